This is an optimization exercise on Yosys and OpenROAD, whose aim is small area, a short achievable clock period and few clock cycles per item, not a production implementation.
RTL that was checked went through simulation tests only; none was proved equivalent to the original.
Order is by start time. A run may have started before the one above it ended, and the first run may already hold edits.
The series may have gaps, and a smaller design here may also do less where the tests do not look.
Only the layout flow was run in runs 8, 9, 11 to 13, 17 to 19 and 23; the RTL was not checked for function there.
Power figures rest on the tool's default switching activity, not on a simulated workload.

==> flow/design.v <==
module ws_arith (
    input  wire        clk,
    input  wire        rst,
    input  wire        in_valid,
    output wire        in_ready,
    input  wire [1:0]  in_op,
    input  wire        in_w8,
    input  wire [31:0] in_a,
    input  wire [31:0] in_b,
    output wire        out_valid,
    input  wire        out_ready,
    output wire [31:0] out_data
);
    localparam OP_SCALE = 2'd0;
    localparam OP_ENC   = 2'd1;
    localparam OP_DEC   = 2'd2;
    localparam [31:0] QNAN   = 32'h7FC00000;
    localparam [31:0] F32767 = 32'h46FFFE00;   
    localparam [31:0] F127   = 32'h42FE0000;   
    localparam S_IDLE = 2'd0;
    localparam S_PREP = 2'd1;
    localparam S_DIV  = 2'd2;
    localparam S_OUT  = 2'd3;
    reg [1:0]  state;
    reg [1:0]  op_r;
    reg        w8_r;
    reg [31:0] a_r;
    reg [31:0] b_r;
    reg [31:0] res;
    reg [24:0] rem;       
    reg [23:0] dvs;       
    reg [26:0] quo;       
    reg [4:0]  cnt;
    reg signed [10:0] qexp;   
    reg        qsign;
    assign in_ready  = (state == S_IDLE);
    assign out_valid = (state == S_OUT);
    assign out_data  = res;
    function [4:0] lz24(input [23:0] v);
        integer i;
        reg found;
        begin
            lz24 = 5'd24;
            found = 1'b0;
            for (i = 23; i >= 0; i = i - 1) begin
                if (!found && v[i]) begin
                    lz24 = 23 - i;
                    found = 1'b1;
                end
            end
        end
    endfunction
    function [5:0] lz40(input [39:0] v);
        integer i;
        reg found;
        begin
            lz40 = 6'd40;
            found = 1'b0;
            for (i = 39; i >= 0; i = i - 1) begin
                if (!found && v[i]) begin
                    lz40 = 39 - i;
                    found = 1'b1;
                end
            end
        end
    endfunction
    function [31:0] round_pack(input sgn, input signed [10:0] bexp, input [25:0] sig);
        reg [25:0] v;
        reg        st;
        reg [10:0] sh;
        reg [30:0] mag;
        reg        rup;
        integer    i;
        begin
            v  = sig;
            st = 1'b0;
            if (bexp < 11'sd1) begin
                sh = 11'sd1 - bexp;
                if (sh > 11'd26) sh = 11'd26;
                for (i = 0; i < 26; i = i + 1) begin
                    if (i < sh) begin
                        st = st | v[0];
                        v  = v >> 1;
                    end
                end
            end
            st  = st | v[0];
            rup = v[1] & (st | v[2]);
            if (bexp >= 11'sd255) begin
                mag = 31'h7F800000;
            end else if (bexp < 11'sd1) begin
                mag = {8'd0, v[24:2]} + {30'd0, rup};
            end else begin
                mag = {bexp[7:0] - 8'd1, 23'd0} + {7'd0, v[25:2]} + {30'd0, rup};
            end
            round_pack = {sgn, mag};
        end
    endfunction
    function [34:0] unpack(input [31:0] f);   
        reg [4:0]  lz;
        reg [23:0] m;
        reg signed [10:0] e;
        begin
            if (f[30:23] == 8'd0) begin
                m  = {1'b0, f[22:0]};
                lz = lz24(m);
                m  = m << lz;
                e  = -11'sd126 - {6'd0, lz};
            end else begin
                m = {1'b1, f[22:0]};
                e = {3'd0, f[30:23]} - 11'sd127;
            end
            unpack = {e, m};
        end
    endfunction
    function [31:0] code_of(input [31:0] q, input w8);
        reg [15:0] qmax;
        reg [7:0]  e;
        reg [23:0] sig;
        reg [24:0] sum;
        reg [15:0] n;
        begin
            qmax = w8 ? 16'd127 : 16'd32767;
            e    = q[30:23];
            sig  = {1'b1, q[22:0]};
            if (e == 8'd255 && q[22:0] != 23'd0) begin
                n = 16'd0;                         
            end else if (e >= 8'd142) begin
                n = qmax;                          
            end else if (e >= 8'd126) begin
                sum = {1'b0, sig} + (25'd1 << (149 - e));
                sum = sum >> (150 - e);
                n   = sum[15:0];
                if (n > qmax) n = qmax;
            end else if (q[30:0] == 31'h3EFFFFFF) begin
                n = 16'd1;                         
            end else begin
                n = 16'd0;
            end
            code_of = q[31] ? -{16'd0, n} : {16'd0, n};
        end
    endfunction
    function [31:0] dec_mul(input [15:0] k, input [31:0] y);
        reg        ks;
        reg [15:0] km;
        reg [23:0] ym;
        reg signed [10:0] ye;
        reg [39:0] p;
        reg [5:0]  lz;
        reg [39:0] pn;
        reg        sgn;
        begin
            ks  = k[15];
            km  = ks ? -k : k;
            sgn = ks ^ y[31];
            if (y[30:23] == 8'hFF && y[22:0] != 23'd0) begin
                dec_mul = QNAN;
            end else if (y[30:23] == 8'hFF) begin
                dec_mul = (km == 16'd0) ? QNAN : {sgn, 8'hFF, 23'd0};
            end else if (km == 16'd0 || y[30:0] == 31'd0) begin
                dec_mul = {sgn, 31'd0};
            end else begin
                if (y[30:23] == 8'd0) begin
                    ym = {1'b0, y[22:0]};
                    ye = -11'sd126;
                end else begin
                    ym = {1'b1, y[22:0]};
                    ye = {3'd0, y[30:23]} - 11'sd127;
                end
                p  = {24'd0, km} * {16'd0, ym};
                lz = lz40(p);
                pn = p << lz;
                dec_mul = round_pack(sgn, ye + 11'sd16 - {5'd0, lz} + 11'sd127,
                                     {pn[39:15], |pn[14:0]});
            end
        end
    endfunction
    wire [31:0] dx = a_r;
    wire [31:0] dy = (op_r == OP_SCALE) ? (w8_r ? F127 : F32767) : b_r;
    wire x_nan  = (dx[30:23] == 8'hFF) && (dx[22:0] != 23'd0);
    wire y_nan  = (dy[30:23] == 8'hFF) && (dy[22:0] != 23'd0);
    wire x_inf  = (dx[30:0] == 31'h7F800000);
    wire y_inf  = (dy[30:0] == 31'h7F800000);
    wire x_zero = (dx[30:0] == 31'd0);
    wire y_zero = (dy[30:0] == 31'd0);
    wire d_sign = dx[31] ^ dy[31];
    wire [34:0] ux = unpack(dx);
    wire [34:0] uy = unpack(dy);
    wire [26:0] quo_fin = quo;
    wire        q_st    = (rem != 25'd0);
    wire [25:0] q_sig   = quo_fin[26] ? {quo_fin[26:2], quo_fin[1] | quo_fin[0] | q_st}
                                      : {quo_fin[25:1], quo_fin[0] | q_st};
    wire signed [10:0] q_bexp = qexp + 11'sd127 - (quo_fin[26] ? 11'sd0 : 11'sd1);
    wire [31:0] q_val   = round_pack(qsign, q_bexp, q_sig);
    wire [25:0] trial   = {1'b0, rem} - {2'b0, dvs};
    wire        q_bit   = !trial[25];
    wire [24:0] rem_nxt = q_bit ? trial[24:0] : rem;
    always @(posedge clk) begin
        if (rst) begin
            state <= S_IDLE;
        end else begin
            case (state)
                S_IDLE: begin
                    if (in_valid) begin
                        op_r  <= in_op;
                        w8_r  <= in_w8;
                        a_r   <= in_a;
                        b_r   <= in_b;
                        state <= S_PREP;
                    end
                end
                S_PREP: begin
                    if (op_r == OP_DEC) begin
                        res   <= dec_mul(w8_r ? {{8{a_r[7]}}, a_r[7:0]} : a_r[15:0], b_r);
                        state <= S_OUT;
                    end else if (op_r == 2'd3) begin
                        res   <= 32'd0;
                        state <= S_OUT;
                    end else if (x_nan || y_nan || (x_inf && y_inf) || (x_zero && y_zero)) begin
                        res   <= (op_r == OP_ENC) ? 32'd0 : QNAN;
                        state <= S_OUT;
                    end else if (x_inf || y_zero) begin
                        res   <= (op_r == OP_ENC) ? code_of({d_sign, 31'h7F800000}, w8_r)
                                                  : {d_sign, 31'h7F800000};
                        state <= S_OUT;
                    end else if (x_zero || y_inf) begin
                        res   <= (op_r == OP_ENC) ? 32'd0 : {d_sign, 31'd0};
                        state <= S_OUT;
                    end else begin
                        rem   <= {1'b0, ux[23:0]};
                        dvs   <= uy[23:0];
                        qexp  <= $signed(ux[34:24]) - $signed(uy[34:24]);
                        qsign <= d_sign;
                        quo   <= 27'd0;
                        cnt   <= 5'd0;
                        state <= S_DIV;
                    end
                end
                S_DIV: begin
                    if (cnt == 5'd27) begin
                        res   <= (op_r == OP_ENC) ? code_of(q_val, w8_r) : q_val;
                        state <= S_OUT;
                    end else begin
                        quo <= {quo[25:0], q_bit};
                        rem <= {rem_nxt[23:0], 1'b0};
                        cnt <= cnt + 5'd1;
                    end
                end
                S_OUT: begin
                    if (out_ready) state <= S_IDLE;
                end
                default: state <= S_IDLE;
            endcase
        end
    end
endmodule
==> flow/run.sh <==
#!/bin/bash
# synth_recipe.tcl (not shown) runs the flow's synth.tcl, then flattens the netlist and writes it again
# the make line also repeats each setting of config.mk as NAME=value (left out here)
make -C /OpenROAD-flow-scripts/flow DESIGN_CONFIG=/design/flow/config.mk WORK_HOME=/design/flow/orfs CLKGATE_MAP_FILE= SYNTH_SCRIPT=/design/flow/synth_recipe.tcl finish
==> flow/config.mk <==
export PLATFORM = sky130hd
export DESIGN_NAME = ws_arith
export DESIGN_NICKNAME = ws_arith
export VERILOG_FILES = /design/flow/design.v
export SDC_FILE = /design/flow/constraint.sdc
export NUM_CORES = 4
export LEC_CHECK = 0
export CAP_MARGIN = 20
export CORE_MARGIN = 2
export CORE_UTILIZATION = 30
export SLEW_MARGIN = 20
==> flow/constraint.sdc <==
create_clock -name core_clock -period 17.0 [get_ports {clk}]
set_input_delay 3.4000 -clock core_clock [delete_from_list [all_inputs] [get_ports {clk}]]
set_output_delay 3.4000 -clock core_clock [all_outputs]
set_load 0.01 [all_outputs]
==> flow_summary.rst, run 1 <==
.. list-table::
   :header-rows: 1

   * - Metric
     - Value
   * - Run status
     - no timing/DRC/antenna violations
   * - Total number of clock tree sinks
     - 194
   * - Detailed Place HPWL
     - 189000 µm
   * - Required time at the endpoint of the critical path
     - 17420 ps
   * - Area occupied by multi-input gates
     - 39300 µm²
   * - Floorplan row count
     - 146
   * - Buffer cell driving the clock tree root
     - sky130_fd_sc_hd__clkbuf_16
   * - Largest stage delay on the critical path
     - 540 ps
   * - Total routing resource utilization after global routing
     - 0.279
   * - Path type of the worst setup path
     - reg -> reg
   * - Layout Area Growth over Synthesis
     - 24.6%
   * - Drc violations
     - 0
   * - Avg Inst Size Synth
     - 7.36 µm²
   * - Total of buffers placed on input and output ports
     - 104
   * - Critical path's slowest cell
     - sky130_fd_sc_hd__fa_1
   * - Post-Synthesis Net Count
     - 7083
   * - # IOs
     - 105
   * - Most frequent cell on the critical path
     - sky130_fd_sc_hd__buf_4
   * - DRC marker count from the first detailed-route iteration
     - 6710
   * - Critical Path AT
     - 16780 ps
   * - Final net count
     - 7840
   * - Gate Count Post-Synth
     - 6467
   * - Vias/cell
     - 6.01
   * - Proportion of register bits with asynchronous set or reset after synthesis
     - 0
   * - Starting density of the core
     - 0.301
   * - Share of the synthesized area in compound gates (AO/OA/AOI/OAI)
     - 0.275
   * - Element type at the critical path end
     - register
   * - Distinct cells, synth
     - 130
   * - Area of the die
     - 162000 µm²
   * - Insertion delay of the later-clocked pin in the worst-skew pair
     - 550 ps
   * - Post-synthesis mux area share
     - 0.0529
   * - DR pass1 iterations
     - 8
   * - Number of instances in the placed design
     - 9255
   * - Primary FF master, synth
     - sky130_fd_sc_hd__edfxtp_1
   * - Count of endpoints failing hold in the final timing report
     - 0
   * - Netlist area before placement
     - 47600 µm²
   * - Via count of the first global-routing pass
     - 53100
   * - Final setup fails
     - 0
   * - Synthesized-area fraction occupied by and/or/nand/nor cells
     - 0.250
   * - Wire length of the first global-routing pass
     - 348000 µm
   * - Number of buffers on the longest clock path
     - 2
   * - Transition time at the pin with the least slew margin
     - 1150 ps
   * - Chip height
     - 402 µm
   * - Register area
     - 5810 µm²
   * - Hold buffers post-CTS
     - 0
   * - Largest family of logic cells by synthesized area
     - compound AO/OA/AOI/OAI gates
   * - Overall die width
     - 402 µm
   * - Rel. slew slack
     - 0.216
   * - Final RePlAce weighted congestion
     - 1.02
   * - H-tree levels
     - 4
   * - Register clock-pin slew on the reported worst setup and hold paths
     - 90 ps
   * - Kind of start point of the critical path
     - register
   * - Peak fanout along the critical path
     - 7
   * - Number of antenna violations at the first check in global routing
     - 8
   * - Pin count of the biggest net entering global routing
     - 72
   * - Post-Layout Cell Count
     - 9311
   * - Skew final
     - 20.5 ps
   * - TritonCTS clock tree
     - built
   * - Post-synthesis share of cell area spent on xor and xnor gates
     - 0.0325
   * - R2r setup slk
     - 630 ps
   * - Number of register bits inferred by synthesis
     - 194
   * - Reported max-cap violation count
     - 0
   * - Tcrit/Tclk final
     - 0.963
   * - Clock buffers created by TritonCTS
     - 17
   * - Core region area
     - 158000 µm²
   * - Most used cells in the layout excluding fill and tap cells
     - sky130_fd_sc_hd__buf_4 (1019), sky130_fd_sc_hd__nand2_1 (849), sky130_fd_sc_hd__nor2_1 (516)
   * - Synthesized-area fraction occupied by adder cells
     - 0.192
   * - Number of enable-type register cells in the synthesized netlist
     - 192
   * - Max Freq
     - 61.1 MHz
   * - DRT antenna net count
     - 0
   * - HP Class
     - reg -> reg
   * - Share of the yosys chip area belonging to registers
     - 0.122
   * - Overall via count from detail_route
     - 56000
   * - Final critical delay including setup and external delays
     - 16370 ps
   * - Total routed wirelength
     - 235000 µm
   * - Count of synthesis-stage warnings from yosys
     - 1
   * - Most common cell after layout, fill and taps aside
     - sky130_fd_sc_hd__buf_4
   * - Share of post-route cells with drive strength above 1
     - 0.199
   * - Detailed-route wire length per cell
     - 25.2 µm
   * - Number of fill cells
     - 16500
   * - Total congestion overflow
     - 0
   * - Count of final max-slew check failures
     - 0
## Yosys cell counts, types with 52 or more instances
cell type                    n  share of area
sky130_fd_sc_hd__nor2_1    530          0.042
sky130_fd_sc_hd__edfxtp_1  192           0.12
sky130_fd_sc_hd__ha_1      234          0.061
sky130_fd_sc_hd__nand2_1   849          0.067
sky130_fd_sc_hd__inv_1     514          0.041
sky130_fd_sc_hd__o21ai_0   381          0.040
sky130_fd_sc_hd__and3_1     68         0.0089
sky130_fd_sc_hd__nor4_1     67         0.0088
sky130_fd_sc_hd__clkbuf_1  326          0.026
sky130_fd_sc_hd__xor2_1     60          0.011
sky130_fd_sc_hd__nand3_1   205          0.022
sky130_fd_sc_hd__o22ai_1    52         0.0068
sky130_fd_sc_hd__mux2i_1   166          0.035
sky130_fd_sc_hd__fa_1      311           0.13
sky130_fd_sc_hd__o31ai_1    62         0.0098
sky130_fd_sc_hd__and2_1    195          0.026
sky130_fd_sc_hd__a31oi_1   116          0.015
sky130_fd_sc_hd__a21oi_1   443          0.047
sky130_fd_sc_hd__a21o_1     94          0.015
sky130_fd_sc_hd__xnor2_1   107          0.020
sky130_fd_sc_hd__o211ai_1   97          0.015
sky130_fd_sc_hd__a211oi_1   99          0.016
sky130_fd_sc_hd__nor3_1    204          0.021
sky130_fd_sc_hd__nand4_1    68         0.0089
## worst paths after layout
check                       start                    to  cells past startpoint
max              a_r[0]$_DFFE_PP_     res[13]$_DFFE_PP_                     71
min          quo[0]$_SDFFCE_PN0P_  quo[1]$_SDFFCE_PN0P_                      1
max reg2reg      a_r[0]$_DFFE_PP_     res[13]$_DFFE_PP_                     71
min reg2reg  quo[0]$_SDFFCE_PN0P_  quo[1]$_SDFFCE_PN0P_                      1
## routing by layer
metal | vias to the layer above | track usage | share of wire
met4 | 8 | 0.0911 | 0.036
met1 | 27300 | 0.399 | 0.44
li1 | 25000 | - | -
met2 | 3109 | 0.421 | 0.42
met3 | 508 | 0.0514 | 0.096
met5 | - | 0.00654 | 0.00074
## kinds of logic (layout without fill, tap and decap cells)
| family | count (synthesis) | after routing |
|---|---|---|
| and+or+nand+nor | 2470 | 2470 |
| muxes | 224 | 224 |
| adders and majority gates | 545 | 545 |
| buffers and inverters | 928 | 1698 |
| AOI/OAI and AO/OA | 1934 | 1934 |
| xor gates and xnor gates | 171 | 171 |
| other | 1 | 3 |
| DFF | 194 | 194 |
## critical path: cells and delay by family (launching register included)
kind / cells / cell delay [ps]
AO/OA/AOI/OAI: 25 / 4990
XOR/XNOR: 2 / 400
adder cells (fa/ha/maj): 10 / 4200
buffers and inverters: 14 / 2120
flip-flops: 1 / 430
AND/OR/NAND/NOR: 20 / 4070
## registers in the layout (all words and copies together) (netlist names)
name   count
a_r       32
b_r       32
res       32
quo       27
rem       25
dvs       24
qexp      11
cnt        5
op_r       2
state      2
qsign      1
w8_r       1
## timing repair
item                                    4_1_cts  5_1_grt
endpoints found under the setup margin       20       32
setup buffers                                 1       21
resized for setup                            20      182
pin swaps                                     3       75
## stage by stage
stage	util	setup slack, ps	setup TNS, ps	instance area, µm²	hold WS (ps)
5_1_grt	0.375	-48.9	-403	59300	604
3_3_place_gp	0.365	-517	-3580	57700	550
6_report	0.375	635	0	59300	563
3_5_place_dp	0.365	-470	-2900	57700	545
2_1_floorplan	-	44.7	0	47700	526
4_1_cts	0.369	-2.26	-2.26	58400	565
## area by class of cell
| class | count | share of cell area |
|---|---|---|
| Timing Repair Buffer | 1144 | 0.153 |
| Sequential cell | 194 | 0.0979 |
| Clock buffer | 19 | 0.00747 |
| Antenna cell | 2 | 0.0000844 |
| Inverter | 522 | 0.0331 |
| Tap cell | 2072 | 0.0437 |
| Multi-Input combinational cell | 5345 | 0.662 |
| Clock inverter | 13 | 0.00249 |
Testbench counts, summed over its fixed seeds: cycles 66,772, items 3,936.
Power of run 1 is not shown: default switching activity piles up to over one toggle a cycle in this logic, so the estimate is an artifact.
==> run 2: changes to the inputs <==
==> flow/design.v (replaced) <==
module ws_arith (
    input  wire        clk,
    input  wire        rst,
    input  wire        in_valid,
    output wire        in_ready,
    input  wire [1:0]  in_op,
    input  wire        in_w8,
    input  wire [31:0] in_a,
    input  wire [31:0] in_b,
    output wire        out_valid,
    input  wire        out_ready,
    output wire [31:0] out_data
);
    localparam OP_SCALE = 2'd0;
    localparam OP_ENC   = 2'd1;
    localparam OP_DEC   = 2'd2;
    localparam [31:0] QNAN   = 32'h7FC00000;
    localparam [31:0] F32767 = 32'h46FFFE00;   
    localparam [31:0] F127   = 32'h42FE0000;   
    localparam U_IDLE = 3'd0;
    localparam U_PRE  = 3'd1;    
    localparam U_IT   = 3'd2;    
    localparam U_RND  = 3'd3;    
    localparam U_CHK  = 3'd4;    
    localparam U_IMM  = 3'd5;    
    localparam K_ZERO = 2'd0;
    localparam K_INF  = 2'd1;
    localparam K_NAN  = 2'd2;
    reg        bv;
    reg [1:0]  b_op;
    reg        b_w8;
    reg [31:0] b_a;
    reg [31:0] b_b;
    assign in_ready = !bv;
    reg [2:0]  us;
    reg [1:0]  u_op;
    reg        u_w8;
    reg        u_sgn;
    reg [1:0]  u_kind;
    reg [24:0] R;        
    reg [23:0] D;        
    reg [24:0] Q;        
    reg signed [9:0] W;  
    reg        lead;     
    reg        spec;     
    reg [4:0]  cnt;      
    reg        neg;      
    reg        seen;     
    reg        g1, g2, st;   
    reg        ov;
    reg [31:0] od;
    assign out_valid = ov;
    assign out_data  = od;
    wire [31:0] lx = b_a;
    wire [31:0] ly = (b_op == OP_SCALE) ? (b_w8 ? F127 : F32767) : b_b;
    wire [7:0]  lxe = lx[30:23];
    wire [7:0]  lye = ly[30:23];
    wire lx_nan  = (lxe == 8'hFF) && (lx[22:0] != 23'd0);
    wire ly_nan  = (lye == 8'hFF) && (ly[22:0] != 23'd0);
    wire lx_inf  = (lx[30:0] == 31'h7F800000);
    wire ly_inf  = (ly[30:0] == 31'h7F800000);
    wire lx_zero = (lx[30:0] == 31'd0);
    wire ly_zero = (ly[30:0] == 31'd0);
    wire [15:0] lk = b_w8 ? {{8{b_a[7]}}, b_a[7:0]} : b_a[15:0];
    wire lk_zero = (lk == 16'd0);
    wire l_div  = !b_op[1];
    wire l_dec  = (b_op == OP_DEC);
    wire [7:0] lxe1 = (lxe == 8'd0) ? 8'd1 : lxe;
    wire [7:0] lye1 = (lye == 8'd0) ? 8'd1 : lye;
    wire signed [9:0] lw_div = $signed({2'b00, lxe1}) - $signed({2'b00, lye1}) + 10'sd127;
    reg       l_imm;
    reg [1:0] l_kind;
    reg       l_sgn;
    always @* begin
        l_imm  = 1'b0;
        l_kind = K_ZERO;
        l_sgn  = l_dec ? (lk[15] ^ ly[31]) : (lx[31] ^ ly[31]);
        if (b_op == 2'd3) begin
            l_imm = 1'b1; l_kind = K_ZERO; l_sgn = 1'b0;
        end else if (l_dec) begin
            if (ly_nan || (ly_inf && lk_zero)) begin
                l_imm = 1'b1; l_kind = K_NAN;
            end else if (ly_inf) begin
                l_imm = 1'b1; l_kind = K_INF;
            end else if (lk_zero || ly_zero) begin
                l_imm = 1'b1; l_kind = K_ZERO;
            end
        end else begin
            if (lx_nan || ly_nan || (lx_inf && ly_inf) || (lx_zero && ly_zero)) begin
                l_imm = 1'b1; l_kind = K_NAN;
            end else if (lx_inf || ly_zero) begin
                l_imm = 1'b1; l_kind = K_INF;
            end else if (lx_zero || ly_inf) begin
                l_imm = 1'b1; l_kind = K_ZERO;
            end
        end
        if (l_imm && l_kind == K_ZERO && b_op[0]) l_sgn = 1'b0;    
    end
    wire u_div = !u_op[1];
    wire u_enc = (u_op == OP_ENC);
    wire kb    = Q[0] ^ (neg & seen);
    wire [23:0] addend = u_div ? ~D : (kb ? D : 24'd0);
    wire [25:0] sum    = {1'b0, R} + {1'b0, u_div, addend} + {25'd0, u_div};
    wire        qb     = sum[25];                        
    wire [24:0] rsel   = (u_div && !qb) ? R : sum[24:0];
    wire [24:0] r_div  = {rsel[23:0], 1'b0};
    wire [24:0] r_mul  = {1'b0, sum[24:1]};
    wire [9:0]  w_dn   = W - 10'sd1;
    wire [9:0]  w_up   = W + 10'sd1;
    wire w_ge143 = (W >= 10'sd143);
    wire w_ge127 = (W >= 10'sd127);
    wire w_eq126 = (W == 10'sd126);
    wire w_le124 = (W <= 10'sd124);
    reg  e_fin, e_inc, e_sat, e_chk;
    always @* begin
        e_fin = 1'b0; e_inc = 1'b0; e_sat = 1'b0; e_chk = 1'b0;
        if (w_ge143) begin
            if (qb) begin e_fin = 1'b1; e_sat = 1'b1; end
        end else if (w_ge127) begin
        end else if (w_eq126) begin
            if (qb) begin e_fin = 1'b1; e_inc = 1'b1; end
        end else if (!lead) begin
            if (w_le124 || !qb) e_fin = 1'b1;            
        end else if (spec) begin
            if (cnt == 5'd2) begin
                if (qb) begin e_fin = 1'b1; e_inc = 1'b1; end
            end else if (cnt == 5'd1) begin
                if (qb) e_chk = 1'b1; else e_fin = 1'b1;
            end else begin
                if (!qb) e_fin = 1'b1;
            end
        end else begin
            if (!qb) e_fin = 1'b1;
            else if (cnt == 5'd1) begin e_fin = 1'b1; e_inc = 1'b1; end
        end
    end
    wire s_done = Q[23] || (W == -10'sd23);
    wire k_done = neg ? ((&Q[15:1]) && (seen || Q[0])) : !(|Q[15:1]);
    wire m_fin  = k_done && !W[9];       
    wire it_fin = u_enc ? e_fin : (u_op == OP_DEC) ? m_fin : 1'b0;
    wire [23:0] acc = r_mul[23:0];
    wire        g1n = sum[0];
    wire        stn = st | g2;
    reg  signed [9:0] f_e;
    reg  [22:0] f_m;
    reg         f_g, f_s;
    always @* begin
        if (us == U_RND) begin
            f_e = Q[24] ? (W + 10'sd25) : 10'sd0;
            f_m = Q[23:1];
            f_g = Q[0];
            f_s = |R;
        end else if (acc[23]) begin
            f_e = w_up;
            f_m = acc[22:0];
            f_g = g1n;
            f_s = g1 | stn;
        end else if (W >= 10'sd1) begin
            f_e = W;
            f_m = {acc[21:0], g1n};
            f_g = g1;
            f_s = stn;
        end else begin
            f_e = 10'sd0;
            f_m = acc[22:0];
            f_g = g1n;
            f_s = g1 | stn;
        end
    end
    wire        f_rup = f_g & (f_s | f_m[0]);
    wire        f_ovf = !f_e[9] && (f_e[8] || (&f_e[7:0]));
    wire [30:0] f_mag = f_ovf ? 31'h7F800000 : ({f_e[7:0], f_m} + {30'd0, f_rup});
    wire [31:0] f_res = {u_sgn, f_mag};
    wire        c_inc = (us == U_CHK) ? (|R) : e_inc;
    wire        c_sat = (us == U_IMM) ? 1'b1 : e_sat;
    wire [16:0] c_n   = {1'b0, Q[15:0]} + {16'd0, c_inc};
    wire        c_big = c_sat || (u_w8 ? (|c_n[16:7]) : (|c_n[16:15]));
    wire [15:0] c_m   = c_big ? (u_w8 ? 16'd127 : 16'd32767) : c_n[15:0];
    wire [31:0] c_res = u_sgn ? (32'd0 - {16'd0, c_m}) : {16'd0, c_m};
    reg [31:0] res;
    always @* begin
        if (us == U_IMM) begin
            case (u_kind)
                K_NAN:   res = u_enc ? 32'd0 : QNAN;
                K_INF:   res = u_enc ? c_res : {u_sgn, 31'h7F800000};
                default: res = {u_sgn, 31'd0};
            endcase
        end else if (u_enc || us == U_CHK) begin
            res = c_res;
        end else begin
            res = f_res;
        end
    end
    wire fin  = ((us == U_IT) && it_fin) || (us == U_RND) || (us == U_CHK) || (us == U_IMM);
    wire done = fin && (!ov || out_ready);
    wire load = bv && ((us == U_IDLE) || done);
    always @(posedge clk) begin
        if (in_ready) begin
            b_op <= in_op;
            b_w8 <= in_w8;
            b_a  <= in_a;
            b_b  <= in_b;
        end
        if (rst)
            bv <= 1'b0;
        else if (in_ready)
            bv <= in_valid;
        else if (load)
            bv <= 1'b0;
    end
    always @(posedge clk) begin
        if (rst)
            ov <= 1'b0;
        else if (done)
            ov <= 1'b1;
        else if (out_ready)
            ov <= 1'b0;
        if (done)
            od <= res;
    end
    always @(posedge clk) begin
        if (rst) begin
            us <= U_IDLE;
        end else if (load) begin
            u_op   <= b_op;
            u_w8   <= b_w8;
            u_sgn  <= l_sgn;
            u_kind <= l_kind;
            R      <= l_div ? {1'b0, (lxe != 8'd0), lx[22:0]} : 25'd0;
            D      <= {(lye != 8'd0), ly[22:0]};
            Q      <= l_div ? 25'd0 : {9'd0, lk};
            W      <= l_div ? lw_div : $signed({2'b00, lye1});
            lead   <= 1'b0;
            spec   <= 1'b0;
            neg    <= lk[15];
            seen   <= 1'b0;
            g1     <= 1'b0;
            g2     <= 1'b0;
            st     <= 1'b0;
            us     <= l_imm ? U_IMM : (lye == 8'd0) ? U_PRE : U_IT;
        end else if (done) begin
            us <= U_IDLE;
        end else begin
            case (us)
                U_PRE: begin
                    D <= {D[22:0], 1'b0};
                    W <= u_div ? w_up : w_dn;
                    if (D[22]) us <= U_IT;
                end
                U_IT: begin
                    if (!fin) begin
                        if (u_div) begin
                            R <= r_div;
                            W <= w_dn;
                            if (!u_enc || w_ge127) Q <= {Q[23:0], qb};
                            if (u_enc) begin
                                lead <= lead | qb;
                                cnt  <= (!lead && qb) ? 5'd24 : cnt - 5'd1;
                                if (!lead && qb && (W == 10'sd125)) spec <= 1'b1;
                                if (e_chk) us <= U_CHK;
                            end else if (s_done) begin
                                us <= U_RND;
                            end
                        end else begin
                            R    <= r_mul;
                            W    <= w_up;
                            Q    <= {Q[24:16], Q[15], Q[15:1]};
                            seen <= seen | Q[0];
                            g1   <= g1n;
                            g2   <= g1;
                            st   <= stn;
                        end
                    end
                end
                default: ;
            endcase
        end
    end
endmodule
==> run 2 against run 1 <==
Against the previous run: area after synthesis down 69%; routed wire length shrank 79%; register-to-register slack improved by 6900 ps; critical path type unchanged.
==> flow_summary.rst, run 2 <==
.. list-table::
   :header-rows: 1

   * - Metric
     - Value
   * - Run status
     - no timing/DRC/antenna violations
   * - Count of synthesis-stage warnings from yosys
     - 1
   * - Busiest layer in global routing
     - met2
   * - Hold buffers post-CTS
     - 0
   * - Top cell type's share of synthesized area
     - 0.404
   * - Post-cts gate resize count
     - 0
   * - Most common cell after layout, fill and taps aside
     - sky130_fd_sc_hd__nand2_1
   * - Dominant cell type by area after synthesis
     - sky130_fd_sc_hd__edfxtp_1
   * - Floorplan row count
     - 81
   * - Register clock-pin slew on the reported worst setup and hold paths
     - 60 ps
   * - DRC marker count from the first detailed-route iteration
     - 1279
   * - Via count of the first global-routing pass
     - 12700
   * - Transition time at the pin with the least slew margin
     - 1030 ps
   * - Final setup fails
     - 0
   * - Element type at the critical path end
     - register
   * - Reported max-cap violation count
     - 0
   * - Tcrit/Tclk final
     - 0.554
   * - DRT antenna net count
     - 0
   * - Met1 GRT Util
     - 0.264
   * - Share of post-route cells with drive strength above 1
     - 0.0578
   * - Proportion of register bits with asynchronous set or reset after synthesis
     - 0
   * - Peak fanout along the critical path
     - 26
   * - Critical path's slowest cell
     - sky130_fd_sc_hd__edfxtp_1
   * - Buffer cell driving the clock tree root
     - sky130_fd_sc_hd__clkbuf_16
   * - Global routing met3 resource utilization
     - 0.0247
   * - Overall via count from detail_route
     - 13600
   * - Number of antenna violations at the first check in global routing
     - 0
   * - FF-to-FF End
     - od[29]$_DFFE_PP_
   * - Core region area
     - 49100 µm²
   * - Drc violations
     - 0
   * - Pin count of the biggest net entering global routing
     - 99
   * - Required time at the endpoint of the critical path
     - 17270 ps
   * - Clock buffers created by TritonCTS
     - 24
   * - Share of the yosys chip area belonging to registers
     - 0.411
   * - Total routed wirelength
     - 48900 µm
   * - Total congestion overflow
     - 0
   * - Most used cells in the layout excluding fill and tap cells
     - sky130_fd_sc_hd__nand2_1 (209), sky130_fd_sc_hd__edfxtp_1 (201), sky130_fd_sc_hd__o21ai_0 (158)
   * - Unrepaired setup endpoints after global routing
     - no
   * - Post-Route Setup TNS
     - 0 ps
   * - Total number of clock tree sinks
     - 206
   * - Final RePlAce weighted congestion
     - 0.912
   * - Largest stage delay on the critical path
     - 640 ps
   * - Share of the synthesized area in compound gates (AO/OA/AOI/OAI)
     - 0.206
   * - Detailed-route wire length per cell
     - 20.1 µm
   * - Count of final max-slew check failures
     - 0
   * - Chip height
     - 227 µm
   * - Synthesized-area fraction occupied by and/or/nand/nor cells
     - 0.221
   * - Leakage power total
     - 6.07 nW
   * - Startpoint of the lowest-slack register-to-register path
     - u_op[1]$_DFFE_PP_
   * - CP Buf/Inv Count
     - 6
   * - Largest family of logic cells by synthesized area
     - simple AND/OR/NAND/NOR gates
   * - Distinct cells, synth
     - 88
   * - PD cells
     - 178 nW/µm²
   * - Worst voltage drop across the vdd grid
     - 0.0843 mV
   * - Max Freq
     - 106 MHz
   * - Insertion delay of the later-clocked pin in the worst-skew pair
     - 560 ps
   * - Final net count
     - 1870
   * - Largest cells by area after synthesis
     - sky130_fd_sc_hd__edfxtp_1 (40%), sky130_fd_sc_hd__o21ai_0 (5.3%), sky130_fd_sc_hd__nand2_1 (5.3%)
   * - Synthesized-area fraction occupied by adder cells
     - 0.0442
   * - Area of the die
     - 51600 µm²
   * - Vias/cell
     - 5.58
   * - Antenna cell count
     - 0
   * - Starting density of the core
     - 0.305
   * - Timing startpoint of the critical path
     - u_op[1]$_DFFE_PP_
   * - Overall die width
     - 227 µm
   * - Cell depth of the worst flop-to-flop path
     - 39
   * - Skew final
     - 20.2 ps
   * - Number of buffers on the longest clock path
     - 3
   * - Delay-heaviest family, CP
     - compound AO/OA/AOI/OAI gates
   * - Worst hold path endpoint
     - D[18]$_DFFE_PP_
   * - Critical Path AT
     - 9690 ps
   * - H-tree levels
     - 1
   * - Total of buffers placed on input and output ports
     - 104
   * - Number of enable-type register cells in the synthesized netlist
     - 201
   * - Regs by FF count
     - b_a (32), b_b (32), od (32)
   * - Detailed Place HPWL
     - 37100 µm
   * - Final critical delay including setup and external delays
     - 9420 ps
   * - # IOs
     - 105
   * - Hold path depth
     - 2
   * - Final-layout worst hold slack
     - 567 ps
   * - Startpoint of the lowest-slack hold path
     - b_b[18]$_DFFE_PN_
   * - Wire length of the first global-routing pass
     - 75100 µm
   * - Post-synthesis share of cell area spent on xor and xnor gates
     - 0.0498
   * - Met2 track utilization from global routing
     - 0.295
   * - Post-synthesis mux area share
     - 0.0268
   * - Most numerous cell in the Yosys netlist
     - sky130_fd_sc_hd__nand2_1
   * - Netlist area before placement
     - 14900 µm²
   * - Path type of the worst setup path
     - reg -> reg
   * - Post-Synthesis Net Count
     - 1835
   * - Primary FF master, synth
     - sky130_fd_sc_hd__edfxtp_1
   * - Layout Area Growth over Synthesis
     - 16.6%
   * - Kind of start point of the critical path
     - register
   * - Commonest cells in the netlist
     - sky130_fd_sc_hd__nand2_1 (209), sky130_fd_sc_hd__edfxtp_1 (201), sky130_fd_sc_hd__o21ai_0 (158), sky130_fd_sc_hd__a21oi_1 (155), sky130_fd_sc_hd__nor2_1 (137)
   * - Count of endpoints failing hold in the final timing report
     - 0
   * - Number of post-CTS setup repair buffers
     - 0
   * - Gate Count Post-Synth
     - 1713
   * - Rel. slew slack
     - 0.307
   * - Total routing resource utilization after global routing
     - 0.187
   * - TritonCTS clock tree
     - built
   * - DR pass1 iterations
     - 5
   * - Number of register bits inferred by synthesis
     - 206
   * - Avg Inst Size Synth
     - 8.72 µm²
   * - HP Class
     - reg -> reg
   * - R2r setup slk
     - 7580 ps
[run 2: cell types whose count changed after synthesis, sizes merged, moves of 139 or more]
cell    before  now
nor2       533  138
clkbuf     326  101
nor3       218   54
o21ai      417  166
fa         311    3
nand2      853  209
a21oi      445  156
and2       195   14
nand3      209   70
inv        518   43
ha         234   48
[run 2: final cells by class]
type | instances | area (µm²)
Fill cell | 5118 | 31600
Multi-Input combinational cell | 1345 | 8210
Sequential cell | 206 | 6140
Timing Repair Buffer | 127 | 1210
Tap cell | 664 | 831
Clock buffer | 29 | 619
Clock inverter | 15 | 248
Inverter | 44 | 165
[run 2: worst reg2reg max path: cells and delay by family, from the launching register on]
kind | cells | cell delay [ps]
AOI/OAI and AO/OA | 13 | 3490
adders and majority gates | 5 | 1180
buffers and inverters | 6 | 1030
DFF | 1 | 640
and+or+nand+nor | 15 | 2780
[run 2: how the worst max path moves through the flow]
| stage | endpoint | depth (start not counted) |
|---|---|---|
| 2_1_floorplan | od[23]$_DFFE_PP_ | 42 |
| 3_3_place_gp | od[29]$_DFFE_PP_ | 39 |
| 3_5_place_dp | od[28]$_DFFE_PP_ | 39 |
| 4_1_cts | od[28]$_DFFE_PP_ | 39 |
| 5_1_grt | od[23]$_DFFE_PP_ | 39 |
| 6_report | od[29]$_DFFE_PP_ | 39 |
[run 2: where the power goes]
group | switching (mW) | total (mW) | internal (mW)
clock network | 0.220 | 0.572 | 0.352
logic | 1.06 | 1.65 | 0.589
registers | 0.124 | 0.880 | 0.756
total | 1.41 | 3.10 | 1.70
[run 2: cell families (layout without fill, tap and decap cells)]
family          after synthesis  after routing
mux                          39             39
xor+xnor                     85             85
fa+ha+maj                    51             51
simple gates                666            666
compound gates              504            504
flops                       206            206
buf+inv                     162            215
[run 2: metrics by stage]
stage | utilization | power, mW | setup WS, ps | cells | instance area (µm²)
6_report | 0.355 | 3.10 | 7580 | 2430 | 17400
5_1_grt | 0.355 | 3.29 | 6920 | 2430 | 17400
4_1_cts | 0.355 | 3.09 | 7820 | 2430 | 17400
3_5_place_dp | 0.337 | 2.51 | 7860 | 2386 | 16500
3_3_place_gp | 0.337 | 2.49 | 8080 | 2386 | 16500
2_1_floorplan | - | 1.94 | 8360 | 1713 | 14900
[run 2: routing by layer]
| metal | vias to the layer above | wire [µm] |
|---|---|---|
| li1 | 6422 | - |
| met1 | 6497 | 22100 |
| met2 | 558 | 22000 |
| met3 | 85 | 3270 |
| met4 | 0 | 1490 |
| met5 | - | 0 |
Testbench counts for the RTL of run 2, summed over its fixed seeds: cycles 20,617, items 3,936.
==> run 3: changes to the inputs <==
--- a/flow/config.mk
+++ b/flow/config.mk
@@ -7,2 +7,3 @@
 export LEC_CHECK = 0
+export ABC_AREA = 1
 export CAP_MARGIN = 20
==> run 3 against run 2 <==
Against the previous run: first-iteration DRC count increased by 1.1%; worst hold slack improved by 6.9 ps; clock power increased by 2%; synthesized cell count increased by 21%; critical endpoint unchanged; largest cell class unchanged; largest power group unchanged.
==> flow_summary.rst, run 3 <==
.. list-table::
   :header-rows: 1

   * - Metric
     - Value
   * - Element type at the critical path end
     - register
   * - Skew final
     - 29.9 ps
   * - Most numerous cell in the Yosys netlist
     - sky130_fd_sc_hd__nand2_1
   * - Worst voltage drop across the vdd grid
     - 0.0837 mV
   * - Detailed-route wire length per cell
     - 17.8 µm
   * - Via count of the first global-routing pass
     - 13900
   * - Total routing resource utilization after global routing
     - 0.185
   * - Required time at the endpoint of the critical path
     - 17330 ps
   * - Startpoint of the lowest-slack register-to-register path
     - neg$_DFFE_PP_
   * - R2r setup slk
     - 10220 ps
   * - Primary FF master, synth
     - sky130_fd_sc_hd__edfxtp_1
   * - Kind of start point of the critical path
     - register
   * - H-tree levels
     - 1
   * - Avg Inst Size Synth
     - 7.58 µm²
   * - Vias/cell
     - 5.15
   * - Transition time at the pin with the least slew margin
     - 1000 ps
   * - Count of synthesis-stage warnings from yosys
     - 1
   * - Wire length of the first global-routing pass
     - 78400 µm
   * - Number of register bits inferred by synthesis
     - 206
   * - Commonest cells in the netlist
     - sky130_fd_sc_hd__nand2_1 (532), sky130_fd_sc_hd__inv_1 (236), sky130_fd_sc_hd__edfxtp_1 (201), sky130_fd_sc_hd__nor2_1 (196), sky130_fd_sc_hd__nand3_1 (163)
   * - Detailed Place HPWL
     - 39400 µm
   * - Number of enable-type register cells in the synthesized netlist
     - 201
   * - Critical Path AT
     - 7100 ps
   * - Final critical delay including setup and external delays
     - 6780 ps
   * - Unrepaired setup endpoints after global routing
     - no
   * - Number of buffers on the longest clock path
     - 3
   * - Clock buffers created by TritonCTS
     - 27
   * - Peak fanout along the critical path
     - 24
   * - Largest cells by area after synthesis
     - sky130_fd_sc_hd__edfxtp_1 (38%), sky130_fd_sc_hd__nand2_1 (13%), sky130_fd_sc_hd__inv_1 (5.6%)
   * - Dominant cell type by area after synthesis
     - sky130_fd_sc_hd__edfxtp_1
   * - HP Class
     - reg -> reg
   * - Share of post-route cells with drive strength above 1
     - 0.0795
   * - Path type of the worst setup path
     - reg -> reg
   * - Starting density of the core
     - 0.305
   * - Final net count
     - 2265
   * - Critical path's slowest cell
     - sky130_fd_sc_hd__ha_1
   * - Antenna cell count
     - 0
   * - Chip height
     - 233 µm
   * - Netlist area before placement
     - 15700 µm²
   * - Top cell type's share of synthesized area
     - 0.385
   * - Drc violations
     - 0
   * - Timing startpoint of the critical path
     - neg$_DFFE_PP_
   * - Total of buffers placed on input and output ports
     - 104
   * - Number of instances in the placed design
     - 2792
   * - Count of endpoints failing hold in the final timing report
     - 0
   * - Regs by FF count
     - b_a (32), b_b (32), od (32)
   * - Count of final max-slew check failures
     - 0
   * - FF-to-FF End
     - od[29]$_DFFE_PP_
   * - Largest stage delay on the critical path
     - 460 ps
   * - Pin count of the biggest net entering global routing
     - 72
   * - Final setup fails
     - 0
   * - Share of the yosys chip area belonging to registers
     - 0.391
   * - Overall die width
     - 233 µm
   * - # IOs
     - 105
   * - Core region area
     - 51500 µm²
   * - Gate Count Post-Synth
     - 2071
   * - Post-cts gate resize count
     - 0
   * - Overall via count from detail_route
     - 14600
   * - Register clock-pin slew on the reported worst setup and hold paths
     - 60 ps
   * - Destination of the critical timing path
     - od[29]$_DFFE_PP_
   * - DR pass1 iterations
     - 6
   * - Total number of clock tree sinks
     - 206
   * - Most used cells in the layout excluding fill and tap cells
     - sky130_fd_sc_hd__nand2_1 (532), sky130_fd_sc_hd__inv_1 (234), sky130_fd_sc_hd__edfxtp_1 (201)
   * - Max Freq
     - 148 MHz
   * - DRC marker count from the first detailed-route iteration
     - 1293
   * - Total routed wirelength
     - 50500 µm
   * - Insertion delay of the later-clocked pin in the worst-skew pair
     - 590 ps
   * - Tcrit/Tclk final
     - 0.399
   * - Most common cell after layout, fill and taps aside
     - sky130_fd_sc_hd__nand2_1
   * - Number of post-CTS setup repair buffers
     - 0
   * - PD cells
     - 175 nW/µm²
   * - Rel. slew slack
     - 0.333
   * - Run status
     - no timing/DRC/antenna violations
   * - Leakage power total
     - 7.65 nW
   * - Buffer cell driving the clock tree root
     - sky130_fd_sc_hd__clkbuf_16
   * - TritonCTS clock tree
     - built
   * - Post-Route Setup TNS
     - 0 ps
   * - DRT antenna net count
     - 0
   * - Number of antenna violations at the first check in global routing
     - 0
   * - Hold buffers post-CTS
     - 0
   * - Reported max-cap violation count
     - 0
   * - Post-Synthesis Net Count
     - 2193
   * - Cell depth of the worst flop-to-flop path
     - 40
   * - Total congestion overflow
     - 0
   * - Floorplan row count
     - 83
   * - Layout Area Growth over Synthesis
     - 16.3%
   * - Proportion of register bits with asynchronous set or reset after synthesis
     - 0
   * - Area of the die
     - 54100 µm²
   * - Distinct cells, synth
     - 65
   * - Final RePlAce weighted congestion
     - 0.930
   * - Post-Layout Cell Count
     - 2844
[run 3: worst min-delay path by stage]
stage,startpoint,endpoint,cells after the start
2_1_floorplan,b_op[1]$_DFFE_PN_,u_op[1]$_DFFE_PP_,0
3_3_place_gp,st$_SDFFCE_PP0P_,st$_SDFFCE_PP0P_,2
3_5_place_dp,b_op[0]$_DFFE_PN_,u_op[0]$_DFFE_PP_,0
4_1_cts,b_op[0]$_DFFE_PN_,u_op[0]$_DFFE_PP_,0
5_1_grt,b_op[0]$_DFFE_PN_,u_op[0]$_DFFE_PP_,0
6_report,b_op[1]$_DFFE_PN_,u_op[1]$_DFFE_PP_,0
[run 3: cells by family (layout without fill, tap and decap cells)]
kind of cell / count (synthesis) / after routing / synth area share
simple gates: 1077 / 1077 / 0.313
compound gates: 339 / 339 / 0.130
buf+inv: 332 / 425 / 0.0864
flops: 206 / 206 / 0.391
xor+xnor: 64 / 64 / 0.0357
fa+ha+maj: 51 / 51 / 0.0421
mux: 2 / 2 / 0.00128
[run 3: worst max-delay path: cells and delay by family (launching register included)]
kind                     cells  cell delay, ps
AND/OR/NAND/NOR             30            3650
adder cells (fa/ha/maj)      3             930
buffers and inverters        3             640
flip-flops                   1             430
AO/OA/AOI/OAI                2             420
XOR/XNOR                     2             380
[run 3: metal layers]
| metal | part of all wire | routed length, µm | GRT usage | vias to the layer above |
|---|---|---|---|---|
| li1 | - | - | - | 7163 |
| met1 | 0.45 | 22600 | 0.253 | 6856 |
| met2 | 0.46 | 23200 | 0.305 | 550 |
| met3 | 0.069 | 3460 | 0.0238 | 70 |
| met4 | 0.025 | 1270 | 0.0529 | 0 |
| met5 | 0 | 0 | 0 | - |
[run 3: layout make-up]
class / instances / area (µm²)
clock inverter: 16 / 181
inverter: 257 / 966
sequential: 206 / 6140
tap: 680 / 851
clock buffer: 34 / 722
multi-input combinational: 1533 / 8210
fill: 5441 / 33300
timing repair buffer: 118 / 1170
[run 3: report_power, final]
group	leakage [nW]	switching (mW)	internal, mW
clock network	0.437	0.235	0.348
logic	5.25	1.20	0.557
registers	1.96	0.103	0.754
total	7.65	1.54	1.66
[run 3: through the flow]
step | instance area (µm²) | util | total power [mW] | setup WS (ps) | hold WS [ps]
2_1_floorplan | 15700 | - | 2.06 | 11310 | 474
3_3_place_gp | 17300 | 0.336 | 2.58 | 9810 | 550
3_5_place_dp | 17300 | 0.336 | 2.59 | 9830 | 559
4_1_cts | 18200 | 0.353 | 3.19 | 10220 | 573
5_1_grt | 18200 | 0.354 | 3.45 | 9690 | 598
6_report | 18200 | 0.354 | 3.19 | 10220 | 574
==> run 4: changes to the inputs <==
--- a/flow/design.v
+++ b/flow/design.v
@@ -51,4 +51,5 @@
     reg [31:0] od;
+    reg        oc;
     assign out_valid = ov;
-    assign out_data  = od;
+    assign out_data  = od + {31'd0, oc};
     wire [31:0] lx = b_a;
@@ -169,24 +170,32 @@
     end
-    wire        f_rup = f_g & (f_s | f_m[0]);
     wire        f_ovf = !f_e[9] && (f_e[8] || (&f_e[7:0]));
-    wire [30:0] f_mag = f_ovf ? 31'h7F800000 : ({f_e[7:0], f_m} + {30'd0, f_rup});
-    wire [31:0] f_res = {u_sgn, f_mag};
+    wire [31:0] f_x   = f_ovf ? {u_sgn, 31'h7F800000} : {u_sgn, f_e[7:0], f_m};
+    wire        f_c   = !f_ovf && f_g && (f_s || f_m[0]);
     wire        c_inc = (us == U_CHK) ? (|R) : e_inc;
     wire        c_sat = (us == U_IMM) ? 1'b1 : e_sat;
-    wire [16:0] c_n   = {1'b0, Q[15:0]} + {16'd0, c_inc};
-    wire        c_big = c_sat || (u_w8 ? (|c_n[16:7]) : (|c_n[16:15]));
-    wire [15:0] c_m   = c_big ? (u_w8 ? 16'd127 : 16'd32767) : c_n[15:0];
-    wire [31:0] c_res = u_sgn ? (32'd0 - {16'd0, c_m}) : {16'd0, c_m};
-    reg [31:0] res;
-    always @* begin
+    wire        c_big = c_sat || (u_w8 ? ((|Q[15:7]) || (c_inc && (&Q[6:0])))
+                                       : (Q[15] || (c_inc && (&Q[14:0]))));
+    wire [15:0] c_q   = c_big ? (u_w8 ? 16'd127 : 16'd32767) : Q[15:0];
+    wire        c_i   = !c_big && c_inc;
+    wire [31:0] c_x   = u_sgn ? {16'hFFFF, ~c_q} : {16'h0000, c_q};
+    wire        c_c   = c_i ^ u_sgn;
+    reg [31:0] res_x;
+    reg        res_c;
+    always @* begin
+        res_c = 1'b0;
         if (us == U_IMM) begin
             case (u_kind)
-                K_NAN:   res = u_enc ? 32'd0 : QNAN;
-                K_INF:   res = u_enc ? c_res : {u_sgn, 31'h7F800000};
-                default: res = {u_sgn, 31'd0};
+                K_NAN:   res_x = u_enc ? 32'd0 : QNAN;
+                K_INF:   begin
+                    res_x = u_enc ? c_x : {u_sgn, 31'h7F800000};
+                    res_c = u_enc & c_c;
+                end
+                default: res_x = {u_sgn, 31'd0};
             endcase
         end else if (u_enc || us == U_CHK) begin
-            res = c_res;
-        end else begin
-            res = f_res;
+            res_x = c_x;
+            res_c = c_c;
+        end else begin
+            res_x = f_x;
+            res_c = f_c;
         end
@@ -217,4 +226,6 @@
             ov <= 1'b0;
-        if (done)
-            od <= res;
+        if (done) begin
+            od <= res_x;
+            oc <= res_c;
+        end
     end
==> run 4 against run 3 <==
Against the previous run: routed wire length shrank 14%; synthesized cell count down 12%; setup slack lost 440 ps; non-clock buffer count fell by 4; cell area down 7.3%; critical endpoint is now out_data[30]; fmax decreased by 6.1%; register-to-register slack better by 780 ps; global-route usage decreased by 1.4 points; sequential cell count is 1 higher; first-iteration DRC count increased by 6.2%; die area decreased by 7.0%; still clean; critical path type is now reg -> out.
==> flow_summary.rst, run 4 <==
.. list-table::
   :header-rows: 1

   * - Metric
     - Value
   * - Run status
     - no timing/DRC/antenna violations
   * - Peak fanout along the critical path
     - 4
   * - Primary FF master, synth
     - sky130_fd_sc_hd__edfxtp_1
   * - Element type at the critical path end
     - output port
   * - Post-cts gate resize count
     - 0
   * - Share of the yosys chip area belonging to registers
     - 0.423
   * - Starting density of the core
     - 0.304
   * - DRT antenna net count
     - 0
   * - Net switching power figure
     - 1.31 mW
   * - Logic gate share of total power
     - 0.512
   * - Most used cells in the layout excluding fill and tap cells
     - sky130_fd_sc_hd__nand2_1 (449), sky130_fd_sc_hd__edfxtp_1 (202), sky130_fd_sc_hd__inv_1 (193)
   * - Share of post-route cells with drive strength above 1
     - 0.0628
   * - Clock buffers created by TritonCTS
     - 26
   * - Proportion of register bits with asynchronous set or reset after synthesis
     - 0
   * - Number of post-CTS setup repair buffers
     - 0
   * - Leakage power total
     - 7.02 nW
   * - Area of the die
     - 50300 µm²
   * - Overall die width
     - 224 µm
   * - Most numerous cell in the Yosys netlist
     - sky130_fd_sc_hd__nand2_1
   * - Worst voltage drop across the vdd grid
     - 0.0827 mV
   * - Startpoint of the lowest-slack hold path
     - us[0]$_SDFFE_PP0P_
   * - Kind of start point of the critical path
     - register
   * - Count of synthesis-stage warnings from yosys
     - 1
   * - Required time at the endpoint of the critical path
     - 13600 ps
   * - Post-Layout Cell Count
     - 2527
   * - Hold buffers post-CTS
     - 0
   * - Timing startpoint of the critical path
     - od[0]$_DFFE_PP_
   * - Total congestion overflow
     - 0
   * - Switch share
     - 0.456
   * - R2r setup slk
     - 11000 ps
   * - Number of register bits inferred by synthesis
     - 207
   * - Worst-path cell chain
     - ha_1 > ha_1 > nand3_1 > nor2_1 > nand3_1 > nor2_1 > nand4_1 > inv_1 > nand2_1 > nor2_1 > nand2_1 > nor2_1 > nand4_1 > nor2_1 > nand3_1 > xnor2_1 > clkdlybuf4s50_1
   * - Total of buffers placed on input and output ports
     - 104
   * - Critical path's slowest cell
     - sky130_fd_sc_hd__clkdlybuf4s50_1
   * - Layout Area Growth over Synthesis
     - 16.1%
   * - Largest cells by area after synthesis
     - sky130_fd_sc_hd__edfxtp_1 (42%), sky130_fd_sc_hd__nand2_1 (12%), sky130_fd_sc_hd__inv_1 (5.0%)
   * - Detailed Place HPWL
     - 33300 µm
   * - Count of endpoints failing hold in the final timing report
     - 0
   * - DRC marker count from the first detailed-route iteration
     - 1373
   * - Insertion delay of the later-clocked pin in the worst-skew pair
     - 560 ps
   * - Final critical delay including setup and external delays
     - 7220 ps
   * - Avg Inst Size Synth
     - 7.98 µm²
   * - Commonest cells in the netlist
     - sky130_fd_sc_hd__nand2_1 (449), sky130_fd_sc_hd__edfxtp_1 (202), sky130_fd_sc_hd__inv_1 (194), sky130_fd_sc_hd__nor2_1 (152), sky130_fd_sc_hd__nand3_1 (128)
   * - Final RePlAce weighted congestion
     - 0.897
   * - Via count of the first global-routing pass
     - 12200
   * - HP Class
     - reg -> reg
   * - Portion of total power attributed to sequential cells
     - 0.304
   * - Antenna cell count
     - 0
   * - Internal power contribution
     - 1.57 mW
   * - Cell depth of the worst flop-to-flop path
     - 23
   * - Final setup fails
     - 0
   * - Count of final max-slew check failures
     - 0
   * - Total routing resource utilization after global routing
     - 0.171
   * - Wire length of the first global-routing pass
     - 68300 µm
   * - Number of enable-type register cells in the synthesized netlist
     - 202
   * - Post-Route Setup TNS
     - 0 ps
   * - Regs by FF count
     - b_a (32), b_b (32), od (32)
   * - Number of fill cells
     - 4972
   * - Register clock-pin slew on the reported worst setup and hold paths
     - 60 ps
   * - TritonCTS clock tree
     - built
   * - Reported max-cap violation count
     - 0
   * - Vias/cell
     - 5.17
   * - Distinct cells, synth
     - 60
   * - Skew final
     - 19.4 ps
   * - Rel. slew slack
     - 0.283
   * - Tcrit/Tclk final
     - 0.425
   * - Hold path depth
     - 2
   * - Unrepaired setup endpoints after global routing
     - no
   * - Total number of clock tree sinks
     - 207
   * - Path type of the worst setup path
     - reg -> out
   * - Netlist area before placement
     - 14600 µm²
   * - Clock share of power
     - 0.184
   * - Number of instances in the placed design
     - 2479
   * - Floorplan row count
     - 80
   * - Top cell type's share of synthesized area
     - 0.416
   * - Gate Count Post-Synth
     - 1825
   * - Core region area
     - 47800 µm²
   * - FF-to-FF End
     - W[5]$_DFFE_PP_
   * - DR pass1 iterations
     - 6
   * - Startpoint of the lowest-slack register-to-register path
     - Q[0]$_DFFE_PP_
   * - Most common cell after layout, fill and taps aside
     - sky130_fd_sc_hd__nand2_1
   * - H-tree levels
     - 1
   * - Max Freq
     - 139 MHz
   * - Overall via count from detail_route
     - 13100
   * - Most frequent cell on the critical path
     - sky130_fd_sc_hd__nor2_1
   * - Buffer cell driving the clock tree root
     - sky130_fd_sc_hd__clkbuf_16
   * - Number of buffers on the longest clock path
     - 3
   * - Pin count of the biggest net entering global routing
     - 71
   * - Transition time at the pin with the least slew margin
     - 1070 ps
   * - Post-Synthesis Net Count
     - 1945
   * - Number of antenna violations at the first check in global routing
     - 0
   * - Detailed-route wire length per cell
     - 17.2 µm
   * - Total routed wirelength
     - 43400 µm
   * - Dominant cell type by area after synthesis
     - sky130_fd_sc_hd__edfxtp_1
   * - Worst hold path endpoint
     - us[0]$_SDFFE_PP0P_
   * - Final net count
     - 2012
   * - Chip height
     - 224 µm
   * - # IOs
     - 105
   * - Largest stage delay on the critical path
     - 550 ps
   * - PD cells
     - 170 nW/µm²
   * - Critical Path AT
     - 3820 ps
   * - Drc violations
     - 0
-- run 4: critical path: cells and delay by family, from the launching register on --
family	cells	cell delay, ps
adders and majority gates	2	340
buffers and inverters	2	650
DFF	1	330
and+or+nand+nor	12	1810
xor gates and xnor gates	1	140
-- run 4: cell families (layout without fill, tap and decap cells) --
group                    count (synthesis)  in the layout  share of synthesized area
AO/OA/AOI/OAI                          356            356                      0.151
XOR/XNOR                                74             74                     0.0445
adder cells (fa/ha/maj)                 49             49                     0.0436
buffers and inverters                  290            377                     0.0800
flip-flops                             207            207                      0.423
multiplexers                             1              1                   0.000687
AND/OR/NAND/NOR                        848            848                      0.257
-- run 4: layout make-up --
type	instances	area (µm²)	share of cell area
tap	615	769	0.0455
multi-input combinational	1328	7250	0.428
sequential	207	6170	0.365
timing repair buffer	114	1120	0.0662
clock inverter	14	103	0.00607
inverter	215	807	0.0477
clock buffer	34	702	0.0415
-- run 4: worst max-delay path by stage --
stage / end / cells past startpoint / slack, ps
after global placement: out_data[30] / 17 / 10380
final: out_data[30] / 17 / 9780
after floorplan: out_data[30] / 16 / 11130
after global routing: out_data[30] / 17 / 9370
after detailed placement: out_data[30] / 17 / 10310
after CTS: out_data[30] / 17 / 9710
-- run 4: layer usage --
metal | up-vias | track usage | wire length [µm]
li1 | 6390 | - | -
met1 | 6063 | 0.253 | 20600
met2 | 529 | 0.257 | 18400
met3 | 74 | 0.0255 | 3280
met4 | 0 | 0.0464 | 1100
met5 | - | 0 | 0
-- run 4: stage by stage --
step	hold WS, ps	utilization	area [µm²]	setup WS (ps)	total power [mW]
after global routing	575	0.354	16900	9370	3.10
after global placement	512	0.336	16100	10380	2.31
after detailed placement	524	0.337	16100	10310	2.33
final	536	0.354	16900	9780	2.88
after CTS	533	0.354	16900	9710	2.87
after floorplan	492	-	14600	11130	1.87
-- run 4: power by group through the flow --
stage               sequential, mW  clock (mW)  combinational [mW]
finish                       0.876       0.529                1.47
global route                 0.890       0.562                1.64
CTS                          0.874       0.541                1.46
detailed placement           0.884           0                1.45
global placement             0.881           0                1.43
floorplan                    0.833           0                1.04
Testbench counts for the RTL of run 4, summed over its fixed seeds: cycles 20,617, items 3,936.
==> run 5: changes to the inputs <==
--- a/flow/design.v
+++ b/flow/design.v
@@ -48,2 +48,3 @@
     reg        seen;     
+    reg        kb;       
     reg        g1, g2, st;   
@@ -52,4 +53,6 @@
     reg        oc;
-    assign out_valid = ov;
-    assign out_data  = od + {31'd0, oc};
+    reg        qv;
+    reg [31:0] oq;
+    assign out_valid = qv;
+    assign out_data  = oq;
     wire [31:0] lx = b_a;
@@ -101,3 +104,2 @@
     wire u_enc = (u_op == OP_ENC);
-    wire kb    = Q[0] ^ (neg & seen);
     wire [23:0] addend = u_div ? ~D : (kb ? D : 24'd0);
@@ -202,5 +204,7 @@
     end
-    wire fin  = ((us == U_IT) && it_fin) || (us == U_RND) || (us == U_CHK) || (us == U_IMM);
-    wire done = fin && (!ov || out_ready);
-    wire load = bv && ((us == U_IDLE) || done);
+    wire xfer  = ov && (!qv || out_ready);
+    wire stall = ov && !xfer;
+    wire fin   = ((us == U_IT) && it_fin) || (us == U_RND) || (us == U_CHK) || (us == U_IMM);
+    wire done  = fin && !stall;
+    wire load  = bv && !stall && ((us == U_IDLE) || fin);
     always @(posedge clk) begin
@@ -220,8 +224,9 @@
     always @(posedge clk) begin
-        if (rst)
+        if (rst) begin
             ov <= 1'b0;
-        else if (done)
-            ov <= 1'b1;
-        else if (out_ready)
-            ov <= 1'b0;
+            qv <= 1'b0;
+        end else begin
+            ov <= done || (ov && !xfer);
+            qv <= xfer || (qv && !out_ready);
+        end
         if (done) begin
@@ -230,7 +235,23 @@
         end
+        if (xfer)
+            oq <= od + {31'd0, oc};
     end
     always @(posedge clk) begin
-        if (rst) begin
+        if (rst)
             us <= U_IDLE;
-        end else if (load) begin
+        else if (load)
+            us <= l_imm ? U_IMM : (lye == 8'd0) ? U_PRE : U_IT;
+        else if (done)
+            us <= U_IDLE;
+        else if (!stall) begin
+            if (us == U_PRE && D[22])
+                us <= U_IT;
+            if (us == U_IT && u_enc && e_chk)
+                us <= U_CHK;
+            if (us == U_IT && u_op == OP_SCALE && s_done)
+                us <= U_RND;
+        end
+    end
+    always @(posedge clk) begin
+        if (load) begin
             u_op   <= b_op;
@@ -247,2 +268,3 @@
             seen   <= 1'b0;
+            kb     <= lk[0];
             g1     <= 1'b0;
@@ -250,6 +272,3 @@
             st     <= 1'b0;
-            us     <= l_imm ? U_IMM : (lye == 8'd0) ? U_PRE : U_IT;
-        end else if (done) begin
-            us <= U_IDLE;
-        end else begin
+        end else if (!stall) begin
             case (us)
@@ -258,27 +277,22 @@
                     W <= u_div ? w_up : w_dn;
-                    if (D[22]) us <= U_IT;
                 end
                 U_IT: begin
-                    if (!fin) begin
-                        if (u_div) begin
-                            R <= r_div;
-                            W <= w_dn;
-                            if (!u_enc || w_ge127) Q <= {Q[23:0], qb};
-                            if (u_enc) begin
-                                lead <= lead | qb;
-                                cnt  <= (!lead && qb) ? 5'd24 : cnt - 5'd1;
-                                if (!lead && qb && (W == 10'sd125)) spec <= 1'b1;
-                                if (e_chk) us <= U_CHK;
-                            end else if (s_done) begin
-                                us <= U_RND;
-                            end
-                        end else begin
-                            R    <= r_mul;
-                            W    <= w_up;
-                            Q    <= {Q[24:16], Q[15], Q[15:1]};
-                            seen <= seen | Q[0];
-                            g1   <= g1n;
-                            g2   <= g1;
-                            st   <= stn;
+                    if (u_div) begin
+                        R <= r_div;
+                        W <= w_dn;
+                        if (!u_enc || w_ge127) Q <= {Q[23:0], qb};
+                        if (u_enc) begin
+                            lead <= lead | qb;
+                            cnt  <= (!lead && qb) ? 5'd24 : cnt - 5'd1;
+                            if (!lead && qb && (W == 10'sd125)) spec <= 1'b1;
                         end
+                    end else begin
+                        R    <= r_mul;
+                        W    <= w_up;
+                        Q    <= {Q[24:16], Q[15], Q[15:1]};
+                        seen <= seen | Q[0];
+                        kb   <= Q[1] ^ (neg & (seen | Q[0]));
+                        g1   <= g1n;
+                        g2   <= g1;
+                        st   <= stn;
                     end
==> run 5 against run 4 <==
Against the previous run: worst hold slack worse by 61 ps; count of clock-buffer cells in the layout stayed put; register-to-register slack worse by 60 ps; still clean; cell count is 7.4% higher.
==> flow_summary.rst, run 5 <==
.. list-table::
   :header-rows: 1

   * - Metric
     - Value
   * - Utilization after layout
     - 0.355
   * - Core region area
     - 51500 µm²
   * - Routed length on met1
     - 21800 µm
   * - Final critical delay including setup and external delays
     - 6520 ps
   * - Clock buffers created by TritonCTS
     - 29
   * - Most frequent cell on the critical path
     - sky130_fd_sc_hd__inv_1
   * - Proportion of register bits with asynchronous set or reset after synthesis
     - 0
   * - Number of buffers on the longest clock path
     - 3
   * - Share of the yosys chip area belonging to registers
     - 0.454
   * - Starting density of the core
     - 0.304
   * - Top layer used by detailed routing
     - met4
   * - Netlist area before placement
     - 15700 µm²
   * - Via count of the first global-routing pass
     - 13200
   * - Share of post-route cells with drive strength above 1
     - 0.0674
   * - Number of antenna violations at the first check in global routing
     - 0
   * - Delay-heaviest family, CP
     - simple AND/OR/NAND/NOR gates
   * - Final setup fails
     - 0
   * - Overall die width
     - 232 µm
   * - Met3 routed WL
     - 3330 µm
   * - Register clock-pin slew on the reported worst setup and hold paths
     - 60 ps
   * - Number of enable-type register cells in the synthesized netlist
     - 229
   * - Final net count
     - 2132
   * - Buffer cell driving the clock tree root
     - sky130_fd_sc_hd__clkbuf_16
   * - Number of register bits inferred by synthesis
     - 241
   * - Detailed Place HPWL
     - 38100 µm
   * - Floorplan row count
     - 83
   * - Worst-path cell chain
     - clkdlybuf4s50_1 > inv_1 > nand2_1 > nor2_1 > inv_1 > nand2_1 > inv_1 > nand2_4 > inv_2 > buf_4 > nor4_1
   * - Distinct cells, synth
     - 56
   * - Met2 WL post-DR
     - 21400 µm
   * - Total routed wirelength
     - 49100 µm
   * - Max Freq
     - 153 MHz
   * - Total congestion overflow
     - 0
   * - Count of final max-slew check failures
     - 0
   * - Count of synthesis-stage warnings from yosys
     - 1
   * - Area of the die
     - 54000 µm²
   * - Path type of the worst setup path
     - in -> reg
   * - Primary FF master, synth
     - sky130_fd_sc_hd__edfxtp_1
   * - Gate Count Post-Synth
     - 1940
   * - Total routing resource utilization after global routing
     - 0.178
   * - H-tree levels
     - 1
   * - Detailed-route wire length per cell
     - 18.1 µm
   * - Largest stage delay on the critical path
     - 760 ps
   * - Register area
     - 7120 µm²
   * - Antenna cell count
     - 0
   * - Unrepaired setup endpoints after global routing
     - no
   * - Skew final
     - 13.4 ps
   * - Reported max-cap violation count
     - 0
   * - Final-layout worst hold slack
     - 475 ps
   * - Insertion delay of the later-clocked pin in the worst-skew pair
     - 560 ps
   * - Post-cts gate resize count
     - 0
   * - Total number of clock tree sinks
     - 241
   * - Number of post-CTS setup repair buffers
     - 0
   * - Post-Synthesis Net Count
     - 2060
   * - Wire length of the first global-routing pass
     - 74900 µm
   * - Vias/cell
     - 5.12
   * - DRC marker count from the first detailed-route iteration
     - 1180
   * - Post-Place Setup Slack
     - 9950 ps
   * - Kind of start point of the critical path
     - primary input
   * - TritonCTS clock tree
     - built
   * - # IOs
     - 105
   * - Most numerous cell in the Yosys netlist
     - sky130_fd_sc_hd__nand2_1
   * - DR pass1 iterations
     - 5
   * - Required time at the endpoint of the critical path
     - 17180 ps
   * - Pin count of the biggest net entering global routing
     - 67
   * - Element type at the critical path end
     - register
   * - Transition time at the pin with the least slew margin
     - 1040 ps
   * - Overall via count from detail_route
     - 13900
   * - Dominant cell type by area after synthesis
     - sky130_fd_sc_hd__edfxtp_1
   * - Most common cell after layout, fill and taps aside
     - sky130_fd_sc_hd__nand2_1
   * - Final worst slack
     - 10480 ps
   * - Area occupied by multi-input gates
     - 7370 µm²
   * - Rel. slew slack
     - 0.303
   * - Post-Route Setup TNS
     - 0 ps
   * - Final RePlAce weighted congestion
     - 0.982
   * - Avg Inst Size Synth
     - 8.07 µm²
   * - Largest cells by area after synthesis
     - sky130_fd_sc_hd__edfxtp_1 (44%), sky130_fd_sc_hd__nand2_1 (12%), sky130_fd_sc_hd__inv_1 (4.8%)
   * - Total of buffers placed on input and output ports
     - 104
   * - Layout Area Growth over Synthesis
     - 16.6%
   * - Drc violations
     - 0
   * - Hold buffers post-CTS
     - 0
   * - Commonest cells in the netlist
     - sky130_fd_sc_hd__nand2_1 (493), sky130_fd_sc_hd__edfxtp_1 (229), sky130_fd_sc_hd__inv_1 (199), sky130_fd_sc_hd__nor2_1 (192), sky130_fd_sc_hd__nand3_1 (130)
   * - Number of fill cells
     - 5392
   * - Critical path's slowest cell
     - sky130_fd_sc_hd__nor4_1
   * - Most used cells in the layout excluding fill and tap cells
     - sky130_fd_sc_hd__nand2_1 (492), sky130_fd_sc_hd__edfxtp_1 (229), sky130_fd_sc_hd__inv_1 (198)
   * - Count of endpoints failing hold in the final timing report
     - 0
   * - Top cell type's share of synthesized area
     - 0.439
   * - Critical Path AT
     - 6700 ps
   * - CP Buf/Inv Count
     - 6
   * - Tcrit/Tclk final
     - 0.384
   * - Chip height
     - 232 µm
   * - DRT antenna net count
     - 0
   * - Run status
     - no timing/DRC/antenna violations
   * - Peak fanout along the critical path
     - 54
   * - HP Class
     - reg -> reg
## run 5: per-layer routing
metal | GRT usage | up-vias
li1 | - | 6709
met2 | 0.277 | 551
met1 | 0.242 | 6499
met4 | 0.0870 | 0
met3 | 0.0268 | 120
met5 | 0 | -
## run 5: area by class of cell
cell class                      count  area share
Timing Repair Buffer              117      0.0634
Inverter                          215      0.0443
Sequential cell                   241       0.390
Clock buffer                       34      0.0408
Multi-Input combinational cell   1408       0.404
Clock inverter                     18      0.0115
Tap cell                          680      0.0466
## run 5: metrics by stage
stage | area [µm²] | cells
global placement | 17300 | 2660
finish | 18300 | 2713
detailed placement | 17300 | 2660
global route | 18300 | 2713
floorplan | 15700 | 1940
CTS | 18200 | 2712
## run 5: path summary, 6_finish.rpt
kind                      from                    to  slack, ps  depth (start not counted)
max                  out_ready  cnt[0]$_SDFFCE_PP0P_      10480                         11
min            st$_SDFFE_PN0P_       st$_SDFFE_PN0P_        470                          1
max reg2reg  u_op[1]$_DFFE_PN_  cnt[0]$_SDFFCE_PP0P_      10940                         24
min reg2reg    st$_SDFFE_PN0P_       st$_SDFFE_PN0P_        470                          1
## run 5: cell families after synthesis
| group | count (synthesis) | share of synthesized area |
|---|---|---|
| flip-flops | 241 | 0.454 |
| adder cells (fa/ha/maj) | 49 | 0.0406 |
| XOR/XNOR | 70 | 0.0391 |
| buffers and inverters | 291 | 0.0763 |
| AO/OA/AOI/OAI | 326 | 0.119 |
| AND/OR/NAND/NOR | 963 | 0.270 |
Testbench counts for the RTL of run 5, summed over its fixed seeds: cycles 20,625, items 3,936.
Power of run 5 is not shown: the default activity estimate is doubtful for this run.
==> run 6: changes to the inputs <==
--- a/flow/config.mk
+++ b/flow/config.mk
@@ -10,3 +10,3 @@
 export CORE_MARGIN = 2
-export CORE_UTILIZATION = 30
+export CORE_UTILIZATION = 55
 export SLEW_MARGIN = 20
==> run 6 against run 5 <==
Against the previous run: still clean on timing, DRC and antenna; synthesized cell count is the same; routed wire length shrank 12%; register-to-register slack lost 280 ps; area after synthesis is the same.
==> flow_summary.rst, run 6 <==
.. list-table::
   :header-rows: 1

   * - Metric
     - Value
   * - Count of endpoints failing hold in the final timing report
     - 0
   * - Netlist area before placement
     - 15700 µm²
   * - DR pass1 iterations
     - 5
   * - Commonest cells in the netlist
     - sky130_fd_sc_hd__nand2_1 (493), sky130_fd_sc_hd__edfxtp_1 (229), sky130_fd_sc_hd__inv_1 (199), sky130_fd_sc_hd__nor2_1 (192), sky130_fd_sc_hd__nand3_1 (130)
   * - FF-to-FF End
     - R[10]$_DFFE_PP_
   * - Count of synthesis-stage warnings from yosys
     - 1
   * - Final net count
     - 2129
   * - Final-layout worst hold slack
     - 502 ps
   * - Transition time at the pin with the least slew margin
     - 1060 ps
   * - Count of final max-slew check failures
     - 0
   * - Distinct cells, synth
     - 56
   * - Max Freq
     - 158 MHz
   * - Destination of the critical timing path
     - R[10]$_DFFE_PP_
   * - Total congestion overflow
     - 0
   * - Cell depth of the worst flop-to-flop path
     - 21
   * - Overall die width
     - 173 µm
   * - Final critical delay including setup and external delays
     - 6340 ps
   * - Most used cells in the layout excluding fill and tap cells
     - sky130_fd_sc_hd__nand2_1 (493), sky130_fd_sc_hd__edfxtp_1 (229), sky130_fd_sc_hd__inv_1 (197)
   * - Avg Inst Size Synth
     - 8.07 µm²
   * - Pin count of the biggest net entering global routing
     - 55
   * - Rel. slew slack
     - 0.291
   * - Total routing resource utilization after global routing
     - 0.286
   * - Post-Synthesis Net Count
     - 2060
   * - Wire length of the first global-routing pass
     - 68700 µm
   * - Share of the synthesized area in compound gates (AO/OA/AOI/OAI)
     - 0.119
   * - Post-synthesis share of cell area spent on xor and xnor gates
     - 0.0391
   * - Drc violations
     - 0
   * - Path type of the worst setup path
     - reg -> reg
   * - Final RePlAce weighted congestion
     - 0.938
   * - Required time at the endpoint of the critical path
     - 17190 ps
   * - Hold buffers post-CTS
     - 0
   * - HP Class
     - reg -> reg
   * - Area of the die
     - 29800 µm²
   * - Critical Path AT
     - 6530 ps
   * - Unrepaired setup endpoints after global routing
     - no
   * - Number of post-CTS setup repair buffers
     - 0
   * - Proportion of register bits with asynchronous set or reset after synthesis
     - 0
   * - Largest family of logic cells by synthesized area
     - simple AND/OR/NAND/NOR gates
   * - Antenna cell count
     - 0
   * - Primary FF master, synth
     - sky130_fd_sc_hd__edfxtp_1
   * - Synthesized-area fraction occupied by adder cells
     - 0.0406
   * - Element type at the critical path end
     - register
   * - Reported max-cap violation count
     - 0
   * - Top cell type's share of synthesized area
     - 0.439
   * - Post-cts gate resize count
     - 0
   * - DRC marker count from the first detailed-route iteration
     - 1294
   * - Synthesized-area fraction occupied by and/or/nand/nor cells
     - 0.270
   * - Chip height
     - 173 µm
   * - Vias/cell
     - 5.71
   * - Run status
     - no timing/DRC/antenna violations
   * - Most common cell after layout, fill and taps aside
     - sky130_fd_sc_hd__nand2_1
   * - Detailed-route wire length per cell
     - 18.0 µm
   * - Final setup fails
     - 0
   * - Share of the yosys chip area belonging to registers
     - 0.454
   * - TritonCTS clock tree
     - built
   * - Total number of clock tree sinks
     - 241
   * - Skew final
     - 32.6 ps
   * - Post-Route Setup TNS
     - 0 ps
   * - Number of enable-type register cells in the synthesized netlist
     - 229
   * - Kind of start point of the critical path
     - register
   * - Most numerous cell in the Yosys netlist
     - sky130_fd_sc_hd__nand2_1
   * - Number of antenna violations at the first check in global routing
     - 0
   * - Peak fanout along the critical path
     - 54
   * - Total routed wirelength
     - 43400 µm
   * - Startpoint of the lowest-slack hold path
     - spec$_SDFFE_PN0P_
   * - Total of buffers placed on input and output ports
     - 104
   * - Largest cells by area after synthesis
     - sky130_fd_sc_hd__edfxtp_1 (44%), sky130_fd_sc_hd__nand2_1 (12%), sky130_fd_sc_hd__inv_1 (4.8%)
   * - Overall via count from detail_route
     - 13800
   * - Startpoint of the lowest-slack register-to-register path
     - u_op[1]$_DFFE_PN_
   * - DRT antenna net count
     - 0
   * - Starting density of the core
     - 0.561
   * - Insertion delay of the later-clocked pin in the worst-skew pair
     - 570 ps
   * - Layout Area Growth over Synthesis
     - 13.7%
   * - Clock buffers created by TritonCTS
     - 28
   * - Buffer cell driving the clock tree root
     - sky130_fd_sc_hd__clkbuf_16
   * - Floorplan row count
     - 61
   * - Gate Count Post-Synth
     - 1940
   * - Tcrit/Tclk final
     - 0.373
   * - Core region area
     - 27900 µm²
   * - Detailed Place HPWL
     - 32900 µm
   * - H-tree levels
     - 1
   * - # IOs
     - 105
   * - Via count of the first global-routing pass
     - 12900
   * - Register clock-pin slew on the reported worst setup and hold paths
     - 70 ps
   * - Post-synthesis mux area share
     - 0
   * - R2r setup slk
     - 10660 ps
   * - Share of post-route cells with drive strength above 1
     - 0.0640
   * - Dominant cell type by area after synthesis
     - sky130_fd_sc_hd__edfxtp_1
   * - Number of buffers on the longest clock path
     - 3
   * - Timing startpoint of the critical path
     - u_op[1]$_DFFE_PN_
   * - Number of register bits inferred by synthesis
     - 241
[run 6: worst min-delay path by stage]
stage                                   end  cells after the start
after floorplan           u_op[1]$_DFFE_PN_                      0
after global placement      st$_SDFFE_PN0P_                      1
after detailed placement    st$_SDFFE_PN0P_                      1
after CTS                   st$_SDFFE_PN0P_                      1
after global routing        st$_SDFFE_PN0P_                      1
final                     spec$_SDFFE_PN0P_                      2
[run 6: routing by layer]
layer	wire length (µm)	global-route usage	vias to the layer above
met5	0	0	-
li1	-	-	6703
met3	3290	0.0352	97
met1	18500	0.394	6355
met2	20000	0.469	597
met4	1590	0.0992	0
[run 6: cell type report]
| type | instances | area (µm²) |
|---|---|---|
| inverters | 215 | 810 |
| flip-flops and latches | 241 | 7120 |
| multi-input cells | 1408 | 7370 |
| clock inverters | 19 | 189 |
| well taps | 378 | 473 |
| clock buffers | 33 | 719 |
| fillers | 2390 | 10100 |
| repair buffers | 115 | 1130 |
[run 6: metrics by stage]
stage	setup slack [ps]	util	area [µm²]	cells
2_1_floorplan	11540	-	15700	1940
3_3_place_gp	10080	0.604	16900	2356
3_5_place_dp	10020	0.604	16900	2356
4_1_cts	10550	0.637	17800	2408
5_1_grt	10100	0.637	17800	2409
6_report	10660	0.637	17800	2409
[run 6: cells by family after synthesis]
group,Yosys count
AO/OA/AOI/OAI,326
adder cells (fa/ha/maj),49
AND/OR/NAND/NOR,963
flip-flops,241
buffers and inverters,291
XOR/XNOR,70
[run 6: critical path, cell delays in order (launching register included)]
cell and delay [ps]:
sky130_fd_sc_hd__edfxtp_1 750, sky130_fd_sc_hd__nand2_1 720, sky130_fd_sc_hd__a21oi_1 390, sky130_fd_sc_hd__ha_1 330
sky130_fd_sc_hd__a21oi_1 250, sky130_fd_sc_hd__nand2_1 90, sky130_fd_sc_hd__nand2_1 70, sky130_fd_sc_hd__nand2_1 90
sky130_fd_sc_hd__a21oi_2 270, sky130_fd_sc_hd__nand2_4 160, sky130_fd_sc_hd__ha_1 320, sky130_fd_sc_hd__nand2_1 70
sky130_fd_sc_hd__nand3_1 70, sky130_fd_sc_hd__nand2_1 60, sky130_fd_sc_hd__nand3_1 60, sky130_fd_sc_hd__nand2_1 60
sky130_fd_sc_hd__nand2_1 70, sky130_fd_sc_hd__nand3_2 80, sky130_fd_sc_hd__nand2_4 300, sky130_fd_sc_hd__inv_2 760
sky130_fd_sc_hd__nor2_1 170, sky130_fd_sc_hd__inv_1 770
Power of run 6 is not shown: the default activity estimate is doubtful for this run.
==> run 7: changes to the inputs <==
--- a/flow/design.v
+++ b/flow/design.v
@@ -19,8 +19,8 @@
     localparam [31:0] F127   = 32'h42FE0000;   
-    localparam U_IDLE = 3'd0;
-    localparam U_PRE  = 3'd1;    
-    localparam U_IT   = 3'd2;    
-    localparam U_RND  = 3'd3;    
-    localparam U_CHK  = 3'd4;    
-    localparam U_IMM  = 3'd5;    
+    localparam U_PRE  = 3'b000;    
+    localparam U_IT   = 3'b001;    
+    localparam U_IDLE = 3'b100;
+    localparam U_IMM  = 3'b101;    
+    localparam U_RND  = 3'b110;    
+    localparam U_CHK  = 3'b111;    
     localparam K_ZERO = 2'd0;
@@ -33,3 +33,2 @@
     reg [31:0] b_b;
-    assign in_ready = !bv;
     reg [2:0]  us;
@@ -98,2 +97,4 @@
                 l_imm = 1'b1; l_kind = K_ZERO;
+            end else if (b_op == OP_ENC && lye != 8'd0 && lw_div <= 10'sd124) begin
+                l_imm = 1'b1; l_kind = K_ZERO;           
             end
@@ -205,3 +206,3 @@
     wire xfer  = ov && (!qv || out_ready);
-    wire stall = ov && !xfer;
+    wire stall = ov && qv;
     wire fin   = ((us == U_IT) && it_fin) || (us == U_RND) || (us == U_CHK) || (us == U_IMM);
@@ -209,2 +210,3 @@
     wire load  = bv && !stall && ((us == U_IDLE) || fin);
+    assign in_ready = !bv || (us[2] && !(ov && qv));
     always @(posedge clk) begin
==> run 7 against run 6 <==
Against the previous run: setup slack gained 750 ps; global-route usage grew 0.65 points; worst hold slack lost 52 ps; register-to-register slack gained 750 ps; non-clock buffer count grew 2; sequential cell count is the same; area after synthesis grew 1.1%; count of clock-buffer cells in the layout grew 1; critical path depth grew 2; critical path type unchanged; cell count grew 0.66%; die area grew 1.0%; synthesized cell count grew 0.52%; still clean on timing, DRC and antenna.
==> flow_summary.rst, run 7 <==
.. list-table::
   :header-rows: 1

   * - Metric
     - Value
   * - Kind of start point of the critical path
     - register
   * - Most common cell after layout, fill and taps aside
     - sky130_fd_sc_hd__nand2_1
   * - Largest family of logic cells by synthesized area
     - simple AND/OR/NAND/NOR gates
   * - Final setup fails
     - 0
   * - Number of post-CTS setup repair buffers
     - 0
   * - Number of buffers on the longest clock path
     - 3
   * - Total congestion overflow
     - 0
   * - Post-Synthesis Net Count
     - 2071
   * - Primary FF master, synth
     - sky130_fd_sc_hd__edfxtp_1
   * - Number of antenna violations at the first check in global routing
     - 0
   * - Layout Area Growth over Synthesis
     - 14.1%
   * - Cell depth of the worst setup path
     - 23
   * - Skew final
     - 20.3 ps
   * - Final RePlAce weighted congestion
     - 0.976
   * - Hold path depth
     - 2
   * - Vias/cell
     - 5.71
   * - Detailed Place HPWL
     - 33700 µm
   * - R2r setup slk
     - 11410 ps
   * - Total routing resource utilization after global routing
     - 0.292
   * - Chip height
     - 174 µm
   * - Hold buffers post-CTS
     - 0
   * - Area of the die
     - 30200 µm²
   * - Synthesized-area fraction occupied by adder cells
     - 0.0409
   * - H-tree levels
     - 1
   * - Count of final max-slew check failures
     - 0
   * - Starting density of the core
     - 0.554
   * - Critical path's slowest cell
     - sky130_fd_sc_hd__nand2_1
   * - Synthesized-area fraction occupied by and/or/nand/nor cells
     - 0.261
   * - Required time at the endpoint of the critical path
     - 17290 ps
   * - Instance area at placement
     - 17000 µm²
   * - DRC marker count from the first detailed-route iteration
     - 1588
   * - Count of endpoints failing hold in the final timing report
     - 0
   * - Largest cells by area after synthesis
     - sky130_fd_sc_hd__edfxtp_1 (43%), sky130_fd_sc_hd__nand2_1 (12%), sky130_fd_sc_hd__inv_1 (5.0%)
   * - Drc violations
     - 0
   * - Avg Inst Size Synth
     - 8.12 µm²
   * - Most used cells in the layout excluding fill and tap cells
     - sky130_fd_sc_hd__nand2_1 (507), sky130_fd_sc_hd__edfxtp_1 (229), sky130_fd_sc_hd__inv_1 (210)
   * - Pin count of the biggest net entering global routing
     - 68
   * - Number of register bits inferred by synthesis
     - 241
   * - Floorplan row count
     - 62
   * - Dominant cell type by area after synthesis
     - sky130_fd_sc_hd__edfxtp_1
   * - Delay-heaviest family, CP
     - simple AND/OR/NAND/NOR gates
   * - DR pass1 iterations
     - 5
   * - Number of enable-type register cells in the synthesized netlist
     - 229
   * - Most frequent cell on the critical path
     - sky130_fd_sc_hd__nand2_1
   * - Commonest cells in the netlist
     - sky130_fd_sc_hd__nand2_1 (507), sky130_fd_sc_hd__edfxtp_1 (229), sky130_fd_sc_hd__inv_1 (212), sky130_fd_sc_hd__nor2_1 (175), sky130_fd_sc_hd__nand3_1 (133)
   * - Rel. slew slack
     - 0.386
   * - TritonCTS clock tree
     - built
   * - Run status
     - no timing/DRC/antenna violations
   * - Core region area
     - 28500 µm²
   * - Register clock-pin slew on the reported worst setup and hold paths
     - 60 ps
   * - Largest stage delay on the critical path
     - 590 ps
   * - Share of the yosys chip area belonging to registers
     - 0.450
   * - Final critical delay including setup and external delays
     - 5590 ps
   * - Total routed wirelength
     - 44100 µm
   * - Antenna cell count
     - 0
   * - Worst-path cell chain
     - buf_4 > nand2_1 > a21oi_1 > ha_1 > nand2_2 > inv_1 > a21oi_1 > nand2_1 > a21oi_2 > nand2_2 > ha_1 > nand2_1 > nand3_1 > nand2_1 > nand2_1 > nand3_1 > nand3_1 > nand2_4 > nand2_8 > nand2_4 > inv_2 > a21oi_1 > o21ai_1
   * - Critical Path AT
     - 5880 ps
   * - Gate Count Post-Synth
     - 1950
   * - Final net count
     - 2140
   * - Unrepaired setup endpoints after global routing
     - no
   * - Wire length of the first global-routing pass
     - 70100 µm
   * - Overall die width
     - 174 µm
   * - Post-cts gate resize count
     - 0
   * - Layout Cell Area excl Fill
     - 18100 µm²
   * - Post-Route Setup TNS
     - 0 ps
   * - Via count of the first global-routing pass
     - 13000
   * - Netlist area before placement
     - 15800 µm²
   * - Buffer cell driving the clock tree root
     - sky130_fd_sc_hd__clkbuf_16
   * - Proportion of register bits with asynchronous set or reset after synthesis
     - 0
   * - Share of post-route cells with drive strength above 1
     - 0.0603
   * - Top cell type's share of synthesized area
     - 0.434
   * - Peak fanout along the critical path
     - 63
   * - Reported max-cap violation count
     - 0
   * - Max Freq
     - 179 MHz
   * - Share of the synthesized area in compound gates (AO/OA/AOI/OAI)
     - 0.124
   * - Post-synthesis share of cell area spent on xor and xnor gates
     - 0.0398
   * - Path type of the worst setup path
     - reg -> reg
   * - Overall via count from detail_route
     - 13800
   * - Cell depth of the worst flop-to-flop path
     - 23
   * - Total number of clock tree sinks
     - 241
   * - Element type at the critical path end
     - register
   * - Insertion delay of the later-clocked pin in the worst-skew pair
     - 560 ps
   * - CP Buf/Inv Count
     - 3
   * - DRT antenna net count
     - 0
   * - Detailed-route wire length per cell
     - 18.2 µm
   * - Total of buffers placed on input and output ports
     - 104
   * - Clock buffers created by TritonCTS
     - 28
   * - Transition time at the pin with the least slew margin
     - 918 ps
   * - Count of synthesis-stage warnings from yosys
     - 1
   * - Post-synthesis mux area share
     - 0
   * - Tcrit/Tclk final
     - 0.329
   * - HP Class
     - reg -> reg
   * - Most numerous cell in the Yosys netlist
     - sky130_fd_sc_hd__nand2_1
   * - Utilization after layout
     - 0.633
   * - Distinct cells, synth
     - 58
   * - # IOs
     - 105
==> run 7: through the flow <==
step / worst slack (ps) / hold WS [ps] / instances
2_1_floorplan: 11540 / 422 / 1950
3_3_place_gp: 11550 / 434 / 2371
3_5_place_dp: 11450 / 438 / 2371
4_1_cts: 11430 / 449 / 2423
5_1_grt: 11000 / 470 / 2425
6_report: 11410 / 451 / 2425
==> run 7: kinds of logic after synthesis <==
family                   count (synthesis)
flip-flops                             241
AO/OA/AOI/OAI                          331
adder cells (fa/ha/maj)                 50
buffers and inverters                  308
XOR/XNOR                                72
AND/OR/NAND/NOR                        948
==> run 7: worst min-delay path, stage by stage, from the launching register on <==
cell	delay (ps)
sky130_fd_sc_hd__dfxtp_1	310
sky130_fd_sc_hd__inv_1	50
sky130_fd_sc_hd__a21oi_1	50
==> run 7: path summary, 6_finish.rpt <==
kind	to	startpoint
max	Q[12]$_DFFE_PP_	u_op[1]$_DFFE_PP_
min	seen$_SDFFE_PP0P_	seen$_SDFFE_PP0P_
max reg2reg	Q[12]$_DFFE_PP_	u_op[1]$_DFFE_PP_
min reg2reg	seen$_SDFFE_PP0P_	seen$_SDFFE_PP0P_
==> run 7: area by class of cell <==
type                       count  area, µm²
tap                          384        480
fill                        2533      10500
sequential                   241       7120
inverter                     230        868
clock buffer                  34        744
timing repair buffer         117       1180
clock inverter                18        273
multi-input combinational   1401       7400
==> run 7: layer usage <==
layer / routed length [µm] / GRT usage / vias to the layer above
met4: 1260 / 0.0847 / 0
met1: 19400 / 0.423 / 6330
met3: 4300 / 0.0515 / 86
met2: 19200 / 0.454 / 680
li1: - / - / 6753
met5: 0 / 0 / -
Testbench counts for the RTL of run 7, summed over its fixed seeds: cycles 20,734, items 3,936.
Power of run 7 is not shown: the default activity estimate is doubtful for this run.
==> run 8: changes to the inputs <==
--- a/flow/design.v
+++ b/flow/design.v
@@ -28,7 +28,2 @@
     localparam K_NAN  = 2'd2;
-    reg        bv;
-    reg [1:0]  b_op;
-    reg        b_w8;
-    reg [31:0] b_a;
-    reg [31:0] b_b;
     reg [2:0]  us;
@@ -47,3 +42,5 @@
     reg        seen;     
-    reg        kb;       
+    reg        dinv;     
+    reg        aen;      
+    reg        rdy;      
     reg        g1, g2, st;   
@@ -56,4 +53,4 @@
     assign out_data  = oq;
-    wire [31:0] lx = b_a;
-    wire [31:0] ly = (b_op == OP_SCALE) ? (b_w8 ? F127 : F32767) : b_b;
+    wire [31:0] lx = in_a;
+    wire [31:0] ly = (in_op == OP_SCALE) ? (in_w8 ? F127 : F32767) : in_b;
     wire [7:0]  lxe = lx[30:23];
@@ -66,6 +63,6 @@
     wire ly_zero = (ly[30:0] == 31'd0);
-    wire [15:0] lk = b_w8 ? {{8{b_a[7]}}, b_a[7:0]} : b_a[15:0];
+    wire [15:0] lk = in_w8 ? {{8{in_a[7]}}, in_a[7:0]} : in_a[15:0];
     wire lk_zero = (lk == 16'd0);
-    wire l_div  = !b_op[1];
-    wire l_dec  = (b_op == OP_DEC);
+    wire l_div  = !in_op[1];
+    wire l_dec  = (in_op == OP_DEC);
     wire [7:0] lxe1 = (lxe == 8'd0) ? 8'd1 : lxe;
@@ -80,3 +77,3 @@
         l_sgn  = l_dec ? (lk[15] ^ ly[31]) : (lx[31] ^ ly[31]);
-        if (b_op == 2'd3) begin
+        if (in_op == 2'd3) begin
             l_imm = 1'b1; l_kind = K_ZERO; l_sgn = 1'b0;
@@ -97,3 +94,3 @@
                 l_imm = 1'b1; l_kind = K_ZERO;
-            end else if (b_op == OP_ENC && lye != 8'd0 && lw_div <= 10'sd124) begin
+            end else if (in_op == OP_ENC && lye != 8'd0 && lw_div <= 10'sd124) begin
                 l_imm = 1'b1; l_kind = K_ZERO;           
@@ -101,3 +98,3 @@
         end
-        if (l_imm && l_kind == K_ZERO && b_op[0]) l_sgn = 1'b0;    
+        if (l_imm && l_kind == K_ZERO && in_op[0]) l_sgn = 1'b0;    
     end
@@ -105,4 +102,4 @@
     wire u_enc = (u_op == OP_ENC);
-    wire [23:0] addend = u_div ? ~D : (kb ? D : 24'd0);
-    wire [25:0] sum    = {1'b0, R} + {1'b0, u_div, addend} + {25'd0, u_div};
+    wire [23:0] addend = D & {24{aen}};
+    wire [25:0] sum    = {1'b0, R} + {1'b0, dinv, addend} + {25'd0, dinv};
     wire        qb     = sum[25];                        
@@ -143,2 +140,4 @@
     wire m_fin  = k_done && !W[9];       
+    wire k_done_nx = neg ? ((&Q[15:2]) && (seen || Q[0] || Q[1])) : !(|Q[15:2]);
+    wire lk_done   = lk[15] ? ((&lk[15:1]) && lk[0]) : !(|lk[15:1]);
     wire it_fin = u_enc ? e_fin : (u_op == OP_DEC) ? m_fin : 1'b0;
@@ -209,18 +208,4 @@
     wire done  = fin && !stall;
-    wire load  = bv && !stall && ((us == U_IDLE) || fin);
-    assign in_ready = !bv || (us[2] && !(ov && qv));
-    always @(posedge clk) begin
-        if (in_ready) begin
-            b_op <= in_op;
-            b_w8 <= in_w8;
-            b_a  <= in_a;
-            b_b  <= in_b;
-        end
-        if (rst)
-            bv <= 1'b0;
-        else if (in_ready)
-            bv <= in_valid;
-        else if (load)
-            bv <= 1'b0;
-    end
+    assign in_ready = rdy && !(ov && qv);
+    wire   load     = in_valid && in_ready;
     always @(posedge clk) begin
@@ -242,2 +227,18 @@
         if (rst)
+            rdy <= 1'b1;
+        else if (load)
+            rdy <= l_imm || (l_dec && lye != 8'd0 && lk_done);
+        else if (done)
+            rdy <= 1'b1;
+        else if (!stall) begin
+            case (us)
+                U_PRE:   rdy <= (u_op == OP_DEC) && (D[22] ^ dinv) && k_done && !w_dn[9];
+                U_IT:    rdy <= (u_op == OP_DEC) ? (k_done_nx && !w_up[9])
+                                                 : u_enc ? e_chk : s_done;
+                default: ;
+            endcase
+        end
+    end
+    always @(posedge clk) begin
+        if (rst)
             us <= U_IDLE;
@@ -248,3 +249,3 @@
         else if (!stall) begin
-            if (us == U_PRE && D[22])
+            if (us == U_PRE && (D[22] ^ dinv))
                 us <= U_IT;
@@ -258,4 +259,4 @@
         if (load) begin
-            u_op   <= b_op;
-            u_w8   <= b_w8;
+            u_op   <= in_op;
+            u_w8   <= in_w8;
             u_sgn  <= l_sgn;
@@ -263,3 +264,5 @@
             R      <= l_div ? {1'b0, (lxe != 8'd0), lx[22:0]} : 25'd0;
-            D      <= {(lye != 8'd0), ly[22:0]};
+            D      <= {(lye != 8'd0), ly[22:0]} ^ {24{l_div}};
+            dinv   <= l_div;
+            aen    <= l_div | lk[0];
             Q      <= l_div ? 25'd0 : {9'd0, lk};
@@ -270,3 +273,2 @@
             seen   <= 1'b0;
-            kb     <= lk[0];
             g1     <= 1'b0;
@@ -277,3 +279,3 @@
                 U_PRE: begin
-                    D <= {D[22:0], 1'b0};
+                    D <= {D[22:0], dinv};
                     W <= u_div ? w_up : w_dn;
@@ -295,3 +297,3 @@
                         seen <= seen | Q[0];
-                        kb   <= Q[1] ^ (neg & (seen | Q[0]));
+                        aen  <= Q[1] ^ (neg & (seen | Q[0]));
                         g1   <= g1n;
==> run 8 against run 7 <==
Against the previous run: still clean; area after synthesis decreased by 12%; critical path depth increased by 4; cell count decreased by 5.7%; routed wire length decreased by 8.2%; fmax decreased by 23%; register-to-register slack improved by 770 ps; critical path type is now in -> reg; largest cell class unchanged.
==> flow_summary.rst, run 8 <==
.. list-table::
   :header-rows: 1

   * - Metric
     - Value
   * - Run status
     - no timing/DRC/antenna violations
   * - Net switching power figure
     - 1.57 mW
   * - Hold buffers post-CTS
     - 0
   * - R2r setup slk
     - 12180 ps
   * - Buffer cell driving the clock tree root
     - sky130_fd_sc_hd__clkbuf_16
   * - Tcrit/Tclk final
     - 0.426
   * - Skew final
     - 13.9 ps
   * - Count of synthesis-stage warnings from yosys
     - 1
   * - Worst voltage drop across the vdd grid
     - 0.175 mV
   * - CP Buf/Inv Count
     - 3
   * - Delay-heaviest family, CP
     - simple AND/OR/NAND/NOR gates
   * - Total routed wirelength
     - 40500 µm
   * - Max Freq
     - 138 MHz
   * - TritonCTS clock tree
     - built
   * - Unrepaired setup endpoints after global routing
     - no
   * - Most numerous cell in the Yosys netlist
     - sky130_fd_sc_hd__nand2_1
   * - Element type at the critical path end
     - register
   * - Largest cells by area after synthesis
     - sky130_fd_sc_hd__edfxtp_1 (35%), sky130_fd_sc_hd__nand2_1 (14%), sky130_fd_sc_hd__inv_1 (5.9%)
   * - Post-cts gate resize count
     - 0
   * - DRT antenna net count
     - 0
   * - Kind of start point of the critical path
     - primary input
   * - Count of final max-slew check failures
     - 0
   * - Wire length of the first global-routing pass
     - 63600 µm
   * - Drc violations
     - 0
   * - Post-Route Setup TNS
     - 0 ps
   * - Regs by FF count
     - od (32), oq (32)
   * - Register clock-pin slew on the reported worst setup and hold paths
     - 70 ps
   * - Critical Path AT
     - 7430 ps
   * - Antenna cell count
     - 0
   * - Critical path's slowest cell
     - sky130_fd_sc_hd__clkdlybuf4s50_1
   * - Vias/cell
     - 5.77
   * - Overall via count from detail_route
     - 13200
   * - Number of enable-type register cells in the synthesized netlist
     - 163
   * - PD cells
     - 199 nW/µm²
   * - Detailed Place HPWL
     - 31900 µm
   * - Transition time at the pin with the least slew margin
     - 1120 ps
   * - Post-Synthesis Net Count
     - 2006
   * - Primary FF master, synth
     - sky130_fd_sc_hd__edfxtp_1
   * - Reported max-cap violation count
     - 0
   * - Avg Inst Size Synth
     - 7.37 µm²
   * - Overall die width
     - 163 µm
   * - Number of buffers on the longest clock path
     - 2
   * - Path type of the worst setup path
     - in -> reg
   * - Final setup fails
     - 0
   * - DRC marker count from the first detailed-route iteration
     - 1406
   * - Dominant cell type by area after synthesis
     - sky130_fd_sc_hd__edfxtp_1
   * - Total congestion overflow
     - 0
   * - Layout Area Growth over Synthesis
     - 12.8%
   * - Pin count of the biggest net entering global routing
     - 66
   * - Core region area
     - 25000 µm²
   * - Starting density of the core
     - 0.557
   * - Via count of the first global-routing pass
     - 12300
   * - Gate Count Post-Synth
     - 1885
   * - Cell depth of the worst flop-to-flop path
     - 27
   * - Hold path depth
     - 2
   * - HP Class
     - reg -> reg
   * - Portion of total power attributed to sequential cells
     - 0.291
   * - Netlist area before placement
     - 13900 µm²
   * - Register area
     - 5130 µm²
   * - Final-layout worst hold slack
     - 479 ps
   * - Area of the die
     - 26500 µm²
   * - Internal power contribution
     - 1.54 mW
   * - Number of post-CTS setup repair buffers
     - 0
   * - Clock buffers created by TritonCTS
     - 17
   * - Insertion delay of the later-clocked pin in the worst-skew pair
     - 440 ps
   * - Floorplan row count
     - 58
   * - Chip height
     - 163 µm
   * - Clock share of power
     - 0.129
   * - # IOs
     - 105
   * - Largest stage delay on the critical path
     - 760 ps
   * - Most used cells in the layout excluding fill and tap cells
     - sky130_fd_sc_hd__nand2_1 (517), sky130_fd_sc_hd__inv_1 (220), sky130_fd_sc_hd__nor2_1 (164)
   * - Peak fanout along the critical path
     - 11
   * - Most frequent cell on the critical path
     - sky130_fd_sc_hd__nand2_1
   * - Most common cell after layout, fill and taps aside
     - sky130_fd_sc_hd__nand2_1
   * - Total routing resource utilization after global routing
     - 0.308
   * - Number of antenna violations at the first check in global routing
     - 0
   * - Proportion of register bits with asynchronous set or reset after synthesis
     - 0
   * - H-tree levels
     - 4
   * - Top cell type's share of synthesized area
     - 0.352
   * - Startpoint of the lowest-slack hold path
     - seen$_SDFFE_PP0P_
   * - Number of fill cells
     - 2289
   * - Cell depth of the worst setup path
     - 27
   * - Final net count
     - 2065
   * - Area occupied by multi-input gates
     - 7540 µm²
   * - Commonest cells in the netlist
     - sky130_fd_sc_hd__nand2_1 (519), sky130_fd_sc_hd__inv_1 (220), sky130_fd_sc_hd__nor2_1 (165), sky130_fd_sc_hd__edfxtp_1 (163), sky130_fd_sc_hd__nand3_1 (139)
   * - Logic gate share of total power
     - 0.580
   * - DR pass1 iterations
     - 7
   * - Number of register bits inferred by synthesis
     - 175
   * - Leakage power total
     - 6.95 nW
   * - Rel. slew slack
     - 0.250
   * - Final RePlAce weighted congestion
     - 0.941
   * - Share of the yosys chip area belonging to registers
     - 0.370
   * - Timing startpoint of the critical path
     - in_op[0]
   * - Total of buffers placed on input and output ports
     - 104
   * - Share of post-route cells with drive strength above 1
     - 0.0542
   * - Required time at the endpoint of the critical path
     - 17190 ps
   * - Total number of clock tree sinks
     - 175
   * - Startpoint of the lowest-slack register-to-register path
     - aen$_DFFE_PP_
   * - Final critical delay including setup and external delays
     - 7240 ps
   * - Switch share
     - 0.504
   * - Distinct cells, synth
     - 59
   * - Count of endpoints failing hold in the final timing report
     - 0
   * - Detailed-route wire length per cell
     - 17.7 µm
-- run 8: cell types whose count changed after synthesis, moves of 8 or more --
| cell | change |
|---|---|
| sky130_fd_sc_hd__edfxtp_1 | -66 |
| sky130_fd_sc_hd__nor4_1 | +10 |
| sky130_fd_sc_hd__nor3_1 | +8 |
| sky130_fd_sc_hd__inv_2 | -8 |
| sky130_fd_sc_hd__nor2_1 | -10 |
| sky130_fd_sc_hd__o31ai_1 | -10 |
| sky130_fd_sc_hd__o221ai_1 | +16 |
| sky130_fd_sc_hd__clkbuf_1 | +15 |
| sky130_fd_sc_hd__inv_1 | +8 |
| sky130_fd_sc_hd__nand2_1 | +12 |
| sky130_fd_sc_hd__a21oi_1 | -39 |
-- run 8: cell families after synthesis --
group                      after synthesis  share of synthesized area
buffers and inverters                  304                     0.0892
DFF                                    175                      0.370
muxes                                    6                    0.00486
xor gates and xnor gates                73                     0.0460
AOI/OAI and AO/OA                      302                      0.133
and+or+nand+nor                        975                      0.311
adders and majority gates               50                     0.0466
-- run 8: power by group through the flow --
stage	Sequential [mW]	Combinational [mW]	Clock [mW]
floorplan	0.844	1.33	0
global placement	0.907	1.74	0
detailed placement	0.911	1.76	0
CTS	0.903	1.77	0.404
global route	0.926	2.02	0.421
finish	0.905	1.80	0.401
-- run 8: path summary, 6_finish.rpt --
check	endpoint
setup / recovery	u_sgn$_SDFFCE_PP0P_
hold / removal	seen$_SDFFE_PP0P_
setup reg to reg	od[0]$_DFFE_PP_
hold reg to reg	seen$_SDFFE_PP0P_
-- run 8: metrics by stage --
stage                     setup WS (ps)  cell area [µm²]  std cells  power (mW)   util
after global routing               9410            15700       2287        3.36  0.628
after CTS                          9840            15700       2287        3.08  0.627
after global placement             9440            15100       2255        2.65  0.603
final                              9760            15700       2287        3.11  0.628
after floorplan                   10610            13900       1885        2.17      -
after detailed placement           9390            15100       2255        2.67  0.603
-- run 8: tightest hold or removal path, delay by kind of cell (launching register included) --
| family | cells | cell delay, ps |
|---|---|---|
| flip-flops | 1 | 330 |
| AND/OR/NAND/NOR | 1 | 70 |
| AO/OA/AOI/OAI | 1 | 40 |
-- run 8: routing by layer --
| metal | vias to the layer above | wire length, µm | track usage |
|---|---|---|---|
| li1 | 6512 | - | - |
| met1 | 6001 | 16800 | 0.404 |
| met2 | 592 | 18900 | 0.512 |
| met3 | 88 | 3240 | 0.0509 |
| met4 | 0 | 1530 | 0.117 |
| met5 | - | 0 | 0 |
-- run 8: area by class of cell --
type | count | share of cell area
clock buffer | 17 | 0.0272
clock inverter | 15 | 0.0112
inverter | 230 | 0.0551
multi-input combinational | 1406 | 0.481
sequential | 175 | 0.328
tap | 330 | 0.0264
timing repair buffer | 114 | 0.0712
==> run 9: changes to the inputs <==
--- a/flow/design.v
+++ b/flow/design.v
@@ -67,5 +67,9 @@
     wire l_dec  = (in_op == OP_DEC);
-    wire [7:0] lxe1 = (lxe == 8'd0) ? 8'd1 : lxe;
-    wire [7:0] lye1 = (lye == 8'd0) ? 8'd1 : lye;
-    wire signed [9:0] lw_div = $signed({2'b00, lxe1}) - $signed({2'b00, lye1}) + 10'sd127;
+    wire [23:0] lxm = (lxe != 8'd0) ? {1'b1, lx[22:0]} : {lx[22:0], 1'b0};
+    wire [23:0] lym = (lye != 8'd0) ? {1'b1, ly[22:0]} : {ly[22:0], 1'b0};
+    wire [7:0] lbe  = in_b[30:23];
+    wire signed [9:0] lw_enc = $signed({2'b00, lxe}) - $signed({2'b00, lbe}) + 10'sd127;
+    wire signed [9:0] lw_scl = $signed({2'b00, lxe}) - (in_w8 ? 10'sd6 : 10'sd14);
+    wire signed [9:0] lw_ld  = (in_op == OP_SCALE) ? lw_scl :
+                               (in_op == OP_ENC)   ? lw_enc : $signed({2'b00, lbe});
     reg       l_imm;
@@ -78,3 +82,3 @@
         if (in_op == 2'd3) begin
-            l_imm = 1'b1; l_kind = K_ZERO; l_sgn = 1'b0;
+            l_imm = 1'b1; l_kind = K_ZERO;
         end else if (l_dec) begin
@@ -94,8 +98,6 @@
                 l_imm = 1'b1; l_kind = K_ZERO;
-            end else if (in_op == OP_ENC && lye != 8'd0 && lw_div <= 10'sd124) begin
-                l_imm = 1'b1; l_kind = K_ZERO;           
             end
         end
-        if (l_imm && l_kind == K_ZERO && in_op[0]) l_sgn = 1'b0;    
     end
+    wire l_ezero = (in_op == OP_ENC) && (lbe != 8'd0) && ({1'b0, lbe} >= {1'b0, lxe} + 9'd3);
     wire u_div = !u_op[1];
@@ -194,3 +196,3 @@
                 end
-                default: res_x = {u_sgn, 31'd0};
+                default: res_x = {u_sgn & !u_op[0], 31'd0};    
             endcase
@@ -229,3 +231,3 @@
         else if (load)
-            rdy <= l_imm || (l_dec && lye != 8'd0 && lk_done);
+            rdy <= l_imm || l_ezero || (l_dec && lym[23] && lk_done);
         else if (done)
@@ -245,3 +247,3 @@
         else if (load)
-            us <= l_imm ? U_IMM : (lye == 8'd0) ? U_PRE : U_IT;
+            us <= l_imm ? U_IMM : !lym[23] ? U_PRE : U_IT;
         else if (done)
@@ -263,4 +265,4 @@
             u_kind <= l_kind;
-            R      <= l_div ? {1'b0, (lxe != 8'd0), lx[22:0]} : 25'd0;
-            D      <= {(lye != 8'd0), ly[22:0]} ^ {24{l_div}};
+            R      <= l_div ? {1'b0, lxm} : 25'd0;
+            D      <= lym ^ {24{l_div}};
             dinv   <= l_div;
@@ -268,3 +270,3 @@
             Q      <= l_div ? 25'd0 : {9'd0, lk};
-            W      <= l_div ? lw_div : $signed({2'b00, lye1});
+            W      <= lw_ld;
             lead   <= 1'b0;
==> run 9 against run 8 <==
Against the previous run: first-iteration DRC count is 20% higher; fmax is 5.9% higher; synthesized cell count is 9.4% higher; critical path type unchanged; critical endpoint is now us[0]$_SDFFE_PP0P_; highest routed layer unchanged.
==> flow_summary.rst, run 9 <==
.. list-table::
   :header-rows: 1

   * - Metric
     - Value
   * - Run status
     - no timing/DRC/antenna violations
   * - Register clock-pin slew on the reported worst setup and hold paths
     - 80 ps
   * - Critical Path AT
     - 7220 ps
   * - Dominant cell type by area after synthesis
     - sky130_fd_sc_hd__edfxtp_1
   * - Required time at the endpoint of the critical path
     - 17380 ps
   * - Number of enable-type register cells in the synthesized netlist
     - 163
   * - Core region area
     - 26800 µm²
   * - Starting density of the core
     - 0.556
   * - Avg Inst Size Synth
     - 7.22 µm²
   * - Area of the die
     - 28400 µm²
   * - Pin count of the biggest net entering global routing
     - 49
   * - HP Class
     - reg -> reg
   * - Buffer cell driving the clock tree root
     - sky130_fd_sc_hd__clkbuf_16
   * - Proportion of register bits with asynchronous set or reset after synthesis
     - 0
   * - Reported max-cap violation count
     - 0
   * - H-tree levels
     - 4
   * - Path type of the worst setup path
     - in -> reg
   * - Rel. slew slack
     - 0.267
   * - R2r setup slk
     - 11610 ps
   * - Most common cell after layout, fill and taps aside
     - sky130_fd_sc_hd__nand2_1
   * - Netlist area before placement
     - 14900 µm²
   * - Leakage power total
     - 7.59 nW
   * - Final-layout worst hold slack
     - 481 ps
   * - Final RePlAce weighted congestion
     - 0.978
   * - Peak fanout along the critical path
     - 34
   * - Clock buffers created by TritonCTS
     - 17
   * - Total number of clock tree sinks
     - 175
   * - Vias/cell
     - 5.92
   * - Element type at the critical path end
     - register
   * - Distinct cells, synth
     - 64
   * - Top cell type's share of synthesized area
     - 0.329
   * - Kind of start point of the critical path
     - primary input
   * - Skew final
     - 16.3 ps
   * - Startpoint of the lowest-slack register-to-register path
     - aen$_DFFE_PP_
   * - Transition time at the pin with the least slew margin
     - 1100 ps
   * - Post-Route Setup TNS
     - 0 ps
   * - Number of post-CTS setup repair buffers
     - 0
   * - Most numerous cell in the Yosys netlist
     - sky130_fd_sc_hd__nand2_1
   * - Final critical delay including setup and external delays
     - 6840 ps
   * - Post-Synthesis Net Count
     - 2197
   * - Drc violations
     - 0
   * - FF-to-FF End
     - oc$_DFFE_PP_
   * - Utilization after layout
     - 0.624
   * - Final net count
     - 2257
   * - Hold buffers post-CTS
     - 0
   * - DRT antenna net count
     - 0
   * - Primary FF master, synth
     - sky130_fd_sc_hd__edfxtp_1
   * - Layout Area Growth over Synthesis
     - 12.3%
   * - Insertion delay of the later-clocked pin in the worst-skew pair
     - 450 ps
   * - Count of final max-slew check failures
     - 0
   * - Largest cells by area after synthesis
     - sky130_fd_sc_hd__edfxtp_1 (33%), sky130_fd_sc_hd__nand2_1 (14%), sky130_fd_sc_hd__inv_1 (6.8%)
   * - Total routed wirelength
     - 46000 µm
   * - Max Freq
     - 146 MHz
   * - Unrepaired setup endpoints after global routing
     - no
   * - Chip height
     - 169 µm
   * - TritonCTS clock tree
     - built
   * - Worst voltage drop across the vdd grid
     - 0.126 mV
   * - Overall die width
     - 169 µm
   * - Timing startpoint of the critical path
     - in_op[1]
   * - Commonest cells in the netlist
     - sky130_fd_sc_hd__nand2_1 (551), sky130_fd_sc_hd__inv_1 (268), sky130_fd_sc_hd__edfxtp_1 (163), sky130_fd_sc_hd__nor2_1 (151)
   * - Total congestion overflow
     - 0
   * - Cell depth of the worst flop-to-flop path
     - 19
   * - Via count of the first global-routing pass
     - 13500
   * - Wire length of the first global-routing pass
     - 72200 µm
   * - Number of fill cells
     - 2501
   * - PD cells
     - 204 nW/µm²
   * - Number of register bits inferred by synthesis
     - 175
   * - Floorplan row count
     - 60
   * - Detailed Place HPWL
     - 35100 µm
   * - Power after layout
     - 3.40 mW
   * - Overall via count from detail_route
     - 14700
   * - Count of endpoints failing hold in the final timing report
     - 0
   * - Share of the yosys chip area belonging to registers
     - 0.345
   * - Detailed-route wire length per cell
     - 18.6 µm
   * - Tcrit/Tclk final
     - 0.402
   * - Gate Count Post-Synth
     - 2063
   * - Number of antenna violations at the first check in global routing
     - 0
   * - Regs by FF count
     - od (32), oq (32)
   * - Number of buffers on the longest clock path
     - 2
   * - DR pass1 iterations
     - 7
   * - # IOs
     - 105
   * - Share of post-route cells with drive strength above 1
     - 0.0552
   * - Antenna cell count
     - 0
   * - Total routing resource utilization after global routing
     - 0.322
   * - Most used cells in the layout excluding fill and tap cells
     - sky130_fd_sc_hd__nand2_1 (551), sky130_fd_sc_hd__inv_1 (268), sky130_fd_sc_hd__edfxtp_1 (163)
   * - Post-cts gate resize count
     - 0
   * - Count of synthesis-stage warnings from yosys
     - 1
   * - Final setup fails
     - 0
   * - Destination of the critical timing path
     - us[0]$_SDFFE_PP0P_
   * - DRC marker count from the first detailed-route iteration
     - 1690
   * - Total of buffers placed on input and output ports
     - 104
-- run 9: cell count changes after synthesis, sizes merged, moves of 7 or more --
cell	change
ha	+13
inv	+53
nand3	-11
xnor2	-10
o21ai	+34
a221oi	+7
nand2	+36
a21oi	+47
xor2	+17
-- run 9: power by group --
group / switching, mW / internal (mW)
combinational: 1.39 / 0.646
sequential: 0.164 / 0.775
clock: 0.226 / 0.208
-- run 9: worst max-delay path, stage by stage --
cell and delay, ps:
sky130_fd_sc_hd__clkdlybuf4s50_1 710, sky130_fd_sc_hd__nor2_8 440, sky130_fd_sc_hd__inv_2 210, sky130_fd_sc_hd__a21oi_1 270
sky130_fd_sc_hd__nand3_1 740, sky130_fd_sc_hd__inv_1 610, sky130_fd_sc_hd__nand3_1 130, sky130_fd_sc_hd__nand2_1 100
sky130_fd_sc_hd__nor2_2 50, sky130_fd_sc_hd__nand2_1 60, sky130_fd_sc_hd__nand2_1 60, sky130_fd_sc_hd__nand3_1 70
sky130_fd_sc_hd__nand2_1 60, sky130_fd_sc_hd__nand2_1 70, sky130_fd_sc_hd__nand3_1 90, sky130_fd_sc_hd__a21oi_2 140
-- run 9: cells by family after synthesis --
family	Yosys count	share of synthesized area
adder cells (fa/ha/maj)	63	0.0544
XOR/XNOR	80	0.0471
AO/OA/AOI/OAI	402	0.165
buffers and inverters	355	0.0966
AND/OR/NAND/NOR	988	0.292
flip-flops	175	0.345
-- run 9: worst min-delay path by stage --
| stage | from | endpoint | cells past startpoint | slack, ps |
|---|---|---|---|---|
| 6_report | st$_SDFFE_PP0P_ | st$_SDFFE_PP0P_ | 2 | 480 |
| 5_1_grt | g1$_SDFFE_PP0P_ | g2$_SDFFE_PP0P_ | 2 | 540 |
| 4_1_cts | st$_SDFFE_PP0P_ | st$_SDFFE_PP0P_ | 2 | 480 |
| 3_5_place_dp | st$_SDFFE_PP0P_ | st$_SDFFE_PP0P_ | 2 | 460 |
| 3_3_place_gp | st$_SDFFE_PP0P_ | st$_SDFFE_PP0P_ | 2 | 450 |
| 2_1_floorplan | st$_SDFFE_PP0P_ | st$_SDFFE_PP0P_ | 2 | 440 |
-- run 9: layout make-up --
| cell class | instances | area (µm²) | share of cell area |
|---|---|---|---|
| well taps | 341 | 427 | 0.0255 |
| clock inverters | 15 | 215 | 0.0129 |
| multi-input cells | 1533 | 8330 | 0.498 |
| repair buffers | 114 | 1140 | 0.0679 |
| flip-flops and latches | 175 | 5130 | 0.307 |
| clock buffers | 17 | 425 | 0.0254 |
| inverters | 282 | 1060 | 0.0634 |
-- run 9: per-stage QoR --
stage,cell area (µm²),setup WS (ps),cells
CTS,16700,10190,2476
global placement,16100,9820,2444
detailed placement,16100,9730,2444
floorplan,14900,11510,2063
finish,16700,10160,2477
global route,16700,9660,2477
-- run 9: layer usage --
layer / track usage / vias up / routed length, µm
met5: 0 / - / 0
met4: 0.120 / 0 / 1580
li1: - / 7114 / -
met3: 0.0414 / 104 / 3540
met1: 0.433 / 6795 / 19500
met2: 0.533 / 653 / 21400
==> run 10: changes to the inputs <==
--- a/flow/design.v
+++ b/flow/design.v
@@ -207,2 +207,3 @@
     wire xfer  = ov && (!qv || out_ready);
+    wire oq_en = !qv || out_ready;
     wire stall = ov && qv;
@@ -210,31 +211,21 @@
     wire done  = fin && !stall;
-    assign in_ready = rdy && !(ov && qv);
+    reg    irdy;
+    assign in_ready = irdy;
     wire   load     = in_valid && in_ready;
-    always @(posedge clk) begin
-        if (rst) begin
-            ov <= 1'b0;
-            qv <= 1'b0;
-        end else begin
-            ov <= done || (ov && !xfer);
-            qv <= xfer || (qv && !out_ready);
-        end
-        if (done) begin
-            od <= res_x;
-            oc <= res_c;
-        end
-        if (xfer)
-            oq <= od + {31'd0, oc};
-    end
-    always @(posedge clk) begin
+    wire ov_n = !rst && (done || (ov && !xfer));
+    wire qv_n = !rst && (xfer || (qv && !out_ready));
+    reg  rdy_n;
+    always @* begin
+        rdy_n = rdy;
         if (rst)
-            rdy <= 1'b1;
+            rdy_n = 1'b1;
         else if (load)
-            rdy <= l_imm || l_ezero || (l_dec && lym[23] && lk_done);
+            rdy_n = l_imm || l_ezero || (l_dec && lym[23] && lk_done);
         else if (done)
-            rdy <= 1'b1;
+            rdy_n = 1'b1;
         else if (!stall) begin
             case (us)
-                U_PRE:   rdy <= (u_op == OP_DEC) && (D[22] ^ dinv) && k_done && !w_dn[9];
-                U_IT:    rdy <= (u_op == OP_DEC) ? (k_done_nx && !w_up[9])
-                                                 : u_enc ? e_chk : s_done;
+                U_PRE:   rdy_n = (u_op == OP_DEC) && (D[22] ^ dinv) && k_done && !w_dn[9];
+                U_IT:    rdy_n = (u_op == OP_DEC) ? (k_done_nx && !w_up[9])
+                                                  : u_enc ? e_chk : s_done;
                 default: ;
@@ -244,2 +235,14 @@
     always @(posedge clk) begin
+        ov   <= ov_n;
+        qv   <= qv_n;
+        rdy  <= rdy_n;
+        irdy <= rdy_n && !(ov_n && qv_n);
+        if (done) begin
+            od <= res_x;
+            oc <= res_c;
+        end
+        if (oq_en)
+            oq <= od + {31'd0, oc};
+    end
+    always @(posedge clk) begin
         if (rst)
@@ -260,3 +263,3 @@
     always @(posedge clk) begin
-        if (load) begin
+        if (in_ready) begin
             u_op   <= in_op;
==> run 10 against run 9 <==
Against the previous run: sequential cell count grew 1; synthesized cell count fell by 0.29%; critical path type unchanged; largest cell class unchanged; cell area is 0.22% lower; clock power down 4%; still clean; die area down 0.33%; register-to-register slack better by 620 ps; area after synthesis down 0.34%; cell count is the same; sequential power is 2% higher; sequential share of layout area rose by 0.19 points; global-route usage increased by 0.69 points.
==> flow_summary.rst, run 10 <==
.. list-table::
   :header-rows: 1

   * - Metric
     - Value
   * - Critical path's slowest cell
     - sky130_fd_sc_hd__clkdlybuf4s50_1
   * - Number of antenna violations at the first check in global routing
     - 0
   * - Share of the yosys chip area belonging to registers
     - 0.347
   * - Synthesized-area fraction occupied by adder cells
     - 0.0546
   * - Pin count of the biggest net entering global routing
     - 43
   * - Detailed-route wire length per cell
     - 18.7 µm
   * - Run status
     - no timing/DRC/antenna violations
   * - Post-Synthesis Net Count
     - 2191
   * - Element type at the critical path end
     - register
   * - Drc violations
     - 0
   * - Post-Layout Cell Count
     - 2477
   * - Peak fanout along the critical path
     - 30
   * - Final setup fails
     - 0
   * - DRT antenna net count
     - 0
   * - Primary FF master, synth
     - sky130_fd_sc_hd__edfxtp_1
   * - Worst voltage drop across the vdd grid
     - 0.0988 mV
   * - Starting density of the core
     - 0.555
   * - Path type of the worst setup path
     - in -> reg
   * - Hold buffers post-CTS
     - 0
   * - Dominant cell type by area after synthesis
     - sky130_fd_sc_hd__edfxtp_1
   * - Detailed Place HPWL
     - 35800 µm
   * - Clock buffers created by TritonCTS
     - 17
   * - PD cells
     - 205 nW/µm²
   * - Number of buffers on the longest clock path
     - 2
   * - Post-synthesis mux area share
     - 0
   * - Delay-heaviest family, CP
     - simple AND/OR/NAND/NOR gates
   * - Number of enable-type register cells in the synthesized netlist
     - 163
   * - Proportion of register bits with asynchronous set or reset after synthesis
     - 0
   * - Post-Route Setup TNS
     - 0 ps
   * - Most numerous cell in the Yosys netlist
     - sky130_fd_sc_hd__nand2_1
   * - Kind of start point of the critical path
     - primary input
   * - Floorplan row count
     - 60
   * - Reported max-cap violation count
     - 0
   * - DR pass1 iterations
     - 6
   * - Number of instances in the placed design
     - 2444
   * - Number of register bits inferred by synthesis
     - 176
   * - H-tree levels
     - 4
   * - Number of fill cells
     - 2508
   * - Largest cells by area after synthesis
     - sky130_fd_sc_hd__edfxtp_1 (33%), sky130_fd_sc_hd__nand2_1 (13%), sky130_fd_sc_hd__inv_1 (6.8%)
   * - Top cell type's share of synthesized area
     - 0.330
   * - Area of the die
     - 28300 µm²
   * - # IOs
     - 105
   * - Regs by FF count
     - od (32), oq (32)
   * - Critical Path AT
     - 6770 ps
   * - Largest family of logic cells by synthesized area
     - simple AND/OR/NAND/NOR gates
   * - Insertion delay of the later-clocked pin in the worst-skew pair
     - 450 ps
   * - Netlist area before placement
     - 14800 µm²
   * - Via count of the first global-routing pass
     - 13700
   * - Synthesized-area fraction occupied by and/or/nand/nor cells
     - 0.286
   * - HP Class
     - reg -> reg
   * - Count of endpoints failing hold in the final timing report
     - 0
   * - Vias/cell
     - 5.90
   * - Skew final
     - 20.2 ps
   * - Gate Count Post-Synth
     - 2057
   * - Avg Inst Size Synth
     - 7.21 µm²
   * - Final worst slack
     - 10620 ps
   * - Total routed wirelength
     - 46400 µm
   * - Post-synthesis share of cell area spent on xor and xnor gates
     - 0.0460
   * - Most used cells in the layout excluding fill and tap cells
     - sky130_fd_sc_hd__nand2_1 (526), sky130_fd_sc_hd__inv_1 (270), sky130_fd_sc_hd__edfxtp_1 (163)
   * - Antenna cell count
     - 0
   * - Total number of clock tree sinks
     - 176
   * - Most common cell after layout, fill and taps aside
     - sky130_fd_sc_hd__nand2_1
   * - Register clock-pin slew on the reported worst setup and hold paths
     - 80 ps
   * - Worst-path cell chain
     - clkdlybuf4s50_1 > nor2_4 > nand2_1 > o21ai_0 > nand4_1 > nor4_1 > nand2_1 > nand4_1 > nand2_1 > nand2_1 > nand3b_1 > nand2_1 > nand3_2 > o21ai_1 > inv_1
   * - DRC marker count from the first detailed-route iteration
     - 1644
   * - Count of final max-slew check failures
     - 0
   * - Leakage power total
     - 7.53 nW
   * - Final net count
     - 2257
   * - Count of synthesis-stage warnings from yosys
     - 1
   * - Final-layout worst hold slack
     - 474 ps
   * - Tcrit/Tclk final
     - 0.375
   * - Utilization after layout
     - 0.625
   * - Chip height
     - 168 µm
   * - Largest stage delay on the critical path
     - 650 ps
   * - Final RePlAce weighted congestion
     - 1.06
   * - Wire length of the first global-routing pass
     - 73500 µm
   * - Required time at the endpoint of the critical path
     - 17390 ps
   * - Layout Area Growth over Synthesis
     - 12.5%
   * - Number of post-CTS setup repair buffers
     - 0
   * - Core region area
     - 26700 µm²
   * - Buffer cell driving the clock tree root
     - sky130_fd_sc_hd__clkbuf_16
   * - Overall die width
     - 168 µm
   * - Post-cts gate resize count
     - 0
   * - Max Freq
     - 157 MHz
   * - Rel. slew slack
     - 0.325
   * - Transition time at the pin with the least slew margin
     - 1000 ps
   * - Most frequent cell on the critical path
     - sky130_fd_sc_hd__nand2_1
   * - Total routing resource utilization after global routing
     - 0.329
   * - CP Buf/Inv Count
     - 2
   * - Unrepaired setup endpoints after global routing
     - no
   * - Share of post-route cells with drive strength above 1
     - 0.0520
   * - TritonCTS clock tree
     - built
   * - Post-Place Setup Slack
     - 10270 ps
   * - Share of the synthesized area in compound gates (AO/OA/AOI/OAI)
     - 0.170
   * - Distinct cells, synth
     - 66
   * - Total of buffers placed on input and output ports
     - 104
   * - Overall via count from detail_route
     - 14600
   * - Commonest cells in the netlist
     - sky130_fd_sc_hd__nand2_1 (526), sky130_fd_sc_hd__inv_1 (270), sky130_fd_sc_hd__edfxtp_1 (163), sky130_fd_sc_hd__o21ai_0 (156), sky130_fd_sc_hd__nor2_1 (151)
   * - Total congestion overflow
     - 0
   * - Final critical delay including setup and external delays
     - 6380 ps
run 10: changes by cell type after synthesis, moves of 5 or more:
cell	delta
sky130_fd_sc_hd__a221oi_1	-8
sky130_fd_sc_hd__inv_2	-6
sky130_fd_sc_hd__nand2_1	-25
sky130_fd_sc_hd__nand3_2	+7
sky130_fd_sc_hd__nand4_1	+7
sky130_fd_sc_hd__nor2_2	-8
sky130_fd_sc_hd__nor4_1	-5
sky130_fd_sc_hd__o21ai_0	+25
sky130_fd_sc_hd__o221ai_1	-7
sky130_fd_sc_hd__xnor2_1	+8
sky130_fd_sc_hd__xor2_1	-10
run 10: cell type report:
type,instances,area [µm²],area share
clock buffer,17,425,0.0255
clock inverter,15,176,0.0106
inverter,279,1050,0.0628
multi-input combinational,1528,8270,0.496
sequential,176,5150,0.309
tap,341,427,0.0256
timing repair buffer,121,1190,0.0711
run 10: cell families after synthesis:
kind of cell,count (synthesis)
AND/OR/NAND/NOR,962
flip-flops,176
AO/OA/AOI/OAI,425
XOR/XNOR,78
adder cells (fa/ha/maj),63
buffers and inverters,353
run 10: worst paths after layout:
path	start	endpoint	slack, ps	cells after the start
max reg2reg	aen$_DFFE_PP_	od[4]$_DFFE_PP_	12230	27
min reg2reg	st$_SDFFE_PP0P_	st$_SDFFE_PP0P_	470	2
max	in_op[1]	irdy$_DFF_P_	10620	15
min	st$_SDFFE_PP0P_	st$_SDFFE_PP0P_	470	2
run 10: power breakdown:
group	total [mW]	internal [mW]	switching [mW]
combinational	2.06	0.665	1.39
sequential	0.956	0.779	0.177
clock	0.416	0.202	0.214
total	3.43	1.65	1.78
run 10: per-stage QoR:
stage                     total power, mW  area, µm²
after CTS                            3.38      16700
after detailed placement             2.96      16100
final                                3.43      16700
after global placement               2.94      16100
after global routing                 3.69      16700
after floorplan                      2.35      14800
run 10: metal layers:
layer  vias up  track usage  share of wire
met5         -            0              0
met4         0        0.100          0.023
met3        79       0.0616          0.092
met2       714        0.540           0.46
met1      6697        0.442           0.43
li1       7112            -              -
run 10: worst min-delay path, cell delays in order (launching register included):
cell	delay [ps]
sky130_fd_sc_hd__dfxtp_1	330
sky130_fd_sc_hd__a21oi_1	40
sky130_fd_sc_hd__nor2_1	70
Testbench counts for the RTL of run 10, summed over its fixed seeds: cycles 20,580, items 3,936.
==> run 11: changes to the inputs <==
--- a/flow/design.v
+++ b/flow/design.v
@@ -22,3 +22,2 @@
     localparam U_IDLE = 3'b100;
-    localparam U_IMM  = 3'b101;    
     localparam U_RND  = 3'b110;    
@@ -32,3 +31,5 @@
     reg        u_sgn;
-    reg [1:0]  u_kind;
+    reg        fx_nan, fx_inf, fx_zero;    
+    reg        fy_nan, fy_inf, fy_zero;    
+    reg        fk_zero;
     reg [24:0] R;        
@@ -74,29 +75,3 @@
                                (in_op == OP_ENC)   ? lw_enc : $signed({2'b00, lbe});
-    reg       l_imm;
-    reg [1:0] l_kind;
-    reg       l_sgn;
-    always @* begin
-        l_imm  = 1'b0;
-        l_kind = K_ZERO;
-        l_sgn  = l_dec ? (lk[15] ^ ly[31]) : (lx[31] ^ ly[31]);
-        if (in_op == 2'd3) begin
-            l_imm = 1'b1; l_kind = K_ZERO;
-        end else if (l_dec) begin
-            if (ly_nan || (ly_inf && lk_zero)) begin
-                l_imm = 1'b1; l_kind = K_NAN;
-            end else if (ly_inf) begin
-                l_imm = 1'b1; l_kind = K_INF;
-            end else if (lk_zero || ly_zero) begin
-                l_imm = 1'b1; l_kind = K_ZERO;
-            end
-        end else begin
-            if (lx_nan || ly_nan || (lx_inf && ly_inf) || (lx_zero && ly_zero)) begin
-                l_imm = 1'b1; l_kind = K_NAN;
-            end else if (lx_inf || ly_zero) begin
-                l_imm = 1'b1; l_kind = K_INF;
-            end else if (lx_zero || ly_inf) begin
-                l_imm = 1'b1; l_kind = K_ZERO;
-            end
-        end
-    end
+    wire l_sgn = l_dec ? (lk[15] ^ ly[31]) : (lx[31] ^ ly[31]);
     wire l_ezero = (in_op == OP_ENC) && (lbe != 8'd0) && ({1'b0, lbe} >= {1'b0, lxe} + 9'd3);
@@ -104,2 +79,9 @@
     wire u_enc = (u_op == OP_ENC);
+    wire u_dec = (u_op == OP_DEC);
+    wire sp_nan = u_dec ? (fy_nan || (fy_inf && fk_zero))
+                        : (fx_nan || fy_nan || (fx_inf && fy_inf) || (fx_zero && fy_zero));
+    wire sp_inf = u_dec ? fy_inf : (fx_inf || fy_zero);
+    wire sp_any = (u_op == 2'd3) ||
+                  (u_dec ? (fy_nan || fy_inf || fk_zero || fy_zero)
+                         : (fx_nan || fy_nan || fx_inf || fy_inf || fx_zero || fy_zero));
     wire [23:0] addend = D & {24{aen}};
@@ -178,3 +160,3 @@
     wire        c_inc = (us == U_CHK) ? (|R) : e_inc;
-    wire        c_sat = (us == U_IMM) ? 1'b1 : e_sat;
+    wire        c_sat = sp_any ? 1'b1 : e_sat;
     wire        c_big = c_sat || (u_w8 ? ((|Q[15:7]) || (c_inc && (&Q[6:0])))
@@ -189,11 +171,12 @@
         res_c = 1'b0;
-        if (us == U_IMM) begin
-            case (u_kind)
-                K_NAN:   res_x = u_enc ? 32'd0 : QNAN;
-                K_INF:   begin
-                    res_x = u_enc ? c_x : {u_sgn, 31'h7F800000};
-                    res_c = u_enc & c_c;
-                end
-                default: res_x = {u_sgn & !u_op[0], 31'd0};    
-            endcase
+        if (sp_any) begin
+            if (u_op == 2'd3)
+                res_x = 32'd0;
+            else if (sp_nan)
+                res_x = u_enc ? 32'd0 : QNAN;
+            else if (sp_inf) begin
+                res_x = u_enc ? c_x : {u_sgn, 31'h7F800000};
+                res_c = u_enc & c_c;
+            end else
+                res_x = {u_sgn & !u_op[0], 31'd0};    
         end else if (u_enc || us == U_CHK) begin
@@ -209,3 +192,4 @@
     wire stall = ov && qv;
-    wire fin   = ((us == U_IT) && it_fin) || (us == U_RND) || (us == U_CHK) || (us == U_IMM);
+    wire fin   = ((us == U_IT) && (it_fin || sp_any)) || ((us == U_PRE) && sp_any) ||
+                 (us == U_RND) || (us == U_CHK);
     wire done  = fin && !stall;
@@ -222,3 +206,4 @@
         else if (load)
-            rdy_n = l_imm || l_ezero || (l_dec && lym[23] && lk_done);
+            rdy_n = (in_op == 2'd3) || ((in_op == OP_ENC) && (lx_zero || l_ezero)) ||
+                    (l_dec && (lk_zero || (lym[23] && lk_done)));
         else if (done)
@@ -250,3 +235,3 @@
         else if (load)
-            us <= l_imm ? U_IMM : !lym[23] ? U_PRE : U_IT;
+            us <= !lym[23] ? U_PRE : U_IT;
         else if (done)
@@ -267,3 +252,9 @@
             u_sgn  <= l_sgn;
-            u_kind <= l_kind;
+            fx_nan  <= lx_nan;
+            fx_inf  <= lx_inf;
+            fx_zero <= lx_zero;
+            fy_nan  <= ly_nan;
+            fy_inf  <= ly_inf;
+            fy_zero <= ly_zero;
+            fk_zero <= lk_zero;
             R      <= l_div ? {1'b0, lxm} : 25'd0;
==> run 11 against run 10 <==
Against the previous run: first-iteration DRC count decreased by 12%; routed wire length fell by 8.3%; still clean; clock power fell by 4%; fmax grew 3.7%.
==> flow_summary.rst, run 11 <==
.. list-table::
   :header-rows: 1

   * - Metric
     - Value
   * - Run status
     - no timing/DRC/antenna violations
   * - Number of buffers on the longest clock path
     - 2
   * - HP Class
     - reg -> reg
   * - Instance area at placement
     - 15800 µm²
   * - Floorplan row count
     - 59
   * - Total routed wirelength
     - 42600 µm
   * - Count of endpoints failing hold in the final timing report
     - 0
   * - Insertion delay of the later-clocked pin in the worst-skew pair
     - 450 ps
   * - Count of final max-slew check failures
     - 0
   * - Leakage power total
     - 7.28 nW
   * - Total routing resource utilization after global routing
     - 0.305
   * - Hold buffers post-CTS
     - 0
   * - Number of enable-type register cells in the synthesized netlist
     - 168
   * - DRC marker count from the first detailed-route iteration
     - 1452
   * - Final RePlAce weighted congestion
     - 0.941
   * - Detailed-route wire length per cell
     - 17.9 µm
   * - Most frequent cell on the critical path
     - sky130_fd_sc_hd__o21ai_0
   * - Vias/cell
     - 5.90
   * - Total congestion overflow
     - 0
   * - H-tree levels
     - 4
   * - Primary FF master, synth
     - sky130_fd_sc_hd__edfxtp_1
   * - Reported max-cap violation count
     - 0
   * - Via count of the first global-routing pass
     - 13100
   * - Final critical delay including setup and external delays
     - 6150 ps
   * - Register clock-pin slew on the reported worst setup and hold paths
     - 70 ps
   * - Kind of start point of the critical path
     - primary input
   * - Post-cts gate resize count
     - 0
   * - # IOs
     - 105
   * - Starting density of the core
     - 0.559
   * - Delay-heaviest family, CP
     - buffers and inverters
   * - Drc violations
     - 0
   * - Core region area
     - 26100 µm²
   * - Share of post-route cells with drive strength above 1
     - 0.0469
   * - Regs by FF count
     - od (32), oq (32)
   * - Critical Path AT
     - 6480 ps
   * - PD cells
     - 141 nW/µm²
   * - Utilization after layout
     - 0.629
   * - Post-Synthesis Net Count
     - 2108
   * - Overall via count from detail_route
     - 14100
   * - Number of post-CTS setup repair buffers
     - 0
   * - Post-Route Setup TNS
     - 0 ps
   * - Avg Inst Size Synth
     - 7.37 µm²
   * - Largest stage delay on the critical path
     - 670 ps
   * - Skew final
     - 15.2 ps
   * - Top cell type's share of synthesized area
     - 0.346
   * - Worst voltage drop across the vdd grid
     - 0.0608 mV
   * - Detailed Place HPWL
     - 33000 µm
   * - TritonCTS clock tree
     - built
   * - Most common cell after layout, fill and taps aside
     - sky130_fd_sc_hd__nand2_1
   * - Peak fanout along the critical path
     - 7
   * - Pin count of the biggest net entering global routing
     - 49
   * - Netlist area before placement
     - 14600 µm²
   * - Buffer cell driving the clock tree root
     - sky130_fd_sc_hd__clkbuf_16
   * - Path type of the worst setup path
     - in -> reg
   * - Max Freq
     - 163 MHz
   * - Post-Place Setup Slack
     - 10460 ps
   * - Transition time at the pin with the least slew margin
     - 1100 ps
   * - Layout Cell Area excl Fill
     - 16400 µm²
   * - Antenna cell count
     - 0
   * - Number of register bits inferred by synthesis
     - 181
   * - Proportion of register bits with asynchronous set or reset after synthesis
     - 0
   * - Wire length of the first global-routing pass
     - 68100 µm
   * - Required time at the endpoint of the critical path
     - 17330 ps
   * - Worst-path cell chain
     - clkdlybuf4s50_1 > inv_1 > ha_1 > nor2_1 > inv_1 > o21ai_0 > nand2_1 > ha_1 > a21oi_1 > o21ai_0 > nand2_1 > a21boi_0 > o21a_1 > nor3_1 > o21ai_0 > nand2_1 > nand3_1 > o21ai_0 > inv_1
   * - Dominant cell type by area after synthesis
     - sky130_fd_sc_hd__edfxtp_1
   * - Unrepaired setup endpoints after global routing
     - no
   * - Clock buffers created by TritonCTS
     - 17
   * - Final net count
     - 2168
   * - CP Buf/Inv Count
     - 4
   * - Number of antenna violations at the first check in global routing
     - 0
   * - Most used cells in the layout excluding fill and tap cells
     - sky130_fd_sc_hd__nand2_1 (455), sky130_fd_sc_hd__inv_1 (256), sky130_fd_sc_hd__nor2_1 (174)
   * - Chip height
     - 167 µm
   * - DR pass1 iterations
     - 6
   * - Share of the yosys chip area belonging to registers
     - 0.364
   * - Commonest cells in the netlist
     - sky130_fd_sc_hd__nand2_1 (456), sky130_fd_sc_hd__inv_1 (256), sky130_fd_sc_hd__nor2_1 (176), sky130_fd_sc_hd__edfxtp_1 (168), sky130_fd_sc_hd__a21oi_1 (145)
   * - Rel. slew slack
     - 0.269
   * - Power after layout
     - 2.32 mW
   * - Most numerous cell in the Yosys netlist
     - sky130_fd_sc_hd__nand2_1
   * - Element type at the critical path end
     - register
   * - Gate Count Post-Synth
     - 1976
   * - Area of the die
     - 27800 µm²
   * - Total number of clock tree sinks
     - 181
   * - Tcrit/Tclk final
     - 0.362
   * - Final setup fails
     - 0
   * - DRT antenna net count
     - 0
   * - Count of synthesis-stage warnings from yosys
     - 1
   * - Total of buffers placed on input and output ports
     - 104
   * - Layout Area Growth over Synthesis
     - 12.5%
   * - Final worst slack
     - 10850 ps
   * - Distinct cells, synth
     - 64
   * - Critical path's slowest cell
     - sky130_fd_sc_hd__clkdlybuf4s50_1
   * - Largest cells by area after synthesis
     - sky130_fd_sc_hd__edfxtp_1 (35%), sky130_fd_sc_hd__nand2_1 (12%), sky130_fd_sc_hd__inv_1 (6.6%)
   * - Overall die width
     - 167 µm
[run 11: cell count changes in the layout (fill, tap and decap cells not counted), moves of 9 or more]
| cell | change |
|---|---|
| sky130_fd_sc_hd__nor2_1 | +24 |
| sky130_fd_sc_hd__mux2i_1 | +10 |
| sky130_fd_sc_hd__nand4_1 | -15 |
| sky130_fd_sc_hd__o211ai_1 | -9 |
| sky130_fd_sc_hd__inv_1 | -14 |
| sky130_fd_sc_hd__o21ai_0 | -18 |
| sky130_fd_sc_hd__a21oi_1 | +13 |
| sky130_fd_sc_hd__o221ai_1 | +9 |
| sky130_fd_sc_hd__nand2_1 | -71 |
| sky130_fd_sc_hd__nor3_1 | -9 |
[run 11: cells by family (layout without fill, tap and decap cells)]
kind of cell / Yosys count / count (layout) / synth area share
compound gates: 421 / 421 / 0.172
buf+inv: 338 / 411 / 0.0913
fa+ha+maj: 61 / 61 / 0.0540
flops: 181 / 181 / 0.364
xor+xnor: 78 / 78 / 0.0469
simple gates: 887 / 887 / 0.265
mux: 10 / 10 / 0.00687
[run 11: layer usage]
| layer | share of wire | track usage | wire length [µm] | vias up |
|---|---|---|---|---|
| met2 | 0.45 | 0.494 | 19300 | 640 |
| met1 | 0.43 | 0.415 | 18400 | 6454 |
| met5 | 0 | 0 | 0 | - |
| li1 | - | - | - | 6883 |
| met4 | 0.035 | 0.113 | 1470 | 0 |
| met3 | 0.079 | 0.0468 | 3380 | 92 |
[run 11: cell type report]
cell class	count	area, µm²
Fill cell	2391	9670
Multi-Input combinational cell	1457	7940
Sequential cell	181	5310
Timing Repair Buffer	120	1160
Inverter	259	972
Clock buffer	18	429
Tap cell	335	419
Clock inverter	14	156
[run 11: worst register-to-register path: cells and delay by family (launching register included)]
kind | cells | cell delay, ps
AOI/OAI and AO/OA | 5 | 1200
adders and majority gates | 2 | 530
buffers and inverters | 3 | 410
DFF | 1 | 910
and+or+nand+nor | 15 | 1390
[run 11: metrics by stage]
stage / hold slack [ps] / instances
6_report: 455 / 2384
5_1_grt: 476 / 2384
4_1_cts: 454 / 2384
3_5_place_dp: 443 / 2352
3_3_place_gp: 442 / 2352
2_1_floorplan: 431 / 1976
[run 11: report_power, final]
group	total (mW)	internal, mW	switching (mW)
clock	0.401	0.198	0.202
sequential	0.728	0.629	0.0987
combinational	1.19	0.394	0.795
[run 11: final timing paths]
path         slack [ps]  cells past startpoint                 to               from
max               10850                     19       irdy$_DFF_P_           in_a[24]
min                 450                      2  seen$_SDFFE_PP0P_  seen$_SDFFE_PP0P_
max reg2reg       12330                     25    od[0]$_DFFE_PP_      aen$_DFFE_PP_
min reg2reg         450                      2  seen$_SDFFE_PP0P_  seen$_SDFFE_PP0P_
==> run 12: changes to the inputs <==
--- a/flow/design.v
+++ b/flow/design.v
@@ -55,11 +55,11 @@
     wire [31:0] lx = in_a;
-    wire [31:0] ly = (in_op == OP_SCALE) ? (in_w8 ? F127 : F32767) : in_b;
+    wire        l_scl = (in_op == OP_SCALE);
     wire [7:0]  lxe = lx[30:23];
-    wire [7:0]  lye = ly[30:23];
+    wire [7:0]  lbe = in_b[30:23];
     wire lx_nan  = (lxe == 8'hFF) && (lx[22:0] != 23'd0);
-    wire ly_nan  = (lye == 8'hFF) && (ly[22:0] != 23'd0);
+    wire ly_nan  = !l_scl && (lbe == 8'hFF) && (in_b[22:0] != 23'd0);
     wire lx_inf  = (lx[30:0] == 31'h7F800000);
-    wire ly_inf  = (ly[30:0] == 31'h7F800000);
+    wire ly_inf  = !l_scl && (in_b[30:0] == 31'h7F800000);
     wire lx_zero = (lx[30:0] == 31'd0);
-    wire ly_zero = (ly[30:0] == 31'd0);
+    wire ly_zero = !l_scl && (in_b[30:0] == 31'd0);
     wire [15:0] lk = in_w8 ? {{8{in_a[7]}}, in_a[7:0]} : in_a[15:0];
@@ -69,4 +69,4 @@
     wire [23:0] lxm = (lxe != 8'd0) ? {1'b1, lx[22:0]} : {lx[22:0], 1'b0};
-    wire [23:0] lym = (lye != 8'd0) ? {1'b1, ly[22:0]} : {ly[22:0], 1'b0};
-    wire [7:0] lbe  = in_b[30:23];
+    wire [23:0] lbm = (lbe != 8'd0) ? {1'b1, in_b[22:0]} : {in_b[22:0], 1'b0};
+    wire [23:0] lym = l_scl ? (in_w8 ? 24'hFE0000 : 24'hFFFE00) : lbm;
     wire signed [9:0] lw_enc = $signed({2'b00, lxe}) - $signed({2'b00, lbe}) + 10'sd127;
@@ -75,3 +75,3 @@
                                (in_op == OP_ENC)   ? lw_enc : $signed({2'b00, lbe});
-    wire l_sgn = l_dec ? (lk[15] ^ ly[31]) : (lx[31] ^ ly[31]);
+    wire l_sgn = (l_dec ? lk[15] : lx[31]) ^ (in_b[31] && !l_scl);
     wire l_ezero = (in_op == OP_ENC) && (lbe != 8'd0) && ({1'b0, lbe} >= {1'b0, lxe} + 9'd3);
==> run 12 against run 11 <==
Against the previous run: setup slack barely moved; die area fell by 0.76%; clock power barely moved; sequential cell count did not move; sequential share of layout area rose by 0.10 points; area after synthesis fell by 0.78%; routed wire length fell by 2.6%.
==> flow_summary.rst, run 12 <==
.. list-table::
   :header-rows: 1

   * - Metric
     - Value
   * - Tcrit/Tclk final
     - 0.362
   * - Antenna cell count
     - 0
   * - Total of buffers placed on input and output ports
     - 104
   * - Count of final max-slew check failures
     - 0
   * - Chip height
     - 166 µm
   * - H-tree levels
     - 4
   * - Top cell type's share of synthesized area
     - 0.349
   * - Final net count
     - 2175
   * - Post-cts gate resize count
     - 0
   * - Area of the die
     - 27600 µm²
   * - Most used cells in the layout excluding fill and tap cells
     - sky130_fd_sc_hd__nand2_1 (494), sky130_fd_sc_hd__inv_1 (250), sky130_fd_sc_hd__edfxtp_1 (168)
   * - Number of buffers on the longest clock path
     - 2
   * - Total congestion overflow
     - 0
   * - Run status
     - no timing/DRC/antenna violations
   * - Starting density of the core
     - 0.558
   * - Reported max-cap violation count
     - 0
   * - Instance area at placement
     - 15700 µm²
   * - Proportion of register bits with asynchronous set or reset after synthesis
     - 0
   * - HP Class
     - reg -> reg
   * - Skew final
     - 16.4 ps
   * - Share of post-route cells with drive strength above 1
     - 0.0447
   * - Most common cell after layout, fill and taps aside
     - sky130_fd_sc_hd__nand2_1
   * - Dominant cell type by area after synthesis
     - sky130_fd_sc_hd__edfxtp_1
   * - Rel. slew slack
     - 0.310
   * - Peak fanout along the critical path
     - 7
   * - Number of register bits inferred by synthesis
     - 181
   * - Register clock-pin slew on the reported worst setup and hold paths
     - 70 ps
   * - Final setup fails
     - 0
   * - Path type of the worst setup path
     - in -> reg
   * - Most numerous cell in the Yosys netlist
     - sky130_fd_sc_hd__nand2_1
   * - Core region area
     - 25900 µm²
   * - Wire length of the first global-routing pass
     - 66700 µm
   * - DRT antenna net count
     - 0
   * - Primary FF master, synth
     - sky130_fd_sc_hd__edfxtp_1
   * - Final RePlAce weighted congestion
     - 0.978
   * - Distinct cells, synth
     - 55
   * - Final worst slack
     - 10850 ps
   * - Via count of the first global-routing pass
     - 12700
   * - Number of enable-type register cells in the synthesized netlist
     - 168
   * - Detailed-route wire length per cell
     - 17.3 µm
   * - Utilization after layout
     - 0.630
   * - Max Freq
     - 163 MHz
   * - Overall die width
     - 166 µm
   * - Post-Layout Cell Count
     - 2391
   * - Netlist area before placement
     - 14500 µm²
   * - Post-Route Setup TNS
     - 0 ps
   * - Share of the yosys chip area belonging to registers
     - 0.367
   * - Commonest cells in the netlist
     - sky130_fd_sc_hd__nand2_1 (494), sky130_fd_sc_hd__inv_1 (250), sky130_fd_sc_hd__edfxtp_1 (168), sky130_fd_sc_hd__nor2_1 (162), sky130_fd_sc_hd__nand3_1 (137)
   * - Overall via count from detail_route
     - 13900
   * - Kind of start point of the critical path
     - primary input
   * - Drc violations
     - 0
   * - Final critical delay including setup and external delays
     - 6150 ps
   * - Buffer cell driving the clock tree root
     - sky130_fd_sc_hd__clkbuf_16
   * - Regs by FF count
     - od (32), oq (32)
   * - # IOs
     - 105
   * - Post-Synthesis Net Count
     - 2110
   * - Pin count of the biggest net entering global routing
     - 60
   * - Number of post-CTS setup repair buffers
     - 0
   * - Startpoint of the lowest-slack register-to-register path
     - aen$_DFFE_PP_
   * - Final-layout worst hold slack
     - 476 ps
   * - Layout Area Growth over Synthesis
     - 13.0%
   * - Total routing resource utilization after global routing
     - 0.301
   * - Hold buffers post-CTS
     - 0
   * - Detailed Place HPWL
     - 32200 µm
   * - DR pass1 iterations
     - 8
   * - Total routed wirelength
     - 41400 µm
   * - Count of endpoints failing hold in the final timing report
     - 0
   * - Worst voltage drop across the vdd grid
     - 0.0849 mV
   * - Floorplan row count
     - 59
   * - DRC marker count from the first detailed-route iteration
     - 1451
   * - Number of antenna violations at the first check in global routing
     - 0
   * - FF-to-FF End
     - od[27]$_DFFE_PP_
   * - Largest cells by area after synthesis
     - sky130_fd_sc_hd__edfxtp_1 (35%), sky130_fd_sc_hd__nand2_1 (13%), sky130_fd_sc_hd__inv_1 (6.5%)
   * - Unrepaired setup endpoints after global routing
     - no
   * - Required time at the endpoint of the critical path
     - 17320 ps
   * - Transition time at the pin with the least slew margin
     - 1030 ps
   * - Clock buffers created by TritonCTS
     - 17
   * - R2r setup slk
     - 11810 ps
   * - Gate Count Post-Synth
     - 1978
   * - Number of instances in the placed design
     - 2359
   * - Element type at the critical path end
     - register
   * - Count of synthesis-stage warnings from yosys
     - 1
   * - Leakage power total
     - 7.35 nW
   * - Hold path depth
     - 2
   * - Layout Cell Area excl Fill
     - 16300 µm²
   * - Insertion delay of the later-clocked pin in the worst-skew pair
     - 450 ps
   * - Post-Place Setup Slack
     - 10500 ps
   * - Power after layout
     - 2.30 mW
   * - Worst hold path endpoint
     - st$_SDFFE_PP0P_
   * - Cell depth of the worst flop-to-flop path
     - 25
   * - Avg Inst Size Synth
     - 7.31 µm²
   * - Vias/cell
     - 5.83
   * - TritonCTS clock tree
     - built
   * - Total number of clock tree sinks
     - 181
   * - Critical Path AT
     - 6470 ps
   * - PD cells
     - 141 nW/µm²
   * - Startpoint of the lowest-slack hold path
     - st$_SDFFE_PP0P_
run 12: cell families after synthesis:
group / count (synthesis) / synth area share
AND/OR/NAND/NOR: 913 / 0.271
adder cells (fa/ha/maj): 61 / 0.0544
multiplexers: 3 / 0.00208
XOR/XNOR: 80 / 0.0485
flip-flops: 181 / 0.367
AO/OA/AOI/OAI: 404 / 0.167
buffers and inverters: 336 / 0.0902
run 12: worst max path at each step:
| stage | start | endpoint | slack [ps] | depth (start not counted) |
|---|---|---|---|---|
| after CTS | in_a[24] | irdy$_DFF_P_ | 10890 | 18 |
| after global routing | in_a[24] | irdy$_DFF_P_ | 10500 | 18 |
| after global placement | in_a[24] | irdy$_DFF_P_ | 10590 | 18 |
| final | in_a[24] | irdy$_DFF_P_ | 10850 | 18 |
| after floorplan | in_a[23] | W[8]$_DFFE_PP_ | 11450 | 16 |
| after detailed placement | in_a[24] | irdy$_DFF_P_ | 10500 | 18 |
run 12: layout make-up:
type,count,area [µm²]
clock buffers,18,429
clock inverters,14,161
fillers,2377,9580
inverters,260,976
multi-input cells,1461,7860
flip-flops and latches,181,5310
well taps,335,419
repair buffers,122,1180
run 12: routing by layer:
layer / routed length (µm) / GRT usage / part of all wire
met1: 18100 / 0.416 / 0.44
met2: 18600 / 0.485 / 0.45
met3: 3390 / 0.0419 / 0.082
met4: 1360 / 0.107 / 0.033
met5: 0 / 0 / 0
run 12: power breakdown:
| group | leakage, nW | total [mW] | switching, mW | internal (mW) |
|---|---|---|---|---|
| combinational | 5.23 | 1.18 | 0.790 | 0.390 |
| sequential | 1.84 | 0.722 | 0.0906 | 0.632 |
| clock | 0.284 | 0.399 | 0.201 | 0.198 |
run 12: critical path: stages:
cell	delay (ps)
sky130_fd_sc_hd__clkdlybuf4s50_1	660
sky130_fd_sc_hd__inv_1	140
sky130_fd_sc_hd__ha_1	220
sky130_fd_sc_hd__nor2_1	140
sky130_fd_sc_hd__inv_1	100
sky130_fd_sc_hd__o21ai_0	140
sky130_fd_sc_hd__o21ai_0	100
sky130_fd_sc_hd__ha_1	300
sky130_fd_sc_hd__a21oi_1	130
sky130_fd_sc_hd__nand2_1	70
sky130_fd_sc_hd__nand3_1	70
sky130_fd_sc_hd__a21boi_0	80
sky130_fd_sc_hd__o21ai_0	230
sky130_fd_sc_hd__a21oi_1	160
sky130_fd_sc_hd__o21ai_0	230
sky130_fd_sc_hd__nand3_1	130
sky130_fd_sc_hd__o21ai_0	100
sky130_fd_sc_hd__inv_1	70
==> run 13: changes to the inputs <==
--- a/flow/design.v
+++ b/flow/design.v
@@ -76,3 +76,2 @@
     wire l_sgn = (l_dec ? lk[15] : lx[31]) ^ (in_b[31] && !l_scl);
-    wire l_ezero = (in_op == OP_ENC) && (lbe != 8'd0) && ({1'b0, lbe} >= {1'b0, lxe} + 9'd3);
     wire u_div = !u_op[1];
@@ -206,3 +205,3 @@
         else if (load)
-            rdy_n = (in_op == 2'd3) || ((in_op == OP_ENC) && (lx_zero || l_ezero)) ||
+            rdy_n = (in_op == 2'd3) || ((in_op == OP_ENC) && lx_zero) ||
                     (l_dec && (lk_zero || (lym[23] && lk_done)));
==> run 13 against run 12 <==
Against the previous run: still clean; fmax grew 3.3%; sequential cell count did not move; clock skew is 3.1 ps lower; cell count is 0.46% lower.
==> flow_summary.rst, run 13 <==
.. list-table::
   :header-rows: 1

   * - Metric
     - Value
   * - Critical Path AT
     - 6330 ps
   * - Number of fill cells
     - 2445
   * - Regs by FF count
     - od (32), oq (32)
   * - Final RePlAce weighted congestion
     - 0.975
   * - Avg Inst Size Synth
     - 7.32 µm²
   * - Vias/cell
     - 5.91
   * - Total routing resource utilization after global routing
     - 0.318
   * - Total routed wirelength
     - 42800 µm
   * - Final critical delay including setup and external delays
     - 5960 ps
   * - Run status
     - no timing/DRC/antenna violations
   * - Kind of start point of the critical path
     - primary input
   * - Floorplan row count
     - 59
   * - Total of buffers placed on input and output ports
     - 104
   * - Share of post-route cells with drive strength above 1
     - 0.0479
   * - Number of enable-type register cells in the synthesized netlist
     - 168
   * - Pin count of the biggest net entering global routing
     - 55
   * - Share of the yosys chip area belonging to registers
     - 0.370
   * - Dominant cell type by area after synthesis
     - sky130_fd_sc_hd__edfxtp_1
   * - Antenna cell count
     - 0
   * - Path type of the worst setup path
     - in -> reg
   * - Transition time at the pin with the least slew margin
     - 1070 ps
   * - Distinct cells, synth
     - 60
   * - Startpoint of the lowest-slack register-to-register path
     - aen$_DFFE_PP_
   * - HP Class
     - reg -> reg
   * - Overall via count from detail_route
     - 14100
   * - Wire length of the first global-routing pass
     - 67700 µm
   * - Buffer cell driving the clock tree root
     - sky130_fd_sc_hd__clkbuf_16
   * - Proportion of register bits with asynchronous set or reset after synthesis
     - 0
   * - Final net count
     - 2153
   * - Top cell type's share of synthesized area
     - 0.352
   * - R2r setup slk
     - 12070 ps
   * - DRT antenna net count
     - 0
   * - Cell depth of the worst flop-to-flop path
     - 22
   * - Element type at the critical path end
     - register
   * - Total number of clock tree sinks
     - 181
   * - Total congestion overflow
     - 0
   * - Core region area
     - 25800 µm²
   * - Area of the die
     - 27400 µm²
   * - DRC marker count from the first detailed-route iteration
     - 1763
   * - Timing startpoint of the critical path
     - in_w8
   * - Starting density of the core
     - 0.555
   * - Count of synthesis-stage warnings from yosys
     - 1
   * - Commonest cells in the netlist
     - sky130_fd_sc_hd__nand2_1 (508), sky130_fd_sc_hd__inv_1 (250), sky130_fd_sc_hd__edfxtp_1 (168), sky130_fd_sc_hd__o21ai_0 (139), sky130_fd_sc_hd__nor2_1 (136)
   * - Layout Area Growth over Synthesis
     - 13.5%
   * - Detailed-route wire length per cell
     - 18.0 µm
   * - Number of buffers on the longest clock path
     - 2
   * - Most common cell after layout, fill and taps aside
     - sky130_fd_sc_hd__nand2_1
   * - Largest cells by area after synthesis
     - sky130_fd_sc_hd__edfxtp_1 (35%), sky130_fd_sc_hd__nand2_1 (13%), sky130_fd_sc_hd__inv_1 (6.5%)
   * - Drc violations
     - 0
   * - Max Freq
     - 168 MHz
   * - Insertion delay of the later-clocked pin in the worst-skew pair
     - 440 ps
   * - Rel. slew slack
     - 0.288
   * - TritonCTS clock tree
     - built
   * - Final-layout worst hold slack
     - 485 ps
   * - Gate Count Post-Synth
     - 1961
   * - Most numerous cell in the Yosys netlist
     - sky130_fd_sc_hd__nand2_1
   * - Number of register bits inferred by synthesis
     - 181
   * - Required time at the endpoint of the critical path
     - 17380 ps
   * - Hold buffers post-CTS
     - 0
   * - Reported max-cap violation count
     - 0
   * - Count of final max-slew check failures
     - 0
   * - Peak fanout along the critical path
     - 9
   * - Primary FF master, synth
     - sky130_fd_sc_hd__edfxtp_1
   * - Detailed Place HPWL
     - 33200 µm
   * - Clock buffers created by TritonCTS
     - 17
   * - DR pass1 iterations
     - 6
   * - # IOs
     - 105
   * - Post-Synthesis Net Count
     - 2082
   * - Overall die width
     - 166 µm
   * - Destination of the critical timing path
     - irdy$_DFF_P_
   * - Netlist area before placement
     - 14400 µm²
   * - FF-to-FF End
     - oc$_DFFE_PP_
   * - Final setup fails
     - 0
   * - Post-Route Setup TNS
     - 0 ps
   * - Number of post-CTS setup repair buffers
     - 0
   * - Register clock-pin slew on the reported worst setup and hold paths
     - 80 ps
   * - Post-cts gate resize count
     - 0
   * - Count of endpoints failing hold in the final timing report
     - 0
   * - Most used cells in the layout excluding fill and tap cells
     - sky130_fd_sc_hd__nand2_1 (508), sky130_fd_sc_hd__inv_1 (249), sky130_fd_sc_hd__edfxtp_1 (168)
   * - Chip height
     - 166 µm
   * - H-tree levels
     - 4
   * - Via count of the first global-routing pass
     - 13000
   * - Tcrit/Tclk final
     - 0.350
   * - Number of antenna violations at the first check in global routing
     - 0
   * - Skew final
     - 13.3 ps
   * - Unrepaired setup endpoints after global routing
     - no
==> run 13: changes by cell type after synthesis, moves of 6 or more <==
cell                       previous run  this run
sky130_fd_sc_hd__nor2_1             162       136
sky130_fd_sc_hd__nand3_1            137       115
sky130_fd_sc_hd__nand2_1            494       508
sky130_fd_sc_hd__o21ai_0            126       139
sky130_fd_sc_hd__ha_1                58        47
sky130_fd_sc_hd__clkbuf_1            60        50
sky130_fd_sc_hd__nor4_1              19        28
sky130_fd_sc_hd__nand3_2              1         7
sky130_fd_sc_hd__o21ai_1              7        13
==> run 13: cell type report <==
class / count / area, µm² / share of cell area
clock buffers: 17 / 425 / 0.0261
clock inverters: 15 / 211 / 0.0130
inverters: 265 / 995 / 0.0611
multi-input cells: 1446 / 7750 / 0.476
flip-flops and latches: 181 / 5310 / 0.326
well taps: 335 / 419 / 0.0257
repair buffers: 121 / 1180 / 0.0722
==> run 13: worst min-delay path by stage <==
stage	from	end	slack, ps	cells past startpoint
finish	spec$_SDFFE_PP0P_	spec$_SDFFE_PP0P_	480	2
global route	spec$_SDFFE_PP0P_	spec$_SDFFE_PP0P_	510	2
CTS	spec$_SDFFE_PP0P_	spec$_SDFFE_PP0P_	480	2
detailed placement	spec$_SDFFE_PP0P_	spec$_SDFFE_PP0P_	470	2
global placement	st$_SDFFE_PP0P_	st$_SDFFE_PP0P_	460	2
floorplan	st$_SDFFE_PP0P_	st$_SDFFE_PP0P_	440	2
==> run 13: cells by family after synthesis <==
kind of cell,after synthesis,share of synthesized area
xor+xnor,77,0.0470
mux,1,0.000698
buf+inv,334,0.0909
fa+ha+maj,50,0.0452
compound gates,418,0.173
flops,181,0.370
simple gates,900,0.273
==> run 13: per-layer routing <==
layer  part of all wire  GRT usage
met3              0.087     0.0649
met5                  0          0
met2               0.46      0.507
met4              0.030      0.113
met1               0.43      0.429
==> run 13: through the flow <==
stage / worst slack, ps / utilization / area (µm²) / cells
final: 11040 / 0.630 / 16300 / 2380
after global routing: 10990 / 0.630 / 16300 / 2380
after CTS: 11220 / 0.630 / 16300 / 2380
after detailed placement: 10810 / 0.605 / 15600 / 2348
after global placement: 10870 / 0.605 / 15600 / 2347
after floorplan: 11540 / - / 14400 / 1961
==> run 13: critical path, cell delays in order <==
cell                              delay (ps)
sky130_fd_sc_hd__clkdlybuf4s50_1         700
sky130_fd_sc_hd__nand2_1                 260
sky130_fd_sc_hd__inv_1                   130
sky130_fd_sc_hd__a21oi_1                 240
sky130_fd_sc_hd__nand3_1                 140
sky130_fd_sc_hd__nor4_1                  730
sky130_fd_sc_hd__nand2_1                 170
sky130_fd_sc_hd__nand2_1                 150
sky130_fd_sc_hd__a21oi_1                  70
sky130_fd_sc_hd__nand2_1                  60
sky130_fd_sc_hd__nand2_1                  50
sky130_fd_sc_hd__nand2_1                  60
sky130_fd_sc_hd__o21ai_0                  90
sky130_fd_sc_hd__inv_1                    70
Power of run 13 is not shown: the default activity estimate is doubtful for this run.
==> run 14: changes to the inputs <==
--- a/flow/design.v
+++ b/flow/design.v
@@ -65,12 +65,12 @@
     wire [15:0] lk = in_w8 ? {{8{in_a[7]}}, in_a[7:0]} : in_a[15:0];
-    wire lk_zero = (lk == 16'd0);
+    wire lk_zero = in_w8 ? (in_a[7:0] == 8'd0) : (in_a[15:0] == 16'd0);
+    wire lk_one  = in_w8 ? ((in_a[7:1] == 7'd0) || (in_a[7:0] == 8'hFF))
+                         : ((in_a[15:1] == 15'd0) || (in_a[15:0] == 16'hFFFF));
     wire l_div  = !in_op[1];
     wire l_dec  = (in_op == OP_DEC);
-    wire [23:0] lxm = (lxe != 8'd0) ? {1'b1, lx[22:0]} : {lx[22:0], 1'b0};
-    wire [23:0] lbm = (lbe != 8'd0) ? {1'b1, in_b[22:0]} : {in_b[22:0], 1'b0};
+    wire [23:0] lxm  = {(lxe != 8'd0), lx[22:0]};
+    wire [23:0] lbm  = {(lbe != 8'd0), in_b[22:0]};
+    wire [7:0]  lxe1 = {lxe[7:1], lxe[0] | (lxe == 8'd0)};
+    wire [7:0]  lbe1 = {lbe[7:1], lbe[0] | (lbe == 8'd0)};
     wire [23:0] lym = l_scl ? (in_w8 ? 24'hFE0000 : 24'hFFFE00) : lbm;
-    wire signed [9:0] lw_enc = $signed({2'b00, lxe}) - $signed({2'b00, lbe}) + 10'sd127;
-    wire signed [9:0] lw_scl = $signed({2'b00, lxe}) - (in_w8 ? 10'sd6 : 10'sd14);
-    wire signed [9:0] lw_ld  = (in_op == OP_SCALE) ? lw_scl :
-                               (in_op == OP_ENC)   ? lw_enc : $signed({2'b00, lbe});
     wire l_sgn = (l_dec ? lk[15] : lx[31]) ^ (in_b[31] && !l_scl);
@@ -93,6 +93,8 @@
     wire [9:0]  w_up   = W + 10'sd1;
-    wire w_ge143 = (W >= 10'sd143);
-    wire w_ge127 = (W >= 10'sd127);
-    wire w_eq126 = (W == 10'sd126);
-    wire w_le124 = (W <= 10'sd124);
+    wire signed [9:0] Wt = u_enc ? (W - $signed({2'b00, Q[24:17]}) + 10'sd127) :
+                           (u_op == OP_SCALE) ? (W - (u_w8 ? 10'sd6 : 10'sd14)) : W;
+    wire w_ge143 = (Wt >= 10'sd143);
+    wire w_ge127 = (Wt >= 10'sd127);
+    wire w_eq126 = (Wt == 10'sd126);
+    wire w_le124 = (Wt <= 10'sd124);
     reg  e_fin, e_inc, e_sat, e_chk;
@@ -120,3 +122,3 @@
     end
-    wire s_done = Q[23] || (W == -10'sd23);
+    wire s_done = Q[23] || (Wt == -10'sd23);
     wire k_done = neg ? ((&Q[15:1]) && (seen || Q[0])) : !(|Q[15:1]);
@@ -134,3 +136,3 @@
         if (us == U_RND) begin
-            f_e = Q[24] ? (W + 10'sd25) : 10'sd0;
+            f_e = Q[24] ? (Wt + 10'sd25) : 10'sd0;
             f_m = Q[23:1];
@@ -206,3 +208,3 @@
             rdy_n = (in_op == 2'd3) || ((in_op == OP_ENC) && lx_zero) ||
-                    (l_dec && (lk_zero || (lym[23] && lk_done)));
+                    (l_dec && (lk_zero || (lbm[23] && lk_one)));
         else if (done)
@@ -262,4 +264,4 @@
             aen    <= l_div | lk[0];
-            Q      <= l_div ? 25'd0 : {9'd0, lk};
-            W      <= lw_ld;
+            Q      <= l_dec ? {9'd0, lk} : (in_op == OP_ENC) ? {lbe1, 17'd0} : 25'd0;
+            W      <= {2'b00, l_dec ? lbe1 : lxe1};
             lead   <= 1'b0;
@@ -281,3 +283,6 @@
                         W <= w_dn;
-                        if (!u_enc || w_ge127) Q <= {Q[23:0], qb};
+                        if (!u_enc)
+                            Q <= {Q[23:0], qb};
+                        else if (w_ge127)
+                            Q[15:0] <= {Q[14:0], qb};
                         if (u_enc) begin
@@ -285,3 +290,3 @@
                             cnt  <= (!lead && qb) ? 5'd24 : cnt - 5'd1;
-                            if (!lead && qb && (W == 10'sd125)) spec <= 1'b1;
+                            if (!lead && qb && (Wt == 10'sd125)) spec <= 1'b1;
                         end
==> run 14 against run 13 <==
Against the previous run: sequential share of layout area down 0.19 points; critical endpoint is now Q[4]$_DFFE_PP_; core utilization decreased by 0.054 points; largest cell class unchanged; die area increased by 0.68%; critical path type unchanged; setup slack got worse by 650 ps.
==> flow_summary.rst, run 14 <==
.. list-table::
   :header-rows: 1

   * - Metric
     - Value
   * - Register clock-pin slew on the reported worst setup and hold paths
     - 80 ps
   * - Starting density of the core
     - 0.558
   * - Core region area
     - 25900 µm²
   * - Final net count
     - 2147
   * - R2r setup slk
     - 11890 ps
   * - Count of endpoints failing hold in the final timing report
     - 0
   * - Hold buffers post-CTS
     - 0
   * - Path type of the worst setup path
     - in -> reg
   * - Skew final
     - 17.4 ps
   * - Number of fill cells
     - 2352
   * - DRT antenna net count
     - 0
   * - Element type at the critical path end
     - register
   * - Top cell type's share of synthesized area
     - 0.345
   * - Total number of clock tree sinks
     - 181
   * - PD cells
     - 137 nW/µm²
   * - Unrepaired setup endpoints after global routing
     - no
   * - Register area
     - 5290 µm²
   * - Primary FF master, synth
     - sky130_fd_sc_hd__edfxtp_1
   * - Critical Path AT
     - 6880 ps
   * - Share of post-route cells with drive strength above 1
     - 0.0666
   * - Number of enable-type register cells in the synthesized netlist
     - 166
   * - Tcrit/Tclk final
     - 0.388
   * - Most numerous cell in the Yosys netlist
     - sky130_fd_sc_hd__nand2_1
   * - Via count of the first global-routing pass
     - 13000
   * - HP Class
     - reg -> reg
   * - Final worst slack
     - 10400 ps
   * - Regs by FF count
     - od (32), oq (32)
   * - Leakage power total
     - 7.26 nW
   * - Share of the yosys chip area belonging to registers
     - 0.366
   * - Clock buffers created by TritonCTS
     - 17
   * - Kind of start point of the critical path
     - primary input
   * - Layout Cell Area excl Fill
     - 16300 µm²
   * - H-tree levels
     - 4
   * - TritonCTS clock tree
     - built
   * - Detailed-route wire length per cell
     - 18.3 µm
   * - CP Buf/Inv Count
     - 4
   * - Hold path depth
     - 2
   * - Rel. slew slack
     - 0.251
   * - Run status
     - no timing/DRC/antenna violations
   * - Proportion of register bits with asynchronous set or reset after synthesis
     - 0
   * - Total congestion overflow
     - 0
   * - Peak fanout along the critical path
     - 23
   * - Distinct cells, synth
     - 68
   * - Final RePlAce weighted congestion
     - 0.969
   * - Commonest cells in the netlist
     - sky130_fd_sc_hd__nand2_1 (492), sky130_fd_sc_hd__inv_1 (241), sky130_fd_sc_hd__edfxtp_1 (166), sky130_fd_sc_hd__nand3_1 (152), sky130_fd_sc_hd__nor2_1 (146)
   * - Worst voltage drop across the vdd grid
     - 0.0725 mV
   * - Most common cell after layout, fill and taps aside
     - sky130_fd_sc_hd__nand2_1
   * - DR pass1 iterations
     - 6
   * - DRC marker count from the first detailed-route iteration
     - 1882
   * - Floorplan row count
     - 59
   * - Layout Area Growth over Synthesis
     - 12.9%
   * - Number of register bits inferred by synthesis
     - 181
   * - Post-Route Setup TNS
     - 0 ps
   * - Chip height
     - 166 µm
   * - Drc violations
     - 0
   * - Gate Count Post-Synth
     - 1946
   * - Number of post-CTS setup repair buffers
     - 0
   * - Startpoint of the lowest-slack hold path
     - st$_SDFFE_PP0P_
   * - Critical path's slowest cell
     - sky130_fd_sc_hd__clkdlybuf4s50_1
   * - Post-Place Setup Slack
     - 10010 ps
   * - Number of antenna violations at the first check in global routing
     - 0
   * - Most frequent cell on the critical path
     - sky130_fd_sc_hd__inv_1
   * - Wire length of the first global-routing pass
     - 68900 µm
   * - Total routed wirelength
     - 43300 µm
   * - Count of synthesis-stage warnings from yosys
     - 1
   * - Post-Synthesis Net Count
     - 2078
   * - Detailed Place HPWL
     - 33800 µm
   * - Avg Inst Size Synth
     - 7.43 µm²
   * - Antenna cell count
     - 0
   * - Buffer cell driving the clock tree root
     - sky130_fd_sc_hd__clkbuf_16
   * - Area of the die
     - 27600 µm²
   * - Worst hold path endpoint
     - st$_SDFFE_PP0P_
   * - Overall die width
     - 166 µm
   * - Overall via count from detail_route
     - 13900
   * - Netlist area before placement
     - 14500 µm²
   * - FF-to-FF End
     - od[23]$_DFFE_PP_
   * - Instance area at placement
     - 15700 µm²
   * - Pin count of the biggest net entering global routing
     - 64
   * - Area occupied by multi-input gates
     - 7830 µm²
   * - Vias/cell
     - 5.88
   * - Final critical delay including setup and external delays
     - 6600 ps
   * - Number of buffers on the longest clock path
     - 2
   * - Startpoint of the lowest-slack register-to-register path
     - aen$_DFFE_PP_
   * - Cell depth of the worst flop-to-flop path
     - 26
   * - Transition time at the pin with the least slew margin
     - 1110 ps
   * - Largest cells by area after synthesis
     - sky130_fd_sc_hd__edfxtp_1 (34%), sky130_fd_sc_hd__nand2_1 (13%), sky130_fd_sc_hd__inv_1 (6.3%)
   * - # IOs
     - 105
   * - Total of buffers placed on input and output ports
     - 104
   * - Largest stage delay on the critical path
     - 1030 ps
   * - Max Freq
     - 151 MHz
   * - Total routing resource utilization after global routing
     - 0.313
   * - Count of final max-slew check failures
     - 0
   * - Most used cells in the layout excluding fill and tap cells
     - sky130_fd_sc_hd__nand2_1 (492), sky130_fd_sc_hd__inv_1 (241), sky130_fd_sc_hd__edfxtp_1 (166)
   * - Worst-path cell chain
     - clkdlybuf4s50_1 > inv_1 > nor2_1 > inv_1 > nor2_1 > inv_1 > o21ai_0
   * - Dominant cell type by area after synthesis
     - sky130_fd_sc_hd__edfxtp_1
   * - Final setup fails
     - 0
   * - Required time at the endpoint of the critical path
     - 17280 ps
   * - Insertion delay of the later-clocked pin in the worst-skew pair
     - 440 ps
   * - Reported max-cap violation count
     - 0
   * - Delay-heaviest family, CP
     - buffers and inverters
   * - Post-cts gate resize count
     - 0
run 14: changes by cell type after synthesis, sizes merged, moves of 6 or more:
cell and change:
nand3 +43, o21ai -21, nor2 +19, o22ai +17, buf +7, a21oi -16
o21a +6, nand2 -10, clkbuf -8, ha +11, xor2 -9, o211ai -34
run 14: cell families after synthesis:
kind of cell / share of synthesized area
AND/OR/NAND/NOR: 0.298
AO/OA/AOI/OAI: 0.149
buffers and inverters: 0.0933
flip-flops: 0.366
XOR/XNOR: 0.0400
adder cells (fa/ha/maj): 0.0544
run 14: power breakdown:
group	switching, mW	internal [mW]
Clock	0.211	0.204
Combinational	0.761	0.377
Sequential	0.0854	0.606
run 14: worst max-delay path by stage:
stage                        start        endpoint  slack (ps)  depth (start not counted)
final                     in_op[1]  Q[4]$_DFFE_PP_       10400                          7
after global routing      in_op[1]  Q[5]$_DFFE_PP_       10230                          7
after CTS                 in_op[1]  Q[4]$_DFFE_PP_       10470                          7
after detailed placement  in_op[1]  Q[4]$_DFFE_PP_       10010                          7
after global placement    in_op[1]  Q[0]$_DFFE_PP_       10080                          7
after floorplan            in_a[4]    irdy$_DFF_P_       12330                         11
run 14: area by class of cell:
class,instances,share of cell area
multi-input cells,1434,0.480
flip-flops and latches,181,0.324
repair buffers,118,0.0715
inverters,263,0.0610
clock buffers,17,0.0261
well taps,335,0.0257
clock inverters,15,0.0121
run 14: routing by layer:
layer	vias to the layer above	GRT usage	routed length (µm)
li1	6762	-	-
met1	6344	0.422	18200
met2	693	0.512	20000
met3	99	0.0441	3510
met4	0	0.122	1640
met5	-	0	0
run 14: stage by stage:
| step | utilization | power [mW] | hold WS (ps) | instances |
|---|---|---|---|---|
| 3_3_place_gp | 0.605 | 1.79 | 449 | 2330 |
| 4_1_cts | 0.629 | 2.22 | 480 | 2362 |
| 6_report | 0.630 | 2.24 | 484 | 2363 |
| 5_1_grt | 0.630 | 2.40 | 510 | 2363 |
| 2_1_floorplan | - | 1.47 | 437 | 1946 |
| 3_5_place_dp | 0.605 | 1.80 | 462 | 2330 |
run 14: worst reg2reg max path: stages, from the launching register on:
cell and delay [ps]:
sky130_fd_sc_hd__edfxtp_1 700, sky130_fd_sc_hd__nand2_1 160, sky130_fd_sc_hd__inv_1 80, sky130_fd_sc_hd__fa_1 450
sky130_fd_sc_hd__fa_1 420, sky130_fd_sc_hd__nand3_1 90, sky130_fd_sc_hd__nand2_1 90, sky130_fd_sc_hd__nand2_1 70
sky130_fd_sc_hd__nand2_1 50, sky130_fd_sc_hd__nand2_1 140, sky130_fd_sc_hd__o21ai_1 150, sky130_fd_sc_hd__nand3_1 170
sky130_fd_sc_hd__nand4_1 130, sky130_fd_sc_hd__nand2_2 290, sky130_fd_sc_hd__inv_2 200, sky130_fd_sc_hd__nor2_8 350
sky130_fd_sc_hd__inv_2 290, sky130_fd_sc_hd__o22ai_1 180, sky130_fd_sc_hd__nand2_1 70, sky130_fd_sc_hd__o21ai_1 100
sky130_fd_sc_hd__inv_2 60, sky130_fd_sc_hd__nand2_4 270, sky130_fd_sc_hd__nand2_1 100, sky130_fd_sc_hd__nand2_1 70
sky130_fd_sc_hd__nand2_1 60, sky130_fd_sc_hd__nand2_1 70, sky130_fd_sc_hd__nand2_1 50
Testbench counts for the RTL of run 14, summed over its fixed seeds: cycles 21,142, items 3,936.
==> run 15: changes to the inputs <==
--- a/flow/config.mk
+++ b/flow/config.mk
@@ -11,2 +11,2 @@
 export CORE_UTILIZATION = 55
-export SLEW_MARGIN = 20
+export SLEW_MARGIN = 60
==> run 15 against run 14 <==
Against the previous run: via count is 0.56% higher; fmax is 24% higher; core utilization is 0.17 points higher; count of clock-buffer cells in the layout stayed put; highest routed layer unchanged.
==> flow_summary.rst, run 15 <==
.. list-table::
   :header-rows: 1

   * - Metric
     - Value
   * - Floorplan row count
     - 59
   * - Net switching power figure
     - 1.06 mW
   * - Distinct cells, synth
     - 68
   * - Number of post-CTS setup repair buffers
     - 0
   * - Run status
     - no timing/DRC/antenna violations
   * - Layout Area Growth over Synthesis
     - 13.2%
   * - Buffer cell driving the clock tree root
     - sky130_fd_sc_hd__clkbuf_16
   * - Most used cells in the layout excluding fill and tap cells
     - sky130_fd_sc_hd__nand2_1 (492), sky130_fd_sc_hd__inv_1 (238), sky130_fd_sc_hd__edfxtp_1 (166)
   * - Primary FF master, synth
     - sky130_fd_sc_hd__edfxtp_1
   * - Gate Count Post-Synth
     - 1946
   * - Number of register bits inferred by synthesis
     - 181
   * - Instance area at placement
     - 15700 µm²
   * - R2r setup slk
     - 12090 ps
   * - Element type at the critical path end
     - register
   * - Path type of the worst setup path
     - in -> reg
   * - Final critical delay including setup and external delays
     - 5320 ps
   * - DR pass1 iterations
     - 6
   * - Commonest cells in the netlist
     - sky130_fd_sc_hd__nand2_1 (492), sky130_fd_sc_hd__inv_1 (241), sky130_fd_sc_hd__edfxtp_1 (166), sky130_fd_sc_hd__nand3_1 (152), sky130_fd_sc_hd__nor2_1 (146)
   * - Total number of clock tree sinks
     - 181
   * - Post-Layout Cell Count
     - 2365
   * - Portion of total power attributed to sequential cells
     - 0.307
   * - Pin count of the biggest net entering global routing
     - 64
   * - Number of antenna violations at the first check in global routing
     - 0
   * - Total congestion overflow
     - 0
   * - Kind of start point of the critical path
     - primary input
   * - Proportion of register bits with asynchronous set or reset after synthesis
     - 0
   * - Worst voltage drop across the vdd grid
     - 0.0763 mV
   * - PD cells
     - 137 nW/µm²
   * - Count of endpoints failing hold in the final timing report
     - 0
   * - Startpoint of the lowest-slack register-to-register path
     - aen$_DFFE_PP_
   * - Final RePlAce weighted congestion
     - 0.969
   * - Post-Route Setup TNS
     - 0 ps
   * - Final-layout worst hold slack
     - 482 ps
   * - Hold path depth
     - 2
   * - Total routed wirelength
     - 43400 µm
   * - Regs by FF count
     - od (32), oq (32)
   * - Peak fanout along the critical path
     - 23
   * - Overall die width
     - 166 µm
   * - Number of instances in the placed design
     - 2333
   * - Tcrit/Tclk final
     - 0.313
   * - Final net count
     - 2149
   * - Register clock-pin slew on the reported worst setup and hold paths
     - 80 ps
   * - Antenna cell count
     - 0
   * - Timing startpoint of the critical path
     - in_op[1]
   * - TritonCTS clock tree
     - built
   * - Insertion delay of the later-clocked pin in the worst-skew pair
     - 450 ps
   * - Number of enable-type register cells in the synthesized netlist
     - 166
   * - Clock buffers created by TritonCTS
     - 17
   * - Reported max-cap violation count
     - 0
   * - Total of buffers placed on input and output ports
     - 104
   * - Netlist area before placement
     - 14500 µm²
   * - Most numerous cell in the Yosys netlist
     - sky130_fd_sc_hd__nand2_1
   * - Leakage power total
     - 7.26 nW
   * - Final setup fails
     - 0
   * - Detailed-route wire length per cell
     - 18.4 µm
   * - # IOs
     - 105
   * - Post-cts gate resize count
     - 0
   * - Wire length of the first global-routing pass
     - 69500 µm
   * - Largest cells by area after synthesis
     - sky130_fd_sc_hd__edfxtp_1 (34%), sky130_fd_sc_hd__nand2_1 (13%), sky130_fd_sc_hd__inv_1 (6.3%)
   * - Hold buffers post-CTS
     - 0
   * - Count of synthesis-stage warnings from yosys
     - 1
   * - Worst hold path endpoint
     - seen$_SDFFE_PP0P_
   * - FF-to-FF End
     - od[23]$_DFFE_PP_
   * - Overall via count from detail_route
     - 14000
   * - Layout Cell Area excl Fill
     - 16400 µm²
   * - Startpoint of the lowest-slack hold path
     - seen$_SDFFE_PP0P_
   * - Transition time at the pin with the least slew margin
     - 587 ps
   * - Area of the die
     - 27600 µm²
   * - Max Freq
     - 188 MHz
   * - Total routing resource utilization after global routing
     - 0.315
   * - Count of final max-slew check failures
     - 0
   * - Unrepaired setup endpoints after global routing
     - no
   * - Critical Path AT
     - 5600 ps
   * - Share of post-route cells with drive strength above 1
     - 0.0739
   * - Number of buffers on the longest clock path
     - 2
   * - Post-Synthesis Net Count
     - 2078
   * - Chip height
     - 166 µm
   * - Internal power contribution
     - 1.19 mW
   * - Via count of the first global-routing pass
     - 13100
   * - Cell depth of the worst flop-to-flop path
     - 26
   * - Most common cell after layout, fill and taps aside
     - sky130_fd_sc_hd__nand2_1
   * - DRC marker count from the first detailed-route iteration
     - 1835
   * - Top cell type's share of synthesized area
     - 0.345
   * - Logic gate share of total power
     - 0.509
   * - Vias/cell
     - 5.91
   * - Avg Inst Size Synth
     - 7.43 µm²
   * - H-tree levels
     - 4
   * - Starting density of the core
     - 0.558
   * - Detailed Place HPWL
     - 33800 µm
   * - HP Class
     - reg -> reg
   * - Dominant cell type by area after synthesis
     - sky130_fd_sc_hd__edfxtp_1
   * - Core region area
     - 25900 µm²
   * - Drc violations
     - 0
   * - Switch share
     - 0.472
   * - Skew final
     - 18.5 ps
   * - Rel. slew slack
     - 0.606
   * - DRT antenna net count
     - 0
   * - Share of the yosys chip area belonging to registers
     - 0.366
   * - Clock share of power
     - 0.184
   * - Required time at the endpoint of the critical path
     - 17280 ps
## run 15: cell type report
class / instances / area [µm²]
Fill cell: 2353 / 9550
Multi-Input combinational cell: 1434 / 7880
Sequential cell: 181 / 5290
Timing Repair Buffer: 120 / 1160
Inverter: 263 / 997
Clock buffer: 17 / 425
Tap cell: 335 / 419
Clock inverter: 15 / 203
## run 15: per-stage QoR
step | power, mW | utilization | setup slack [ps]
5_1_grt | 2.41 | 0.631 | 11530
6_report | 2.25 | 0.631 | 11680
2_1_floorplan | 1.47 | - | 12330
3_3_place_gp | 1.79 | 0.605 | 10080
3_5_place_dp | 1.81 | 0.607 | 11260
4_1_cts | 2.22 | 0.631 | 11720
## run 15: critical path, stage by stage
cell and delay, ps:
sky130_fd_sc_hd__buf_2 360, sky130_fd_sc_hd__inv_1 300, sky130_fd_sc_hd__nor2_2 430, sky130_fd_sc_hd__inv_1 320
sky130_fd_sc_hd__nor2_2 410, sky130_fd_sc_hd__inv_1 160, sky130_fd_sc_hd__o21ai_0 210
## run 15: power by group through the flow
stage	clock network [mW]	registers, mW	logic [mW]
global placement	0	0.699	1.10
detailed placement	0	0.697	1.11
floorplan	0	0.671	0.796
global route	0.433	0.701	1.27
CTS	0.416	0.688	1.12
finish	0.415	0.690	1.14
## run 15: how the worst max path moves through the flow
stage / end / cells past startpoint
finish: Q[4]$_DFFE_PP_ / 7
global route: Q[4]$_DFFE_PP_ / 7
CTS: Q[4]$_DFFE_PP_ / 7
detailed placement: Q[4]$_DFFE_PP_ / 7
global placement: Q[0]$_DFFE_PP_ / 7
floorplan: irdy$_DFF_P_ / 11
## run 15: logic make-up (layout without fill, tap and decap cells)
kind of cell / after synthesis / after routing / synth area share
AND/OR/NAND/NOR: 946 / 946 / 0.298
XOR/XNOR: 66 / 66 / 0.0400
buffers and inverters: 331 / 415 / 0.0933
flip-flops: 181 / 181 / 0.366
AO/OA/AOI/OAI: 361 / 361 / 0.149
adder cells (fa/ha/maj): 61 / 61 / 0.0544
## run 15: metal layers
layer | vias up | global-route usage | wire length (µm)
met3 | 91 | 0.0377 | 3470
met4 | 0 | 0.121 | 1620
met1 | 6474 | 0.433 | 18300
met2 | 644 | 0.510 | 20000
li1 | 6767 | - | -
met5 | - | 0 | 0
==> run 16: changes to the inputs <==
--- a/flow/config.mk
+++ b/flow/config.mk
@@ -8,5 +8,5 @@
 export ABC_AREA = 1
-export CAP_MARGIN = 20
+export CAP_MARGIN = 50
 export CORE_MARGIN = 2
 export CORE_UTILIZATION = 55
-export SLEW_MARGIN = 60
+export SLEW_MARGIN = 80
==> run 16 against run 15 <==
Against the previous run: still clean on timing, DRC and antenna; sequential power down 1%; power up 5.3%; cell area up 6.1%; critical path depth up 5; clock skew down 0.72 ps; worst hold slack worse by 2.6 ps; synthesized cell count unchanged; area after synthesis unchanged; core utilization up 3.9 points; routed wire length up 1.8%; highest routed layer unchanged.
==> flow_summary.rst, run 16 <==
.. list-table::
   :header-rows: 1

   * - Metric
     - Value
   * - Chip height
     - 166 µm
   * - Total of buffers placed on input and output ports
     - 104
   * - Final net count
     - 2199
   * - Required time at the endpoint of the critical path
     - 17370 ps
   * - Worst hold path endpoint
     - seen$_SDFFE_PP0P_
   * - Largest cells by area after synthesis
     - sky130_fd_sc_hd__edfxtp_1 (34%), sky130_fd_sc_hd__nand2_1 (13%), sky130_fd_sc_hd__inv_1 (6.3%)
   * - Final RePlAce weighted congestion
     - 0.969
   * - Share of post-route cells with drive strength above 1
     - 0.127
   * - Netlist area before placement
     - 14500 µm²
   * - Regs by FF count
     - od (32), oq (32)
   * - Element type at the critical path end
     - register
   * - HP Class
     - reg -> reg
   * - Core region area
     - 25900 µm²
   * - Top cell type's share of synthesized area
     - 0.345
   * - Critical Path AT
     - 5540 ps
   * - Pin count of the biggest net entering global routing
     - 37
   * - Number of post-CTS setup repair buffers
     - 0
   * - Total congestion overflow
     - 0
   * - Hold buffers post-CTS
     - 0
   * - Number of enable-type register cells in the synthesized netlist
     - 166
   * - Total routing resource utilization after global routing
     - 0.316
   * - TritonCTS clock tree
     - built
   * - Post-Synthesis Net Count
     - 2078
   * - Number of antenna violations at the first check in global routing
     - 0
   * - Critical path's slowest cell
     - sky130_fd_sc_hd__clkdlybuf4s50_1
   * - Drc violations
     - 0
   * - Commonest cells in the netlist
     - sky130_fd_sc_hd__nand2_1 (492), sky130_fd_sc_hd__inv_1 (241), sky130_fd_sc_hd__edfxtp_1 (166), sky130_fd_sc_hd__nand3_1 (152), sky130_fd_sc_hd__nor2_1 (146)
   * - Post-Place Setup Slack
     - 11450 ps
   * - Rel. slew slack
     - 0.785
   * - Leakage power total
     - 7.60 nW
   * - Via count of the first global-routing pass
     - 13300
   * - FF-to-FF End
     - od[0]$_DFFE_PP_
   * - Total number of clock tree sinks
     - 181
   * - Peak fanout along the critical path
     - 3
   * - DR pass1 iterations
     - 8
   * - Largest stage delay on the critical path
     - 420 ps
   * - Most common cell after layout, fill and taps aside
     - sky130_fd_sc_hd__nand2_1
   * - Dominant cell type by area after synthesis
     - sky130_fd_sc_hd__edfxtp_1
   * - Clock buffers created by TritonCTS
     - 17
   * - Delay-heaviest family, CP
     - simple AND/OR/NAND/NOR gates
   * - Proportion of register bits with asynchronous set or reset after synthesis
     - 0
   * - Most numerous cell in the Yosys netlist
     - sky130_fd_sc_hd__nand2_1
   * - Utilization after layout
     - 0.670
   * - Register clock-pin slew on the reported worst setup and hold paths
     - 80 ps
   * - Path type of the worst setup path
     - in -> reg
   * - Power after layout
     - 2.37 mW
   * - Detailed-route wire length per cell
     - 18.3 µm
   * - Startpoint of the lowest-slack register-to-register path
     - aen$_DFFE_PP_
   * - Gate Count Post-Synth
     - 1946
   * - Post-cts gate resize count
     - 0
   * - Overall die width
     - 166 µm
   * - R2r setup slk
     - 12080 ps
   * - Skew final
     - 17.8 ps
   * - Reported max-cap violation count
     - 0
   * - Worst-path cell chain
     - clkdlybuf4s50_1 > inv_1 > nand4_1 > nor4_4 > inv_1 > nor2_1 > nand4_1 > nor2_1 > o21ai_0 > nand2_1 > o21ai_1 > a21oi_1
   * - Area of the die
     - 27600 µm²
   * - Starting density of the core
     - 0.558
   * - Final worst slack
     - 11830 ps
   * - Number of register bits inferred by synthesis
     - 181
   * - Final setup fails
     - 0
   * - Avg Inst Size Synth
     - 7.43 µm²
   * - Number of buffers on the longest clock path
     - 2
   * - DRC marker count from the first detailed-route iteration
     - 1764
   * - Final critical delay including setup and external delays
     - 5170 ps
   * - # IOs
     - 105
   * - DRT antenna net count
     - 0
   * - Buffer cell driving the clock tree root
     - sky130_fd_sc_hd__clkbuf_16
   * - Transition time at the pin with the least slew margin
     - 322 ps
   * - PD cells
     - 136 nW/µm²
   * - Antenna cell count
     - 0
   * - Unrepaired setup endpoints after global routing
     - no
   * - Count of final max-slew check failures
     - 0
   * - Worst voltage drop across the vdd grid
     - 0.0754 mV
   * - H-tree levels
     - 4
   * - Total routed wirelength
     - 44200 µm
   * - Overall via count from detail_route
     - 14200
   * - Count of synthesis-stage warnings from yosys
     - 1
   * - Post-Route Setup TNS
     - 0 ps
   * - Tcrit/Tclk final
     - 0.304
   * - Most used cells in the layout excluding fill and tap cells
     - sky130_fd_sc_hd__nand2_1 (486), sky130_fd_sc_hd__inv_1 (229), sky130_fd_sc_hd__edfxtp_1 (166)
   * - Detailed Place HPWL
     - 34500 µm
   * - Wire length of the first global-routing pass
     - 69700 µm
   * - Timing startpoint of the critical path
     - in_a[5]
   * - CP Buf/Inv Count
     - 3
   * - Count of endpoints failing hold in the final timing report
     - 0
   * - Cell depth of the worst flop-to-flop path
     - 29
   * - Max Freq
     - 193 MHz
   * - Floorplan row count
     - 59
   * - Layout Area Growth over Synthesis
     - 20.2%
   * - Startpoint of the lowest-slack hold path
     - seen$_SDFFE_PP0P_
   * - Hold path depth
     - 2
   * - Insertion delay of the later-clocked pin in the worst-skew pair
     - 450 ps
   * - Kind of start point of the critical path
     - primary input
   * - Vias/cell
     - 5.88
   * - Distinct cells, synth
     - 68
   * - Primary FF master, synth
     - sky130_fd_sc_hd__edfxtp_1
   * - Run status
     - no timing/DRC/antenna violations
   * - Share of the yosys chip area belonging to registers
     - 0.366
[run 16: cell count changes in the layout (fill, tap and decap cells not counted), sizes merged]
cell           delta
clkinv            -3
buf              +35
clkbuf            +5
clkdlybuf4s15     +5
inv               +3
clkdlybuf4s18     +3
clkdlybuf4s25     +1
dlymetal6s2s      +1
[run 16: area by class of cell]
type / count / area, µm²
tap: 335 / 419
clock inverter: 15 / 200
multi-input combinational: 1434 / 8390
inverter: 263 / 1020
fill: 2201 / 8550
timing repair buffer: 170 / 1620
clock buffer: 17 / 425
sequential: 181 / 5290
[run 16: how the worst max path moves through the flow]
stage                endpoint  slack (ps)  depth (start not counted)
2_1_floorplan    irdy$_DFF_P_       12330                         11
3_3_place_gp   Q[0]$_DFFE_PP_       10080                          7
3_5_place_dp     irdy$_DFF_P_       11450                         12
4_1_cts          irdy$_DFF_P_       11890                         12
5_1_grt          irdy$_DFF_P_       11780                         12
6_report         irdy$_DFF_P_       11830                         12
[run 16: cells by family (layout without fill, tap and decap cells)]
family / Yosys count / after routing / share of synthesized area
simple gates: 946 / 946 / 0.298
compound gates: 361 / 361 / 0.149
buf+inv: 331 / 465 / 0.0933
flops: 181 / 181 / 0.366
xor+xnor: 66 / 66 / 0.0400
fa+ha+maj: 61 / 61 / 0.0544
[run 16: worst min-delay path: cells and delay by family, from the launching register on]
| kind | cells | cell delay (ps) |
|---|---|---|
| and+or+nand+nor | 1 | 70 |
| AOI/OAI and AO/OA | 1 | 40 |
| DFF | 1 | 330 |
[run 16: power breakdown]
group          internal, mW  switching, mW  total (mW)
sequential            0.606         0.0746       0.681
clock                 0.203          0.214       0.417
combinational         0.445          0.825        1.27
total                  1.25           1.11        2.37
[run 16: per-layer routing]
metal / global-route usage / part of all wire
met1: 0.415 / 0.41
met2: 0.513 / 0.47
met4: 0.139 / 0.040
met5: 0 / 0
met3: 0.0558 / 0.089
[run 16: through the flow]
step / area, µm² / hold WS [ps] / std cells
after global routing: 17400 / 511 / 2415
after floorplan: 14500 / 437 / 1946
after global placement: 15700 / 449 / 2330
after CTS: 17100 / 476 / 2410
after detailed placement: 16500 / 458 / 2378
final: 17400 / 480 / 2415
==> run 17: changes to the inputs <==
--- a/flow/design.v
+++ b/flow/design.v
@@ -208,3 +208,3 @@
             rdy_n = (in_op == 2'd3) || ((in_op == OP_ENC) && lx_zero) ||
-                    (l_dec && (lk_zero || (lbm[23] && lk_one)));
+                    (l_dec && lk_zero);
         else if (done)
--- a/flow/config.mk
+++ b/flow/config.mk
@@ -8,5 +8,5 @@
 export ABC_AREA = 1
-export CAP_MARGIN = 50
+export CAP_MARGIN = 20
 export CORE_MARGIN = 2
 export CORE_UTILIZATION = 55
-export SLEW_MARGIN = 80
+export SLEW_MARGIN = 60
==> run 17 against run 16 <==
Against the previous run: still clean; synthesized cell count down 1.1%; cell area down 7.5%; cell count down 3.3%; area after synthesis down 2.5%; clock skew down 3.2 ps; routed wire length down 3.3%; sequential cell count unchanged; critical endpoint is now Q[12]$_DFFE_PP_.
==> flow_summary.rst, run 17 <==
.. list-table::
   :header-rows: 1

   * - Metric
     - Value
   * - Run status
     - no timing/DRC/antenna violations
   * - Share of the yosys chip area belonging to registers
     - 0.375
   * - Total of buffers placed on input and output ports
     - 104
   * - Layout Area Growth over Synthesis
     - 14.0%
   * - Peak fanout along the critical path
     - 18
   * - Number of buffers on the longest clock path
     - 2
   * - Insertion delay of the later-clocked pin in the worst-skew pair
     - 450 ps
   * - Chip height
     - 164 µm
   * - Post-Route Setup TNS
     - 0 ps
   * - Antenna cell count
     - 0
   * - Number of instances in the placed design
     - 2304
   * - Primary FF master, synth
     - sky130_fd_sc_hd__edfxtp_1
   * - Required time at the endpoint of the critical path
     - 17270 ps
   * - Final critical delay including setup and external delays
     - 5510 ps
   * - Area of the die
     - 26900 µm²
   * - Clock buffers created by TritonCTS
     - 17
   * - Netlist area before placement
     - 14100 µm²
   * - Total congestion overflow
     - 0
   * - # IOs
     - 105
   * - Max Freq
     - 182 MHz
   * - Distinct cells, synth
     - 58
   * - Element type at the critical path end
     - register
   * - Total routing resource utilization after global routing
     - 0.322
   * - Total number of clock tree sinks
     - 181
   * - Worst voltage drop across the vdd grid
     - 0.0878 mV
   * - Skew final
     - 14.5 ps
   * - Dominant cell type by area after synthesis
     - sky130_fd_sc_hd__edfxtp_1
   * - Post-cts gate resize count
     - 0
   * - Final setup fails
     - 0
   * - Utilization after layout
     - 0.638
   * - Hold buffers post-CTS
     - 0
   * - H-tree levels
     - 4
   * - Core region area
     - 25200 µm²
   * - Regs by FF count
     - od (32), oq (32)
   * - Share of post-route cells with drive strength above 1
     - 0.0459
   * - Drc violations
     - 0
   * - Tcrit/Tclk final
     - 0.324
   * - Instance area at placement
     - 15400 µm²
   * - Proportion of register bits with asynchronous set or reset after synthesis
     - 0
   * - Most common cell after layout, fill and taps aside
     - sky130_fd_sc_hd__nand2_1
   * - Reported max-cap violation count
     - 0
   * - Vias/cell
     - 5.89
   * - Floorplan row count
     - 58
   * - Count of endpoints failing hold in the final timing report
     - 0
   * - Most numerous cell in the Yosys netlist
     - sky130_fd_sc_hd__nand2_1
   * - Buffer cell driving the clock tree root
     - sky130_fd_sc_hd__clkbuf_16
   * - Wire length of the first global-routing pass
     - 67300 µm
   * - Detailed Place HPWL
     - 33100 µm
   * - Count of synthesis-stage warnings from yosys
     - 1
   * - Layout Cell Area excl Fill
     - 16100 µm²
   * - Number of fill cells
     - 2251
   * - Gate Count Post-Synth
     - 1925
   * - Final RePlAce weighted congestion
     - 0.974
   * - DRC marker count from the first detailed-route iteration
     - 1536
   * - Post-Synthesis Net Count
     - 2057
   * - TritonCTS clock tree
     - built
   * - Final worst slack
     - 11490 ps
   * - Count of final max-slew check failures
     - 0
   * - Critical Path AT
     - 5780 ps
   * - Post-Layout Cell Count
     - 2336
   * - Final-layout worst hold slack
     - 473 ps
   * - Cell depth of the worst flop-to-flop path
     - 24
   * - Number of register bits inferred by synthesis
     - 181
   * - Number of antenna violations at the first check in global routing
     - 0
   * - Total routed wirelength
     - 42700 µm
   * - Rel. slew slack
     - 0.597
   * - Unrepaired setup endpoints after global routing
     - no
   * - Power after layout
     - 2.23 mW
   * - Hold path depth
     - 2
   * - Final net count
     - 2125
   * - Most used cells in the layout excluding fill and tap cells
     - sky130_fd_sc_hd__nand2_1 (521), sky130_fd_sc_hd__inv_1 (227), sky130_fd_sc_hd__edfxtp_1 (166)
   * - Via count of the first global-routing pass
     - 12500
   * - Overall via count from detail_route
     - 13800
   * - Detailed-route wire length per cell
     - 18.3 µm
   * - HP Class
     - reg -> reg
   * - Number of enable-type register cells in the synthesized netlist
     - 166
   * - Register clock-pin slew on the reported worst setup and hold paths
     - 80 ps
   * - Transition time at the pin with the least slew margin
     - 603 ps
   * - Leakage power total
     - 7.11 nW
   * - Post-Place Setup Slack
     - 10920 ps
   * - Avg Inst Size Synth
     - 7.32 µm²
   * - DRT antenna net count
     - 0
   * - DR pass1 iterations
     - 6
   * - Largest cells by area after synthesis
     - sky130_fd_sc_hd__edfxtp_1 (35%), sky130_fd_sc_hd__nand2_1 (14%), sky130_fd_sc_hd__inv_1 (6.2%)
   * - Number of post-CTS setup repair buffers
     - 0
   * - PD cells
     - 139 nW/µm²
   * - Commonest cells in the netlist
     - sky130_fd_sc_hd__nand2_1 (523), sky130_fd_sc_hd__inv_1 (232), sky130_fd_sc_hd__edfxtp_1 (166), sky130_fd_sc_hd__nand3_1 (155), sky130_fd_sc_hd__nor2_1 (145)
   * - Kind of start point of the critical path
     - primary input
   * - Overall die width
     - 164 µm
   * - Starting density of the core
     - 0.560
   * - Top cell type's share of synthesized area
     - 0.354
   * - Pin count of the biggest net entering global routing
     - 83
   * - Path type of the worst setup path
     - in -> reg
-- run 17: logic make-up (layout without fill, tap and decap cells) --
| kind of cell | Yosys count | in the layout | synth area share |
|---|---|---|---|
| and+or+nand+nor | 955 | 955 | 0.292 |
| AOI/OAI and AO/OA | 344 | 344 | 0.147 |
| buffers and inverters | 314 | 395 | 0.0872 |
| DFF | 181 | 181 | 0.375 |
| xor gates and xnor gates | 70 | 70 | 0.0435 |
| adders and majority gates | 61 | 61 | 0.0557 |
-- run 17: worst max-delay path, stage by stage --
cell and delay [ps]:
sky130_fd_sc_hd__buf_2 310, sky130_fd_sc_hd__clkinv_1 550, sky130_fd_sc_hd__nor2_2 580, sky130_fd_sc_hd__inv_1 350
sky130_fd_sc_hd__nor2_4 360, sky130_fd_sc_hd__nand2_1 120, sky130_fd_sc_hd__o221ai_1 90
-- run 17: final cells by class --
class                   instances  area (µm²)  area share
clock inverters                15         219      0.0136
flip-flops and latches        181        5290       0.329
multi-input cells            1430        7640       0.475
inverters                     243         917      0.0571
repair buffers                120        1160      0.0724
clock buffers                  17         425      0.0265
well taps                     330         413      0.0257
-- run 17: final timing paths --
| check | to | from | slack [ps] |
|---|---|---|---|
| setup / recovery | Q[12]$_DFFE_PP_ | in_op[1] | 11490 |
| hold / removal | spec$_SDFFE_PP0P_ | spec$_SDFFE_PP0P_ | 470 |
| setup reg to reg | od[20]$_DFFE_PP_ | aen$_DFFE_PP_ | 11910 |
| hold reg to reg | spec$_SDFFE_PP0P_ | spec$_SDFFE_PP0P_ | 470 |
-- run 17: report_power, final --
part	internal, mW	leakage, nW	switching [mW]
combinational	0.371	4.95	0.743
clock	0.229	0.313	0.207
sequential	0.606	1.85	0.0772
-- run 17: metal layers --
metal,GRT usage,vias to the layer above,wire length [µm],share of wire
met5,0,-,0,0
met4,0.130,0,1680,0.039
met3,0.0351,105,3090,0.072
met2,0.512,636,19400,0.45
met1,0.451,6312,18500,0.43
li1,-,6706,-,-
==> run 18: changes to the inputs <==
--- a/flow/design.v
+++ b/flow/design.v
@@ -197,4 +197,8 @@
     reg    irdy;
+    reg    spc;
     assign in_ready = irdy;
-    wire   load     = in_valid && in_ready;
+    wire   accept   = in_valid && in_ready;
+    wire   sload    = done && !in_ready && in_valid;
+    wire   load     = (accept && !spc) || sload;       
+    wire   dp_load  = (in_ready && !spc) || done;      
     wire ov_n = !rst && (done || (ov && !xfer));
@@ -208,3 +212,3 @@
             rdy_n = (in_op == 2'd3) || ((in_op == OP_ENC) && lx_zero) ||
-                    (l_dec && lk_zero);
+                    (l_dec && (lk_zero || (lbm[23] && lk_one)));
         else if (done)
@@ -224,3 +228,4 @@
         rdy  <= rdy_n;
-        irdy <= rdy_n && !(ov_n && qv_n);
+        spc  <= !rst && sload;
+        irdy <= !rst && (sload || (rdy_n && !(ov_n && qv_n)));
         if (done) begin
@@ -249,3 +254,3 @@
     always @(posedge clk) begin
-        if (in_ready) begin
+        if (dp_load) begin
             u_op   <= in_op;
==> run 18 against run 17 <==
Against the previous run: count of clock-buffer cells in the layout unchanged; worst hold slack better by 23 ps; first-iteration DRC count up 7.7%; largest cell class unchanged; non-clock buffer count up 2; still clean on timing, DRC and antenna; cell count is 1.8% higher; core utilization shrank 0.55 points; via count grew 1.1%; fmax fell by 5.0%.
==> flow_summary.rst, run 18 <==
.. list-table::
   :header-rows: 1

   * - Metric
     - Value
   * - # IOs
     - 105
   * - Startpoint of the lowest-slack register-to-register path
     - Q[18]$_DFFE_PP_
   * - Number of instances in the placed design
     - 2346
   * - Clock buffers created by TritonCTS
     - 17
   * - Post-Route Setup TNS
     - 0 ps
   * - Post-synthesis mux area share
     - 0.00139
   * - Post-Layout Cell Count
     - 2378
   * - Layout Area Growth over Synthesis
     - 13.5%
   * - Largest family of logic cells by synthesized area
     - simple AND/OR/NAND/NOR gates
   * - FF-to-FF End
     - R[24]$_SDFFCE_PN0P_
   * - Cell depth of the worst setup path
     - 14
   * - Final net count
     - 2162
   * - Rel. slew slack
     - 0.576
   * - Core region area
     - 25900 µm²
   * - HP Class
     - reg -> reg
   * - Detailed Place HPWL
     - 33600 µm
   * - Met2 WL post-DR
     - 20200 µm
   * - Floorplan row count
     - 59
   * - Avg Inst Size Synth
     - 7.38 µm²
   * - Primary FF master, synth
     - sky130_fd_sc_hd__edfxtp_1
   * - Most used cells in the layout excluding fill and tap cells
     - sky130_fd_sc_hd__nand2_1 (488), sky130_fd_sc_hd__inv_1 (244), sky130_fd_sc_hd__nand3_1 (168)
   * - Insertion delay of the later-clocked pin in the worst-skew pair
     - 440 ps
   * - Post-cts gate resize count
     - 0
   * - Dominant cell type by area after synthesis
     - sky130_fd_sc_hd__edfxtp_1
   * - Total congestion overflow
     - 0
   * - Count of endpoints failing hold in the final timing report
     - 0
   * - Max Freq
     - 173 MHz
   * - Skew final
     - 17.5 ps
   * - Met3 routed WL
     - 3290 µm
   * - Buffer cell driving the clock tree root
     - sky130_fd_sc_hd__clkbuf_16
   * - Most common cell after layout, fill and taps aside
     - sky130_fd_sc_hd__nand2_1
   * - Total routed wirelength
     - 43400 µm
   * - DRC marker count from the first detailed-route iteration
     - 1654
   * - Share of post-route cells with drive strength above 1
     - 0.0675
   * - Wire length of the first global-routing pass
     - 69500 µm
   * - Vias/cell
     - 5.85
   * - Destination of the critical timing path
     - irdy$_DFF_P_
   * - Post-Synthesis Net Count
     - 2089
   * - Chip height
     - 166 µm
   * - Pin count of the biggest net entering global routing
     - 93
   * - Cell depth of the worst flop-to-flop path
     - 21
   * - Area of the die
     - 27600 µm²
   * - Number of buffers on the longest clock path
     - 2
   * - Reported max-cap violation count
     - 0
   * - Overall die width
     - 166 µm
   * - Element type at the critical path end
     - register
   * - Total of buffers placed on input and output ports
     - 104
   * - DR pass1 iterations
     - 7
   * - Layout Cell Area excl Fill
     - 16400 µm²
   * - Delay-heaviest family, CP
     - simple AND/OR/NAND/NOR gates
   * - Area occupied by multi-input gates
     - 7850 µm²
   * - Final worst slack
     - 11200 ps
   * - Antenna cell count
     - 0
   * - Count of synthesis-stage warnings from yosys
     - 1
   * - Share of the yosys chip area belonging to registers
     - 0.367
   * - Number of enable-type register cells in the synthesized netlist
     - 166
   * - Run status
     - no timing/DRC/antenna violations
   * - Count of final max-slew check failures
     - 0
   * - R2r setup slk
     - 11920 ps
   * - Starting density of the core
     - 0.557
   * - Synthesized-area fraction occupied by adder cells
     - 0.0544
   * - Drc violations
     - 0
   * - Number of post-CTS setup repair buffers
     - 0
   * - Post-Place Setup Slack
     - 10970 ps
   * - Via count of the first global-routing pass
     - 13000
   * - Transition time at the pin with the least slew margin
     - 630 ps
   * - H-tree levels
     - 4
   * - Distinct cells, synth
     - 61
   * - Register area
     - 5310 µm²
   * - Path type of the worst setup path
     - in -> reg
   * - Required time at the endpoint of the critical path
     - 17380 ps
   * - Kind of start point of the critical path
     - primary input
   * - Startpoint of the lowest-slack hold path
     - seen$_SDFFE_PN0P_
   * - Instance area at placement
     - 15700 µm²
   * - Largest cells by area after synthesis
     - sky130_fd_sc_hd__edfxtp_1 (35%), sky130_fd_sc_hd__nand2_1 (13%), sky130_fd_sc_hd__inv_1 (6.4%)
   * - Unrepaired setup endpoints after global routing
     - no
   * - Overall via count from detail_route
     - 13900
   * - Timing startpoint of the critical path
     - in_a[7]
   * - Critical Path AT
     - 6170 ps
   * - Number of register bits inferred by synthesis
     - 182
   * - CP Buf/Inv Count
     - 4
   * - Post-synthesis share of cell area spent on xor and xnor gates
     - 0.0455
   * - Largest stage delay on the critical path
     - 510 ps
   * - Synthesized-area fraction occupied by and/or/nand/nor cells
     - 0.294
   * - Worst-path cell chain
     - clkdlybuf4s50_1 > inv_1 > nand4_1 > nor4_1 > inv_1 > nor2_1 > inv_1 > nor2_1 > nand3_1 > nor2_1 > o21ai_0 > o21ai_0 > nand3_1 > nand2_1
   * - Netlist area before placement
     - 14400 µm²
   * - Register clock-pin slew on the reported worst setup and hold paths
     - 70 ps
   * - Number of antenna violations at the first check in global routing
     - 0
   * - Total routing resource utilization after global routing
     - 0.313
   * - DRT antenna net count
     - 0
   * - Commonest cells in the netlist
     - sky130_fd_sc_hd__nand2_1 (488), sky130_fd_sc_hd__inv_1 (246), sky130_fd_sc_hd__nand3_1 (168), sky130_fd_sc_hd__edfxtp_1 (166), sky130_fd_sc_hd__nor2_1 (143)
   * - Critical path's slowest cell
     - sky130_fd_sc_hd__o21ai_0
   * - Top cell type's share of synthesized area
     - 0.345
   * - Hold buffers post-CTS
     - 0
   * - Most numerous cell in the Yosys netlist
     - sky130_fd_sc_hd__nand2_1
   * - Tcrit/Tclk final
     - 0.341
   * - Total number of clock tree sinks
     - 182
   * - Final critical delay including setup and external delays
     - 5800 ps
   * - TritonCTS clock tree
     - built
   * - Final setup fails
     - 0
   * - Peak fanout along the critical path
     - 3
   * - Proportion of register bits with asynchronous set or reset after synthesis
     - 0
   * - Share of the synthesized area in compound gates (AO/OA/AOI/OAI)
     - 0.144
   * - Regs by FF count
     - od (32), oq (32)
   * - Gate Count Post-Synth
     - 1957
   * - Detailed-route wire length per cell
     - 18.3 µm
   * - Final RePlAce weighted congestion
     - 1.03
   * - Number of fill cells
     - 2389
   * - Routed length on met1
     - 18700 µm
   * - Top layer used by detailed routing
     - met4
==> run 18: per-layer routing <==
layer | vias to the layer above | GRT usage
li1 | 6781 | -
met1 | 6400 | 0.434
met2 | 664 | 0.512
met5 | - | 0
met3 | 70 | 0.0403
met4 | 0 | 0.100
==> run 18: kinds of logic after synthesis <==
| family | after synthesis |
|---|---|
| fa+ha+maj | 61 |
| xor+xnor | 75 |
| simple gates | 948 |
| mux | 2 |
| compound gates | 354 |
| buf+inv | 335 |
| flops | 182 |
==> run 18: worst min path at each step <==
stage | to | slack [ps] | cells after the start
3_3_place_gp | st$_SDFFE_PN0P_ | 460 | 2
3_5_place_dp | st$_SDFFE_PN0P_ | 480 | 2
6_report | seen$_SDFFE_PN0P_ | 500 | 2
5_1_grt | us[1]$_SDFFE_PP0P_ | 540 | 2
4_1_cts | st$_SDFFE_PN0P_ | 490 | 2
2_1_floorplan | seen$_SDFFE_PN0P_ | 450 | 2
==> run 18: area by class of cell <==
cell class	instances	area share
Inverter	267	0.0616
Sequential cell	182	0.324
Timing Repair Buffer	122	0.0725
Clock buffer	17	0.0260
Clock inverter	15	0.0118
Tap cell	335	0.0256
Multi-Input combinational cell	1440	0.479
==> run 18: worst reg2reg max path, stage by stage, from the launching register on <==
cell and delay (ps):
sky130_fd_sc_hd__edfxtp_1 360, sky130_fd_sc_hd__inv_1 240, sky130_fd_sc_hd__ha_1 290, sky130_fd_sc_hd__ha_1 250, sky130_fd_sc_hd__fa_1 470, sky130_fd_sc_hd__xnor2_1 170
sky130_fd_sc_hd__nand2_1 70, sky130_fd_sc_hd__nand3b_2 180, sky130_fd_sc_hd__nor2_1 200, sky130_fd_sc_hd__nand3_1 110, sky130_fd_sc_hd__nor2_2 160, sky130_fd_sc_hd__nand3_1 100
sky130_fd_sc_hd__nand2_1 140, sky130_fd_sc_hd__inv_2 60, sky130_fd_sc_hd__nand3_1 80, sky130_fd_sc_hd__nand2_1 60, sky130_fd_sc_hd__nand2_2 100, sky130_fd_sc_hd__nand2_4 260
sky130_fd_sc_hd__inv_2 210, sky130_fd_sc_hd__nand2_8 210, sky130_fd_sc_hd__nor2_1 410, sky130_fd_sc_hd__clkinv_2 520
==> run 18: metrics by stage <==
step                      hold slack [ps]   util
after floorplan                       452      -
after global placement                465  0.604
after detailed placement              477  0.608
after CTS                             494  0.632
after global routing                  544  0.632
final                                 496  0.632
Power of run 18 is not shown: the default activity estimate is doubtful for this run.
==> run 19: changes to the inputs <==
--- a/flow/design.v
+++ b/flow/design.v
@@ -17,4 +17,2 @@
     localparam [31:0] QNAN   = 32'h7FC00000;
-    localparam [31:0] F32767 = 32'h46FFFE00;   
-    localparam [31:0] F127   = 32'h42FE0000;   
     localparam U_PRE  = 3'b000;    
@@ -24,5 +22,2 @@
     localparam U_CHK  = 3'b111;    
-    localparam K_ZERO = 2'd0;
-    localparam K_INF  = 2'd1;
-    localparam K_NAN  = 2'd2;
     reg [2:0]  us;
@@ -50,2 +45,5 @@
     reg        oc;
+    reg        on;           
+    reg [2:0]  oe;           
+    reg        og2, ost;     
     reg        qv;
@@ -66,4 +64,2 @@
     wire lk_zero = in_w8 ? (in_a[7:0] == 8'd0) : (in_a[15:0] == 16'd0);
-    wire lk_one  = in_w8 ? ((in_a[7:1] == 7'd0) || (in_a[7:0] == 8'hFF))
-                         : ((in_a[15:1] == 15'd0) || (in_a[15:0] == 16'hFFFF));
     wire l_div  = !in_op[1];
@@ -126,3 +122,2 @@
     wire k_done_nx = neg ? ((&Q[15:2]) && (seen || Q[0] || Q[1])) : !(|Q[15:2]);
-    wire lk_done   = lk[15] ? ((&lk[15:1]) && lk[0]) : !(|lk[15:1]);
     wire it_fin = u_enc ? e_fin : (u_op == OP_DEC) ? m_fin : 1'b0;
@@ -131,31 +126,5 @@
     wire        stn = st | g2;
-    reg  signed [9:0] f_e;
-    reg  [22:0] f_m;
-    reg         f_g, f_s;
-    always @* begin
-        if (us == U_RND) begin
-            f_e = Q[24] ? (Wt + 10'sd25) : 10'sd0;
-            f_m = Q[23:1];
-            f_g = Q[0];
-            f_s = |R;
-        end else if (acc[23]) begin
-            f_e = w_up;
-            f_m = acc[22:0];
-            f_g = g1n;
-            f_s = g1 | stn;
-        end else if (W >= 10'sd1) begin
-            f_e = W;
-            f_m = {acc[21:0], g1n};
-            f_g = g1;
-            f_s = stn;
-        end else begin
-            f_e = 10'sd0;
-            f_m = acc[22:0];
-            f_g = g1n;
-            f_s = g1 | stn;
-        end
-    end
-    wire        f_ovf = !f_e[9] && (f_e[8] || (&f_e[7:0]));
-    wire [31:0] f_x   = f_ovf ? {u_sgn, 31'h7F800000} : {u_sgn, f_e[7:0], f_m};
-    wire        f_c   = !f_ovf && f_g && (f_s || f_m[0]);
+    wire [9:0]  s_e   = Q[24] ? (Wt + 10'sd25) : 10'sd1;
+    wire        rnd   = (us == U_RND);
+    wire [9:0]  n_e   = rnd ? s_e : w_up;
     wire        c_inc = (us == U_CHK) ? (|R) : e_inc;
@@ -186,6 +155,7 @@
         end else begin
-            res_x = f_x;
-            res_c = f_c;
+            res_x = {u_sgn, n_e[6:0], rnd ? Q[24:1] : acc};
+            res_c = rnd ? Q[0] : g1n;
         end
     end
+    wire res_n = !sp_any && !u_enc && (us != U_CHK);    
     wire xfer  = ov && (!qv || out_ready);
@@ -212,3 +182,3 @@
             rdy_n = (in_op == 2'd3) || ((in_op == OP_ENC) && lx_zero) ||
-                    (l_dec && (lk_zero || (lbm[23] && lk_one)));
+                    (l_dec && lk_zero);
         else if (done)
@@ -224,2 +194,28 @@
     end
+    wire signed [9:0] o_ep = {oe, od[30:24]};
+    wire [23:0] o_acc = od[23:0];
+    reg  signed [9:0] o_fe;
+    reg  [22:0] o_fm;
+    reg         o_fg, o_fs;
+    always @* begin
+        if (o_acc[23]) begin
+            o_fe = o_ep;
+            o_fm = o_acc[22:0];
+            o_fg = oc;
+            o_fs = og2 | ost;
+        end else if (o_ep >= 10'sd2) begin
+            o_fe = o_ep - 10'sd1;
+            o_fm = {o_acc[21:0], oc};
+            o_fg = og2;
+            o_fs = ost;
+        end else begin
+            o_fe = 10'sd0;
+            o_fm = o_acc[22:0];
+            o_fg = oc;
+            o_fs = og2 | ost;
+        end
+    end
+    wire        o_ovf = !o_fe[9] && (o_fe[8] || (&o_fe[7:0]));
+    wire [31:0] o_x   = !on ? od : o_ovf ? {od[31], 31'h7F800000} : {od[31], o_fe[7:0], o_fm};
+    wire        o_c   = !on ? oc : (!o_ovf && o_fg && (o_fs || o_fm[0]));
     always @(posedge clk) begin
@@ -231,7 +227,11 @@
         if (done) begin
-            od <= res_x;
-            oc <= res_c;
+            od  <= res_x;
+            oc  <= res_c;
+            on  <= res_n;
+            oe  <= n_e[9:7];
+            og2 <= g1 && !rnd;
+            ost <= rnd ? (|R) : stn;
         end
         if (oq_en)
-            oq <= od + {31'd0, oc};
+            oq <= o_x + {31'd0, o_c};
     end
==> run 19 against run 18 <==
Against the previous run: still clean; sequential share of layout area is 0.39 points lower; synthesized cell count increased by 8.3%; worst hold slack lost 16 ps; die area increased by 5.0%; register-to-register slack lost 40 ps; setup slack better by 450 ps; non-clock buffer count is the same; cell area is 4.6% higher; clock skew rose by 4.4 ps.
==> flow_summary.rst, run 19 <==
.. list-table::
   :header-rows: 1

   * - Metric
     - Value
   * - Skew final
     - 21.9 ps
   * - Post-Route Setup TNS
     - 0 ps
   * - CP Buf/Inv Count
     - 5
   * - Most common cell after layout, fill and taps aside
     - sky130_fd_sc_hd__nand2_1
   * - Drc violations
     - 0
   * - Element type at the critical path end
     - register
   * - Reported max-cap violation count
     - 0
   * - Kind of start point of the critical path
     - primary input
   * - Register clock-pin slew on the reported worst setup and hold paths
     - 90 ps
   * - Post-Synthesis Net Count
     - 2251
   * - Final net count
     - 2320
   * - Most frequent cell on the critical path
     - sky130_fd_sc_hd__buf_4
   * - Proportion of register bits with asynchronous set or reset after synthesis
     - 0
   * - Synthesized-area fraction occupied by adder cells
     - 0.0518
   * - Via count of the first global-routing pass
     - 13900
   * - Hold buffers post-CTS
     - 0
   * - Overall via count from detail_route
     - 15000
   * - Final-layout worst hold slack
     - 480 ps
   * - Final RePlAce weighted congestion
     - 1.04
   * - DRT antenna net count
     - 0
   * - HP Class
     - reg -> reg
   * - Vias/cell
     - 5.92
   * - Starting density of the core
     - 0.562
   * - Required time at the endpoint of the critical path
     - 17290 ps
   * - Path type of the worst setup path
     - in -> reg
   * - Dominant cell type by area after synthesis
     - sky130_fd_sc_hd__edfxtp_1
   * - Detailed Place HPWL
     - 36200 µm
   * - Commonest cells in the netlist
     - sky130_fd_sc_hd__nand2_1 (614), sky130_fd_sc_hd__inv_1 (244), sky130_fd_sc_hd__nor2_1 (187), sky130_fd_sc_hd__edfxtp_1 (172), sky130_fd_sc_hd__nand3_1 (155)
   * - Peak fanout along the critical path
     - 23
   * - Count of final max-slew check failures
     - 0
   * - Buffer cell driving the clock tree root
     - sky130_fd_sc_hd__clkbuf_16
   * - Wire length of the first global-routing pass
     - 72800 µm
   * - Distinct cells, synth
     - 59
   * - Unrepaired setup endpoints after global routing
     - no
   * - Chip height
     - 170 µm
   * - Critical path's slowest cell
     - sky130_fd_sc_hd__clkdlybuf4s50_1
   * - Tcrit/Tclk final
     - 0.314
   * - Share of the yosys chip area belonging to registers
     - 0.361
   * - Number of register bits inferred by synthesis
     - 188
   * - Core region area
     - 27000 µm²
   * - Clock buffers created by TritonCTS
     - 17
   * - Most used cells in the layout excluding fill and tap cells
     - sky130_fd_sc_hd__nand2_1 (611), sky130_fd_sc_hd__inv_1 (240), sky130_fd_sc_hd__nor2_1 (183)
   * - Area of the die
     - 29000 µm²
   * - H-tree levels
     - 4
   * - Number of buffers on the longest clock path
     - 2
   * - Floorplan row count
     - 60
   * - Share of the synthesized area in compound gates (AO/OA/AOI/OAI)
     - 0.144
   * - Largest cells by area after synthesis
     - sky130_fd_sc_hd__edfxtp_1 (34%), sky130_fd_sc_hd__nand2_1 (15%), sky130_fd_sc_hd__inv_1 (6.0%)
   * - Total congestion overflow
     - 0
   * - Final critical delay including setup and external delays
     - 5350 ps
   * - Insertion delay of the later-clocked pin in the worst-skew pair
     - 450 ps
   * - Overall die width
     - 170 µm
   * - TritonCTS clock tree
     - built
   * - Post-Place Setup Slack
     - 11280 ps
   * - Critical Path AT
     - 5630 ps
   * - Avg Inst Size Synth
     - 7.17 µm²
   * - Number of enable-type register cells in the synthesized netlist
     - 172
   * - Number of antenna violations at the first check in global routing
     - 0
   * - Top cell type's share of synthesized area
     - 0.340
   * - Primary FF master, synth
     - sky130_fd_sc_hd__edfxtp_1
   * - Max Freq
     - 187 MHz
   * - Number of post-CTS setup repair buffers
     - 0
   * - DRC marker count from the first detailed-route iteration
     - 1597
   * - Count of synthesis-stage warnings from yosys
     - 1
   * - Post-synthesis mux area share
     - 0.00132
   * - Final setup fails
     - 0
   * - Rel. slew slack
     - 0.607
   * - DR pass1 iterations
     - 7
   * - Synthesized-area fraction occupied by and/or/nand/nor cells
     - 0.313
   * - Pin count of the biggest net entering global routing
     - 85
   * - Layout Area Growth over Synthesis
     - 12.9%
   * - Share of post-route cells with drive strength above 1
     - 0.0695
   * - Total routing resource utilization after global routing
     - 0.323
   * - Gate Count Post-Synth
     - 2119
   * - Largest stage delay on the critical path
     - 450 ps
   * - Largest family of logic cells by synthesized area
     - simple AND/OR/NAND/NOR gates
   * - Detailed-route wire length per cell
     - 18.3 µm
   * - Antenna cell count
     - 0
   * - # IOs
     - 105
   * - Delay-heaviest family, CP
     - buffers and inverters
   * - Utilization after layout
     - 0.634
   * - Regs by FF count
     - od (32), oq (32)
   * - Final worst slack
     - 11660 ps
   * - Count of endpoints failing hold in the final timing report
     - 0
   * - Post-cts gate resize count
     - 0
   * - Netlist area before placement
     - 15200 µm²
   * - Transition time at the pin with the least slew margin
     - 584 ps
   * - Post-synthesis share of cell area spent on xor and xnor gates
     - 0.0375
   * - Most numerous cell in the Yosys netlist
     - sky130_fd_sc_hd__nand2_1
   * - Total number of clock tree sinks
     - 188
   * - Run status
     - no timing/DRC/antenna violations
   * - Number of fill cells
     - 2505
   * - Worst-path cell chain
     - clkdlybuf4s50_1 > buf_4 > inv_2 > buf_4 > nor2_1 > buf_4 > nand2_1 > o211ai_1
   * - Total routed wirelength
     - 46600 µm
   * - Total of buffers placed on input and output ports
     - 104
-- run 19: cell types whose count changed after synthesis, sizes merged, moves of 9 or more --
cell / before / now
nand3: 175 / 160
nand2: 503 / 628
nor3: 28 / 19
nor2: 156 / 211
nand4: 47 / 30
o21ai: 143 / 154
nand3b: 4 / 17
o22ai: 10 / 21
a31oi: 23 / 10
-- run 19: layout make-up --
class / count / area [µm²] / share of cell area
Clock buffer: 17 / 425 / 0.0248
Clock inverter: 14 / 173 / 0.0101
Multi-Input combinational cell: 1597 / 8460 / 0.493
Tap cell: 341 / 427 / 0.0249
Timing Repair Buffer: 122 / 1180 / 0.0690
Sequential cell: 188 / 5490 / 0.320
Inverter: 262 / 993 / 0.0579
-- run 19: path summary, 6_finish.rpt --
kind,endpoint,slack [ps],cells after the start,from
setup / recovery,Q[11]$_DFFE_PP_,11660,8,in_op[1]
hold / removal,seen$_SDFFE_PN0P_,480,2,seen$_SDFFE_PN0P_
setup reg to reg,R[1]$_DFFE_PP_,11880,23,W[1]$_DFFE_PP_
hold reg to reg,seen$_SDFFE_PN0P_,480,2,seen$_SDFFE_PN0P_
-- run 19: through the flow --
step	cell area (µm²)	instances
6_report	17100	2541
5_1_grt	17100	2541
4_1_cts	17100	2541
3_5_place_dp	16500	2510
3_3_place_gp	16400	2503
2_1_floorplan	15200	2119
-- run 19: metal layers --
| layer | vias to the layer above | part of all wire | GRT usage |
|---|---|---|---|
| met2 | 739 | 0.47 | 0.540 |
| met4 | 0 | 0.045 | 0.146 |
| met3 | 134 | 0.074 | 0.0398 |
| met1 | 6919 | 0.41 | 0.421 |
| li1 | 7254 | - | - |
| met5 | - | 0 | 0 |
-- run 19: worst register-to-register path, delay by kind of cell, from the launching register on --
kind,cells,cell delay (ps)
adders and majority gates,3,990
AOI/OAI and AO/OA,1,120
DFF,1,480
buffers and inverters,5,950
and+or+nand+nor,14,2230
-- run 19: cell families after synthesis --
kind of cell             Yosys count
XOR/XNOR                          65
flip-flops                       188
multiplexers                       2
buffers and inverters            334
AO/OA/AOI/OAI                    369
adder cells (fa/ha/maj)           61
AND/OR/NAND/NOR                 1100
Power of run 19 is not shown: the default activity estimate is doubtful for this run.
==> run 20: changes to the inputs <==
--- a/flow/design.v
+++ b/flow/design.v
@@ -17,2 +17,4 @@
     localparam [31:0] QNAN   = 32'h7FC00000;
+    localparam [31:0] F32767 = 32'h46FFFE00;   
+    localparam [31:0] F127   = 32'h42FE0000;   
     localparam U_PRE  = 3'b000;    
@@ -22,2 +24,5 @@
     localparam U_CHK  = 3'b111;    
+    localparam K_ZERO = 2'd0;
+    localparam K_INF  = 2'd1;
+    localparam K_NAN  = 2'd2;
     reg [2:0]  us;
@@ -64,2 +69,4 @@
     wire lk_zero = in_w8 ? (in_a[7:0] == 8'd0) : (in_a[15:0] == 16'd0);
+    wire lk_one  = in_w8 ? ((in_a[7:1] == 7'd0) || (in_a[7:0] == 8'hFF))
+                         : ((in_a[15:1] == 15'd0) || (in_a[15:0] == 16'hFFFF));
     wire l_div  = !in_op[1];
@@ -122,2 +129,3 @@
     wire k_done_nx = neg ? ((&Q[15:2]) && (seen || Q[0] || Q[1])) : !(|Q[15:2]);
+    wire lk_done   = lk[15] ? ((&lk[15:1]) && lk[0]) : !(|lk[15:1]);
     wire it_fin = u_enc ? e_fin : (u_op == OP_DEC) ? m_fin : 1'b0;
@@ -167,8 +175,4 @@
     reg    irdy;
-    reg    spc;
     assign in_ready = irdy;
-    wire   accept   = in_valid && in_ready;
-    wire   sload    = done && !in_ready && in_valid;
-    wire   load     = (accept && !spc) || sload;       
-    wire   dp_load  = (in_ready && !spc) || done;      
+    wire   load     = in_valid && in_ready;
     wire ov_n = !rst && (done || (ov && !xfer));
@@ -224,4 +228,3 @@
         rdy  <= rdy_n;
-        spc  <= !rst && sload;
-        irdy <= !rst && (sload || (rdy_n && !(ov_n && qv_n)));
+        irdy <= rdy_n && !(ov_n && qv_n);
         if (done) begin
@@ -254,3 +257,3 @@
     always @(posedge clk) begin
-        if (dp_load) begin
+        if (in_ready) begin
             u_op   <= in_op;
==> run 20 against run 19 <==
Against the previous run: fmax up 4.9%; largest cell class unchanged; first-iteration DRC count is 20% lower; non-clock buffer count shrank 2; global-route usage is 1.3 points lower; setup slack improved by 250 ps; cell count fell by 3.9%; synthesized cell count is 5.0% lower; sequential share of layout area up 0.39 points; die area decreased by 1.7%; via count down 5.6%; worst hold slack worse by 11 ps.
==> flow_summary.rst, run 20 <==
.. list-table::
   :header-rows: 1

   * - Metric
     - Value
   * - Detailed Place HPWL
     - 34100 µm
   * - Vias/cell
     - 5.81
   * - Most numerous cell in the Yosys netlist
     - sky130_fd_sc_hd__nand2_1
   * - Primary FF master, synth
     - sky130_fd_sc_hd__edfxtp_1
   * - TritonCTS clock tree
     - built
   * - # IOs
     - 105
   * - Met2 WL post-DR
     - 20800 µm
   * - Netlist area before placement
     - 14900 µm²
   * - Gate Count Post-Synth
     - 2014
   * - Number of post-CTS setup repair buffers
     - 0
   * - Avg Inst Size Synth
     - 7.40 µm²
   * - Number of enable-type register cells in the synthesized netlist
     - 172
   * - Unrepaired setup endpoints after global routing
     - no
   * - Tcrit/Tclk final
     - 0.300
   * - Detailed-route wire length per cell
     - 17.9 µm
   * - Number of antenna violations at the first check in global routing
     - 0
   * - Max Freq
     - 196 MHz
   * - Top cell type's share of synthesized area
     - 0.346
   * - Starting density of the core
     - 0.556
   * - Most used cells in the layout excluding fill and tap cells
     - sky130_fd_sc_hd__nand2_1 (506), sky130_fd_sc_hd__inv_1 (271), sky130_fd_sc_hd__edfxtp_1 (172)
   * - Transition time at the pin with the least slew margin
     - 578 ps
   * - Clock buffers created by TritonCTS
     - 17
   * - H-tree levels
     - 4
   * - Run status
     - no timing/DRC/antenna violations
   * - CP Buf/Inv Count
     - 3
   * - Overall via count from detail_route
     - 14200
   * - Leakage power total
     - 7.46 nW
   * - Total of buffers placed on input and output ports
     - 104
   * - DR pass1 iterations
     - 5
   * - Via count of the first global-routing pass
     - 13400
   * - Regs by FF count
     - od (32), oq (32)
   * - Final net count
     - 2221
   * - Post-Synthesis Net Count
     - 2146
   * - Count of synthesis-stage warnings from yosys
     - 1
   * - Final critical delay including setup and external delays
     - 5090 ps
   * - Rel. slew slack
     - 0.612
   * - Register clock-pin slew on the reported worst setup and hold paths
     - 80 ps
   * - Top layer used by detailed routing
     - met4
   * - Post-Route Setup TNS
     - 0 ps
   * - Wire length of the first global-routing pass
     - 70000 µm
   * - Most common cell after layout, fill and taps aside
     - sky130_fd_sc_hd__nand2_1
   * - Routed length on met1
     - 18600 µm
   * - Reported max-cap violation count
     - 0
   * - Buffer cell driving the clock tree root
     - sky130_fd_sc_hd__clkbuf_16
   * - Overall die width
     - 169 µm
   * - Pin count of the biggest net entering global routing
     - 58
   * - Count of final max-slew check failures
     - 0
   * - Insertion delay of the later-clocked pin in the worst-skew pair
     - 450 ps
   * - Core region area
     - 26800 µm²
   * - Total routing resource utilization after global routing
     - 0.310
   * - Distinct cells, synth
     - 68
   * - Count of endpoints failing hold in the final timing report
     - 0
   * - DRT antenna net count
     - 0
   * - Total congestion overflow
     - 0
   * - Met3 routed WL
     - 2990 µm
   * - Proportion of register bits with asynchronous set or reset after synthesis
     - 0
   * - Hold buffers post-CTS
     - 0
   * - Power after layout
     - 2.17 mW
   * - Largest stage delay on the critical path
     - 510 ps
   * - Commonest cells in the netlist
     - sky130_fd_sc_hd__nand2_1 (507), sky130_fd_sc_hd__inv_1 (274), sky130_fd_sc_hd__edfxtp_1 (172), sky130_fd_sc_hd__nor2_1 (165), sky130_fd_sc_hd__o21ai_0 (140)
   * - Layout Area Growth over Synthesis
     - 13.2%
   * - Antenna cell count
     - 0
   * - Worst-path cell chain
     - clkdlybuf4s50_1 > nor4_1 > nand4_1 > nor3_1 > inv_1 > nor2_1 > inv_1 > nor2_1 > nand2_1 > nand3_1 > nand2_1 > a21oi_1
   * - Critical Path AT
     - 5460 ps
   * - Peak fanout along the critical path
     - 3
   * - Dominant cell type by area after synthesis
     - sky130_fd_sc_hd__edfxtp_1
   * - Worst voltage drop across the vdd grid
     - 0.0664 mV
   * - DRC marker count from the first detailed-route iteration
     - 1276
   * - Floorplan row count
     - 60
   * - Path type of the worst setup path
     - in -> reg
   * - Final RePlAce weighted congestion
     - 0.941
   * - Critical path's slowest cell
     - sky130_fd_sc_hd__nor4_1
   * - Delay-heaviest family, CP
     - simple AND/OR/NAND/NOR gates
   * - HP Class
     - reg -> reg
   * - Total number of clock tree sinks
     - 187
   * - Required time at the endpoint of the critical path
     - 17370 ps
   * - Chip height
     - 169 µm
   * - PD cells
     - 128 nW/µm²
   * - Skew final
     - 27.3 ps
   * - Final-layout worst hold slack
     - 469 ps
   * - Number of buffers on the longest clock path
     - 2
   * - Number of register bits inferred by synthesis
     - 187
   * - Total routed wirelength
     - 43800 µm
   * - Share of post-route cells with drive strength above 1
     - 0.0733
   * - Largest cells by area after synthesis
     - sky130_fd_sc_hd__edfxtp_1 (35%), sky130_fd_sc_hd__nand2_1 (13%), sky130_fd_sc_hd__inv_1 (6.9%)
   * - Element type at the critical path end
     - register
   * - Share of the yosys chip area belonging to registers
     - 0.366
   * - Post-cts gate resize count
     - 0
   * - Area of the die
     - 28400 µm²
   * - Drc violations
     - 0
   * - Kind of start point of the critical path
     - primary input
   * - Final setup fails
     - 0
[run 20: changes by cell type after synthesis, sizes merged, moves of 9 or more]
cell	before	now
o211ai	26	15
nor2	211	178
nand3	160	128
nand3b	17	5
a21oi	97	106
buf	35	22
nand4	30	41
nand2	628	533
inv	256	285
o221ai	6	20
o22ai	21	44
[run 20: cell families (layout without fill, tap and decap cells)]
family,Yosys count,in the layout,share of synthesized area
flops,187,187,0.366
compound gates,385,385,0.156
buf+inv,353,441,0.0932
mux,5,5,0.00344
fa+ha+maj,61,61,0.0527
simple gates,951,951,0.285
xor+xnor,72,72,0.0428
[run 20: final timing paths]
kind | cells past startpoint | end | slack [ps] | startpoint
worst min register to register | 2 | st$_SDFFE_PP0P_ | 470 | st$_SDFFE_PP0P_
worst max-delay path | 12 | irdy$_DFF_P_ | 11910 | in_a[11]
worst max register to register | 28 | od[11]$_DFFE_PP_ | 12670 | aen$_DFFE_PP_
worst min-delay path | 2 | st$_SDFFE_PP0P_ | 470 | st$_SDFFE_PP0P_
[run 20: worst min-delay path, cell delays in order, from the launching register on]
cell and delay [ps]:
sky130_fd_sc_hd__dfxtp_1 330, sky130_fd_sc_hd__a21oi_1 40, sky130_fd_sc_hd__nor2_1 70
[run 20: layout make-up]
| class | count | area (µm²) |
|---|---|---|
| fillers | 2474 | 9910 |
| multi-input cells | 1474 | 8120 |
| flip-flops and latches | 187 | 5470 |
| repair buffers | 120 | 1160 |
| inverters | 289 | 1090 |
| well taps | 341 | 427 |
| clock buffers | 17 | 425 |
| clock inverters | 15 | 194 |
[run 20: per-stage QoR]
stage / setup WS [ps] / cells / util / instance area [µm²]
5_1_grt: 11710 / 2443 / 0.630 / 16900
6_report: 11910 / 2443 / 0.630 / 16900
2_1_floorplan: 12070 / 2014 / - / 14900
3_3_place_gp: 10350 / 2408 / 0.604 / 16200
3_5_place_dp: 11220 / 2411 / 0.606 / 16300
4_1_cts: 11700 / 2443 / 0.629 / 16900
[run 20: power breakdown]
part,internal (mW),switching (mW),total (mW)
Clock,0.202,0.220,0.422
Sequential,0.634,0.0840,0.718
Combinational,0.357,0.671,1.03
Total,1.19,0.975,2.17
[run 20: metal layers]
metal	vias to the layer above	track usage
li1	6967	-
met1	6573	0.409
met2	587	0.526
met3	73	0.0369
met4	0	0.112
met5	-	0
Testbench counts for the RTL of run 20, summed over its fixed seeds: cycles 21,243, items 3,936.
==> run 21: changes to the inputs <==
--- a/flow/config.mk
+++ b/flow/config.mk
@@ -7,3 +7,2 @@
 export LEC_CHECK = 0
-export ABC_AREA = 1
 export CAP_MARGIN = 20
==> run 21 against run 20 <==
Against the previous run: routed wire length fell by 0.93%; cell count fell by 15%; count of clock-buffer cells in the layout did not move; critical path depth rose by 7; worst hold slack barely moved; fmax fell by 13%; global-route usage fell by 0.35 points; cell area fell by 2.3%; synthesized cell count fell by 16%; via count fell by 5.4%; sequential cell count did not move; clock power fell by 7.3%; largest cell class unchanged; highest routed layer unchanged.
==> flow_summary.rst, run 21 <==
.. list-table::
   :header-rows: 1

   * - Metric
     - Value
   * - Worst voltage drop across the vdd grid
     - 0.0939 mV
   * - DR pass1 iterations
     - 7
   * - DRC marker count from the first detailed-route iteration
     - 1502
   * - Leakage power total
     - 6.20 nW
   * - HP Class
     - reg -> reg
   * - Antenna cell count
     - 0
   * - Final critical delay including setup and external delays
     - 5880 ps
   * - Final net count
     - 1866
   * - Critical Path AT
     - 6050 ps
   * - Register clock-pin slew on the reported worst setup and hold paths
     - 70 ps
   * - Total number of clock tree sinks
     - 187
   * - Startpoint of the lowest-slack register-to-register path
     - aen$_DFFE_PP_
   * - Synthesized-area fraction occupied by and/or/nand/nor cells
     - 0.211
   * - Number of enable-type register cells in the synthesized netlist
     - 172
   * - Most used cells in the layout excluding fill and tap cells
     - sky130_fd_sc_hd__nand2_1 (191), sky130_fd_sc_hd__edfxtp_1 (172), sky130_fd_sc_hd__a21oi_1 (153)
   * - Count of final max-slew check failures
     - 0
   * - Kind of start point of the critical path
     - register
   * - Number of post-CTS setup repair buffers
     - 0
   * - Avg Inst Size Synth
     - 8.64 µm²
   * - Share of post-route cells with drive strength above 1
     - 0.0687
   * - Transition time at the pin with the least slew margin
     - 594 ps
   * - Layout Area Growth over Synthesis
     - 13.4%
   * - Gate Count Post-Synth
     - 1684
   * - Core region area
     - 26000 µm²
   * - Switch share
     - 0.437
   * - Commonest cells in the netlist
     - sky130_fd_sc_hd__nand2_1 (192), sky130_fd_sc_hd__edfxtp_1 (172), sky130_fd_sc_hd__a21oi_1 (153), sky130_fd_sc_hd__o21ai_0 (138), sky130_fd_sc_hd__nor2_1 (135)
   * - Post-Synthesis Net Count
     - 1816
   * - Post-Route Setup TNS
     - 0 ps
   * - Instance area at placement
     - 15900 µm²
   * - Max Freq
     - 170 MHz
   * - PD cells
     - 138 nW/µm²
   * - Starting density of the core
     - 0.560
   * - Drc violations
     - 0
   * - Met2 track utilization from global routing
     - 0.492
   * - DRT antenna net count
     - 0
   * - Distinct cells, synth
     - 88
   * - Largest cells by area after synthesis
     - sky130_fd_sc_hd__edfxtp_1 (36%), sky130_fd_sc_hd__a21oi_1 (5.3%), sky130_fd_sc_hd__ha_1 (5.0%)
   * - Vias/cell
     - 6.45
   * - Post-Layout Cell Count
     - 2082
   * - Logic gate share of total power
     - 0.489
   * - Overall via count from detail_route
     - 13400
   * - Peak fanout along the critical path
     - 26
   * - Insertion delay of the later-clocked pin in the worst-skew pair
     - 450 ps
   * - Overall die width
     - 167 µm
   * - Netlist area before placement
     - 14500 µm²
   * - Most common cell after layout, fill and taps aside
     - sky130_fd_sc_hd__nand2_1
   * - Number of register bits inferred by synthesis
     - 187
   * - Top cell type's share of synthesized area
     - 0.355
   * - Share of the yosys chip area belonging to registers
     - 0.376
   * - Rel. slew slack
     - 0.601
   * - Proportion of register bits with asynchronous set or reset after synthesis
     - 0
   * - Final-layout worst hold slack
     - 469 ps
   * - Count of endpoints failing hold in the final timing report
     - 0
   * - Global routing met3 resource utilization
     - 0.0356
   * - TritonCTS clock tree
     - built
   * - Clock share of power
     - 0.172
   * - Detailed Place HPWL
     - 33100 µm
   * - Clock buffers created by TritonCTS
     - 17
   * - Count of synthesis-stage warnings from yosys
     - 1
   * - Required time at the endpoint of the critical path
     - 17160 ps
   * - Share of the synthesized area in compound gates (AO/OA/AOI/OAI)
     - 0.224
   * - Largest family of logic cells by synthesized area
     - compound AO/OA/AOI/OAI gates
   * - Met1 GRT Util
     - 0.428
   * - Floorplan row count
     - 59
   * - Layout Cell Area excl Fill
     - 16500 µm²
   * - Final RePlAce weighted congestion
     - 0.928
   * - Primary FF master, synth
     - sky130_fd_sc_hd__edfxtp_1
   * - Skew final
     - 16.4 ps
   * - Synthesized-area fraction occupied by adder cells
     - 0.0547
   * - Dominant cell type by area after synthesis
     - sky130_fd_sc_hd__edfxtp_1
   * - Total routed wirelength
     - 43400 µm
   * - Hold buffers post-CTS
     - 0
   * - Total routing resource utilization after global routing
     - 0.306
   * - Post-synthesis share of cell area spent on xor and xnor gates
     - 0.0554
   * - Regs by FF count
     - od (32), oq (32)
   * - Wire length of the first global-routing pass
     - 67900 µm
   * - Buffer cell driving the clock tree root
     - sky130_fd_sc_hd__clkbuf_16
   * - Number of instances in the placed design
     - 2048
   * - Via count of the first global-routing pass
     - 12400
   * - Portion of total power attributed to sequential cells
     - 0.338
   * - Final setup fails
     - 0
   * - Run status
     - no timing/DRC/antenna violations
   * - Number of antenna violations at the first check in global routing
     - 0
   * - H-tree levels
     - 4
   * - Element type at the critical path end
     - register
   * - Detailed-route wire length per cell
     - 20.8 µm
   * - R2r setup slk
     - 11120 ps
   * - Area of the die
     - 27800 µm²
   * - Most numerous cell in the Yosys netlist
     - sky130_fd_sc_hd__nand2_1
   * - Chip height
     - 167 µm
   * - Timing startpoint of the critical path
     - aen$_DFFE_PP_
   * - Net switching power figure
     - 992 µW
   * - # IOs
     - 105
   * - Busiest layer in global routing
     - met2
   * - Reported max-cap violation count
     - 0
   * - Tcrit/Tclk final
     - 0.346
   * - Startpoint of the lowest-slack hold path
     - st$_SDFFE_PP0P_
   * - Total congestion overflow
     - 0
   * - Post-synthesis mux area share
     - 0.0389
   * - Post-cts gate resize count
     - 0
   * - Number of buffers on the longest clock path
     - 2
   * - Path type of the worst setup path
     - reg -> reg
   * - Internal power contribution
     - 1.28 mW
   * - Total of buffers placed on input and output ports
     - 104
   * - Unrepaired setup endpoints after global routing
     - no
   * - Pin count of the biggest net entering global routing
     - 89
[run 21: changes by cell type after synthesis, moves of 19 or more]
cell / delta
sky130_fd_sc_hd__xnor2_1: +34
sky130_fd_sc_hd__nand3_1: -66
sky130_fd_sc_hd__mux2i_1: +39
sky130_fd_sc_hd__nor2_1: -30
sky130_fd_sc_hd__clkbuf_1: +28
sky130_fd_sc_hd__nand2_1: -315
sky130_fd_sc_hd__nor3_1: +30
sky130_fd_sc_hd__and2_1: +36
sky130_fd_sc_hd__a21oi_1: +48
sky130_fd_sc_hd__inv_1: -225
sky130_fd_sc_hd__nand4_1: -19
sky130_fd_sc_hd__nand2_2: -20
[run 21: area by class of cell]
class | instances | area (µm²)
sequential | 187 | 5470
fill | 2268 | 9480
clock inverter | 15 | 126
timing repair buffer | 128 | 1250
multi-input combinational | 1347 | 8610
tap | 335 | 419
inverter | 53 | 203
clock buffer | 17 | 425
[run 21: stage by stage]
step                      power [mW]  utilization  setup WS, ps
after CTS                       2.24        0.633         11180
after detailed placement        1.85        0.611         11200
after global placement          1.82        0.606         11100
final                           2.27        0.635         11120
after global routing            2.40        0.635         10840
after floorplan                 1.49            -         11450
[run 21: layer usage]
metal | up-vias | part of all wire | wire (µm)
met5 | - | 0 | 0
met4 | 0 | 0.037 | 1590
met3 | 107 | 0.065 | 2800
met2 | 590 | 0.45 | 19700
met1 | 6357 | 0.45 | 19300
li1 | 6385 | - | -
[run 21: final timing paths]
check	to	depth (start not counted)
setup / recovery	od[2]$_DFFE_PP_	19
hold / removal	st$_SDFFE_PP0P_	2
hold reg to reg	st$_SDFFE_PP0P_	2
setup reg to reg	od[2]$_DFFE_PP_	19
[run 21: power groups by stage]
stage	sequential, mW	combinational (mW)	clock (mW)
2_1_floorplan	0.728	0.760	0
3_3_place_gp	0.782	1.04	0
3_5_place_dp	0.776	1.07	0
4_1_cts	0.766	1.08	0.393
5_1_grt	0.782	1.21	0.411
6_report	0.769	1.11	0.391
[run 21: critical path, stage by stage, from the launching register on]
cell                       delay, ps
sky130_fd_sc_hd__edfxtp_1        360
sky130_fd_sc_hd__buf_4           200
sky130_fd_sc_hd__buf_4           180
sky130_fd_sc_hd__and2_1          160
sky130_fd_sc_hd__ha_1            350
sky130_fd_sc_hd__a21o_1          200
sky130_fd_sc_hd__a31oi_1         250
sky130_fd_sc_hd__a211o_1         220
sky130_fd_sc_hd__and2_1          260
sky130_fd_sc_hd__a21oi_1         190
sky130_fd_sc_hd__a31oi_2         250
sky130_fd_sc_hd__clkinv_2        420
sky130_fd_sc_hd__ha_1            380
sky130_fd_sc_hd__and3_1          180
sky130_fd_sc_hd__a311oi_1        410
sky130_fd_sc_hd__a221oi_4        170
sky130_fd_sc_hd__a221oi_2        500
sky130_fd_sc_hd__a21oi_4         200
sky130_fd_sc_hd__o21a_1          200
sky130_fd_sc_hd__or4_1           530
[run 21: cell families (layout without fill, tap and decap cells)]
group	after synthesis	count (layout)
buffers and inverters	150	213
multiplexers	55	55
AO/OA/AOI/OAI	514	514
XOR/XNOR	92	92
flip-flops	187	187
adder cells (fa/ha/maj)	62	62
AND/OR/NAND/NOR	624	624
==> run 22: changes to the inputs <==
--- a/flow/config.mk
+++ b/flow/config.mk
@@ -7,2 +7,3 @@
 export LEC_CHECK = 0
+export ABC_AREA = 1
 export CAP_MARGIN = 20
@@ -10,2 +11,2 @@
 export CORE_UTILIZATION = 55
-export SLEW_MARGIN = 60
+export SLEW_MARGIN = 50
==> run 22 against run 21 <==
Against the previous run: still clean on timing, DRC and antenna; clock skew up 8.5 ps; area after synthesis up 2.5%; clock power up 5.6%; die area up 2.5%; largest power group unchanged; highest routed layer unchanged.
==> flow_summary.rst, run 22 <==
.. list-table::
   :header-rows: 1

   * - Metric
     - Value
   * - Run status
     - no timing/DRC/antenna violations
   * - Register area
     - 5470 µm²
   * - Largest cells by area after synthesis
     - sky130_fd_sc_hd__edfxtp_1 (35%), sky130_fd_sc_hd__nand2_1 (13%), sky130_fd_sc_hd__inv_1 (6.9%)
   * - Rel. slew slack
     - 0.538
   * - Count of synthesis-stage warnings from yosys
     - 1
   * - Element type at the critical path end
     - register
   * - PD cells
     - 128 nW/µm²
   * - Antenna cell count
     - 0
   * - Chip height
     - 169 µm
   * - Most common cell after layout, fill and taps aside
     - sky130_fd_sc_hd__nand2_1
   * - Unrepaired setup endpoints after global routing
     - no
   * - Worst hold path endpoint
     - st$_SDFFE_PP0P_
   * - Area of the die
     - 28400 µm²
   * - Proportion of register bits with asynchronous set or reset after synthesis
     - 0
   * - Count of final max-slew check failures
     - 0
   * - Post-cts gate resize count
     - 0
   * - Most used cells in the layout excluding fill and tap cells
     - sky130_fd_sc_hd__nand2_1 (506), sky130_fd_sc_hd__inv_1 (273), sky130_fd_sc_hd__edfxtp_1 (172)
   * - Path type of the worst setup path
     - in -> reg
   * - Kind of start point of the critical path
     - primary input
   * - Final setup fails
     - 0
   * - Register clock-pin slew on the reported worst setup and hold paths
     - 80 ps
   * - Utilization after layout
     - 0.628
   * - Post-Route Setup TNS
     - 0 ps
   * - Total routing resource utilization after global routing
     - 0.308
   * - Insertion delay of the later-clocked pin in the worst-skew pair
     - 450 ps
   * - Startpoint of the lowest-slack register-to-register path
     - aen$_DFFE_PP_
   * - Final RePlAce weighted congestion
     - 0.941
   * - Pin count of the biggest net entering global routing
     - 58
   * - Detailed-route wire length per cell
     - 17.9 µm
   * - # IOs
     - 105
   * - Number of fill cells
     - 2494
   * - Leakage power total
     - 7.44 nW
   * - Number of instances in the placed design
     - 2409
   * - Total routed wirelength
     - 43700 µm
   * - Commonest cells in the netlist
     - sky130_fd_sc_hd__nand2_1 (507), sky130_fd_sc_hd__inv_1 (274), sky130_fd_sc_hd__edfxtp_1 (172), sky130_fd_sc_hd__nor2_1 (165), sky130_fd_sc_hd__o21ai_0 (140)
   * - Number of buffers on the longest clock path
     - 2
   * - Largest stage delay on the critical path
     - 840 ps
   * - Startpoint of the lowest-slack hold path
     - st$_SDFFE_PP0P_
   * - Floorplan row count
     - 60
   * - Max Freq
     - 164 MHz
   * - Top cell type's share of synthesized area
     - 0.346
   * - Instance area at placement
     - 16200 µm²
   * - Most numerous cell in the Yosys netlist
     - sky130_fd_sc_hd__nand2_1
   * - Most frequent cell on the critical path
     - sky130_fd_sc_hd__inv_1
   * - Overall via count from detail_route
     - 14200
   * - Skew final
     - 24.8 ps
   * - H-tree levels
     - 4
   * - Area occupied by multi-input gates
     - 8090 µm²
   * - HP Class
     - reg -> reg
   * - Cell depth of the worst flop-to-flop path
     - 29
   * - Final-layout worst hold slack
     - 472 ps
   * - Required time at the endpoint of the critical path
     - 17260 ps
   * - Wire length of the first global-routing pass
     - 69600 µm
   * - Gate Count Post-Synth
     - 2014
   * - Reported max-cap violation count
     - 0
   * - Worst voltage drop across the vdd grid
     - 0.0699 mV
   * - Number of register bits inferred by synthesis
     - 187
   * - Transition time at the pin with the least slew margin
     - 688 ps
   * - Primary FF master, synth
     - sky130_fd_sc_hd__edfxtp_1
   * - Via count of the first global-routing pass
     - 13300
   * - Number of post-CTS setup repair buffers
     - 0
   * - Hold path depth
     - 2
   * - R2r setup slk
     - 12540 ps
   * - Critical Path AT
     - 6350 ps
   * - Distinct cells, synth
     - 68
   * - Detailed Place HPWL
     - 34100 µm
   * - Post-synthesis share of cell area spent on xor and xnor gates
     - 0.0428
   * - Final net count
     - 2219
   * - Layout Area Growth over Synthesis
     - 12.8%
   * - Number of enable-type register cells in the synthesized netlist
     - 172
   * - Synthesized-area fraction occupied by adder cells
     - 0.0527
   * - DRC marker count from the first detailed-route iteration
     - 1197
   * - Count of endpoints failing hold in the final timing report
     - 0
   * - FF-to-FF End
     - od[11]$_DFFE_PP_
   * - Clock buffers created by TritonCTS
     - 17
   * - Critical path's slowest cell
     - sky130_fd_sc_hd__clkdlybuf4s50_1
   * - Post-Layout Cell Count
     - 2441
   * - Total congestion overflow
     - 0
   * - Total of buffers placed on input and output ports
     - 104
   * - Dominant cell type by area after synthesis
     - sky130_fd_sc_hd__edfxtp_1
   * - Drc violations
     - 0
   * - Layout Cell Area excl Fill
     - 16800 µm²
   * - Tcrit/Tclk final
     - 0.358
   * - Number of antenna violations at the first check in global routing
     - 0
   * - Share of post-route cells with drive strength above 1
     - 0.0681
   * - Regs by FF count
     - od (32), oq (32)
   * - Largest family of logic cells by synthesized area
     - simple AND/OR/NAND/NOR gates
   * - Hold buffers post-CTS
     - 0
   * - Share of the yosys chip area belonging to registers
     - 0.366
   * - Final critical delay including setup and external delays
     - 6090 ps
   * - Total number of clock tree sinks
     - 187
   * - Post-Synthesis Net Count
     - 2146
   * - Buffer cell driving the clock tree root
     - sky130_fd_sc_hd__clkbuf_16
   * - Overall die width
     - 169 µm
   * - Synthesized-area fraction occupied by and/or/nand/nor cells
     - 0.285
   * - Starting density of the core
     - 0.556
   * - Netlist area before placement
     - 14900 µm²
   * - TritonCTS clock tree
     - built
   * - Vias/cell
     - 5.83
   * - Avg Inst Size Synth
     - 7.40 µm²
   * - Core region area
     - 26800 µm²
   * - DR pass1 iterations
     - 5
   * - Peak fanout along the critical path
     - 18
   * - Share of the synthesized area in compound gates (AO/OA/AOI/OAI)
     - 0.156
   * - Post-synthesis mux area share
     - 0.00344
   * - DRT antenna net count
     - 0
   * - Worst-path cell chain
     - clkdlybuf4s50_1 > inv_1 > nor2_1 > inv_1 > nor2_2 > nand2_1 > o221ai_1
## run 22: changes by cell type after synthesis, moves of 36 or more
cell | before | now
sky130_fd_sc_hd__a21oi_1 | 153 | 105
sky130_fd_sc_hd__nand3_1 | 54 | 120
sky130_fd_sc_hd__and2_1 | 38 | 2
sky130_fd_sc_hd__inv_1 | 49 | 274
sky130_fd_sc_hd__mux2i_1 | 43 | 4
sky130_fd_sc_hd__nand2_1 | 192 | 507
## run 22: cell type report
| class | instances | share of cell area |
|---|---|---|
| repair buffers | 118 | 0.0684 |
| clock inverters | 14 | 0.0103 |
| inverters | 289 | 0.0648 |
| flip-flops and latches | 187 | 0.325 |
| clock buffers | 18 | 0.0255 |
| multi-input cells | 1474 | 0.481 |
| well taps | 341 | 0.0254 |
## run 22: per-layer routing
metal / global-route usage / vias to the layer above / part of all wire
li1: - / 6964 / -
met1: 0.408 / 6603 / 0.43
met2: 0.519 / 583 / 0.47
met3: 0.0393 / 87 / 0.068
met4: 0.115 / 0 / 0.035
met5: 0 / - / 0
## run 22: cell families after synthesis
kind of cell | after synthesis
simple gates | 951
compound gates | 385
buf+inv | 353
flops | 187
xor+xnor | 72
fa+ha+maj | 61
mux | 5
## run 22: per-stage QoR
| stage | setup slack, ps | total power, mW |
|---|---|---|
| 6_report | 10910 | 2.16 |
| 5_1_grt | 10650 | 2.30 |
| 4_1_cts | 10980 | 2.14 |
| 2_1_floorplan | 12070 | 1.41 |
| 3_3_place_gp | 10350 | 1.71 |
| 3_5_place_dp | 10520 | 1.73 |
## run 22: critical path, delay by kind of cell
family / cells / cell delay, ps
and+or+nand+nor: 3 / 1190
buffers and inverters: 3 / 1660
AOI/OAI and AO/OA: 1 / 90
## run 22: worst max path at each step
stage / start / end / slack, ps / cells past startpoint
2_1_floorplan: in_op[1] / Q[13]$_DFFE_PP_ / 12070 / 8
5_1_grt: in_op[1] / Q[11]$_DFFE_PP_ / 10650 / 7
4_1_cts: in_op[1] / Q[7]$_DFFE_PP_ / 10980 / 7
6_report: in_op[1] / Q[11]$_DFFE_PP_ / 10910 / 7
3_5_place_dp: in_op[1] / Q[7]$_DFFE_PP_ / 10520 / 7
3_3_place_gp: in_op[1] / Q[4]$_DFFE_PP_ / 10350 / 7
## run 22: power breakdown
group          internal [mW]  leakage [nW]  switching (mW)
sequential             0.634          1.91          0.0850
clock                  0.200         0.292           0.213
combinational          0.356          5.24           0.670
total                   1.19          7.44           0.968
==> run 23: changes to the inputs <==
--- a/flow/design.v
+++ b/flow/design.v
@@ -44,2 +44,4 @@
     reg        dinv;     
+    reg        rz;       
+    reg        qf;       
     reg        aen;      
@@ -88,4 +90,5 @@
                          : (fx_nan || fy_nan || fx_inf || fy_inf || fx_zero || fy_zero));
-    wire [23:0] addend = D & {24{aen}};
-    wire [25:0] sum    = {1'b0, R} + {1'b0, dinv, addend} + {25'd0, dinv};
+    wire [23:0] addend = (D ^ {24{dinv}}) & {24{aen}};
+    wire [24:0] rx     = R & {25{!rz}};
+    wire [25:0] sum    = {1'b0, rx} + {1'b0, dinv, addend} + {25'd0, dinv};
     wire        qb     = sum[25];                        
@@ -125,3 +128,3 @@
     end
-    wire s_done = Q[23] || (Wt == -10'sd23);
+    wire s_done = (Q[23] && !qf) || (Wt == -10'sd23);
     wire k_done = neg ? ((&Q[15:1]) && (seen || Q[0])) : !(|Q[15:1]);
@@ -139,5 +142,6 @@
     wire        c_sat = sp_any ? 1'b1 : e_sat;
-    wire        c_big = c_sat || (u_w8 ? ((|Q[15:7]) || (c_inc && (&Q[6:0])))
-                                       : (Q[15] || (c_inc && (&Q[14:0]))));
-    wire [15:0] c_q   = c_big ? (u_w8 ? 16'd127 : 16'd32767) : Q[15:0];
+    wire [15:0] Qi    = Q[15:0] & {16{!qf}};       
+    wire        c_big = c_sat || (u_w8 ? ((|Qi[15:7]) || (c_inc && (&Qi[6:0])))
+                                       : (Qi[15] || (c_inc && (&Qi[14:0]))));
+    wire [15:0] c_q   = c_big ? (u_w8 ? 16'd127 : 16'd32767) : Qi;
     wire        c_i   = !c_big && c_inc;
@@ -191,3 +195,3 @@
             case (us)
-                U_PRE:   rdy_n = (u_op == OP_DEC) && (D[22] ^ dinv) && k_done && !w_dn[9];
+                U_PRE:   rdy_n = (u_op == OP_DEC) && D[22] && k_done && !w_dn[9];
                 U_IT:    rdy_n = (u_op == OP_DEC) ? (k_done_nx && !w_up[9])
@@ -248,3 +252,3 @@
         else if (!stall) begin
-            if (us == U_PRE && (D[22] ^ dinv))
+            if (us == U_PRE && D[22])
                 us <= U_IT;
@@ -268,7 +272,9 @@
             fk_zero <= lk_zero;
-            R      <= l_div ? {1'b0, lxm} : 25'd0;
-            D      <= lym ^ {24{l_div}};
+            R      <= {1'b0, lxm};
+            D      <= lym;
             dinv   <= l_div;
+            rz     <= l_dec;
+            qf     <= 1'b1;
             aen    <= l_div | lk[0];
-            Q      <= l_dec ? {9'd0, lk} : (in_op == OP_ENC) ? {lbe1, 17'd0} : 25'd0;
+            Q      <= {lbe1, 1'b0, lk};
             W      <= {2'b00, l_dec ? lbe1 : lxe1};
@@ -284,3 +290,3 @@
                 U_PRE: begin
-                    D <= {D[22:0], dinv};
+                    D <= {D[22:0], 1'b0};
                     W <= u_div ? w_up : w_dn;
@@ -288,2 +294,3 @@
                 U_IT: begin
+                    qf <= 1'b0;
                     if (u_div) begin
@@ -292,5 +299,5 @@
                         if (!u_enc)
-                            Q <= {Q[23:0], qb};
-                        else if (w_ge127)
-                            Q[15:0] <= {Q[14:0], qb};
+                            Q <= {Q[23:0] & {24{!qf}}, qb};
+                        else
+                            Q[15:0] <= w_ge127 ? {Qi[14:0], qb} : Qi;
                         if (u_enc) begin
@@ -302,2 +309,3 @@
                         R    <= r_mul;
+                        rz   <= 1'b0;
                         W    <= w_up;
--- a/flow/config.mk
+++ b/flow/config.mk
@@ -11,2 +11,2 @@
 export CORE_UTILIZATION = 55
-export SLEW_MARGIN = 50
+export SLEW_MARGIN = 60
==> run 23 against run 22 <==
Against the previous run: still clean on timing, DRC and antenna; cell count rose by 6.5%; via count up 4.4%; combinational power is 5% lower; clock power down 3%; fmax up 18%; power decreased by 4.2%; routed wire length grew 4.2%; synthesized cell count rose by 6.2%; global-route usage up 0.59 points; non-clock buffer count up 8; sequential share of layout area is 0.80 points lower; sequential power decreased by 4.7%.
==> flow_summary.rst, run 23 <==
.. list-table::
   :header-rows: 1

   * - Metric
     - Value
   * - Critical path's slowest cell
     - sky130_fd_sc_hd__edfxtp_1
   * - PD cells
     - 119 nW/µm²
   * - Most common cell after layout, fill and taps aside
     - sky130_fd_sc_hd__nand2_1
   * - DR pass1 iterations
     - 6
   * - Skew final
     - 16.9 ps
   * - Detailed-route wire length per cell
     - 17.5 µm
   * - Final worst slack
     - 11810 ps
   * - Buffer cell driving the clock tree root
     - sky130_fd_sc_hd__clkbuf_16
   * - Netlist area before placement
     - 15400 µm²
   * - Count of synthesis-stage warnings from yosys
     - 1
   * - Final critical delay including setup and external delays
     - 5190 ps
   * - Area occupied by multi-input gates
     - 8440 µm²
   * - Pin count of the biggest net entering global routing
     - 64
   * - Regs by FF count
     - od (32), oq (32)
   * - Hold buffers post-CTS
     - 0
   * - Vias/cell
     - 5.71
   * - Gate Count Post-Synth
     - 2139
   * - Count of final max-slew check failures
     - 0
   * - Power after layout
     - 2.07 mW
   * - Count of endpoints failing hold in the final timing report
     - 0
   * - Total routing resource utilization after global routing
     - 0.314
   * - Drc violations
     - 0
   * - H-tree levels
     - 4
   * - Reported max-cap violation count
     - 0
   * - Final setup fails
     - 0
   * - Total routed wirelength
     - 45600 µm
   * - Register clock-pin slew on the reported worst setup and hold paths
     - 70 ps
   * - Peak fanout along the critical path
     - 39
   * - Most numerous cell in the Yosys netlist
     - sky130_fd_sc_hd__nand2_1
   * - HP Class
     - reg -> reg
   * - Critical Path AT
     - 5390 ps
   * - Final net count
     - 2341
   * - Share of post-route cells with drive strength above 1
     - 0.0639
   * - Floorplan row count
     - 61
   * - Number of antenna violations at the first check in global routing
     - 0
   * - Register area
     - 5500 µm²
   * - Final-layout worst hold slack
     - 472 ps
   * - Dominant cell type by area after synthesis
     - sky130_fd_sc_hd__edfxtp_1
   * - Final RePlAce weighted congestion
     - 0.953
   * - Share of the yosys chip area belonging to registers
     - 0.358
   * - DRT antenna net count
     - 0
   * - Element type at the critical path end
     - register
   * - Run status
     - no timing/DRC/antenna violations
   * - Detailed Place HPWL
     - 35800 µm
   * - Post-Synthesis Net Count
     - 2271
   * - Largest stage delay on the critical path
     - 640 ps
   * - Number of fill cells
     - 2607
   * - Total number of clock tree sinks
     - 189
   * - Rel. slew slack
     - 0.610
   * - Total congestion overflow
     - 0
   * - Transition time at the pin with the least slew margin
     - 582 ps
   * - Largest cells by area after synthesis
     - sky130_fd_sc_hd__edfxtp_1 (33%), sky130_fd_sc_hd__nand2_1 (12%), sky130_fd_sc_hd__inv_1 (7.1%)
   * - Avg Inst Size Synth
     - 7.18 µm²
   * - Antenna cell count
     - 0
   * - Wire length of the first global-routing pass
     - 71600 µm
   * - Clock buffers created by TritonCTS
     - 17
   * - Insertion delay of the later-clocked pin in the worst-skew pair
     - 460 ps
   * - Worst voltage drop across the vdd grid
     - 0.0677 mV
   * - Chip height
     - 171 µm
   * - Most used cells in the layout excluding fill and tap cells
     - sky130_fd_sc_hd__nand2_1 (510), sky130_fd_sc_hd__inv_1 (287), sky130_fd_sc_hd__nor2_1 (220)
   * - Distinct cells, synth
     - 60
   * - Tcrit/Tclk final
     - 0.305
   * - Number of buffers on the longest clock path
     - 2
   * - Required time at the endpoint of the critical path
     - 17210 ps
   * - Core region area
     - 27600 µm²
   * - Post-Route Setup TNS
     - 0 ps
   * - Primary FF master, synth
     - sky130_fd_sc_hd__edfxtp_1
   * - Post-Place Setup Slack
     - 11510 ps
   * - DRC marker count from the first detailed-route iteration
     - 1283
   * - Path type of the worst setup path
     - reg -> reg
   * - Top cell type's share of synthesized area
     - 0.334
   * - Overall die width
     - 171 µm
   * - Total of buffers placed on input and output ports
     - 104
   * - Layout Area Growth over Synthesis
     - 13.0%
   * - Number of enable-type register cells in the synthesized netlist
     - 171
   * - TritonCTS clock tree
     - built
   * - Post-cts gate resize count
     - 0
   * - Most frequent cell on the critical path
     - sky130_fd_sc_hd__nand2_1
   * - Via count of the first global-routing pass
     - 13700
   * - Area of the die
     - 29300 µm²
   * - Unrepaired setup endpoints after global routing
     - no
   * - Number of register bits inferred by synthesis
     - 189
   * - # IOs
     - 105
   * - Overall via count from detail_route
     - 14900
   * - Max Freq
     - 193 MHz
   * - Commonest cells in the netlist
     - sky130_fd_sc_hd__nand2_1 (510), sky130_fd_sc_hd__inv_1 (291), sky130_fd_sc_hd__nor2_1 (225), sky130_fd_sc_hd__edfxtp_1 (171), sky130_fd_sc_hd__o21ai_0 (153)
   * - Kind of start point of the critical path
     - register
   * - Leakage power total
     - 7.63 nW
   * - Number of post-CTS setup repair buffers
     - 0
   * - Proportion of register bits with asynchronous set or reset after synthesis
     - 0
   * - Starting density of the core
     - 0.556
run 23: changes by cell type after synthesis, moves of 7 or more:
cell,previous run,this run
sky130_fd_sc_hd__nor2_1,165,225
sky130_fd_sc_hd__inv_1,274,291
sky130_fd_sc_hd__o221ai_1,20,8
sky130_fd_sc_hd__o211ai_1,15,34
sky130_fd_sc_hd__a31oi_1,4,17
sky130_fd_sc_hd__clkbuf_1,42,57
sky130_fd_sc_hd__nand3b_1,5,16
sky130_fd_sc_hd__nor3_2,7,0
sky130_fd_sc_hd__o22ai_1,36,45
sky130_fd_sc_hd__o21ai_0,140,153
run 23: final timing paths:
check                   from  cells past startpoint  slack [ps]               to
max           dinv$_DFFE_PP_                     28       11810  od[5]$_DFFE_PP_
min          g1$_SDFFE_PP0P_                      2         470  g2$_SDFFE_PP0P_
max reg2reg   dinv$_DFFE_PP_                     28       11810  od[5]$_DFFE_PP_
min reg2reg  g1$_SDFFE_PP0P_                      2         470  g2$_SDFFE_PP0P_
run 23: kinds of logic after synthesis:
| group | after synthesis | share of synthesized area |
|---|---|---|
| simple gates | 1008 | 0.287 |
| buf+inv | 381 | 0.0972 |
| xor+xnor | 65 | 0.0371 |
| mux | 5 | 0.00334 |
| compound gates | 430 | 0.166 |
| fa+ha+maj | 61 | 0.0512 |
| flops | 189 | 0.358 |
run 23: layer usage:
| layer | up-vias | GRT usage | share of wire | routed length (µm) |
|---|---|---|---|---|
| li1 | 7385 | - | - | - |
| met3 | 101 | 0.0426 | 0.060 | 2750 |
| met2 | 528 | 0.532 | 0.48 | 21800 |
| met4 | 0 | 0.130 | 0.036 | 1630 |
| met1 | 6843 | 0.405 | 0.43 | 19400 |
| met5 | - | 0 | 0 | 0 |
run 23: final cells by class:
cell class                      instances  area share
Inverter                              306      0.0673
Sequential cell                       189       0.317
Timing Repair Buffer                  126      0.0698
Multi-Input combinational cell       1569       0.486
Tap cell                              378      0.0273
Clock buffer                           18      0.0247
Clock inverter                         14     0.00750
run 23: worst max-delay path: cells and delay by family (launching register included):
| kind | cells | cell delay, ps |
|---|---|---|
| AO/OA/AOI/OAI | 5 | 950 |
| adder cells (fa/ha/maj) | 2 | 720 |
| buffers and inverters | 4 | 560 |
| flip-flops | 1 | 640 |
| AND/OR/NAND/NOR | 17 | 2010 |
run 23: metrics by stage:
step	utilization	instances	instance area [µm²]
2_1_floorplan	-	2139	15400
3_3_place_gp	0.603	2562	16700
3_5_place_dp	0.607	2568	16800
4_1_cts	0.627	2600	17300
5_1_grt	0.628	2600	17300
6_report	0.628	2600	17300
run 23: report_power, final:
group | switching, mW | leakage (nW) | total, mW | internal (mW)
clock network | 0.194 | 0.275 | 0.399 | 0.205
logic | 0.645 | 5.46 | 0.982 | 0.338
registers | 0.0634 | 1.90 | 0.685 | 0.622
total | 0.902 | 7.63 | 2.07 | 1.16
==> run 24: changes to the inputs <==
==> flow/design.v: back to that of run 20 <==
--- a/flow/config.mk
+++ b/flow/config.mk
@@ -10,3 +10,3 @@
 export CORE_MARGIN = 2
-export CORE_UTILIZATION = 55
-export SLEW_MARGIN = 60
+export CORE_UTILIZATION = 60
+export SLEW_MARGIN = 65
==> run 24 against run 23 <==
Against the previous run: sequential power grew 4.7%; clock power is 2% higher; core utilization rose by 6.7 points; global-route usage is 1.7 points higher; sequential share of layout area grew 0.58 points; sequential cell count shrank 2; routed wire length is 5.8% lower; die area decreased by 11%; via count shrank 3.6%; highest routed layer unchanged; non-clock buffer count fell by 3; cell area is 2.3% lower; critical endpoint is now irdy$_DFF_P_.
==> flow_summary.rst, run 24 <==
.. list-table::
   :header-rows: 1

   * - Metric
     - Value
   * - Run status
     - no timing/DRC/antenna violations
   * - Commonest cells in the netlist
     - sky130_fd_sc_hd__nand2_1 (507), sky130_fd_sc_hd__inv_1 (274), sky130_fd_sc_hd__edfxtp_1 (172), sky130_fd_sc_hd__nor2_1 (165), sky130_fd_sc_hd__o21ai_0 (140)
   * - PD cells
     - 128 nW/µm²
   * - Count of final max-slew check failures
     - 0
   * - Post-cts gate resize count
     - 0
   * - Hold buffers post-CTS
     - 0
   * - Hold path depth
     - 2
   * - Overall die width
     - 162 µm
   * - Area of the die
     - 26100 µm²
   * - Chip height
     - 162 µm
   * - Most used cells in the layout excluding fill and tap cells
     - sky130_fd_sc_hd__nand2_1 (503), sky130_fd_sc_hd__inv_1 (268), sky130_fd_sc_hd__edfxtp_1 (172)
   * - Met2 WL post-DR
     - 20300 µm
   * - Avg Inst Size Synth
     - 7.40 µm²
   * - Number of register bits inferred by synthesis
     - 187
   * - Drc violations
     - 0
   * - Routed length on met1
     - 17500 µm
   * - Insertion delay of the later-clocked pin in the worst-skew pair
     - 450 ps
   * - Total routing resource utilization after global routing
     - 0.332
   * - Max Freq
     - 197 MHz
   * - Peak fanout along the critical path
     - 3
   * - Count of synthesis-stage warnings from yosys
     - 1
   * - Share of the yosys chip area belonging to registers
     - 0.366
   * - Critical Path AT
     - 5440 ps
   * - Number of post-CTS setup repair buffers
     - 0
   * - Number of fill cells
     - 2103
   * - Vias/cell
     - 5.90
   * - Netlist area before placement
     - 14900 µm²
   * - Regs by FF count
     - od (32), oq (32)
   * - Total routed wirelength
     - 42900 µm
   * - Required time at the endpoint of the critical path
     - 17370 ps
   * - Worst-path cell chain
     - clkdlybuf4s50_1 > nor4_1 > nand4_1 > nor3_1 > inv_1 > nor2_1 > inv_1 > nor2_1 > nand2_1 > nand3_1 > nand2_1 > a21oi_1
   * - Share of post-route cells with drive strength above 1
     - 0.0812
   * - Worst voltage drop across the vdd grid
     - 0.0745 mV
   * - Final setup fails
     - 0
   * - Path type of the worst setup path
     - in -> reg
   * - Cell depth of the worst flop-to-flop path
     - 30
   * - DRT antenna net count
     - 0
   * - Leakage power total
     - 7.49 nW
   * - Number of buffers on the longest clock path
     - 2
   * - DRC marker count from the first detailed-route iteration
     - 1564
   * - Final RePlAce weighted congestion
     - 0.981
   * - Final net count
     - 2224
   * - Total number of clock tree sinks
     - 187
   * - Worst hold path endpoint
     - st$_SDFFE_PP0P_
   * - Pin count of the biggest net entering global routing
     - 60
   * - Core region area
     - 24400 µm²
   * - Timing startpoint of the critical path
     - in_a[3]
   * - Layout Area Growth over Synthesis
     - 13.6%
   * - Post-Route Setup TNS
     - 0 ps
   * - Floorplan row count
     - 57
   * - Met3 routed WL
     - 3370 µm
   * - Reported max-cap violation count
     - 0
   * - Top cell type's share of synthesized area
     - 0.346
   * - Gate Count Post-Synth
     - 2014
   * - Buffer cell driving the clock tree root
     - sky130_fd_sc_hd__clkbuf_16
   * - Clock buffers created by TritonCTS
     - 17
   * - Starting density of the core
     - 0.611
   * - Kind of start point of the critical path
     - primary input
   * - Transition time at the pin with the least slew margin
     - 541 ps
   * - Most numerous cell in the Yosys netlist
     - sky130_fd_sc_hd__nand2_1
   * - Most common cell after layout, fill and taps aside
     - sky130_fd_sc_hd__nand2_1
   * - Largest cells by area after synthesis
     - sky130_fd_sc_hd__edfxtp_1 (35%), sky130_fd_sc_hd__nand2_1 (13%), sky130_fd_sc_hd__inv_1 (6.9%)
   * - Top layer used by detailed routing
     - met4
   * - Distinct cells, synth
     - 68
   * - Detailed Place HPWL
     - 33100 µm
   * - Unrepaired setup endpoints after global routing
     - no
   * - Primary FF master, synth
     - sky130_fd_sc_hd__edfxtp_1
   * - Count of endpoints failing hold in the final timing report
     - 0
   * - Startpoint of the lowest-slack hold path
     - st$_SDFFE_PP0P_
   * - Skew final
     - 22.0 ps
   * - FF-to-FF End
     - od[11]$_DFFE_PP_
   * - DR pass1 iterations
     - 7
   * - Largest stage delay on the critical path
     - 460 ps
   * - TritonCTS clock tree
     - built
   * - Startpoint of the lowest-slack register-to-register path
     - aen$_DFFE_PP_
   * - Post-Layout Cell Count
     - 2429
   * - Via count of the first global-routing pass
     - 13500
   * - Wire length of the first global-routing pass
     - 68600 µm
   * - Critical path's slowest cell
     - sky130_fd_sc_hd__clkdlybuf4s50_1
   * - Register area
     - 5470 µm²
   * - H-tree levels
     - 4
   * - Dominant cell type by area after synthesis
     - sky130_fd_sc_hd__edfxtp_1
   * - R2r setup slk
     - 12490 ps
   * - Tcrit/Tclk final
     - 0.298
   * - Number of antenna violations at the first check in global routing
     - 0
   * - HP Class
     - reg -> reg
   * - Post-Synthesis Net Count
     - 2146
   * - Overall via count from detail_route
     - 14300
   * - Register clock-pin slew on the reported worst setup and hold paths
     - 80 ps
   * - Element type at the critical path end
     - register
   * - Rel. slew slack
     - 0.637
   * - Detailed-route wire length per cell
     - 17.7 µm
   * - Number of instances in the placed design
     - 2393
   * - Proportion of register bits with asynchronous set or reset after synthesis
     - 0
   * - Total of buffers placed on input and output ports
     - 104
   * - Antenna cell count
     - 0
   * - # IOs
     - 105
   * - Final critical delay including setup and external delays
     - 5070 ps
   * - Total congestion overflow
     - 0
   * - Area occupied by multi-input gates
     - 8190 µm²
   * - Number of enable-type register cells in the synthesized netlist
     - 172
==> run 24: critical path, delay by kind of cell <==
kind	cells	cell delay [ps]
AO/OA/AOI/OAI	1	120
buffers and inverters	3	630
AND/OR/NAND/NOR	8	1290
==> run 24: area by class of cell <==
class	count	area share
repair buffers	123	0.0703
multi-input cells	1474	0.483
well taps	324	0.0239
clock inverters	14	0.00997
flip-flops and latches	187	0.323
clock buffers	18	0.0253
inverters	289	0.0646
==> run 24: report_power, final <==
part / switching [mW] / total [mW] / internal (mW) / leakage [nW]
Combinational: 0.677 / 1.04 / 0.363 / 5.29
Clock: 0.208 / 0.407 / 0.199 / 0.287
Sequential: 0.0828 / 0.717 / 0.634 / 1.91
Total: 0.967 / 2.16 / 1.20 / 7.49
==> run 24: worst max-delay path by stage <==
stage / to / slack, ps / cells past startpoint
final: irdy$_DFF_P_ / 11930 / 12
after global routing: irdy$_DFF_P_ / 11800 / 12
after CTS: in_ready / 11860 / 1
after detailed placement: Q[4]$_DFFE_PP_ / 11380 / 7
after global placement: Q[5]$_DFFE_PP_ / 10440 / 7
after floorplan: Q[13]$_DFFE_PP_ / 12070 / 8
==> run 24: cell families after synthesis <==
family                   after synthesis  share of synthesized area
XOR/XNOR                              72                     0.0428
multiplexers                           5                    0.00344
AND/OR/NAND/NOR                      951                      0.285
adder cells (fa/ha/maj)               61                     0.0527
AO/OA/AOI/OAI                        385                      0.156
flip-flops                           187                      0.366
buffers and inverters                353                     0.0932
==> run 24: metal layers <==
layer / up-vias / global-route usage
met3: 122 / 0.0523
met4: 0 / 0.142
li1: 6972 / -
met2: 704 / 0.551
met1: 6526 / 0.433
met5: - / 0
==> run 24: stage by stage <==
step	hold slack [ps]	util	instance area [µm²]	power [mW]	worst slack (ps)
floorplan	431	-	14900	1.41	12070
global placement	447	0.663	16200	1.70	10440
detailed placement	462	0.667	16300	1.73	11380
CTS	479	0.691	16900	2.13	11860
global route	523	0.695	16900	2.31	11800
finish	472	0.695	16900	2.16	11930
Testbench counts for the RTL of run 24, summed over its fixed seeds: cycles 21,243, items 3,936.
==> run 25: changes to the inputs <==
--- a/flow/config.mk
+++ b/flow/config.mk
@@ -11,2 +11,2 @@
 export CORE_UTILIZATION = 60
-export SLEW_MARGIN = 65
+export SLEW_MARGIN = 70
==> run 25 against run 24 <==
Against the previous run: still clean on timing, DRC and antenna; core utilization rose by 0.55 points; critical endpoint unchanged; sequential share of layout area fell by 0.26 points; clock skew rose by 2.6 ps.
==> flow_summary.rst, run 25 <==
.. list-table::
   :header-rows: 1

   * - Metric
     - Value
   * - Run status
     - no timing/DRC/antenna violations
   * - Unrepaired setup endpoints after global routing
     - no
   * - Most numerous cell in the Yosys netlist
     - sky130_fd_sc_hd__nand2_1
   * - Detailed Place HPWL
     - 33200 µm
   * - Total of buffers placed on input and output ports
     - 104
   * - Final setup fails
     - 0
   * - Number of fill cells
     - 2029
   * - Register clock-pin slew on the reported worst setup and hold paths
     - 80 ps
   * - Tcrit/Tclk final
     - 0.295
   * - Count of synthesis-stage warnings from yosys
     - 1
   * - Largest cells by area after synthesis
     - sky130_fd_sc_hd__edfxtp_1 (35%), sky130_fd_sc_hd__nand2_1 (13%), sky130_fd_sc_hd__inv_1 (6.9%)
   * - Most common cell after layout, fill and taps aside
     - sky130_fd_sc_hd__nand2_1
   * - Commonest cells in the netlist
     - sky130_fd_sc_hd__nand2_1 (507), sky130_fd_sc_hd__inv_1 (274), sky130_fd_sc_hd__edfxtp_1 (172), sky130_fd_sc_hd__nor2_1 (165), sky130_fd_sc_hd__o21ai_0 (140)
   * - Reported max-cap violation count
     - 0
   * - Number of enable-type register cells in the synthesized netlist
     - 172
   * - Skew final
     - 24.6 ps
   * - Element type at the critical path end
     - register
   * - Number of register bits inferred by synthesis
     - 187
   * - Critical Path AT
     - 5390 ps
   * - Post-Layout Cell Count
     - 2431
   * - Worst-path cell chain
     - clkdlybuf4s50_1 > nor4_1 > nand4_1 > nor3_1 > inv_1 > o21ai_0 > o21ai_0 > nand3_1 > nand2_1 > a21oi_1
   * - Regs by FF count
     - od (32), oq (32)
   * - H-tree levels
     - 4
   * - Number of instances in the placed design
     - 2397
   * - Via count of the first global-routing pass
     - 13500
   * - Area of the die
     - 26100 µm²
   * - Core region area
     - 24400 µm²
   * - Startpoint of the lowest-slack register-to-register path
     - aen$_DFFE_PP_
   * - Antenna cell count
     - 0
   * - HP Class
     - reg -> reg
   * - Primary FF master, synth
     - sky130_fd_sc_hd__edfxtp_1
   * - DRC marker count from the first detailed-route iteration
     - 1485
   * - Share of post-route cells with drive strength above 1
     - 0.0907
   * - Number of antenna violations at the first check in global routing
     - 0
   * - Post-Synthesis Net Count
     - 2146
   * - Proportion of register bits with asynchronous set or reset after synthesis
     - 0
   * - PD cells
     - 128 nW/µm²
   * - Most frequent cell on the critical path
     - sky130_fd_sc_hd__o21ai_0
   * - Hold buffers post-CTS
     - 0
   * - Largest stage delay on the critical path
     - 460 ps
   * - Leakage power total
     - 7.54 nW
   * - Total routed wirelength
     - 43100 µm
   * - DRT antenna net count
     - 0
   * - Rel. slew slack
     - 0.640
   * - Delay-heaviest family, CP
     - simple AND/OR/NAND/NOR gates
   * - Buffer cell driving the clock tree root
     - sky130_fd_sc_hd__clkbuf_16
   * - Critical path's slowest cell
     - sky130_fd_sc_hd__clkdlybuf4s50_1
   * - TritonCTS clock tree
     - built
   * - Insertion delay of the later-clocked pin in the worst-skew pair
     - 460 ps
   * - Most used cells in the layout excluding fill and tap cells
     - sky130_fd_sc_hd__nand2_1 (501), sky130_fd_sc_hd__inv_1 (267), sky130_fd_sc_hd__edfxtp_1 (172)
   * - Transition time at the pin with the least slew margin
     - 534 ps
   * - Path type of the worst setup path
     - in -> reg
   * - Max Freq
     - 199 MHz
   * - Peak fanout along the critical path
     - 3
   * - Wire length of the first global-routing pass
     - 69300 µm
   * - Dominant cell type by area after synthesis
     - sky130_fd_sc_hd__edfxtp_1
   * - Required time at the endpoint of the critical path
     - 17370 ps
   * - Netlist area before placement
     - 14900 µm²
   * - Worst voltage drop across the vdd grid
     - 0.0804 mV
   * - Total routing resource utilization after global routing
     - 0.334
   * - Count of final max-slew check failures
     - 0
   * - # IOs
     - 105
   * - Post-Route Setup TNS
     - 0 ps
   * - Startpoint of the lowest-slack hold path
     - st$_SDFFE_PP0P_
   * - Distinct cells, synth
     - 68
   * - Pin count of the biggest net entering global routing
     - 60
   * - Top cell type's share of synthesized area
     - 0.346
   * - Kind of start point of the critical path
     - primary input
   * - Post-cts gate resize count
     - 0
   * - Clock buffers created by TritonCTS
     - 17
   * - Vias/cell
     - 5.98
   * - Chip height
     - 162 µm
   * - Final RePlAce weighted congestion
     - 0.981
   * - Final net count
     - 2226
   * - Count of endpoints failing hold in the final timing report
     - 0
   * - Total congestion overflow
     - 0
   * - Timing startpoint of the critical path
     - in_a[3]
   * - Number of buffers on the longest clock path
     - 2
   * - Final critical delay including setup and external delays
     - 5020 ps
   * - Avg Inst Size Synth
     - 7.40 µm²
   * - Starting density of the core
     - 0.611
   * - Total number of clock tree sinks
     - 187
   * - Layout Area Growth over Synthesis
     - 14.5%
   * - Gate Count Post-Synth
     - 2014
   * - Drc violations
     - 0
   * - Overall via count from detail_route
     - 14500
   * - Overall die width
     - 162 µm
   * - Detailed-route wire length per cell
     - 17.7 µm
   * - Share of the yosys chip area belonging to registers
     - 0.366
   * - R2r setup slk
     - 12440 ps
   * - CP Buf/Inv Count
     - 2
   * - Number of post-CTS setup repair buffers
     - 0
   * - DR pass1 iterations
     - 6
   * - Floorplan row count
     - 57
run 25: cell types whose count changed in the layout (fill, tap and decap cells not counted), moves of 3 or more:
| cell | previous run | this run |
|---|---|---|
| sky130_fd_sc_hd__xnor2_2 | 1 | 5 |
| sky130_fd_sc_hd__o22ai_1 | 35 | 32 |
| sky130_fd_sc_hd__nor4_1 | 22 | 19 |
| sky130_fd_sc_hd__buf_4 | 13 | 10 |
| sky130_fd_sc_hd__o22ai_2 | 8 | 11 |
| sky130_fd_sc_hd__xnor2_1 | 21 | 17 |
run 25: area by class of cell:
cell class	instances	area (µm²)	area share
clock buffer	18	429	0.0251
clock inverter	14	169	0.00989
inverter	289	1100	0.0642
multi-input combinational	1474	8300	0.486
sequential	187	5470	0.320
tap	324	405	0.0237
timing repair buffer	125	1210	0.0709
run 25: routing by layer:
metal | vias to the layer above | track usage | share of wire
li1 | 6977 | - | -
met1 | 6611 | 0.441 | 0.40
met2 | 807 | 0.557 | 0.47
met3 | 136 | 0.0444 | 0.087
met4 | 0 | 0.142 | 0.043
met5 | - | 0 | 0
run 25: path summary, 6_finish.rpt:
| path | to | cells after the start |
|---|---|---|
| worst min register to register | st$_SDFFE_PP0P_ | 2 |
| worst min-delay path | st$_SDFFE_PP0P_ | 2 |
| worst max-delay path | irdy$_DFF_P_ | 10 |
| worst max register to register | od[11]$_DFFE_PP_ | 30 |
run 25: logic make-up after synthesis:
| group | synth area share |
|---|---|
| and+or+nand+nor | 0.285 |
| buffers and inverters | 0.0932 |
| muxes | 0.00344 |
| xor gates and xnor gates | 0.0428 |
| AOI/OAI and AO/OA | 0.156 |
| adders and majority gates | 0.0527 |
| DFF | 0.366 |
run 25: worst min-delay path, cell delays in order, from the launching register on:
cell	delay (ps)
sky130_fd_sc_hd__dfxtp_1	330
sky130_fd_sc_hd__a21oi_1	40
sky130_fd_sc_hd__nor2_1	60
run 25: report_power, final:
part	total, mW	switching, mW	internal, mW
Combinational	1.06	0.689	0.372
Sequential	0.718	0.0837	0.634
Clock	0.409	0.209	0.199
run 25: metrics by stage:
| step | util | total power [mW] | area (µm²) | hold WS [ps] | setup slack, ps |
|---|---|---|---|---|---|
| floorplan | - | 1.41 | 14900 | 431 | 12070 |
| global placement | 0.663 | 1.70 | 16200 | 447 | 10440 |
| detailed placement | 0.671 | 1.74 | 16400 | 449 | 11560 |
| CTS | 0.696 | 2.14 | 17000 | 469 | 12010 |
| global route | 0.700 | 2.33 | 17100 | 526 | 11850 |
| finish | 0.700 | 2.19 | 17100 | 463 | 11980 |
==> run 26: changes to the inputs <==
--- a/flow/config.mk
+++ b/flow/config.mk
@@ -8,5 +8,5 @@
 export ABC_AREA = 1
-export CAP_MARGIN = 20
+export CAP_MARGIN = 40
 export CORE_MARGIN = 2
-export CORE_UTILIZATION = 60
+export CORE_UTILIZATION = 55
 export SLEW_MARGIN = 70
==> run 26 against run 25 <==
Against the previous run: still clean; sequential cell count is the same; power shrank 0.30%; clock power grew 1%; critical endpoint is now in_ready; largest cell class unchanged.
==> flow_summary.rst, run 26 <==
.. list-table::
   :header-rows: 1

   * - Metric
     - Value
   * - Avg Inst Size Synth
     - 7.40 µm²
   * - Vias/cell
     - 5.81
   * - Final setup fails
     - 0
   * - Final worst slack
     - 11970 ps
   * - Cell depth of the worst flop-to-flop path
     - 28
   * - Skew final
     - 25.7 ps
   * - Post-Synthesis Net Count
     - 2146
   * - Worst voltage drop across the vdd grid
     - 0.0743 mV
   * - Register clock-pin slew on the reported worst setup and hold paths
     - 80 ps
   * - Final-layout worst hold slack
     - 468 ps
   * - Starting density of the core
     - 0.556
   * - Detailed-route wire length per cell
     - 17.9 µm
   * - Worst hold path endpoint
     - st$_SDFFE_PP0P_
   * - Regs by FF count
     - od (32), oq (32)
   * - Rel. slew slack
     - 0.675
   * - Pin count of the biggest net entering global routing
     - 58
   * - Primary FF master, synth
     - sky130_fd_sc_hd__edfxtp_1
   * - Post-Place Setup Slack
     - 11520 ps
   * - Wire length of the first global-routing pass
     - 69600 µm
   * - TritonCTS clock tree
     - built
   * - Reported max-cap violation count
     - 0
   * - Leakage power total
     - 7.51 nW
   * - Antenna cell count
     - 0
   * - Post-cts gate resize count
     - 0
   * - HP Class
     - reg -> reg
   * - Top cell type's share of synthesized area
     - 0.346
   * - Netlist area before placement
     - 14900 µm²
   * - Count of synthesis-stage warnings from yosys
     - 1
   * - Post-Route Setup TNS
     - 0 ps
   * - Startpoint of the lowest-slack register-to-register path
     - aen$_DFFE_PP_
   * - Power after layout
     - 2.18 mW
   * - Number of fill cells
     - 2480
   * - Final critical delay including setup and external delays
     - 5030 ps
   * - Insertion delay of the later-clocked pin in the worst-skew pair
     - 450 ps
   * - Floorplan row count
     - 60
   * - Worst-path cell chain
     - clkdlybuf4s50_1
   * - Unrepaired setup endpoints after global routing
     - no
   * - Number of antenna violations at the first check in global routing
     - 0
   * - Most numerous cell in the Yosys netlist
     - sky130_fd_sc_hd__nand2_1
   * - Element type at the critical path end
     - output port
   * - Total routed wirelength
     - 43800 µm
   * - Largest cells by area after synthesis
     - sky130_fd_sc_hd__edfxtp_1 (35%), sky130_fd_sc_hd__nand2_1 (13%), sky130_fd_sc_hd__inv_1 (6.9%)
   * - Overall die width
     - 169 µm
   * - Number of post-CTS setup repair buffers
     - 0
   * - Total congestion overflow
     - 0
   * - Commonest cells in the netlist
     - sky130_fd_sc_hd__nand2_1 (507), sky130_fd_sc_hd__inv_1 (274), sky130_fd_sc_hd__edfxtp_1 (172), sky130_fd_sc_hd__nor2_1 (165), sky130_fd_sc_hd__o21ai_0 (140)
   * - # IOs
     - 105
   * - Hold buffers post-CTS
     - 0
   * - PD cells
     - 128 nW/µm²
   * - Delay-heaviest family, CP
     - buffers and inverters
   * - Gate Count Post-Synth
     - 2014
   * - Via count of the first global-routing pass
     - 13400
   * - Buffer cell driving the clock tree root
     - sky130_fd_sc_hd__clkbuf_16
   * - Number of enable-type register cells in the synthesized netlist
     - 172
   * - Transition time at the pin with the least slew margin
     - 484 ps
   * - Detailed Place HPWL
     - 34200 µm
   * - Cell depth of the worst setup path
     - 1
   * - Final RePlAce weighted congestion
     - 0.941
   * - Final net count
     - 2226
   * - Number of buffers on the longest clock path
     - 2
   * - Utilization after layout
     - 0.636
   * - Most common cell after layout, fill and taps aside
     - sky130_fd_sc_hd__nand2_1
   * - CP Buf/Inv Count
     - 1
   * - DR pass1 iterations
     - 6
   * - Share of the yosys chip area belonging to registers
     - 0.366
   * - H-tree levels
     - 4
   * - Startpoint of the lowest-slack hold path
     - st$_SDFFE_PP0P_
   * - Peak fanout along the critical path
     - 26
   * - Drc violations
     - 0
   * - Tcrit/Tclk final
     - 0.296
   * - Clock buffers created by TritonCTS
     - 17
   * - Count of final max-slew check failures
     - 0
   * - Overall via count from detail_route
     - 14200
   * - Core region area
     - 26800 µm²
   * - FF-to-FF End
     - od[11]$_DFFE_PP_
   * - Count of endpoints failing hold in the final timing report
     - 0
   * - Critical Path AT
     - 1630 ps
   * - Share of post-route cells with drive strength above 1
     - 0.0897
   * - Layout Area Growth over Synthesis
     - 14.4%
   * - Critical path's slowest cell
     - sky130_fd_sc_hd__clkdlybuf4s50_1
   * - DRT antenna net count
     - 0
   * - Number of register bits inferred by synthesis
     - 187
   * - Distinct cells, synth
     - 68
   * - Kind of start point of the critical path
     - register
   * - Run status
     - no timing/DRC/antenna violations
   * - Largest stage delay on the critical path
     - 610 ps
   * - Most used cells in the layout excluding fill and tap cells
     - sky130_fd_sc_hd__nand2_1 (501), sky130_fd_sc_hd__inv_1 (267), sky130_fd_sc_hd__edfxtp_1 (172)
   * - Total number of clock tree sinks
     - 187
   * - Chip height
     - 169 µm
   * - Hold path depth
     - 2
   * - Max Freq
     - 199 MHz
   * - Proportion of register bits with asynchronous set or reset after synthesis
     - 0
   * - Area of the die
     - 28400 µm²
   * - Total of buffers placed on input and output ports
     - 104
   * - DRC marker count from the first detailed-route iteration
     - 1394
   * - Path type of the worst setup path
     - reg -> out
   * - R2r setup slk
     - 12410 ps
   * - Required time at the endpoint of the critical path
     - 13600 ps
   * - Total routing resource utilization after global routing
     - 0.308
   * - Dominant cell type by area after synthesis
     - sky130_fd_sc_hd__edfxtp_1
[run 26: how the worst max path moves through the flow]
stage,from,endpoint,slack [ps]
after floorplan,in_op[1],Q[13]$_DFFE_PP_,12070
after global placement,in_op[1],Q[4]$_DFFE_PP_,10350
after detailed placement,in_a[3],irdy$_DFF_P_,11520
after CTS,irdy$_DFF_P_,in_ready,11970
after global routing,in_a[11],irdy$_DFF_P_,11800
final,irdy$_DFF_P_,in_ready,11970
[run 26: routing by layer]
layer	track usage	vias up	share of wire
li1	-	6982	-
met5	0	-	0
met3	0.0472	84	0.072
met1	0.403	6578	0.42
met4	0.124	0	0.034
met2	0.515	588	0.47
[run 26: area by class of cell]
type	count	area [µm²]	share of cell area
tap	341	427	0.0250
multi-input combinational	1474	8270	0.485
clock buffer	18	429	0.0252
inverter	289	1100	0.0644
sequential	187	5470	0.321
timing repair buffer	125	1190	0.0698
clock inverter	14	170	0.00998
[run 26: power by group]
group / total [mW] / internal [mW] / leakage [nW] / switching, mW
combinational: 1.05 / 0.368 / 5.31 / 0.681
sequential: 0.718 / 0.634 / 1.91 / 0.0836
clock: 0.414 / 0.200 / 0.291 / 0.214
[run 26: per-stage QoR]
| stage | area [µm²] | cells |
|---|---|---|
| floorplan | 14900 | 2014 |
| global placement | 16200 | 2408 |
| detailed placement | 16400 | 2416 |
| CTS | 17000 | 2448 |
| global route | 17100 | 2448 |
| finish | 17100 | 2448 |
[run 26: cells by family (layout without fill, tap and decap cells)]
logic type | Yosys count | count (layout) | share of synthesized area
flops | 187 | 187 | 0.366
mux | 5 | 5 | 0.00344
xor+xnor | 72 | 72 | 0.0428
buf+inv | 353 | 446 | 0.0932
compound gates | 385 | 385 | 0.156
fa+ha+maj | 61 | 61 | 0.0527
simple gates | 951 | 951 | 0.285
[run 26: worst register-to-register path, delay by kind of cell (launching register included)]
family / cells / cell delay [ps]
compound gates: 3 / 440
simple gates: 18 / 1960
fa+ha+maj: 2 / 650
buf+inv: 5 / 820
flops: 1 / 480
==> run 27: changes to the inputs <==
--- a/flow/config.mk
+++ b/flow/config.mk
@@ -8,3 +8,3 @@
 export ABC_AREA = 1
-export CAP_MARGIN = 40
+export CAP_MARGIN = 20
 export CORE_MARGIN = 2
==> run 27 against run 26 <==
Against the previous run: routed wire length stayed put; critical endpoint unchanged; power stayed put; synthesized cell count stayed put; worst hold slack stayed put.
==> flow_summary.rst, run 27 <==
.. list-table::
   :header-rows: 1

   * - Metric
     - Value
   * - Largest stage delay on the critical path
     - 610 ps
   * - Total routing resource utilization after global routing
     - 0.308
   * - Starting density of the core
     - 0.556
   * - Drc violations
     - 0
   * - Rel. slew slack
     - 0.675
   * - # IOs
     - 105
   * - Skew final
     - 25.7 ps
   * - Antenna cell count
     - 0
   * - Hold buffers post-CTS
     - 0
   * - Number of register bits inferred by synthesis
     - 187
   * - Gate Count Post-Synth
     - 2014
   * - Final RePlAce weighted congestion
     - 0.941
   * - Top cell type's share of synthesized area
     - 0.346
   * - Tcrit/Tclk final
     - 0.296
   * - Cell depth of the worst setup path
     - 1
   * - Most common cell after layout, fill and taps aside
     - sky130_fd_sc_hd__nand2_1
   * - Cell depth of the worst flop-to-flop path
     - 28
   * - Vias/cell
     - 5.81
   * - PD cells
     - 128 nW/µm²
   * - Critical Path AT
     - 1630 ps
   * - Regs by FF count
     - od (32), oq (32)
   * - FF-to-FF End
     - od[11]$_DFFE_PP_
   * - Post-Synthesis Net Count
     - 2146
   * - Final net count
     - 2226
   * - Overall via count from detail_route
     - 14200
   * - Number of post-CTS setup repair buffers
     - 0
   * - Core region area
     - 26800 µm²
   * - Count of final max-slew check failures
     - 0
   * - Commonest cells in the netlist
     - sky130_fd_sc_hd__nand2_1 (507), sky130_fd_sc_hd__inv_1 (274), sky130_fd_sc_hd__edfxtp_1 (172), sky130_fd_sc_hd__nor2_1 (165), sky130_fd_sc_hd__o21ai_0 (140)
   * - Largest cells by area after synthesis
     - sky130_fd_sc_hd__edfxtp_1 (35%), sky130_fd_sc_hd__nand2_1 (13%), sky130_fd_sc_hd__inv_1 (6.9%)
   * - Number of enable-type register cells in the synthesized netlist
     - 172
   * - Layout Area Growth over Synthesis
     - 14.4%
   * - Path type of the worst setup path
     - reg -> out
   * - Final critical delay including setup and external delays
     - 5030 ps
   * - Total of buffers placed on input and output ports
     - 104
   * - Distinct cells, synth
     - 68
   * - Most used cells in the layout excluding fill and tap cells
     - sky130_fd_sc_hd__nand2_1 (501), sky130_fd_sc_hd__inv_1 (267), sky130_fd_sc_hd__edfxtp_1 (172)
   * - Peak fanout along the critical path
     - 26
   * - Kind of start point of the critical path
     - register
   * - Clock buffers created by TritonCTS
     - 17
   * - Max Freq
     - 199 MHz
   * - Chip height
     - 169 µm
   * - Proportion of register bits with asynchronous set or reset after synthesis
     - 0
   * - Total number of clock tree sinks
     - 187
   * - Required time at the endpoint of the critical path
     - 13600 ps
   * - Reported max-cap violation count
     - 0
   * - Final setup fails
     - 0
   * - Critical path's slowest cell
     - sky130_fd_sc_hd__clkdlybuf4s50_1
   * - Worst hold path endpoint
     - st$_SDFFE_PP0P_
   * - Detailed Place HPWL
     - 34200 µm
   * - Count of endpoints failing hold in the final timing report
     - 0
   * - Number of antenna violations at the first check in global routing
     - 0
   * - Hold path depth
     - 2
   * - Startpoint of the lowest-slack hold path
     - st$_SDFFE_PP0P_
   * - Delay-heaviest family, CP
     - buffers and inverters
   * - HP Class
     - reg -> reg
   * - Transition time at the pin with the least slew margin
     - 484 ps
   * - Worst-path cell chain
     - clkdlybuf4s50_1
   * - Primary FF master, synth
     - sky130_fd_sc_hd__edfxtp_1
   * - Total congestion overflow
     - 0
   * - Detailed-route wire length per cell
     - 17.9 µm
   * - DR pass1 iterations
     - 6
   * - H-tree levels
     - 4
   * - Netlist area before placement
     - 14900 µm²
   * - Worst voltage drop across the vdd grid
     - 0.0743 mV
   * - Via count of the first global-routing pass
     - 13400
   * - DRC marker count from the first detailed-route iteration
     - 1394
   * - Total routed wirelength
     - 43800 µm
   * - Startpoint of the lowest-slack register-to-register path
     - aen$_DFFE_PP_
   * - Overall die width
     - 169 µm
   * - Count of synthesis-stage warnings from yosys
     - 1
   * - Post-Route Setup TNS
     - 0 ps
   * - Element type at the critical path end
     - output port
   * - DRT antenna net count
     - 0
   * - Unrepaired setup endpoints after global routing
     - no
   * - Buffer cell driving the clock tree root
     - sky130_fd_sc_hd__clkbuf_16
   * - Most numerous cell in the Yosys netlist
     - sky130_fd_sc_hd__nand2_1
   * - Leakage power total
     - 7.51 nW
   * - Dominant cell type by area after synthesis
     - sky130_fd_sc_hd__edfxtp_1
   * - R2r setup slk
     - 12410 ps
   * - CP Buf/Inv Count
     - 1
   * - Share of the yosys chip area belonging to registers
     - 0.366
   * - Share of post-route cells with drive strength above 1
     - 0.0897
   * - Area of the die
     - 28400 µm²
   * - Pin count of the biggest net entering global routing
     - 58
   * - Avg Inst Size Synth
     - 7.40 µm²
   * - Register clock-pin slew on the reported worst setup and hold paths
     - 80 ps
   * - Utilization after layout
     - 0.636
   * - Floorplan row count
     - 60
   * - Post-cts gate resize count
     - 0
   * - Run status
     - no timing/DRC/antenna violations
   * - Wire length of the first global-routing pass
     - 69600 µm
   * - TritonCTS clock tree
     - built
   * - Number of buffers on the longest clock path
     - 2
   * - Insertion delay of the later-clocked pin in the worst-skew pair
     - 450 ps
## run 27: kinds of logic after synthesis
logic type,Yosys count,synth area share
muxes,5,0.00344
and+or+nand+nor,951,0.285
buffers and inverters,353,0.0932
AOI/OAI and AO/OA,385,0.156
DFF,187,0.366
adders and majority gates,61,0.0527
xor gates and xnor gates,72,0.0428
## run 27: power breakdown
part	switching (mW)	leakage (nW)	internal, mW
registers	0.0836	1.91	0.634
clock network	0.214	0.291	0.200
logic	0.681	5.31	0.368
## run 27: how the worst max path moves through the flow
| stage | from | endpoint |
|---|---|---|
| 6_report | irdy$_DFF_P_ | in_ready |
| 5_1_grt | in_a[11] | irdy$_DFF_P_ |
| 4_1_cts | irdy$_DFF_P_ | in_ready |
| 3_5_place_dp | in_a[3] | irdy$_DFF_P_ |
| 3_3_place_gp | in_op[1] | Q[4]$_DFFE_PP_ |
| 2_1_floorplan | in_op[1] | Q[13]$_DFFE_PP_ |
## run 27: area by class of cell
| type | instances | area, µm² |
|---|---|---|
| fillers | 2480 | 9740 |
| multi-input cells | 1474 | 8270 |
| flip-flops and latches | 187 | 5470 |
| repair buffers | 125 | 1190 |
| inverters | 289 | 1100 |
| clock buffers | 18 | 429 |
| well taps | 341 | 427 |
| clock inverters | 14 | 170 |
## run 27: worst register-to-register path, delay by kind of cell, from the launching register on
kind            cells  cell delay [ps]
fa+ha+maj           2              650
flops               1              480
buf+inv             5              820
simple gates       18             1960
compound gates      3              440
## run 27: routing by layer
layer  up-vias  global-route usage  share of wire
met5         -                   0              0
met4         0               0.124          0.034
met3        84              0.0472          0.072
met2       588               0.515           0.47
met1      6578               0.403           0.42
li1       6982                   -              -
## run 27: stage by stage
step / setup slack [ps] / instance area [µm²] / hold WS [ps] / power (mW) / instances
6_report: 11970 / 17100 / 468 / 2.18 / 2448
5_1_grt: 11800 / 17100 / 497 / 2.32 / 2448
4_1_cts: 11970 / 17000 / 471 / 2.15 / 2448
3_5_place_dp: 11520 / 16400 / 451 / 1.74 / 2416
3_3_place_gp: 10350 / 16200 / 440 / 1.71 / 2408
2_1_floorplan: 12070 / 14900 / 431 / 1.41 / 2014

-- afterwards: timing with drivers on the ports --
Ports are ideal in the flow. The routed layouts listed here were re-timed in OpenROAD.
Step 1: set_driving_cell puts a clkbuf_16 on clk and a buf_2 on each other input, an assumption about the parent block.
Step 2 times the ports against the registers' clock, not the clock port: input delays grow and output delays shrink by t, the midpoint of the rising clock arrivals with the driver on.
Slacks: no drivers / after step 1 / after step 2; pairs: no drivers / after step 1.
| run | shift t [ns] | setup WS [ns] | worst hold slack (ns) | worst setup path after step 2 | slew at the worst register clock pin (ns) |
|---|---|---|---|---|---|
| run 1 | 0.621 | 0.635 / 0.635 / 0.635 | 0.563 / 0.563 / 0.563 | register to register | 0.09 / 0.09 |
| run 2 | 0.605 | 7.581 / 7.581 / 7.581 | 0.567 / 0.567 / 0.567 | register to register | 0.07 / 0.07 |
| run 3 | 0.627 | 10.224 / 10.224 / 10.092 | 0.574 / 0.574 / 0.574 | input to register | 0.07 / 0.07 |
| run 4 | 0.600 | 9.782 / 9.730 / 10.330 | 0.536 / 0.536 / 0.536 | register to output | 0.06 / 0.06 |
| run 5 | 0.611 | 10.480 / 10.513 / 9.902 | 0.475 / 0.475 / 0.475 | input to register | 0.07 / 0.07 |
| run 6 | 0.603 | 10.660 / 10.660 / 10.134 | 0.502 / 0.502 / 0.502 | input to register | 0.07 / 0.07 |
| run 7 | 0.598 | 11.415 / 11.415 / 11.415 | 0.451 / 0.451 / 0.451 | register to register | 0.07 / 0.07 |
| run 8 | 0.481 | 9.759 / 9.789 / 9.308 | 0.479 / 0.479 / 0.479 | input to register | 0.08 / 0.08 |
| run 9 | 0.502 | 10.160 / 10.194 / 9.692 | 0.481 / 0.481 / 0.481 | input to register | 0.09 / 0.09 |
| run 10 | 0.488 | 10.620 / 10.651 / 10.163 | 0.474 / 0.474 / 0.474 | input to register | 0.09 / 0.09 |
| run 11 | 0.497 | 10.846 / 10.879 / 10.381 | 0.454 / 0.455 / 0.455 | input to register | 0.08 / 0.08 |
| run 12 | 0.487 | 10.847 / 10.873 / 10.386 | 0.476 / 0.476 / 0.476 | input to register | 0.08 / 0.08 |
| run 13 | 0.488 | 11.042 / 11.073 / 10.585 | 0.485 / 0.485 / 0.485 | input to register | 0.09 / 0.09 |
| run 14 | 0.485 | 10.396 / 10.419 / 9.934 | 0.484 / 0.484 / 0.484 | input to register | 0.09 / 0.09 |
| run 15 | 0.490 | 11.677 / 11.706 / 11.215 | 0.482 / 0.482 / 0.482 | input to register | 0.09 / 0.09 |
| run 16 | 0.492 | 11.832 / 11.853 / 11.361 | 0.480 / 0.480 / 0.480 | input to register | 0.09 / 0.09 |
| run 17 | 0.490 | 11.494 / 11.517 / 11.027 | 0.473 / 0.473 / 0.473 | input to register | 0.08 / 0.08 |
| run 18 | 0.483 | 11.205 / 11.234 / 10.751 | 0.496 / 0.496 / 0.496 | input to register | 0.09 / 0.09 |
| run 19 | 0.495 | 11.655 / 11.684 / 11.189 | 0.480 / 0.480 / 0.480 | input to register | 0.09 / 0.09 |
| run 20 | 0.490 | 11.906 / 11.933 / 11.442 | 0.469 / 0.469 / 0.469 | input to register | 0.10 / 0.10 |
| run 21 | 0.494 | 11.115 / 11.115 / 11.115 | 0.469 / 0.469 / 0.469 | register to register | 0.08 / 0.08 |
| run 22 | 0.495 | 10.907 / 10.935 / 10.439 | 0.472 / 0.472 / 0.472 | input to register | 0.09 / 0.09 |
| run 23 | 0.499 | 11.814 / 11.767 / 11.463 | 0.472 / 0.472 / 0.472 | input to register | 0.08 / 0.08 |
| run 24 | 0.496 | 11.930 / 11.961 / 11.465 | 0.472 / 0.472 / 0.472 | input to register | 0.09 / 0.09 |
| run 25 | 0.497 | 11.981 / 11.963 / 11.515 | 0.463 / 0.463 / 0.463 | input to register | 0.09 / 0.09 |
| run 26 | 0.493 | 11.974 / 11.920 / 11.538 | 0.468 / 0.468 / 0.468 | input to register | 0.09 / 0.09 |
| run 27 | 0.493 | 11.974 / 11.920 / 11.538 | 0.468 / 0.468 / 0.468 | input to register | 0.09 / 0.09 |
After both steps setup and hold are still met in every run listed. For run 5, which loses most, drivers alone change the setup slack by +0.033 ns; drivers and shift together by -0.578 ns.
